This is an optimization exercise on Yosys and OpenROAD, whose aim is small area, a short achievable clock period and few clock cycles, not a production implementation.
Where RTL was checked, it was by simulation tests only, not by an equivalence proof against the original.
Runs are listed by start time; runs that overlapped did not see each other's results, and the first one shown may already differ from the original design.
The series may have gaps, and a smaller design here may also do less where the tests do not look.
Function not checked in runs 15 to 22: the RTL went through the layout flow alone.
Power figures rest on the tool's default switching activity, not on a simulated workload.

==> flow/design.v <==
module dci_serializer (
    input  wire        clk,
    input  wire        rst,         
    input  wire        cmd_valid,
    output wire        cmd_ready,
    input  wire [31:0] cmd_data,
    input  wire [3:0]  rd_idx,
    output reg  [31:0] rd_data,
    output reg         done
);
    localparam [3:0] C_ILLEGAL = 4'h1, C_RSVD_HDR = 4'h2, C_FINALIZED = 4'h3,
                     C_APP_WIDTH = 4'h4, C_APP_VALUE = 4'h5, C_OVERFLOW = 4'h6,
                     C_FIELD = 4'h7, C_RSVD_VAL = 4'h8, C_NRB = 4'h9,
                     C_FREQ = 4'hA, C_HOPCFG = 4'hB, C_PSIZE = 4'hC;
    localparam [3:0] K_WIDTH = 4'd0, K_NRB = 4'd1, K_HOPCNT = 4'd2, K_HOPFLAG = 4'd3,
                     K_HOPOFF = 4'd4, K_FREQ = 4'd5, K_SMI = 4'd6, K_TBS = 4'd7,
                     K_PSIZE = 4'd8;
    localparam [2:0] B_NONE = 3'd0, B_CLEAR = 3'd1, B_ZEROS = 3'd2, B_APPEND = 3'd3,
                     B_FINAL = 3'd4, B_FIELD = 3'd5, B_COMMIT = 3'd6, B_FAULT = 3'd7;
    reg          halted;
    reg          in_cmd;        
    reg  [7:0]   opc;
    reg  [3:0]   k;             
    reg  [8:0]   nrb;
    reg  [4:0]   fw;
    reg  [1:0]   h;
    reg          hf;
    reg          sulp, sul;
    reg  [1:0]   smi;
    reg  [6:0]   L;             
    reg          pb;            
    reg          pf;            
    reg  [3:0]   pcause, pfield;
    reg  [2:0]   b_op;
    reg          b_first;       
    reg          b_freq;        
    reg  [31:0]  R;
    reg  [6:0]   b_s;
    reg  [7:0]   b_len;
    reg  [127:0] bank0, bank1;
    reg          acc_ptr, out_ptr;
    reg  [7:0]   acc_len, out_len;
    reg          acc_final, out_valid, fault;
    assign cmd_ready = ~halted;
    wire   accept = cmd_valid & ~halted;
    wire [31:0] v = cmd_data;
    wire       is_pack = opc[4];
    wire [2:0] o       = opc[2:0];
    reg  [3:0] nops;
    always @* begin
        if (!is_pack) nops = (o == 3'd2) ? 4'd2 : 4'd1;    
        else case (o)
            3'd0: nops = 4'd14;
            3'd1: nops = 4'd9;
            3'd2: nops = 4'd13;
            3'd3: nops = 4'd9;
            3'd4: nops = 4'd8;
            3'd5: nops = 4'd7;
            3'd6: nops = 4'd12;
            default: nops = 4'd6;
        endcase
    end
    wire last = (k == nops);
    reg  [7:0] ck;
    always @* begin
        ck = {K_WIDTH, 4'd0};
        case (o)
            3'd0: case (k)
                4'd1:  ck = {K_NRB, 4'd0};
                4'd2:  ck = {K_HOPCNT, 4'd0};
                4'd3:  ck = {K_HOPFLAG, 4'd0};
                4'd4:  ck = {K_HOPOFF, 4'd0};
                4'd5:  ck = {K_FREQ, 4'd0};
                4'd6:  ck = {K_WIDTH, 4'd4};
                4'd7:  ck = {K_WIDTH, 4'd5};
                4'd8:  ck = {K_WIDTH, 4'd1};
                4'd9:  ck = {K_WIDTH, 4'd2};
                4'd10: ck = {K_WIDTH, 4'd4};
                4'd11: ck = {K_WIDTH, 4'd2};
                4'd12: ck = {K_WIDTH, 4'd1};
                4'd13: ck = {K_WIDTH, 4'd1};
                default: ck = {K_PSIZE, 4'd0};
            endcase
            3'd1: case (k)
                4'd1:  ck = {K_NRB, 4'd0};
                4'd2:  ck = {K_HOPFLAG, 4'd0};
                4'd3:  ck = {K_HOPOFF, 4'd0};
                4'd4:  ck = {K_FREQ, 4'd0};
                4'd5:  ck = {K_WIDTH, 4'd4};
                4'd6:  ck = {K_WIDTH, 4'd5};
                4'd7:  ck = {K_WIDTH, 4'd2};
                4'd8:  ck = {K_WIDTH, 4'd2};
                default: ck = {K_PSIZE, 4'd0};
            endcase
            3'd2: case (k)
                4'd1:  ck = {K_NRB, 4'd0};
                4'd2:  ck = {K_FREQ, 4'd0};
                4'd3:  ck = {K_WIDTH, 4'd4};
                4'd4:  ck = {K_WIDTH, 4'd1};
                4'd5:  ck = {K_WIDTH, 4'd5};
                4'd6:  ck = {K_WIDTH, 4'd1};
                4'd7:  ck = {K_WIDTH, 4'd2};
                4'd8:  ck = {K_WIDTH, 4'd4};
                4'd9:  ck = {K_WIDTH, 4'd2};
                4'd10: ck = {K_WIDTH, 4'd2};
                4'd11: ck = {K_WIDTH, 4'd3};
                4'd12: ck = {K_WIDTH, 4'd3};
                default: ck = {K_PSIZE, 4'd0};
            endcase
            3'd3: case (k)
                4'd1:  ck = {K_NRB, 4'd0};
                4'd2:  ck = {K_SMI, 4'd0};
                4'd3:  ck = {K_WIDTH, 4'd8};
                4'd4:  ck = {K_FREQ, 4'd0};
                4'd5:  ck = {K_WIDTH, 4'd4};
                4'd6:  ck = {K_WIDTH, 4'd1};
                4'd7:  ck = {K_WIDTH, 4'd5};
                4'd8:  ck = {K_TBS, 4'd0};
                default: ck = {K_PSIZE, 4'd0};
            endcase
            3'd4: case (k)
                4'd1:  ck = {K_NRB, 4'd0};
                4'd2:  ck = {K_FREQ, 4'd0};
                4'd3:  ck = {K_WIDTH, 4'd4};
                4'd4:  ck = {K_WIDTH, 4'd1};
                4'd5:  ck = {K_WIDTH, 4'd5};
                4'd6:  ck = {K_WIDTH, 4'd2};
                4'd7:  ck = {K_WIDTH, 4'd1};
                default: ck = {K_PSIZE, 4'd0};
            endcase
            3'd5: case (k)
                4'd1:  ck = {K_NRB, 4'd0};
                4'd2:  ck = {K_FREQ, 4'd0};
                4'd3:  ck = {K_WIDTH, 4'd4};
                4'd4:  ck = {K_WIDTH, 4'd1};
                4'd5:  ck = {K_WIDTH, 4'd5};
                4'd6:  ck = {K_TBS, 4'd0};
                default: ck = {K_PSIZE, 4'd0};
            endcase
            3'd6: case (k)
                4'd1:  ck = {K_NRB, 4'd0};
                4'd2:  ck = {K_FREQ, 4'd0};
                4'd3:  ck = {K_WIDTH, 4'd4};
                4'd4:  ck = {K_WIDTH, 4'd1};
                4'd5:  ck = {K_WIDTH, 4'd5};
                4'd6:  ck = {K_WIDTH, 4'd1};
                4'd7:  ck = {K_WIDTH, 4'd2};
                4'd8:  ck = {K_WIDTH, 4'd4};
                4'd9:  ck = {K_WIDTH, 4'd2};
                4'd10: ck = {K_WIDTH, 4'd3};
                4'd11: ck = {K_WIDTH, 4'd3};
                default: ck = {K_PSIZE, 4'd0};
            endcase
            default: case (k)    
                4'd1:  ck = {K_WIDTH, 4'd1};
                4'd2:  ck = {K_WIDTH, 4'd14};
                4'd3:  ck = {K_WIDTH, 4'd4};
                4'd4:  ck = {K_WIDTH, 4'd4};
                4'd5:  ck = {K_WIDTH, 4'd3};
                default: ck = {K_WIDTH, 4'd1};
            endcase
        endcase
    end
    wire [3:0] ck_kind = ck[7:4];
    wire [3:0] ck_w    = ck[3:0];
    function [4:0] fw_of;
        input [8:0] n;
        begin
            if      (n <= 9'd1)   fw_of = 5'd0;
            else if (n <= 9'd2)   fw_of = 5'd2;
            else if (n <= 9'd3)   fw_of = 5'd3;
            else if (n <= 9'd5)   fw_of = 5'd4;
            else if (n <= 9'd7)   fw_of = 5'd5;
            else if (n <= 9'd10)  fw_of = 5'd6;
            else if (n <= 9'd15)  fw_of = 5'd7;
            else if (n <= 9'd22)  fw_of = 5'd8;
            else if (n <= 9'd31)  fw_of = 5'd9;
            else if (n <= 9'd44)  fw_of = 5'd10;
            else if (n <= 9'd63)  fw_of = 5'd11;
            else if (n <= 9'd90)  fw_of = 5'd12;
            else if (n <= 9'd127) fw_of = 5'd13;
            else if (n <= 9'd180) fw_of = 5'd14;
            else if (n <= 9'd255) fw_of = 5'd15;
            else                  fw_of = 5'd16;
        end
    endfunction
    function ge_pow;
        input [31:0] x;
        input [5:0]  w;
        integer j;
        begin
            ge_pow = 1'b0;
            for (j = 0; j < 32; j = j + 1)
                if (j >= w && x[j]) ge_pow = 1'b1;
        end
    endfunction
    wire [4:0] fw_free = fw - {3'd0, h};
    reg  [7:0] nat;
    always @* begin
        case (o)
            3'd0:    nat = 8'd20 + {3'd0, fw} + {7'd0, sulp};
            3'd1:    nat = 8'd15 + {3'd0, fw};
            3'd6:    nat = 8'd26 + {3'd0, fw};
            default: nat = 8'd28 + {3'd0, fw};
        endcase
    end
    reg        ck_fail;
    reg  [3:0] ck_cause;
    always @* begin
        ck_fail  = 1'b0;
        ck_cause = C_FIELD;
        case (ck_kind)
            K_WIDTH: ck_fail = ge_pow(v, {2'd0, ck_w});
            K_NRB: begin
                ck_cause = C_NRB;
                ck_fail  = (v == 32'd0) || (v > 32'd275);
            end
            K_HOPCNT: begin
                ck_cause = C_RSVD_VAL;
                ck_fail  = (v != 32'd0) && (v != 32'd2) && (v != 32'd4);
            end
            K_HOPFLAG: begin
                if (v > 32'd1) ck_fail = 1'b1;
                else if (v[0] && (h == 2'd0 || fw < {3'd0, h})) begin
                    ck_fail  = 1'b1;
                    ck_cause = C_HOPCFG;
                end
            end
            K_HOPOFF: ck_fail = ge_pow(v, {4'd0, h});
            K_FREQ: begin    
                ck_cause = C_FREQ;
                ck_fail  = hf && ge_pow(v, {1'b0, fw_free});
            end
            K_SMI: begin
                if (v > 32'd3) ck_fail = 1'b1;
                else if (v == 32'd0) begin
                    ck_fail  = 1'b1;
                    ck_cause = C_RSVD_VAL;
                end
            end
            K_TBS: begin
                if (v > 32'd3) ck_fail = 1'b1;
                else if (v == 32'd3) begin
                    ck_fail  = 1'b1;
                    ck_cause = C_RSVD_VAL;
                end
            end
            default: begin    
                ck_cause = C_PSIZE;
                ck_fail  = (v[31:8] != 24'd0) || (v[7:0] > 8'd128) || (v[7:0] < nat);
            end
        endcase
    end
    reg  [4:0]  ew;
    reg  [31:0] ev;
    reg         eskip;     
    always @* begin
        ew = 5'd0;
        ev = 32'd0;
        eskip = 1'b0;
        case (o)
            3'd0, 3'd1: begin    
                case ((o == 3'd1 && k != 4'd1) ? k + 4'd1 : k)
                    4'd1:  begin ew = 5'd1; ev = 32'd0; end
                    4'd4:  begin ew = hf ? {3'd0, h} : 5'd0; ev = hf ? v : 32'd0; end
                    4'd5:  begin ew = hf ? fw_free : fw; ev = v; end
                    4'd6:  begin ew = 5'd5; ev = {v[30:0], hf}; end
                    4'd7:  begin ew = 5'd5; ev = v; end
                    4'd8:  if (o == 3'd0) begin ew = 5'd1; ev = v; end
                           else begin ew = 5'd2; ev = v; end    
                    4'd9:  begin ew = 5'd2; ev = v; end
                    4'd10: begin ew = 5'd4; ev = v; end
                    4'd11: begin ew = 5'd2; ev = v; end
                    default: ;
                endcase
            end
            3'd3: case (k)    
                4'd2:  begin ew = 5'd2;  ev = v; end
                4'd3:  begin ew = 5'd8;  ev = v; eskip = ~smi[1]; end
                4'd4:  begin ew = fw;    ev = v; eskip = ~smi[0]; end
                4'd5:  begin ew = 5'd4;  ev = v; eskip = ~smi[0]; end
                4'd6:  begin ew = 5'd1;  ev = v; eskip = ~smi[0]; end
                4'd7:  begin ew = 5'd5;  ev = v; eskip = ~smi[0]; end
                4'd8:  begin ew = 5'd2;  ev = v; eskip = ~smi[0]; end
                default: ;
            endcase
            3'd7: begin ew = {1'b0, ck_w}; ev = v; end    
            default: begin    
                if (k == 4'd1) begin
                    ew = (o == 3'd2 || o == 3'd6) ? 5'd1 : 5'd0;
                    ev = (o == 3'd2 || o == 3'd6) ? 32'd1 : 32'd0;
                end else if (k == 4'd2) begin
                    ew = fw; ev = v;
                end else if (!last) begin
                    ew = (ck_kind == K_TBS) ? 5'd2 : {1'b0, ck_w}; ev = v;
                end
            end
        endcase
    end
    wire       final_fwd = (b_op == B_FINAL || b_op == B_COMMIT) ? 1'b1 :
                           (b_op == B_CLEAR) ? 1'b0 : acc_final;
    wire       w_big     = (v[31:6] != 26'd0) || (v[5] && v[4:0] != 5'd0);
    wire [8:0] app_end   = {1'b0, acc_len} + {3'd0, v[5:0]};
    wire [8:0] zer_end   = {1'b0, acc_len} + {1'b0, v[7:0]};
    wire [17:0] n_sq  = nrb * (nrb + 9'd1);
    wire [16:0] t_rb  = n_sq[17:1];
    wire        freq_fail = b_freq && ((R[31:16] != 16'd0) || ({1'b0, R[15:0]} >= t_rb));
    wire [7:0] pk_end = {1'b0, L} + {3'd0, ew};
    always @(posedge clk) begin
        if (rst) begin
            halted <= 1'b0;
            in_cmd <= 1'b0;
            opc    <= 8'd0;
            k      <= 4'd0;
            pf     <= 1'b0;
            pcause <= 4'd0;
            pfield <= 4'd0;
            b_op   <= B_NONE;
            b_freq <= 1'b0;
            b_first <= 1'b0;
        end else begin
            b_op    <= B_NONE;
            b_freq  <= 1'b0;
            b_first <= 1'b0;
            if (freq_fail && !pf) begin
                pf     <= 1'b1;
                pcause <= C_FREQ;
                pfield <= k - 4'd1;
            end
            if (accept) begin
                if (!in_cmd) begin
                    opc  <= v[7:0];
                    k    <= 4'd1;
                    L    <= 7'd0;
                    pf   <= 1'b0;
                    hf   <= 1'b0;
                    sulp <= 1'b0;
                    pfield <= 4'd0;
                    if (v[31:8] != 24'd0) begin
                        pf <= 1'b1; pcause <= C_RSVD_HDR;
                        b_op <= B_FAULT; halted <= 1'b1;
                    end else case (v[7:0])
                        8'h01: b_op <= B_CLEAR;
                        8'h02, 8'h03, 8'h10, 8'h11, 8'h12, 8'h13,
                        8'h14, 8'h15, 8'h16, 8'h17: in_cmd <= 1'b1;
                        8'h04: if (final_fwd) begin
                                   pf <= 1'b1; pcause <= C_FINALIZED;
                                   b_op <= B_FAULT; halted <= 1'b1;
                               end else
                                   b_op <= B_FINAL;
                        default: begin
                            pf <= 1'b1; pcause <= C_ILLEGAL;
                            b_op <= B_FAULT; halted <= 1'b1;
                        end
                    endcase
                end else if (!is_pack) begin
                    k <= k + 4'd1;
                    if (o == 3'd3) begin    
                        in_cmd <= 1'b0;
                        b_len  <= zer_end[7:0];
                        if (acc_final) begin
                            pf <= 1'b1; pcause <= C_FINALIZED; pfield <= 4'd0;
                            b_op <= B_FAULT; halted <= 1'b1;
                        end else if (v[31:8] != 24'd0 || zer_end > 9'd128) begin
                            pf <= 1'b1; pcause <= C_OVERFLOW; pfield <= 4'd1;
                            b_op <= B_FAULT; halted <= 1'b1;
                        end else
                            b_op <= B_ZEROS;
                    end else if (k == 4'd1) begin    
                        R <= v;
                    end else begin                   
                        in_cmd <= 1'b0;
                        b_len  <= app_end[7:0];
                        b_s    <= 7'd0 - app_end[6:0];
                        if (acc_final) begin
                            pf <= 1'b1; pcause <= C_FINALIZED; pfield <= 4'd0;
                            b_op <= B_FAULT; halted <= 1'b1;
                        end else if (w_big) begin
                            pf <= 1'b1; pcause <= C_APP_WIDTH; pfield <= 4'd2;
                            b_op <= B_FAULT; halted <= 1'b1;
                        end else if (ge_pow(R, v[5:0])) begin
                            pf <= 1'b1; pcause <= C_APP_VALUE; pfield <= 4'd1;
                            b_op <= B_FAULT; halted <= 1'b1;
                        end else if (app_end > 9'd128) begin
                            pf <= 1'b1; pcause <= C_OVERFLOW; pfield <= 4'd2;
                            b_op <= B_FAULT; halted <= 1'b1;
                        end else
                            b_op <= B_APPEND;
                    end
                end else begin
                    k <= k + 4'd1;
                    if (!pf && !freq_fail && ck_fail) begin
                        pf     <= 1'b1;
                        pcause <= ck_cause;
                        pfield <= k;
                    end
                    if (k == 4'd1) begin
                        pb  <= ~acc_ptr;
                        nrb <= v[8:0];
                        fw  <= fw_of(v[8:0]);
                        h   <= (v[8:0] < 9'd50) ? 2'd1 : 2'd2;    
                    end
                    if (o == 3'd0 && k == 4'd2)
                        h <= (v == 32'd4) ? 2'd2 : (v == 32'd2) ? 2'd1 : 2'd0;
                    if ((o == 3'd0 && k == 4'd3) || (o == 3'd1 && k == 4'd2))
                        hf <= v[0];
                    if (o == 3'd0 && k == 4'd12) sulp <= v[0];
                    if (o == 3'd0 && k == 4'd13) sul  <= v[0];
                    if (o == 3'd3 && k == 4'd2)  smi  <= v[1:0];
                    b_freq <= (ck_kind == K_FREQ);
                    if (last) begin
                        in_cmd <= 1'b0;
                        if (pf || freq_fail || ck_fail) begin
                            b_op <= B_FAULT; halted <= 1'b1;
                        end else
                            b_op <= B_COMMIT;
                        if (o == 3'd7) begin    
                            R     <= v;
                            b_len <= pk_end;
                            b_s   <= 7'd0 - pk_end[6:0];
                        end else begin
                            R     <= {31'd0, (o == 3'd0) & sulp & sul};
                            b_len <= v[7:0];
                            b_s   <= 7'd0 - v[6:0];
                        end
                    end else begin
                        b_op    <= eskip ? B_NONE : B_FIELD;
                        b_first <= (k == 4'd1);
                        R       <= ev;
                        L       <= pk_end[6:0];
                        b_s     <= 7'd0 - pk_end[6:0];
                    end
                end
            end
        end
    end
    wire [127:0] sh = {96'd0, R} << b_s;
    reg  k0, k1, w0, w1;
    always @* begin
        k0 = 1'b1; k1 = 1'b1; w0 = 1'b0; w1 = 1'b0;
        if (rst) begin
            k0 = 1'b0; k1 = 1'b0;
        end else case (b_op)
            B_CLEAR:  if (out_ptr) k0 = 1'b0; else k1 = 1'b0;
            B_APPEND: if (acc_ptr) w1 = 1'b1; else w0 = 1'b1;
            B_FIELD, B_COMMIT: begin
                if (pb) begin w1 = 1'b1; k1 = ~b_first; end
                else    begin w0 = 1'b1; k0 = ~b_first; end
            end
            default: ;
        endcase
    end
    always @(posedge clk) begin
        bank0 <= (bank0 & {128{k0}}) | (sh & {128{w0}});
        bank1 <= (bank1 & {128{k1}}) | (sh & {128{w1}});
    end
    always @(posedge clk) begin
        if (rst) begin
            acc_ptr   <= 1'b0;
            acc_len   <= 8'd0;
            acc_final <= 1'b0;
            out_valid <= 1'b0;
            fault     <= 1'b0;
            done      <= 1'b0;
        end else begin
            done <= (b_op != B_NONE) && (b_op != B_FIELD);
            case (b_op)
                B_CLEAR: begin
                    acc_ptr   <= ~out_ptr;
                    acc_len   <= 8'd0;
                    acc_final <= 1'b0;
                end
                B_ZEROS, B_APPEND: acc_len <= b_len;
                B_FINAL: begin
                    out_ptr   <= acc_ptr;
                    out_len   <= acc_len;
                    out_valid <= 1'b1;
                    acc_final <= 1'b1;
                end
                B_COMMIT: begin
                    acc_ptr   <= pb;
                    out_ptr   <= pb;
                    acc_len   <= b_len;
                    out_len   <= b_len;
                    out_valid <= 1'b1;
                    acc_final <= 1'b1;
                end
                B_FAULT: begin
                    fault     <= 1'b1;
                    out_valid <= 1'b0;
                end
                default: ;
            endcase
        end
    end
    wire [127:0] accv = acc_ptr ? bank1 : bank0;
    wire [127:0] outv = out_ptr ? bank1 : bank0;
    always @* begin
        case (rd_idx)
            4'h0: rd_data = {29'd0, out_valid, acc_final, fault};
            4'h1: rd_data = fault ? {12'd0, pfield, opc, 4'd0, pcause} : 32'd0;
            4'h2: rd_data = {24'd0, acc_len};
            4'h3: rd_data = {24'd0, out_len};
            4'h4: rd_data = accv[127:96];
            4'h5: rd_data = accv[95:64];
            4'h6: rd_data = accv[63:32];
            4'h7: rd_data = accv[31:0];
            4'h8: rd_data = outv[127:96];
            4'h9: rd_data = outv[95:64];
            4'hA: rd_data = outv[63:32];
            4'hB: rd_data = outv[31:0];
            default: rd_data = 32'd0;
        endcase
    end
endmodule
==> flow/run.sh <==
#!/bin/bash
# synth_recipe.tcl (not shown) runs the flow's synth.tcl, then flattens the netlist and writes it again
# the make line also repeats each setting of config.mk as NAME=value (left out here)
make -C /OpenROAD-flow-scripts/flow DESIGN_CONFIG=/design/flow/config.mk WORK_HOME=/design/flow/orfs CLKGATE_MAP_FILE= SYNTH_SCRIPT=/design/flow/synth_recipe.tcl finish
==> flow/config.mk <==
export PLATFORM = sky130hd
export DESIGN_NAME = dci_serializer
export DESIGN_NICKNAME = dci_serializer
export VERILOG_FILES = /design/flow/design.v
export SDC_FILE = /design/flow/constraint.sdc
export NUM_CORES = 4
export LEC_CHECK = 0
export CAP_MARGIN = 20
export CORE_MARGIN = 2
export CORE_UTILIZATION = 30
export PLACE_DENSITY = 0.45
export SLEW_MARGIN = 20
==> flow/constraint.sdc <==
create_clock -name core_clock -period 14.0 [get_ports {clk}]
set_input_delay 2.8000 -clock core_clock [delete_from_list [all_inputs] [get_ports {clk}]]
set_output_delay 2.8000 -clock core_clock [all_outputs]
set_load 0.01 [all_outputs]
==> summary.md, run 1 <==
| Metric | Value |
|---|---|
| DRC Markers | 0 |
| Class of the most critical setup path | in2out |
| Core Util, Final | 0.342 |
| Leak | 11.7 nW |
| Via count | ~26000 |
| Critical path origin | rd_idx[1] |
| Setup TNS | 0 ns |
| Status | timing/DRC/antenna clean |
| CTS tree | done |
| Num CTS Buffers | between 40 and 50 |
| N_diodes | 0 |
| Final Cell Area | ~0.031 sq mm |
| Sw Ratio | 0.273 |
| CP Capture Type | primary output |
| Max Cap Viol | 0 |
| R2r startpoint | nrb[2] |
| Clock transition at path regs | 0.06 ns |
| #FFs+latches synth | about 410 |
| Fmax | around 110 MHz |
| Hold Path Stages | 2 |
| Synthesized area | roughly 0.028 sq mm |
| Die Wd | 308 um |
| Syn avg cell area | around 8.6 sq um |
| Crit path DAT | approximately 6.3 ns |
| PostCTS Resize Cnt | 0 |
| Area grow syn2layout | 13.1% |
| DIE HEIGHT | around 300 um |
| Total chip power | between 2 and 3 mW |
| Final hold vios | 0 |
| Drt first pass iters | 6 |
| Core area | between 0.09 and 0.1 sq mm |
| Unique masters post-synth | a little over 100 |
| # IOs | 73 |
| Met1 Routed Length | 50300 um |
| P_int | between 2 and 2.5 mW |
| Global-route wire length before repair | about 170000 um |
| Fin nets | around 3400 |
| Worst slew margin | 0.185 |
| TritonCTS sink count | just over 400 |
| Cell taking the most area after synthesis | dfxtp_1 |
| Antenna Nets Post-Route | 0 |
| Cts hold-fix bufs | 0 |
| DR WL met3 | between 7000 and 8000 um |
| Top_reg_cell synth | dfxtp_1 |
| Reg power frac | 0.419 |
| Port bufs | 72 |
| Most frequent cells in the layout | 328 x nand2_1, 326 x dfxtp_1, 219 x o21ai_0 |
| Final WL | 116000 um |
| Critical Path RT | 11.20 ns |
| Initial DRC count | ~2900 |
| GRT overflow | 0 |
| Clock share of power | 0.465 |
| CTS root buf | clkbuf_16 |
| Pin count of the biggest net entering global routing | 72 |
| Slew Viols, Final | 0 |
| Sequential-to-total area share from yosys stat | 0.328 |
| DR top layer | met5 |
| Routed vias/inst | 6.02 |
| Postcts setup bufs | 0 |
| Most common cell after layout, fill and taps aside | nand2_1 |
| RSZ-0062 raised after global routing | false |
| Post-Syn Nets | 3430 |
| Clk_skew | around 0.022 ns |
| Worst setup SP type | input port |
| FFs w/ async S/R, synth | 0 |
| Worst slew pin tran | ~1.2 ns |
| # setup viols final | 0 |
| Synth Instances | 3223 |
| Initial antenna violation count | 2 |
| Worst Reg-to-Reg Cells | 33 |
| Yosys warning total | 1 |
| Minimum clock period | ~9.1 ns |
| Row cnt | approximately 110 |
| Routability cong. | approximately 0.91 |
| Vias in the first global route | around 26000 |
| Net switching power | a little over 0.8 mW |
| Hold/Removal Path Class | reg2reg |
| Met2 WL | 53500 um |
| Clock latency on the worst-skew pair | around 0.61 ns |
| Clk buf depth | 3 |
| Hold path start | bank0[52] |
| Ranking of synthesized cells by area | dfxtp_1 24%, edfxtp_1 9.2%, a22o_1 6.6% |
| Peak VDD IR | between 0.00008 and 0.00009 V |
| Logic pwr share | 0.116 |
| H-tree levels | 2 |
| Starting Density | 0.302 |
| Total track usage | 0.238 |
| Share of post-route cells with drive strength above 1 | 0.0876 |
| Number of synthesized flops with an enable pin | 85 |
| Cell Pwr Density | about 94 mW/mm^2 |
| Placed cell area | around 0.030 sq mm |
| Top cell type's share of synthesized area | 0.236 |
| Die ar. | 0.0947 sq mm |
| WL per Instance | 26.3 um |
| Hpwl dp | 81300 um |
| Crit Path Max Fanout | 18 |
| Final period util | 0.651 |
-- flip-flops by register name, indices dropped and copies added (netlist names), 8 cells and up, named ones only --
name	cells
b_len	8
R	32
out_len	8
acc_len	8
nrb	9
bank1	128
bank0	128
opc	8
-- per-layer routing --
layer | up-vias | global-route usage
li1 | 11900 | -
met1 | 13100 | 0.322
met2 | 1184 | 0.389
met3 | 227 | 0.0310
met4 | 2 | 0.0813
met5 | - | 0
-- cells in the mapped netlist (12+ instances only) --
cell / n
mux2i_1: 68
dfxtp_1: 326
nand2_1: 329
mux2_2: 41
a21o_1: 17
fa_1: 59
o21ai_0: 219
and3_1: 12
buf_2: 12
nor2b_1: 44
buf_1: 25
nor2_1: 216
o31ai_1: 56
a211oi_1: 22
a222oi_1: 22
a221oi_1: 70
o22ai_1: 53
nor3_1: 53
or2_2: 12
edfxtp_1: 85
and2_1: 15
a22oi_1: 105
nor4_1: 15
a21oi_1: 149
xnor2_1: 37
nand2b_1: 69
clkbuf_1: 197
inv_1: 159
o211ai_1: 14
o31a_1: 12
nand4_1: 16
nand3_1: 90
a31oi_1: 35
mux4_2: 21
a22o_1: 208
ha_1: 109
xor2_1: 20
-- area by class of cell --
class,count,area (sq um)
Clock inverter,21,279
Inverter,167,627
Sequential cell,411,9080
Timing Repair Buffer,139,1220
Multi-Input combinational cell,2404,17200
Fill cell,9445,60200
Tap cell,1186,1480
Clock buffer,66,1440
-- per-stage QoR --
step / std cells / hold slack (ns) / setup slack (ns)
CTS: 4394 / 0.458 / 4.98
finish: 4394 / 0.451 / 4.89
global placement: 4307 / 0.434 / 4.89
detailed placement: 4307 / 0.442 / 4.99
floorplan: 3223 / 0.421 / 6.51
global route: 4394 / 0.480 / 4.61
-- cell families (layout without fill, tap and decap cells) --
group	count (synthesis)	in the layout	synth area share
flip-flops	411	411	0.328
multiplexers	130	130	0.0584
buffers and inverters	408	393	0.0571
AND/OR/NAND/NOR	930	930	0.159
XOR/XNOR	58	58	0.0186
adder cells (fa/ha/maj)	169	169	0.0923
AO/OA/AOI/OAI	1117	1117	0.287
-- critical path, cell delays in order --
cell and delay, ns:
clkdlybuf4s50_1 0.76, nand2_1 0.17, nor2_1 0.12, buf_4 0.29, a22o_1 0.67, buf_4 0.43
a22o_1 0.20, a221oi_1 0.05, nand3_1 0.21, clkdlybuf4s50_1 0.58
-- power groups by stage --
stage               logic, mW  clock network [mW]  registers, mW
floorplan               0.211                   0           1.25
global placement        0.334                   0           1.26
detailed placement      0.337                   0           1.26
CTS                     0.338                1.40           1.24
global route            0.369                1.44           1.24
finish                  0.343                1.37           1.24
-- worst paths after layout --
| path | to | slack (ns) |
|---|---|---|
| hold / removal | bank0[52] | 0.45 |
| setup / recovery | rd_data[12] | 4.89 |
| hold reg to reg | bank0[52] | 0.45 |
| setup reg to reg | pfield[0] | 5.21 |
Testbench counts, summed over its fixed seeds: cycles 15,871.
==> inputs of run 2 (changes only) <==
--- a/flow/config.mk
+++ b/flow/config.mk
@@ -10,3 +10,4 @@
 export CORE_UTILIZATION = 30
 export PLACE_DENSITY = 0.45
+export SETUP_SLACK_MARGIN = 5
 export SLEW_MARGIN = 20
==> run 2 against run 1 <==
Non-clock buffer count unchanged. Count of clock-buffer cells in the layout unchanged. Final area about the same. Final cell count unchanged. Sequential cell count unchanged. Synthesized cell count unchanged. Die area unchanged. Highest routed layer unchanged. Worst hold slack better by 0.00092 ns. Register-to-register slack better by 0.41 ns. Routed wire length down 0.12%.
==> summary.md, run 2 <==
| Metric | Value |
|---|---|
| Leak | 11.7 nW |
| Crit path max-delay family | compound AO/OA/AOI/OAI gates |
| Most frequent cells in the layout | 328 x nand2_1, 326 x dfxtp_1, 218 x o21ai_0 |
| Clk buf depth | 3 |
| Worst slew margin | 0.197 |
| Antenna Nets Post-Route | 0 |
| Port bufs | 72 |
| CTS tree | done |
| Via count | about 26000 |
| TritonCTS sink count | ~410 |
| Cts hold-fix bufs | 0 |
| Placed cells | roughly 4300 |
| Hold Path Stages | 2 |
| Status | timing/DRC/antenna clean |
| Clock transition at path regs | about 0.060 ns |
| Crit path DAT | just over 6 ns |
| Drt first pass iters | 7 |
| Place WS | around 5 ns |
| Routed vias/inst | ~6.0 |
| GRT overflow | 0 |
| H-tree levels | 2 |
| Global-route wire length before repair | 172000 um |
| Worst path bufs/invs | 2 |
| Core area | between 0.09 and 0.1 sq mm |
| R2r startpoint | nrb[2] |
| Worst path cell trace | clkdlybuf4s50_1 > nand2b_2 > nand2b_1 > o22ai_4 > a22o_1 > a221oi_1 > nand3_1 > clkdlybuf4s50_1 |
| Met1 Routed Length | 50600 um |
| RSZ-0062 raised after global routing | false |
| Class of the most critical setup path | in2out |
| Initial antenna violation count | 2 |
| Critical Path RT | between 10 and 15 ns |
| Yosys warning total | 1 |
| Max Cap Viol | 0 |
| Synthesized area | roughly 0.028 sq mm |
| Fin nets | between 3000 and 4000 |
| Minimum clock period | between 8 and 9 ns |
| CTS root buf | clkbuf_16 |
| Share of post-route cells with drive strength above 1 | 0.0898 |
| # setup viols final | 0 |
| Top_reg_cell synth | dfxtp_1 |
| DR top layer | met5 |
| Postcts setup bufs | 0 |
| Hold/Removal Path Class | reg2reg |
| Worst setup SP type | input port |
| FFs w/ async S/R, synth | 0 |
| Peak VDD IR | between 0.00008 and 0.00009 V |
| Hold path start | bank0[52] |
| Most common cell after layout, fill and taps aside | nand2_1 |
| Worst Setup Slack, final | 5.09 ns |
| # IOs | 73 |
| #FFs+latches synth | about 410 |
| Initial DRC count | a little under 3000 |
| Worst Reg-to-Reg Cells | 33 |
| N_diodes | 0 |
| Unique masters post-synth | approximately 100 |
| DRC Markers | 0 |
| Worst slew pin tran | 1.20 ns |
| Row cnt | approximately 110 |
| Post-Syn Nets | about 3400 |
| Total chip power | approximately 3.0 mW |
| Final hold vios | 0 |
| Number of synthesized flops with an enable pin | 85 |
| Setup TNS | 0 ns |
| Slew Viols, Final | 0 |
| CP Capture Type | primary output |
| Final WL | around 120000 um |
| Die ar. | between 0.09 and 0.1 sq mm |
| Top Registers | bank0 x128, bank1 x128, R x32 |
| CP peak stage delay | between 0.9 and 1 ns |
| Most common cell in the netlist | nand2_1 |
| Met2 WL | 53600 um |
| Critical-path top delay cell | o22ai_4 |
| Hpwl dp | a little over 80000 um |
| Non-Filler Instances | around 4400 |
| Worst r2r dst | pf |
| WL per Instance | 26.3 um |
| DIE HEIGHT | ~310 um |
| Core Util, Final | 0.342 |
| Die Wd | slightly above 300 um |
| Worst path most repeated cell | clkdlybuf4s50_1 |
| Routability cong. | 0.909 |
| Cell taking the most area after synthesis | dfxtp_1 |
| Final period util | 0.636 |
| Fmax | 112 MHz |
| Total track usage | 0.238 |
| DR WL met3 | roughly 7300 um |
| Syn avg cell area | roughly 8.6 sq um |
| Sequential-to-total area share from yosys stat | 0.328 |
| Starting Density | 0.302 |
| Hold EP | bank0[52] |
| Vias in the first global route | between 20000 and 30000 |
| Cell Pwr Density | about 94 mW/mm^2 |
| Num CTS Buffers | 48 |
| Ranking of synthesized cells by area | dfxtp_1 24%, edfxtp_1 9.2%, a22o_1 6.6% |
| Pin count of the biggest net entering global routing | 72 |
| Clock latency on the worst-skew pair | just over 0.6 ns |
| Worst R2R Setup Slack | between 5 and 6 ns |
| Top cell type's share of synthesized area | 0.236 |
| Area grow syn2layout | 13.2% |
| Synth Instances | ~3200 |
| Crit Path Max Fanout | 22 |
| Commonest cells in the netlist | 329 x nand2_1, 326 x dfxtp_1, 219 x o21ai_0 |
| Clk_skew | approximately 0.024 ns |
run 2: cell type report:
type	count	area [sq um]
inverters	167	627
flip-flops and latches	411	9080
well taps	1186	1480
repair buffers	139	1230
clock buffers	66	1440
fillers	9442	60200
multi-input cells	2404	17200
clock inverters	21	279
run 2: worst reg2reg max path: cells and delay by family (launching register included):
kind                     cells  cell delay, ns
AO/OA/AOI/OAI               15            2.88
XOR/XNOR                     1            0.16
flip-flops                   1            0.64
adder cells (fa/ha/maj)      7            2.93
AND/OR/NAND/NOR              6            1.30
buffers and inverters        4            0.30
run 2: how the worst max path moves through the flow:
stage / start / end / slack (ns) / depth (start not counted)
after global routing: nrb[2] / pfield[0] / 5.01 / 33
after floorplan: rd_idx[2] / rd_data[25] / 6.51 / 10
after CTS: rd_idx[1] / rd_data[21] / 5.01 / 10
after global placement: rd_idx[0] / rd_data[22] / 4.89 / 9
after detailed placement: rd_idx[3] / rd_data[21] / 4.99 / 10
final: rd_idx[2] / rd_data[11] / 5.09 / 8
run 2: kinds of logic (layout without fill, tap and decap cells):
group | Yosys count | in the layout | share of synthesized area
AO/OA/AOI/OAI | 1117 | 1117 | 0.287
AND/OR/NAND/NOR | 930 | 930 | 0.159
flip-flops | 411 | 411 | 0.328
buffers and inverters | 408 | 393 | 0.0571
adder cells (fa/ha/maj) | 169 | 169 | 0.0923
multiplexers | 130 | 130 | 0.0584
XOR/XNOR | 58 | 58 | 0.0186
run 2: timing repair:
item,in CTS,in global routing
setup endpoints to repair,1,17
gates resized for setup,1,10
endpoints found under the hold margin,0,0
run 2: through the flow:
step / instance area (sq um) / hold slack, ns
final: 31300 / 0.452
after CTS: 31300 / 0.458
after global placement: 29600 / 0.434
after floorplan: 27700 / 0.421
after detailed placement: 29600 / 0.442
after global routing: 31300 / 0.480
run 2: per-layer routing:
layer / GRT usage / vias up
met3: 0.0310 / 225
li1: - / 11900
met4: 0.0813 / 2
met1: 0.322 / 13000
met2: 0.389 / 1141
met5: 0 / -
run 2: report_power, final:
part	switching, mW	internal [mW]	total (mW)
clock	0.556	0.815	1.37
sequential	0.0132	1.22	1.24
combinational	0.235	0.107	0.343
==> inputs of run 3 (changes only) <==
--- a/flow/design.v
+++ b/flow/design.v
@@ -28,5 +28,4 @@
     reg          sulp, sul;
     reg  [1:0]   smi;
-    reg  [6:0]   L;             
     reg          pb;            
     reg          pf;            
@@ -34,8 +33,6 @@
     reg  [2:0]   b_op;
     reg          b_first;       
-    reg          b_freq;        
-    reg  [31:0]  R;
-    reg  [6:0]   b_s;
-    reg  [7:0]   b_len;
+    reg  [31:0]  R;             
+    reg  [7:0]   pos;           
     reg  [127:0] bank0, bank1;
     reg          acc_ptr, out_ptr;
@@ -196,4 +193,17 @@
     endfunction
     wire [4:0] fw_free = fw - {3'd0, h};
+    reg  [16:0] trow [0:8];
+    integer     ti, tj;
+    always @* begin
+        for (ti = 0; ti < 9; ti = ti + 1) trow[ti] = 17'd0;
+        trow[0][0] = nrb[0];
+        for (ti = 1; ti < 9; ti = ti + 1)
+            trow[ti] = trow[ti] | ({16'd0, nrb[ti]} << (2 * ti - 1));
+        for (ti = 0; ti < 9; ti = ti + 1)
+            for (tj = ti + 1; tj < 9; tj = tj + 1)
+                trow[ti] = trow[ti] | ({16'd0, nrb[ti] & nrb[tj]} << (ti + tj));
+    end
+    wire [16:0] t_rb = trow[0] + trow[1] + trow[2] + trow[3] + trow[4] + trow[5] +
+                       trow[6] + trow[7] + trow[8] + {9'd0, nrb[8:1]};
     reg  [7:0] nat;
     always @* begin
@@ -228,7 +238,8 @@
             end
             K_HOPOFF: ck_fail = ge_pow(v, {4'd0, h});
-            K_FREQ: begin    
+            K_FREQ: begin
                 ck_cause = C_FREQ;
-                ck_fail  = hf && ge_pow(v, {1'b0, fw_free});
+                ck_fail  = (v[31:16] != 16'd0) || ({1'b0, v[15:0]} >= t_rb) ||
+                           (hf && ge_pow(v, {1'b0, fw_free}));
             end
             K_SMI: begin
@@ -303,8 +314,5 @@
     wire [8:0] app_end   = {1'b0, acc_len} + {3'd0, v[5:0]};
     wire [8:0] zer_end   = {1'b0, acc_len} + {1'b0, v[7:0]};
-    wire [17:0] n_sq  = nrb * (nrb + 9'd1);
-    wire [16:0] t_rb  = n_sq[17:1];
-    wire        freq_fail = b_freq && ((R[31:16] != 16'd0) || ({1'b0, R[15:0]} >= t_rb));
-    wire [7:0] pk_end = {1'b0, L} + {3'd0, ew};
+    wire [7:0] pk_end = pos + {3'd0, ew};
     always @(posedge clk) begin
         if (rst) begin
@@ -317,20 +325,13 @@
             pfield <= 4'd0;
             b_op   <= B_NONE;
-            b_freq <= 1'b0;
             b_first <= 1'b0;
         end else begin
             b_op    <= B_NONE;
-            b_freq  <= 1'b0;
             b_first <= 1'b0;
-            if (freq_fail && !pf) begin
-                pf     <= 1'b1;
-                pcause <= C_FREQ;
-                pfield <= k - 4'd1;
-            end
             if (accept) begin
                 if (!in_cmd) begin
                     opc  <= v[7:0];
                     k    <= 4'd1;
-                    L    <= 7'd0;
+                    pos  <= 8'd0;
                     pf   <= 1'b0;
                     hf   <= 1'b0;
@@ -358,5 +359,5 @@
                     if (o == 3'd3) begin    
                         in_cmd <= 1'b0;
-                        b_len  <= zer_end[7:0];
+                        pos    <= zer_end[7:0];
                         if (acc_final) begin
                             pf <= 1'b1; pcause <= C_FINALIZED; pfield <= 4'd0;
@@ -371,6 +372,5 @@
                     end else begin                   
                         in_cmd <= 1'b0;
-                        b_len  <= app_end[7:0];
-                        b_s    <= 7'd0 - app_end[6:0];
+                        pos    <= app_end[7:0];
                         if (acc_final) begin
                             pf <= 1'b1; pcause <= C_FINALIZED; pfield <= 4'd0;
@@ -390,5 +390,5 @@
                 end else begin
                     k <= k + 4'd1;
-                    if (!pf && !freq_fail && ck_fail) begin
+                    if (!pf && ck_fail) begin
                         pf     <= 1'b1;
                         pcause <= ck_cause;
@@ -408,19 +408,16 @@
                     if (o == 3'd0 && k == 4'd13) sul  <= v[0];
                     if (o == 3'd3 && k == 4'd2)  smi  <= v[1:0];
-                    b_freq <= (ck_kind == K_FREQ);
                     if (last) begin
                         in_cmd <= 1'b0;
-                        if (pf || freq_fail || ck_fail) begin
+                        if (pf || ck_fail) begin
                             b_op <= B_FAULT; halted <= 1'b1;
                         end else
                             b_op <= B_COMMIT;
                         if (o == 3'd7) begin    
-                            R     <= v;
-                            b_len <= pk_end;
-                            b_s   <= 7'd0 - pk_end[6:0];
+                            R   <= v;
+                            pos <= pk_end;
                         end else begin
-                            R     <= {31'd0, (o == 3'd0) & sulp & sul};
-                            b_len <= v[7:0];
-                            b_s   <= 7'd0 - v[6:0];
+                            R   <= {31'd0, (o == 3'd0) & sulp & sul};
+                            pos <= v[7:0];
                         end
                     end else begin
@@ -428,6 +425,5 @@
                         b_first <= (k == 4'd1);
                         R       <= ev;
-                        L       <= pk_end[6:0];
-                        b_s     <= 7'd0 - pk_end[6:0];
+                        pos     <= pk_end;
                     end
                 end
@@ -435,5 +431,6 @@
         end
     end
-    wire [127:0] sh = {96'd0, R} << b_s;
+    wire [6:0]   b_s = 7'd0 - pos[6:0];
+    wire [127:0] sh  = {96'd0, R} << b_s;
     reg  k0, k1, w0, w1;
     always @* begin
@@ -471,5 +468,5 @@
                     acc_final <= 1'b0;
                 end
-                B_ZEROS, B_APPEND: acc_len <= b_len;
+                B_ZEROS, B_APPEND: acc_len <= pos;
                 B_FINAL: begin
                     out_ptr   <= acc_ptr;
@@ -481,6 +478,6 @@
                     acc_ptr   <= pb;
                     out_ptr   <= pb;
-                    acc_len   <= b_len;
-                    out_len   <= b_len;
+                    acc_len   <= pos;
+                    out_len   <= pos;
                     out_valid <= 1'b1;
                     acc_final <= 1'b1;
@@ -494,22 +491,19 @@
         end
     end
-    wire [127:0] accv = acc_ptr ? bank1 : bank0;
-    wire [127:0] outv = out_ptr ? bank1 : bank0;
+    wire       rd_acc = (rd_idx[3:2] == 2'd1);
+    wire       rd_out = (rd_idx[3:2] == 2'd2);
+    wire       rd_b1  = (rd_acc & acc_ptr) | (rd_out & out_ptr);
+    wire       rd_b0  = (rd_acc & ~acc_ptr) | (rd_out & ~out_ptr);
+    wire [3:0] rd_w   = 4'b0001 << rd_idx[1:0];
+    wire [3:0] rd_s   = (rd_idx[3:2] == 2'd0) ? rd_w : 4'd0;
+    integer    rj;
     always @* begin
-        case (rd_idx)
-            4'h0: rd_data = {29'd0, out_valid, acc_final, fault};
-            4'h1: rd_data = fault ? {12'd0, pfield, opc, 4'd0, pcause} : 32'd0;
-            4'h2: rd_data = {24'd0, acc_len};
-            4'h3: rd_data = {24'd0, out_len};
-            4'h4: rd_data = accv[127:96];
-            4'h5: rd_data = accv[95:64];
-            4'h6: rd_data = accv[63:32];
-            4'h7: rd_data = accv[31:0];
-            4'h8: rd_data = outv[127:96];
-            4'h9: rd_data = outv[95:64];
-            4'hA: rd_data = outv[63:32];
-            4'hB: rd_data = outv[31:0];
-            default: rd_data = 32'd0;
-        endcase
+        rd_data = ({32{rd_s[0]}} & {29'd0, out_valid, acc_final, fault}) |
+                  ({32{rd_s[1] & fault}} & {12'd0, pfield, opc, 4'd0, pcause}) |
+                  ({32{rd_s[2]}} & {24'd0, acc_len}) |
+                  ({32{rd_s[3]}} & {24'd0, out_len});
+        for (rj = 0; rj < 4; rj = rj + 1)
+            rd_data = rd_data | ({32{rd_b0 & rd_w[rj]}} & bank0[127 - 32 * rj -: 32]) |
+                                ({32{rd_b1 & rd_w[rj]}} & bank1[127 - 32 * rj -: 32]);
     end
 endmodule
==> flow/flow/run.sh (new file) <==
#!/bin/bash
# The standard layout, with repair_timing asked for 8 ns of setup slack
# (the clock, its period and the I/O constraints are the standard flow's, unchanged).
set -euo pipefail
bash standard.sh SETUP_SLACK_MARGIN=8 finish > make_finish.log 2>&1
==> flow/standard.sh (new file) <==
#!/bin/bash
# synth_recipe.tcl (not shown) runs the flow's synth.tcl, then flattens the netlist and writes it again
# the make line also repeats each setting of config.mk as NAME=value (left out here)
make -C /OpenROAD-flow-scripts/flow DESIGN_CONFIG=/design/flow/config.mk WORK_HOME=/design/flow/orfs CLKGATE_MAP_FILE= SYNTH_SCRIPT=/design/flow/synth_recipe.tcl "${@:-finish}"
--- a/flow/config.mk
+++ b/flow/config.mk
@@ -10,4 +10,3 @@
 export CORE_UTILIZATION = 30
 export PLACE_DENSITY = 0.45
-export SETUP_SLACK_MARGIN = 5
 export SLEW_MARGIN = 20
removed: flow/run.sh
==> run 3 against run 2 <==
Die area down 13%. Via count down 11%. Sequential share of layout area about the same. Sequential power about the same. Critical path depth up 4. Clock power down 3%. Routed wire length down 13%. Final area down 4.8%. Count of clock-buffer cells in the layout down 2. Sequential cell count down 15. Area after synthesis down 13%. Utilization up 3.5 points. Critical path type unchanged.
==> summary.md, run 3 <==
| Metric | Value |
|---|---|
| Top Registers | bank0 x128, bank1 x128, R x32 |
| Critical-path top delay cell | a31oi_4 |
| Via count | 23600 |
| Row cnt | 103 |
| Clk buf depth | 3 |
| Die ar. | ~0.08 sq mm |
| Starting Density | 0.303 |
| Global-route wire length before repair | approximately 150000 um |
| Fmax | roughly 140 MHz |
| Setup TNS | 0 ns |
| Cts hold-fix bufs | 0 |
| Sw Ratio | 0.319 |
| Multi-input logic area | roughly 0.015 sq mm |
| N_diodes | 0 |
| Port bufs | slightly above 70 |
| # setup viols final | 0 |
| Reg area | 0.00864 sq mm |
| Worst slew margin | 0.266 |
| #FFs+latches synth | 396 |
| Final period util | 0.528 |
| Clock share of power | 0.415 |
| Initial antenna violation count | 2 |
| Critical Path RT | approximately 11 ns |
| Antenna Nets Post-Route | 0 |
| Share of post-route cells with drive strength above 1 | 0.173 |
| RSZ-0062 raised after global routing | true |
| Hold/Removal Path Class | reg2reg |
| Yosys warning total | 2 |
| CTS root buf | clkbuf_16 |
| # IOs | 73 |
| Max Cap Viol | 0 |
| Reg power frac | 0.377 |
| Vias in the first global route | roughly 23000 |
| Slew Viols, Final | 0 |
| P_int | about 2.2 mW |
| Commonest cells in the netlist | 368 x nand2_1, 325 x dfxtp_1, 207 x o21ai_0 |
| Number of synthesized flops with an enable pin | 71 |
| WL per Instance | around 25 um |
| CP peak stage delay | between 0.2 and 0.3 ns |
| Clk_skew | 0.0610 ns |
| Initial DRC count | ~2100 |
| FFs w/ async S/R, synth | 0 |
| Most frequent cells in the layout | 365 x nand2_1, 325 x dfxtp_1, 201 x o21ai_0 |
| Post-Syn Nets | 2970 |
| Crit Path Max Fanout | 6 |
| TritonCTS sink count | about 400 |
| Worst path most repeated cell | buf_6 |
| Routed vias/inst | a little under 6 |
| Core area | 0.0791 sq mm |
| Synthesized area | around 0.024 sq mm |
| Synth Instances | between 2000 and 3000 |
| Final WL | 100000 um |
| Cell taking the most area after synthesis | dfxtp_1 |
| Leak | roughly 11 nW |
| Final hold vios | 0 |
| Area grow syn2layout | 24.4% |
| Class of the most critical setup path | in2out |
| Worst slew pin tran | roughly 1.1 ns |
| Status | timing/DRC/antenna clean |
| Top cell type's share of synthesized area | 0.271 |
| Worst setup SP type | input port |
| DRC Markers | 0 |
| Fill count | ~8000 |
| Routability cong. | about 0.9 |
| Pin count of the biggest net entering global routing | 83 |
| Logic pwr share | 0.207 |
| DIE HEIGHT | approximately 290 um |
| GRT overflow | 0 |
| Worst Reg-to-Reg Cells | 31 |
| CTS tree | done |
| Hold slack final | ~0.46 ns |
| Most common cell after layout, fill and taps aside | nand2_1 |
| Ranking of synthesized cells by area | dfxtp_1 27%, edfxtp_1 8.9%, a22o_1 7.1% |
| Total track usage | 0.236 |
| Hold Path Stages | 2 |
| CP Capture Type | primary output |
| Clock latency on the worst-skew pair | 0.64 ns |
| Hpwl dp | approximately 66000 um |
| Top_reg_cell synth | dfxtp_1 |
| Num CTS Buffers | between 40 and 50 |
| Unique masters post-synth | 85 |
| Sequential-to-total area share from yosys stat | 0.360 |
| Clock transition at path regs | 0.06 ns |
| H-tree levels | 2 |
| Most common cell in the netlist | nand2_1 |
| Worst path cell trace | buf_12 > inv_16 > nor3_4 > a31oi_4 > buf_6 > nor2_4 > clkbuf_16 > buf_8 > buf_6 > a221oi_2 > nand3_1 > buf_2 |
| Syn avg cell area | ~8.5 sq um |
| Drt first pass iters | 7 |
| Minimum clock period | between 7 and 8 ns |
| Die Wd | between 200 and 300 um |
| Peak VDD IR | around 0.000086 V |
| Net switching power | 1.02 mW |
| Cell Pwr Density | around 110 mW/mm^2 |
| Fin nets | roughly 3100 |
| Crit path DAT | about 4.6 ns |
## run 3: cell families after synthesis
kind of cell	Yosys count	share of synthesized area
compound gates	1021	0.293
simple gates	836	0.156
flops	396	0.360
buf+inv	290	0.0466
fa+ha+maj	121	0.0708
mux	98	0.0552
xor+xnor	49	0.0179
## run 3: through the flow
step	power [mW]	std cells	setup WS, ns	util	cell area, sq um
floorplan	1.61	2811	7.24	-	24200
global placement	1.83	3776	5.26	0.327	25900
detailed placement	1.83	3776	5.23	0.327	25900
CTS	3.21	3969	6.66	0.369	29200
global route	3.33	3999	6.61	0.377	29800
finish	3.21	3999	6.61	0.377	29800
## run 3: power by group through the flow
stage	Sequential, mW	Combinational (mW)	Clock [mW]
global route	1.22	0.713	1.40
finish	1.21	0.666	1.33
global placement	1.24	0.591	0
detailed placement	1.24	0.595	0
CTS	1.21	0.639	1.35
floorplan	1.22	0.391	0
## run 3: timing repair
action                                  4_1_cts  5_1_grt
gates cloned                                 13        3
endpoints found under the setup margin       44       43
setup buffers                                92       27
resized for setup                           277       99
pin swaps                                    56       71
## run 3: area by class of cell
class                      instances  area share
clock buffer                      64      0.0460
clock inverter                    24      0.0111
inverter                          74     0.00986
multi-input combinational       2126       0.507
sequential                       396       0.290
tap                             1050      0.0440
timing repair buffer             265      0.0926
## run 3: worst max-delay path, delay by kind of cell
family	cells	cell delay, ns
AO/OA/AOI/OAI	2	0.54
buffers and inverters	7	0.92
AND/OR/NAND/NOR	3	0.30
## run 3: metal layers
layer | up-vias | part of all wire | routed length, um | global-route usage
li1 | 10800 | - | - | -
met1 | 11800 | 0.43 | 42700 | 0.309
met2 | 860 | 0.48 | 48500 | 0.403
met3 | 192 | 0.057 | 5690 | 0.0242
met4 | 0 | 0.035 | 3540 | 0.0801
met5 | - | 0 | 0 | 0
## run 3: final timing paths
kind,startpoint,endpoint,slack [ns]
setup / recovery,rd_idx[2],rd_data[1],6.61
hold / removal,bank1[30],bank1[30],0.46
setup reg to reg,nrb[3],pfield[0],7.97
hold reg to reg,bank1[30],bank1[30],0.46
Testbench counts for the RTL of run 3, summed over its fixed seeds: cycles 15,871.
==> inputs of run 4 (changes only) <==
==> flow/flow/run.sh (replaced) <==
#!/bin/bash
# The standard layout, with repair_timing asked for 6.5 ns of setup slack
# (the clock, its period and the I/O constraints are the standard flow's, unchanged).
set -euo pipefail
bash standard.sh SETUP_SLACK_MARGIN=6.5 finish > make_finish.log 2>&1
==> run 4 against run 3 <==
Register-to-register slack lost 0.90 ns. Critical endpoint is now rd_data[30]. Still clean on timing, DRC and antenna. Final area down 5.5%. Global-route usage down 0.97 points. Combinational power decreased by 6.5%. Total power is 0.83% lower. Critical path depth fell by 1. Highest routed layer unchanged.
==> summary.md, run 4 <==
| Metric | Value |
|---|---|
| N_diodes | 0 |
| Final WL | between 90000 and 100000 um |
| Met1 Use GR | 0.288 |
| Pin count of the biggest net entering global routing | 90 |
| Most frequent cells in the layout | 367 x nand2_1, 325 x dfxtp_1, 206 x o21ai_0 |
| # setup viols final | 0 |
| Routability cong. | between 0.9 and 1 |
| Via count | ~23000 |
| WL per Instance | approximately 25 um |
| Core area | 0.0791 sq mm |
| Worst slew pin tran | between 1 and 1.5 ns |
| Most used routing layer | met2 |
| Global-route wire length before repair | roughly 140000 um |
| Starting Density | 0.303 |
| Worst Setup Slack, final | about 6.5 ns |
| Drt first pass iters | 8 |
| Row cnt | 103 |
| Post-Syn Nets | around 3000 |
| Routed vias/inst | a little under 6 |
| DIE HEIGHT | roughly 290 um |
| Top_reg_cell synth | dfxtp_1 |
| FFs w/ async S/R, synth | 0 |
| Critical Path RT | approximately 11 ns |
| Port bufs | 72 |
| RSZ-0062 raised after global routing | true |
| Met3 usage | 0.0331 |
| #FFs+latches synth | approximately 400 |
| Synthesized area | between 0.02 and 0.025 sq mm |
| Fin nets | 2970 |
| Top cell type's share of synthesized area | 0.271 |
| Unique masters post-synth | 85 |
| Minimum clock period | 7.50 ns |
| Crit Path Max Fanout | 11 |
| CTS root buf | clkbuf_16 |
| GR met2 Demand/Resource | 0.386 |
| Cell Pwr Density | 113 mW/mm^2 |
| Die ar. | 0.0822 sq mm |
| Clk_skew | roughly 0.038 ns |
| Worst setup SP type | input port |
| Clk buf depth | 3 |
| Clock latency on the worst-skew pair | 0.61 ns |
| Final period util | 0.536 |
| TritonCTS sink count | just under 400 |
| Most common cell in the netlist | nand2_1 |
| Peak VDD IR | around 0.000095 V |
| Number of synthesized flops with an enable pin | between 70 and 80 |
| Synth Instances | ~2800 |
| Area grow syn2layout | 17.5% |
| CTS tree | done |
| GRT overflow | 0 |
| Hpwl dp | around 66000 um |
| Commonest cells in the netlist | 368 x nand2_1, 325 x dfxtp_1, 207 x o21ai_0 |
| Leak | 10.8 nW |
| Crit path DAT | 4.70 ns |
| Fmax | approximately 130 MHz |
| Max Cap Viol | 0 |
| Top Registers | bank0 x128, bank1 x128, R x32 |
| Sequential-to-total area share from yosys stat | 0.360 |
| Most common cell after layout, fill and taps aside | nand2_1 |
| Worst slew margin | 0.239 |
| Hold/Removal Path Class | reg2reg |
| Num CTS Buffers | 46 |
| Die Wd | 287 um |
| Syn avg cell area | roughly 8.5 sq um |
| Antenna Nets Post-Route | 0 |
| Place WS | between 5 and 6 ns |
| Ranking of synthesized cells by area | dfxtp_1 27%, edfxtp_1 8.9%, a22o_1 7.1% |
| Class of the most critical setup path | in2out |
| Share of post-route cells with drive strength above 1 | 0.107 |
| Clock transition at path regs | around 0.060 ns |
| Yosys warning total | 2 |
| Final hold vios | 0 |
| CP Capture Type | primary output |
| Vias in the first global route | ~22000 |
| Initial antenna violation count | 0 |
| Total track usage | 0.226 |
| Slew Viols, Final | 0 |
| # IOs | 73 |
| Setup TNS | 0 ns |
| Cell taking the most area after synthesis | dfxtp_1 |
| Status | timing/DRC/antenna clean |
| DRC Markers | 0 |
| H-tree levels | 2 |
| Initial DRC count | ~2000 |
==> run 4: repair_timing <==
| action | CTS | global route |
|---|---|---|
| hold buffers | 0 | 0 |
| cloned | 5 | 3 |
| pin swaps | 13 | 17 |
| setup buffers | 16 | 13 |
| gates resized for setup | 93 | 41 |
| setup endpoints to repair | 32 | 26 |
==> run 4: metal layers <==
layer | routed length, um | share of wire
met5 | 0 | 0
met4 | 3380 | 0.035
met2 | 46500 | 0.48
met3 | 5610 | 0.058
met1 | 41100 | 0.43
==> run 4: report_power, final <==
part           switching, mW  total, mW  internal, mW
logic                  0.429      0.623         0.194
clock network          0.535       1.35         0.816
registers             0.0292       1.21          1.18
==> run 4: critical path: stages <==
cell and delay (ns):
buf_2 0.13, inv_2 0.06, nor3_1 0.13, a31oi_1 0.06
buf_4 0.19, buf_4 0.15, nor2_4 0.24, buf_12 0.20
a22oi_1 0.07, nand4_1 0.11, clkdlybuf4s50_1 0.54
==> run 4: cell families after synthesis <==
group                    share of synthesized area
multiplexers                                0.0552
buffers and inverters                       0.0466
flip-flops                                   0.360
XOR/XNOR                                    0.0179
adder cells (fa/ha/maj)                     0.0708
AO/OA/AOI/OAI                                0.293
AND/OR/NAND/NOR                              0.156
==> run 4: path summary, 6_finish.rpt <==
check	end	slack (ns)	depth (start not counted)	start
max	rd_data[30]	6.50	11	rd_idx[2]
min	bank0[31]	0.46	2	bank0[31]
max reg2reg	pfield[0]	7.07	30	nrb[3]
min reg2reg	bank0[31]	0.46	2	bank0[31]
==> run 4: through the flow <==
step	utilization	std cells	instance area [sq um]	total power, mW	hold slack, ns
final	0.356	3897	28200	3.19	0.458
after global routing	0.356	3897	28200	3.30	0.485
after CTS	0.353	3881	28000	3.19	0.460
after detailed placement	0.326	3776	25800	1.83	0.445
after global placement	0.326	3776	25800	1.82	0.434
after floorplan	-	2811	24000	1.60	0.420
==> run 4: layout make-up <==
cell class	count	area (sq um)
clock inverters	24	375
multi-input cells	2125	14600
clock buffers	60	1320
well taps	1050	1310
fillers	8104	50900
inverters	74	278
flip-flops and latches	396	8640
repair buffers	168	1710
==> inputs of run 5 (changes only) <==
==> flow/run.sh (new file) <==
#!/bin/bash
# synth_recipe.tcl (not shown) runs the flow's synth.tcl, then flattens the netlist and writes it again
# the make line also repeats each setting of config.mk as NAME=value (left out here)
make -C /OpenROAD-flow-scripts/flow DESIGN_CONFIG=/design/flow/config.mk WORK_HOME=/design/flow/orfs CLKGATE_MAP_FILE= SYNTH_SCRIPT=/design/flow/synth_recipe.tcl finish
removed: flow/flow/run.sh
removed: flow/standard.sh
==> run 5 against run 4 <==
Count of clock-buffer cells in the layout stayed put. Worst hold slack hardly changed. Clock power hardly changed. Setup slack lost 1.2 ns. Largest cell class unchanged. Synthesized cell count stayed put. Sequential power about the same. Final area down 2.4%.
==> summary.md, run 5 <==
| Metric | Value |
|---|---|
| Worst setup SP type | input port |
| Clock transition at path regs | ~0.060 ns |
| Hold/Removal Path Class | reg2reg |
| Setup TNS | 0 ns |
| Drt first pass iters | 9 |
| Max Cap Viol | 0 |
| Area grow syn2layout | 14.6% |
| Number of synthesized flops with an enable pin | roughly 70 |
| Yosys warning total | 2 |
| Synth Instances | between 2000 and 3000 |
| FFs w/ async S/R, synth | 0 |
| Initial DRC count | 2035 |
| Slew Viols, Final | 0 |
| Routed vias/inst | about 5.9 |
| Fin nets | 2933 |
| Met2 WL | ~45000 um |
| Port bufs | slightly above 70 |
| DIE HEIGHT | 287 um |
| Minimum clock period | a little under 9 ns |
| Most common cell in the netlist | nand2_1 |
| DRC Markers | 0 |
| Share of post-route cells with drive strength above 1 | 0.0840 |
| # setup viols final | 0 |
| DR WL met3 | ~5500 um |
| Compound-Gate Fraction of Synth Area | 0.293 |
| Ranking of synthesized cells by area | dfxtp_1 27%, edfxtp_1 8.9%, a22o_1 7.1% |
| Sequential-to-total area share from yosys stat | 0.360 |
| #FFs+latches synth | about 400 |
| Fmax | 115 MHz |
| Worst slew margin | 0.242 |
| Main combinational cell family by area after synthesis | compound AO/OA/AOI/OAI gates |
| Via count | 22600 |
| Critical Path RT | roughly 11 ns |
| Clk buf depth | 3 |
| Crit Path Max Fanout | 21 |
| Worst slew pin tran | 1.14 ns |
| Leak | 10.2 nW |
| WL per Instance | 24.3 um |
| Peak VDD IR | 0.0000945 V |
| Syn avg cell area | roughly 8.5 sq um |
| Top cell type's share of synthesized area | 0.271 |
| Class of the most critical setup path | in2out |
| Top Registers | bank0 x128, bank1 x128, R x32 |
| Status | timing/DRC/antenna clean |
| Core area | between 0.07 and 0.08 sq mm |
| Die ar. | between 0.08 and 0.09 sq mm |
| Cts hold-fix bufs | 0 |
| Routability cong. | between 0.9 and 1 |
| Final period util | 0.623 |
| N_diodes | 0 |
| Unique masters post-synth | 85 |
| Postcts setup bufs | 0 |
| Clock latency on the worst-skew pair | just over 0.6 ns |
| Row cnt | around 100 |
| Cell taking the most area after synthesis | dfxtp_1 |
| DR top layer | met4 |
| Commonest cells in the netlist | 368 x nand2_1, 325 x dfxtp_1, 207 x o21ai_0 |
| Final WL | about 94000 um |
| Top_reg_cell synth | dfxtp_1 |
| Hpwl dp | ~66000 um |
| Num CTS Buffers | 46 |
| Mux contribution to synthesized area | 0.0552 |
| RSZ-0062 raised after global routing | false |
| CTS tree | done |
| Final hold vios | 0 |
| Starting Density | 0.303 |
| Die Wd | between 200 and 300 um |
| Most common cell after layout, fill and taps aside | nand2_1 |
| Global-route wire length before repair | 141000 um |
| Antenna Nets Post-Route | 0 |
| H-tree levels | 2 |
| # IOs | 73 |
| Most frequent cells in the layout | 368 x nand2_1, 325 x dfxtp_1, 207 x o21ai_0 |
| CTS root buf | clkbuf_16 |
| Total track usage | 0.222 |
| Met1 Routed Length | 40300 um |
| CP Capture Type | primary output |
| GRT overflow | 0 |
| Crit path DAT | roughly 5.9 ns |
| Initial antenna violation count | 1 |
| Total chip power | about 3.2 mW |
| Adder-cell share of the synthesized area | 0.0708 |
| Post-Syn Nets | just under 3000 |
| Clk_skew | approximately 0.037 ns |
| Simple-gate share of the synthesized area | 0.156 |
| Vias in the first global route | approximately 22000 |
| PostCTS Resize Cnt | 0 |
| Synthesized area | about 0.024 sq mm |
| Cell Pwr Density | around 110 mW/mm^2 |
| Post-synthesis xor/xnor area fraction | 0.0179 |
| Pin count of the biggest net entering global routing | 90 |
| TritonCTS sink count | between 300 and 400 |
[run 5: final timing paths]
kind              cells past startpoint  slack, ns  startpoint         end
setup / recovery                      9       5.27   rd_idx[3]  rd_data[2]
hold / removal                        2       0.46   bank0[75]   bank0[75]
setup reg to reg                     30       7.05      nrb[3]   pfield[0]
hold reg to reg                       2       0.46   bank0[75]   bank0[75]
[run 5: metal layers]
metal	track usage	vias to the layer above
met5	0	-
met4	0.0805	0
met3	0.0293	165
met2	0.377	818
met1	0.287	11200
li1	-	10400
[run 5: layout make-up]
| type | instances | area (sq um) |
|---|---|---|
| Clock buffer | 60 | 1320 |
| Multi-Input combinational cell | 2125 | 14400 |
| Inverter | 74 | 278 |
| Sequential cell | 396 | 8640 |
| Tap cell | 1050 | 1310 |
| Timing Repair Buffer | 131 | 1160 |
| Fill cell | 8147 | 51600 |
| Clock inverter | 24 | 375 |
[run 5: kinds of logic (layout without fill, tap and decap cells)]
logic type | count (synthesis) | in the layout
AO/OA/AOI/OAI | 1021 | 1021
AND/OR/NAND/NOR | 836 | 836
flip-flops | 396 | 396
buffers and inverters | 290 | 289
adder cells (fa/ha/maj) | 121 | 121
multiplexers | 98 | 98
XOR/XNOR | 49 | 49
[run 5: power breakdown]
part           internal [mW]  switching [mW]
combinational          0.179           0.419
clock                  0.816           0.531
sequential              1.18          0.0289
total                   2.18           0.979
[run 5: metrics by stage]
step	setup slack, ns	cell area (sq um)	util	hold WS [ns]	std cells
floorplan	6.66	24000	-	0.420	2811
CTS	5.35	27500	0.347	0.460	3860
detailed placement	5.37	25800	0.326	0.445	3776
global placement	5.41	25800	0.326	0.434	3776
global route	5.20	27500	0.347	0.485	3860
finish	5.27	27500	0.347	0.458	3860
[run 5: critical path: stages]
cell	delay [ns]
clkdlybuf4s50_1	0.54
nor3b_1	0.29
nor2_1	0.19
nor2_2	0.56
buf_4	0.46
a22o_1	0.22
a221oi_1	0.05
nand3_1	0.23
clkdlybuf4s50_1	0.57
==> inputs of run 6 (changes only) <==
==> flow/flow/run.sh (new file) <==
#!/bin/bash
# The standard layout, with repair_timing asked for 6.5 ns of setup slack and
# sky130_fd_sc_hd__buf_2 as the port buffer (every port still gets one).
# The clock, its period and the I/O constraints are the standard flow's, unchanged.
set -euo pipefail
bash standard.sh SETUP_SLACK_MARGIN=6.5 "BUFFER_PORTS_ARGS=-buffer_cell sky130_fd_sc_hd__buf_2" finish > make_finish.log 2>&1
==> flow/standard.sh (new file) <==
#!/bin/bash
# synth_recipe.tcl (not shown) runs the flow's synth.tcl, then flattens the netlist and writes it again
# the make line also repeats each setting of config.mk as NAME=value (left out here)
make -C /OpenROAD-flow-scripts/flow DESIGN_CONFIG=/design/flow/config.mk WORK_HOME=/design/flow/orfs CLKGATE_MAP_FILE= SYNTH_SCRIPT=/design/flow/synth_recipe.tcl "${@:-finish}"
removed: flow/run.sh
==> run 6 against run 5 <==
Still clean. Area after synthesis stayed put. First-iteration DRC count is 0.20% higher. Via count is 0.44% lower. Final area is 1.4% lower. Largest cell class unchanged.
==> summary.md, run 6 <==
| Metric | Value |
|---|---|
| Clock transition at path regs | approximately 0.060 ns |
| Final hold vios | 0 |
| Num CTS Buffers | between 40 and 50 |
| Most common cell after layout, fill and taps aside | nand2_1 |
| Cts hold-fix bufs | 0 |
| Port bufs | between 70 and 80 |
| Area grow syn2layout | 13.0% |
| Critical Path RT | between 10 and 15 ns |
| Max Cap Viol | 0 |
| Total chip power | a little over 3 mW |
| Routed vias/inst | a little under 6 |
| Worst slew margin | 0.231 |
| Crit path DAT | 4.62 ns |
| Unique masters post-synth | 85 |
| N_diodes | 0 |
| Drt first pass iters | 6 |
| Initial antenna violation count | 1 |
| Placed cells | approximately 3800 |
| Minimum clock period | 7.42 ns |
| Pin count of the biggest net entering global routing | 94 |
| Share of post-route cells with drive strength above 1 | 0.107 |
| Starting Density | 0.303 |
| WL per Instance | roughly 24 um |
| # IOs | 73 |
| #FFs+latches synth | approximately 400 |
| Top_reg_cell synth | dfxtp_1 |
| Sequential-to-total area share from yosys stat | 0.360 |
| Routability cong. | about 0.90 |
| DRC Markers | 0 |
| Die Wd | around 290 um |
| FFs w/ async S/R, synth | 0 |
| Vias in the first global route | about 22000 |
| Top Registers | bank0 x128, bank1 x128, R x32 |
| Non-Filler Instances | just under 4000 |
| Setup TNS | 0 ns |
| Crit Path Max Fanout | 24 |
| Initial DRC count | just over 2000 |
| Worst slew pin tran | around 1.2 ns |
| Most common cell in the netlist | nand2_1 |
| RSZ-0062 raised after global routing | false |
| Antenna Nets Post-Route | 0 |
| Hold slack final | 0.457 ns |
| CP Capture Type | primary output |
| Hpwl dp | between 60000 and 70000 um |
| Leak | 10.2 nW |
| DIE HEIGHT | 287 um |
| Most frequent cells in the layout | 368 x nand2_1, 325 x dfxtp_1, 207 x o21ai_0 |
| Synthesized area | around 0.024 sq mm |
| Clk_skew | ~0.032 ns |
| Peak VDD IR | ~0.000094 V |
| Number of synthesized flops with an enable pin | approximately 70 |
| H-tree levels | 2 |
| Total track usage | 0.222 |
| Top cell type's share of synthesized area | 0.271 |
| Commonest cells in the netlist | 368 x nand2_1, 325 x dfxtp_1, 207 x o21ai_0 |
| Cell Pwr Density | between 100 and 150 mW/mm^2 |
| Core area | approximately 0.08 sq mm |
| TritonCTS sink count | 396 |
| Place WS | ~6 ns |
| Via count | between 20000 and 25000 |
| Cell taking the most area after synthesis | dfxtp_1 |
| Clk buf depth | 3 |
| Yosys warning total | 2 |
| Syn avg cell area | around 8.5 sq um |
| Worst Setup Slack, final | 6.58 ns |
| CTS tree | done |
| Final WL | 93800 um |
| Hold/Removal Path Class | reg2reg |
| Class of the most critical setup path | in2out |
| Fmax | ~130 MHz |
| Final period util | 0.530 |
| Die ar. | approximately 0.082 sq mm |
| Status | timing/DRC/antenna clean |
| Fin nets | ~2900 |
| # setup viols final | 0 |
| Ranking of synthesized cells by area | dfxtp_1 27%, edfxtp_1 8.9%, a22o_1 7.1% |
| Row cnt | between 100 and 150 |
| Post-Syn Nets | 2970 |
| Clock latency on the worst-skew pair | around 0.62 ns |
| Synth Instances | between 2000 and 3000 |
| GRT overflow | 0 |
| CTS root buf | clkbuf_16 |
| Slew Viols, Final | 0 |
| Global-route wire length before repair | between 100000 and 150000 um |
| Worst setup SP type | input port |
## run 6: cell counts after synthesis
Identical to the previous run, type by type.
## run 6: kinds of logic (layout without fill, tap and decap cells)
group,count (synthesis),count (layout),synth area share
AND/OR/NAND/NOR,836,836,0.156
buffers and inverters,290,285,0.0466
multiplexers,98,98,0.0552
XOR/XNOR,49,49,0.0179
AO/OA/AOI/OAI,1021,1021,0.293
adder cells (fa/ha/maj),121,121,0.0708
flip-flops,396,396,0.360
## run 6: repair_timing
item / CTS / global route
pin swaps: 4 / 2
gates resized for setup: 14 / 3
setup endpoints to repair: 31 / 21
setup buffers: 3 / 3
## run 6: worst paths after layout
check | from | end | slack [ns] | cells past startpoint
max | rd_idx[0] | rd_data[2] | 6.58 | 6
min reg2reg | bank1[31] | bank1[31] | 0.46 | 2
max reg2reg | nrb[3] | pfield[0] | 6.98 | 30
min | bank1[31] | bank1[31] | 0.46 | 2
## run 6: area by class of cell
type                       count  area, sq um
fill                        8218        52000
multi-input combinational   2125        14500
sequential                   396         8640
tap                         1050         1310
clock buffer                  64         1310
timing repair buffer         129          836
inverter                      74          278
clock inverter                18          267
## run 6: metal layers
metal,share of wire,global-route usage
met5,0.00013,0
met4,0.035,0.0785
met3,0.055,0.0289
met2,0.47,0.375
met1,0.44,0.292
## run 6: power by group
part,internal (mW),switching [mW],total (mW)
combinational,0.174,0.422,0.596
clock,0.734,0.528,1.26
sequential,1.18,0.0261,1.21
## run 6: through the flow
step,area (sq um),util
after CTS,27000,0.342
after detailed placement,25400,0.321
final,27100,0.343
after floorplan,24000,-
after global routing,27100,0.343
after global placement,25400,0.321
## run 6: worst max-delay path: stages
cell	delay [ns]
buf_4	0.29
nor2b_1	0.37
and3_2	0.58
a22oi_1	0.14
nand3_1	0.24
buf_2	0.18
==> inputs of run 7 (changes only) <==
==> flow/flow/run.sh (replaced) <==
#!/bin/bash
# The standard layout, with repair_timing asked for 6.5 ns of setup slack and
# sky130_fd_sc_hd__buf_4 as the port buffer (every port still gets one).
# The clock, its period and the I/O constraints are the standard flow's, unchanged.
set -euo pipefail
bash standard.sh SETUP_SLACK_MARGIN=6.5 "BUFFER_PORTS_ARGS=-buffer_cell sky130_fd_sc_hd__buf_4" finish > make_finish.log 2>&1
==> run 7 against run 6 <==
Routed wire length about the same. Final area rose by 0.86%. Still clean. Clock skew decreased by 0.0020 ns. Setup slack lost 0.036 ns. First-iteration DRC count down 7.2%. Fmax is 0.48% lower. Total power rose by 0.93%. Synthesized cell count is the same. Critical path type unchanged. Combinational power is 0.7% higher.
==> summary.md, run 7 <==
| Metric | Value |
|---|---|
| Status | timing/DRC/antenna clean |
| Area grow syn2layout | 14.0% |
| Routed vias/inst | about 6 |
| Worst slew pin tran | ~1.1 ns |
| Yosys warning total | 2 |
| Top cell type's share of synthesized area | 0.271 |
| Core area | 0.0791 sq mm |
| Critical Path RT | ~11 ns |
| Ranking of synthesized cells by area | dfxtp_1 27%, edfxtp_1 8.9%, a22o_1 7.1% |
| Vias in the first global route | roughly 22000 |
| Cell Pwr Density | 113 mW/mm^2 |
| Row cnt | approximately 100 |
| Routability cong. | 0.926 |
| Cell taking the most area after synthesis | dfxtp_1 |
| Fin nets | around 2900 |
| Post-synthesis xor/xnor area fraction | 0.0179 |
| Port bufs | 72 |
| Hold/Removal Path Class | reg2reg |
| Most frequent cells in the layout | 368 x nand2_1, 325 x dfxtp_1, 207 x o21ai_0 |
| Mux contribution to synthesized area | 0.0552 |
| Top Registers | bank0 x128, bank1 x128, R x32 |
| Hpwl dp | between 60000 and 70000 um |
| Unique masters post-synth | 85 |
| Final Cell Area | about 0.027 sq mm |
| Sequential-to-total area share from yosys stat | 0.360 |
| Post-Syn Nets | 2970 |
| Fill count | approximately 8000 |
| Setup TNS | 0 ns |
| H-tree levels | 2 |
| Crit path DAT | roughly 4.7 ns |
| GRT overflow | 0 |
| Antenna Nets Post-Route | 0 |
| Clk buf depth | 3 |
| Minimum clock period | 7.45 ns |
| Final WL | 93800 um |
| Initial DRC count | between 1500 and 2000 |
| Max Cap Viol | 0 |
| Initial antenna violation count | 2 |
| Leak | approximately 10 nW |
| TritonCTS sink count | approximately 400 |
| Crit Path Max Fanout | 24 |
| Via count | about 23000 |
| CP Capture Type | primary output |
| Final period util | 0.532 |
| RSZ-0062 raised after global routing | true |
| Non-Filler Instances | approximately 3900 |
| DIE HEIGHT | about 290 um |
| FFs w/ async S/R, synth | 0 |
| DRC Markers | 0 |
| Top_reg_cell synth | dfxtp_1 |
| Commonest cells in the netlist | 368 x nand2_1, 325 x dfxtp_1, 207 x o21ai_0 |
| Placed cells | ~3800 |
| Adder-cell share of the synthesized area | 0.0708 |
| Number of synthesized flops with an enable pin | between 70 and 80 |
| Most common cell after layout, fill and taps aside | nand2_1 |
| Core Util, Final | 0.345 |
| Drt first pass iters | 6 |
| Die Wd | about 290 um |
| Pin count of the biggest net entering global routing | 82 |
| Worst slew margin | 0.292 |
| # IOs | 73 |
| CTS root buf | clkbuf_16 |
| Die ar. | just over 0.08 sq mm |
| Fmax | around 130 MHz |
| Share of post-route cells with drive strength above 1 | 0.110 |
| Worst setup SP type | input port |
| CTS tree | done |
| Syn avg cell area | 8.53 sq um |
| Clock latency on the worst-skew pair | 0.63 ns |
| Clock transition at path regs | 0.06 ns |
| WL per Instance | around 24 um |
| # setup viols final | 0 |
| Compound-Gate Fraction of Synth Area | 0.293 |
| Synthesized area | between 0.02 and 0.025 sq mm |
| Starting Density | 0.303 |
| Placed cell area | 0.0256 sq mm |
| Num CTS Buffers | 47 |
| Main combinational cell family by area after synthesis | compound AO/OA/AOI/OAI gates |
| Most common cell in the netlist | nand2_1 |
| Total track usage | 0.224 |
| Final hold vios | 0 |
| Class of the most critical setup path | in2out |
| N_diodes | 0 |
| Synth Instances | between 2000 and 3000 |
| Peak VDD IR | about 0.000091 V |
| #FFs+latches synth | between 300 and 400 |
| Clk_skew | between 0.03 and 0.04 ns |
| Slew Viols, Final | 0 |
| Global-route wire length before repair | ~140000 um |
| Simple-gate share of the synthesized area | 0.156 |
==> run 7: cell counts after synthesis <==
No cell type changed its count.
==> run 7: what timing repair did <==
action	4_1_cts	5_1_grt
setup buffers	1	7
pin swaps	3	4
hold buffers	0	0
endpoints found under the setup margin	32	14
resized for setup	14	5
==> run 7: worst paths after layout <==
check	from	endpoint	slack [ns]	depth (start not counted)
worst min-delay path	bank0[15]	bank0[15]	0.45	2
worst min register to register	bank0[15]	bank0[15]	0.45	2
worst max register to register	nrb[3]	pfield[1]	7.28	30
worst max-delay path	rd_idx[0]	rd_data[0]	6.55	8
==> run 7: per-layer routing <==
layer | wire length [um] | vias up | track usage
met5 | 0 | - | 0
met3 | 5640 | 164 | 0.0298
li1 | - | 10500 | -
met4 | 3400 | 0 | 0.0831
met1 | 40600 | 11100 | 0.297
met2 | 44200 | 826 | 0.370
==> run 7: per-stage QoR <==
stage               setup slack (ns)  hold WS [ns]  power, mW
global route                    6.45         0.478       3.23
floorplan                       6.66         0.420       1.60
finish                          6.55         0.454       3.10
global placement                6.13         0.438       1.82
CTS                             6.50         0.456       3.12
detailed placement              6.11         0.442       1.82
==> run 7: cell families after synthesis <==
family	after synthesis
fa+ha+maj	121
buf+inv	290
simple gates	836
compound gates	1021
xor+xnor	49
flops	396
mux	98
==> run 7: power breakdown <==
group / total, mW / internal (mW) / switching [mW]
Clock: 1.29 / 0.740 / 0.547
Combinational: 0.600 / 0.178 / 0.422
Sequential: 1.21 / 1.18 / 0.0269
Total: 3.10 / 2.10 / 0.996
==> run 7: worst max-delay path, stage by stage <==
cell,delay [ns]
buf_4,0.28
nand2b_1,0.27
nor2_4,0.13
buf_6,0.22
a22o_1,0.25
a221oi_1,0.27
nand3_1,0.22
buf_4,0.20
==> run 7: layout make-up <==
class	instances	area [sq um]	area share
Sequential cell	396	8640	0.316
Inverter	74	278	0.0102
Clock inverter	24	277	0.0101
Tap cell	1050	1310	0.0481
Clock buffer	63	1350	0.0493
Multi-Input combinational cell	2125	14500	0.530
Timing Repair Buffer	128	997	0.0365
==> inputs of run 8 (changes only) <==
==> flow/flow/run.sh (replaced) <==
#!/bin/bash
# The standard layout, with repair_timing asked for 7.0 ns of setup slack and
# sky130_fd_sc_hd__buf_2 as the port buffer (every port still gets one).
# The clock, its period and the I/O constraints are the standard flow's, unchanged.
set -euo pipefail
bash standard.sh SETUP_SLACK_MARGIN=7.0 "BUFFER_PORTS_ARGS=-buffer_cell sky130_fd_sc_hd__buf_2" finish > make_finish.log 2>&1
==> run 8 against run 7 <==
Clock skew up 0.0069 ns. Largest cell class unchanged. Setup slack better by 0.19 ns. Area after synthesis unchanged. Die area unchanged. Global-route usage up 0.41 points. Combinational power up 3%. Highest routed layer unchanged.
==> summary.md, run 8 <==
| Metric | Value |
|---|---|
| Status | timing/DRC/antenna clean |
| Worst path cell trace | buf_8 > nor3_2 > nor2_2 > buf_12 > buf_4 > nor2_4 > buf_12 > a22o_1 > a221oi_2 > nand3_1 > buf_2 |
| Routed vias/inst | about 6 |
| CP Capture Type | primary output |
| Cell Pwr Density | around 110 mW/mm^2 |
| Fmax | around 140 MHz |
| Initial antenna violation count | 0 |
| Hold/Removal Path Class | reg2reg |
| Hold Path Stages | 2 |
| Peak VDD IR | roughly 0.00008 V |
| CP peak stage delay | approximately 0.30 ns |
| Hpwl dp | about 66000 um |
| Worst setup SP type | input port |
| GRT overflow | 0 |
| Sw Ratio | 0.318 |
| Worst R2R Setup Slack | 7.45 ns |
| Commonest cells in the netlist | 368 x nand2_1, 325 x dfxtp_1, 207 x o21ai_0 |
| Reg power frac | 0.381 |
| Synthesized area | 0.0240 sq mm |
| Clock latency on the worst-skew pair | ~0.63 ns |
| Placed cells | 3767 |
| Worst slew margin | 0.291 |
| # setup viols final | 0 |
| TritonCTS sink count | 396 |
| R2r startpoint | nrb[2] |
| Cell taking the most area after synthesis | dfxtp_1 |
| Sequential-to-total area share from yosys stat | 0.360 |
| Most frequent cells in the layout | 368 x nand2_1, 325 x dfxtp_1, 207 x o21ai_0 |
| Synth Instances | 2811 |
| Drt first pass iters | 6 |
| Final hold vios | 0 |
| Top Registers | bank0 x128, bank1 x128, R x32 |
| Row cnt | just over 100 |
| Final period util | 0.519 |
| Initial DRC count | 2150 |
| Vias in the first global route | 22400 |
| Net switching power | just over 1 mW |
| Die ar. | 0.0822 sq mm |
| Class of the most critical setup path | in2out |
| Routability cong. | 0.912 |
| Ranking of synthesized cells by area | dfxtp_1 27%, edfxtp_1 8.9%, a22o_1 7.1% |
| Unique masters post-synth | 85 |
| Crit path DAT | about 4.5 ns |
| Placed cell area | ~0.025 sq mm |
| Hold path start | bank0[22] |
| Minimum clock period | around 7.3 ns |
| Core area | just under 0.08 sq mm |
| CTS tree | done |
| Critical Path RT | between 10 and 15 ns |
| Non-Filler Instances | about 4000 |
| WL per Instance | between 20 and 25 um |
| Yosys warning total | 2 |
| Core Util, Final | 0.354 |
| Max Cap Viol | 0 |
| Clk buf depth | 3 |
| Cts hold-fix bufs | 0 |
| Top_reg_cell synth | dfxtp_1 |
| Global-route wire length before repair | about 140000 um |
| Total track usage | 0.228 |
| Total chip power | ~3.2 mW |
| Worst Reg-to-Reg Cells | 29 |
| Clock transition at path regs | around 0.06 ns |
| RSZ-0062 raised after global routing | true |
| Crit Path Max Fanout | 6 |
| Share of post-route cells with drive strength above 1 | 0.134 |
| Starting Density | 0.303 |
| DIE HEIGHT | between 200 and 300 um |
| #FFs+latches synth | ~400 |
| Die Wd | between 200 and 300 um |
| Final WL | between 90000 and 100000 um |
| Slew Viols, Final | 0 |
| Post-Syn Nets | 2970 |
| Leak | between 10 and 15 nW |
| H-tree levels | 2 |
| P_int | approximately 2.2 mW |
| Worst path most repeated cell | buf_12 |
| Worst r2r dst | pfield[1] |
| Hold EP | bank0[22] |
| Final Cell Area | approximately 0.028 sq mm |
| # IOs | 73 |
| Area grow syn2layout | 16.9% |
| Syn avg cell area | roughly 8.5 sq um |
| N_diodes | 0 |
| Critical-path top delay cell | nor2_4 |
| Setup TNS | 0 ns |
| Antenna Nets Post-Route | 0 |
| Top cell type's share of synthesized area | 0.271 |
| Worst slew pin tran | approximately 1.1 ns |
| Fin nets | just under 3000 |
| Via count | between 20000 and 25000 |
| Port bufs | just over 70 |
| Number of synthesized flops with an enable pin | 71 |
| Pin count of the biggest net entering global routing | slightly below 80 |
| Num CTS Buffers | 47 |
| Most common cell after layout, fill and taps aside | nand2_1 |
| FFs w/ async S/R, synth | 0 |
| CTS root buf | clkbuf_16 |
| Most common cell in the netlist | nand2_1 |
| Clock share of power | 0.426 |
| Clk_skew | 0.0370 ns |
| DRC Markers | 0 |
| Logic pwr share | 0.194 |
## run 8: cell counts after synthesis
Identical to the previous run, type by type.
## run 8: worst max path at each step
stage	startpoint	end	slack (ns)	cells after the start
after floorplan	rd_idx[2]	rd_data[28]	7.01	8
after global placement	rd_idx[2]	rd_data[1]	6.08	10
after detailed placement	rd_idx[2]	rd_data[1]	6.04	10
after CTS	rd_idx[3]	rd_data[3]	6.77	11
after global routing	rd_idx[3]	rd_data[16]	6.66	12
final	rd_idx[3]	rd_data[0]	6.73	11
## run 8: critical path, delay by kind of cell
| family | cells | cell delay (ns) |
|---|---|---|
| simple gates | 4 | 0.73 |
| compound gates | 2 | 0.20 |
| buf+inv | 5 | 0.71 |
## run 8: metrics by stage
stage,setup WS (ns),hold WS [ns]
after detailed placement,6.04,0.443
after global placement,6.08,0.437
final,6.73,0.457
after CTS,6.77,0.458
after floorplan,7.01,0.420
after global routing,6.66,0.475
## run 8: final cells by class
class,count,area (sq um)
well taps,1050,1310
fillers,8256,51100
inverters,74,283
clock inverters,21,308
multi-input cells,2125,14700
clock buffers,67,1400
flip-flops and latches,396,8640
repair buffers,155,1350
## run 8: logic make-up (layout without fill, tap and decap cells)
logic type	count (synthesis)	in the layout	share of synthesized area
fa+ha+maj	121	121	0.0708
simple gates	836	836	0.156
buf+inv	290	317	0.0466
flops	396	396	0.360
compound gates	1021	1021	0.293
xor+xnor	49	49	0.0179
mux	98	98	0.0552
## run 8: layer usage
layer | up-vias | wire length (um) | global-route usage
met5 | - | 0 | 0
met4 | 0 | 3020 | 0.0757
met3 | 158 | 5870 | 0.0316
met2 | 894 | 46300 | 0.387
met1 | 11300 | 40900 | 0.297
li1 | 10500 | - | -
## run 8: timing repair
item / in CTS / in global routing
cloned: 4 / 2
setup endpoints to repair: 32 / 43
pin swaps: 52 / 12
setup buffers: 19 / 8
gates resized for setup: 86 / 14
## run 8: power groups by stage
stage / Sequential (mW) / Clock (mW) / Combinational [mW]
finish: 1.21 / 1.36 / 0.616
floorplan: 1.22 / 0 / 0.387
CTS: 1.21 / 1.37 / 0.605
detailed placement: 1.24 / 0 / 0.583
global placement: 1.24 / 0 / 0.578
global route: 1.21 / 1.42 / 0.664
==> inputs of run 9 (changes only) <==
==> flow/flow/run.sh (replaced) <==
#!/bin/bash
# The standard layout, with repair_timing asked for 7.5 ns of setup slack and
# sky130_fd_sc_hd__buf_2 as the port buffer (every port still gets one).
# The clock, its period and the I/O constraints are the standard flow's, unchanged.
set -euo pipefail
bash standard.sh SETUP_SLACK_MARGIN=7.5 "BUFFER_PORTS_ARGS=-buffer_cell sky130_fd_sc_hd__buf_2" finish > make_finish.log 2>&1
==> run 9 against run 8 <==
Clock power is essentially flat. First-iteration DRC count is 0.23% higher. Worst hold slack better by 0.00071 ns. Synthesized cell count unchanged. Setup slack got worse by 0.0090 ns. Clock skew up 0.0024 ns. Via count rose by 1.3%. Largest power group unchanged.
==> summary.md, run 9 <==
| Metric | Value |
|---|---|
| Minimum clock period | roughly 7.3 ns |
| #FFs+latches synth | 396 |
| Share of post-route cells with drive strength above 1 | 0.145 |
| Final Cell Area | 0.0284 sq mm |
| Synthesized area | 0.0240 sq mm |
| Hpwl dp | between 60000 and 70000 um |
| Worst Setup Slack, final | 6.73 ns |
| Fill count | 8154 |
| Commonest cells in the netlist | 368 x nand2_1, 325 x dfxtp_1, 207 x o21ai_0 |
| Fin nets | around 3000 |
| Place WS | ~6.1 ns |
| Port bufs | slightly above 70 |
| Vias in the first global route | between 20000 and 25000 |
| Max Cap Viol | 0 |
| Class of the most critical setup path | in2out |
| Clk buf depth | 3 |
| Core Util, Final | 0.359 |
| Global-route wire length before repair | between 100000 and 150000 um |
| Final period util | 0.520 |
| H-tree levels | 2 |
| Total track usage | 0.228 |
| Clk_skew | 0.0394 ns |
| Worst setup SP type | input port |
| Most common cell after layout, fill and taps aside | nand2_1 |
| Yosys warning total | 2 |
| GRT overflow | 0 |
| Leak | ~11 nW |
| DIE HEIGHT | 287 um |
| Routed vias/inst | 5.94 |
| TritonCTS sink count | between 300 and 400 |
| Setup TNS | 0 ns |
| CP peak stage delay | 0.25 ns |
| Via count | roughly 23000 |
| Drt first pass iters | 6 |
| Worst slew pin tran | roughly 1.1 ns |
| Final hold vios | 0 |
| Core area | 0.0791 sq mm |
| Clock latency on the worst-skew pair | ~0.63 ns |
| Top_reg_cell synth | dfxtp_1 |
| Critical Path RT | 11.20 ns |
| RSZ-0062 raised after global routing | true |
| Peak VDD IR | just under 0.0001 V |
| CP Capture Type | primary output |
| Row cnt | ~100 |
| Synth Instances | about 2800 |
| FFs w/ async S/R, synth | 0 |
| Syn avg cell area | 8.53 sq um |
| Placed cell area | ~0.025 sq mm |
| Worst slew margin | 0.253 |
| Cell Pwr Density | approximately 110 mW/mm^2 |
| Initial DRC count | between 2000 and 2500 |
| Num CTS Buffers | 47 |
| Hold/Removal Path Class | reg2reg |
| Post-Syn Nets | between 2000 and 3000 |
| Worst path cell trace | buf_12 > nor3b_4 > nor2_4 > buf_6 > nor2_4 > buf_12 > a22o_1 > a221oi_2 > nand3_2 > buf_4 |
| WL per Instance | about 25 um |
| Hold slack final | about 0.46 ns |
| Antenna Nets Post-Route | 0 |
| Clock transition at path regs | 0.06 ns |
| Status | timing/DRC/antenna clean |
| Routability cong. | around 0.90 |
| Top Registers | bank0 x128, bank1 x128, R x32 |
| Most frequent cells in the layout | 366 x nand2_1, 325 x dfxtp_1, 201 x o21ai_0 |
| CTS tree | done |
| Cts hold-fix bufs | 0 |
| Crit path DAT | between 4 and 5 ns |
| Die ar. | slightly above 0.08 sq mm |
| Ranking of synthesized cells by area | dfxtp_1 27%, edfxtp_1 8.9%, a22o_1 7.1% |
| Crit Path Max Fanout | 16 |
| Crit path max-delay family | buffers and inverters |
| DRC Markers | 0 |
| Worst path bufs/invs | 4 |
| # IOs | 73 |
| Pin count of the biggest net entering global routing | 87 |
| N_diodes | 0 |
| Area grow syn2layout | 18.3% |
| Top cell type's share of synthesized area | 0.271 |
| Fmax | approximately 140 MHz |
| Number of synthesized flops with an enable pin | 71 |
| Unique masters post-synth | 85 |
| # setup viols final | 0 |
| Sequential-to-total area share from yosys stat | 0.360 |
| Final WL | between 90000 and 100000 um |
| Most common cell in the netlist | nand2_1 |
| Initial antenna violation count | 0 |
| Starting Density | 0.303 |
| Die Wd | ~290 um |
| CTS root buf | clkbuf_16 |
| Critical-path top delay cell | a221oi_2 |
| Cell taking the most area after synthesis | dfxtp_1 |
| Slew Viols, Final | 0 |
run 9: metrics by stage:
stage | instances | power, mW
floorplan | 2811 | 1.61
global placement | 3766 | 1.82
detailed placement | 3766 | 1.82
CTS | 3887 | 3.16
global route | 3898 | 3.27
finish | 3898 | 3.17
run 9: worst paths after layout:
kind,from,endpoint,slack [ns],cells past startpoint
max,rd_idx[3],rd_data[2],6.73,10
min,bank0[14],bank0[14],0.46,2
max reg2reg,nrb[0],pfield[0],7.86,30
min reg2reg,bank0[14],bank0[14],0.46,2
run 9: logic make-up (layout without fill, tap and decap cells):
family / after synthesis / in the layout / synth area share
adders and majority gates: 121 / 121 / 0.0708
and+or+nand+nor: 836 / 836 / 0.156
DFF: 396 / 396 / 0.360
muxes: 98 / 98 / 0.0552
buffers and inverters: 290 / 327 / 0.0466
AOI/OAI and AO/OA: 1021 / 1021 / 0.293
xor gates and xnor gates: 49 / 49 / 0.0179
run 9: cell type report:
class	count	area (sq um)	share of cell area
repair buffers	166	1590	0.0561
inverters	74	294	0.0104
well taps	1050	1310	0.0463
flip-flops and latches	396	8640	0.305
multi-input cells	2125	14900	0.524
clock buffers	64	1350	0.0477
clock inverters	23	309	0.0109
run 9: layer usage:
layer / vias up / wire length (um) / GRT usage
li1: 10500 / - / -
met1: 11500 / 42100 / 0.300
met2: 910 / 45200 / 0.377
met3: 204 / 5610 / 0.0269
met4: 0 / 4670 / 0.0999
met5: - / 0 / 0
run 9: repair_timing:
action,4_1_cts,5_1_grt
gates cloned,8,4
endpoints found under the setup margin,43,42
pin swaps,39,28
endpoints found under the hold margin,0,0
resized for setup,81,48
setup buffers,26,7
run 9: where the power goes:
part,internal (mW),switching [mW],total [mW]
combinational,0.190,0.439,0.629
sequential,1.18,0.0268,1.21
clock,0.778,0.549,1.33
total,2.15,1.02,3.17
run 9: worst min-delay path: cells and delay by family (launching register included):
family,cells,cell delay (ns)
flip-flops,1,0.32
AND/OR/NAND/NOR,1,0.05
AO/OA/AOI/OAI,1,0.05
==> inputs of run 10 (changes only) <==
==> flow/flow/run.sh (replaced) <==
#!/bin/bash
# The standard layout, with repair_timing asked for 6.5 ns of setup slack and
# sky130_fd_sc_hd__buf_2 as the port buffer (every port still gets one).
# The clock, its period and the I/O constraints are the standard flow's, unchanged.
set -euo pipefail
bash standard.sh SETUP_SLACK_MARGIN=6.5 "BUFFER_PORTS_ARGS=-buffer_cell sky130_fd_sc_hd__buf_2" finish > make_finish.log 2>&1
--- a/flow/config.mk
+++ b/flow/config.mk
@@ -9,4 +9,5 @@
 export CORE_MARGIN = 2
 export CORE_UTILIZATION = 30
+export CTS_BUF_LIST = sky130_fd_sc_hd__clkbuf_4
 export PLACE_DENSITY = 0.45
 export SLEW_MARGIN = 20
==> run 10 against run 9 <==
Clock skew increased by 0.044 ns. Critical path depth unchanged. Setup slack lost 0.19 ns. Routed wire length fell by 3.1%. Final area down 4.9%. Critical path type unchanged. Sequential power is essentially flat. First-iteration DRC count decreased by 12%. Worst hold slack improved by 0.0032 ns. Synthesized cell count unchanged. Area after synthesis did not move. Combinational power decreased by 4.6%. Count of clock-buffer cells in the layout is 96 higher.
==> summary.md, run 10 <==
| Metric | Value |
|---|---|
| Worst slew margin | 0.248 |
| Number of synthesized flops with an enable pin | 71 |
| Leak | between 10 and 15 nW |
| Syn avg cell area | 8.53 sq um |
| Minimum clock period | 7.46 ns |
| Synthesized area | 0.0240 sq mm |
| Clock latency on the worst-skew pair | between 0.9 and 1 ns |
| Top_reg_cell synth | dfxtp_1 |
| Crit Path Max Fanout | 21 |
| Antenna Nets Post-Route | 0 |
| Worst path bufs/invs | 4 |
| GRT overflow | 0 |
| Hold Path Stages | 2 |
| Fmax | 134 MHz |
| Row cnt | around 100 |
| Peak VDD IR | 0.0000530 V |
| Crit path max-delay family | simple AND/OR/NAND/NOR gates |
| TritonCTS sink count | 396 |
| Vias in the first global route | between 20000 and 25000 |
| DRC Markers | 0 |
| Worst R2R Setup Slack | 7.05 ns |
| Hold path start | bank0[22] |
| Core Util, Final | 0.341 |
| Drt first pass iters | 9 |
| Fin nets | 3001 |
| Port bufs | 72 |
| Sequential-to-total area share from yosys stat | 0.360 |
| DIE HEIGHT | 287 um |
| Placed cell area | 0.0254 sq mm |
| H-tree levels | 3 |
| #FFs+latches synth | about 400 |
| Critical Path RT | 11.20 ns |
| Status | timing/DRC/antenna clean |
| CTS tree | done |
| Commonest cells in the netlist | 368 x nand2_1, 325 x dfxtp_1, 207 x o21ai_0 |
| Share of post-route cells with drive strength above 1 | 0.138 |
| Core area | around 0.079 sq mm |
| Class of the most critical setup path | in2out |
| Worst slew pin tran | about 1.1 ns |
| Die Wd | approximately 290 um |
| Slew Viols, Final | 0 |
| Final Cell Area | between 0.02 and 0.03 sq mm |
| Cell taking the most area after synthesis | dfxtp_1 |
| Hold slack final | ~0.46 ns |
| R2r startpoint | nrb[3] |
| RSZ-0062 raised after global routing | true |
| Post-Syn Nets | 2970 |
| # IOs | 73 |
| Hold/Removal Path Class | reg2reg |
| Area grow syn2layout | 12.5% |
| Pin count of the biggest net entering global routing | 94 |
| Cell Pwr Density | roughly 110 mW/mm^2 |
| Most frequent cells in the layout | 368 x nand2_1, 325 x dfxtp_1, 207 x o21ai_0 |
| Final WL | between 90000 and 100000 um |
| Via count | 23200 |
| Max Cap Viol | 0 |
| Worst Reg-to-Reg Cells | 30 |
| Clk_skew | 0.0832 ns |
| Most common cell in the netlist | nand2_1 |
| Synth Instances | 2811 |
| Starting Density | 0.303 |
| Most common cell after layout, fill and taps aside | nand2_1 |
| FFs w/ async S/R, synth | 0 |
| Top cell type's share of synthesized area | 0.271 |
| Hold EP | bank0[22] |
| Worst setup SP type | input port |
| Ranking of synthesized cells by area | dfxtp_1 27%, edfxtp_1 8.9%, a22o_1 7.1% |
| Die ar. | 0.0822 sq mm |
| Critical-path top delay cell | a22o_1 |
| Routability cong. | 0.903 |
| CTS root buf | clkbuf_4 |
| Critical path origin | rd_idx[3] |
| Total chip power | about 2.9 mW |
| Top Registers | bank0 x128, bank1 x128, R x32 |
| Clk buf depth | 3 |
| Crit path DAT | roughly 4.7 ns |
| CP Capture Type | primary output |
| Clock transition at path regs | 0.06 ns |
| Initial antenna violation count | 3 |
| Routed vias/inst | ~5.8 |
| Global-route wire length before repair | 143000 um |
| WL per Instance | ~24 um |
| Initial DRC count | about 1900 |
| Total track usage | 0.225 |
| Final hold vios | 0 |
| # setup viols final | 0 |
| Unique masters post-synth | 85 |
| Final period util | 0.533 |
| Worst path cell trace | buf_2 > nor3b_2 > nor2_4 > nor2_4 > buf_12 > buf_6 > a22o_1 > a221oi_1 > nand3_1 > buf_2 |
| Worst r2r dst | pfield[0] |
| CP peak stage delay | roughly 0.27 ns |
| Num CTS Buffers | between 100 and 150 |
| Hpwl dp | 65100 um |
| Yosys warning total | 2 |
| Setup TNS | 0 ns |
run 10: cell count changes in the layout (fill, tap and decap cells not counted), sizes merged:
cell    previous run  this run
bufinv             5         0
buf              161       132
diode              0         6
clkinv            17        29
bufbuf             1         0
clkbuf            68       160
run 10: worst reg2reg max path, delay by kind of cell, from the launching register on:
family / cells / cell delay [ns]
buffers and inverters: 3 / 0.17
xor gates and xnor gates: 1 / 0.08
DFF: 1 / 0.57
and+or+nand+nor: 7 / 1.47
AOI/OAI and AO/OA: 12 / 2.23
adders and majority gates: 6 / 2.03
muxes: 1 / 0.30
run 10: layout make-up:
cell class	instances	area (sq um)
antenna	6	15.0
clock buffer	160	1200
clock inverter	30	184
fill	8298	52100
inverter	74	278
multi-input combinational	2125	14500
sequential	396	8640
tap	1050	1310
timing repair buffer	132	891
run 10: through the flow:
stage          cells  setup slack, ns
2_1_floorplan   2811             6.66
3_3_place_gp    3767             6.04
3_5_place_dp    3767             5.97
4_1_cts         3959             6.50
5_1_grt         3970             6.44
6_report        3973             6.54
run 10: what timing repair did:
item / CTS / global route
pin swaps: 4 / 3
hold buffers: 0 / 0
resized for setup: 14 / 3
gates cloned: 0 / 0
setup buffers: 2 / 6
endpoints found under the setup margin: 31 / 21
run 10: cell families (layout without fill, tap and decap cells):
logic type	after synthesis	in the layout	share of synthesized area
xor+xnor	49	49	0.0179
flops	396	396	0.360
compound gates	1021	1021	0.293
buf+inv	290	396	0.0466
fa+ha+maj	121	121	0.0708
other cells	0	6	0
mux	98	98	0.0552
simple gates	836	836	0.156
run 10: worst max-delay path by stage:
stage                       end  slack [ns]  cells past startpoint
global route         rd_data[1]        6.44                     10
finish               rd_data[1]        6.54                     10
CTS                  rd_data[1]        6.50                     10
global placement     rd_data[1]        6.04                      8
floorplan           rd_data[24]        6.66                      8
detailed placement   rd_data[1]        5.97                      8
run 10: routing by layer:
metal  GRT usage  share of wire  vias up  wire length [um]
met5           0              0        -                 0
met4      0.0914          0.036        0              3380
met3      0.0375          0.063      184              5980
met2       0.374           0.47      920             44700
met1       0.291           0.43    11500             40500
li1            -              -    10700                 -
run 10: power breakdown:
part	leakage, nW	total (mW)	switching, mW	internal [mW]
Combinational	6.23	0.600	0.424	0.175
Clock	0.822	1.08	0.550	0.530
Sequential	3.27	1.21	0.0260	1.18
Total	10.3	2.89	1.00	1.89
==> inputs of run 11 (changes only) <==
--- a/flow/config.mk
+++ b/flow/config.mk
@@ -9,5 +9,5 @@
 export CORE_MARGIN = 2
 export CORE_UTILIZATION = 30
-export CTS_BUF_LIST = sky130_fd_sc_hd__clkbuf_4
+export CTS_BUF_LIST = sky130_fd_sc_hd__clkbuf_8
 export PLACE_DENSITY = 0.45
 export SLEW_MARGIN = 20
==> run 11 against run 10 <==
Still clean on timing, DRC and antenna. Sequential share of layout area is 0.15 points lower. Non-clock buffer count shrank 3. Die area unchanged. First-iteration DRC count is 3.3% higher. Setup slack improved by 0.044 ns. Total power rose by 5.0%. Worst hold slack worse by 0.0095 ns. Clock skew fell by 0.046 ns. Combinational power about the same. Count of clock-buffer cells in the layout down 71. Critical endpoint is now rd_data[2]. Synthesized cell count did not move.
==> summary.md, run 11 <==
| Metric | Value |
|---|---|
| Status | timing/DRC/antenna clean |
| Critical Path RT | between 10 and 15 ns |
| Commonest cells in the netlist | 368 x nand2_1, 325 x dfxtp_1, 207 x o21ai_0 |
| Minimum clock period | 7.42 ns |
| #FFs+latches synth | between 300 and 400 |
| Share of post-route cells with drive strength above 1 | 0.119 |
| # setup viols final | 0 |
| Total track usage | 0.225 |
| Top Registers | bank0 x128, bank1 x128, R x32 |
| Yosys warning total | 2 |
| Sequential-to-total area share from yosys stat | 0.360 |
| Fill count | between 8000 and 9000 |
| TritonCTS sink count | approximately 400 |
| Class of the most critical setup path | in2out |
| Fin nets | ~3000 |
| FFs w/ async S/R, synth | 0 |
| Final WL | 94500 um |
| Critical path origin | rd_idx[0] |
| Port bufs | roughly 70 |
| Global-route wire length before repair | approximately 140000 um |
| Die Wd | 287 um |
| Worst Reg-to-Reg Cells | 30 |
| Setup TNS | 0 ns |
| H-tree levels | 3 |
| End point of the critical path | rd_data[2] |
| Unique masters post-synth | 85 |
| Cell Pwr Density | 112 mW/mm^2 |
| Clock transition at path regs | roughly 0.050 ns |
| Area grow syn2layout | 13.0% |
| GRT overflow | 0 |
| Core area | 0.0791 sq mm |
| Synthesized area | between 0.02 and 0.025 sq mm |
| Clk buf depth | 3 |
| Worst slew pin tran | between 1 and 1.5 ns |
| Peak VDD IR | 0.0000695 V |
| P_int | around 2 mW |
| Top_reg_cell synth | dfxtp_1 |
| Reg area | 0.00864 sq mm |
| Hold Path Stages | 2 |
| Number of synthesized flops with an enable pin | just over 70 |
| Initial DRC count | between 1500 and 2000 |
| Non-Filler Instances | 3908 |
| Most common cell after layout, fill and taps aside | nand2_1 |
| Num CTS Buffers | 77 |
| DRC Markers | 0 |
| Worst r2r dst | pfield[0] |
| Drt first pass iters | 5 |
| R2r startpoint | nrb[3] |
| Hpwl dp | 65100 um |
| Routability cong. | roughly 0.9 |
| Via count | 22800 |
| Die ar. | 0.0822 sq mm |
| Clock latency on the worst-skew pair | 0.71 ns |
| DIE HEIGHT | between 200 and 300 um |
| Slew Viols, Final | 0 |
| Crit Path Max Fanout | 24 |
| Starting Density | 0.303 |
| Cts hold-fix bufs | 0 |
| Clock share of power | 0.404 |
| WL per Instance | approximately 24 um |
| Total chip power | between 3 and 4 mW |
| Leak | just over 10 nW |
| Most common cell in the netlist | nand2_1 |
| Most frequent cells in the layout | 368 x nand2_1, 325 x dfxtp_1, 207 x o21ai_0 |
| Synth Instances | around 2800 |
| Net switching power | just over 1 mW |
| Initial antenna violation count | 2 |
| Hold/Removal Path Class | reg2reg |
| CP Capture Type | primary output |
| CTS root buf | clkbuf_8 |
| Antenna Nets Post-Route | 0 |
| Logic pwr share | 0.197 |
| Worst R2R Setup Slack | 7.02 ns |
| CTS tree | done |
| Reg power frac | 0.399 |
| Final hold vios | 0 |
| Worst slew margin | 0.216 |
| Post-Syn Nets | approximately 3000 |
| Top cell type's share of synthesized area | 0.271 |
| Pin count of the biggest net entering global routing | 94 |
| Ranking of synthesized cells by area | dfxtp_1 27%, edfxtp_1 8.9%, a22o_1 7.1% |
| Syn avg cell area | ~8.5 sq um |
| Max Cap Viol | 0 |
| Final period util | 0.530 |
| Row cnt | just over 100 |
| RSZ-0062 raised after global routing | false |
| Routed vias/inst | about 5.8 |
| Crit path DAT | ~4.6 ns |
| Multi-input logic area | between 0.01 and 0.015 sq mm |
| Placed cells | 3767 |
| Fmax | approximately 130 MHz |
| Worst setup SP type | input port |
| Cell taking the most area after synthesis | dfxtp_1 |
| Sw Ratio | 0.334 |
| Vias in the first global route | approximately 22000 |
| Clk_skew | about 0.038 ns |
| # IOs | 73 |
-- run 11: through the flow --
| stage | setup slack, ns | hold WS [ns] | utilization | cell area (sq um) |
|---|---|---|---|---|
| after floorplan | 6.66 | 0.420 | - | 24000 |
| after global placement | 6.04 | 0.435 | 0.321 | 25400 |
| after detailed placement | 5.97 | 0.443 | 0.321 | 25400 |
| after CTS | 6.52 | 0.454 | 0.342 | 27000 |
| after global routing | 6.50 | 0.477 | 0.343 | 27100 |
| final | 6.58 | 0.451 | 0.343 | 27100 |
-- run 11: how the worst min path moves through the flow --
stage | start | end | slack, ns
final | bank1[31] | bank1[31] | 0.45
after global routing | bank0[22] | bank0[22] | 0.48
after CTS | bank1[31] | bank1[31] | 0.45
after detailed placement | bank1[31] | bank1[31] | 0.44
after global placement | bank0[2] | bank0[2] | 0.44
after floorplan | bank0[6] | bank0[6] | 0.42
-- run 11: cell families after synthesis --
kind of cell / count (synthesis) / synth area share
mux: 98 / 0.0552
fa+ha+maj: 121 / 0.0708
flops: 396 / 0.360
compound gates: 1021 / 0.293
simple gates: 836 / 0.156
buf+inv: 290 / 0.0466
xor+xnor: 49 / 0.0179
-- run 11: what timing repair did --
action	4_1_cts	5_1_grt
gates resized for setup	14	3
endpoints found under the setup margin	31	21
gates cloned	0	0
setup buffers	3	3
hold endpoints to repair	0	0
pin swaps	4	2
-- run 11: final cells by class --
class	count	area share
Sequential cell	396	0.319
Inverter	74	0.0102
Multi-Input combinational cell	2125	0.533
Tap cell	1050	0.0485
Antenna cell	1	0.0000923
Clock inverter	44	0.0132
Timing Repair Buffer	129	0.0308
Clock buffer	89	0.0452
-- run 11: per-layer routing --
metal	vias up	GRT usage	routed length (um)
li1	10500	-	-
met1	11300	0.293	40900
met2	855	0.374	44600
met3	172	0.0355	5490
met4	0	0.0862	3530
met5	-	0	0
-- run 11: worst max-delay path, stage by stage --
cell and delay (ns):
buf_4 0.29, nor2b_1 0.36, and3_2 0.60, a22oi_1 0.15, nand3_1 0.23, buf_2 0.17
-- run 11: power groups by stage --
stage,sequential (mW),combinational (mW),clock (mW)
2_1_floorplan,1.22,0.386,0
3_3_place_gp,1.23,0.580,0
3_5_place_dp,1.23,0.583,0
4_1_cts,1.21,0.588,1.25
5_1_grt,1.21,0.645,1.30
6_report,1.21,0.597,1.23
==> inputs of run 12 (changes only) <==
--- a/flow/config.mk
+++ b/flow/config.mk
@@ -9,5 +9,6 @@
 export CORE_MARGIN = 2
 export CORE_UTILIZATION = 30
-export CTS_BUF_LIST = sky130_fd_sc_hd__clkbuf_8
+export CTS_CLUSTER_DIAMETER = 90
+export CTS_CLUSTER_SIZE = 30
 export PLACE_DENSITY = 0.45
 export SLEW_MARGIN = 20
==> run 12 against run 11 <==
Still clean. Utilization shrank 0.86 points. Worst hold slack gained 0.014 ns. Synthesized cell count is the same. Clock power shrank 29%. Routed wire length shrank 1.5%. Setup slack gained 0.0090 ns. Critical path type unchanged. Critical endpoint unchanged. Largest cell class unchanged. Largest power group is now registers.
==> summary.md, run 12 <==
| Metric | Value |
|---|---|
| Status | timing/DRC/antenna clean |
| Final WL | 93000 um |
| R2r startpoint | nrb[3] |
| Yosys warning total | 2 |
| Starting Density | 0.303 |
| Cell Pwr Density | between 100 and 150 mW/mm^2 |
| Synthesized area | roughly 0.024 sq mm |
| Leak | about 9.9 nW |
| Cell taking the most area after synthesis | dfxtp_1 |
| Fin nets | roughly 2900 |
| Unique masters post-synth | 85 |
| GRT overflow | 0 |
| WL per Instance | about 24 um |
| Routed vias/inst | approximately 6 |
| Num CTS Buffers | 25 |
| Hold/Removal Path Class | reg2reg |
| Most common cell after layout, fill and taps aside | nand2_1 |
| Commonest cells in the netlist | 368 x nand2_1, 325 x dfxtp_1, 207 x o21ai_0 |
| DRC Markers | 0 |
| Crit path DAT | between 4 and 5 ns |
| Multi-input logic area | approximately 0.014 sq mm |
| Minimum clock period | 7.41 ns |
| Top cell type's share of synthesized area | 0.271 |
| Synth Instances | about 2800 |
| Clk buf depth | 3 |
| Clk_skew | around 0.039 ns |
| CP Capture Type | primary output |
| Class of the most critical setup path | in2out |
| H-tree levels | 1 |
| Fmax | approximately 130 MHz |
| Sequential-to-total area share from yosys stat | 0.360 |
| Hold path start | bank1[31] |
| Non-Filler Instances | around 3800 |
| # setup viols final | 0 |
| Routability cong. | 0.903 |
| Peak VDD IR | around 0.00009 V |
| Clock transition at path regs | about 0.11 ns |
| Critical Path RT | roughly 11 ns |
| Slew Viols, Final | 0 |
| Die ar. | ~0.082 sq mm |
| CTS tree | done |
| #FFs+latches synth | roughly 400 |
| Vias in the first global route | roughly 22000 |
| Initial DRC count | ~1900 |
| DIE HEIGHT | between 200 and 300 um |
| Hpwl dp | 65100 um |
| Placed cells | 3767 |
| Area grow syn2layout | 10.2% |
| Fill count | 8267 |
| CTS root buf | clkbuf_16 |
| # IOs | 73 |
| Die Wd | 287 um |
| Global-route wire length before repair | about 140000 um |
| Drt first pass iters | 6 |
| Via count | approximately 22000 |
| Max Cap Viol | 0 |
| Worst R2R Setup Slack | roughly 7 ns |
| Most common cell in the netlist | nand2_1 |
| Final period util | 0.529 |
| Antenna Nets Post-Route | 0 |
| Worst slew pin tran | 1.16 ns |
| Core area | a little under 0.08 sq mm |
| Critical path origin | rd_idx[0] |
| Ranking of synthesized cells by area | dfxtp_1 27%, edfxtp_1 8.9%, a22o_1 7.1% |
| Core Util, Final | 0.334 |
| Worst slew margin | 0.230 |
| Row cnt | 103 |
| Most frequent cells in the layout | 368 x nand2_1, 325 x dfxtp_1, 207 x o21ai_0 |
| Worst setup SP type | input port |
| Top_reg_cell synth | dfxtp_1 |
| Cts hold-fix bufs | 0 |
| Share of post-route cells with drive strength above 1 | 0.0996 |
| Clock latency on the worst-skew pair | roughly 0.62 ns |
| Syn avg cell area | roughly 8.5 sq um |
| Reg area | between 0.008 and 0.009 sq mm |
| FFs w/ async S/R, synth | 0 |
| Initial antenna violation count | 1 |
| Port bufs | about 70 |
| Number of synthesized flops with an enable pin | between 70 and 80 |
| Top Registers | bank0 x128, bank1 x128, R x32 |
| RSZ-0062 raised after global routing | false |
| Total track usage | 0.221 |
| TritonCTS sink count | between 300 and 400 |
| Crit Path Max Fanout | 24 |
| Final hold vios | 0 |
| Setup TNS | 0 ns |
| Post-Syn Nets | roughly 3000 |
| Pin count of the biggest net entering global routing | 94 |
run 12: cell types whose count changed in the layout (fill, tap and decap cells not counted), moves of 2 or more:
cell / delta
clkbuf_8: -89
bufinv_16: -4
clkinv_8: +4
inv_16: +3
inv_1: -22
clkinv_4: +2
clkbuf_16: +25
inv_12: -2
clkinv_2: -8
run 12: cell type report:
cell class                 instances  share of cell area
antenna                            1           0.0000947
clock buffer                      25              0.0237
clock inverter                    21              0.0106
inverter                          74              0.0105
multi-input combinational       2125               0.547
sequential                       396               0.327
tap                             1050              0.0497
timing repair buffer             129              0.0316
run 12: final timing paths:
| path | endpoint | depth (start not counted) |
|---|---|---|
| hold / removal | bank1[31] | 2 |
| setup reg to reg | pfield[1] | 30 |
| hold reg to reg | bank1[31] | 2 |
| setup / recovery | rd_data[2] | 6 |
run 12: repair_timing:
action | 4_1_cts | 5_1_grt
setup buffers | 3 | 3
cloned | 0 | 0
pin swaps | 4 | 2
endpoints found under the setup margin | 31 | 21
gates resized for setup | 14 | 3
run 12: per-layer routing:
metal | track usage | vias to the layer above | part of all wire
li1 | - | 10400 | -
met2 | 0.372 | 806 | 0.48
met1 | 0.295 | 11100 | 0.43
met4 | 0.0720 | 2 | 0.035
met3 | 0.0242 | 134 | 0.055
met5 | 0 | - | 0.00014
run 12: logic make-up (layout without fill, tap and decap cells):
family	after synthesis	after routing	synth area share
compound gates	1021	1021	0.293
simple gates	836	836	0.156
flops	396	396	0.360
buf+inv	290	249	0.0466
fa+ha+maj	121	121	0.0708
mux	98	98	0.0552
xor+xnor	49	49	0.0179
other cells	0	1	0
run 12: critical path, stage by stage:
cell     delay, ns
buf_4         0.28
nor2b_1       0.36
and3_2        0.58
a22oi_1       0.14
nand3_1       0.23
buf_2         0.17
run 12: power breakdown:
part	internal, mW	total [mW]	leakage (nW)	switching (mW)
clock	0.366	0.869	0.440	0.503
sequential	1.18	1.21	3.27	0.0262
combinational	0.174	0.597	6.20	0.423
total	1.72	2.67	9.91	0.952
run 12: per-stage QoR:
stage | worst slack, ns | power [mW] | hold WS [ns] | cell area (sq um)
4_1_cts | 6.52 | 2.68 | 0.468 | 26400
3_3_place_gp | 6.04 | 1.81 | 0.435 | 25400
2_1_floorplan | 6.66 | 1.60 | 0.420 | 24000
6_report | 6.59 | 2.67 | 0.466 | 26400
3_5_place_dp | 5.97 | 1.82 | 0.443 | 25400
5_1_grt | 6.50 | 2.78 | 0.491 | 26400
==> inputs of run 13 (changes only) <==
--- a/flow/design.v
+++ b/flow/design.v
@@ -193,17 +193,63 @@
     endfunction
     wire [4:0] fw_free = fw - {3'd0, h};
-    reg  [16:0] trow [0:8];
-    integer     ti, tj;
-    always @* begin
-        for (ti = 0; ti < 9; ti = ti + 1) trow[ti] = 17'd0;
-        trow[0][0] = nrb[0];
-        for (ti = 1; ti < 9; ti = ti + 1)
-            trow[ti] = trow[ti] | ({16'd0, nrb[ti]} << (2 * ti - 1));
-        for (ti = 0; ti < 9; ti = ti + 1)
-            for (tj = ti + 1; tj < 9; tj = tj + 1)
-                trow[ti] = trow[ti] | ({16'd0, nrb[ti] & nrb[tj]} << (ti + tj));
-    end
-    wire [16:0] t_rb = trow[0] + trow[1] + trow[2] + trow[3] + trow[4] + trow[5] +
-                       trow[6] + trow[7] + trow[8] + {9'd0, nrb[8:1]};
+    wire tc1 = (nrb[0] & nrb[1]) ^ nrb[2] ^ nrb[1];
+    wire tc2 = ((nrb[0] & nrb[1]) & nrb[2]) | ((nrb[0] & nrb[1]) & nrb[1]) | (nrb[2] & nrb[1]);
+    wire tc3 = (nrb[1] & nrb[2]) ^ (nrb[0] & nrb[3]) ^ nrb[4];
+    wire tc4 = ((nrb[1] & nrb[2]) & (nrb[0] & nrb[3])) | ((nrb[1] & nrb[2]) & nrb[4]) | ((nrb[0] & nrb[3]) & nrb[4]);
+    wire tc5 = (nrb[1] & nrb[3]) ^ (nrb[0] & nrb[4]) ^ nrb[5];
+    wire tc6 = ((nrb[1] & nrb[3]) & (nrb[0] & nrb[4])) | ((nrb[1] & nrb[3]) & nrb[5]) | ((nrb[0] & nrb[4]) & nrb[5]);
+    wire tc7 = (nrb[2] & nrb[3]) ^ (nrb[1] & nrb[4]) ^ (nrb[0] & nrb[5]);
+    wire tc8 = ((nrb[2] & nrb[3]) & (nrb[1] & nrb[4])) | ((nrb[2] & nrb[3]) & (nrb[0] & nrb[5])) | ((nrb[1] & nrb[4]) & (nrb[0] & nrb[5]));
+    wire tc9 = (nrb[2] & nrb[4]) ^ (nrb[1] & nrb[5]) ^ (nrb[0] & nrb[6]);
+    wire tc10 = ((nrb[2] & nrb[4]) & (nrb[1] & nrb[5])) | ((nrb[2] & nrb[4]) & (nrb[0] & nrb[6])) | ((nrb[1] & nrb[5]) & (nrb[0] & nrb[6]));
+    wire tc11 = (nrb[3] & nrb[4]) ^ (nrb[2] & nrb[5]) ^ (nrb[1] & nrb[6]);
+    wire tc12 = ((nrb[3] & nrb[4]) & (nrb[2] & nrb[5])) | ((nrb[3] & nrb[4]) & (nrb[1] & nrb[6])) | ((nrb[2] & nrb[5]) & (nrb[1] & nrb[6]));
+    wire tc13 = (nrb[0] & nrb[7]) ^ nrb[8] ^ nrb[4];
+    wire tc14 = ((nrb[0] & nrb[7]) & nrb[8]) | ((nrb[0] & nrb[7]) & nrb[4]) | (nrb[8] & nrb[4]);
+    wire tc15 = (nrb[3] & nrb[5]) ^ (nrb[2] & nrb[6]) ^ (nrb[1] & nrb[7]);
+    wire tc16 = ((nrb[3] & nrb[5]) & (nrb[2] & nrb[6])) | ((nrb[3] & nrb[5]) & (nrb[1] & nrb[7])) | ((nrb[2] & nrb[6]) & (nrb[1] & nrb[7]));
+    wire tc17 = (nrb[4] & nrb[5]) ^ (nrb[3] & nrb[6]) ^ (nrb[2] & nrb[7]);
+    wire tc18 = ((nrb[4] & nrb[5]) & (nrb[3] & nrb[6])) | ((nrb[4] & nrb[5]) & (nrb[2] & nrb[7])) | ((nrb[3] & nrb[6]) & (nrb[2] & nrb[7]));
+    wire tc19 = (nrb[4] & nrb[6]) ^ (nrb[3] & nrb[7]) ^ (nrb[2] & nrb[8]);
+    wire tc20 = ((nrb[4] & nrb[6]) & (nrb[3] & nrb[7])) | ((nrb[4] & nrb[6]) & (nrb[2] & nrb[8])) | ((nrb[3] & nrb[7]) & (nrb[2] & nrb[8]));
+    wire tc21 = (nrb[5] & nrb[6]) ^ (nrb[4] & nrb[7]) ^ (nrb[3] & nrb[8]);
+    wire tc22 = ((nrb[5] & nrb[6]) & (nrb[4] & nrb[7])) | ((nrb[5] & nrb[6]) & (nrb[3] & nrb[8])) | ((nrb[4] & nrb[7]) & (nrb[3] & nrb[8]));
+    wire tc23 = (nrb[0] & nrb[2]) ^ nrb[3] ^ tc2;
+    wire tc24 = ((nrb[0] & nrb[2]) & nrb[3]) | ((nrb[0] & nrb[2]) & tc2) | (nrb[3] & tc2);
+    wire tc25 = nrb[6] ^ nrb[3] ^ tc7;
+    wire tc26 = (nrb[6] & nrb[3]) | (nrb[6] & tc7) | (nrb[3] & tc7);
+    wire tc27 = nrb[7] ^ tc9 ^ tc8;
+    wire tc28 = (nrb[7] & tc9) | (nrb[7] & tc8) | (tc9 & tc8);
+    wire tc29 = tc13 ^ tc11 ^ tc10;
+    wire tc30 = (tc13 & tc11) | (tc13 & tc10) | (tc11 & tc10);
+    wire tc31 = (nrb[0] & nrb[8]) ^ tc15 ^ tc14;
+    wire tc32 = ((nrb[0] & nrb[8]) & tc15) | ((nrb[0] & nrb[8]) & tc14) | (tc15 & tc14);
+    wire tc33 = (nrb[1] & nrb[8]) ^ nrb[5] ^ tc17;
+    wire tc34 = ((nrb[1] & nrb[8]) & nrb[5]) | ((nrb[1] & nrb[8]) & tc17) | (nrb[5] & tc17);
+    wire tc35 = nrb[6] ^ tc21 ^ tc20;
+    wire tc36 = (nrb[6] & tc21) | (nrb[6] & tc20) | (tc21 & tc20);
+    wire tc37 = (nrb[5] & nrb[7]) ^ (nrb[4] & nrb[8]) ^ tc22;
+    wire tc38 = ((nrb[5] & nrb[7]) & (nrb[4] & nrb[8])) | ((nrb[5] & nrb[7]) & tc22) | ((nrb[4] & nrb[8]) & tc22);
+    wire tc39 = nrb[2] ^ tc3 ^ tc24;
+    wire tc40 = (nrb[2] & tc3) | (nrb[2] & tc24) | (tc3 & tc24);
+    wire tc41 = tc12 ^ tc31 ^ tc30;
+    wire tc42 = (tc12 & tc31) | (tc12 & tc30) | (tc31 & tc30);
+    wire tc43 = tc16 ^ tc33 ^ tc32;
+    wire tc44 = (tc16 & tc33) | (tc16 & tc32) | (tc33 & tc32);
+    wire tc45 = tc19 ^ tc18 ^ tc34;
+    wire tc46 = (tc19 & tc18) | (tc19 & tc34) | (tc18 & tc34);
+    wire tc47 = (nrb[6] & nrb[7]) ^ nrb[7] ^ tc38;
+    wire tc48 = ((nrb[6] & nrb[7]) & nrb[7]) | ((nrb[6] & nrb[7]) & tc38) | (nrb[7] & tc38);
+    wire tc49 = tc5 ^ tc4 ^ tc40;
+    wire tc50 = (tc5 & tc4) | (tc5 & tc40) | (tc4 & tc40);
+    wire tc51 = tc6 ^ tc25 ^ tc50;
+    wire tc52 = (tc6 & tc25) | (tc6 & tc50) | (tc25 & tc50);
+    wire tc53 = tc27 ^ tc26 ^ tc52;
+    wire tc54 = (tc27 & tc26) | (tc27 & tc52) | (tc26 & tc52);
+    wire tc55 = tc29 ^ tc28 ^ tc54;
+    wire tc56 = (tc29 & tc28) | (tc29 & tc54) | (tc28 & tc54);
+    wire [15:0] tr0 = {nrb[8], tc48, tc47, tc36, tc46, tc44, tc42, tc56, tc55, tc53, tc51, tc49, tc39, tc23, tc1, nrb[0]};
+    wire [15:0] tr1 = {1'b0, 1'b0, 1'b0, tc37, tc35, tc45, tc43, tc41, 1'b0, 1'b0, 1'b0, 1'b0, 1'b0, 1'b0, 1'b0, nrb[1]};
+    wire [15:0] t_rb = tr0 + tr1;
     reg  [7:0] nat;
     always @* begin
@@ -240,5 +286,5 @@
             K_FREQ: begin
                 ck_cause = C_FREQ;
-                ck_fail  = (v[31:16] != 16'd0) || ({1'b0, v[15:0]} >= t_rb) ||
+                ck_fail  = (v[31:16] != 16'd0) || (v[15:0] >= t_rb) ||
                            (hf && ge_pow(v, {1'b0, fw_free}));
             end
@@ -276,6 +322,6 @@
                     4'd4:  begin ew = hf ? {3'd0, h} : 5'd0; ev = hf ? v : 32'd0; end
                     4'd5:  begin ew = hf ? fw_free : fw; ev = v; end
-                    4'd6:  begin ew = 5'd5; ev = {v[30:0], hf}; end
-                    4'd7:  begin ew = 5'd5; ev = v; end
+                    4'd6:  begin ew = 5'd4; ev = v; end    
+                    4'd7:  begin ew = 5'd6; ev = {v[31:6], v[5] | hf, v[4:0]}; end    
                     4'd8:  if (o == 3'd0) begin ew = 5'd1; ev = v; end
                            else begin ew = 5'd2; ev = v; end    
@@ -312,6 +358,5 @@
                            (b_op == B_CLEAR) ? 1'b0 : acc_final;
     wire       w_big     = (v[31:6] != 26'd0) || (v[5] && v[4:0] != 5'd0);
-    wire [8:0] app_end   = {1'b0, acc_len} + {3'd0, v[5:0]};
-    wire [8:0] zer_end   = {1'b0, acc_len} + {1'b0, v[7:0]};
+    wire [8:0] acc_end   = {1'b0, acc_len} + {1'b0, v[7:0]};
     wire [7:0] pk_end = pos + {3'd0, ew};
     always @(posedge clk) begin
@@ -319,11 +364,5 @@
             halted <= 1'b0;
             in_cmd <= 1'b0;
-            opc    <= 8'd0;
-            k      <= 4'd0;
-            pf     <= 1'b0;
-            pcause <= 4'd0;
-            pfield <= 4'd0;
             b_op   <= B_NONE;
-            b_first <= 1'b0;
         end else begin
             b_op    <= B_NONE;
@@ -359,9 +398,9 @@
                     if (o == 3'd3) begin    
                         in_cmd <= 1'b0;
-                        pos    <= zer_end[7:0];
+                        pos    <= acc_end[7:0];
                         if (acc_final) begin
                             pf <= 1'b1; pcause <= C_FINALIZED; pfield <= 4'd0;
                             b_op <= B_FAULT; halted <= 1'b1;
-                        end else if (v[31:8] != 24'd0 || zer_end > 9'd128) begin
+                        end else if (v[31:8] != 24'd0 || acc_end > 9'd128) begin
                             pf <= 1'b1; pcause <= C_OVERFLOW; pfield <= 4'd1;
                             b_op <= B_FAULT; halted <= 1'b1;
@@ -372,5 +411,5 @@
                     end else begin                   
                         in_cmd <= 1'b0;
-                        pos    <= app_end[7:0];
+                        pos    <= acc_end[7:0];
                         if (acc_final) begin
                             pf <= 1'b1; pcause <= C_FINALIZED; pfield <= 4'd0;
@@ -382,5 +421,5 @@
                             pf <= 1'b1; pcause <= C_APP_VALUE; pfield <= 4'd1;
                             b_op <= B_FAULT; halted <= 1'b1;
-                        end else if (app_end > 9'd128) begin
+                        end else if (acc_end > 9'd128) begin
                             pf <= 1'b1; pcause <= C_OVERFLOW; pfield <= 4'd2;
                             b_op <= B_FAULT; halted <= 1'b1;
--- a/flow/config.mk
+++ b/flow/config.mk
@@ -9,6 +9,4 @@
 export CORE_MARGIN = 2
 export CORE_UTILIZATION = 30
-export CTS_CLUSTER_DIAMETER = 90
-export CTS_CLUSTER_SIZE = 30
 export PLACE_DENSITY = 0.45
 export SLEW_MARGIN = 20
==> run 13 against run 12 <==
Area after synthesis decreased by 3.7%. Routed wire length decreased by 0.91%. Fmax about the same. Critical path type unchanged. Worst hold slack got worse by 0.012 ns. Utilization increased by 1.3 points. Final area decreased by 0.21%. Critical path depth increased by 5. Still clean on timing, DRC and antenna. Non-clock buffer count increased by 4. Total power increased by 2.9%. Global-route usage increased by 0.83 points.
==> summary.md, run 13 <==
| Metric | Value |
|---|---|
| Post-synthesis xor/xnor area fraction | 0.0193 |
| Main combinational cell family by area after synthesis | compound AO/OA/AOI/OAI gates |
| Crit path DAT | ~4.6 ns |
| Hold path start | bank0[12] |
| Worst slew margin | 0.188 |
| Worst path bufs/invs | 5 |
| Hold/Removal Path Class | reg2reg |
| Max Cap Viol | 0 |
| Simple-gate share of the synthesized area | 0.155 |
| Critical-path top delay cell | a222oi_1 |
| Top_reg_cell synth | dfxtp_1 |
| FFs w/ async S/R, synth | 0 |
| Leak | roughly 9.9 nW |
| DRC Markers | 0 |
| Clock transition at path regs | about 0.060 ns |
| Area grow syn2layout | 14.1% |
| Class of the most critical setup path | in2out |
| Fmax | 135 MHz |
| Commonest cells in the netlist | 303 x dfxtp_1, 295 x nand2_1, 199 x a22o_1 |
| Final WL | about 92000 um |
| Final hold vios | 0 |
| Worst path cell trace | buf_2 > inv_2 > nor3_1 > a31oi_1 > buf_6 > nor2_2 > buf_8 > a222oi_1 > nand3_1 > a221o_1 > buf_2 |
| Final period util | 0.529 |
| Clk buf depth | 3 |
| Worst Setup Slack, final | about 6.6 ns |
| Worst R2R Setup Slack | between 6 and 7 ns |
| Mux contribution to synthesized area | 0.0599 |
| Status | timing/DRC/antenna clean |
| CTS tree | done |
| CP Capture Type | primary output |
| TritonCTS sink count | just under 400 |
| Clock latency on the worst-skew pair | 0.62 ns |
| Via count | 21200 |
| Row cnt | between 100 and 150 |
| Die ar. | approximately 0.079 sq mm |
| Hold EP | bank0[12] |
| Setup TNS | 0 ns |
| Minimum clock period | approximately 7.4 ns |
| Critical Path RT | 11.20 ns |
| Cell Pwr Density | 104 mW/mm^2 |
| CTS root buf | clkbuf_16 |
| Hpwl dp | about 63000 um |
| Sequential-to-total area share from yosys stat | 0.383 |
| Worst slew pin tran | 1.20 ns |
| WL per Instance | around 25 um |
| Slew Viols, Final | 0 |
| Antenna Nets Post-Route | 0 |
| Worst path most repeated cell | buf_2 |
| Share of post-route cells with drive strength above 1 | 0.120 |
| GRT overflow | 0 |
| CP peak stage delay | between 0.3 and 0.4 ns |
| Hold Path Stages | 2 |
| Most common cell after layout, fill and taps aside | dfxtp_1 |
| Unique masters post-synth | 85 |
| # IOs | 73 |
| Pin count of the biggest net entering global routing | 85 |
| Worst r2r dst | pfield[1] |
| Die Wd | 282 um |
| Initial DRC count | 1999 |
| R2r startpoint | nrb[4] |
| Cell taking the most area after synthesis | dfxtp_1 |
| Ranking of synthesized cells by area | dfxtp_1 26%, edfxtp_1 12%, a22o_1 7.5% |
| Adder-cell share of the synthesized area | 0.0630 |
| Core Util, Final | 0.347 |
| Routability cong. | about 0.91 |
| Most common cell in the netlist | dfxtp_1 |
| # setup viols final | 0 |
| Cts hold-fix bufs | 0 |
| Port bufs | approximately 70 |
| Routed vias/inst | between 5 and 6 |
| Number of synthesized flops with an enable pin | slightly above 90 |
| Vias in the first global route | 21000 |
| Drt first pass iters | 5 |
| Core area | about 0.076 sq mm |
| Total track usage | 0.229 |
| H-tree levels | 2 |
| Post-Syn Nets | between 2000 and 3000 |
| DIE HEIGHT | between 200 and 300 um |
| Most frequent cells in the layout | 303 x dfxtp_1, 295 x nand2_1, 199 x a22o_1 |
| Fin nets | 2726 |
| Num CTS Buffers | 47 |
| Top cell type's share of synthesized area | 0.262 |
| Peak VDD IR | about 0.000076 V |
| Initial antenna violation count | 5 |
| Synthesized area | between 0.02 and 0.025 sq mm |
| Starting Density | 0.304 |
| Top Registers | bank0 x128, bank1 x128, R x32 |
| Hold slack final | around 0.45 ns |
| Syn avg cell area | 8.91 sq um |
| Worst setup SP type | input port |
| Place WS | around 5.9 ns |
| Fill count | 7893 |
| Yosys warning total | 1 |
| Clk_skew | ~0.029 ns |
| RSZ-0062 raised after global routing | false |
| Crit Path Max Fanout | 24 |
| Worst Reg-to-Reg Cells | 26 |
| Compound-Gate Fraction of Synth Area | 0.272 |
| #FFs+latches synth | about 400 |
| Synth Instances | around 2600 |
| Crit path max-delay family | compound AO/OA/AOI/OAI gates |
| Global-route wire length before repair | 137000 um |
run 13: layout make-up:
cell class | instances | area, sq um | area share
clock buffer | 66 | 1370 | 0.0519
inverter | 98 | 368 | 0.0139
tap | 1030 | 1290 | 0.0489
multi-input combinational | 1912 | 13400 | 0.508
antenna | 1 | 2.50 | 0.0000949
timing repair buffer | 133 | 907 | 0.0344
clock inverter | 18 | 191 | 0.00726
sequential | 396 | 8860 | 0.336
run 13: worst max path at each step:
stage                          from           to  slack (ns)  cells after the start
final                     rd_idx[2]  rd_data[11]        6.59                     11
after global routing      rd_idx[2]  rd_data[11]        6.50                     11
after CTS                 rd_idx[2]  rd_data[11]        6.53                     11
after detailed placement  rd_idx[3]  rd_data[15]        5.92                      8
after global placement    rd_idx[3]  rd_data[15]        5.98                      8
after floorplan           rd_idx[0]   rd_data[0]        6.76                      7
run 13: per-stage QoR:
step | cell area, sq um | power, mW | cells
detailed placement | 24500 | 1.51 | 3552
finish | 26400 | 2.75 | 3654
global route | 26400 | 2.85 | 3653
floorplan | 23100 | 1.40 | 2593
global placement | 24500 | 1.51 | 3552
CTS | 26300 | 2.77 | 3648
run 13: routing by layer:
layer	vias up	GRT usage	share of wire
met1	10500	0.297	0.43
met4	0	0.0960	0.044
met5	-	0	0
met2	761	0.382	0.47
met3	192	0.0303	0.056
li1	9690	-	-
run 13: worst reg2reg max path: stages, from the launching register on:
cell	delay, ns
edfxtp_1	0.51
inv_1	0.20
fa_1	0.57
inv_1	0.05
fa_1	0.38
inv_1	0.07
fa_1	0.17
fa_1	0.16
inv_1	0.05
fa_1	0.35
inv_1	0.07
fa_1	0.47
nor4b_4	0.39
a2111o_1	0.23
a31oi_1	0.13
o21bai_1	0.27
nor2b_1	0.22
nand3_1	0.13
xor2_1	0.18
ha_1	0.35
a2111oi_4	0.39
o211ai_2	0.20
o211ai_1	0.30
a31oi_2	0.11
a2111o_1	0.42
a21o_1	0.19
and3_1	0.26
run 13: logic make-up (layout without fill, tap and decap cells):
| group | Yosys count | after routing |
|---|---|---|
| fa+ha+maj | 99 | 99 |
| flops | 396 | 396 |
| buf+inv | 287 | 315 |
| mux | 98 | 98 |
| compound gates | 897 | 897 |
| other cells | 0 | 1 |
| xor+xnor | 51 | 51 |
| simple gates | 765 | 767 |
run 13: repair_timing:
item | CTS | global route
gates resized for setup | 15 | 11
setup buffers | 10 | 5
gates cloned | 2 | 0
pin swaps | 3 | 3
setup endpoints to repair | 32 | 23
run 13: power by group:
part	total [mW]	switching [mW]	internal, mW
Sequential	1.20	0.0147	1.18
Combinational	0.304	0.216	0.0875
Clock	1.25	0.529	0.723
Total	2.75	0.760	1.99
Testbench counts for the RTL of run 13, summed over its fixed seeds: cycles 15,871.
==> inputs of run 14 (changes only) <==
--- a/flow/config.mk
+++ b/flow/config.mk
@@ -9,4 +9,6 @@
 export CORE_MARGIN = 2
 export CORE_UTILIZATION = 30
+export CTS_CLUSTER_DIAMETER = 90
+export CTS_CLUSTER_SIZE = 30
 export PLACE_DENSITY = 0.45
 export SLEW_MARGIN = 20
==> run 14 against run 13 <==
Clock skew grew 0.031 ns. Combinational power is essentially flat. Critical endpoint is now rd_data[3]. Via count shrank 0.39%. Fmax grew 0.14%.
==> summary.md, run 14 <==
| Metric | Value |
|---|---|
| Initial DRC count | around 1800 |
| Critical path origin | rd_idx[2] |
| DR WL met3 | about 5000 um |
| P_int | about 1.7 mW |
| Num CTS Buffers | 25 |
| Die Wd | approximately 280 um |
| Worst Reg-to-Reg Cells | 26 |
| Fin nets | around 2700 |
| Crit Path Max Fanout | 12 |
| Minimum clock period | around 7.4 ns |
| Place WS | 5.92 ns |
| CTS tree | done |
| Critical Path RT | approximately 11 ns |
| Most common cell in the netlist | dfxtp_1 |
| Hold path start | bank1[16] |
| Worst Setup Slack, final | 6.60 ns |
| Critical-path top delay cell | nor2_4 |
| Area grow syn2layout | 11.4% |
| Clock share of power | 0.368 |
| Routability cong. | around 0.91 |
| Routed vias/inst | between 5 and 6 |
| DIE HEIGHT | approximately 280 um |
| Synthesized area | 0.0231 sq mm |
| Row cnt | between 100 and 150 |
| Sw Ratio | 0.304 |
| Top cell type's share of synthesized area | 0.262 |
| Clock latency on the worst-skew pair | between 0.6 and 0.7 ns |
| Clock transition at path regs | 0.10 ns |
| Logic pwr share | 0.128 |
| Hold/Removal Path Class | reg2reg |
| DRC Markers | 0 |
| Worst setup SP type | input port |
| Worst path most repeated cell | buf_2 |
| Port bufs | slightly above 70 |
| Fill count | around 7900 |
| Global-route wire length before repair | about 140000 um |
| # setup viols final | 0 |
| Worst path cell trace | buf_2 > inv_2 > nor3_1 > a31oi_1 > buf_6 > buf_12 > buf_4 > nor2_4 > a221oi_1 > nand3_1 > buf_2 |
| Die ar. | 0.0793 sq mm |
| R2r startpoint | nrb[4] |
| Top_reg_cell synth | dfxtp_1 |
| Leak | around 9.6 nW |
| Met1 Routed Length | 39200 um |
| Share of post-route cells with drive strength above 1 | 0.110 |
| Via count | approximately 21000 |
| Cell taking the most area after synthesis | dfxtp_1 |
| Post-Syn Nets | approximately 2700 |
| Final hold vios | 0 |
| Reg power frac | 0.504 |
| Most frequent cells in the layout | 303 x dfxtp_1, 295 x nand2_1, 199 x a22o_1 |
| Hold slack final | about 0.47 ns |
| Syn avg cell area | about 9 sq um |
| Starting Density | 0.304 |
| H-tree levels | 1 |
| Fmax | 135 MHz |
| Class of the most critical setup path | in2out |
| #FFs+latches synth | approximately 400 |
| CP Capture Type | primary output |
| Number of synthesized flops with an enable pin | 93 |
| Antenna Nets Post-Route | 0 |
| FFs w/ async S/R, synth | 0 |
| Hold EP | bank1[16] |
| Drt first pass iters | 5 |
| Worst slew margin | 0.193 |
| GRT overflow | 0 |
| Vias in the first global route | a little over 20000 |
| Synth Instances | between 2000 and 3000 |
| Slew Viols, Final | 0 |
| Commonest cells in the netlist | 303 x dfxtp_1, 295 x nand2_1, 199 x a22o_1 |
| Cell Pwr Density | just over 90 mW/mm^2 |
| Clk buf depth | 3 |
| Initial antenna violation count | 5 |
| Worst r2r dst | pfield[1] |
| CP peak stage delay | around 0.44 ns |
| Setup TNS | 0 ns |
| Peak VDD IR | around 0.000078 V |
| Worst R2R Setup Slack | 6.87 ns |
| Core area | 0.0761 sq mm |
| Sequential-to-total area share from yosys stat | 0.383 |
| Multi-input logic area | approximately 0.013 sq mm |
| Hold Path Stages | 2 |
| Unique masters post-synth | between 80 and 90 |
| Total chip power | around 2.4 mW |
| RSZ-0062 raised after global routing | false |
| DR top layer | met4 |
| Met2 WL | 43400 um |
| TritonCTS sink count | a little under 400 |
| Final period util | 0.529 |
| Crit path DAT | around 4.6 ns |
| Final WL | just over 90000 um |
| Hpwl dp | approximately 63000 um |
| Worst slew pin tran | 1.21 ns |
| Reg area | approximately 0.0089 sq mm |
| Top Registers | bank0 x128, bank1 x128, R x32 |
| Status | timing/DRC/antenna clean |
| # IOs | 73 |
| Cts hold-fix bufs | 0 |
| CTS root buf | clkbuf_16 |
| Net switching power | just over 0.7 mW |
| Clk_skew | approximately 0.06 ns |
| Max Cap Viol | 0 |
| Yosys warning total | 1 |
| Pin count of the biggest net entering global routing | 85 |
| Most common cell after layout, fill and taps aside | dfxtp_1 |
| WL per Instance | roughly 25 um |
| Total track usage | 0.226 |
| Ranking of synthesized cells by area | dfxtp_1 26%, edfxtp_1 12%, a22o_1 7.5% |
==> run 14: cell counts after synthesis <==
No cell type changed its count.
==> run 14: through the flow <==
| stage | util | instances | cell area (sq um) |
|---|---|---|---|
| finish | 0.338 | 3615 | 25700 |
| global route | 0.338 | 3613 | 25700 |
| CTS | 0.337 | 3608 | 25600 |
| detailed placement | 0.322 | 3552 | 24500 |
| global placement | 0.322 | 3552 | 24500 |
| floorplan | - | 2593 | 23100 |
==> run 14: power groups by stage <==
stage	logic [mW]	clock network (mW)	registers [mW]
after floorplan	0.185	0	1.21
after global placement	0.290	0	1.22
after detailed placement	0.293	0	1.22
after CTS	0.300	0.886	1.20
after global routing	0.325	0.929	1.20
final	0.303	0.873	1.20
==> run 14: timing repair <==
| action | in CTS | in global routing |
|---|---|---|
| pin swaps | 3 | 3 |
| resized for setup | 15 | 11 |
| setup buffers | 10 | 5 |
| setup endpoints to repair | 32 | 23 |
| cloned | 2 | 0 |
==> run 14: area by class of cell <==
cell class              instances  area share
repair buffers                133      0.0352
flip-flops and latches        396       0.344
inverters                      98      0.0143
well taps                    1030      0.0501
clock inverters                16     0.00967
diodes                          2    0.000194
multi-input cells            1912       0.520
clock buffers                  28      0.0263
==> run 14: cell families after synthesis <==
group,after synthesis,share of synthesized area
fa+ha+maj,99,0.0630
simple gates,765,0.155
flops,396,0.383
compound gates,897,0.272
mux,98,0.0599
buf+inv,287,0.0476
xor+xnor,51,0.0193
==> run 14: per-layer routing <==
metal	global-route usage	vias to the layer above
met2	0.381	821
met5	0	-
met4	0.0832	0
met3	0.0254	172
li1	-	9627
met1	0.298	10500
==> run 14: worst max path at each step <==
stage,to,slack (ns),cells after the start
2_1_floorplan,rd_data[0],6.76,7
3_3_place_gp,rd_data[15],5.98,8
3_5_place_dp,rd_data[15],5.92,8
4_1_cts,rd_data[11],6.53,11
5_1_grt,pfield[3],6.50,28
6_report,rd_data[3],6.60,11
==> run 14: critical path: cells and delay by family <==
family | cells | cell delay (ns)
compound gates | 2 | 0.23
buf+inv | 6 | 0.79
simple gates | 3 | 0.75
==> inputs of run 15 (changes only) <==
--- a/flow/design.v
+++ b/flow/design.v
@@ -261,35 +261,44 @@
         endcase
     end
+    reg  [5:0] wlim;
+    always @* begin
+        case (ck_kind)
+            K_WIDTH:   wlim = {2'd0, ck_w};
+            K_NRB:     wlim = 6'd9;
+            K_HOPCNT:  wlim = 6'd3;
+            K_HOPFLAG: wlim = 6'd1;
+            K_HOPOFF:  wlim = {4'd0, h};
+            K_FREQ:    wlim = hf ? {1'b0, fw_free} : 6'd16;
+            K_SMI, K_TBS: wlim = 6'd2;
+            default:   wlim = 6'd8;    
+        endcase
+    end
+    wire       big = ge_pow(v, wlim);
     reg        ck_fail;
     reg  [3:0] ck_cause;
     always @* begin
-        ck_fail  = 1'b0;
+        ck_fail  = big;
         ck_cause = C_FIELD;
         case (ck_kind)
-            K_WIDTH: ck_fail = ge_pow(v, {2'd0, ck_w});
             K_NRB: begin
                 ck_cause = C_NRB;
-                ck_fail  = (v == 32'd0) || (v > 32'd275);
+                ck_fail  = big || (v[8:0] == 9'd0) || (v[8:0] > 9'd275);
             end
             K_HOPCNT: begin
                 ck_cause = C_RSVD_VAL;
-                ck_fail  = (v != 32'd0) && (v != 32'd2) && (v != 32'd4);
+                ck_fail  = big || (v[2:0] != 3'd0 && v[2:0] != 3'd2 && v[2:0] != 3'd4);
             end
             K_HOPFLAG: begin
-                if (v > 32'd1) ck_fail = 1'b1;
-                else if (v[0] && (h == 2'd0 || fw < {3'd0, h})) begin
+                if (!big && v[0] && (h == 2'd0 || fw < {3'd0, h})) begin
                     ck_fail  = 1'b1;
                     ck_cause = C_HOPCFG;
                 end
             end
-            K_HOPOFF: ck_fail = ge_pow(v, {4'd0, h});
             K_FREQ: begin
                 ck_cause = C_FREQ;
-                ck_fail  = (v[31:16] != 16'd0) || (v[15:0] >= t_rb) ||
-                           (hf && ge_pow(v, {1'b0, fw_free}));
+                ck_fail  = big || (v[15:0] >= t_rb);
             end
             K_SMI: begin
-                if (v > 32'd3) ck_fail = 1'b1;
-                else if (v == 32'd0) begin
+                if (!big && v[1:0] == 2'd0) begin
                     ck_fail  = 1'b1;
                     ck_cause = C_RSVD_VAL;
@@ -297,14 +306,14 @@
             end
             K_TBS: begin
-                if (v > 32'd3) ck_fail = 1'b1;
-                else if (v == 32'd3) begin
+                if (!big && v[1:0] == 2'd3) begin
                     ck_fail  = 1'b1;
                     ck_cause = C_RSVD_VAL;
                 end
             end
-            default: begin    
+            K_PSIZE: begin
                 ck_cause = C_PSIZE;
-                ck_fail  = (v[31:8] != 24'd0) || (v[7:0] > 8'd128) || (v[7:0] < nat);
+                ck_fail  = big || (v[7:0] > 8'd128) || (v[7:0] < nat);
             end
+            default: ;
         endcase
     end
==> run 15 against run 14 <==
Still clean. Sequential share of layout area is 0.73 points higher. Fmax is 0.11% higher. Clock power is 5.4% lower. Via count is 1.0% lower. Non-clock buffer count is 6 lower. Final cell count is 2.0% lower. Setup slack better by 0.0083 ns. Clock skew is 0.0017 ns lower. Global-route usage is 0.39 points lower. Synthesized cell count is 0.42% lower. Sequential power hardly changed. Total power is 1.3% higher. Largest cell class unchanged. Highest routed layer unchanged.
==> summary.md, run 15 <==
| Metric | Value |
|---|---|
| Status | timing/DRC/antenna clean |
| Core area | 0.0757 sq mm |
| Class of the most critical setup path | in2out |
| Top_reg_cell synth | dfxtp_1 |
| Routability cong. | between 0.8 and 0.9 |
| Worst Reg-to-Reg Cells | 31 |
| Fill count | just under 8000 |
| Crit path depth | 10 |
| Cell Pwr Density | 95.3 mW/mm^2 |
| Share of post-route cells with drive strength above 1 | 0.101 |
| Cts hold-fix bufs | 0 |
| Clock share of power | 0.344 |
| Syn avg cell area | between 8 and 9 sq um |
| RSZ-0062 raised after global routing | true |
| Vias in the first global route | 20700 |
| CTS root buf | clkbuf_16 |
| Non-Filler Instances | roughly 3500 |
| Crit path max-delay family | buffers and inverters |
| FFs w/ async S/R, synth | 0 |
| CP Capture Type | primary output |
| Fin nets | about 2700 |
| R2r startpoint | nrb[2] |
| Row cnt | between 100 and 150 |
| Reg power frac | 0.500 |
| Main combinational cell family by area after synthesis | compound AO/OA/AOI/OAI gates |
| Most common cell after layout, fill and taps aside | dfxtp_1 |
| Number of synthesized flops with an enable pin | 93 |
| Logic pwr share | 0.156 |
| Adder-cell share of the synthesized area | 0.0605 |
| Max Cap Viol | 0 |
| TritonCTS sink count | slightly below 400 |
| Routed vias/inst | 5.89 |
| Crit Path Max Fanout | 26 |
| Final period util | 0.528 |
| Num CTS Buffers | 23 |
| Reg area | just under 0.009 sq mm |
| Compound-Gate Fraction of Synth Area | 0.277 |
| Pin count of the biggest net entering global routing | between 70 and 80 |
| Antenna Nets Post-Route | 0 |
| Via count | between 20000 and 25000 |
| Yosys warning total | 1 |
| Leak | just over 9 nW |
| Critical path origin | rd_idx[2] |
| Worst slew pin tran | around 0.95 ns |
| Post-synthesis xor/xnor area fraction | 0.0176 |
| Peak VDD IR | roughly 0.000073 V |
| Global-route wire length before repair | 134000 um |
| Placed cells | around 3500 |
| Slew Viols, Final | 0 |
| WL per Instance | about 25 um |
| Worst path bufs/invs | 5 |
| Worst path cell trace | buf_2 > inv_2 > nor3_1 > a31oi_4 > buf_4 > nor3_2 > buf_8 > a222oi_1 > nand3_1 > buf_2 |
| Initial DRC count | between 1500 and 2000 |
| Worst slew margin | 0.351 |
| N_diodes | 0 |
| Die ar. | 0.0784 sq mm |
| Most frequent cells in the layout | 303 x dfxtp_1, 272 x nand2_1, 203 x a22o_1 |
| Hold Path Stages | 2 |
| Multi-input logic area | between 0.01 and 0.015 sq mm |
| Final WL | 89600 um |
| Worst setup SP type | input port |
| Most common cell in the netlist | dfxtp_1 |
| DIE HEIGHT | 280 um |
| Simple-gate share of the synthesized area | 0.156 |
| Total track usage | 0.222 |
| Fmax | between 100 and 150 MHz |
| Die Wd | 280 um |
| Clk_skew | just under 0.06 ns |
| Worst path most repeated cell | buf_2 |
| Core Util, Final | 0.333 |
| Commonest cells in the netlist | 303 x dfxtp_1, 272 x nand2_1, 203 x a22o_1 |
| Sw Ratio | 0.306 |
| Cell taking the most area after synthesis | dfxtp_1 |
| P_int | 1.67 mW |
| Synthesized area | 0.0228 sq mm |
| Post-Syn Nets | 2714 |
| Ranking of synthesized cells by area | dfxtp_1 27%, edfxtp_1 12%, a22o_1 7.8% |
| Sequential-to-total area share from yosys stat | 0.388 |
| GRT overflow | 0 |
| Clock transition at path regs | roughly 0.11 ns |
| Hold/Removal Path Class | reg2reg |
| CTS tree | done |
| Top cell type's share of synthesized area | 0.265 |
| Total chip power | approximately 2.4 mW |
| Initial antenna violation count | 2 |
| Clk buf depth | 3 |
| Crit path DAT | between 4 and 5 ns |
| Setup TNS | 0 ns |
| #FFs+latches synth | about 400 |
| Critical-path top delay cell | a222oi_1 |
| Hpwl dp | between 60000 and 70000 um |
| Minimum clock period | 7.39 ns |
| DRC Markers | 0 |
| Synth Instances | between 2000 and 3000 |
| Area grow syn2layout | 10.3% |
| Top Registers | bank0 x128, bank1 x128, R x32 |
| Drt first pass iters | 8 |
| Critical Path RT | 11.20 ns |
| CP peak stage delay | 0.39 ns |
| Starting Density | 0.302 |
| Port bufs | just over 70 |
| Mux contribution to synthesized area | 0.0540 |
| H-tree levels | 1 |
| Net switching power | between 0.7 and 0.8 mW |
| Final hold vios | 0 |
| Unique masters post-synth | 87 |
| Clock latency on the worst-skew pair | about 0.60 ns |
| # setup viols final | 0 |
| # IOs | 73 |
| Hold path start | bank1[121] |
[run 15: cell count changes after synthesis, moves of 9 or more]
cell      before  now
nor3_1        33   50
nand3_1       58   68
nor2b_1       31   52
nor2_1       178  190
a221o_1       13    3
nand2_1      295  272
a221oi_1      17   26
mux4_2        30   21
mux2i_1       46   57
and2_1        53   28
[run 15: final timing paths]
| path | to | slack [ns] |
|---|---|---|
| hold / removal | bank1[121] | 0.47 |
| setup / recovery | rd_data[18] | 6.61 |
| setup reg to reg | b_op[0] | 6.93 |
| hold reg to reg | bank1[121] | 0.47 |
[run 15: worst reg2reg max path, delay by kind of cell, from the launching register on]
family | cells | cell delay, ns
compound gates | 9 | 2.10
simple gates | 7 | 1.38
flops | 1 | 0.46
buf+inv | 6 | 0.41
fa+ha+maj | 9 | 2.63
[run 15: power by group through the flow]
stage / registers [mW] / clock network, mW / logic, mW
floorplan: 1.22 / 0 / 0.234
global placement: 1.23 / 0 / 0.364
detailed placement: 1.23 / 0 / 0.366
CTS: 1.20 / 0.845 / 0.369
global route: 1.20 / 0.883 / 0.404
finish: 1.20 / 0.826 / 0.376
[run 15: cell type report]
cell class              count  area share
flip-flops and latches    396       0.351
clock buffers              25      0.0244
repair buffers            127      0.0326
multi-input cells        1903       0.520
inverters                  98      0.0146
well taps                 978      0.0485
clock inverters            16     0.00859
[run 15: cell families (layout without fill, tap and decap cells)]
logic type / count (synthesis) / in the layout
muxes: 95 / 95
xor gates and xnor gates: 46 / 46
AOI/OAI and AO/OA: 901 / 901
adders and majority gates: 93 / 93
and+or+nand+nor: 768 / 768
DFF: 396 / 396
buffers and inverters: 283 / 266
[run 15: per-layer routing]
metal  share of wire  global-route usage  vias up
met2            0.47               0.377      695
met1            0.44               0.297    10400
met5               0                   0        -
li1                -                   -     9594
met3           0.047              0.0217      162
met4           0.036              0.0723        0
[run 15: timing repair]
item	in CTS	in global routing
endpoints found under the setup margin	33	42
setup buffers	4	9
resized for setup	9	14
pin swaps	0	3
[run 15: per-stage QoR]
stage | setup WS [ns] | hold slack, ns | area [sq um]
after global placement | 6.06 | 0.429 | 24200
after floorplan | 6.77 | 0.420 | 22800
after CTS | 6.47 | 0.469 | 25100
final | 6.61 | 0.466 | 25200
after detailed placement | 6.01 | 0.443 | 24200
after global routing | 6.46 | 0.489 | 25200
==> inputs of run 16 (changes only) <==
==> flow/flow/run.sh (replaced) <==
#!/bin/bash
# The standard layout, with repair_timing asked for 6.8 ns of setup slack and
# sky130_fd_sc_hd__buf_2 as the port buffer (every port still gets one).
# The clock, its period and the I/O constraints are the standard flow's, unchanged.
set -euo pipefail
bash standard.sh SETUP_SLACK_MARGIN=6.8 "BUFFER_PORTS_ARGS=-buffer_cell sky130_fd_sc_hd__buf_2" finish > make_finish.log 2>&1
==> run 16 against run 15 <==
Still clean on timing, DRC and antenna. Global-route usage is 0.38 points higher. Critical path depth grew 2. Utilization grew 1.0 points. Sequential power is essentially flat. Critical path type unchanged. Largest power group unchanged. Highest routed layer unchanged.
==> summary.md, run 16 <==
| Metric | Value |
|---|---|
| Clk_skew | 0.0514 ns |
| FFs w/ async S/R, synth | 0 |
| Vias in the first global route | roughly 21000 |
| Worst setup SP type | input port |
| DRC Markers | 0 |
| Slew Viols, Final | 0 |
| Yosys warning total | 1 |
| Num CTS Buffers | 23 |
| Hold/Removal Path Class | reg2reg |
| Worst slew margin | 0.278 |
| Reg power frac | 0.499 |
| Area grow syn2layout | 13.7% |
| Final WL | just over 90000 um |
| Placed cells | 3486 |
| Commonest cells in the netlist | 303 x dfxtp_1, 272 x nand2_1, 203 x a22o_1 |
| Hpwl dp | ~63000 um |
| Non-Filler Instances | 3569 |
| Die Wd | about 280 um |
| #FFs+latches synth | approximately 400 |
| N_diodes | 0 |
| H-tree levels | 1 |
| GRT overflow | 0 |
| # setup viols final | 0 |
| Routed vias/inst | roughly 6 |
| Synth Instances | approximately 2600 |
| CP peak stage delay | around 0.18 ns |
| Post-Syn Nets | 2714 |
| Most frequent cells in the layout | 303 x dfxtp_1, 271 x nand2_1, 203 x a22o_1 |
| Antenna Nets Post-Route | 0 |
| Most common cell after layout, fill and taps aside | dfxtp_1 |
| Worst Setup Slack, final | slightly below 7 ns |
| Final hold vios | 0 |
| Worst path cell trace | buf_8 > clkinv_8 > nor3_4 > a31oi_2 > buf_4 > nor3_4 > buf_12 > buf_12 > a22o_1 > a221oi_2 > nand3_1 > buf_2 |
| Cell taking the most area after synthesis | dfxtp_1 |
| Crit path DAT | about 4.4 ns |
| Clock transition at path regs | around 0.11 ns |
| # IOs | 73 |
| Sw Ratio | 0.314 |
| CTS tree | done |
| Pin count of the biggest net entering global routing | 79 |
| Critical-path top delay cell | a31oi_2 |
| Die ar. | approximately 0.078 sq mm |
| Clock latency on the worst-skew pair | 0.62 ns |
| WL per Instance | 25.9 um |
| Worst slew pin tran | around 1.1 ns |
| Total track usage | 0.226 |
| Max Cap Viol | 0 |
| Sequential-to-total area share from yosys stat | 0.388 |
| Top_reg_cell synth | dfxtp_1 |
| Core area | ~0.076 sq mm |
| Fmax | ~140 MHz |
| TritonCTS sink count | 396 |
| Class of the most critical setup path | in2out |
| Unique masters post-synth | 87 |
| Clock share of power | 0.339 |
| Fin nets | approximately 2700 |
| Global-route wire length before repair | 135000 um |
| Most common cell in the netlist | dfxtp_1 |
| Status | timing/DRC/antenna clean |
| Share of post-route cells with drive strength above 1 | 0.117 |
| Routability cong. | ~0.9 |
| Core Util, Final | 0.343 |
| Drt first pass iters | 5 |
| Top cell type's share of synthesized area | 0.265 |
| Syn avg cell area | between 8 and 9 sq um |
| Logic pwr share | 0.162 |
| Via count | 20900 |
| Crit Path Max Fanout | 7 |
| Peak VDD IR | roughly 0.000077 V |
| DIE HEIGHT | between 200 and 300 um |
| Starting Density | 0.302 |
| Minimum clock period | about 7.2 ns |
| Initial DRC count | between 1500 and 2000 |
| CP Capture Type | primary output |
| Leak | just under 10 nW |
| Row cnt | slightly above 100 |
| Initial antenna violation count | 2 |
| Clk buf depth | 3 |
| Synthesized area | 0.0228 sq mm |
| Ranking of synthesized cells by area | dfxtp_1 27%, edfxtp_1 12%, a22o_1 7.8% |
| CTS root buf | clkbuf_16 |
| Cts hold-fix bufs | 0 |
| RSZ-0062 raised after global routing | true |
| Net switching power | roughly 0.76 mW |
| Port bufs | slightly above 70 |
| Place WS | approximately 6.0 ns |
| Setup TNS | 0 ns |
| Final period util | 0.516 |
| Cell Pwr Density | around 93 mW/mm^2 |
| Number of synthesized flops with an enable pin | between 90 and 100 |
| Top Registers | bank0 x128, bank1 x128, R x32 |
| P_int | approximately 1.7 mW |
| Critical Path RT | roughly 11 ns |
-- run 16: cell counts after synthesis --
No cell type changed its count.
-- run 16: logic make-up after synthesis --
logic type / share of synthesized area
AO/OA/AOI/OAI: 0.277
XOR/XNOR: 0.0176
adder cells (fa/ha/maj): 0.0605
buffers and inverters: 0.0473
flip-flops: 0.388
multiplexers: 0.0540
AND/OR/NAND/NOR: 0.156
-- run 16: area by class of cell --
| class | count | area (sq um) |
|---|---|---|
| tap | 978 | 1220 |
| timing repair buffer | 154 | 1430 |
| inverter | 98 | 380 |
| clock inverter | 15 | 223 |
| sequential | 396 | 8860 |
| multi-input combinational | 1903 | 13300 |
| clock buffer | 25 | 583 |
| fill | 7804 | 49700 |
-- run 16: power groups by stage --
stage | Sequential (mW) | Clock [mW] | Combinational (mW)
6_report | 1.20 | 0.817 | 0.391
4_1_cts | 1.20 | 0.835 | 0.377
3_5_place_dp | 1.23 | 0 | 0.364
3_3_place_gp | 1.23 | 0 | 0.362
5_1_grt | 1.20 | 0.872 | 0.420
2_1_floorplan | 1.22 | 0 | 0.234
-- run 16: worst paths after layout --
| check | start | endpoint | cells after the start | slack, ns |
|---|---|---|---|---|
| hold reg to reg | bank0[19] | bank0[19] | 2 | 0.47 |
| setup reg to reg | nrb[1] | b_op[0] | 31 | 7.12 |
| setup / recovery | rd_idx[2] | rd_data[0] | 12 | 6.77 |
| hold / removal | bank0[19] | bank0[19] | 2 | 0.47 |
-- run 16: layer usage --
layer / GRT usage / part of all wire
met3: 0.0246 / 0.052
met1: 0.295 / 0.43
met4: 0.0793 / 0.040
met2: 0.387 / 0.48
met5: 0 / 0
-- run 16: timing repair --
| item | in CTS | in global routing |
|---|---|---|
| cloned | 5 | 6 |
| gates resized for setup | 54 | 32 |
| setup buffers | 19 | 12 |
| setup endpoints to repair | 43 | 31 |
| pin swaps | 10 | 25 |
-- run 16: critical path, delay by kind of cell --
kind,cells,cell delay (ns)
buffers and inverters,6,0.81
AO/OA/AOI/OAI,3,0.54
AND/OR/NAND/NOR,3,0.26
-- run 16: per-stage QoR --
stage	cell area, sq um	hold WS, ns	power [mW]
6_report	26000	0.466	2.41
5_1_grt	26000	0.486	2.50
4_1_cts	25500	0.468	2.41
3_5_place_dp	24200	0.443	1.59
3_3_place_gp	24100	0.433	1.59
2_1_floorplan	22900	0.420	1.45
==> inputs of run 17 (changes only) <==
==> flow/flow/run.sh (replaced) <==
#!/bin/bash
# The standard layout, with repair_timing asked for 6.5 ns of setup slack and
# sky130_fd_sc_hd__buf_2 as the port buffer (every port still gets one).
# The clock, its period and the I/O constraints are the standard flow's, unchanged.
set -euo pipefail
bash standard.sh SETUP_SLACK_MARGIN=6.5 "BUFFER_PORTS_ARGS=-buffer_cell sky130_fd_sc_hd__buf_2" finish > make_finish.log 2>&1
--- a/flow/config.mk
+++ b/flow/config.mk
@@ -8,7 +8,7 @@
 export CAP_MARGIN = 20
 export CORE_MARGIN = 2
-export CORE_UTILIZATION = 30
+export CORE_UTILIZATION = 45
 export CTS_CLUSTER_DIAMETER = 90
 export CTS_CLUSTER_SIZE = 30
-export PLACE_DENSITY = 0.45
+export PLACE_DENSITY = 0.6
 export SLEW_MARGIN = 20
==> run 17 against run 16 <==
Largest cell class unchanged. Combinational power is 6.1% lower. Count of clock-buffer cells in the layout shrank 3. Area after synthesis did not move. Fmax decreased by 3.3%. First-iteration DRC count rose by 28%. Clock power decreased by 8.6%. Sequential share of layout area rose by 1.9 points. Total power shrank 4.0%. Utilization grew 15 points. Synthesized cell count is the same.
==> summary.md, run 17 <==
| Metric | Value |
|---|---|
| Worst slew pin tran | 1.16 ns |
| Hpwl dp | 56800 um |
| Fill count | between 4000 and 5000 |
| Crit Path Max Fanout | 31 |
| Top_reg_cell synth | dfxtp_1 |
| Vias in the first global route | slightly above 20000 |
| Routed vias/inst | around 6.6 |
| GRT overflow | 0 |
| Fmax | 134 MHz |
| Peak VDD IR | between 0.00007 and 0.00008 V |
| Status | timing/DRC/antenna clean |
| Syn avg cell area | around 9 sq um |
| Post-Syn Nets | between 2000 and 3000 |
| Hold slack final | between 0.4 and 0.5 ns |
| Num CTS Buffers | 21 |
| Leak | a little over 9 nW |
| Clk buf depth | 3 |
| Yosys warning total | 1 |
| Logic pwr share | 0.159 |
| Final period util | 0.534 |
| Clock share of power | 0.323 |
| Synthesized area | between 0.02 and 0.025 sq mm |
| Slew Viols, Final | 0 |
| Top Registers | bank0 x128, bank1 x128, R x32 |
| Unique masters post-synth | 87 |
| Hold/Removal Path Class | reg2reg |
| Worst setup SP type | input port |
| Total chip power | 2.31 mW |
| Most frequent cells in the layout | 303 x dfxtp_1, 272 x nand2_1, 203 x a22o_1 |
| Die ar. | between 0.05 and 0.06 sq mm |
| DIE HEIGHT | ~230 um |
| Clock latency on the worst-skew pair | roughly 0.58 ns |
| Place WS | between 6 and 7 ns |
| Core area | approximately 0.050 sq mm |
| Via count | ~21000 |
| Starting Density | 0.455 |
| Core Util, Final | 0.490 |
| Top cell type's share of synthesized area | 0.265 |
| Max Cap Viol | 0 |
| Non-Filler Instances | ~3200 |
| CTS tree | done |
| TritonCTS sink count | about 400 |
| Antenna Nets Post-Route | 0 |
| Cell Pwr Density | ~94 mW/mm^2 |
| Setup TNS | 0 ns |
| Total track usage | 0.303 |
| Initial antenna violation count | 0 |
| Clk_skew | about 0.033 ns |
| # IOs | 73 |
| Placed cells | roughly 3200 |
| Final WL | 82200 um |
| Cell taking the most area after synthesis | dfxtp_1 |
| #FFs+latches synth | between 300 and 400 |
| Net switching power | approximately 0.72 mW |
| Fin nets | between 2000 and 3000 |
| Commonest cells in the netlist | 303 x dfxtp_1, 272 x nand2_1, 203 x a22o_1 |
| Pin count of the biggest net entering global routing | 93 |
| Initial DRC count | roughly 2300 |
| Share of post-route cells with drive strength above 1 | 0.0952 |
| WL per Instance | roughly 26 um |
| Die Wd | around 230 um |
| Global-route wire length before repair | about 120000 um |
| Clock transition at path regs | ~0.11 ns |
| Most common cell in the netlist | dfxtp_1 |
| Drt first pass iters | 9 |
| Area grow syn2layout | 7.64% |
| Sw Ratio | 0.309 |
| Critical Path RT | 11.20 ns |
| Port bufs | 72 |
| Synth Instances | between 2000 and 3000 |
| DRC Markers | 0 |
| Class of the most critical setup path | in2out |
| N_diodes | 0 |
| # setup viols final | 0 |
| H-tree levels | 1 |
| Final Cell Area | between 0.02 and 0.025 sq mm |
| FFs w/ async S/R, synth | 0 |
| Placed cell area | between 0.02 and 0.025 sq mm |
| Minimum clock period | between 7 and 8 ns |
| Worst Setup Slack, final | between 6 and 7 ns |
| CTS root buf | clkbuf_16 |
| Routability cong. | 0.970 |
| Worst slew margin | 0.225 |
| Crit path DAT | between 4 and 5 ns |
| Final hold vios | 0 |
| CP Capture Type | primary output |
| Sequential-to-total area share from yosys stat | 0.388 |
| Reg power frac | 0.518 |
| Most common cell after layout, fill and taps aside | dfxtp_1 |
| Number of synthesized flops with an enable pin | 93 |
| Row cnt | 82 |
| Ranking of synthesized cells by area | dfxtp_1 27%, edfxtp_1 12%, a22o_1 7.8% |
| RSZ-0062 raised after global routing | false |
| P_int | 1.60 mW |
run 17: logic make-up (layout without fill, tap and decap cells):
family | after synthesis | in the layout | synth area share
compound gates | 901 | 901 | 0.277
xor+xnor | 46 | 46 | 0.0176
fa+ha+maj | 93 | 93 | 0.0605
simple gates | 768 | 768 | 0.156
flops | 396 | 396 | 0.388
mux | 95 | 95 | 0.0540
buf+inv | 283 | 253 | 0.0473
run 17: metal layers:
layer	track usage	vias to the layer above	share of wire
li1	-	9561	-
met1	0.389	10400	0.41
met2	0.513	1014	0.48
met3	0.0365	224	0.071
met4	0.128	0	0.045
met5	0	-	0
run 17: power by group through the flow:
stage / sequential [mW] / clock [mW] / combinational, mW
final: 1.20 / 0.747 / 0.367
after global routing: 1.20 / 0.794 / 0.391
after CTS: 1.20 / 0.756 / 0.358
after detailed placement: 1.22 / 0 / 0.354
after global placement: 1.22 / 0 / 0.351
after floorplan: 1.22 / 0 / 0.234
run 17: worst paths after layout:
path	startpoint	end	slack [ns]	cells past startpoint
worst min-delay path	bank1[25]	bank1[25]	0.47	2
worst max register to register	nrb[4]	b_op[0]	7.09	30
worst min register to register	bank1[25]	bank1[25]	0.47	2
worst max-delay path	rd_idx[2]	rd_data[0]	6.52	11
run 17: repair_timing:
item | 4_1_cts | 5_1_grt
cloned | 0 | 0
setup endpoints to repair | 29 | 21
gates resized for setup | 5 | 6
setup buffers | 5 | 4
hold buffers | 0 | 0
run 17: worst max-delay path, stage by stage:
cell      delay (ns)
buf_2           0.11
inv_2           0.10
nor3_1          0.06
a31oi_2         0.23
buf_4           0.18
nor3_2          0.04
buf_4           0.28
a22o_1          0.24
a221oi_1        0.22
nand3_1         0.19
buf_2           0.19
run 17: layout make-up:
cell class	instances	area (sq um)	area share
flip-flops and latches	396	8860	0.360
repair buffers	119	726	0.0295
multi-input cells	1903	13100	0.532
clock inverters	14	178	0.00722
clock buffers	22	539	0.0219
inverters	98	368	0.0150
well taps	672	841	0.0342
==> inputs of run 18 (changes only) <==
--- a/flow/design.v
+++ b/flow/design.v
@@ -503,4 +503,5 @@
         if (rst) begin
             acc_ptr   <= 1'b0;
+            out_ptr   <= 1'b0;
             acc_len   <= 8'd0;
             acc_final <= 1'b0;
@@ -539,19 +540,22 @@
         end
     end
-    wire       rd_acc = (rd_idx[3:2] == 2'd1);
-    wire       rd_out = (rd_idx[3:2] == 2'd2);
-    wire       rd_b1  = (rd_acc & acc_ptr) | (rd_out & out_ptr);
-    wire       rd_b0  = (rd_acc & ~acc_ptr) | (rd_out & ~out_ptr);
-    wire [3:0] rd_w   = 4'b0001 << rd_idx[1:0];
-    wire [3:0] rd_s   = (rd_idx[3:2] == 2'd0) ? rd_w : 4'd0;
-    integer    rj;
+    wire [3:0]  rd_dec = 4'b0001 << rd_idx[1:0];
+    reg  [31:0] rd_w0, rd_w1, rd_ws;
+    integer     rj;
     always @* begin
-        rd_data = ({32{rd_s[0]}} & {29'd0, out_valid, acc_final, fault}) |
-                  ({32{rd_s[1] & fault}} & {12'd0, pfield, opc, 4'd0, pcause}) |
-                  ({32{rd_s[2]}} & {24'd0, acc_len}) |
-                  ({32{rd_s[3]}} & {24'd0, out_len});
-        for (rj = 0; rj < 4; rj = rj + 1)
-            rd_data = rd_data | ({32{rd_b0 & rd_w[rj]}} & bank0[127 - 32 * rj -: 32]) |
-                                ({32{rd_b1 & rd_w[rj]}} & bank1[127 - 32 * rj -: 32]);
+        rd_w0 = 32'd0;
+        rd_w1 = 32'd0;
+        for (rj = 0; rj < 4; rj = rj + 1) begin
+            rd_w0 = rd_w0 | ({32{rd_dec[rj]}} & bank0[127 - 32 * rj -: 32]);
+            rd_w1 = rd_w1 | ({32{rd_dec[rj]}} & bank1[127 - 32 * rj -: 32]);
+        end
+        rd_ws = ({32{rd_dec[0]}} & {29'd0, out_valid, acc_final, fault}) |
+                ({32{rd_dec[1] & fault}} & {12'd0, pfield, opc, 4'd0, pcause}) |
+                ({32{rd_dec[2]}} & {24'd0, acc_len}) |
+                ({32{rd_dec[3]}} & {24'd0, out_len});
     end
+    wire        rd_s0 = rd_idx[3] ? (~rd_idx[2] & ~out_ptr) : (rd_idx[2] & ~acc_ptr);
+    wire        rd_s1 = rd_idx[3] ? (~rd_idx[2] &  out_ptr) : (rd_idx[2] &  acc_ptr);
+    wire        rd_ss = ~rd_idx[3] & ~rd_idx[2];
+    always @* rd_data = ({32{rd_s0}} & rd_w0) | ({32{rd_s1}} & rd_w1) | ({32{rd_ss}} & rd_ws);
 endmodule
--- a/flow/config.mk
+++ b/flow/config.mk
@@ -8,7 +8,7 @@
 export CAP_MARGIN = 20
 export CORE_MARGIN = 2
-export CORE_UTILIZATION = 45
+export CORE_UTILIZATION = 30
 export CTS_CLUSTER_DIAMETER = 90
 export CTS_CLUSTER_SIZE = 30
-export PLACE_DENSITY = 0.6
+export PLACE_DENSITY = 0.45
 export SLEW_MARGIN = 20
==> run 18 against run 17 <==
Setup slack better by 0.018 ns. Clock power is about 20% higher. Final area is 5.9% higher. Clock skew is 0.032 ns higher. Total power is 4.3% higher. Worst hold slack worse by 0.00051 ns. Critical endpoint is now rd_data[4]. Largest cell class unchanged.
==> summary.md, run 18 <==
| Metric | Value |
|---|---|
| Most used routing layer | met2 |
| Worst Reg-to-Reg Cells | 30 |
| Post-Syn Nets | 2663 |
| Clk buf depth | 3 |
| GR met2 Demand/Resource | 0.331 |
| Antenna Nets Post-Route | 0 |
| Die Wd | 284 um |
| Max Cap Viol | 0 |
| Worst slew margin | 0.257 |
| Share of post-route cells with drive strength above 1 | 0.129 |
| R2r startpoint | nrb[4] |
| Routability cong. | 0.915 |
| Worst Setup Slack, final | ~6.5 ns |
| TritonCTS sink count | around 400 |
| Cell taking the most area after synthesis | dfxtp_1 |
| H-tree levels | 1 |
| Unique masters post-synth | between 100 and 150 |
| Port bufs | 72 |
| CTS tree | done |
| Top Registers | bank0 x128, bank1 x128, R x32 |
| Critical path origin | rd_idx[2] |
| Core Util, Final | 0.335 |
| Cts hold-fix bufs | 0 |
| Clock latency on the worst-skew pair | between 0.6 and 0.7 ns |
| Initial antenna violation count | 2 |
| Minimum clock period | between 7 and 8 ns |
| Crit path DAT | ~4.7 ns |
| Fin nets | ~2600 |
| # IOs | 73 |
| Sequential-to-total area share from yosys stat | 0.375 |
| Global-route wire length before repair | approximately 130000 um |
| Initial DRC count | approximately 2000 |
| RSZ-0062 raised after global routing | false |
| Setup TNS | 0 ns |
| Slew Viols, Final | 0 |
| Worst R2R Setup Slack | around 7.0 ns |
| Yosys warning total | 1 |
| #FFs+latches synth | 396 |
| CTS root buf | clkbuf_16 |
| Crit Path Max Fanout | 32 |
| Met3 usage | 0.0228 |
| Class of the most critical setup path | in2out |
| Hpwl dp | approximately 60000 um |
| Number of synthesized flops with an enable pin | 92 |
| Leak | roughly 9.9 nW |
| Pin count of the biggest net entering global routing | between 90 and 100 |
| Critical Path RT | roughly 11 ns |
| Most common cell in the netlist | nand2_1 |
| Final Cell Area | around 0.026 sq mm |
| # setup viols final | 0 |
| Most common cell after layout, fill and taps aside | nand2_1 |
| Worst slew pin tran | ~1.1 ns |
| GRT overflow | 0 |
| Fmax | 134 MHz |
| Routed vias/inst | about 5.8 |
| Final period util | 0.533 |
| Most frequent cells in the layout | 316 x nand2_1, 304 x dfxtp_1, 199 x a22o_1 |
| Ranking of synthesized cells by area | dfxtp_1 26%, edfxtp_1 12%, mux4_2 7.9% |
| Die ar. | a little over 0.08 sq mm |
| Synth Instances | between 2000 and 3000 |
| Worst r2r dst | b_op[0] |
| End point of the critical path | rd_data[4] |
| Status | timing/DRC/antenna clean |
| Fill count | between 7000 and 8000 |
| Clock transition at path regs | ~0.11 ns |
| FFs w/ async S/R, synth | 0 |
| Peak VDD IR | approximately 0.000097 V |
| Num CTS Buffers | 25 |
| Reg area | slightly below 0.009 sq mm |
| Place WS | roughly 5.6 ns |
| Top cell type's share of synthesized area | 0.258 |
| Synthesized area | approximately 0.024 sq mm |
| Vias in the first global route | roughly 20000 |
| Via count | between 20000 and 25000 |
| CP Capture Type | primary output |
| Starting Density | 0.304 |
| Clk_skew | 0.0656 ns |
| WL per Instance | roughly 25 um |
| Drt first pass iters | 5 |
| DRC Markers | 0 |
| N_diodes | 0 |
| Cell Pwr Density | about 93 mW/mm^2 |
| DIE HEIGHT | 284 um |
| Area grow syn2layout | 10.4% |
| Row cnt | between 100 and 150 |
| Syn avg cell area | 9.32 sq um |
| Met1 Use GR | 0.297 |
| Final WL | 87400 um |
| Core area | 0.0777 sq mm |
| Commonest cells in the netlist | 316 x nand2_1, 304 x dfxtp_1, 199 x a22o_1 |
| Worst setup SP type | input port |
| Top_reg_cell synth | dfxtp_1 |
| Total track usage | 0.208 |
| Placed cell area | roughly 0.025 sq mm |
| Hold/Removal Path Class | reg2reg |
| Final hold vios | 0 |
| Multi-input logic area | 0.0138 sq mm |
## run 18: cell type report
class                           instances  area share
Clock buffer                           25      0.0240
Clock inverter                         20      0.0127
Inverter                               90      0.0130
Multi-Input combinational cell       1859       0.531
Sequential cell                       396       0.340
Tap cell                             1040      0.0500
Timing Repair Buffer                  120      0.0299
## run 18: power by group
part           switching [mW]  internal [mW]  total, mW
clock network           0.505          0.391      0.896
registers              0.0130           1.18       1.19
logic                   0.228         0.0963      0.324
## run 18: per-layer routing
layer | part of all wire | wire length, um
met1 | 0.46 | 40000
met2 | 0.45 | 39500
met3 | 0.058 | 5080
met4 | 0.032 | 2800
met5 | 0.000092 | 8
## run 18: stage by stage
step	total power [mW]	hold slack, ns	std cells
detailed placement	1.54	0.439	3503
global placement	1.54	0.434	3503
floorplan	1.42	0.420	2531
CTS	2.43	0.463	3548
global route	2.49	0.484	3550
finish	2.41	0.466	3550
## run 18: how the worst min path moves through the flow
stage / slack [ns] / cells past startpoint / endpoint / startpoint
5_1_grt: 0.48 / 2 / bank1[20] / bank1[20]
4_1_cts: 0.46 / 2 / bank0[57] / bank0[57]
3_3_place_gp: 0.43 / 2 / bank1[25] / bank1[25]
6_report: 0.47 / 2 / bank0[21] / bank0[21]
3_5_place_dp: 0.44 / 2 / bank0[57] / bank0[57]
2_1_floorplan: 0.42 / 2 / bank0[43] / bank0[43]
## run 18: logic make-up (layout without fill, tap and decap cells)
kind of cell | after synthesis | in the layout | share of synthesized area
DFF | 396 | 396 | 0.375
adders and majority gates | 93 | 93 | 0.0585
buffers and inverters | 276 | 255 | 0.0469
xor gates and xnor gates | 44 | 44 | 0.0163
and+or+nand+nor | 770 | 770 | 0.153
muxes | 154 | 154 | 0.111
AOI/OAI and AO/OA | 798 | 798 | 0.239
## run 18: what timing repair did
action                     in CTS  in global routing
setup endpoints to repair      36                 12
resized for setup              15                  5
setup buffers                   0                  2
## run 18: worst max-delay path, cell delays in order
cell,delay (ns)
buf_2,0.18
nand2b_1,0.25
o22ai_4,0.17
buf_4,0.51
a22oi_1,0.26
o21ai_0,0.23
buf_2,0.21
==> inputs of run 19 (changes only) <==
--- a/flow/design.v
+++ b/flow/design.v
@@ -540,22 +540,19 @@
         end
     end
-    wire [3:0]  rd_dec = 4'b0001 << rd_idx[1:0];
-    reg  [31:0] rd_w0, rd_w1, rd_ws;
-    integer     rj;
+    wire       rd_acc = (rd_idx[3:2] == 2'd1);
+    wire       rd_out = (rd_idx[3:2] == 2'd2);
+    wire       rd_b1  = (rd_acc & acc_ptr) | (rd_out & out_ptr);
+    wire       rd_b0  = (rd_acc & ~acc_ptr) | (rd_out & ~out_ptr);
+    wire [3:0] rd_w   = 4'b0001 << rd_idx[1:0];
+    wire [3:0] rd_s   = (rd_idx[3:2] == 2'd0) ? rd_w : 4'd0;
+    integer    rj;
     always @* begin
-        rd_w0 = 32'd0;
-        rd_w1 = 32'd0;
-        for (rj = 0; rj < 4; rj = rj + 1) begin
-            rd_w0 = rd_w0 | ({32{rd_dec[rj]}} & bank0[127 - 32 * rj -: 32]);
-            rd_w1 = rd_w1 | ({32{rd_dec[rj]}} & bank1[127 - 32 * rj -: 32]);
-        end
-        rd_ws = ({32{rd_dec[0]}} & {29'd0, out_valid, acc_final, fault}) |
-                ({32{rd_dec[1] & fault}} & {12'd0, pfield, opc, 4'd0, pcause}) |
-                ({32{rd_dec[2]}} & {24'd0, acc_len}) |
-                ({32{rd_dec[3]}} & {24'd0, out_len});
+        rd_data = ({32{rd_s[0]}} & {29'd0, out_valid, acc_final, fault}) |
+                  ({32{rd_s[1] & fault}} & {12'd0, pfield, opc, 4'd0, pcause}) |
+                  ({32{rd_s[2]}} & {24'd0, acc_len}) |
+                  ({32{rd_s[3]}} & {24'd0, out_len});
+        for (rj = 0; rj < 4; rj = rj + 1)
+            rd_data = rd_data | ({32{rd_b0 & rd_w[rj]}} & bank0[127 - 32 * rj -: 32]) |
+                                ({32{rd_b1 & rd_w[rj]}} & bank1[127 - 32 * rj -: 32]);
     end
-    wire        rd_s0 = rd_idx[3] ? (~rd_idx[2] & ~out_ptr) : (rd_idx[2] & ~acc_ptr);
-    wire        rd_s1 = rd_idx[3] ? (~rd_idx[2] &  out_ptr) : (rd_idx[2] &  acc_ptr);
-    wire        rd_ss = ~rd_idx[3] & ~rd_idx[2];
-    always @* rd_data = ({32{rd_s0}} & rd_w0) | ({32{rd_s1}} & rd_w1) | ({32{rd_ss}} & rd_ws);
 endmodule
==> flow/flow/run.sh (replaced) <==
#!/bin/bash
# The standard layout, with repair_timing asked for 6.5 ns of setup slack and
# sky130_fd_sc_hd__buf_1 as the port buffer (every port still gets one).
# The clock, its period and the I/O constraints are the standard flow's, unchanged.
set -euo pipefail
bash standard.sh SETUP_SLACK_MARGIN=6.5 "BUFFER_PORTS_ARGS=-buffer_cell sky130_fd_sc_hd__buf_1" finish > make_finish.log 2>&1
==> run 19 against run 18 <==
Still clean on timing, DRC and antenna. Global-route usage rose by 1.3 points. Clock skew down 0.011 ns. First-iteration DRC count down 15%. Die area is 3.4% lower. Routed wire length up 1.4%. Critical path depth is 1 higher. Final cell count down 0.96%. Worst hold slack improved by 0.00084 ns. Fmax grew 0.44%. Count of clock-buffer cells in the layout increased by 1. Critical path type unchanged. Largest cell class unchanged.
==> summary.md, run 19 <==
| Metric | Value |
|---|---|
| Crit Path Max Fanout | 24 |
| Final period util | 0.530 |
| Row cnt | about 100 |
| Max Cap Viol | 0 |
| Die ar. | between 0.07 and 0.08 sq mm |
| Setup TNS | 0 ns |
| Port bufs | 72 |
| Number of synthesized flops with an enable pin | ~90 |
| Syn avg cell area | around 8.9 sq um |
| Fmax | approximately 130 MHz |
| Routability cong. | approximately 0.9 |
| Initial antenna violation count | 2 |
| Fin nets | 2648 |
| Worst Setup Slack, final | between 6 and 7 ns |
| FFs w/ async S/R, synth | 0 |
| Most common cell in the netlist | dfxtp_1 |
| Global-route wire length before repair | roughly 130000 um |
| Num CTS Buffers | 25 |
| # setup viols final | 0 |
| Ranking of synthesized cells by area | dfxtp_1 27%, edfxtp_1 12%, a22o_1 7.8% |
| Via count | roughly 20000 |
| Clock transition at path regs | ~0.1 ns |
| Slew Viols, Final | 0 |
| Routed vias/inst | slightly below 6 |
| Clk_skew | approximately 0.055 ns |
| RSZ-0062 raised after global routing | false |
| Core area | between 0.07 and 0.08 sq mm |
| Leak | ~9 nW |
| Sequential-to-total area share from yosys stat | 0.388 |
| Antenna Nets Post-Route | 0 |
| Class of the most critical setup path | in2out |
| Crit path DAT | approximately 4.6 ns |
| Commonest cells in the netlist | 304 x dfxtp_1, 277 x nand2_1, 203 x a22o_1 |
| Critical Path RT | around 11 ns |
| WL per Instance | 25.2 um |
| Worst slew pin tran | around 1.1 ns |
| Total track usage | 0.221 |
| H-tree levels | 1 |
| Worst Reg-to-Reg Cells | 32 |
| Top Registers | bank0 x128, bank1 x128, R x32 |
| Post-Syn Nets | approximately 2700 |
| Top_reg_cell synth | dfxtp_1 |
| Hold/Removal Path Class | reg2reg |
| Die Wd | 280 um |
| Final hold vios | 0 |
| Clock latency on the worst-skew pair | ~0.62 ns |
| Peak VDD IR | slightly below 0.00008 V |
| Most frequent cells in the layout | 304 x dfxtp_1, 276 x nand2_1, 203 x a22o_1 |
| CTS tree | done |
| Hpwl dp | just over 60000 um |
| CP Capture Type | primary output |
| Worst setup SP type | input port |
| CTS root buf | clkbuf_16 |
| Drt first pass iters | 6 |
| Minimum clock period | ~7.4 ns |
| Pin count of the biggest net entering global routing | between 70 and 80 |
| Status | timing/DRC/antenna clean |
| Yosys warning total | 1 |
| DRC Markers | 0 |
| Place WS | about 6 ns |
| Starting Density | 0.301 |
| TritonCTS sink count | roughly 400 |
| #FFs+latches synth | between 300 and 400 |
| GRT overflow | 0 |
| # IOs | 73 |
| Share of post-route cells with drive strength above 1 | 0.0797 |
| Worst slew margin | 0.261 |
| Final WL | between 80000 and 90000 um |
| Cell taking the most area after synthesis | dfxtp_1 |
| Most common cell after layout, fill and taps aside | dfxtp_1 |
| Initial DRC count | roughly 1700 |
| DIE HEIGHT | about 280 um |
| Synth Instances | 2546 |
| Hold Path Stages | 2 |
| Synthesized area | about 0.023 sq mm |
| Unique masters post-synth | 94 |
| Area grow syn2layout | 10.4% |
| Cell Pwr Density | 97.4 mW/mm^2 |
| Vias in the first global route | slightly above 20000 |
| Total chip power | about 2.4 mW |
| Top cell type's share of synthesized area | 0.267 |
| Clk buf depth | 3 |
run 19: cell types whose count changed after synthesis, moves of 10 or more:
cell / previous run / this run
a222oi_1: 1 / 11
a22oi_1: 40 / 98
nand3_1: 36 / 60
mux4_2: 83 / 24
a21oi_1: 115 / 128
nor2_1: 172 / 194
nand2_1: 316 / 277
nor2b_1: 35 / 23
a221oi_1: 8 / 26
o21ai_0: 175 / 160
and3_1: 23 / 12
run 19: worst paths after layout:
check	from	endpoint	slack, ns
worst max register to register	nrb[2]	pfield[1]	6.93
worst max-delay path	rd_idx[1]	rd_data[8]	6.57
worst min register to register	bank0[25]	bank0[25]	0.47
worst min-delay path	bank0[25]	bank0[25]	0.47
run 19: kinds of logic after synthesis:
logic type               synth area share
XOR/XNOR                           0.0173
adder cells (fa/ha/maj)            0.0611
multiplexers                       0.0581
flip-flops                          0.388
AO/OA/AOI/OAI                       0.272
buffers and inverters              0.0461
AND/OR/NAND/NOR                     0.157
run 19: worst max-delay path: stages:
cell and delay (ns):
buf_1 0.09, buf_6 0.26, nand2_2 0.22, nor2_4 0.56
a22o_1 0.24, a221oi_1 0.05, nand3_1 0.18, buf_1 0.18
run 19: power by group:
| group | switching [mW] | internal (mW) | total (mW) | leakage [nW] |
|---|---|---|---|---|
| Clock | 0.493 | 0.372 | 0.866 | 0.436 |
| Combinational | 0.273 | 0.108 | 0.381 | 5.46 |
| Sequential | 0.0178 | 1.19 | 1.20 | 3.30 |
| Total | 0.784 | 1.67 | 2.45 | 9.20 |
run 19: repair_timing:
action / 4_1_cts / 5_1_grt
pin swaps: 1 / 2
cloned: 1 / 0
hold buffers: 0 / 0
resized for setup: 18 / 6
setup buffers: 0 / 2
endpoints found under the setup margin: 32 / 22
run 19: area by class of cell:
type | instances | area (sq um)
flip-flops and latches | 396 | 8850
clock buffers | 26 | 651
clock inverters | 19 | 245
inverters | 93 | 349
multi-input cells | 1878 | 13100
fillers | 7796 | 50400
well taps | 978 | 1220
diodes | 4 | 10.0
repair buffers | 122 | 722
run 19: layer usage:
metal,track usage,vias to the layer above,part of all wire
met3,0.0213,152,0.043
met5,0,-,0
met2,0.370,666,0.47
li1,-,9458,-
met1,0.294,10200,0.44
met4,0.0871,0,0.042
run 19: metrics by stage:
| stage | cell area [sq um] | util | hold slack [ns] | cells |
|---|---|---|---|---|
| final | 25100 | 0.333 | 0.466 | 3516 |
| after global routing | 25100 | 0.333 | 0.500 | 3512 |
| after CTS | 25100 | 0.331 | 0.470 | 3509 |
| after detailed placement | 24100 | 0.319 | 0.445 | 3463 |
| after global placement | 24100 | 0.319 | 0.433 | 3463 |
| after floorplan | 22800 | - | 0.420 | 2546 |
==> inputs of run 20 (changes only) <==
--- a/flow/design.v
+++ b/flow/design.v
@@ -540,19 +540,22 @@
         end
     end
-    wire       rd_acc = (rd_idx[3:2] == 2'd1);
-    wire       rd_out = (rd_idx[3:2] == 2'd2);
-    wire       rd_b1  = (rd_acc & acc_ptr) | (rd_out & out_ptr);
-    wire       rd_b0  = (rd_acc & ~acc_ptr) | (rd_out & ~out_ptr);
-    wire [3:0] rd_w   = 4'b0001 << rd_idx[1:0];
-    wire [3:0] rd_s   = (rd_idx[3:2] == 2'd0) ? rd_w : 4'd0;
-    integer    rj;
+    wire [3:0]  rd_dec = 4'b0001 << rd_idx[1:0];
+    reg  [31:0] rd_w0, rd_w1, rd_ws;
+    integer     rj;
     always @* begin
-        rd_data = ({32{rd_s[0]}} & {29'd0, out_valid, acc_final, fault}) |
-                  ({32{rd_s[1] & fault}} & {12'd0, pfield, opc, 4'd0, pcause}) |
-                  ({32{rd_s[2]}} & {24'd0, acc_len}) |
-                  ({32{rd_s[3]}} & {24'd0, out_len});
-        for (rj = 0; rj < 4; rj = rj + 1)
-            rd_data = rd_data | ({32{rd_b0 & rd_w[rj]}} & bank0[127 - 32 * rj -: 32]) |
-                                ({32{rd_b1 & rd_w[rj]}} & bank1[127 - 32 * rj -: 32]);
+        rd_w0 = 32'd0;
+        rd_w1 = 32'd0;
+        for (rj = 0; rj < 4; rj = rj + 1) begin
+            rd_w0 = rd_w0 | ({32{rd_dec[rj]}} & bank0[127 - 32 * rj -: 32]);
+            rd_w1 = rd_w1 | ({32{rd_dec[rj]}} & bank1[127 - 32 * rj -: 32]);
+        end
+        rd_ws = ({32{rd_dec[0]}} & {29'd0, out_valid, acc_final, fault}) |
+                ({32{rd_dec[1] & fault}} & {12'd0, pfield, opc, 4'd0, pcause}) |
+                ({32{rd_dec[2]}} & {24'd0, acc_len}) |
+                ({32{rd_dec[3]}} & {24'd0, out_len});
     end
+    wire        rd_s0 = rd_idx[3] ? (~rd_idx[2] & ~out_ptr) : (rd_idx[2] & ~acc_ptr);
+    wire        rd_s1 = rd_idx[3] ? (~rd_idx[2] &  out_ptr) : (rd_idx[2] &  acc_ptr);
+    wire        rd_ss = ~rd_idx[3] & ~rd_idx[2];
+    always @* rd_data = ({32{rd_s0}} & rd_w0) | ({32{rd_s1}} & rd_w1) | ({32{rd_ss}} & rd_ws);
 endmodule
==> flow/flow/run.sh (replaced) <==
#!/bin/bash
# The standard layout, with repair_timing asked for 7.0 ns of setup slack and
# sky130_fd_sc_hd__buf_2 as the port buffer (every port still gets one).
# The clock, its period and the I/O constraints are the standard flow's, unchanged.
set -euo pipefail
bash standard.sh SETUP_SLACK_MARGIN=7.0 "BUFFER_PORTS_ARGS=-buffer_cell sky130_fd_sc_hd__buf_2" finish > make_finish.log 2>&1
==> run 20 against run 19 <==
Area after synthesis grew 3.6%. Clock skew down 0.0065 ns. Total power barely moved. Sequential power is essentially flat. Die area rose by 3.5%. Clock power grew 5.3%. Highest routed layer unchanged. Sequential cell count unchanged. Critical path depth down 1. Worst hold slack is essentially flat. Fmax is 6.2% higher. Count of clock-buffer cells in the layout decreased by 1. Synthesized cell count decreased by 0.59%.
==> summary.md, run 20 <==
| Metric | Value |
|---|---|
| Unique masters post-synth | around 110 |
| Die Wd | 284 um |
| Most common cell in the netlist | nand2_1 |
| Antenna Nets Post-Route | 0 |
| Place WS | about 6 ns |
| Hold/Removal Path Class | reg2reg |
| Top cell type's share of synthesized area | 0.258 |
| Clock latency on the worst-skew pair | approximately 0.61 ns |
| Initial antenna violation count | 1 |
| Worst setup SP type | input port |
| Top_reg_cell synth | dfxtp_1 |
| Cell taking the most area after synthesis | dfxtp_1 |
| DIE HEIGHT | ~280 um |
| Worst path cell trace | clkbuf_4 > nand2b_2 > o22ai_4 > buf_12 > a22oi_2 > o21ai_1 > buf_2 |
| Num CTS Buffers | 25 |
| Worst slew margin | 0.253 |
| Critical-path top delay cell | nand2b_2 |
| CTS root buf | clkbuf_16 |
| Core area | roughly 0.078 sq mm |
| # IOs | 73 |
| Final period util | 0.499 |
| Commonest cells in the netlist | 316 x nand2_1, 304 x dfxtp_1, 199 x a22o_1 |
| Vias in the first global route | 20200 |
| Class of the most critical setup path | in2out |
| Post-Syn Nets | between 2000 and 3000 |
| Die ar. | between 0.08 and 0.09 sq mm |
| Slew Viols, Final | 0 |
| Worst Setup Slack, final | 7.01 ns |
| # setup viols final | 0 |
| Status | timing/DRC/antenna clean |
| Top Registers | bank0 x128, bank1 x128, R x32 |
| Fin nets | roughly 2700 |
| WL per Instance | between 20 and 30 um |
| Critical Path RT | between 10 and 15 ns |
| Yosys warning total | 1 |
| Max Cap Viol | 0 |
| Share of post-route cells with drive strength above 1 | 0.147 |
| TritonCTS sink count | 396 |
| Cell Pwr Density | 91.9 mW/mm^2 |
| Clk buf depth | 3 |
| Crit path DAT | between 4 and 5 ns |
| Global-route wire length before repair | about 130000 um |
| Minimum clock period | around 7 ns |
| H-tree levels | 1 |
| Ranking of synthesized cells by area | dfxtp_1 26%, edfxtp_1 12%, mux4_2 7.9% |
| Syn avg cell area | approximately 9.3 sq um |
| Initial DRC count | 1824 |
| Leak | between 10 and 15 nW |
| Peak VDD IR | 0.0000739 V |
| Final WL | between 80000 and 90000 um |
| Sequential-to-total area share from yosys stat | 0.375 |
| Most common cell after layout, fill and taps aside | nand2_1 |
| Starting Density | 0.304 |
| #FFs+latches synth | about 400 |
| Port bufs | between 70 and 80 |
| Cts hold-fix bufs | 0 |
| Clock transition at path regs | 0.11 ns |
| Most frequent cells in the layout | 316 x nand2_1, 304 x dfxtp_1, 199 x a22o_1 |
| RSZ-0062 raised after global routing | false |
| Hpwl dp | between 60000 and 70000 um |
| Worst slew pin tran | around 1.1 ns |
| CP peak stage delay | between 0.2 and 0.3 ns |
| Crit Path Max Fanout | 16 |
| Drt first pass iters | 6 |
| CP Capture Type | primary output |
| FFs w/ async S/R, synth | 0 |
| Total track usage | 0.214 |
| GRT overflow | 0 |
| Fmax | 143 MHz |
| CTS tree | done |
| Pin count of the biggest net entering global routing | about 100 |
| Via count | about 21000 |
| Routability cong. | between 0.9 and 1 |
| Synthesized area | ~0.024 sq mm |
| DRC Markers | 0 |
| Number of synthesized flops with an enable pin | 92 |
| Area grow syn2layout | 13.0% |
| Setup TNS | 0 ns |
| Routed vias/inst | just under 6 |
| Clk_skew | between 0.04 and 0.05 ns |
| Synth Instances | around 2500 |
| Final hold vios | 0 |
| Row cnt | 102 |
run 20: cell count changes in the layout (fill, tap and decap cells not counted), sizes merged, moves of 13 or more:
cell / before / now
a22oi: 98 / 41
mux4: 24 / 83
buf: 121 / 144
nand2: 277 / 316
nor2: 195 / 174
o21ai: 163 / 179
a21oi: 128 / 115
a221oi: 29 / 9
nand3: 61 / 37
run 20: path summary, 6_finish.rpt:
check,startpoint,to,slack (ns),cells after the start
setup / recovery,rd_idx[3],rd_data[6],7.01,7
hold / removal,bank1[5],bank1[5],0.47,2
setup reg to reg,nrb[2],pfield[0],7.40,30
hold reg to reg,bank1[5],bank1[5],0.47,2
run 20: logic make-up after synthesis:
group | synth area share
AO/OA/AOI/OAI | 0.239
AND/OR/NAND/NOR | 0.153
multiplexers | 0.111
flip-flops | 0.375
buffers and inverters | 0.0469
adder cells (fa/ha/maj) | 0.0585
XOR/XNOR | 0.0163
run 20: routing by layer:
layer	track usage	part of all wire	vias to the layer above
li1	-	-	9390
met1	0.305	0.46	10500
met2	0.340	0.45	779
met3	0.0266	0.060	123
met4	0.0621	0.032	0
met5	0	0	-
run 20: layout make-up:
type / instances / area (sq um)
multi-input cells: 1859 / 14000
diodes: 2 / 5.00
clock inverters: 19 / 343
clock buffers: 25 / 626
repair buffers: 149 / 1240
fillers: 8008 / 51100
well taps: 1040 / 1300
inverters: 90 / 338
flip-flops and latches: 396 / 8850
run 20: per-stage QoR:
step / cell area (sq um) / power, mW / hold slack [ns] / utilization / std cells
floorplan: 23600 / 1.42 / 0.420 / - / 2531
global placement: 25000 / 1.53 / 0.431 / 0.322 / 3506
finish: 26700 / 2.45 / 0.467 / 0.343 / 3580
CTS: 26400 / 2.46 / 0.467 / 0.340 / 3565
global route: 26700 / 2.53 / 0.489 / 0.343 / 3578
detailed placement: 25000 / 1.54 / 0.439 / 0.322 / 3506
run 20: worst max-delay path: cells and delay by family:
| kind | cells | cell delay (ns) |
|---|---|---|
| compound gates | 3 | 0.49 |
| simple gates | 1 | 0.25 |
| buf+inv | 3 | 0.62 |
run 20: power by group:
group	leakage (nW)	switching (mW)	total, mW	internal (mW)
combinational	6.37	0.236	0.345	0.109
clock	0.463	0.516	0.912	0.396
sequential	3.30	0.0125	1.19	1.18
total	10.1	0.765	2.45	1.68
run 20: what timing repair did:
action | in CTS | in global routing
endpoints found under the hold margin | 0 | 0
cloned | 6 | 2
resized for setup | 44 | 26
setup buffers | 9 | 11
setup endpoints to repair | 43 | 32
pin swaps | 3 | 7
==> inputs of run 21 (changes only) <==
--- a/flow/design.v
+++ b/flow/design.v
@@ -540,22 +540,19 @@
         end
     end
-    wire [3:0]  rd_dec = 4'b0001 << rd_idx[1:0];
-    reg  [31:0] rd_w0, rd_w1, rd_ws;
-    integer     rj;
+    wire       rd_acc = (rd_idx[3:2] == 2'd1);
+    wire       rd_out = (rd_idx[3:2] == 2'd2);
+    wire       rd_b1  = (rd_acc & acc_ptr) | (rd_out & out_ptr);
+    wire       rd_b0  = (rd_acc & ~acc_ptr) | (rd_out & ~out_ptr);
+    wire [3:0] rd_w   = 4'b0001 << rd_idx[1:0];
+    wire [3:0] rd_s   = (rd_idx[3:2] == 2'd0) ? rd_w : 4'd0;
+    integer    rj;
     always @* begin
-        rd_w0 = 32'd0;
-        rd_w1 = 32'd0;
-        for (rj = 0; rj < 4; rj = rj + 1) begin
-            rd_w0 = rd_w0 | ({32{rd_dec[rj]}} & bank0[127 - 32 * rj -: 32]);
-            rd_w1 = rd_w1 | ({32{rd_dec[rj]}} & bank1[127 - 32 * rj -: 32]);
-        end
-        rd_ws = ({32{rd_dec[0]}} & {29'd0, out_valid, acc_final, fault}) |
-                ({32{rd_dec[1] & fault}} & {12'd0, pfield, opc, 4'd0, pcause}) |
-                ({32{rd_dec[2]}} & {24'd0, acc_len}) |
-                ({32{rd_dec[3]}} & {24'd0, out_len});
+        rd_data = ({32{rd_s[0]}} & {29'd0, out_valid, acc_final, fault}) |
+                  ({32{rd_s[1] & fault}} & {12'd0, pfield, opc, 4'd0, pcause}) |
+                  ({32{rd_s[2]}} & {24'd0, acc_len}) |
+                  ({32{rd_s[3]}} & {24'd0, out_len});
+        for (rj = 0; rj < 4; rj = rj + 1)
+            rd_data = rd_data | ({32{rd_b0 & rd_w[rj]}} & bank0[127 - 32 * rj -: 32]) |
+                                ({32{rd_b1 & rd_w[rj]}} & bank1[127 - 32 * rj -: 32]);
     end
-    wire        rd_s0 = rd_idx[3] ? (~rd_idx[2] & ~out_ptr) : (rd_idx[2] & ~acc_ptr);
-    wire        rd_s1 = rd_idx[3] ? (~rd_idx[2] &  out_ptr) : (rd_idx[2] &  acc_ptr);
-    wire        rd_ss = ~rd_idx[3] & ~rd_idx[2];
-    always @* rd_data = ({32{rd_s0}} & rd_w0) | ({32{rd_s1}} & rd_w1) | ({32{rd_ss}} & rd_ws);
 endmodule
==> flow/flow/run.sh (replaced) <==
#!/bin/bash
# The standard layout, with repair_timing asked for 6.5 ns of setup slack and
# sky130_fd_sc_hd__buf_2 as the port buffer (every port still gets one).
# The clock, its period and the I/O constraints are the standard flow's, unchanged.
set -euo pipefail
bash standard.sh SETUP_SLACK_MARGIN=6.5 "BUFFER_PORTS_ARGS=-buffer_cell sky130_fd_sc_hd__buf_2" finish > make_finish.log 2>&1
--- a/flow/config.mk
+++ b/flow/config.mk
@@ -9,6 +9,6 @@
 export CORE_MARGIN = 2
 export CORE_UTILIZATION = 30
-export CTS_CLUSTER_DIAMETER = 90
-export CTS_CLUSTER_SIZE = 30
+export CTS_CLUSTER_DIAMETER = 75
+export CTS_CLUSTER_SIZE = 25
 export PLACE_DENSITY = 0.45
 export SLEW_MARGIN = 20
==> run 21 against run 20 <==
First-iteration DRC count increased by 12%. Combinational power up about 10%. Clock skew is 0.0033 ns higher. Sequential power about the same. Routed wire length fell by 1.2%. Largest cell class unchanged. Synthesized cell count grew 0.59%. Register-to-register slack worse by 0.51 ns. Non-clock buffer count fell by 31. Critical path depth is 1 higher.
==> summary.md, run 21 <==
| Metric | Value |
|---|---|
| Status | timing/DRC/antenna clean |
| Max Cap Viol | 0 |
| Routed vias/inst | around 5.9 |
| Cell taking the most area after synthesis | dfxtp_1 |
| Hpwl dp | 62100 um |
| Worst Reg-to-Reg Cells | 32 |
| Fin nets | between 2000 and 3000 |
| Die Wd | 280 um |
| Drt first pass iters | 6 |
| Starting Density | 0.301 |
| Pin count of the biggest net entering global routing | 89 |
| Synthesized area | about 0.023 sq mm |
| Worst slew pin tran | roughly 1.1 ns |
| Cell Pwr Density | 102 mW/mm^2 |
| Clock transition at path regs | roughly 0.090 ns |
| Worst setup SP type | input port |
| Fmax | ~130 MHz |
| Routability cong. | around 0.92 |
| Worst path cell trace | buf_2 > nand2b_1 > o22a_4 > nor3_4 > buf_6 > a221oi_1 > nand3_1 > buf_2 |
| Sequential-to-total area share from yosys stat | 0.388 |
| Post-synthesis xor/xnor area fraction | 0.0173 |
| DIE HEIGHT | between 200 and 300 um |
| Total track usage | 0.221 |
| Top Registers | bank0 x128, bank1 x128, R x32 |
| Class of the most critical setup path | in2out |
| Num CTS Buffers | 31 |
| Unique masters post-synth | 94 |
| Syn avg cell area | 8.95 sq um |
| Reg power frac | 0.464 |
| Die ar. | between 0.07 and 0.08 sq mm |
| Yosys warning total | 1 |
| Vias in the first global route | a little over 20000 |
| Most common cell after layout, fill and taps aside | dfxtp_1 |
| Port bufs | a little over 70 |
| #FFs+latches synth | roughly 400 |
| Via count | approximately 21000 |
| DRC Markers | 0 |
| Number of synthesized flops with an enable pin | 92 |
| Worst path bufs/invs | 3 |
| Core Util, Final | 0.336 |
| Total chip power | 2.59 mW |
| Slew Viols, Final | 0 |
| Post-Syn Nets | between 2000 and 3000 |
| Critical Path RT | approximately 11 ns |
| Hold/Removal Path Class | reg2reg |
| # setup viols final | 0 |
| Crit path DAT | about 4.7 ns |
| Setup TNS | 0 ns |
| Clock latency on the worst-skew pair | about 0.66 ns |
| Cts hold-fix bufs | 0 |
| Core area | ~0.076 sq mm |
| Net switching power | 0.828 mW |
| Clk_skew | 0.0520 ns |
| Leak | between 9 and 10 nW |
| Minimum clock period | roughly 7.5 ns |
| Most frequent cells in the layout | 304 x dfxtp_1, 276 x nand2_1, 203 x a22o_1 |
| Area grow syn2layout | 11.5% |
| N_diodes | 0 |
| CTS root buf | clkbuf_16 |
| Clock share of power | 0.389 |
| CP peak stage delay | approximately 0.38 ns |
| Place WS | 6.00 ns |
| GRT overflow | 0 |
| # IOs | 73 |
| FFs w/ async S/R, synth | 0 |
| Simple-gate share of the synthesized area | 0.157 |
| Peak VDD IR | 0.0000877 V |
| Synth Instances | roughly 2500 |
| H-tree levels | 1 |
| Fill count | between 7000 and 8000 |
| TritonCTS sink count | slightly below 400 |
| Hold Path Stages | 2 |
| WL per Instance | 25.2 um |
| Top_reg_cell synth | dfxtp_1 |
| Share of post-route cells with drive strength above 1 | 0.111 |
| Initial antenna violation count | 2 |
| Clk buf depth | 3 |
| Initial DRC count | roughly 2000 |
| Compound-Gate Fraction of Synth Area | 0.272 |
| Antenna Nets Post-Route | 0 |
| Most common cell in the netlist | dfxtp_1 |
| Final period util | 0.533 |
| Crit path depth | 8 |
| Sw Ratio | 0.319 |
| Ranking of synthesized cells by area | dfxtp_1 27%, edfxtp_1 12%, a22o_1 7.8% |
| Commonest cells in the netlist | 304 x dfxtp_1, 277 x nand2_1, 203 x a22o_1 |
| Main combinational cell family by area after synthesis | compound AO/OA/AOI/OAI gates |
| P_int | 1.76 mW |
| Final hold vios | 0 |
| Worst slew margin | 0.250 |
| Worst path most repeated cell | buf_2 |
| Final WL | between 80000 and 90000 um |
| Worst Setup Slack, final | approximately 6.5 ns |
| Global-route wire length before repair | around 130000 um |
| Top cell type's share of synthesized area | 0.267 |
| Critical-path top delay cell | nor3_4 |
| RSZ-0062 raised after global routing | true |
| Mux contribution to synthesized area | 0.0581 |
| CTS tree | done |
| Crit path max-delay family | simple AND/OR/NAND/NOR gates |
| CP Capture Type | primary output |
| Adder-cell share of the synthesized area | 0.0611 |
| Row cnt | about 100 |
| Crit Path Max Fanout | 19 |
| Logic pwr share | 0.147 |
-- run 21: cell types whose count changed after synthesis, sizes merged, moves of 13 or more --
cell / previous run / this run
o21ai: 179 / 163
nor2: 174 / 194
a21oi: 115 / 128
mux4: 83 / 24
nand2: 316 / 277
a22oi: 41 / 98
nand3: 37 / 61
a221oi: 9 / 29
-- run 21: worst min-delay path: cells and delay by family (launching register included) --
| family | cells | cell delay [ns] |
|---|---|---|
| AND/OR/NAND/NOR | 1 | 0.05 |
| flip-flops | 1 | 0.34 |
| AO/OA/AOI/OAI | 1 | 0.05 |
-- run 21: area by class of cell --
| class | count | area, sq um | share of cell area |
|---|---|---|---|
| repair buffers | 118 | 757 | 0.0298 |
| flip-flops and latches | 396 | 8850 | 0.348 |
| clock buffers | 33 | 793 | 0.0312 |
| clock inverters | 24 | 337 | 0.0132 |
| inverters | 93 | 349 | 0.0137 |
| well taps | 978 | 1220 | 0.0482 |
| multi-input cells | 1878 | 13100 | 0.515 |
-- run 21: metal layers --
layer / up-vias / global-route usage / wire, um
met5: - / 0 / 0
met2: 772 / 0.370 / 41900
li1: 9473 / - / -
met3: 161 / 0.0249 / 4520
met1: 10300 / 0.294 / 39000
met4: 0 / 0.0804 / 3490
-- run 21: timing repair --
item / in CTS / in global routing
setup endpoints to repair: 32 / 24
pin swaps: 1 / 3
endpoints found under the hold margin: 0 / 0
gates cloned: 1 / 0
gates resized for setup: 16 / 6
setup buffers: 0 / 3
-- run 21: path summary, 6_finish.rpt --
check | endpoint | slack [ns] | startpoint
worst min-delay path | bank1[22] | 0.46 | bank1[22]
worst min register to register | bank1[22] | 0.46 | bank1[22]
worst max-delay path | rd_data[8] | 6.54 | rd_idx[3]
worst max register to register | pfield[3] | 6.89 | nrb[2]
-- run 21: cell families (layout without fill, tap and decap cells) --
| logic type | after synthesis | after routing |
|---|---|---|
| simple gates | 764 | 765 |
| buf+inv | 273 | 268 |
| compound gates | 874 | 874 |
| fa+ha+maj | 94 | 94 |
| mux | 100 | 100 |
| flops | 396 | 396 |
| xor+xnor | 45 | 45 |
-- run 21: metrics by stage --
| stage | cells | hold slack, ns | cell area (sq um) |
|---|---|---|---|
| finish | 3520 | 0.462 | 25400 |
| global route | 3520 | 0.478 | 25400 |
| CTS | 3516 | 0.465 | 25300 |
| detailed placement | 3458 | 0.443 | 24100 |
| global placement | 3458 | 0.430 | 24100 |
| floorplan | 2546 | 0.420 | 22800 |
-- run 21: power by group through the flow --
stage / clock network [mW] / logic [mW] / registers, mW
after floorplan: 0 / 0.238 / 1.22
after global placement: 0 / 0.366 / 1.23
after detailed placement: 0 / 0.368 / 1.23
after CTS: 1.02 / 0.372 / 1.20
after global routing: 1.07 / 0.407 / 1.20
final: 1.01 / 0.380 / 1.20
==> inputs of run 22 (changes only) <==
--- a/flow/design.v
+++ b/flow/design.v
@@ -35,4 +35,5 @@
     reg  [31:0]  R;             
     reg  [7:0]   pos;           
+    reg  [2:0]   c_op;          
     reg  [127:0] bank0, bank1;
     reg          acc_ptr, out_ptr;
@@ -364,9 +365,14 @@
         endcase
     end
+    wire       c_fin     = (c_op == B_FINAL || c_op == B_COMMIT);
+    wire       fin_c     = c_fin ? 1'b1 : (c_op == B_CLEAR) ? 1'b0 : acc_final;
     wire       final_fwd = (b_op == B_FINAL || b_op == B_COMMIT) ? 1'b1 :
-                           (b_op == B_CLEAR) ? 1'b0 : acc_final;
+                           (b_op == B_CLEAR) ? 1'b0 : fin_c;
+    wire [7:0] len_c     = (c_op == B_ZEROS || c_op == B_APPEND || c_op == B_COMMIT) ? pos :
+                           (c_op == B_CLEAR) ? 8'd0 : acc_len;
+    wire       ptr_c     = (c_op == B_CLEAR) ? ~out_ptr : (c_op == B_COMMIT) ? pb : acc_ptr;
     wire       w_big     = (v[31:6] != 26'd0) || (v[5] && v[4:0] != 5'd0);
-    wire [8:0] acc_end   = {1'b0, acc_len} + {1'b0, v[7:0]};
-    wire [7:0] pk_end = pos + {3'd0, ew};
+    wire [8:0] acc_end   = {1'b0, len_c} + {1'b0, v[7:0]};
+    wire [7:0] pk_end = ((k == 4'd1) ? 8'd0 : pos) + {3'd0, ew};
     always @(posedge clk) begin
         if (rst) begin
@@ -374,5 +380,7 @@
             in_cmd <= 1'b0;
             b_op   <= B_NONE;
+            c_op   <= B_NONE;
         end else begin
+            c_op    <= b_op;
             b_op    <= B_NONE;
             b_first <= 1'b0;
@@ -381,5 +389,4 @@
                     opc  <= v[7:0];
                     k    <= 4'd1;
-                    pos  <= 8'd0;
                     pf   <= 1'b0;
                     hf   <= 1'b0;
@@ -408,5 +415,5 @@
                         in_cmd <= 1'b0;
                         pos    <= acc_end[7:0];
-                        if (acc_final) begin
+                        if (fin_c) begin
                             pf <= 1'b1; pcause <= C_FINALIZED; pfield <= 4'd0;
                             b_op <= B_FAULT; halted <= 1'b1;
@@ -444,5 +451,5 @@
                     end
                     if (k == 4'd1) begin
-                        pb  <= ~acc_ptr;
+                        pb  <= ~ptr_c;
                         nrb <= v[8:0];
                         fw  <= fw_of(v[8:0]);
@@ -479,6 +486,8 @@
         end
     end
-    wire [6:0]   b_s = 7'd0 - pos[6:0];
-    wire [127:0] sh  = {96'd0, R} << b_s;
+    wire         c_hi = (c_op == B_APPEND);
+    wire [15:0]  wv   = c_hi ? R[31:16] : R[15:0];
+    wire [6:0]   b_s  = {(c_hi ? 3'd1 : 3'd0), 4'd0} - pos[6:0];
+    wire [127:0] sh   = {112'd0, wv} << b_s;
     reg  k0, k1, w0, w1;
     always @* begin
@@ -486,13 +495,12 @@
         if (rst) begin
             k0 = 1'b0; k1 = 1'b0;
-        end else case (b_op)
-            B_CLEAR:  if (out_ptr) k0 = 1'b0; else k1 = 1'b0;
-            B_APPEND: if (acc_ptr) w1 = 1'b1; else w0 = 1'b1;
-            B_FIELD, B_COMMIT: begin
-                if (pb) begin w1 = 1'b1; k1 = ~b_first; end
-                else    begin w0 = 1'b1; k0 = ~b_first; end
-            end
-            default: ;
-        endcase
+        end else if (c_op == B_CLEAR) begin
+            if (out_ptr) k0 = 1'b0; else k1 = 1'b0;
+        end else if (c_op == B_APPEND || b_op == B_APPEND) begin
+            if (acc_ptr) w1 = 1'b1; else w0 = 1'b1;
+        end else if (b_op == B_FIELD || b_op == B_COMMIT) begin
+            if (pb) begin w1 = 1'b1; k1 = ~b_first; end
+            else    begin w0 = 1'b1; k0 = ~b_first; end
+        end
     end
     always @(posedge clk) begin
@@ -510,6 +518,6 @@
             done      <= 1'b0;
         end else begin
-            done <= (b_op != B_NONE) && (b_op != B_FIELD);
-            case (b_op)
+            done <= (c_op != B_NONE) && (c_op != B_FIELD);
+            case (c_op)
                 B_CLEAR: begin
                     acc_ptr   <= ~out_ptr;
--- a/flow/config.mk
+++ b/flow/config.mk
@@ -9,6 +9,6 @@
 export CORE_MARGIN = 2
 export CORE_UTILIZATION = 30
-export CTS_CLUSTER_DIAMETER = 75
-export CTS_CLUSTER_SIZE = 25
+export CTS_CLUSTER_DIAMETER = 90
+export CTS_CLUSTER_SIZE = 30
 export PLACE_DENSITY = 0.45
 export SLEW_MARGIN = 20
==> run 22 against run 21 <==
Still clean on timing, DRC and antenna. Fmax increased by 0.63%. First-iteration DRC count decreased by 0.15%. Critical endpoint is now rd_data[15]. Routed wire length decreased by 3.5%. Final area fell by 2.7%. Highest routed layer is now met5. Via count shrank 3.5%. Critical path depth unchanged. Sequential cell count is 3 higher. Register-to-register slack improved by 0.32 ns.
==> summary.md, run 22 <==
| Metric | Value |
|---|---|
| DIE HEIGHT | about 280 um |
| Final Cell Area | between 0.02 and 0.025 sq mm |
| Port bufs | 72 |
| Total chip power | between 2 and 2.5 mW |
| Most common cell after layout, fill and taps aside | dfxtp_1 |
| Hpwl dp | around 60000 um |
| Clock transition at path regs | 0.09 ns |
| Most frequent cells in the layout | 307 x dfxtp_1, 260 x nand2_1, 192 x a22o_1 |
| Place WS | 6.12 ns |
| Hold slack final | 0.464 ns |
| Placed cell area | between 0.02 and 0.025 sq mm |
| FFs w/ async S/R, synth | 0 |
| Worst slew margin | 0.198 |
| Worst setup SP type | input port |
| WL per Instance | 24.9 um |
| Cell Pwr Density | roughly 95 mW/mm^2 |
| H-tree levels | 1 |
| Number of synthesized flops with an enable pin | 92 |
| Status | timing/DRC/antenna clean |
| RSZ-0062 raised after global routing | false |
| Routed vias/inst | between 5 and 6 |
| Minimum clock period | between 7 and 8 ns |
| Pin count of the biggest net entering global routing | 85 |
| Core Util, Final | 0.338 |
| Top cell type's share of synthesized area | 0.277 |
| Num CTS Buffers | 26 |
| #FFs+latches synth | between 300 and 400 |
| Synth Instances | between 2000 and 2500 |
| Fin nets | ~2600 |
| DRC Markers | 0 |
| Worst Setup Slack, final | between 6 and 7 ns |
| Non-Filler Instances | roughly 3400 |
| N_diodes | 0 |
| CTS tree | done |
| Setup TNS | 0 ns |
| Die Wd | ~280 um |
| Final hold vios | 0 |
| Ranking of synthesized cells by area | dfxtp_1 28%, edfxtp_1 12%, a22o_1 7.6% |
| Area grow syn2layout | 11.3% |
| CP Capture Type | primary output |
| Clk_skew | about 0.053 ns |
| Critical Path RT | about 11 ns |
| Commonest cells in the netlist | 307 x dfxtp_1, 260 x nand2_1, 192 x a22o_1 |
| Placed cells | ~3400 |
| Unique masters post-synth | 90 |
| Syn avg cell area | ~9.0 sq um |
| Fmax | ~130 MHz |
| Starting Density | 0.304 |
| Clk buf depth | 3 |
| Post-Syn Nets | about 2600 |
| TritonCTS sink count | 399 |
| CTS root buf | clkbuf_16 |
| Slew Viols, Final | 0 |
| Initial antenna violation count | 2 |
| Top Registers | bank0 x128, bank1 x128, R x32 |
| Cell taking the most area after synthesis | dfxtp_1 |
| Sequential-to-total area share from yosys stat | 0.401 |
| Synthesized area | roughly 0.022 sq mm |
| Yosys warning total | 1 |
| Clock latency on the worst-skew pair | a little over 0.6 ns |
| Peak VDD IR | just under 0.00009 V |
| Routability cong. | around 0.91 |
| GRT overflow | 0 |
| Global-route wire length before repair | around 130000 um |
| Top_reg_cell synth | dfxtp_1 |
| Worst slew pin tran | 1.19 ns |
| Share of post-route cells with drive strength above 1 | 0.0943 |
| Antenna Nets Post-Route | 0 |
| Max Cap Viol | 0 |
| # IOs | 73 |
| Final WL | around 86000 um |
| Crit Path Max Fanout | 31 |
| Hold/Removal Path Class | reg2reg |
| Leak | roughly 9.4 nW |
| Most common cell in the netlist | dfxtp_1 |
| Drt first pass iters | 19 |
| Vias in the first global route | between 15000 and 20000 |
| Final period util | 0.529 |
| Total track usage | 0.216 |
| Via count | about 20000 |
| Row cnt | a little under 100 |
| Initial DRC count | roughly 2000 |
| Die ar. | 0.0762 sq mm |
| # setup viols final | 0 |
| Class of the most critical setup path | in2out |
| Crit path DAT | 4.61 ns |
| Core area | 0.0731 sq mm |
[run 22: cell count changes in the layout (fill, tap and decap cells not counted), sizes merged, moves of 19 or more]
cell | previous run | this run
a22oi | 98 | 77
inv | 107 | 88
mux2i | 58 | 86
and2 | 51 | 70
o22ai | 77 | 32
o21ai | 163 | 189
mux4 | 24 | 3
[run 22: layout make-up]
cell class / instances / area (sq um)
sequential: 399 / 8910
timing repair buffer: 128 / 805
fill: 7564 / 48400
inverter: 83 / 312
tap: 959 / 1200
clock buffer: 28 / 701
clock inverter: 17 / 293
multi-input combinational: 1826 / 12500
[run 22: cells by family after synthesis]
family,count (synthesis),share of synthesized area
DFF,399,0.401
xor gates and xnor gates,51,0.0201
and+or+nand+nor,755,0.161
buffers and inverters,248,0.0433
adders and majority gates,97,0.0641
muxes,99,0.0470
AOI/OAI and AO/OA,824,0.263
[run 22: critical path, cell delays in order]
cell,delay (ns)
buf_2,0.11
inv_1,0.09
nor3_1,0.33
a31oi_4,0.12
nor2_2,0.13
buf_4,0.45
a221o_1,0.35
buf_2,0.17
[run 22: worst paths after layout]
path	from	endpoint	slack (ns)	depth (start not counted)
hold reg to reg	bank0[0]	bank0[0]	0.46	2
setup / recovery	rd_idx[2]	rd_data[15]	6.59	8
hold / removal	bank0[0]	bank0[0]	0.46	2
setup reg to reg	nrb[4]	pcause[3]	7.21	29
[run 22: what timing repair did]
action,CTS,global route
gates resized for setup,9,8
pin swaps,1,1
endpoints found under the setup margin,25,21
setup buffers,3,6
hold buffers,0,0
[run 22: layer usage]
layer / part of all wire / track usage / vias up / wire length (um)
li1: - / - / 9189 / -
met1: 0.45 / 0.300 / 9842 / 39000
met2: 0.46 / 0.354 / 762 / 39200
met3: 0.055 / 0.0252 / 160 / 4740
met4: 0.032 / 0.0622 / 2 / 2760
met5: 0.00015 / 0 / - / 13
[run 22: power by group]
part | switching, mW | internal [mW]
sequential | 0.00992 | 1.19
clock | 0.501 | 0.418
combinational | 0.161 | 0.0670
total | 0.672 | 1.67
==> inputs of run 23 (changes only) <==
--- a/flow/design.v
+++ b/flow/design.v
@@ -548,19 +548,22 @@
         end
     end
-    wire       rd_acc = (rd_idx[3:2] == 2'd1);
-    wire       rd_out = (rd_idx[3:2] == 2'd2);
-    wire       rd_b1  = (rd_acc & acc_ptr) | (rd_out & out_ptr);
-    wire       rd_b0  = (rd_acc & ~acc_ptr) | (rd_out & ~out_ptr);
-    wire [3:0] rd_w   = 4'b0001 << rd_idx[1:0];
-    wire [3:0] rd_s   = (rd_idx[3:2] == 2'd0) ? rd_w : 4'd0;
-    integer    rj;
+    wire [3:0]  rd_dec = 4'b0001 << rd_idx[1:0];
+    reg  [31:0] rd_w0, rd_w1, rd_ws;
+    integer     rj;
     always @* begin
-        rd_data = ({32{rd_s[0]}} & {29'd0, out_valid, acc_final, fault}) |
-                  ({32{rd_s[1] & fault}} & {12'd0, pfield, opc, 4'd0, pcause}) |
-                  ({32{rd_s[2]}} & {24'd0, acc_len}) |
-                  ({32{rd_s[3]}} & {24'd0, out_len});
-        for (rj = 0; rj < 4; rj = rj + 1)
-            rd_data = rd_data | ({32{rd_b0 & rd_w[rj]}} & bank0[127 - 32 * rj -: 32]) |
-                                ({32{rd_b1 & rd_w[rj]}} & bank1[127 - 32 * rj -: 32]);
+        rd_w0 = 32'd0;
+        rd_w1 = 32'd0;
+        for (rj = 0; rj < 4; rj = rj + 1) begin
+            rd_w0 = rd_w0 | ({32{rd_dec[rj]}} & bank0[127 - 32 * rj -: 32]);
+            rd_w1 = rd_w1 | ({32{rd_dec[rj]}} & bank1[127 - 32 * rj -: 32]);
+        end
+        rd_ws = ({32{rd_dec[0]}} & {29'd0, out_valid, acc_final, fault}) |
+                ({32{rd_dec[1] & fault}} & {12'd0, pfield, opc, 4'd0, pcause}) |
+                ({32{rd_dec[2]}} & {24'd0, acc_len}) |
+                ({32{rd_dec[3]}} & {24'd0, out_len});
     end
+    wire        rd_s0 = rd_idx[3] ? (~rd_idx[2] & ~out_ptr) : (rd_idx[2] & ~acc_ptr);
+    wire        rd_s1 = rd_idx[3] ? (~rd_idx[2] &  out_ptr) : (rd_idx[2] &  acc_ptr);
+    wire        rd_ss = ~rd_idx[3] & ~rd_idx[2];
+    always @* rd_data = ({32{rd_s0}} & rd_w0) | ({32{rd_s1}} & rd_w1) | ({32{rd_ss}} & rd_ws);
 endmodule
==> flow/flow/run.sh (replaced) <==
#!/bin/bash
# The standard layout, with repair_timing asked for 7.3 ns of setup slack and
# sky130_fd_sc_hd__buf_2 as the port buffer (every port still gets one).
# The clock, its period and the I/O constraints are the standard flow's, unchanged.
set -euo pipefail
bash standard.sh SETUP_SLACK_MARGIN=7.3 "BUFFER_PORTS_ARGS=-buffer_cell sky130_fd_sc_hd__buf_2" finish > make_finish.log 2>&1
==> run 23 against run 22 <==
First-iteration DRC count shrank 19%. Routed wire length shrank 1.5%. Combinational power grew 25%. Area after synthesis grew 1.9%. Global-route usage shrank 0.39 points. Clock skew shrank 0.0032 ns. Clock power grew 3.2%. Final cell count grew 0.52%. Largest cell class unchanged. Final area grew 7.1%. Fmax grew 7.1%. Setup slack gained 0.49 ns.
==> summary.md, run 23 <==
| Metric | Value |
|---|---|
| Status | timing/DRC/antenna clean |
| #FFs+latches synth | about 400 |
| TritonCTS sink count | ~400 |
| CTS tree | done |
| Top_reg_cell synth | dfxtp_1 |
| Top cell type's share of synthesized area | 0.271 |
| Class of the most critical setup path | in2out |
| Placed cell area | around 0.024 sq mm |
| Setup TNS | 0 ns |
| Worst setup SP type | input port |
| Simple-gate share of the synthesized area | 0.150 |
| # setup viols final | 0 |
| Sequential-to-total area share from yosys stat | 0.393 |
| Total chip power | ~2.4 mW |
| Global-route wire length before repair | between 100000 and 150000 um |
| Worst slew margin | 0.241 |
| Met3 usage | 0.0233 |
| Ranking of synthesized cells by area | dfxtp_1 27%, edfxtp_1 12%, a22o_1 6.7% |
| Mux contribution to synthesized area | 0.105 |
| CP peak stage delay | just under 0.5 ns |
| Hold slack final | between 0.4 and 0.5 ns |
| Pin count of the biggest net entering global routing | between 90 and 100 |
| Final hold vios | 0 |
| Hpwl dp | ~58000 um |
| Most used routing layer | met2 |
| Num CTS Buffers | 27 |
| RSZ-0062 raised after global routing | true |
| Minimum clock period | slightly below 7 ns |
| Fill count | 7498 |
| WL per Instance | approximately 24 um |
| Most common cell in the netlist | dfxtp_1 |
| Unique masters post-synth | between 90 and 100 |
| Synth Instances | 2415 |
| FFs w/ async S/R, synth | 0 |
| N_diodes | 0 |
| Crit path DAT | ~4 ns |
| Peak VDD IR | between 0.00007 and 0.00008 V |
| Cell taking the most area after synthesis | dfxtp_1 |
| Core Util, Final | 0.355 |
| Port bufs | 72 |
| Clock transition at path regs | 0.10 ns |
| Worst Reg-to-Reg Cells | 31 |
| Routed vias/inst | about 5.7 |
| Fmax | 144 MHz |
| DRC Markers | 0 |
| Crit path depth | 5 |
| Hold/Removal Path Class | reg2reg |
| Slew Viols, Final | 0 |
| Hold Path Stages | 2 |
| Most common cell after layout, fill and taps aside | dfxtp_1 |
| Clock latency on the worst-skew pair | 0.64 ns |
| GRT overflow | 0 |
| Worst path bufs/invs | 3 |
| Die Wd | about 280 um |
| GR met2 Demand/Resource | 0.347 |
| Worst path cell trace | buf_16 > buf_4 > mux4_2 > a221o_1 > buf_2 |
| Top Registers | bank0 x128, bank1 x128, R x32 |
| CP Capture Type | primary output |
| Commonest cells in the netlist | 307 x dfxtp_1, 287 x nand2_1, 190 x o21ai_0 |
| Cell Pwr Density | about 92 mW/mm^2 |
| Yosys warning total | 1 |
| Synthesized area | 0.0226 sq mm |
| Post-synthesis xor/xnor area fraction | 0.0186 |
| Met1 Use GR | 0.296 |
| Post-Syn Nets | 2548 |
| Compound-Gate Fraction of Synth Area | 0.228 |
| Initial antenna violation count | 1 |
| Via count | about 20000 |
| Crit path max-delay family | multiplexers |
| Starting Density | 0.304 |
| Final WL | around 84000 um |
| DIE HEIGHT | ~280 um |
| Reg area | around 0.0089 sq mm |
| Max Cap Viol | 0 |
| Critical-path top delay cell | mux4_2 |
| Area grow syn2layout | 17.0% |
| Leak | between 9 and 10 nW |
| Share of post-route cells with drive strength above 1 | 0.157 |
| Clk buf depth | 3 |
| Vias in the first global route | 19200 |
| Die ar. | between 0.07 and 0.08 sq mm |
| Number of synthesized flops with an enable pin | 92 |
| Critical Path RT | around 11 ns |
| Total track usage | 0.212 |
| Fin nets | approximately 2600 |
| Routability cong. | between 0.9 and 1 |
| Cts hold-fix bufs | 0 |
| CTS root buf | clkbuf_16 |
| Most frequent cells in the layout | 307 x dfxtp_1, 287 x nand2_1, 184 x o21ai_0 |
| Adder-cell share of the synthesized area | 0.0620 |
| Core area | between 0.07 and 0.08 sq mm |
| # IOs | 73 |
| Multi-input logic area | 0.0131 sq mm |
| Initial DRC count | ~1700 |
| Clk_skew | between 0.05 and 0.06 ns |
| Worst slew pin tran | 1.14 ns |
| Drt first pass iters | 5 |
| Main combinational cell family by area after synthesis | compound AO/OA/AOI/OAI gates |
| Crit Path Max Fanout | 5 |
| H-tree levels | 1 |
| Antenna Nets Post-Route | 0 |
| Final Cell Area | around 0.026 sq mm |
| Row cnt | 100 |
| Final period util | 0.494 |
| Syn avg cell area | ~9.4 sq um |
[run 23: worst paths after layout]
check	end	startpoint	slack (ns)
min	bank1[41]	bank1[41]	0.46
max reg2reg	pfield[0]	nrb[1]	7.75
min reg2reg	bank1[41]	bank1[41]	0.46
max	rd_data[2]	rd_idx[0]	7.08
[run 23: timing repair]
| item | in CTS | in global routing |
|---|---|---|
| endpoints found under the hold margin | 0 | 0 |
| pin swaps | 21 | 19 |
| setup buffers | 31 | 22 |
| gates resized for setup | 72 | 39 |
| endpoints found under the setup margin | 41 | 43 |
| gates cloned | 16 | 2 |
[run 23: logic make-up after synthesis]
logic type	count (synthesis)
compound gates	745
xor+xnor	48
fa+ha+maj	95
buf+inv	246
flops	399
mux	155
simple gates	727
[run 23: metal layers]
metal	wire, um	vias up	share of wire
met5	0	-	0
met4	2670	0	0.032
met3	4400	113	0.052
met2	38900	682	0.46
met1	38400	9853	0.46
li1	-	9088	-
[run 23: worst register-to-register path, delay by kind of cell (launching register included)]
family                   cells  cell delay (ns)
adder cells (fa/ha/maj)      9             2.61
AO/OA/AOI/OAI                9             1.71
AND/OR/NAND/NOR              7             0.86
flip-flops                   1             0.43
buffers and inverters        6             0.39
[run 23: final cells by class]
cell class                      count  share of cell area
Clock buffer                       28              0.0265
Clock inverter                     22              0.0127
Inverter                           90              0.0128
Multi-Input combinational cell   1771               0.494
Sequential cell                   399               0.336
Tap cell                          969              0.0458
Timing Repair Buffer              179              0.0718
[run 23: power breakdown]
group | internal [mW] | total, mW | switching (mW)
registers | 1.19 | 1.20 | 0.00973
clock network | 0.426 | 0.948 | 0.522
logic | 0.107 | 0.286 | 0.180
[run 23: per-stage QoR]
step	setup slack, ns	std cells
global route	7.05	3458
floorplan	7.26	2415
detailed placement	5.72	3336
finish	7.08	3458
CTS	7.05	3433
global placement	5.74	3336
Testbench counts for the RTL of run 23, summed over its fixed seeds: cycles 15,879.
==> inputs of run 24 (changes only) <==
==> flow/flow/run.sh (replaced) <==
#!/bin/bash
# The standard layout, with repair_timing asked for 7.6 ns of setup slack and
# sky130_fd_sc_hd__buf_2 as the port buffer (every port still gets one).
# The clock, its period and the I/O constraints are the standard flow's, unchanged.
set -euo pipefail
bash standard.sh SETUP_SLACK_MARGIN=7.6 "BUFFER_PORTS_ARGS=-buffer_cell sky130_fd_sc_hd__buf_2" finish > make_finish.log 2>&1
==> run 24 against run 23 <==
Die area unchanged. Routed wire length decreased by 1.6%. Global-route usage decreased by 0.39 points. Critical path type unchanged. Via count decreased by 0.80%. Utilization decreased by 0.22 points. Final area decreased by 0.63%. Area after synthesis unchanged. Still clean.
==> summary.md, run 24 <==
| Metric | Value |
|---|---|
| Die ar. | slightly below 0.08 sq mm |
| P_int | approximately 1.7 mW |
| Ranking of synthesized cells by area | dfxtp_1 27%, edfxtp_1 12%, a22o_1 6.7% |
| Sw Ratio | 0.287 |
| Status | timing/DRC/antenna clean |
| Hpwl dp | between 50000 and 60000 um |
| Worst r2r dst | pfield[2] |
| Core area | 0.0746 sq mm |
| Final period util | 0.503 |
| Num CTS Buffers | 28 |
| Final hold vios | 0 |
| Hold/Removal Path Class | reg2reg |
| Port bufs | slightly above 70 |
| Cts hold-fix bufs | 0 |
| Worst Reg-to-Reg Cells | 29 |
| Core Util, Final | 0.353 |
| TritonCTS sink count | around 400 |
| Most frequent cells in the layout | 307 x dfxtp_1, 282 x nand2_1, 183 x o21ai_0 |
| Pin count of the biggest net entering global routing | 78 |
| Peak VDD IR | slightly below 0.00009 V |
| Vias in the first global route | ~19000 |
| Worst setup SP type | input port |
| Final Cell Area | 0.0263 sq mm |
| #FFs+latches synth | roughly 400 |
| Top cell type's share of synthesized area | 0.271 |
| N_diodes | 0 |
| Global-route wire length before repair | approximately 130000 um |
| Routability cong. | about 0.9 |
| Top_reg_cell synth | dfxtp_1 |
| Antenna Nets Post-Route | 0 |
| Worst slew pin tran | around 1.1 ns |
| DRC Markers | 0 |
| Clock transition at path regs | roughly 0.10 ns |
| Initial DRC count | about 1800 |
| WL per Instance | between 20 and 25 um |
| Setup TNS | 0 ns |
| H-tree levels | 1 |
| Place WS | 5.66 ns |
| Most common cell in the netlist | dfxtp_1 |
| Non-Filler Instances | ~3500 |
| Starting Density | 0.304 |
| CTS tree | done |
| Fmax | 142 MHz |
| Drt first pass iters | 6 |
| Routed vias/inst | 5.67 |
| Minimum clock period | approximately 7 ns |
| Unique masters post-synth | 92 |
| Clock latency on the worst-skew pair | around 0.65 ns |
| Net switching power | about 0.70 mW |
| Crit Path Max Fanout | 8 |
| CP Capture Type | primary output |
| # setup viols final | 0 |
| RSZ-0062 raised after global routing | true |
| Logic pwr share | 0.111 |
| Slew Viols, Final | 0 |
| Critical path origin | rd_idx[0] |
| Syn avg cell area | 9.38 sq um |
| Cell taking the most area after synthesis | dfxtp_1 |
| Initial antenna violation count | 0 |
| Via count | 19600 |
| Share of post-route cells with drive strength above 1 | 0.160 |
| Reg power frac | 0.493 |
| Total track usage | 0.209 |
| Most common cell after layout, fill and taps aside | dfxtp_1 |
| Sequential-to-total area share from yosys stat | 0.393 |
| CTS root buf | clkbuf_16 |
| Max Cap Viol | 0 |
| Post-Syn Nets | 2548 |
| Hold slack final | 0.463 ns |
| Row cnt | 100 |
| Commonest cells in the netlist | 307 x dfxtp_1, 287 x nand2_1, 190 x o21ai_0 |
| Final WL | ~83000 um |
| Cell Pwr Density | about 93 mW/mm^2 |
| Clk buf depth | 3 |
| Yosys warning total | 1 |
| Class of the most critical setup path | in2out |
| # IOs | between 70 and 80 |
| Fin nets | 2593 |
| Synth Instances | approximately 2400 |
| Top Registers | bank0 x128, bank1 x128, R x32 |
| Die Wd | roughly 280 um |
| R2r startpoint | nrb[1] |
| Crit path DAT | between 4 and 5 ns |
| Synthesized area | ~0.023 sq mm |
| Placed cells | 3346 |
| FFs w/ async S/R, synth | 0 |
| Critical Path RT | 11.20 ns |
| Worst Setup Slack, final | just under 7 ns |
| End point of the critical path | rd_data[0] |
| Clock share of power | 0.397 |
| Area grow syn2layout | 16.3% |
| Worst R2R Setup Slack | 7.83 ns |
| Number of synthesized flops with an enable pin | 92 |
| DIE HEIGHT | 279 um |
| Clk_skew | ~0.056 ns |
| Leak | between 9 and 10 nW |
| Total chip power | 2.44 mW |
| Hold Path Stages | 2 |
| Worst slew margin | 0.237 |
| GRT overflow | 0 |
| Placed cell area | about 0.024 sq mm |
## run 24: worst min-delay path by stage
stage,from,end
floorplan,bank0[36],bank0[36]
detailed placement,bank1[14],bank1[14]
global placement,bank0[26],bank0[26]
global route,bank1[14],bank1[14]
finish,bank1[25],bank1[25]
CTS,bank0[44],bank0[44]
## run 24: cell type report
type,count,area (sq um)
Fill cell,7554,48300
Tap cell,969,1210
Timing Repair Buffer,171,1630
Clock inverter,18,285
Inverter,90,338
Clock buffer,34,774
Multi-Input combinational cell,1770,13200
Sequential cell,399,8910
## run 24: cell families (layout without fill, tap and decap cells)
kind of cell               count (synthesis)  count (layout)  synth area share
buffers and inverters                    246             313            0.0433
muxes                                    155             155             0.105
and+or+nand+nor                          727             727             0.150
DFF                                      399             399             0.393
xor gates and xnor gates                  48              48            0.0186
AOI/OAI and AO/OA                        745             745             0.228
adders and majority gates                 95              95            0.0620
## run 24: power by group through the flow
stage / Sequential [mW] / Clock (mW) / Combinational, mW
global placement: 1.23 / 0 / 0.232
CTS: 1.20 / 0.992 / 0.265
global route: 1.20 / 1.03 / 0.290
detailed placement: 1.23 / 0 / 0.234
finish: 1.20 / 0.967 / 0.270
floorplan: 1.22 / 0 / 0.162
## run 24: worst max-delay path: stages
cell and delay [ns]:
buf_16 0.11, buf_12 0.12, buf_16 0.16, mux4_2 0.51, a221o_1 0.36, buf_2 0.15
## run 24: repair_timing
item	in CTS	in global routing
pin swaps	24	25
gates cloned	10	1
endpoints found under the setup margin	43	43
setup buffers	35	7
resized for setup	84	37
## run 24: metal layers
metal,global-route usage,vias up,wire [um]
li1,-,9035,-
met5,0,-,0
met4,0.0528,0,2060
met2,0.349,703,39300
met1,0.287,9728,37300
met3,0.0229,112,4440
==> inputs of run 25 (changes only) <==
==> flow/flow/run.sh (replaced) <==
#!/bin/bash
# The standard layout, with repair_timing asked for 7.0 ns of setup slack and
# sky130_fd_sc_hd__buf_2 as the port buffer (every port still gets one).
# The clock, its period and the I/O constraints are the standard flow's, unchanged.
set -euo pipefail
bash standard.sh SETUP_SLACK_MARGIN=7.0 "BUFFER_PORTS_ARGS=-buffer_cell sky130_fd_sc_hd__buf_2" finish > make_finish.log 2>&1
==> run 25 against run 24 <==
Utilization decreased by 0.85 points. Critical path depth unchanged. Critical path type unchanged. First-iteration DRC count increased by 2.8%. Largest power group unchanged. Register-to-register slack got worse by 0.29 ns. Critical endpoint is now rd_data[3]. Area after synthesis unchanged. Global-route usage about the same. Still clean on timing, DRC and antenna.
==> summary.md, run 25 <==
| Metric | Value |
|---|---|
| FFs w/ async S/R, synth | 0 |
| Crit path DAT | between 4 and 5 ns |
| Hold path start | bank0[55] |
| WL per Instance | 24.6 um |
| Crit Path Max Fanout | 14 |
| P_int | 1.69 mW |
| Via count | around 20000 |
| Fmax | approximately 140 MHz |
| Synth Instances | between 2000 and 2500 |
| CP peak stage delay | approximately 0.40 ns |
| Final hold vios | 0 |
| Core area | 0.0746 sq mm |
| Reg area | 0.00891 sq mm |
| Hold EP | bank0[55] |
| Unique masters post-synth | 92 |
| Peak VDD IR | around 0.000082 V |
| Commonest cells in the netlist | 307 x dfxtp_1, 287 x nand2_1, 190 x o21ai_0 |
| Critical-path top delay cell | a221o_1 |
| Top Registers | bank0 x128, bank1 x128, R x32 |
| Total track usage | 0.209 |
| Most common cell in the netlist | dfxtp_1 |
| Most common cell after layout, fill and taps aside | dfxtp_1 |
| Clock latency on the worst-skew pair | roughly 0.63 ns |
| R2r startpoint | nrb[2] |
| Top cell type's share of synthesized area | 0.271 |
| Number of synthesized flops with an enable pin | 92 |
| Sequential-to-total area share from yosys stat | 0.393 |
| DIE HEIGHT | about 280 um |
| Logic pwr share | 0.110 |
| Worst Setup Slack, final | 7.00 ns |
| Vias in the first global route | approximately 19000 |
| Yosys warning total | 1 |
| RSZ-0062 raised after global routing | true |
| Initial DRC count | approximately 1800 |
| Routed vias/inst | roughly 5.7 |
| Met3 usage | 0.0198 |
| Hold/Removal Path Class | reg2reg |
| Most frequent cells in the layout | 307 x dfxtp_1, 286 x nand2_1, 188 x o21ai_0 |
| Row cnt | 100 |
| Minimum clock period | ~7.0 ns |
| Critical Path RT | between 10 and 15 ns |
| Worst slew pin tran | ~1.1 ns |
| Met1 Use GR | 0.289 |
| Drt first pass iters | 6 |
| Worst setup SP type | input port |
| Cell Pwr Density | around 92 mW/mm^2 |
| Synthesized area | approximately 0.023 sq mm |
| CP Capture Type | primary output |
| Initial antenna violation count | 1 |
| CTS tree | done |
| Cell taking the most area after synthesis | dfxtp_1 |
| Worst path cell trace | buf_16 > buf_16 > buf_12 > mux4_2 > a221o_1 > buf_2 |
| H-tree levels | 1 |
| Clock share of power | 0.382 |
| Final period util | 0.500 |
| Clock transition at path regs | about 0.1 ns |
| Syn avg cell area | approximately 9.4 sq um |
| Class of the most critical setup path | in2out |
| Final WL | between 80000 and 90000 um |
| Clk buf depth | 3 |
| Worst slew margin | 0.257 |
| Critical path origin | rd_idx[1] |
| Clk_skew | 0.0498 ns |
| Sw Ratio | 0.286 |
| Antenna Nets Post-Route | 0 |
| Worst R2R Setup Slack | ~7.5 ns |
| CTS root buf | clkbuf_16 |
| Status | timing/DRC/antenna clean |
| Fill count | about 7600 |
| DRC Markers | 0 |
| Area grow syn2layout | 13.5% |
| # setup viols final | 0 |
| Worst r2r dst | pfield[3] |
| Slew Viols, Final | 0 |
| Multi-input logic area | between 0.01 and 0.015 sq mm |
| Post-Syn Nets | around 2500 |
| Global-route wire length before repair | 125000 um |
| GR met2 Demand/Resource | 0.347 |
| Reg power frac | 0.508 |
| Fin nets | ~2600 |
| Num CTS Buffers | 25 |
| Leak | about 9.7 nW |
| Pin count of the biggest net entering global routing | a little under 100 |
| # IOs | 73 |
| Setup TNS | 0 ns |
| Port bufs | 72 |
| Max Cap Viol | 0 |
| Routability cong. | ~0.95 |
| #FFs+latches synth | 399 |
| Die ar. | 0.0777 sq mm |
| Worst Reg-to-Reg Cells | 29 |
| Most used routing layer | met2 |
| Net switching power | approximately 0.68 mW |
| Hold Path Stages | 2 |
| Top_reg_cell synth | dfxtp_1 |
| Share of post-route cells with drive strength above 1 | 0.135 |
| Ranking of synthesized cells by area | dfxtp_1 27%, edfxtp_1 12%, a22o_1 6.7% |
| Starting Density | 0.304 |
| Worst path most repeated cell | buf_16 |
| GRT overflow | 0 |
| Hpwl dp | around 59000 um |
| Place WS | between 5 and 6 ns |
| Die Wd | about 280 um |
| TritonCTS sink count | between 300 and 400 |
[run 25: cell counts after synthesis]
Identical to the previous run, type by type.
[run 25: worst max path at each step]
stage                              to  cells past startpoint  slack (ns)
after floorplan           rd_data[31]                      6        6.96
after global placement    rd_data[10]                      6        5.82
after detailed placement  rd_data[10]                      6        5.81
after CTS                  rd_data[3]                      8        6.98
after global routing      rd_data[16]                      6        6.99
final                      rd_data[3]                      6        7.00
[run 25: logic make-up (layout without fill, tap and decap cells)]
logic type	Yosys count	count (layout)	share of synthesized area
other cells	0	1	0
xor+xnor	48	48	0.0186
mux	155	155	0.105
simple gates	727	727	0.150
fa+ha+maj	95	95	0.0620
compound gates	745	745	0.228
flops	399	399	0.393
buf+inv	246	282	0.0433
[run 25: cell type report]
type	instances	area share
repair buffers	146	0.0512
well taps	969	0.0472
clock inverters	19	0.0113
inverters	90	0.0132
diodes	1	0.0000974
clock buffers	27	0.0255
multi-input cells	1770	0.505
flip-flops and latches	399	0.347
[run 25: repair_timing]
item | 4_1_cts | 5_1_grt
hold buffers | 0 | 0
pin swaps | 6 | 7
endpoints found under the setup margin | 32 | 31
gates resized for setup | 35 | 26
setup buffers | 4 | 18
cloned | 6 | 5
[run 25: worst max-delay path: cells and delay by family]
family / cells / cell delay [ns]
compound gates: 1 / 0.40
mux: 1 / 0.34
buf+inv: 4 / 0.65
[run 25: stage by stage]
stage | utilization | hold WS, ns | instances | area (sq um) | power, mW
after floorplan | - | 0.420 | 2415 | 22700 | 1.38
after global placement | 0.321 | 0.430 | 3340 | 24000 | 1.46
after detailed placement | 0.321 | 0.439 | 3340 | 24000 | 1.46
after CTS | 0.339 | 0.463 | 3396 | 25300 | 2.37
after global routing | 0.344 | 0.483 | 3421 | 25700 | 2.44
final | 0.344 | 0.459 | 3421 | 25700 | 2.37
[run 25: power by group through the flow]
stage	combinational (mW)	clock, mW	sequential [mW]
detailed placement	0.234	0	1.23
CTS	0.247	0.920	1.20
global route	0.281	0.960	1.20
global placement	0.232	0	1.23
finish	0.261	0.904	1.20
floorplan	0.157	0	1.22
[run 25: routing by layer]
metal,wire length [um],up-vias,share of wire
met5,0,-,0
met4,2450,0,0.029
met3,4440,113,0.053
met2,39300,724,0.47
met1,38000,9748,0.45
li1,-,8994,-
==> inputs of run 26 (changes only) <==
==> flow/flow/run.sh (replaced) <==
#!/bin/bash
# The standard layout, with repair_timing asked for 6.8 ns of setup slack and
# sky130_fd_sc_hd__buf_2 as the port buffer (every port still gets one).
# The clock, its period and the I/O constraints are the standard flow's, unchanged.
set -euo pipefail
bash standard.sh SETUP_SLACK_MARGIN=6.8 "BUFFER_PORTS_ARGS=-buffer_cell sky130_fd_sc_hd__buf_2" finish > make_finish.log 2>&1
==> run 26 against run 25 <==
Final area shrank 1.6%. Fmax down 2.3%. Sequential power about the same. Register-to-register slack got worse by 0.31 ns. Final cell count shrank 0.79%. Sequential cell count stayed put. Critical endpoint is now rd_data[19].
==> summary.md, run 26 <==
| Metric | Value |
|---|---|
| Synthesized area | ~0.023 sq mm |
| DRC Markers | 0 |
| Drt first pass iters | 6 |
| # setup viols final | 0 |
| Most common cell in the netlist | dfxtp_1 |
| Synth Instances | approximately 2400 |
| Worst slew pin tran | ~1.1 ns |
| Fmax | 140 MHz |
| Clk_skew | ~0.043 ns |
| Num CTS Buffers | 26 |
| Fin nets | between 2000 and 3000 |
| Worst slew margin | 0.236 |
| Final hold vios | 0 |
| CP peak stage delay | 0.51 ns |
| Die ar. | 0.0777 sq mm |
| WL per Instance | ~24 um |
| Commonest cells in the netlist | 307 x dfxtp_1, 287 x nand2_1, 190 x o21ai_0 |
| Final WL | 82400 um |
| Peak VDD IR | 0.0000804 V |
| Antenna Nets Post-Route | 0 |
| Global-route wire length before repair | 123000 um |
| Final Cell Area | ~0.025 sq mm |
| FFs w/ async S/R, synth | 0 |
| Cell Pwr Density | roughly 96 mW/mm^2 |
| Unique masters post-synth | between 90 and 100 |
| Place WS | around 5.8 ns |
| Routed vias/inst | about 5.7 |
| Core area | around 0.075 sq mm |
| DIE HEIGHT | ~280 um |
| Worst path cell trace | buf_16 > bufbuf_16 > mux4_2 > a22oi_1 > nand2_1 > buf_2 |
| Number of synthesized flops with an enable pin | slightly above 90 |
| Leak | 9.46 nW |
| Hpwl dp | slightly below 60000 um |
| Clock latency on the worst-skew pair | about 0.63 ns |
| H-tree levels | 1 |
| Port bufs | ~70 |
| Most common cell after layout, fill and taps aside | dfxtp_1 |
| Starting Density | 0.304 |
| Initial DRC count | between 1500 and 2000 |
| Pin count of the biggest net entering global routing | 89 |
| Reg area | slightly below 0.009 sq mm |
| Vias in the first global route | roughly 19000 |
| TritonCTS sink count | 399 |
| Initial antenna violation count | 2 |
| Most frequent cells in the layout | 307 x dfxtp_1, 287 x nand2_1, 190 x o21ai_0 |
| Top Registers | bank0 x128, bank1 x128, R x32 |
| Post-Syn Nets | roughly 2500 |
| Cts hold-fix bufs | 0 |
| Routability cong. | 0.949 |
| Share of post-route cells with drive strength above 1 | 0.121 |
| Logic pwr share | 0.101 |
| CTS tree | done |
| Class of the most critical setup path | in2out |
| Yosys warning total | 1 |
| Core Util, Final | 0.339 |
| Total track usage | 0.206 |
| Hold/Removal Path Class | reg2reg |
| Placed cell area | ~0.024 sq mm |
| P_int | between 1.5 and 2 mW |
| Critical-path top delay cell | mux4_2 |
| Crit Path Max Fanout | 20 |
| Clock share of power | 0.403 |
| Clk buf depth | 3 |
| Sw Ratio | 0.292 |
| Syn avg cell area | ~9.4 sq um |
| Final period util | 0.511 |
| Die Wd | roughly 280 um |
| Cell taking the most area after synthesis | dfxtp_1 |
| Critical Path RT | 11.20 ns |
| Max Cap Viol | 0 |
| Fill count | ~7700 |
| Via count | around 19000 |
| Sequential-to-total area share from yosys stat | 0.393 |
| CTS root buf | clkbuf_16 |
| Clock transition at path regs | about 0.11 ns |
| # IOs | 73 |
| Top cell type's share of synthesized area | 0.271 |
| Hold slack final | 0.462 ns |
| Top_reg_cell synth | dfxtp_1 |
| CP Capture Type | primary output |
| Crit path DAT | around 4.4 ns |
| #FFs+latches synth | 399 |
| Status | timing/DRC/antenna clean |
| GRT overflow | 0 |
| Ranking of synthesized cells by area | dfxtp_1 27%, edfxtp_1 12%, a22o_1 6.7% |
| Worst setup SP type | input port |
| Minimum clock period | slightly above 7 ns |
| Reg power frac | 0.496 |
| RSZ-0062 raised after global routing | true |
| Setup TNS | 0 ns |
| Worst Setup Slack, final | ~7 ns |
| Row cnt | 100 |
| Multi-input logic area | 0.0129 sq mm |
| Slew Viols, Final | 0 |
| Net switching power | 0.706 mW |
| Area grow syn2layout | 11.6% |
==> run 26: path summary, 6_finish.rpt <==
path                    from          end  slack, ns  depth (start not counted)
setup reg to reg      nrb[1]    pfield[0]       7.23                         31
hold / removal    bank0[117]   bank0[117]       0.46                          2
hold reg to reg   bank0[117]   bank0[117]       0.46                          2
setup / recovery   rd_idx[0]  rd_data[19]       6.84                          6
==> run 26: power by group through the flow <==
stage | combinational [mW] | sequential [mW] | clock (mW)
3_3_place_gp | 0.234 | 1.23 | 0
2_1_floorplan | 0.157 | 1.22 | 0
3_5_place_dp | 0.235 | 1.23 | 0
6_report | 0.244 | 1.20 | 0.977
4_1_cts | 0.242 | 1.20 | 1.00
5_1_grt | 0.266 | 1.20 | 1.04
==> run 26: layer usage <==
layer,up-vias,global-route usage,part of all wire
li1,8924,-,-
met3,99,0.0237,0.065
met2,760,0.338,0.46
met4,0,0.0507,0.023
met1,9593,0.289,0.45
met5,-,0,0
==> run 26: cell type report <==
type                    count  area share
well taps                 969      0.0480
inverters                  90      0.0134
clock inverters            21      0.0166
multi-input cells        1770       0.510
repair buffers            117      0.0335
clock buffers              27      0.0259
diodes                      1   0.0000990
flip-flops and latches    399       0.353
==> run 26: worst max-delay path, delay by kind of cell <==
kind / cells / cell delay, ns
buf+inv: 3 / 0.71
mux: 1 / 0.51
compound gates: 1 / 0.19
simple gates: 1 / 0.11
==> run 26: kinds of logic after synthesis <==
logic type,Yosys count,synth area share
AOI/OAI and AO/OA,745,0.228
xor gates and xnor gates,48,0.0186
adders and majority gates,95,0.0620
buffers and inverters,246,0.0433
DFF,399,0.393
muxes,155,0.105
and+or+nand+nor,727,0.150
==> run 26: through the flow <==
step,std cells,power (mW)
floorplan,2415,1.38
global placement,3337,1.46
detailed placement,3337,1.46
CTS,3388,2.44
global route,3393,2.51
finish,3394,2.42
==> run 26: what timing repair did <==
| action | 4_1_cts | 5_1_grt |
|---|---|---|
| setup endpoints to repair | 32 | 14 |
| hold endpoints to repair | 0 | 0 |
| gates resized for setup | 20 | 4 |
| pin swaps | 1 | 0 |
| setup buffers | 1 | 4 |
| cloned | 2 | 1 |
==> inputs of run 27 (changes only) <==
==> flow/flow/run.sh (replaced) <==
#!/bin/bash
# The standard layout, with repair_timing asked for 7.0 ns of setup slack and
# sky130_fd_sc_hd__buf_2 as the port buffer (every port still gets one).
# The clock, its period and the I/O constraints are the standard flow's, unchanged.
set -euo pipefail
bash standard.sh SETUP_SLACK_MARGIN=7.0 "BUFFER_PORTS_ARGS=-buffer_cell sky130_fd_sc_hd__buf_2" finish > make_finish.log 2>&1
--- a/flow/config.mk
+++ b/flow/config.mk
@@ -6,5 +6,5 @@
 export NUM_CORES = 4
 export LEC_CHECK = 0
-export CAP_MARGIN = 20
+export CAP_MARGIN = 10
 export CORE_MARGIN = 2
 export CORE_UTILIZATION = 30
@@ -12,3 +12,3 @@
 export CTS_CLUSTER_SIZE = 30
 export PLACE_DENSITY = 0.45
-export SLEW_MARGIN = 20
+export SLEW_MARGIN = 10
==> run 27 against run 26 <==
Fmax up 1.9%. Die area unchanged. Sequential cell count unchanged. Routed wire length up 2.1%. Count of clock-buffer cells in the layout unchanged. Utilization up 0.48 points. Synthesized cell count unchanged. Register-to-register slack better by 0.29 ns. Still clean. Clock power down 7.4%. Critical path type unchanged. Non-clock buffer count up 26. Worst hold slack worse by 0.0033 ns. Critical path depth unchanged.
==> summary.md, run 27 <==
| Metric | Value |
|---|---|
| Fill count | between 7000 and 8000 |
| CTS tree | done |
| Clock latency on the worst-skew pair | ~0.63 ns |
| Worst setup SP type | input port |
| Synthesized area | 0.0226 sq mm |
| Cell Pwr Density | ~90 mW/mm^2 |
| Routability cong. | between 0.9 and 1 |
| Hold EP | bank0[55] |
| Initial antenna violation count | 1 |
| Global-route wire length before repair | roughly 120000 um |
| Clock share of power | 0.383 |
| Core Util, Final | 0.344 |
| Worst slew pin tran | roughly 1.2 ns |
| Initial DRC count | around 1800 |
| Top cell type's share of synthesized area | 0.271 |
| Leak | about 9.6 nW |
| Critical Path RT | around 11 ns |
| Pin count of the biggest net entering global routing | between 90 and 100 |
| Syn avg cell area | 9.38 sq um |
| #FFs+latches synth | about 400 |
| Hpwl dp | a little under 60000 um |
| Final WL | between 80000 and 90000 um |
| TritonCTS sink count | around 400 |
| Class of the most critical setup path | in2out |
| Commonest cells in the netlist | 307 x dfxtp_1, 287 x nand2_1, 190 x o21ai_0 |
| # IOs | between 70 and 80 |
| DRC Markers | 0 |
| Most frequent cells in the layout | 307 x dfxtp_1, 286 x nand2_1, 187 x o21ai_0 |
| Share of post-route cells with drive strength above 1 | 0.133 |
| Most common cell in the netlist | dfxtp_1 |
| Number of synthesized flops with an enable pin | between 90 and 100 |
| Fmax | 142 MHz |
| Starting Density | 0.304 |
| WL per Instance | roughly 25 um |
| CTS root buf | clkbuf_16 |
| Row cnt | 100 |
| Final hold vios | 0 |
| Hold Path Stages | 2 |
| Ranking of synthesized cells by area | dfxtp_1 27%, edfxtp_1 12%, a22o_1 6.7% |
| Total track usage | 0.209 |
| Die ar. | slightly below 0.08 sq mm |
| Final period util | 0.501 |
| Antenna Nets Post-Route | 0 |
| Num CTS Buffers | 25 |
| RSZ-0062 raised after global routing | true |
| Max Cap Viol | 0 |
| Peak VDD IR | 0.0000817 V |
| Die Wd | roughly 280 um |
| Setup TNS | 0 ns |
| Top Registers | bank0 x128, bank1 x128, R x32 |
| Sw Ratio | 0.286 |
| Vias in the first global route | approximately 19000 |
| Minimum clock period | between 7 and 8 ns |
| P_int | 1.69 mW |
| Core area | between 0.07 and 0.08 sq mm |
| Clk buf depth | 3 |
| Worst slew margin | 0.215 |
| Post-Syn Nets | approximately 2500 |
| Logic pwr share | 0.110 |
| Clk_skew | between 0.05 and 0.06 ns |
| GRT overflow | 0 |
| Cell taking the most area after synthesis | dfxtp_1 |
| Worst Reg-to-Reg Cells | 29 |
| Net switching power | roughly 0.68 mW |
| CP Capture Type | primary output |
| Hold/Removal Path Class | reg2reg |
| Port bufs | 72 |
| DIE HEIGHT | 279 um |
| Unique masters post-synth | 92 |
| Worst R2R Setup Slack | around 7.5 ns |
| Slew Viols, Final | 0 |
| FFs w/ async S/R, synth | 0 |
| H-tree levels | 1 |
| Yosys warning total | 1 |
| Hold path start | bank0[55] |
| Via count | around 20000 |
| Drt first pass iters | 6 |
| Clock transition at path regs | roughly 0.1 ns |
| Status | timing/DRC/antenna clean |
| Synth Instances | around 2400 |
| Most common cell after layout, fill and taps aside | dfxtp_1 |
| Crit path DAT | between 4 and 5 ns |
| Reg power frac | 0.508 |
| Crit Path Max Fanout | 14 |
| # setup viols final | 0 |
| Area grow syn2layout | 13.2% |
| Sequential-to-total area share from yosys stat | 0.393 |
| Top_reg_cell synth | dfxtp_1 |
| R2r startpoint | nrb[2] |
| Fin nets | about 2600 |
| Worst r2r dst | pfield[1] |
| Routed vias/inst | about 5.7 |
run 27: cell counts after synthesis:
No cell type changed its count.
run 27: worst max path at each step:
stage | startpoint | endpoint
floorplan | rd_idx[0] | rd_data[31]
global placement | rd_idx[0] | rd_data[10]
detailed placement | rd_idx[0] | rd_data[10]
CTS | rd_idx[1] | rd_data[3]
global route | rd_idx[0] | rd_data[16]
finish | rd_idx[1] | rd_data[3]
run 27: final cells by class:
cell class / instances / area [sq um] / area share
clock buffers: 27 / 654 / 0.0255
repair buffers: 143 / 1280 / 0.0501
multi-input cells: 1770 / 12900 / 0.505
flip-flops and latches: 399 / 8910 / 0.348
inverters: 90 / 338 / 0.0132
well taps: 969 / 1210 / 0.0473
clock inverters: 19 / 290 / 0.0113
diodes: 1 / 2.50 / 0.0000976
run 27: critical path, cell delays in order:
cell and delay (ns):
buf_16 0.16, buf_16 0.16, buf_12 0.15, mux4_2 0.34, a221o_1 0.43, buf_2 0.17
run 27: cells by family after synthesis:
group                      count (synthesis)  synth area share
AOI/OAI and AO/OA                        745             0.228
muxes                                    155             0.105
xor gates and xnor gates                  48            0.0186
and+or+nand+nor                          727             0.150
buffers and inverters                    246            0.0433
adders and majority gates                 95            0.0620
DFF                                      399             0.393
run 27: layer usage:
metal	up-vias	part of all wire	GRT usage	wire length [um]
li1	8989	-	-	-
met1	9720	0.45	0.289	37900
met3	125	0.052	0.0198	4420
met4	0	0.029	0.0546	2470
met2	714	0.47	0.347	39400
met5	-	0	0	0
run 27: repair_timing:
item	in CTS	in global routing
pin swaps	6	4
setup buffers	4	16
hold buffers	0	0
hold endpoints to repair	0	0
endpoints found under the setup margin	32	31
gates resized for setup	35	24
cloned	6	5
run 27: per-stage QoR:
stage	power [mW]	hold slack [ns]	area [sq um]	instances	setup slack [ns]
finish	2.37	0.459	25600	3418	6.98
global route	2.44	0.483	25600	3418	6.98
CTS	2.37	0.463	25300	3396	6.98
detailed placement	1.46	0.439	24000	3340	5.81
global placement	1.46	0.430	24000	3340	5.82
floorplan	1.38	0.420	22700	2415	6.96
run 27: power by group through the flow:
stage / clock network [mW] / logic, mW / registers, mW
3_5_place_dp: 0 / 0.234 / 1.23
3_3_place_gp: 0 / 0.232 / 1.23
6_report: 0.905 / 0.259 / 1.20
4_1_cts: 0.920 / 0.247 / 1.20
2_1_floorplan: 0 / 0.157 / 1.22
5_1_grt: 0.960 / 0.279 / 1.20
==> inputs of run 28 (changes only) <==
--- a/flow/config.mk
+++ b/flow/config.mk
@@ -6,9 +6,10 @@
 export NUM_CORES = 4
 export LEC_CHECK = 0
-export CAP_MARGIN = 10
+export CAP_MARGIN = 20
 export CORE_MARGIN = 2
 export CORE_UTILIZATION = 30
 export CTS_CLUSTER_DIAMETER = 90
 export CTS_CLUSTER_SIZE = 30
+export GPL_TIMING_DRIVEN = 0
 export PLACE_DENSITY = 0.45
-export SLEW_MARGIN = 10
+export SLEW_MARGIN = 20
==> run 28 against run 27 <==
Count of clock-buffer cells in the layout unchanged. Routed wire length is 10% higher. Final cell count grew 4.2%. Global-route usage increased by 2.5 points. First-iteration DRC count is 29% higher. Sequential cell count unchanged. Setup slack got worse by 0.17 ns.
==> summary.md, run 28 <==
| Metric | Value |
|---|---|
| Minimum clock period | between 7 and 8 ns |
| Setup TNS | 0 ns |
| Crit Path Max Fanout | 8 |
| Cell Pwr Density | about 93 mW/mm^2 |
| Total chip power | 2.47 mW |
| Final WL | 92800 um |
| Top cell type's share of synthesized area | 0.271 |
| Hold EP | bank1[58] |
| Most frequent cells in the layout | 307 x dfxtp_1, 284 x nand2_1, 185 x o21ai_0 |
| CTS tree | done |
| Syn avg cell area | roughly 9.4 sq um |
| Crit path DAT | 4.39 ns |
| Clk_skew | 0.0458 ns |
| Starting Density | 0.304 |
| Critical path origin | rd_idx[0] |
| Worst Reg-to-Reg Cells | 31 |
| Unique masters post-synth | just over 90 |
| Commonest cells in the netlist | 307 x dfxtp_1, 287 x nand2_1, 190 x o21ai_0 |
| Worst r2r dst | pfield[3] |
| Clock transition at path regs | 0.10 ns |
| Hold path start | bank1[58] |
| Number of synthesized flops with an enable pin | just over 90 |
| GRT overflow | 0 |
| Final Cell Area | approximately 0.026 sq mm |
| Routability cong. | 0.927 |
| Die Wd | between 200 and 300 um |
| TritonCTS sink count | approximately 400 |
| Non-Filler Instances | approximately 3600 |
| Routed vias/inst | ~5.7 |
| Hold/Removal Path Class | reg2reg |
| Synth Instances | approximately 2400 |
| Worst slew margin | 0.252 |
| Synthesized area | ~0.023 sq mm |
| Slew Viols, Final | 0 |
| Status | timing/DRC/antenna clean |
| WL per Instance | between 20 and 30 um |
| DIE HEIGHT | about 280 um |
| Max Cap Viol | 0 |
| Port bufs | 71 |
| H-tree levels | 1 |
| # setup viols final | 0 |
| Final hold vios | 0 |
| Placed cells | between 3000 and 4000 |
| Core area | 0.0746 sq mm |
| Class of the most critical setup path | in2out |
| Antenna Nets Post-Route | 0 |
| RSZ-0062 raised after global routing | true |
| Global-route wire length before repair | about 140000 um |
| Most common cell after layout, fill and taps aside | dfxtp_1 |
| Post-Syn Nets | between 2000 and 3000 |
| Initial antenna violation count | 0 |
| FFs w/ async S/R, synth | 0 |
| DRC Markers | 0 |
| Worst setup SP type | input port |
| Worst slew pin tran | between 1 and 1.5 ns |
| Final period util | 0.513 |
| R2r startpoint | nrb[1] |
| Drt first pass iters | 7 |
| CTS root buf | clkbuf_16 |
| Cell taking the most area after synthesis | dfxtp_1 |
| Fmax | between 100 and 150 MHz |
| Total track usage | 0.233 |
| Via count | around 20000 |
| Initial DRC count | around 2300 |
| Leak | 9.93 nW |
| Worst Setup Slack, final | approximately 7 ns |
| Yosys warning total | 1 |
| Row cnt | 100 |
| Fin nets | around 2700 |
| Pin count of the biggest net entering global routing | 31 |
| Peak VDD IR | 0.0000863 V |
| Critical Path RT | 11.20 ns |
| Num CTS Buffers | 27 |
| # IOs | 73 |
| Fill count | between 7000 and 8000 |
| Most common cell in the netlist | dfxtp_1 |
| Worst R2R Setup Slack | about 7.4 ns |
| Die ar. | between 0.07 and 0.08 sq mm |
| Clock latency on the worst-skew pair | 0.64 ns |
| Hpwl dp | 68900 um |
| Clk buf depth | 3 |
| Placed cell area | roughly 0.024 sq mm |
| Place WS | around 5.2 ns |
| Top Registers | bank0 x128, bank1 x128, R x32 |
| Vias in the first global route | between 20000 and 25000 |
| Top_reg_cell synth | dfxtp_1 |
| Area grow syn2layout | 16.7% |
| Share of post-route cells with drive strength above 1 | 0.142 |
| #FFs+latches synth | roughly 400 |
| Hold Path Stages | 2 |
| CP Capture Type | primary output |
| Sequential-to-total area share from yosys stat | 0.393 |
| Ranking of synthesized cells by area | dfxtp_1 27%, edfxtp_1 12%, a22o_1 6.7% |
==> run 28: worst max-delay path: stages <==
cell,delay (ns)
clkbuf_16,0.12
buf_8,0.11
clkbuf_16,0.17
buf_6,0.10
mux4_2,0.50
a22oi_2,0.30
nand2_2,0.14
buf_6,0.14
==> run 28: worst max-delay path by stage <==
| stage | endpoint | cells after the start |
|---|---|---|
| 3_3_place_gp | rd_data[18] | 7 |
| 4_1_cts | rd_data[18] | 7 |
| 3_5_place_dp | rd_data[18] | 7 |
| 6_report | rd_data[15] | 8 |
| 5_1_grt | rd_data[18] | 7 |
| 2_1_floorplan | rd_data[31] | 6 |
==> run 28: where the power goes <==
group	internal (mW)	switching [mW]	leakage, nW
sequential	1.19	0.00749	3.30
clock	0.414	0.561	0.510
combinational	0.0967	0.198	6.11
total	1.70	0.767	9.93
==> run 28: final cells by class <==
class | instances | area, sq um | area share
clock inverter | 22 | 408 | 0.0154
inverter | 90 | 338 | 0.0128
buffer | 156 | 933 | 0.0353
timing repair buffer | 126 | 933 | 0.0353
multi-input combinational | 1770 | 13000 | 0.493
sequential | 399 | 8910 | 0.337
clock buffer | 27 | 676 | 0.0256
tap | 969 | 1210 | 0.0459
antenna | 1 | 2.50 | 0.0000947
==> run 28: cells by family after synthesis <==
family / after synthesis / synth area share
compound gates: 745 / 0.228
simple gates: 727 / 0.150
flops: 399 / 0.393
buf+inv: 246 / 0.0433
mux: 155 / 0.105
fa+ha+maj: 95 / 0.0620
xor+xnor: 48 / 0.0186
==> run 28: metrics by stage <==
step                      hold slack, ns   util
after floorplan                    0.420      -
after global placement             0.428  0.325
after detailed placement           0.439  0.326
after CTS                          0.466  0.351
after global routing               0.478  0.354
final                              0.460  0.354
==> run 28: timing repair <==
item / 4_1_cts / 5_1_grt
cloned: 0 / 0
endpoints found under the setup margin: 43 / 39
setup buffers: 38 / 15
pin swaps: 14 / 17
hold buffers: 0 / 0
gates resized for setup: 124 / 28
==> run 28: routing by layer <==
metal | global-route usage | routed length (um) | vias up
met3 | 0.0315 | 5730 | 172
met4 | 0.0897 | 3470 | 0
li1 | - | - | 9266
met5 | 0 | 0 | -
met1 | 0.315 | 40700 | 10200
met2 | 0.379 | 42900 | 812
==> inputs of run 29 (changes only) <==
--- a/flow/config.mk
+++ b/flow/config.mk
@@ -8,8 +8,7 @@
 export CAP_MARGIN = 20
 export CORE_MARGIN = 2
-export CORE_UTILIZATION = 30
+export CORE_UTILIZATION = 45
 export CTS_CLUSTER_DIAMETER = 90
 export CTS_CLUSTER_SIZE = 30
-export GPL_TIMING_DRIVEN = 0
-export PLACE_DENSITY = 0.45
+export PLACE_DENSITY = 0.6
 export SLEW_MARGIN = 20
==> run 29 against run 28 <==
Via count is 4.1% lower. Non-clock buffer count is 145 lower. Still clean on timing, DRC and antenna. Area after synthesis stayed put.
==> summary.md, run 29 <==
| Metric | Value |
|---|---|
| Unique masters post-synth | 92 |
| Crit path depth | 7 |
| CTS tree | done |
| Yosys warning total | 1 |
| DRC Markers | 0 |
| Worst slew pin tran | roughly 1.1 ns |
| WL per Instance | ~24 um |
| Final period util | 0.501 |
| Core area | about 0.050 sq mm |
| Total chip power | between 2 and 2.5 mW |
| Starting Density | 0.454 |
| Fin nets | roughly 2600 |
| Drt first pass iters | 6 |
| Vias in the first global route | roughly 19000 |
| Top_reg_cell synth | dfxtp_1 |
| Sw Ratio | 0.284 |
| Clock share of power | 0.356 |
| Worst Reg-to-Reg Cells | 29 |
| Die Wd | 228 um |
| Minimum clock period | around 7.0 ns |
| Cell Pwr Density | 90.2 mW/mm^2 |
| Logic pwr share | 0.111 |
| Routability cong. | about 0.95 |
| Reg power frac | 0.533 |
| Critical-path top delay cell | a2111oi_2 |
| Peak VDD IR | 0.0000733 V |
| GRT overflow | 0 |
| Leak | ~9.5 nW |
| TritonCTS sink count | around 400 |
| Commonest cells in the netlist | 307 x dfxtp_1, 287 x nand2_1, 190 x o21ai_0 |
| Synthesized area | roughly 0.023 sq mm |
| Final hold vios | 0 |
| CP peak stage delay | 0.49 ns |
| Initial antenna violation count | 0 |
| Worst path cell trace | buf_16 > buf_16 > nor2b_4 > a22oi_2 > a2111oi_2 > a221o_1 > buf_2 |
| Final WL | around 75000 um |
| Ranking of synthesized cells by area | dfxtp_1 27%, edfxtp_1 12%, a22o_1 6.7% |
| Most frequent cells in the layout | 307 x dfxtp_1, 287 x nand2_1, 186 x o21ai_0 |
| Place WS | between 5 and 6 ns |
| Worst setup SP type | input port |
| # IOs | 73 |
| Syn avg cell area | around 9.4 sq um |
| Initial DRC count | between 1500 and 2000 |
| Routed vias/inst | roughly 6.3 |
| Via count | 19600 |
| Cts hold-fix bufs | 0 |
| Top Registers | bank0 x128, bank1 x128, R x32 |
| Total track usage | 0.281 |
| Top cell type's share of synthesized area | 0.271 |
| Class of the most critical setup path | in2out |
| Placed cells | 3045 |
| FFs w/ async S/R, synth | 0 |
| Post-Syn Nets | 2548 |
| Hpwl dp | approximately 53000 um |
| Hold Path Stages | 2 |
| Area grow syn2layout | 10.2% |
| Worst Setup Slack, final | 6.98 ns |
| Die ar. | ~0.052 sq mm |
| Crit path max-delay family | compound AO/OA/AOI/OAI gates |
| RSZ-0062 raised after global routing | true |
| P_int | approximately 1.6 mW |
| Port bufs | a little over 70 |
| Max Cap Viol | 0 |
| Non-Filler Instances | approximately 3100 |
| Cell taking the most area after synthesis | dfxtp_1 |
| Worst slew margin | 0.251 |
| Most common cell in the netlist | dfxtp_1 |
| Pin count of the biggest net entering global routing | 95 |
| Most common cell after layout, fill and taps aside | dfxtp_1 |
| Number of synthesized flops with an enable pin | between 90 and 100 |
| H-tree levels | 1 |
| Worst path most repeated cell | buf_16 |
| Clk buf depth | 3 |
| Net switching power | between 0.6 and 0.7 mW |
| Hold slack final | 0.462 ns |
| Critical Path RT | between 10 and 15 ns |
| CP Capture Type | primary output |
| # setup viols final | 0 |
| #FFs+latches synth | between 300 and 400 |
| Share of post-route cells with drive strength above 1 | 0.127 |
| Final Cell Area | 0.0250 sq mm |
| Antenna Nets Post-Route | 0 |
| Row cnt | 82 |
| Status | timing/DRC/antenna clean |
| Num CTS Buffers | 23 |
| Global-route wire length before repair | 115000 um |
| Setup TNS | 0 ns |
| Core Util, Final | 0.501 |
| Synth Instances | 2415 |
| Sequential-to-total area share from yosys stat | 0.393 |
| CTS root buf | clkbuf_16 |
| Clk_skew | approximately 0.037 ns |
| Crit path DAT | 4.22 ns |
| Hold/Removal Path Class | reg2reg |
| DIE HEIGHT | 228 um |
| Clock latency on the worst-skew pair | 0.59 ns |
| Slew Viols, Final | 0 |
| Clock transition at path regs | around 0.11 ns |
| Crit Path Max Fanout | 14 |
| Fmax | between 100 and 150 MHz |
| Placed cell area | between 0.02 and 0.025 sq mm |
| Worst path bufs/invs | 3 |
| Fill count | between 4000 and 5000 |
-- run 29: cell counts after synthesis --
No cell type changed its count.
-- run 29: layout make-up --
class | instances | area (sq um) | area share
Inverter | 90 | 338 | 0.0135
Antenna cell | 1 | 2.50 | 0.000100
Clock inverter | 15 | 238 | 0.00953
Timing Repair Buffer | 137 | 1120 | 0.0450
Sequential cell | 399 | 8910 | 0.357
Tap cell | 672 | 841 | 0.0337
Clock buffer | 24 | 579 | 0.0232
Multi-Input combinational cell | 1770 | 12900 | 0.518
-- run 29: worst paths after layout --
| check | startpoint | slack (ns) | end |
|---|---|---|---|
| setup / recovery | rd_idx[1] | 6.98 | rd_data[2] |
| hold / removal | bank1[48] | 0.46 | bank1[48] |
| hold reg to reg | bank1[48] | 0.46 | bank1[48] |
| setup reg to reg | nrb[1] | 7.51 | pfield[3] |
-- run 29: power by group through the flow --
stage | sequential, mW | combinational, mW | clock (mW)
after floorplan | 1.22 | 0.157 | 0
after global placement | 1.23 | 0.225 | 0
after detailed placement | 1.23 | 0.228 | 0
after CTS | 1.20 | 0.244 | 0.814
after global routing | 1.20 | 0.269 | 0.853
final | 1.20 | 0.251 | 0.802
-- run 29: metal layers --
| layer | part of all wire | vias to the layer above | GRT usage | wire length, um |
|---|---|---|---|---|
| met5 | 0 | - | 0 | 0 |
| met4 | 0.042 | 0 | 0.106 | 3150 |
| met3 | 0.066 | 156 | 0.0324 | 4960 |
| met2 | 0.47 | 912 | 0.470 | 35400 |
| met1 | 0.42 | 9596 | 0.376 | 31900 |
| li1 | - | 8945 | - | - |
-- run 29: kinds of logic (layout without fill, tap and decap cells) --
| kind of cell | after synthesis | in the layout | share of synthesized area |
|---|---|---|---|
| adder cells (fa/ha/maj) | 95 | 95 | 0.0620 |
| AO/OA/AOI/OAI | 745 | 745 | 0.228 |
| buffers and inverters | 246 | 266 | 0.0433 |
| flip-flops | 399 | 399 | 0.393 |
| XOR/XNOR | 48 | 48 | 0.0186 |
| AND/OR/NAND/NOR | 727 | 727 | 0.150 |
| multiplexers | 155 | 155 | 0.105 |
| other | 0 | 1 | 0 |
-- run 29: what timing repair did --
item,in CTS,in global routing
gates cloned,6,1
setup buffers,7,9
setup endpoints to repair,32,32
gates resized for setup,31,19
pin swaps,4,1
-- run 29: worst reg2reg max path, delay by kind of cell (launching register included) --
| family | cells | cell delay (ns) |
|---|---|---|
| compound gates | 9 | 1.83 |
| buf+inv | 5 | 0.44 |
| simple gates | 8 | 1.11 |
| fa+ha+maj | 7 | 2.44 |
| flops | 1 | 0.44 |
==> inputs of run 30 (changes only) <==
--- a/flow/config.mk
+++ b/flow/config.mk
@@ -8,7 +8,7 @@
 export CAP_MARGIN = 20
 export CORE_MARGIN = 2
-export CORE_UTILIZATION = 45
-export CTS_CLUSTER_DIAMETER = 90
-export CTS_CLUSTER_SIZE = 30
-export PLACE_DENSITY = 0.6
+export CORE_UTILIZATION = 60
+export CTS_CLUSTER_DIAMETER = 60
+export CTS_CLUSTER_SIZE = 25
+export PLACE_DENSITY = 0.7
 export SLEW_MARGIN = 20
==> run 30 against run 29 <==
Highest routed layer unchanged. Clock skew rose by 0.016 ns. Critical endpoint is now rd_data[17]. Critical path depth fell by 1. Utilization rose by 17 points. Still clean on timing, DRC and antenna. Count of clock-buffer cells in the layout rose by 15. Largest power group unchanged. Non-clock buffer count fell by 3. Die area fell by 25%.
==> summary.md, run 30 <==
| Metric | Value |
|---|---|
| Fmax | 141 MHz |
| H-tree levels | 2 |
| GRT overflow | 0 |
| Area grow syn2layout | 11.5% |
| R2r startpoint | nrb[2] |
| Worst Reg-to-Reg Cells | 29 |
| Unique masters post-synth | a little over 90 |
| Port bufs | between 70 and 80 |
| Worst path cell trace | buf_16 > buf_16 > mux4_2 > a22oi_2 > nand2_1 > buf_2 |
| Row cnt | ~70 |
| FFs w/ async S/R, synth | 0 |
| Final hold vios | 0 |
| Critical Path RT | 11.20 ns |
| Worst path bufs/invs | 3 |
| Clk buf depth | 3 |
| Global-route wire length before repair | between 100000 and 150000 um |
| Most frequent cells in the layout | 307 x dfxtp_1, 287 x nand2_1, 188 x o21ai_0 |
| Drt first pass iters | 8 |
| #FFs+latches synth | around 400 |
| Num CTS Buffers | 34 |
| Met2 WL | 34800 um |
| Most common cell after layout, fill and taps aside | dfxtp_1 |
| Reg power frac | 0.467 |
| Net switching power | 0.671 mW |
| Top cell type's share of synthesized area | 0.271 |
| Place WS | ~5.6 ns |
| Logic pwr share | 0.098 |
| Crit Path Max Fanout | 8 |
| Syn avg cell area | 9.38 sq um |
| Critical-path top delay cell | mux4_2 |
| Crit path DAT | approximately 4.3 ns |
| Yosys warning total | 1 |
| Initial antenna violation count | 0 |
| Share of post-route cells with drive strength above 1 | 0.134 |
| RSZ-0062 raised after global routing | true |
| Antenna Nets Post-Route | 0 |
| Hold path start | bank0[14] |
| Critical path origin | rd_idx[0] |
| Worst slew margin | 0.163 |
| Peak VDD IR | between 0.0001 and 0.00015 V |
| Final period util | 0.505 |
| CP peak stage delay | 0.51 ns |
| Starting Density | 0.605 |
| Initial DRC count | ~2200 |
| Clock share of power | 0.436 |
| Die ar. | between 0.03 and 0.04 sq mm |
| Routability cong. | 0.985 |
| DR top layer | met4 |
| Met1 Routed Length | between 20000 and 30000 um |
| # IOs | 73 |
| DIE HEIGHT | about 200 um |
| Worst slew pin tran | 1.25 ns |
| Cell taking the most area after synthesis | dfxtp_1 |
| Max Cap Viol | 0 |
| Most common cell in the netlist | dfxtp_1 |
| Clk_skew | about 0.053 ns |
| WL per Instance | ~25 um |
| DRC Markers | 0 |
| Sw Ratio | 0.261 |
| Routed vias/inst | a little under 7 |
| CTS tree | done |
| Commonest cells in the netlist | 307 x dfxtp_1, 287 x nand2_1, 190 x o21ai_0 |
| Status | timing/DRC/antenna clean |
| Worst setup SP type | input port |
| Ranking of synthesized cells by area | dfxtp_1 27%, edfxtp_1 12%, a22o_1 6.7% |
| Worst path most repeated cell | buf_16 |
| Post-Syn Nets | roughly 2500 |
| Synth Instances | roughly 2400 |
| Top_reg_cell synth | dfxtp_1 |
| Die Wd | between 150 and 200 um |
| TritonCTS sink count | around 400 |
| DR WL met3 | roughly 6000 um |
| Total track usage | 0.376 |
| Crit path depth | 6 |
| Leak | 9.75 nW |
| P_int | ~1.9 mW |
| Synthesized area | about 0.023 sq mm |
| Slew Viols, Final | 0 |
| Number of synthesized flops with an enable pin | a little over 90 |
| Final WL | roughly 74000 um |
| Hold/Removal Path Class | reg2reg |
| Minimum clock period | 7.07 ns |
| Setup TNS | 0 ns |
| Worst Setup Slack, final | approximately 6.9 ns |
| Sequential-to-total area share from yosys stat | 0.393 |
| Clock latency on the worst-skew pair | between 0.5 and 0.6 ns |
| Hold Path Stages | 2 |
| Placed cells | approximately 2900 |
| Top Registers | bank0 x128, bank1 x128, R x32 |
| # setup viols final | 0 |
| Class of the most critical setup path | in2out |
| Vias in the first global route | about 19000 |
| Fin nets | approximately 2600 |
| CTS root buf | clkbuf_16 |
| Via count | between 20000 and 25000 |
| Hpwl dp | approximately 50000 um |
| Pin count of the biggest net entering global routing | 90 |
| N_diodes | 0 |
| Clock transition at path regs | approximately 0.090 ns |
| Non-Filler Instances | ~3000 |
| Core area | 0.0374 sq mm |
| Cell Pwr Density | just over 100 mW/mm^2 |
| Crit path max-delay family | multiplexers |
| CP Capture Type | primary output |
[run 30: area by class of cell]
type | instances | area (sq um)
timing repair buffer | 134 | 1110
inverter | 90 | 338
tap | 511 | 639
sequential | 399 | 8910
clock inverter | 23 | 363
multi-input combinational | 1770 | 12900
clock buffer | 39 | 955
fill | 3005 | 12200
[run 30: path summary, 6_finish.rpt]
kind,end,slack (ns)
worst max register to register,pf,7.33
worst min-delay path,bank0[14],0.46
worst max-delay path,rd_data[17],6.93
worst min register to register,bank0[14],0.46
[run 30: tightest hold or removal path, stage by stage (launching register included)]
cell	delay (ns)
dfxtp_1	0.33
nand2_1	0.04
o21ai_0	0.05
[run 30: logic make-up (layout without fill, tap and decap cells)]
logic type / count (synthesis) / after routing / synth area share
compound gates: 745 / 745 / 0.228
xor+xnor: 48 / 48 / 0.0186
fa+ha+maj: 95 / 95 / 0.0620
buf+inv: 246 / 286 / 0.0433
flops: 399 / 399 / 0.393
mux: 155 / 155 / 0.105
simple gates: 727 / 727 / 0.150
[run 30: power by group through the flow]
stage          logic, mW  clock network [mW]  registers, mW
6_report           0.251                1.12           1.20
5_1_grt            0.268                1.17           1.20
4_1_cts            0.245                1.12           1.20
3_5_place_dp       0.226                   0           1.23
3_3_place_gp       0.224                   0           1.22
2_1_floorplan      0.157                   0           1.22
[run 30: routing by layer]
layer  up-vias  track usage
met1      9684        0.475
met2      1072        0.609
met5         -            0
li1       8972            -
met3       287       0.0644
met4         0        0.216
[run 30: what timing repair did]
action                     in CTS  in global routing
setup endpoints to repair      32                 26
hold buffers                    0                  0
pin swaps                       9                  3
gates cloned                    7                  0
gates resized for setup        46                  3
setup buffers                  10                  8
[run 30: per-stage QoR]
step | power (mW) | util | hold WS [ns] | area (sq um)
6_report | 2.57 | 0.675 | 0.458 | 25200
3_5_place_dp | 1.45 | 0.624 | 0.438 | 23300
2_1_floorplan | 1.38 | - | 0.420 | 22700
3_3_place_gp | 1.45 | 0.624 | 0.430 | 23300
5_1_grt | 2.63 | 0.675 | 0.484 | 25200
4_1_cts | 2.57 | 0.673 | 0.460 | 25200
==> inputs of run 31 (changes only) <==
==> flow/flow/run.sh (replaced) <==
#!/bin/bash
# The standard layout, with repair_timing asked for 6.9 ns of setup slack and
# sky130_fd_sc_hd__buf_2 as the port buffer (every port still gets one).
# The clock, its period and the I/O constraints are the standard flow's, unchanged.
set -euo pipefail
bash standard.sh SETUP_SLACK_MARGIN=6.9 "BUFFER_PORTS_ARGS=-buffer_cell sky130_fd_sc_hd__buf_2" finish > make_finish.log 2>&1
--- a/flow/config.mk
+++ b/flow/config.mk
@@ -8,7 +8,7 @@
 export CAP_MARGIN = 20
 export CORE_MARGIN = 2
-export CORE_UTILIZATION = 60
-export CTS_CLUSTER_DIAMETER = 60
-export CTS_CLUSTER_SIZE = 25
-export PLACE_DENSITY = 0.7
+export CORE_UTILIZATION = 45
+export CTS_CLUSTER_DIAMETER = 90
+export CTS_CLUSTER_SIZE = 30
+export PLACE_DENSITY = 0.6
 export SLEW_MARGIN = 20
==> run 31 against run 30 <==
Still clean on timing, DRC and antenna. Routed wire length up 1.8%. Global-route usage fell by 9.3 points. Clock power decreased by 24%. Sequential share of layout area increased by 0.40 points. Critical endpoint is now rd_data[18].
==> summary.md, run 31 <==
| Metric | Value |
|---|---|
| Fmax | between 100 and 150 MHz |
| Area grow syn2layout | 10.2% |
| Final WL | about 75000 um |
| Sw Ratio | 0.282 |
| Synth Instances | 2415 |
| # setup viols final | 0 |
| Final period util | 0.504 |
| Crit Path Max Fanout | 5 |
| Initial DRC count | approximately 2000 |
| Share of post-route cells with drive strength above 1 | 0.124 |
| Die ar. | 0.0521 sq mm |
| Peak VDD IR | 0.0000628 V |
| Met1 Routed Length | around 32000 um |
| # IOs | 73 |
| GRT overflow | 0 |
| Clk_skew | 0.0322 ns |
| Top cell type's share of synthesized area | 0.271 |
| Global-route wire length before repair | around 120000 um |
| FFs w/ async S/R, synth | 0 |
| Worst R2R Setup Slack | between 7 and 8 ns |
| Cell Pwr Density | around 92 mW/mm^2 |
| CTS tree | done |
| Worst setup SP type | input port |
| DR WL met3 | roughly 5300 um |
| CP Capture Type | primary output |
| Routed vias/inst | 6.34 |
| Max Cap Viol | 0 |
| Commonest cells in the netlist | 307 x dfxtp_1, 287 x nand2_1, 190 x o21ai_0 |
| Minimum clock period | between 7 and 8 ns |
| Worst Setup Slack, final | around 6.9 ns |
| Routability cong. | between 0.9 and 1 |
| CTS root buf | clkbuf_16 |
| RSZ-0062 raised after global routing | false |
| Clock share of power | 0.370 |
| Drt first pass iters | 5 |
| Hpwl dp | approximately 53000 um |
| Synthesized area | around 0.023 sq mm |
| Clock transition at path regs | ~0.1 ns |
| Vias in the first global route | 19100 |
| Met2 WL | between 30000 and 40000 um |
| Hold/Removal Path Class | reg2reg |
| Unique masters post-synth | 92 |
| Worst slew margin | 0.259 |
| Core area | ~0.05 sq mm |
| TritonCTS sink count | approximately 400 |
| Critical Path RT | 11.20 ns |
| Num CTS Buffers | 23 |
| Ranking of synthesized cells by area | dfxtp_1 27%, edfxtp_1 12%, a22o_1 6.7% |
| Status | timing/DRC/antenna clean |
| Place WS | ~5.6 ns |
| DIE HEIGHT | approximately 230 um |
| Most common cell in the netlist | dfxtp_1 |
| Number of synthesized flops with an enable pin | 92 |
| Logic pwr share | 0.108 |
| Setup TNS | 0 ns |
| Net switching power | about 0.65 mW |
| Port bufs | 72 |
| Cell taking the most area after synthesis | dfxtp_1 |
| Reg power frac | 0.522 |
| Clock latency on the worst-skew pair | slightly below 0.6 ns |
| Top_reg_cell synth | dfxtp_1 |
| Sequential-to-total area share from yosys stat | 0.393 |
| Hold slack final | about 0.46 ns |
| Non-Filler Instances | 3111 |
| Via count | between 15000 and 20000 |
| #FFs+latches synth | 399 |
| Hold Path Stages | 2 |
| Class of the most critical setup path | in2out |
| Syn avg cell area | approximately 9.4 sq um |
| Pin count of the biggest net entering global routing | roughly 100 |
| Row cnt | 82 |
| DRC Markers | 0 |
| Crit path DAT | 4.26 ns |
| Final hold vios | 0 |
| Top Registers | bank0 x128, bank1 x128, R x32 |
| Worst Reg-to-Reg Cells | 31 |
| Fin nets | 2554 |
| DR top layer | met4 |
| P_int | 1.65 mW |
| H-tree levels | 1 |
| Slew Viols, Final | 0 |
| Post-Syn Nets | between 2000 and 3000 |
| Starting Density | 0.454 |
| Leak | around 9.5 nW |
| Worst slew pin tran | 1.11 ns |
| WL per Instance | about 24 um |
| Most common cell after layout, fill and taps aside | dfxtp_1 |
| Most frequent cells in the layout | 307 x dfxtp_1, 287 x nand2_1, 189 x o21ai_0 |
| Initial antenna violation count | 0 |
| Clk buf depth | 3 |
| Total track usage | 0.283 |
| Yosys warning total | 1 |
| Antenna Nets Post-Route | 0 |
| Placed cells | about 3000 |
| Die Wd | 228 um |
## run 31: cell count changes in the layout (fill, tap and decap cells not counted), moves of 3 or more
cell	change
nor2_2	+4
a22oi_2	-5
nor2_1	-4
clkinv_16	+3
bufinv_16	-5
bufbuf_16	-3
clkinvlp_4	-3
a22oi_1	+5
clkbuf_16	-12
## run 31: final timing paths
| path | from | end |
|---|---|---|
| worst max register to register | nrb[1] | pfield[3] |
| worst min-delay path | bank1[87] | bank1[87] |
| worst max-delay path | rd_idx[0] | rd_data[18] |
| worst min register to register | bank1[87] | bank1[87] |
## run 31: kinds of logic after synthesis
family | Yosys count | synth area share
and+or+nand+nor | 727 | 0.150
DFF | 399 | 0.393
muxes | 155 | 0.105
adders and majority gates | 95 | 0.0620
xor gates and xnor gates | 48 | 0.0186
buffers and inverters | 246 | 0.0433
AOI/OAI and AO/OA | 745 | 0.228
## run 31: repair_timing
action	CTS	global route
resized for setup	25	5
setup endpoints to repair	32	23
setup buffers	2	16
endpoints found under the hold margin	0	0
hold buffers	0	0
pin swaps	5	3
gates cloned	5	2
## run 31: routing by layer
metal / track usage / vias to the layer above
li1: - / 8942
met1: 0.381 / 9741
met2: 0.478 / 875
met3: 0.0321 / 159
met4: 0.0893 / 0
met5: 0 / -
## run 31: area by class of cell
| cell class | instances | area (sq um) |
|---|---|---|
| Antenna cell | 1 | 2.50 |
| Clock inverter | 15 | 267 |
| Inverter | 90 | 338 |
| Clock buffer | 27 | 622 |
| Fill cell | 4781 | 24900 |
| Multi-Input combinational cell | 1770 | 12900 |
| Timing Repair Buffer | 137 | 1110 |
| Tap cell | 672 | 841 |
| Sequential cell | 399 | 8910 |
## run 31: worst max-delay path, cell delays in order
cell	delay [ns]
buf_16	0.13
buf_16	0.14
mux4_2	0.51
a22oi_2	0.37
nand2_1	0.13
buf_2	0.15
## run 31: through the flow
step	utilization	total power [mW]	instance area (sq um)
2_1_floorplan	-	1.38	22700
3_3_place_gp	0.473	1.45	23600
3_5_place_dp	0.473	1.45	23600
4_1_cts	0.496	2.30	24700
5_1_grt	0.501	2.37	25000
6_report	0.501	2.30	25000
## run 31: power by group through the flow
stage / clock network [mW] / logic [mW] / registers, mW
after detailed placement: 0 / 0.227 / 1.23
after global routing: 0.900 / 0.267 / 1.20
final: 0.849 / 0.248 / 1.20
after CTS: 0.858 / 0.239 / 1.20
after floorplan: 0 / 0.157 / 1.22
after global placement: 0 / 0.224 / 1.23
==> inputs of run 32 (changes only) <==
==> flow/flow/run.sh (replaced) <==
#!/bin/bash
# The standard layout, with repair_timing asked for 7.0 ns of setup slack and
# sky130_fd_sc_hd__buf_2 as the port buffer (every port still gets one).
# The clock, its period and the I/O constraints are the standard flow's, unchanged.
set -euo pipefail
bash standard.sh SETUP_SLACK_MARGIN=7.0 "BUFFER_PORTS_ARGS=-buffer_cell sky130_fd_sc_hd__buf_2" finish > make_finish.log 2>&1
--- a/flow/config.mk
+++ b/flow/config.mk
@@ -8,7 +8,7 @@
 export CAP_MARGIN = 20
 export CORE_MARGIN = 2
-export CORE_UTILIZATION = 45
+export CORE_UTILIZATION = 52
 export CTS_CLUSTER_DIAMETER = 90
 export CTS_CLUSTER_SIZE = 30
-export PLACE_DENSITY = 0.6
+export PLACE_DENSITY = 0.65
 export SLEW_MARGIN = 20
==> run 32 against run 31 <==
Setup slack improved by 0.055 ns. First-iteration DRC count rose by 11%. Highest routed layer unchanged. Final area fell by 0.85%. Still clean on timing, DRC and antenna. Sequential power barely moved. Routed wire length fell by 3.1%. Total power fell by 0.58%. Die area fell by 13%. Sequential cell count did not move. Clock skew rose by 0.012 ns. Utilization rose by 7.5 points. Count of clock-buffer cells in the layout fell by 2.
==> summary.md, run 32 <==
| Metric | Value |
|---|---|
| Status | timing/DRC/antenna clean |
| Setup TNS | 0 ns |
| Leak | approximately 9.5 nW |
| Minimum clock period | roughly 7 ns |
| #FFs+latches synth | about 400 |
| Fmax | between 100 and 150 MHz |
| Final hold vios | 0 |
| DIE HEIGHT | ~210 um |
| RSZ-0062 raised after global routing | true |
| Area grow syn2layout | 9.31% |
| Cell Pwr Density | roughly 92 mW/mm^2 |
| Num CTS Buffers | 23 |
| Multi-input logic area | around 0.013 sq mm |
| # setup viols final | 0 |
| H-tree levels | 1 |
| Yosys warning total | 1 |
| Net switching power | 0.650 mW |
| Clock transition at path regs | ~0.11 ns |
| Clk_skew | 0.0441 ns |
| Starting Density | 0.527 |
| Syn avg cell area | between 9 and 10 sq um |
| Cell taking the most area after synthesis | dfxtp_1 |
| Most frequent cells in the layout | 307 x dfxtp_1, 287 x nand2_1, 187 x o21ai_0 |
| Share of post-route cells with drive strength above 1 | 0.118 |
| Most common cell after layout, fill and taps aside | dfxtp_1 |
| Top Registers | bank0 x128, bank1 x128, R x32 |
| Slew Viols, Final | 0 |
| Drt first pass iters | 8 |
| Top_reg_cell synth | dfxtp_1 |
| Synth Instances | 2415 |
| Crit path DAT | approximately 4.2 ns |
| Logic pwr share | 0.107 |
| P_int | about 1.6 mW |
| Routability cong. | roughly 0.93 |
| DRC Markers | 0 |
| Global-route wire length before repair | 112000 um |
| Die ar. | between 0.04 and 0.05 sq mm |
| Worst R2R Setup Slack | around 7.5 ns |
| CTS root buf | clkbuf_16 |
| Synthesized area | between 0.02 and 0.025 sq mm |
| Initial DRC count | ~2200 |
| Hold/Removal Path Class | reg2reg |
| Fin nets | approximately 2500 |
| Max Cap Viol | 0 |
| Clock share of power | 0.367 |
| Most common cell in the netlist | dfxtp_1 |
| Ranking of synthesized cells by area | dfxtp_1 27%, edfxtp_1 12%, a22o_1 6.7% |
| Final Cell Area | around 0.025 sq mm |
| Final period util | 0.500 |
| Row cnt | 76 |
| Clk buf depth | 3 |
| Initial antenna violation count | 1 |
| Non-Filler Instances | between 3000 and 4000 |
| Critical Path RT | 11.20 ns |
| Antenna Nets Post-Route | 0 |
| Crit Path Max Fanout | 37 |
| CTS tree | done |
| Sw Ratio | 0.285 |
| Clock latency on the worst-skew pair | between 0.6 and 0.7 ns |
| Reg area | 0.00891 sq mm |
| CP Capture Type | primary output |
| Port bufs | just over 70 |
| Core area | 0.0430 sq mm |
| Sequential-to-total area share from yosys stat | 0.393 |
| Unique masters post-synth | just over 90 |
| TritonCTS sink count | ~400 |
| Reg power frac | 0.526 |
| Hpwl dp | about 52000 um |
| Total track usage | 0.321 |
| Fill count | slightly below 4000 |
| Worst slew pin tran | 1.13 ns |
| Commonest cells in the netlist | 307 x dfxtp_1, 287 x nand2_1, 190 x o21ai_0 |
| WL per Instance | 24.3 um |
| # IOs | between 70 and 80 |
| GRT overflow | 0 |
| Routed vias/inst | between 6 and 7 |
| Core Util, Final | 0.576 |
| Top cell type's share of synthesized area | 0.271 |
| FFs w/ async S/R, synth | 0 |
| Via count | about 20000 |
| Placed cell area | between 0.02 and 0.025 sq mm |
| Peak VDD IR | around 0.00008 V |
| Worst slew margin | 0.242 |
| Class of the most critical setup path | in2out |
| Placed cells | 2952 |
| Cts hold-fix bufs | 0 |
| Final WL | 73100 um |
| Die Wd | 213 um |
| Worst setup SP type | input port |
| Post-Syn Nets | roughly 2500 |
| Vias in the first global route | roughly 19000 |
| Pin count of the biggest net entering global routing | a little over 90 |
| Number of synthesized flops with an enable pin | between 90 and 100 |
[run 32: cell counts after synthesis]
Identical to the previous run, type by type.
[run 32: metrics by stage]
step	setup slack [ns]	hold slack [ns]	power, mW
final	7.00	0.464	2.28
after global routing	6.99	0.483	2.35
after CTS	7.00	0.464	2.28
after detailed placement	5.96	0.439	1.45
after global placement	5.99	0.429	1.45
after floorplan	6.96	0.420	1.38
[run 32: final timing paths]
kind         startpoint          to  cells past startpoint
min           bank1[55]   bank1[55]                      2
max           rd_idx[1]  rd_data[1]                      6
max reg2reg      nrb[1]          pf                     31
min reg2reg   bank1[55]   bank1[55]                      2
[run 32: layer usage]
layer | vias to the layer above | part of all wire | global-route usage
li1 | 8906 | - | -
met1 | 9605 | 0.42 | 0.433
met2 | 941 | 0.47 | 0.527
met3 | 182 | 0.071 | 0.0371
met4 | 0 | 0.044 | 0.128
met5 | - | 0 | 0
[run 32: what timing repair did]
item                                    4_1_cts  5_1_grt
gates cloned                                  4        2
gates resized for setup                      28        7
pin swaps                                     2        1
endpoints found under the setup margin       32       17
setup buffers                                 6        7
[run 32: layout make-up]
class,count,area share
Multi-Input combinational cell,1770,0.519
Sequential cell,399,0.360
Timing Repair Buffer,127,0.0418
Tap cell,585,0.0296
Clock buffer,25,0.0236
Inverter,90,0.0137
Clock inverter,15,0.0119
Antenna cell,1,0.000101
[run 32: logic make-up after synthesis]
family,count (synthesis),share of synthesized area
AOI/OAI and AO/OA,745,0.228
xor gates and xnor gates,48,0.0186
adders and majority gates,95,0.0620
buffers and inverters,246,0.0433
DFF,399,0.393
muxes,155,0.105
and+or+nand+nor,727,0.150
[run 32: critical path, stage by stage]
cell and delay [ns]:
buf_16 0.17, nor2b_2 0.26, a22oi_1 0.10, a2111oi_1 0.50, a221o_1 0.20, buf_2 0.13
[run 32: power by group through the flow]
stage / clock, mW / combinational [mW] / sequential [mW]
floorplan: 0 / 0.157 / 1.22
global placement: 0 / 0.222 / 1.23
finish: 0.839 / 0.244 / 1.20
global route: 0.888 / 0.263 / 1.20
detailed placement: 0 / 0.225 / 1.23
CTS: 0.846 / 0.237 / 1.20
==> inputs of run 33 (changes only) <==
==> flow/flow/run.sh (replaced) <==
#!/bin/bash
# The standard layout, with repair_timing asked for 7.1 ns of setup slack and
# sky130_fd_sc_hd__buf_2 as the port buffer (every port still gets one).
# The clock, its period and the I/O constraints are the standard flow's, unchanged.
set -euo pipefail
bash standard.sh SETUP_SLACK_MARGIN=7.1 "BUFFER_PORTS_ARGS=-buffer_cell sky130_fd_sc_hd__buf_2" finish > make_finish.log 2>&1
==> run 33 against run 32 <==
Worst hold slack lost 0.0047 ns. Synthesized cell count stayed put. Sequential share of layout area decreased by 0.37 points. Final area increased by 1.0%. Total power down 2.0%. Count of clock-buffer cells in the layout increased by 1. Still clean on timing, DRC and antenna. Utilization up 0.59 points.
==> summary.md, run 33 <==
| Metric | Value |
|---|---|
| Synth Instances | 2415 |
| Die Wd | ~210 um |
| Crit path DAT | roughly 4.2 ns |
| Crit Path Max Fanout | 6 |
| CTS tree | done |
| Worst setup SP type | input port |
| Most common cell in the netlist | dfxtp_1 |
| Num CTS Buffers | 22 |
| Clk_skew | 0.0483 ns |
| Critical path origin | rd_idx[0] |
| Leak | 9.55 nW |
| Final hold vios | 0 |
| FFs w/ async S/R, synth | 0 |
| Pin count of the biggest net entering global routing | between 100 and 150 |
| Total track usage | 0.324 |
| Minimum clock period | 6.95 ns |
| Number of synthesized flops with an enable pin | 92 |
| Top Registers | bank0 x128, bank1 x128, R x32 |
| Clock transition at path regs | around 0.11 ns |
| Core Util, Final | 0.582 |
| Ranking of synthesized cells by area | dfxtp_1 27%, edfxtp_1 12%, a22o_1 6.7% |
| Routability cong. | between 0.9 and 1 |
| CTS root buf | clkbuf_16 |
| Critical Path RT | between 10 and 15 ns |
| Via count | between 15000 and 20000 |
| Setup TNS | 0 ns |
| Cts hold-fix bufs | 0 |
| Initial DRC count | 2030 |
| Worst slew pin tran | between 1 and 1.5 ns |
| Non-Filler Instances | around 3000 |
| Peak VDD IR | around 0.000076 V |
| R2r startpoint | nrb[4] |
| Most common cell after layout, fill and taps aside | dfxtp_1 |
| TritonCTS sink count | 399 |
| Syn avg cell area | around 9.4 sq um |
| Fin nets | 2555 |
| Fmax | approximately 140 MHz |
| Top cell type's share of synthesized area | 0.271 |
| # setup viols final | 0 |
| Cell taking the most area after synthesis | dfxtp_1 |
| Max Cap Viol | 0 |
| Port bufs | between 70 and 80 |
| Commonest cells in the netlist | 307 x dfxtp_1, 287 x nand2_1, 190 x o21ai_0 |
| DRC Markers | 0 |
| Hold slack final | about 0.46 ns |
| Worst slew margin | 0.145 |
| Unique masters post-synth | a little over 90 |
| #FFs+latches synth | between 300 and 400 |
| DIE HEIGHT | ~210 um |
| Cell Pwr Density | 89.5 mW/mm^2 |
| Sequential-to-total area share from yosys stat | 0.393 |
| Worst path cell trace | buf_16 > buf_4 > buf_16 > mux4_2 > a22oi_2 > nand2_1 > buf_2 |
| CP Capture Type | primary output |
| Placed cell area | approximately 0.023 sq mm |
| Place WS | around 5.9 ns |
| Worst r2r dst | pf |
| Starting Density | 0.527 |
| Final Cell Area | around 0.025 sq mm |
| H-tree levels | 1 |
| Core area | roughly 0.043 sq mm |
| Share of post-route cells with drive strength above 1 | 0.131 |
| Die ar. | approximately 0.045 sq mm |
| RSZ-0062 raised after global routing | true |
| Area grow syn2layout | 10.4% |
| Global-route wire length before repair | ~110000 um |
| Placed cells | 2953 |
| Worst path most repeated cell | buf_16 |
| Vias in the first global route | approximately 19000 |
| Most frequent cells in the layout | 307 x dfxtp_1, 287 x nand2_1, 184 x o21ai_0 |
| Total chip power | ~2.2 mW |
| Yosys warning total | 1 |
| Slew Viols, Final | 0 |
| Status | timing/DRC/antenna clean |
| Initial antenna violation count | 0 |
| Class of the most critical setup path | in2out |
| Antenna Nets Post-Route | 0 |
| Worst Setup Slack, final | about 7.1 ns |
| Hpwl dp | 51700 um |
| Final period util | 0.496 |
| Critical-path top delay cell | mux4_2 |
| Clock latency on the worst-skew pair | roughly 0.58 ns |
| WL per Instance | roughly 25 um |
| Final WL | roughly 74000 um |
| Worst R2R Setup Slack | about 7.5 ns |
| Drt first pass iters | 10 |
| N_diodes | 0 |
| Clk buf depth | 3 |
| Hold/Removal Path Class | reg2reg |
| CP peak stage delay | between 0.5 and 0.6 ns |
| Synthesized area | 0.0226 sq mm |
| End point of the critical path | rd_data[11] |
| Worst Reg-to-Reg Cells | 30 |
| # IOs | 73 |
| Post-Syn Nets | around 2500 |
| GRT overflow | 0 |
| Routed vias/inst | approximately 6.5 |
| Top_reg_cell synth | dfxtp_1 |
| Row cnt | 76 |
-- run 33: cell counts after synthesis --
Identical to the previous run, type by type.
-- run 33: kinds of logic (layout without fill, tap and decap cells) --
kind of cell               count (synthesis)  count (layout)  synth area share
adders and majority gates                 95              95            0.0620
DFF                                      399             399             0.393
buffers and inverters                    246             267            0.0433
and+or+nand+nor                          727             727             0.150
muxes                                    155             155             0.105
AOI/OAI and AO/OA                        745             745             0.228
xor gates and xnor gates                  48              48            0.0186
-- run 33: where the power goes --
part | total (mW) | internal, mW | switching, mW
logic | 0.258 | 0.0914 | 0.167
clock network | 0.780 | 0.332 | 0.447
registers | 1.20 | 1.19 | 0.0103
total | 2.24 | 1.61 | 0.624
-- run 33: layout make-up --
cell class | count | area, sq um
Clock inverter | 12 | 204
Inverter | 90 | 338
Tap cell | 585 | 732
Clock buffer | 26 | 587
Sequential cell | 399 | 8910
Timing Repair Buffer | 139 | 1270
Multi-Input combinational cell | 1770 | 13000
Fill cell | 3810 | 18000
-- run 33: worst min-delay path by stage --
stage	startpoint	endpoint	slack (ns)	cells past startpoint
after floorplan	bank0[36]	bank0[36]	0.42	2
after global placement	bank1[58]	bank1[58]	0.43	2
after detailed placement	bank1[58]	bank1[58]	0.44	2
after CTS	bank1[58]	bank1[58]	0.46	2
after global routing	bank1[21]	bank1[21]	0.49	2
final	bank1[58]	bank1[58]	0.46	2
-- run 33: what timing repair did --
item	in CTS	in global routing
gates resized for setup	44	20
setup buffers	10	8
cloned	9	2
endpoints found under the setup margin	37	41
pin swaps	10	17
-- run 33: metal layers --
metal	global-route usage	wire, um
met5	0	0
met2	0.535	34500
met3	0.0415	5660
met1	0.433	30700
met4	0.130	3160
-- run 33: worst max-delay path: cells and delay by family --
kind	cells	cell delay, ns
AOI/OAI and AO/OA	1	0.19
buffers and inverters	4	0.53
muxes	1	0.51
and+or+nand+nor	1	0.11

## static timing again, ports no longer ideal
The results above use ideal ports. As a check the final layouts listed here were re-extracted and re-timed, cells and wires unchanged. Step 1 (the two cells are an assumption about what drives the block):
set clk [get_ports {clk}]
set_driving_cell -lib_cell sky130_fd_sc_hd__clkbuf_16 $clk
set_driving_cell -lib_cell sky130_fd_sc_hd__buf_2 [delete_from_list [all_inputs] $clk]
Step 2, shift: input delay + t, output delay - t, t = (earliest + latest rising clock arrival at the registers) / 2. This alone moves slack from input paths to output paths. a / b / c = no drivers / after step 1 / after step 2; a / b = the first two.
| run | shift t [ns] | slack for setup (ns) | worst hold slack (ns) | slew at the worst register clock pin (ns) | worst data-port slew with drivers (ns) |
|---|---|---|---|---|---|
| run 1 | 0.663 | 4.888 / 4.857 / 4.857 | 0.451 / 0.451 / 0.451 | 0.07 / 0.07 | 0.08 |
| run 2 | 0.665 | 5.090 / 5.068 / 5.068 | 0.452 / 0.452 / 0.452 | 0.07 / 0.07 | 0.08 |
| run 3 | 0.664 | 6.615 / 6.557 / 6.557 | 0.456 / 0.456 / 0.456 | 0.07 / 0.07 | 0.07 |
| run 4 | 0.652 | 6.499 / 6.465 / 6.465 | 0.458 / 0.458 / 0.458 | 0.07 / 0.07 | 0.06 |
| run 5 | 0.649 | 5.271 / 5.233 / 5.233 | 0.458 / 0.458 / 0.458 | 0.07 / 0.07 | 0.06 |
| run 6 | 0.667 | 6.582 / 6.556 / 6.556 | 0.457 / 0.457 / 0.457 | 0.06 / 0.06 | 0.05 |
| run 7 | 0.674 | 6.546 / 6.519 / 6.519 | 0.454 / 0.454 / 0.454 | 0.07 / 0.07 | 0.06 |
| run 8 | 0.672 | 6.734 / 6.677 / 6.677 | 0.457 / 0.457 / 0.457 | 0.07 / 0.07 | 0.07 |
| run 9 | 0.665 | 6.725 / 6.668 / 6.668 | 0.458 / 0.458 / 0.458 | 0.07 / 0.07 | 0.08 |
| run 10 | 0.992 | 6.536 / 6.502 / 6.502 | 0.461 / 0.461 / 0.461 | 0.08 / 0.08 | 0.05 |
| run 11 | 0.745 | 6.580 / 6.554 / 6.554 | 0.451 / 0.451 / 0.451 | 0.07 / 0.07 | 0.05 |
| run 12 | 0.666 | 6.589 / 6.560 / 6.560 | 0.466 / 0.466 / 0.466 | 0.12 / 0.12 | 0.05 |
| run 13 | 0.664 | 6.588 / 6.545 / 6.545 | 0.454 / 0.454 / 0.454 | 0.07 / 0.07 | 0.10 |
| run 14 | 0.665 | 6.598 / 6.545 / 6.545 | 0.465 / 0.465 / 0.465 | 0.12 / 0.12 | 0.10 |
| run 15 | 0.632 | 6.606 / 6.561 / 6.561 | 0.466 / 0.466 / 0.466 | 0.12 / 0.12 | 0.06 |
| run 16 | 0.653 | 6.772 / 6.715 / 6.715 | 0.466 / 0.466 / 0.466 | 0.12 / 0.12 | 0.07 |
| run 17 | 0.627 | 6.524 / 6.501 / 6.501 | 0.466 / 0.466 / 0.466 | 0.12 / 0.12 | 0.04 |
| run 18 | 0.660 | 6.542 / 6.510 / 6.510 | 0.466 / 0.466 / 0.466 | 0.11 / 0.11 | 0.12 |
| run 19 | 0.653 | 6.575 / 6.545 / 6.545 | 0.466 / 0.466 / 0.466 | 0.11 / 0.11 | 0.07 |
| run 20 | 0.649 | 7.010 / 6.863 / 6.863 | 0.467 / 0.467 / 0.467 | 0.12 / 0.12 | 0.21 |
| run 21 | 0.688 | 6.543 / 6.501 / 6.501 | 0.462 / 0.462 / 0.462 | 0.11 / 0.11 | 0.08 |
| run 22 | 0.653 | 6.590 / 6.530 / 6.530 | 0.464 / 0.464 / 0.464 | 0.12 / 0.12 | 0.06 |
| run 23 | 0.679 | 7.079 / 6.726 / 6.726 | 0.461 / 0.461 / 0.461 | 0.11 / 0.11 | 0.40 |
| run 24 | 0.679 | 6.960 / 6.875 / 6.875 | 0.463 / 0.463 / 0.463 | 0.11 / 0.11 | 0.09 |
| run 25 | 0.659 | 7.004 / 6.840 / 6.840 | 0.459 / 0.459 / 0.459 | 0.11 / 0.11 | 0.16 |
| run 26 | 0.666 | 6.843 / 6.710 / 6.710 | 0.462 / 0.462 / 0.462 | 0.12 / 0.12 | 0.13 |
| run 27 | 0.659 | 6.980 / 6.816 / 6.816 | 0.459 / 0.459 / 0.459 | 0.11 / 0.11 | 0.16 |
| run 28 | 0.684 | 6.811 / 6.756 / 6.698 | 0.460 / 0.460 / 0.460 | 0.12 / 0.12 | 0.13 |
| run 29 | 0.623 | 6.981 / 6.835 / 6.835 | 0.462 / 0.462 / 0.462 | 0.11 / 0.11 | 0.16 |
| run 30 | 0.617 | 6.928 / 6.760 / 6.760 | 0.458 / 0.458 / 0.458 | 0.10 / 0.10 | 0.18 |
| run 31 | 0.634 | 6.941 / 6.745 / 6.745 | 0.463 / 0.463 / 0.463 | 0.12 / 0.12 | 0.20 |
| run 32 | 0.650 | 6.997 / 6.932 / 6.932 | 0.464 / 0.464 / 0.464 | 0.12 / 0.12 | 0.14 |
| run 33 | 0.621 | 7.054 / 6.905 / 6.905 | 0.459 / 0.459 / 0.459 | 0.12 / 0.12 | 0.15 |
After both steps setup and hold are still met in every run listed. For run 23, which loses most, drivers alone change the setup slack by -0.353 ns; drivers and shift together by -0.353 ns.
